This design comes from an exercise in tuning for small area and a short achievable clock period on the open sky130 flow, not from production work. Only simulation tests tie the RTL to the original design; equivalence was not proved. Runs are listed by start time; runs that overlapped did not see each other's results, and the first one shown may already differ from the original design. Not every run is shown, and edits may drop behaviour that the tests do not exercise. Power figures rest on the tool's default switching activity, not on a simulated workload.

## flow/run.sh

```bash
#!/bin/bash
# synth_recipe.tcl (not shown) runs the flow's synth.tcl, then flattens the netlist and writes it again
# the make line also repeats each setting of config.mk as NAME=value (left out here)
make -C /OpenROAD-flow-scripts/flow DESIGN_CONFIG=/design/flow/config.mk WORK_HOME=/design/flow/orfs CLKGATE_MAP_FILE= SYNTH_SCRIPT=/design/flow/synth_recipe.tcl finish
```

## flow/config.mk

```make
export PLATFORM = sky130hd
export DESIGN_NAME = xbee_rx
export DESIGN_NICKNAME = xbee_rx
export VERILOG_FILES = /design/flow/design.v
export SDC_FILE = /design/flow/constraint.sdc
export NUM_CORES = 4
export LEC_CHECK = 0
export CAP_MARGIN = 20
export CORE_MARGIN = 2
export CORE_UTILIZATION = 30
export SLEW_MARGIN = 20
```

## flow/constraint.sdc

```tcl
create_clock -name core_clock -period 6.0 [get_ports {clk}]
set_input_delay 1.2000 -clock core_clock [delete_from_list [all_inputs] [get_ports {clk}]]
set_output_delay 1.2000 -clock core_clock [all_outputs]
set_load 0.01 [all_outputs]
```

## flow/design.v

```verilog
module xbee_rx (
    input  wire       clk,
    input  wire       rst,         
    input  wire       wr_valid,
    input  wire [7:0] wr_data,
    input  wire       run,
    input  wire [1:0] mode,        
    input  wire       flush,
    output reg  [5:0] avail,
    output reg        out_valid,
    output reg  [1:0] out_kind,
    output reg  [7:0] out_data
);
    localparam CAP = 32;
    localparam MODE_API     = 2'd1;
    localparam MODE_API_ESC = 2'd2;
    localparam ST_HUNT   = 3'd0;
    localparam ST_LEN_HI = 3'd1;
    localparam ST_LEN_LO = 3'd2;
    localparam ST_PAY    = 3'd3;
    localparam ST_CKS    = 3'd4;
    localparam K_PAYLOAD = 2'd0;
    localparam K_FRAME   = 2'd1;
    localparam K_BADCKS  = 2'd2;
    localparam K_SPECIAL = 2'd3;
    localparam [7:0] DELIM = 8'h7E;
    localparam [7:0] ESC   = 8'h7D;
    localparam [7:0] XON   = 8'h11;
    localparam [7:0] XOFF  = 8'h13;
    reg [7:0] mem [0:CAP-1];
    reg [4:0] rd;
    reg [4:0] wr;
    reg  [1:0]  ctl_mode;
    reg  [2:0]  state;
    reg         esc;
    reg  [15:0] len;
    reg  [15:0] cnt;
    reg  [7:0]  sum;
    wire mode_change = (mode != ctl_mode);
    wire parseable   = (mode == MODE_API) || (mode == MODE_API_ESC);
    wire step        = run && parseable && !mode_change && !flush && (avail != 6'd0);
    wire full        = (avail == CAP);
    wire [7:0] b = mem[rd];
    reg  [2:0]  n_state;
    reg         n_esc;
    reg  [15:0] n_len;
    reg  [15:0] n_cnt;
    reg  [7:0]  n_sum;
    reg         n_item;
    reg  [1:0]  n_kind;
    reg  [7:0]  n_data;
    reg         deliver;
    reg  [7:0]  v;
    reg  [15:0] len_new;
    always @(*) begin
        n_state = state;
        n_esc   = esc;
        n_len   = len;
        n_cnt   = cnt;
        n_sum   = sum;
        n_item  = 1'b0;
        n_kind  = K_PAYLOAD;
        n_data  = 8'h00;
        deliver = 1'b0;
        v       = b;
        len_new = 16'h0000;
        if (state == ST_HUNT) begin
            if (b == DELIM) begin
                n_state = ST_LEN_HI;
                n_esc   = 1'b0;
                n_len   = 16'h0000;
                n_cnt   = 16'h0000;
                n_sum   = 8'h00;
            end
        end else if (mode == MODE_API) begin
            deliver = 1'b1;
        end else if (esc) begin
            n_esc   = 1'b0;
            v       = b ^ 8'h20;
            deliver = 1'b1;
        end else if (b == ESC) begin
            n_esc = 1'b1;
        end else if (b == DELIM) begin
            n_item  = 1'b1;
            n_kind  = K_SPECIAL;
            n_data  = b;
            n_state = ST_LEN_HI;
            n_esc   = 1'b0;
            n_len   = 16'h0000;
            n_cnt   = 16'h0000;
            n_sum   = 8'h00;
        end else if (b == XON || b == XOFF) begin
            n_item  = 1'b1;
            n_kind  = K_SPECIAL;
            n_data  = b;
            n_state = ST_HUNT;
            n_esc   = 1'b0;
            n_len   = 16'h0000;
            n_cnt   = 16'h0000;
            n_sum   = 8'h00;
        end else begin
            deliver = 1'b1;
        end
        if (deliver) begin
            case (state)
                ST_LEN_HI: begin
                    n_len   = {v, 8'h00};
                    n_state = ST_LEN_LO;
                end
                ST_LEN_LO: begin
                    len_new = {len[15:8], v};
                    n_len   = len_new;
                    n_state = (len_new != 16'h0000) ? ST_PAY : ST_CKS;
                end
                ST_PAY: begin
                    n_item = 1'b1;
                    n_kind = K_PAYLOAD;
                    n_data = v;
                    n_sum  = sum + v;
                    n_cnt  = cnt + 16'd1;
                    if (cnt + 16'd1 == len)
                        n_state = ST_CKS;
                end
                default: begin  
                    n_item = 1'b1;
                    if (v == ~sum) begin
                        n_kind = K_FRAME;
                        n_data = v;
                    end else begin
                        n_kind = K_BADCKS;
                        n_data = ~sum;
                    end
                    n_state = ST_HUNT;
                    n_esc   = 1'b0;
                    n_len   = 16'h0000;
                    n_cnt   = 16'h0000;
                    n_sum   = 8'h00;
                end
            endcase
        end
    end
    always @(posedge clk) begin
        if (wr_valid)
            mem[wr] <= wr_data;
    end
    always @(posedge clk) begin
        if (rst) begin
            rd        <= 5'd0;
            wr        <= 5'd0;
            avail     <= 6'd0;
            ctl_mode  <= 2'd0;
            state     <= ST_HUNT;
            esc       <= 1'b0;
            len       <= 16'h0000;
            cnt       <= 16'h0000;
            sum       <= 8'h00;
            out_valid <= 1'b0;
            out_kind  <= 2'd0;
            out_data  <= 8'h00;
        end else begin
            ctl_mode <= mode;
            if (flush) begin
                rd    <= wr;
                avail <= wr_valid ? 6'd1 : 6'd0;
            end else if (step) begin
                rd    <= rd + 5'd1;
                avail <= avail - 6'd1 + (wr_valid ? 6'd1 : 6'd0);
            end else if (wr_valid) begin
                if (full)
                    rd <= rd + 5'd1;    
                else
                    avail <= avail + 6'd1;
            end
            if (wr_valid)
                wr <= wr + 5'd1;
            if (mode_change) begin
                state <= ST_HUNT;
                esc   <= 1'b0;
                len   <= 16'h0000;
                cnt   <= 16'h0000;
                sum   <= 8'h00;
            end else if (step) begin
                state <= n_state;
                esc   <= n_esc;
                len   <= n_len;
                cnt   <= n_cnt;
                sum   <= n_sum;
            end
            out_valid <= step && n_item;
            if (step && n_item) begin
                out_kind <= n_kind;
                out_data <= n_data;
            end
        end
    end
endmodule
```

==> summary.txt, run 1 <==
DIE HEIGHT = 224 um
initial antenna violation count = 0
LEAKAGE = 5.28 nW
Mapped Cells = 952
Final setup violation count = 0
fillers = 4480
io pins = 32
synth warn = 1
full die area = 50100 um2
hold_buf cts = 0
total CTS buffers = 37
Mapped Area = 14500 um2
worst skew pair latency = 0.53 ns
synth top area cells = edfxtp_1 53%, mux4_2 12%, dfxtp_1 11%
max frequency = 0.208 GHz
final WL = 32500 um
number of global-route vias before repair = 8156
Detailed Route Iter0 Violations = 726
P_int = 0.00393 W
leading cell types in the layout, fill and taps excluded = 256 x edfxtp_1, 80 x mux4_2, 76 x nor2_1, 76 x dfxtp_1, 44 x nand2_1
synth-to-layout area growth = 15.0%
first-pass GRT wire length = 50600 um
syn nets = 988
CTS tree = built
diode count = 0
final core occ = 34.9%
Final Critical Period = 4.80 ns
antenna-violating nets left = 0
Synth Register Bits = 334
overall global routing resource usage = 13.2%
number of synthesized flops with an enable pin = 256
Worst Setup Start Kind = register
Pwr Total = 0.00498 W
Reg clk slew, reported paths = 0.06 ns
Tightest Pin Transition = 1.02 ns
PD cells = 298 nW/um2
Via density = 5.12
largest net degree at the start of global routing = 33
Crit Path Category = reg2reg
proportion of layout cells with a drive suffix above 1 = 19.0%
via count = 8362
num rows = 80
status = complete, no violations
Post-CTS Resized = 0
Fin. Hold Viols = 0
Root Driver = clkbuf_16
DRC viols = 0
Clk pwr share = 44.4%
port buffer count = 31
max cap viols = 0
Die X = 224 um
CP Capture Type = register
area leader, netlist = edfxtp_1
commonest non-fill, non-tap cell in the layout = edfxtp_1
switching part of the total power = 21.1%
ys flop type = edfxtp_1
Seq/Total Area, Yosys = 63.8%
Psw = 0.00105 W
Fin Clk Skew = 0.0157 ns
Max IR drop VDD = 150 uV
post-route setup TNS = 0 ns
Post-CTS Setup Bufs = 0
register share of total power = 50.6%
RSZ-0062 raised after global routing = false
Wirelength per Cell = 19.9 um
initial core utilization = 30.4%
Final #Nets = 1031
CP Max Fanout = 32
routability cong. = 0.822
Clock Path Buffers = 3
H-tree depth = 2
Synth Area per Inst = 15.2 um2
FFs w/ async S/R, synth = 0%
Critical Path RT = 6.43 ns
Final period util = 80.0%
dpl hpwl = 21400 um
total gr overflow = 0
Tightest Hold Check Type = reg2reg
core area = 47700 um2
top-area cell type share of the netlist area = 53.0%
Worst Hold Launch = out_data[0]$_SDFFE_PP0P_
drt first pass iters = 5
clock sinks = 334
CP arrival = 5.23 ns
Slew HR = 31.9%
Logic pwr share = 4.9%
synth unique cells = 72
max-slew violations = 0
[cell families (layout without fill, tap and decap cells)]
| kind of cell | after synthesis | count (layout) | share of synthesized area [%] |
|---|---|---|---|
| AOI/OAI and AO/OA | 138 | 138 | 7.17 |
| xor gates and xnor gates | 45 | 45 | 2.72 |
| adders and majority gates | 21 | 21 | 1.86 |
| buffers and inverters | 72 | 139 | 2.36 |
| DFF | 334 | 334 | 63.8 |
| muxes | 93 | 93 | 13.5 |
| and+or+nand+nor | 249 | 249 | 8.68 |
[critical path, cell delays in order (launching register included)]
cell	delay, ns
dfxtp_2	0.83
buf_12	0.31
mux4_2	0.37
mux4_2	0.52
mux2i_1	0.40
xnor2_1	0.27
inv_1	0.18
ha_1	0.30
nand4_1	0.11
nor3_1	0.06
mux2i_1	0.26
nor2b_1	0.45
a31oi_1	0.16
o21ai_0	0.14
nand3_1	0.11
a211oi_1	0.22
[registers in the layout, summed over array words and instances (netlist names), named ones only]
register and count:
mem 256, cnt 16, len 16, out_data 8
sum 8, avail 6, rd 5, wr 5
state 3, ctl_mode 2, out_kind 2, esc 1
out_valid 1
[power groups by stage]
stage	registers [W]	clock network, W	logic (W)
6_report	0.00252	0.00221	0.000246
2_1_floorplan	0.00256	0	0.000169
3_3_place_gp	0.00257	0	0.000248
4_1_cts	0.00252	0.00226	0.000251
5_1_grt	0.00252	0.00236	0.000266
3_5_place_dp	0.00257	0	0.000250
[cells in the mapped netlist (all sizes together) (7+ instances only)]
library cell  count
a22o             19
o21ai            20
xnor2            31
a21oi            31
and3             12
xor2             14
dfxtp            78
inv              22
edfxtp          256
nand3            23
ha               20
mux4             80
nor2             76
a211oi            9
nor3             32
nand2            46
clkbuf           26
nand4             8
buf              24
o2bb2ai           7
mux2i            10
and2              7
nand2b            8
[layer usage]
| metal | global-route usage (%) | vias to the layer above | wire (um) |
|---|---|---|---|
| met5 | 0 | - | 0 |
| met4 | 3.48 | 0 | 650 |
| met3 | 2.49 | 51 | 1820 |
| met2 | 20.4 | 254 | 15100 |
| met1 | 18.9 | 4229 | 14900 |
| li1 | - | 3828 | - |
[through the flow]
step | cell area (um2) | setup slack [ns] | hold WS [ns] | instances
after global routing | 16700 | 0.847 | 0.481 | 1634
after floorplan | 14500 | 2.07 | 0.467 | 952
after CTS | 16700 | 1.15 | 0.450 | 1633
after detailed placement | 15500 | 1.18 | 0.443 | 1570
after global placement | 15500 | 1.18 | 0.445 | 1570
final | 16700 | 1.20 | 0.449 | 1634
[layout make-up]
class / count / area, um2 / area share, %
Clock buffer: 42 / 966 / 5.79
Clock inverter: 21 / 221 / 1.33
Inverter: 22 / 82.6 / 0.495
Multi-Input combinational cell: 546 / 4930 / 29.5
Sequential cell: 334 / 9250 / 55.5
Tap cell: 615 / 769 / 4.61
Timing Repair Buffer: 54 / 460 / 2.76
[path summary, 6_finish.rpt]
check                              to  cells past startpoint  slack [ns]
max          out_data[2]$_SDFFE_PP0P_                     15        1.20
min          out_data[0]$_SDFFE_PP0P_                      2        0.45
max reg2reg  out_data[2]$_SDFFE_PP0P_                     15        1.20
min reg2reg  out_data[0]$_SDFFE_PP0P_                      2        0.45
==> run 2, diff against run 1 <==
==> flow/design.v (replaced) <==
module xbee_rx (
    input  wire       clk,
    input  wire       rst,         
    input  wire       wr_valid,
    input  wire [7:0] wr_data,
    input  wire       run,
    input  wire [1:0] mode,        
    input  wire       flush,
    output reg  [5:0] avail,
    output reg        out_valid,
    output reg  [1:0] out_kind,
    output reg  [7:0] out_data
);
    localparam CAP = 32;
    localparam ST_HUNT   = 3'd0;
    localparam ST_LEN_HI = 3'd1;
    localparam ST_LEN_LO = 3'd2;
    localparam ST_PAY    = 3'd3;
    localparam ST_CKS    = 3'd4;
    localparam K_PAYLOAD = 2'd0;
    localparam K_FRAME   = 2'd1;
    localparam K_BADCKS  = 2'd2;
    localparam K_SPECIAL = 2'd3;
    localparam [7:0] DELIM = 8'h7E;
    localparam [7:0] ESC   = 8'h7D;
    localparam [7:0] XON   = 8'h11;
    localparam [7:0] XOFF  = 8'h13;
    reg [7:0] sr [0:CAP-1];    
    reg [1:0] ctl_mode;
    wire mode_change = (mode != ctl_mode);
    wire parseable   = (ctl_mode == 2'd1) || (ctl_mode == 2'd2);
    wire step        = run && parseable && !mode_change && !flush && (avail != 6'd0);
    wire full        = avail[5];
    wire [4:0] ridx = avail[4:0] - 5'd1;
    wire [7:0] b_rd = sr[ridx];
    integer i;
    always @(posedge clk) begin
        if (wr_valid) begin
            sr[0] <= wr_data;
            for (i = 1; i < CAP; i = i + 1)
                sr[i] <= sr[i-1];
        end
    end
    reg       ev_step;      
    reg       ev_hunt;      
    reg       ev_esc;       
    reg [7:0] ev_b;
    always @(posedge clk) begin
        ev_b <= b_rd;
        ev_esc <= ctl_mode[1];
        if (rst) begin
            avail    <= 6'd0;
            ctl_mode <= 2'd0;
            ev_step  <= 1'b0;
            ev_hunt  <= 1'b0;
        end else begin
            ctl_mode <= mode;
            ev_step  <= step;
            ev_hunt  <= mode_change;
            if (flush)
                avail <= {5'd0, wr_valid};
            else if (step)
                avail <= wr_valid ? avail : avail - 6'd1;
            else if (wr_valid && !full)
                avail <= avail + 6'd1;
        end
    end
    reg  [2:0]  state;
    reg         esc;
    reg  [15:0] rem;      
    reg  [7:0]  sum;
    wire [7:0] b = ev_b;
    wire [7:0] v = {b[7:6], b[5] ^ esc, b[4:0]};
    reg  [2:0]  n_state;
    reg         n_esc;
    reg  [15:0] n_rem;
    reg  [7:0]  n_sum;
    reg         n_item;
    reg  [1:0]  n_kind;
    reg  [7:0]  n_data;
    reg         deliver;
    always @(*) begin
        n_state = state;
        n_esc   = esc;
        n_rem   = rem;
        n_sum   = sum;
        n_item  = 1'b0;
        n_kind  = K_PAYLOAD;
        n_data  = v;
        deliver = 1'b0;
        if (state == ST_HUNT) begin
            if (b == DELIM) begin
                n_state = ST_LEN_HI;
                n_esc   = 1'b0;
            end
        end else if (!ev_esc) begin
            deliver = 1'b1;
        end else if (esc) begin
            n_esc   = 1'b0;
            deliver = 1'b1;
        end else if (b == ESC) begin
            n_esc = 1'b1;
        end else if (b == DELIM) begin
            n_item  = 1'b1;
            n_kind  = K_SPECIAL;
            n_state = ST_LEN_HI;
        end else if (b == XON || b == XOFF) begin
            n_item  = 1'b1;
            n_kind  = K_SPECIAL;
            n_state = ST_HUNT;
        end else begin
            deliver = 1'b1;
        end
        if (deliver) begin
            case (state)
                ST_LEN_HI: begin
                    n_rem[15:8] = v;
                    n_state     = ST_LEN_LO;
                end
                ST_LEN_LO: begin
                    n_rem[7:0] = v;
                    n_sum      = 8'h00;
                    n_state    = ({rem[15:8], v} != 16'h0000) ? ST_PAY : ST_CKS;
                end
                ST_PAY: begin
                    n_item = 1'b1;
                    n_kind = K_PAYLOAD;
                    n_sum  = sum + v;
                    n_rem  = rem - 16'd1;
                    if (rem == 16'd1)
                        n_state = ST_CKS;
                end
                default: begin  
                    n_item = 1'b1;
                    if (v == ~sum) begin
                        n_kind = K_FRAME;
                    end else begin
                        n_kind = K_BADCKS;
                        n_data = ~sum;
                    end
                    n_state = ST_HUNT;
                end
            endcase
        end
    end
    always @(posedge clk) begin
        if (rst) begin
            state     <= ST_HUNT;
            esc       <= 1'b0;
            out_valid <= 1'b0;
        end else if (ev_hunt) begin
            state     <= ST_HUNT;
            esc       <= 1'b0;
            out_valid <= 1'b0;
        end else begin
            if (ev_step) begin
                state <= n_state;
                esc   <= n_esc;
            end
            out_valid <= ev_step && n_item;
        end
        if (ev_step) begin
            rem <= n_rem;
            sum <= n_sum;
        end
        out_kind <= n_kind;
        out_data <= n_data;
    end
endmodule
==> summary.txt, run 2 <==
most common library cells after synthesis = 280 x edfxtp_1, 81 x nor2_1, 48 x a22oi_1, 48 x nand2_1, 42 x a21oi_1 (was 256 x edfxtp_1, 80 x mux4_2, 78 x dfxtp_1)
Root Driver = clkbuf_16 (unchanged)
first-pass GRT wire length = 50200 um (was 50600 um)
FF+latch area = 9090 um2 (was 9250 um2)
hold endpoint = ev_esc$_DFF_P_ (was out_data[0]$_SDFFE_PP0P_)
PD cells = 323 nW/um2 (was 298 nW/um2)
Max IR drop VDD = 236 uV (was 150 uV)
via count = 8310 (was 8362)
final WL = 33900 um (was 32500 um)
max cap viols = 0 (unchanged)
DRC viols = 0 (unchanged)
Fin. Hold Viols = 0 (unchanged)
syn nets = 937 (was 988)
setup ws final = 2.46 ns (was 1.20 ns)
largest net degree at the start of global routing = 173 (was 33)
Final #Nets = 979 (was 1031)
hold_buf cts = 0 (unchanged)
Critical Path RT = 6.44 ns (was 6.43 ns)
origin of the worst setup path = avail[3]$_SDFFE_PP0P_
routability cong. = 0.878 (was 0.822)
diode count = 0 (unchanged)
Critical R2R Capture = avail[5]$_SDFFE_PP0P_ (was out_data[2]$_SDFFE_PP0P_)
number of synthesized flops with an enable pin = 280 (was 256)
Reg clk slew, reported paths = 0.06 ns (about the same)
Synth Area per Inst = 14.2 um2 (was 15.2 um2)
max FFs per register = 256 (unchanged)
WHS Path Cells = 0 (was 2)
met1 Track Usage GR = 21.2% (was 18.9%)
GRT met3 Usage = 3.40% (was 2.49%)
area leader, netlist = edfxtp_1 (unchanged)
Slew HR = 22.1% (was 31.9%)
worst skew pair latency = 0.58 ns (was 0.53 ns)
Tightest Hold Check Type = reg2reg (unchanged)
Most flops, register = sr (was mem)
ys flop type = edfxtp_1 (unchanged)
total CTS buffers = 31 (was 37)
leading cell types in the layout, fill and taps excluded = 280 x edfxtp_1, 81 x nor2_1, 48 x nand2_1, 48 x a22oi_1, 42 x a21oi_1 (was 256 x edfxtp_1, 80 x mux4_2, 76 x nor2_1, 76 x dfxtp_1, 44 x nand2_1)
dpl hpwl = 21900 um (was 21400 um)
synth top area cells = edfxtp_1 65%, dfxtp_1 5.3%, a22oi_1 2.8% (was edfxtp_1 53%, mux4_2 12%, dfxtp_1 11%)
RSZ-0062 raised after global routing = false (unchanged)
Worst Reg-to-Reg Cells = 11 (was 15)
num rows = 75 (was 80)
initial core utilization = 30.5% (was 30.4%)
max frequency = 0.283 GHz (was 0.208 GHz)
synth warn = 2 (was 1)
Via density = 5.49 (was 5.12)
dpl ws = 2.00 ns (was 1.18 ns)
global routing usage on met2 = 22.4% (was 20.4%)
status = complete, no violations (unchanged)
LEAKAGE = 4.87 nW (was 5.28 nW)
io pins = 32 (unchanged)
Mapped Cells = 907 (was 952)
Final Instance Area = 14800 um2 (was 16700 um2)
Final Critical Period = 3.54 ns (was 4.80 ns)
core area = 42100 um2 (was 47700 um2)
synth unique cells = 80 (was 72)
max-slew violations = 0 (unchanged)
FFs w/ async S/R, synth = 0% (unchanged)
Worst Hold Launch = ctl_mode[1]$_SDFF_PP0_ (was out_data[0]$_SDFFE_PP0P_)
area of the multi-input gates = 3550 um2 (was 4930 um2)
clock sinks = 314 (was 334)
initial antenna violation count = 1 (was 0)
number of global-route vias before repair = 8023 (was 8156)
Synth Register Bits = 314 (was 334)
launch point of the worst reg-to-reg path = avail[3]$_SDFFE_PP0P_
drt first pass iters = 5 (unchanged)
Placement Cell Area = 13800 um2 (was 15500 um2)
fillers = 4010 (was 4480)
post-route setup TNS = 0 ns (unchanged)
Seq/Total Area, Yosys = 70.7% (was 63.8%)
Worst Setup Start Kind = register (unchanged)
Post-CTS Setup Bufs = 0 (unchanged)
top-area cell type share of the netlist area = 65.4% (was 53.0%)
Post-CTS Resized = 0 (unchanged)
Die X = 211 um (was 224 um)
Clock Path Buffers = 3 (unchanged)
Crit Path Category = reg2reg (unchanged)
Mapped Area = 12900 um2 (was 14500 um2)
synth-to-layout area growth = 15.1% (was 15.0%)
largest registers = sr (256), rem (16) (was mem (256), cnt (16), len (16))
Final period util = 59.0% (was 80.0%)
port buffer count = 31 (unchanged)
Wirelength per Cell = 22.4 um (was 19.9 um)
Final setup violation count = 0 (unchanged)
commonest non-fill, non-tap cell in the layout = edfxtp_1 (unchanged)
CTS tree = built (unchanged)
DIE HEIGHT = 211 um (was 224 um)
proportion of layout cells with a drive suffix above 1 = 9.14% (was 19.0%)
total gr overflow = 0 (unchanged)
CP Capture Type = register (unchanged)
setup slack, reg-to-reg = 2.46 ns (was 1.20 ns)
most common cell in the netlist = edfxtp_1 (unchanged)
overall global routing resource usage = 14.8% (was 13.2%)
CP Max Fanout = 24 (was 32)
Pwr Total = 0.00478 W (was 0.00498 W)
final core occ = 35.1% (was 34.9%)
H-tree depth = 1 (was 2)
Detailed Route Iter0 Violations = 1025 (was 726)
antenna-violating nets left = 0 (unchanged)
Most Crowded Layer GR = met2 (unchanged)
Fin Clk Skew = 0.0304 ns (was 0.0157 ns)
CP arrival = 3.98 ns (was 5.23 ns)
Tightest Pin Transition = 1.16 ns (was 1.02 ns)
full die area = 44500 um2 (was 50100 um2)
run 2: changes by cell type after synthesis, sizes merged, moves of 13 or more:
cell / previous run / this run
a22oi: 3 / 48
a31oi: 2 / 16
xnor2: 31 / 14
mux2i: 10 / 23
edfxtp: 256 / 280
dfxtp: 78 / 34
a32oi: 2 / 15
mux4: 80 / 0
run 2: logic make-up (layout without fill, tap and decap cells):
kind of cell / count (synthesis) / after routing / synth area share [%]
AO/OA/AOI/OAI: 202 / 202 / 11.1
buffers and inverters: 56 / 123 / 1.78
multiplexers: 31 / 31 / 2.52
flip-flops: 314 / 314 / 70.7
AND/OR/NAND/NOR: 265 / 265 / 10.7
adder cells (fa/ha/maj): 16 / 16 / 1.65
XOR/XNOR: 23 / 23 / 1.57
run 2: per-layer routing:
layer | wire [um] | vias up
met3 | 3000 | 70
li1 | - | 3664
met2 | 14900 | 405
met1 | 15100 | 4169
met4 | 890 | 2
met5 | 11 | -
run 2: area by class of cell:
cell class	count	share of cell area (%)
clock inverters	20	1.02
inverters	16	0.406
clock buffers	38	5.49
well taps	539	4.56
flip-flops and latches	314	61.4
repair buffers	49	3.11
multi-input cells	537	24.0
run 2: critical path, cell delays in order (launching register included):
cell      delay [ns]
dfxtp_2         0.65
buf_4           0.39
or3_1           0.45
nor3_4          0.08
nor4b_4         0.54
ha_1            0.36
a211oi_1        0.24
o21bai_1        0.10
a21oi_1         0.23
nor2_1          0.07
o21ai_0         0.20
nor3_1          0.06
run 2: stage by stage:
stage	hold WS [ns]	std cells
after global placement	0.395	1454
final	0.409	1513
after floorplan	0.367	907
after detailed placement	0.402	1455
after CTS	0.411	1513
after global routing	0.425	1513
run 2: power breakdown:
part	leakage, nW	internal [W]	total, W	switching, W
combinational	1.41	0.000109	0.000284	0.000175
clock	0.466	0.00104	0.00187	0.000829
sequential	2.99	0.00253	0.00262	0.0000967
total	4.87	0.00368	0.00478	0.00110
run 2: worst max path at each step:
stage                                 end  slack [ns]  depth (start not counted)
floorplan           avail[5]$_SDFFE_PP0P_        2.80                          9
global placement    avail[5]$_SDFFE_PP0P_        2.11                         11
detailed placement  avail[5]$_SDFFE_PP0P_        2.00                         11
CTS                 avail[5]$_SDFFE_PP0P_        2.48                         11
global route        avail[5]$_SDFFE_PP0P_        2.26                         11
finish              avail[5]$_SDFFE_PP0P_        2.46                         11
==> run 3, diff against run 2 <==
--- a/flow/design.v
+++ b/flow/design.v
@@ -27,12 +27,11 @@
     localparam [7:0] XOFF  = 8'h13;
     reg [7:0] sr [0:CAP-1];    
     reg [1:0] ctl_mode;
+    reg       nz;           
+    reg       mpar;         
     wire mode_change = (mode != ctl_mode);
-    wire parseable   = (ctl_mode == 2'd1) || (ctl_mode == 2'd2);
-    wire step        = run && parseable && !mode_change && !flush && (avail != 6'd0);
+    wire step        = run && mpar && !mode_change && !flush && nz;
     wire full        = avail[5];
-    wire [4:0] ridx = avail[4:0] - 5'd1;
-    wire [7:0] b_rd = sr[ridx];
     integer i;
     always @(posedge clk) begin
         if (wr_valid) begin
@@ -41,28 +40,64 @@
                 sr[i] <= sr[i-1];
         end
     end
+    wire [7:0] t0 [0:31];
+    wire [7:0] t1 [0:15];
+    wire [7:0] t2 [0:7];
+    wire [7:0] t3 [0:3];
+    wire [7:0] t4 [0:1];
+    genvar g;
+    generate
+        for (g = 0; g < 32; g = g + 1) begin : g_t0
+            assign t0[g] = sr[(g + 31) % 32];
+        end
+        for (g = 0; g < 16; g = g + 1) begin : g_t1
+            assign t1[g] = avail[0] ? t0[2*g+1] : t0[2*g];
+        end
+        for (g = 0; g < 8; g = g + 1) begin : g_t2
+            assign t2[g] = avail[1] ? t1[2*g+1] : t1[2*g];
+        end
+        for (g = 0; g < 4; g = g + 1) begin : g_t3
+            assign t3[g] = avail[2] ? t2[2*g+1] : t2[2*g];
+        end
+        for (g = 0; g < 2; g = g + 1) begin : g_t4
+            assign t4[g] = avail[3] ? t3[2*g+1] : t3[2*g];
+        end
+    endgenerate
+    wire [7:0] b_rd = avail[4] ? t4[1] : t4[0];
     reg       ev_step;      
     reg       ev_hunt;      
     reg       ev_esc;       
     reg [7:0] ev_b;
+    wire [5:0] avail_m1 = avail - 6'd1;
+    wire [5:0] avail_p1 = avail + 6'd1;
     always @(posedge clk) begin
         ev_b <= b_rd;
         ev_esc <= ctl_mode[1];
         if (rst) begin
             avail    <= 6'd0;
+            nz       <= 1'b0;
             ctl_mode <= 2'd0;
+            mpar     <= 1'b0;
             ev_step  <= 1'b0;
             ev_hunt  <= 1'b0;
         end else begin
             ctl_mode <= mode;
+            mpar     <= (mode == 2'd1) || (mode == 2'd2);
             ev_step  <= step;
             ev_hunt  <= mode_change;
-            if (flush)
+            if (flush) begin
                 avail <= {5'd0, wr_valid};
-            else if (step)
-                avail <= wr_valid ? avail : avail - 6'd1;
-            else if (wr_valid && !full)
-                avail <= avail + 6'd1;
+                nz    <= wr_valid;
+            end else if (step) begin
+                if (!wr_valid) begin
+                    avail <= avail_m1;
+                    nz    <= (avail != 6'd1);
+                end
+            end else if (wr_valid) begin
+                if (!full)
+                    avail <= avail_p1;
+                nz <= 1'b1;
+            end
         end
     end
     reg  [2:0]  state;
==> summary.txt, run 3 <==
status = complete, no violations (unchanged)
Post-CTS Resized = 0 (unchanged)
drt first pass iters = 4 (was 5)
Root Driver = clkbuf_16 (unchanged)
H-tree depth = 2 (was 1)
Final Critical Period = 3.33 ns (was 3.54 ns)
antenna-violating nets left = 0 (unchanged)
first-pass GRT wire length = 36800 um (was 50200 um)
Clock Path Buffers = 3 (unchanged)
proportion of layout cells with a drive suffix above 1 = 19.9% (was 9.14%)
Wirelength per Cell = 17.5 um (was 22.4 um)
syn nets = 729 (was 937)
Slew HR = 34.3% (was 22.1%)
most common cell in the netlist = edfxtp_1 (unchanged)
overall global routing resource usage = 10.4% (was 14.8%)
FFs w/ async S/R, synth = 0% (unchanged)
top-area cell type share of the netlist area = 65.8% (was 65.4%)
initial core utilization = 30.4% (was 30.5%)
compound-cell area share of the yosys netlist = 3.78% (was 11.1%)
Mapped Area = 12800 um2 (was 12900 um2)
RSZ-0062 raised after global routing = false (unchanged)
clock sinks = 316 (was 314)
synth unique cells = 59 (was 80)
port buffer count = 31 (unchanged)
Most flops, register = sr (unchanged)
num rows = 75 (unchanged)
total gr overflow = 0 (unchanged)
synth top area cells = edfxtp_1 66%, mux4_2 14%, dfxtp_1 5.6% (was edfxtp_1 65%, dfxtp_1 5.3%, a22oi_1 2.8%)
crit path cell chain = clkdlybuf4s50_1 (was buf_4 > or3_1 > nor3_4 > nor4b_4 > ha_1 > a211oi_1 > o21bai_1 > a21oi_1 > nor2_1 > o21ai_0 > nor3_1)
Crit Path Category = reg2out (was reg2reg)
ys flop type = edfxtp_1 (unchanged)
routability cong. = 0.772 (was 0.878)
Pwr Total = 0.00488 W (was 0.00478 W)
Max IR drop VDD = 154 uV (was 236 uV)
Seq/Total Area, Yosys = 71.4% (was 70.7%)
Die X = 210 um (was 211 um)
PD cells = 332 nW/um2 (was 323 nW/um2)
final WL = 22700 um (was 33900 um)
max-slew violations = 0 (unchanged)
area leader, netlist = edfxtp_1 (unchanged)
Crit path max-delay family = flip-flops (was simple AND/OR/NAND/NOR gates)
final core occ = 35.0% (was 35.1%)
Fin Clk Skew = 0.0151 ns (was 0.0304 ns)
largest registers = sr (256), rem (16) (unchanged)
Critical Path RT = 4.80 ns (was 6.44 ns)
Tightest Pin Transition = 0.986 ns (was 1.16 ns)
Post-CTS Setup Bufs = 0 (unchanged)
LEAKAGE = 4.72 nW (was 4.87 nW)
Fin. Hold Viols = 0 (unchanged)
Final setup violation count = 0 (unchanged)
mux contribution to synthesized area = 14.9% (was 2.52%)
xor/xnor cell area share of the yosys netlist = 1.71% (was 1.57%)
worst skew pair latency = 0.51 ns (was 0.58 ns)
CTS tree = built (unchanged)
Final #Nets = 766 (was 979)
leading cell types in the layout, fill and taps excluded = 280 x edfxtp_1, 80 x mux4_2, 40 x nor2_1 (was 280 x edfxtp_1, 81 x nor2_1, 48 x nand2_1, 48 x a22oi_1, 42 x a21oi_1)
commonest non-fill, non-tap cell in the layout = edfxtp_1 (unchanged)
full die area = 44300 um2 (was 44500 um2)
max cap viols = 0 (unchanged)
via count = 6401 (was 8310)
diode count = 0 (unchanged)
Critical Path Max Stage Delay = 0.92 ns (was 0.65 ns)
most common library cells after synthesis = 280 x edfxtp_1, 80 x mux4_2, 42 x nor2_1 (was 280 x edfxtp_1, 81 x nor2_1, 48 x a22oi_1, 48 x nand2_1, 42 x a21oi_1)
io pins = 32 (unchanged)
hold_buf cts = 0 (unchanged)
Mapped Cells = 700 (was 907)
DRC viols = 0 (unchanged)
CP Max Fanout = 48 (was 24)
slowest CP cell = dfxtp_4 (was dfxtp_2)
dpl ws = 2.36 ns (was 2.00 ns)
max FFs per register = 256 (unchanged)
dpl hpwl = 12900 um (was 21900 um)
synth-to-layout area growth = 15.2% (was 15.1%)
total CTS buffers = 34 (was 31)
CP bufs+invs = 1 (unchanged)
number of global-route vias before repair = 6513 (was 8023)
number of synthesized flops with an enable pin = 280 (unchanged)
synth warn = 2 (unchanged)
CP arrival = 2.13 ns (was 3.98 ns)
Synth Area per Inst = 18.3 um2 (was 14.2 um2)
Via density = 4.92 (was 5.49)
Synth Register Bits = 316 (was 314)
simple-gate share of the synthesized area = 5.03% (was 10.7%)
Detailed Route Iter0 Violations = 589 (was 1025)
Reg clk slew, reported paths = 0.06 ns (about the same)
Worst Setup Start Kind = register (unchanged)
max frequency = 0.300 GHz (was 0.283 GHz)
core area = 42000 um2 (was 42100 um2)
Final period util = 55.5% (was 59.0%)
post-route setup TNS = 0 ns (unchanged)
DIE HEIGHT = 210 um (was 211 um)
largest net degree at the start of global routing = 190 (was 173)
initial antenna violation count = 0 (was 1)
main combinational cell family by area after synthesis = multiplexers (was compound AO/OA/AOI/OAI gates)
share of synthesized cell area in full adder, half adder and majority cells = 1.43% (was 1.65%)
setup ws final = 2.67 ns (was 2.46 ns)
Tightest Hold Check Type = reg2reg (unchanged)
CP Capture Type = output port (was register)
## run 3: cell types whose count changed after synthesis, moves of 8 or more
cell,change
nor3_1,-21
nand3_1,-15
mux2i_1,-21
a22o_1,-10
nand2_1,-26
inv_1,+8
a32oi_1,-15
mux4_2,+80
a31oi_1,-10
nand3b_1,-8
a21oi_1,-9
a22oi_1,-47
nor2_1,-39
## run 3: cells by family (layout without fill, tap and decap cells)
logic type	count (synthesis)	after routing
DFF	316	316
and+or+nand+nor	128	128
muxes	89	89
AOI/OAI and AO/OA	76	76
buffers and inverters	52	114
xor gates and xnor gates	25	25
adders and majority gates	14	14
## run 3: final cells by class
| cell class | instances | area (um2) |
|---|---|---|
| repair buffers | 36 | 365 |
| inverters | 17 | 63.8 |
| multi-input cells | 332 | 3430 |
| well taps | 539 | 674 |
| flip-flops and latches | 316 | 9140 |
| clock inverters | 7 | 40.0 |
| fillers | 3929 | 27300 |
| clock buffers | 54 | 1010 |
## run 3: path summary, 6_finish.rpt
check	from	endpoint	slack (ns)	cells past startpoint
min	ctl_mode[1]$_SDFF_PP0_	ev_esc$_DFF_P_	0.39	0
min reg2reg	ctl_mode[1]$_SDFF_PP0_	ev_esc$_DFF_P_	0.39	0
max	avail[0]$_SDFFE_PP0P_	avail[0]	2.67	1
max reg2reg	avail[0]$_SDFFE_PP0P_	ev_b[0]$_DFF_P_	2.95	4
## run 3: metal layers
metal | share of wire, % | global-route usage (%) | up-vias
met1 | 49 | 15.5 | 3326
met2 | 45 | 15.4 | 128
met4 | 1.8 | 2.84 | 0
met5 | 0 | 0 | -
met3 | 4.4 | 2.18 | 38
li1 | - | - | 2909
## run 3: power breakdown
group          switching [W]  leakage, nW  internal, W  total [W]
Sequential         0.0000873         3.03      0.00253    0.00262
Clock               0.000819        0.510      0.00116    0.00198
Combinational       0.000128         1.19     0.000157   0.000285
Total                0.00103         4.72      0.00385    0.00488
## run 3: per-stage QoR
stage                     instances  hold WS [ns]  instance area (um2)
after floorplan                 700         0.350                12800
after global placement         1240         0.397                13700
after detailed placement       1240         0.388                13700
after CTS                      1301         0.392                14700
after global routing           1301         0.393                14700
final                          1301         0.390                14700
==> run 4, diff against run 3 <==
--- a/flow/config.mk
+++ b/flow/config.mk
@@ -8,4 +8,5 @@
 export CAP_MARGIN = 20
 export CORE_MARGIN = 2
 export CORE_UTILIZATION = 30
+export SETUP_SLACK_MARGIN = 3.0
 export SLEW_MARGIN = 20
==> summary.txt, run 4 <==
status = complete, no violations (unchanged)
Via density = 4.88 (was 4.92)
Tightest Hold Check Type = reg2reg (unchanged)
overall global routing resource usage = 10.5% (was 10.4%)
area leader, netlist = edfxtp_1 (unchanged)
Synth Area per Inst = 18.3 um2 (unchanged)
Root Driver = clkbuf_16 (unchanged)
largest net degree at the start of global routing = 190 (unchanged)
Seq/Total Area, Yosys = 71.4% (unchanged)
synth unique cells = 59 (unchanged)
LEAKAGE = 4.76 nW (was 4.72 nW)
max-slew violations = 0 (unchanged)
Mapped Cells = 700 (unchanged)
instance count on the critical path = 2 (was 1)
most common cell in the netlist = edfxtp_1 (unchanged)
Tightest Pin Transition = 0.972 ns (was 0.986 ns)
setup slack, reg-to-reg = 3.37 ns (was 2.95 ns)
io pins = 32 (unchanged)
Wirelength per Cell = 17.8 um (was 17.5 um)
commonest non-fill, non-tap cell in the layout = edfxtp_1 (unchanged)
most common library cells after synthesis = 280 x edfxtp_1, 80 x mux4_2, 42 x nor2_1 (unchanged)
ys flop type = edfxtp_1 (unchanged)
synth top area cells = edfxtp_1 66%, mux4_2 14%, dfxtp_1 5.6% (unchanged)
max frequency = 0.342 GHz (was 0.300 GHz)
CTS tree = built (unchanged)
FFs w/ async S/R, synth = 0% (unchanged)
top-area cell type share of the netlist area = 65.8% (unchanged)
max cap viols = 0 (unchanged)
initial core utilization = 30.4% (unchanged)
port buffer count = 31 (unchanged)
PD cells = 330 nW/um2 (was 332 nW/um2)
final core occ = 35.2% (was 35.0%)
full die area = 44300 um2 (unchanged)
Reg clk slew, reported paths = 0.06 ns (about the same)
max FFs per register = 256 (unchanged)
Crit Path Category = reg2out (unchanged)
number of global-route vias before repair = 6538 (was 6513)
synth warn = 2 (unchanged)
number of synthesized flops with an enable pin = 280 (unchanged)
via count = 6361 (was 6401)
Max IR drop VDD = 154 uV (about the same)
core area = 42000 um2 (unchanged)
worst skew pair latency = 0.51 ns (about the same)
hold endpoint = ev_esc$_DFF_P_ (unchanged)
final WL = 23200 um (was 22700 um)
hold_buf cts = 0 (unchanged)
Crit path max-delay family = buffers and inverters (was flip-flops)
drt first pass iters = 5 (was 4)
DRC viols = 0 (unchanged)
Synth Register Bits = 316 (unchanged)
CP Max Fanout = 24 (was 48)
synth-to-layout area growth = 15.8% (was 15.2%)
Clock Path Buffers = 3 (unchanged)
Worst Hold Launch = ctl_mode[1]$_SDFF_PP0_ (unchanged)
Critical Path Max Stage Delay = 0.60 ns (was 0.92 ns)
clock sinks = 316 (unchanged)
CP arrival = 1.72 ns (was 2.13 ns)
Most flops, register = sr (unchanged)
CP Capture Type = output port (unchanged)
syn nets = 729 (unchanged)
crit path cell chain = buf_6 > clkdlybuf4s50_1 (was clkdlybuf4s50_1)
Worst Setup Start Kind = register (unchanged)
DIE HEIGHT = 210 um (unchanged)
Final setup violation count = 0 (unchanged)
slowest CP cell = clkdlybuf4s50_1 (was dfxtp_4)
CP bufs+invs = 2 (was 1)
diode count = 0 (unchanged)
antenna-violating nets left = 0 (unchanged)
Final #Nets = 768 (was 766)
Worst Reg-to-Reg Cells = 4 (unchanged)
post-route setup TNS = 0 ns (unchanged)
Slew HR = 35.2% (was 34.3%)
Final Critical Period = 2.92 ns (was 3.33 ns)
largest registers = sr (256), rem (16) (unchanged)
first-pass GRT wire length = 37100 um (was 36800 um)
Fin Clk Skew = 0.0144 ns (was 0.0151 ns)
total CTS buffers = 34 (unchanged)
Fin. Hold Viols = 0 (unchanged)
Die X = 210 um (unchanged)
Mapped Area = 12800 um2 (unchanged)
H-tree depth = 2 (unchanged)
initial antenna violation count = 0 (unchanged)
WHS Path Cells = 0 (unchanged)
launch point of the worst reg-to-reg path = avail[1]$_SDFFE_PP0P_ (was avail[0]$_SDFFE_PP0P_)
Final period util = 48.7% (was 55.5%)
leading cell types in the layout, fill and taps excluded = 280 x edfxtp_1, 80 x mux4_2, 40 x nor2_1 (unchanged)
routability cong. = 0.772 (unchanged)
Detailed Route Iter0 Violations = 601 (was 589)
total gr overflow = 0 (unchanged)
proportion of layout cells with a drive suffix above 1 = 20.4% (was 19.9%)
RSZ-0062 raised after global routing = false (unchanged)
Critical R2R Capture = ev_b[4]$_DFF_P_ (was ev_b[0]$_DFF_P_)
dpl hpwl = 12900 um (unchanged)
Critical Path RT = 4.80 ns (about the same)
num rows = 75 (unchanged)
-- run 4: what timing repair did --
| item | CTS | global route |
|---|---|---|
| resized for setup | 5 | 6 |
| hold endpoints to repair | 0 | 0 |
| pin swaps | 0 | 0 |
| setup buffers | 2 | 0 |
| endpoints found under the setup margin | 9 | 19 |
-- run 4: cell type report --
| type | count | area (um2) |
|---|---|---|
| fillers | 3924 | 27200 |
| multi-input cells | 332 | 3450 |
| well taps | 539 | 674 |
| flip-flops and latches | 316 | 9140 |
| inverters | 17 | 63.8 |
| clock inverters | 7 | 40.0 |
| clock buffers | 54 | 1010 |
| repair buffers | 38 | 432 |
-- run 4: cells by family (layout without fill, tap and decap cells) --
logic type / count (synthesis) / in the layout / share of synthesized area, %
AO/OA/AOI/OAI: 76 / 76 / 3.78
XOR/XNOR: 25 / 25 / 1.71
adder cells (fa/ha/maj): 14 / 14 / 1.43
buffers and inverters: 52 / 116 / 1.77
flip-flops: 316 / 316 / 71.4
multiplexers: 89 / 89 / 14.9
AND/OR/NAND/NOR: 128 / 128 / 5.03
-- run 4: how the worst max path moves through the flow --
stage          slack, ns             startpoint                     to
2_1_floorplan       3.18                  flush  avail[1]$_SDFFE_PP0P_
4_1_cts             2.97  avail[4]$_SDFFE_PP0P_               avail[4]
6_report            3.08  avail[3]$_SDFFE_PP0P_               avail[3]
3_3_place_gp        2.49                  flush  avail[1]$_SDFFE_PP0P_
5_1_grt             3.02  avail[3]$_SDFFE_PP0P_               avail[3]
3_5_place_dp        2.36                  flush  avail[1]$_SDFFE_PP0P_
-- run 4: per-layer routing --
layer	global-route usage, %	routed length [um]	vias up
met5	0	0	-
met2	15.6	10300	126
met1	15.8	11400	3280
met3	2.18	1030	42
li1	-	-	2913
met4	2.82	442	0
-- run 4: power by group --
part,leakage (nW),total [W],switching (W),internal [W]
registers,3.03,0.00261,0.0000800,0.00253
logic,1.22,0.000301,0.000138,0.000163
clock network,0.510,0.00198,0.000821,0.00116
-- run 4: metrics by stage --
step / instances / hold slack, ns / worst slack, ns / instance area [um2] / total power (W)
after global routing: 1303 / 0.393 / 3.02 / 14800 / 0.00508
after floorplan: 700 / 0.350 / 3.18 / 12800 / 0.00282
after global placement: 1240 / 0.397 / 2.49 / 13700 / 0.00295
final: 1303 / 0.393 / 3.08 / 14800 / 0.00489
after CTS: 1303 / 0.392 / 2.97 / 14800 / 0.00497
after detailed placement: 1240 / 0.388 / 2.36 / 13700 / 0.00295
==> run 5, diff against run 4 <==
--- a/flow/design.v
+++ b/flow/design.v
@@ -27,11 +27,14 @@
     localparam [7:0] XOFF  = 8'h13;
     reg [7:0] sr [0:CAP-1];    
     reg [1:0] ctl_mode;
+    reg [4:0] ridx;         
     reg       nz;           
-    reg       mpar;         
+    reg       full;         
+    reg       m_api;        
+    reg       m_esc;        
     wire mode_change = (mode != ctl_mode);
-    wire step        = run && mpar && !mode_change && !flush && nz;
-    wire full        = avail[5];
+    wire mode_ok     = (m_api && mode == 2'd1) || (m_esc && mode == 2'd2);
+    wire step        = run && mode_ok && !flush && nz;
     integer i;
     always @(posedge clk) begin
         if (wr_valid) begin
@@ -40,63 +43,66 @@
                 sr[i] <= sr[i-1];
         end
     end
-    wire [7:0] t0 [0:31];
     wire [7:0] t1 [0:15];
     wire [7:0] t2 [0:7];
     wire [7:0] t3 [0:3];
     wire [7:0] t4 [0:1];
     genvar g;
     generate
-        for (g = 0; g < 32; g = g + 1) begin : g_t0
-            assign t0[g] = sr[(g + 31) % 32];
-        end
         for (g = 0; g < 16; g = g + 1) begin : g_t1
-            assign t1[g] = avail[0] ? t0[2*g+1] : t0[2*g];
+            assign t1[g] = ridx[0] ? sr[2*g+1] : sr[2*g];
         end
         for (g = 0; g < 8; g = g + 1) begin : g_t2
-            assign t2[g] = avail[1] ? t1[2*g+1] : t1[2*g];
+            assign t2[g] = ridx[1] ? t1[2*g+1] : t1[2*g];
         end
         for (g = 0; g < 4; g = g + 1) begin : g_t3
-            assign t3[g] = avail[2] ? t2[2*g+1] : t2[2*g];
+            assign t3[g] = ridx[2] ? t2[2*g+1] : t2[2*g];
         end
         for (g = 0; g < 2; g = g + 1) begin : g_t4
-            assign t4[g] = avail[3] ? t3[2*g+1] : t3[2*g];
+            assign t4[g] = ridx[3] ? t3[2*g+1] : t3[2*g];
         end
     endgenerate
-    wire [7:0] b_rd = avail[4] ? t4[1] : t4[0];
+    wire [7:0] b_rd = ridx[4] ? t4[1] : t4[0];
     reg       ev_step;      
     reg       ev_hunt;      
     reg       ev_esc;       
     reg [7:0] ev_b;
-    wire [5:0] avail_m1 = avail - 6'd1;
-    wire [5:0] avail_p1 = avail + 6'd1;
+    wire dec = step && !wr_valid;                  
+    wire inc = !step && !flush && wr_valid && !full;   
     always @(posedge clk) begin
-        ev_b <= b_rd;
-        ev_esc <= ctl_mode[1];
+        ev_b   <= b_rd;
+        ev_esc <= m_esc;
         if (rst) begin
             avail    <= 6'd0;
+            ridx     <= 5'd31;
             nz       <= 1'b0;
+            full     <= 1'b0;
             ctl_mode <= 2'd0;
-            mpar     <= 1'b0;
+            m_api    <= 1'b0;
+            m_esc    <= 1'b0;
             ev_step  <= 1'b0;
             ev_hunt  <= 1'b0;
         end else begin
             ctl_mode <= mode;
-            mpar     <= (mode == 2'd1) || (mode == 2'd2);
+            m_api    <= (mode == 2'd1);
+            m_esc    <= (mode == 2'd2);
             ev_step  <= step;
             ev_hunt  <= mode_change;
             if (flush) begin
                 avail <= {5'd0, wr_valid};
+                ridx  <= wr_valid ? 5'd0 : 5'd31;
                 nz    <= wr_valid;
-            end else if (step) begin
-                if (!wr_valid) begin
-                    avail <= avail_m1;
-                    nz    <= (avail != 6'd1);
-                end
-            end else if (wr_valid) begin
-                if (!full)
-                    avail <= avail_p1;
-                nz <= 1'b1;
+                full  <= 1'b0;
+            end else if (dec) begin
+                avail <= avail - 6'd1;
+                ridx  <= ridx - 5'd1;
+                nz    <= (ridx != 5'd0);
+                full  <= 1'b0;
+            end else if (inc) begin
+                avail <= avail + 6'd1;
+                ridx  <= ridx + 5'd1;
+                nz    <= 1'b1;
+                full  <= (ridx == 5'd30);
             end
         end
     end
--- a/flow/config.mk
+++ b/flow/config.mk
@@ -8,5 +8,5 @@
 export CAP_MARGIN = 20
 export CORE_MARGIN = 2
 export CORE_UTILIZATION = 30
-export SETUP_SLACK_MARGIN = 3.0
+export SETUP_SLACK_MARGIN = 3.8
 export SLEW_MARGIN = 20
==> summary.txt, run 5 <==
Mapped Cells = 717 (was 700)
switching part of the total power = 22.8% (was 21.2%)
CP dominant cell by count = a21o_1
final WL = 24700 um (was 23200 um)
Critical Path RT = 6.38 ns (was 4.80 ns)
main combinational cell family by area after synthesis = multiplexers (unchanged)
drt first pass iters = 4 (was 5)
PD cells = 328 nW/um2 (was 330 nW/um2)
full die area = 45200 um2 (was 44300 um2)
number of global-route vias before repair = 6735 (was 6538)
first-pass GRT wire length = 38600 um (was 37100 um)
Mapped Area = 13100 um2 (was 12800 um2)
Fin. Hold Viols = 0 (unchanged)
CP Capture Type = register (was output port)
initial core utilization = 30.3% (was 30.4%)
RSZ-0062 raised after global routing = true (was false)
fillers = 3981 (was 3924)
Final period util = 44.5% (was 48.7%)
clock sinks = 323 (was 316)
launch point of the worst reg-to-reg path = rem[3]$_DFFE_PP_ (was avail[1]$_SDFFE_PP0P_)
overall global routing resource usage = 10.8% (was 10.5%)
diode count = 0 (unchanged)
Final Instance Area = 15700 um2 (was 14800 um2)
synth warn = 2 (unchanged)
post-route setup TNS = 0 ns (unchanged)
P_int = 0.00399 W (was 0.00385 W)
Fin Clk Skew = 0.0244 ns (was 0.0144 ns)
Psw = 0.00118 W (was 0.00104 W)
Clk pwr share = 37.4% (was 40.4%)
origin of the worst setup path = mode[0] (was avail[3]$_SDFFE_PP0P_)
slowest CP cell = a211o_1 (was clkdlybuf4s50_1)
H-tree depth = 2 (unchanged)
proportion of layout cells with a drive suffix above 1 = 29.9% (was 20.4%)
number of synthesized flops with an enable pin = 280 (unchanged)
total gr overflow = 0 (unchanged)
Synth Area per Inst = 18.2 um2 (was 18.3 um2)
Tightest Pin Transition = 0.855 ns (was 0.972 ns)
total CTS buffers = 34 (unchanged)
top-area cell type share of the netlist area = 64.3% (was 65.8%)
CP Max Fanout = 6 (was 24)
FFs w/ async S/R, synth = 0% (unchanged)
CP arrival = 3.04 ns (was 1.72 ns)
max FFs per register = 256 (unchanged)
simple-gate share of the synthesized area = 4.93% (was 5.03%)
io pins = 32 (unchanged)
Worst Setup Start Kind = input pin (was register)
commonest non-fill, non-tap cell in the layout = edfxtp_1 (unchanged)
Detailed Route Iter0 Violations = 634 (was 601)
Logic pwr share = 10.2% (was 6.2%)
max frequency = 0.375 GHz (was 0.342 GHz)
Tightest Hold Check Type = reg2reg (unchanged)
final core occ = 36.5% (was 35.2%)
largest net degree at the start of global routing = 78 (was 190)
synth top area cells = edfxtp_1 64%, mux4_2 14%, dfxtp_1 6.6% (was edfxtp_1 66%, mux4_2 14%, dfxtp_1 5.6%)
area of the multi-input gates = 3770 um2 (was 3450 um2)
routability cong. = 0.761 (was 0.772)
ys flop type = edfxtp_1 (unchanged)
Synth Register Bits = 323 (was 316)
Critical Path Max Stage Delay = 0.33 ns (was 0.60 ns)
Clock Path Buffers = 3 (unchanged)
LEAKAGE = 5.39 nW (was 4.76 nW)
num rows = 76 (was 75)
status = complete, no violations (unchanged)
DRC viols = 0 (unchanged)
dpl hpwl = 13300 um (was 12900 um)
CP bufs+invs = 2 (unchanged)
leading cell types in the layout, fill and taps excluded = 280 x edfxtp_1, 80 x mux4_2, 41 x nor2_1 (was 280 x edfxtp_1, 80 x mux4_2, 40 x nor2_1)
Final Critical Period = 2.67 ns (was 2.92 ns)
share of synthesized cell area in full adder, half adder and majority cells = 1.99% (was 1.43%)
crit path cell chain = buf_8 > nand3b_1 > a211o_1 > nand2b_4 > inv_8 > ha_4 > a21o_1 > a21oi_2 > xnor2_2 > a21o_1 > o211a_1 > o21ai_1 (was buf_6 > clkdlybuf4s50_1)
compound-cell area share of the yosys netlist = 4.05% (was 3.78%)
Wirelength per Cell = 17.5 um (was 17.8 um)
FF+latch area = 9300 um2 (was 9140 um2)
hold slack final = 0.377 ns (was 0.393 ns)
Via density = 4.79 (was 4.88)
Placement Cell Area = 14100 um2 (was 13700 um2)
area leader, netlist = edfxtp_1 (unchanged)
Worst Hold Launch = m_esc$_SDFF_PP0_ (was ctl_mode[1]$_SDFF_PP0_)
Seq/Total Area, Yosys = 70.9% (was 71.4%)
Slew HR = 43.0% (was 35.2%)
synth unique cells = 59 (unchanged)
via count = 6768 (was 6361)
syn nets = 751 (was 729)
Crit Path Category = in2reg (was reg2out)
Most flops, register = sr (unchanged)
Crit path max-delay family = compound AO/OA/AOI/OAI gates (was buffers and inverters)
Reg clk slew, reported paths = 0.06 ns (about the same)
Final setup violation count = 0 (unchanged)
max cap viols = 0 (unchanged)
antenna-violating nets left = 0 (unchanged)
Root Driver = clkbuf_16 (unchanged)
port buffer count = 31 (unchanged)
core area = 43100 um2 (was 42000 um2)
register share of total power = 52.4% (was 53.4%)
mux contribution to synthesized area = 14.8% (was 14.9%)
Die X = 213 um (was 210 um)
most common cell in the netlist = edfxtp_1 (unchanged)
CTS tree = built (unchanged)
worst skew pair latency = 0.51 ns (about the same)
most common library cells after synthesis = 280 x edfxtp_1, 80 x mux4_2, 43 x dfxtp_1 (was 280 x edfxtp_1, 80 x mux4_2, 42 x nor2_1)
Final #Nets = 838 (was 768)
initial antenna violation count = 0 (unchanged)
max-slew violations = 0 (unchanged)
synth-to-layout area growth = 20.5% (was 15.8%)
xor/xnor cell area share of the yosys netlist = 1.81% (was 1.71%)
DIE HEIGHT = 213 um (was 210 um)
largest registers = sr (256), rem (16) (unchanged)
Max IR drop VDD = 163 uV (was 154 uV)
==> run 5: worst paths after layout <==
| kind | endpoint | slack, ns | depth (start not counted) |
|---|---|---|---|
| setup / recovery | ridx[4]$_SDFFE_PP1P_ | 3.33 | 12 |
| hold reg to reg | ev_esc$_DFF_P_ | 0.38 | 0 |
| hold / removal | ev_esc$_DFF_P_ | 0.38 | 0 |
| setup reg to reg | rem[15]$_DFFE_PP_ | 3.81 | 6 |
==> run 5: final cells by class <==
class,count,share of cell area (%)
clock inverters,11,0.342
repair inverters,1,0.0397
well taps,585,4.65
inverters,15,0.405
clock buffers,50,6.05
multi-input cells,348,23.9
repair buffers,81,5.54
flip-flops and latches,323,59.1
==> run 5: logic make-up after synthesis <==
logic type / Yosys count
muxes: 92
AOI/OAI and AO/OA: 86
DFF: 323
adders and majority gates: 19
and+or+nand+nor: 124
xor gates and xnor gates: 27
buffers and inverters: 46
==> run 5: per-layer routing <==
layer / part of all wire [%] / vias up / track usage [%] / routed length [um]
li1: - / 3078 / - / -
met1: 49 / 3505 / 16.8 / 12100
met2: 45 / 150 / 15.4 / 11100
met3: 4.6 / 35 / 2.29 / 1130
met4: 1.5 / 0 / 2.53 / 379
met5: 0 / - / 0 / 0
==> run 5: timing repair <==
item,4_1_cts,5_1_grt
pin swaps,12,16
resized for setup,127,31
cloned,2,6
hold buffers,0,0
setup buffers,22,14
setup endpoints to repair,195,110
==> run 5: through the flow <==
stage          setup slack, ns  instances  power (W)
2_1_floorplan             3.03        717    0.00303
3_3_place_gp              2.31       1309    0.00322
3_5_place_dp              2.32       1309    0.00322
4_1_cts                   3.38       1394    0.00519
5_1_grt                   3.24       1414    0.00538
6_report                  3.33       1414    0.00516
==> run 5: power groups by stage <==
stage	Sequential, W	Combinational [W]	Clock [W]
floorplan	0.00271	0.000319	0
global placement	0.00277	0.000450	0
detailed placement	0.00277	0.000453	0
CTS	0.00271	0.000486	0.00200
global route	0.00272	0.000574	0.00208
finish	0.00270	0.000526	0.00193
==> run 6, diff against run 5 <==
==> flow/design.v: back to that of run 3 <==
==> summary.txt, run 6 <==
area leader, netlist = edfxtp_1 (unchanged)
initial antenna violation count = 0 (unchanged)
H-tree depth = 2 (unchanged)
Via density = 4.95 (was 4.79)
CP Capture Type = output port (was register)
routability cong. = 0.759 (was 0.761)
Pwr Total = 0.00502 W (was 0.00516 W)
LEAKAGE = 5.09 nW (was 5.39 nW)
slowest CP cell = dfxtp_4 (was a211o_1)
max-slew violations = 0 (unchanged)
Tightest Pin Transition = 0.976 ns (was 0.855 ns)
Final period util = 38.1% (was 44.5%)
number of synthesized flops with an enable pin = 280 (unchanged)
largest registers = sr (256), rem (16) (unchanged)
port buffer count = 31 (unchanged)
leading cell types in the layout, fill and taps excluded = 280 x edfxtp_1, 80 x mux4_2, 40 x nor2_1 (was 280 x edfxtp_1, 80 x mux4_2, 41 x nor2_1)
overall global routing resource usage = 11.0% (was 10.8%)
Slew HR = 34.9% (was 43.0%)
via count = 6619 (was 6768)
Synth Register Bits = 316 (was 323)
final WL = 25300 um (was 24700 um)
ys flop type = edfxtp_1 (unchanged)
status = complete, no violations (unchanged)
io pins = 32 (unchanged)
Final Instance Area = 15500 um2 (was 15700 um2)
dpl ws = 2.48 ns (was 2.32 ns)
Critical Path RT = 4.80 ns (was 6.38 ns)
top-area cell type share of the netlist area = 65.8% (was 64.3%)
setup ws final = 3.72 ns (was 3.33 ns)
Critical Path Max Stage Delay = 0.35 ns (was 0.33 ns)
largest net degree at the start of global routing = 157 (was 78)
Mapped Area = 12800 um2 (was 13100 um2)
Die X = 210 um (was 213 um)
DIE HEIGHT = 210 um (was 213 um)
Clock Path Buffers = 3 (unchanged)
RSZ-0062 raised after global routing = true (unchanged)
Placement Cell Area = 13700 um2 (was 14100 um2)
Fin Clk Skew = 0.0120 ns (was 0.0244 ns)
Most flops, register = sr (unchanged)
PD cells = 325 nW/um2 (was 328 nW/um2)
Worst Setup Start Kind = register (was input pin)
most common library cells after synthesis = 280 x edfxtp_1, 80 x mux4_2, 42 x nor2_1 (was 280 x edfxtp_1, 80 x mux4_2, 43 x dfxtp_1)
Seq/Total Area, Yosys = 71.4% (was 70.9%)
num rows = 75 (was 76)
number of global-route vias before repair = 6667 (was 6735)
initial core utilization = 30.4% (was 30.3%)
clock sinks = 316 (was 323)
synth unique cells = 59 (unchanged)
total gr overflow = 0 (unchanged)
crit path cell chain = buf_12 > buf_6 (was buf_8 > nand3b_1 > a211o_1 > nand2b_4 > inv_8 > ha_4 > a21o_1 > a21oi_2 > xnor2_2 > a21o_1 > o211a_1 > o21ai_1)
post-route setup TNS = 0 ns (unchanged)
Mapped Cells = 700 (was 717)
max frequency = 0.438 GHz (was 0.375 GHz)
max cap viols = 0 (unchanged)
drt first pass iters = 5 (was 4)
first-pass GRT wire length = 38100 um (was 38600 um)
CP arrival = 1.08 ns (was 3.04 ns)
Crit Path Category = reg2out (was in2reg)
full die area = 44300 um2 (was 45200 um2)
Max IR drop VDD = 180 uV (was 163 uV)
CTS tree = built (unchanged)
total CTS buffers = 34 (unchanged)
Final setup violation count = 0 (unchanged)
max FFs per register = 256 (unchanged)
syn nets = 729 (was 751)
Final Critical Period = 2.28 ns (was 2.67 ns)
dpl hpwl = 13000 um (was 13300 um)
hold slack final = 0.403 ns (was 0.377 ns)
DRC viols = 0 (unchanged)
diode count = 0 (unchanged)
synth-to-layout area growth = 20.9% (was 20.5%)
worst skew pair latency = 0.52 ns (was 0.51 ns)
synth warn = 2 (unchanged)
Tightest Hold Check Type = reg2reg (unchanged)
Wirelength per Cell = 18.9 um (was 17.5 um)
Reg clk slew, reported paths = 0.06 ns (about the same)
Final #Nets = 801 (was 838)
Root Driver = clkbuf_16 (unchanged)
antenna-violating nets left = 0 (unchanged)
Synth Area per Inst = 18.3 um2 (was 18.2 um2)
hold_buf cts = 0 (unchanged)
synth top area cells = edfxtp_1 66%, mux4_2 14%, dfxtp_1 5.6% (was edfxtp_1 64%, mux4_2 14%, dfxtp_1 6.6%)
Fin. Hold Viols = 0 (unchanged)
FFs w/ async S/R, synth = 0% (unchanged)
most common cell in the netlist = edfxtp_1 (unchanged)
Detailed Route Iter0 Violations = 687 (was 634)
core area = 42000 um2 (was 43100 um2)
commonest non-fill, non-tap cell in the layout = edfxtp_1 (unchanged)
proportion of layout cells with a drive suffix above 1 = 30.7% (was 29.9%)
CP Max Fanout = 2 (was 6)
## run 6: stage by stage
| step | cells | utilization [%] |
|---|---|---|
| 2_1_floorplan | 700 | - |
| 3_3_place_gp | 1239 | 32.6 |
| 3_5_place_dp | 1239 | 32.6 |
| 4_1_cts | 1320 | 36.0 |
| 5_1_grt | 1336 | 36.8 |
| 6_report | 1336 | 36.8 |
## run 6: worst max-delay path, delay by kind of cell (launching register included)
family	cells	cell delay [ns]
flops	1	0.35
buf+inv	2	0.23
## run 6: kinds of logic (layout without fill, tap and decap cells)
logic type	after synthesis	in the layout	share of synthesized area, %
muxes	89	89	14.9
and+or+nand+nor	128	128	5.03
buffers and inverters	52	149	1.77
xor gates and xnor gates	25	25	1.71
adders and majority gates	14	14	1.43
AOI/OAI and AO/OA	76	76	3.78
DFF	316	316	71.4
## run 6: what timing repair did
| item | CTS | global route |
|---|---|---|
| setup endpoints to repair | 230 | 181 |
| resized for setup | 125 | 29 |
| cloned | 1 | 5 |
| pin swaps | 13 | 11 |
| setup buffers | 19 | 11 |
## run 6: power by group
| part | switching [W] | internal, W | leakage [nW] |
|---|---|---|---|
| combinational | 0.000163 | 0.000184 | 1.51 |
| sequential | 0.0000728 | 0.00253 | 3.03 |
| clock | 0.000849 | 0.00122 | 0.539 |
| total | 0.00108 | 0.00393 | 5.09 |
## run 6: path summary, 6_finish.rpt
check	startpoint	endpoint	slack (ns)	cells after the start
worst max-delay path	avail[3]$_SDFFE_PP0P_	avail[3]	3.72	2
worst min-delay path	ctl_mode[1]$_SDFF_PP0_	ev_esc$_DFF_P_	0.40	0
worst max register to register	avail[0]$_SDFFE_PP0P_	ev_b[6]$_DFF_P_	3.85	5
worst min register to register	ctl_mode[1]$_SDFF_PP0_	ev_esc$_DFF_P_	0.40	0
## run 6: metal layers
metal  vias up  global-route usage (%)  wire length, um
met5         -                       0                0
met4         0                    3.42              526
met3        46                    2.35             1200
met2       163                    16.7            11700
met1      3430                    15.7            11900
li1       2980                       -                -
## run 6: final cells by class
cell class | instances | area, um2
Tap cell | 539 | 674
Clock inverter | 17 | 178
Sequential cell | 316 | 9170
Timing Repair Buffer | 71 | 848
Fill cell | 3876 | 26600
Clock buffer | 44 | 918
Inverter | 17 | 68.8
Multi-Input combinational cell | 332 | 3600
==> run 7, diff against run 6 <==
--- a/flow/config.mk
+++ b/flow/config.mk
@@ -8,5 +8,7 @@
 export CAP_MARGIN = 20
 export CORE_MARGIN = 2
 export CORE_UTILIZATION = 30
+export CTS_BUF_LIST = sky130_fd_sc_hd__clkbuf_8
+export CTS_CLUSTER_SIZE = 20
 export SETUP_SLACK_MARGIN = 3.8
 export SLEW_MARGIN = 20
==> summary.txt, run 7 <==
synth unique cells = 59 (unchanged)
slowest CP cell = dfxtp_4 (unchanged)
Via density = 4.92 (was 4.95)
final cell count without fillers = 1374 (was 1336)
routability cong. = 0.759 (unchanged)
full die area = 44300 um2 (unchanged)
Reg clk slew, reported paths = 0.06 ns (about the same)
max cap viols = 0 (unchanged)
core area = 42000 um2 (unchanged)
DRC viols = 0 (unchanged)
hold_buf cts = 0 (unchanged)
Final period util = 39.2% (was 38.1%)
Clock Path Buffers = 3 (unchanged)
top-area cell type share of the netlist area = 65.8% (unchanged)
dpl hpwl = 13000 um (unchanged)
FFs w/ async S/R, synth = 0% (unchanged)
via count = 6756 (was 6619)
synth-to-layout area growth = 20.4% (was 20.9%)
final WL = 25800 um (was 25300 um)
Most flops, register = sr (unchanged)
proportion of layout cells with a drive suffix above 1 = 31.6% (was 30.7%)
PD cells = 308 nW/um2 (was 325 nW/um2)
largest registers = sr (256), rem (16) (unchanged)
Synth Register Bits = 316 (unchanged)
H-tree depth = 2 (unchanged)
Slew HR = 37.5% (was 34.9%)
CP Capture Type = output port (unchanged)
Die X = 210 um (unchanged)
syn nets = 729 (unchanged)
CP Max Fanout = 2 (unchanged)
Worst Setup Start Kind = register (unchanged)
Fin. Hold Viols = 0 (unchanged)
area leader, netlist = edfxtp_1 (unchanged)
synth top area cells = edfxtp_1 66%, mux4_2 14%, dfxtp_1 5.6% (unchanged)
fillers = 3896 (was 3876)
number of synthesized flops with an enable pin = 280 (unchanged)
Max IR drop VDD = 125 uV (was 180 uV)
overall global routing resource usage = 11.3% (was 11.0%)
RSZ-0062 raised after global routing = true (unchanged)
diode count = 0 (unchanged)
Final #Nets = 823 (was 801)
synth warn = 2 (unchanged)
Crit Path Category = reg2out (unchanged)
max FFs per register = 256 (unchanged)
Mapped Area = 12800 um2 (unchanged)
initial antenna violation count = 0 (unchanged)
largest net degree at the start of global routing = 157 (unchanged)
ys flop type = edfxtp_1 (unchanged)
Wirelength per Cell = 18.8 um (was 18.9 um)
crit path cell chain = buf_12 > buf_6 (unchanged)
hold slack final = 0.407 ns (was 0.403 ns)
status = complete, no violations (unchanged)
number of global-route vias before repair = 6839 (was 6667)
io pins = 32 (unchanged)
total CTS buffers = 50 (was 34)
Final setup violation count = 0 (unchanged)
post-route setup TNS = 0 ns (unchanged)
total gr overflow = 0 (unchanged)
Fin Clk Skew = 0.0190 ns (was 0.0120 ns)
DIE HEIGHT = 210 um (unchanged)
Tightest Pin Transition = 0.937 ns (was 0.976 ns)
Critical Path Max Stage Delay = 0.35 ns (about the same)
LEAKAGE = 5.16 nW (was 5.09 nW)
port buffer count = 31 (unchanged)
clock sinks = 316 (unchanged)
commonest non-fill, non-tap cell in the layout = edfxtp_1 (unchanged)
initial core utilization = 30.4% (unchanged)
worst skew pair latency = 0.59 ns (was 0.52 ns)
drt first pass iters = 5 (unchanged)
Final Critical Period = 2.35 ns (was 2.28 ns)
most common cell in the netlist = edfxtp_1 (unchanged)
Seq/Total Area, Yosys = 71.4% (unchanged)
Tightest Hold Check Type = reg2reg (unchanged)
Crit path max-delay family = flip-flops (unchanged)
leading cell types in the layout, fill and taps excluded = 280 x edfxtp_1, 80 x mux4_2, 54 x clkbuf_8 (was 280 x edfxtp_1, 80 x mux4_2, 40 x nor2_1)
final core occ = 36.6% (was 36.8%)
Synth Area per Inst = 18.3 um2 (unchanged)
antenna-violating nets left = 0 (unchanged)
Detailed Route Iter0 Violations = 637 (was 687)
placed insts = 1239 (unchanged)
max-slew violations = 0 (unchanged)
CTS tree = built (unchanged)
num rows = 75 (unchanged)
CP bufs+invs = 2 (unchanged)
most common library cells after synthesis = 280 x edfxtp_1, 80 x mux4_2, 42 x nor2_1 (unchanged)
CP arrival = 1.15 ns (was 1.08 ns)
first-pass GRT wire length = 39100 um (was 38100 um)
Mapped Cells = 700 (unchanged)
Critical Path RT = 4.80 ns (about the same)
max frequency = 0.425 GHz (was 0.438 GHz)
Root Driver = clkbuf_8 (was clkbuf_16)
run 7: power by group:
part	internal [W]	switching [W]	leakage, nW
Clock	0.000923	0.000848	0.567
Sequential	0.00253	0.0000736	3.03
Combinational	0.000191	0.000166	1.56
Total	0.00365	0.00109	5.16
run 7: final timing paths:
kind	startpoint	cells past startpoint	slack, ns	endpoint
max	avail[3]$_SDFFE_PP0P_	2	3.65	avail[3]
max reg2reg	avail[1]$_SDFFE_PP0P_	5	3.85	ev_b[1]$_DFF_P_
min	ctl_mode[1]$_SDFF_PP0_	0	0.41	ev_esc$_DFF_P_
min reg2reg	ctl_mode[1]$_SDFF_PP0_	0	0.41	ev_esc$_DFF_P_
run 7: final cells by class:
cell class,instances,area (um2),share of cell area (%)
clock buffers,54,743,4.83
clock inverters,39,229,1.49
inverters,17,68.8,0.447
multi-input cells,332,3590,23.4
flip-flops and latches,316,9170,59.5
well taps,539,674,4.38
repair buffers,77,918,5.97
run 7: logic make-up after synthesis:
kind of cell	synth area share [%]
adders and majority gates	1.43
buffers and inverters	1.77
muxes	14.9
and+or+nand+nor	5.03
xor gates and xnor gates	1.71
DFF	71.4
AOI/OAI and AO/OA	3.78
run 7: metal layers:
layer  part of all wire (%)  GRT usage [%]
met1                     47           16.4
met2                     46           16.8
met3                    5.4           2.50
met4                    2.2           3.67
met5                      0              0
run 7: repair_timing:
item                                    in CTS  in global routing
setup buffers                               18                 17
gates resized for setup                    116                 39
gates cloned                                 3                  4
endpoints found under the setup margin     229                191
pin swaps                                    7                 13
run 7: per-stage QoR:
step           power [W]  area, um2  worst slack, ns
2_1_floorplan    0.00282      12900             3.33
3_3_place_gp     0.00295      13700             2.52
3_5_place_dp     0.00295      13700             2.48
4_1_cts          0.00479      15100             3.60
5_1_grt          0.00495      15400             3.60
6_report         0.00473      15400             3.65
==> run 8, diff against run 7 <==
--- a/flow/config.mk
+++ b/flow/config.mk
@@ -7,8 +7,7 @@
 export LEC_CHECK = 0
 export CAP_MARGIN = 20
 export CORE_MARGIN = 2
-export CORE_UTILIZATION = 30
-export CTS_BUF_LIST = sky130_fd_sc_hd__clkbuf_8
-export CTS_CLUSTER_SIZE = 20
+export CORE_UTILIZATION = 55
+export CTS_BUF_LIST = sky130_fd_sc_hd__clkbuf_4 sky130_fd_sc_hd__clkbuf_8
 export SETUP_SLACK_MARGIN = 3.8
 export SLEW_MARGIN = 20
==> summary.txt, run 8 <==
Worst Reg-to-Reg Cells = 5 (unchanged)
CP Max Fanout = 2 (unchanged)
Via density = 6.05 (was 4.92)
hold_buf cts = 0 (unchanged)
number of synthesized flops with an enable pin = 280 (unchanged)
Crit Path Category = reg2out (unchanged)
Worst Hold Launch = ctl_mode[1]$_SDFF_PP0_ (unchanged)
commonest non-fill, non-tap cell in the layout = edfxtp_1 (unchanged)
largest registers = sr (256), rem (16) (unchanged)
most common cell in the netlist = edfxtp_1 (unchanged)
Seq/Total Area, Yosys = 71.4% (unchanged)
Final setup violation count = 0 (unchanged)
DRC viols = 0 (unchanged)
slowest CP cell = dfxtp_4 (unchanged)
Final #Nets = 810 (was 823)
Psw = 0.00107 W (was 0.00109 W)
Reg clk slew, reported paths = 0.06 ns (about the same)
P_int = 0.00376 W (was 0.00365 W)
Synth Area per Inst = 18.3 um2 (unchanged)
Detailed Route Iter0 Violations = 544 (was 637)
Critical Path Max Stage Delay = 0.36 ns (was 0.35 ns)
max cap viols = 0 (unchanged)
Tightest Hold Check Type = reg2reg (unchanged)
Logic pwr share = 7.1% (was 7.5%)
CP Capture Type = output port (unchanged)
top-area cell type share of the netlist area = 65.8% (unchanged)
CP arrival = 1.05 ns (was 1.15 ns)
diode count = 0 (unchanged)
switching part of the total power = 22.1% (was 23.0%)
hold endpoint = ev_esc$_DFF_P_ (unchanged)
syn nets = 729 (unchanged)
CP bufs+invs = 1 (was 2)
register share of total power = 54.0% (was 55.1%)
Mapped Area = 12800 um2 (unchanged)
Die X = 156 um (was 210 um)
Final period util = 37.5% (was 39.2%)
final WL = 24400 um (was 25800 um)
max-slew violations = 0 (unchanged)
antenna-violating nets left = 0 (unchanged)
RSZ-0062 raised after global routing = true (unchanged)
PD cells = 323 nW/um2 (was 308 nW/um2)
synth unique cells = 59 (unchanged)
Slew HR = 58.0% (was 37.5%)
leading cell types in the layout, fill and taps excluded = 280 x edfxtp_1, 80 x mux4_2, 55 x clkbuf_8 (was 280 x edfxtp_1, 80 x mux4_2, 54 x clkbuf_8)
via count = 6699 (was 6756)
setup slack, reg-to-reg = 3.83 ns (was 3.85 ns)
synth warn = 2 (unchanged)
Synth Register Bits = 316 (unchanged)
LEAKAGE = 5.04 nW (was 5.16 nW)
core area = 22700 um2 (was 42000 um2)
worst skew pair latency = 0.58 ns (was 0.59 ns)
Clk pwr share = 39.0% (was 37.4%)
total CTS buffers = 51 (was 50)
Root Driver = clkbuf_8 (unchanged)
Clock Path Buffers = 3 (unchanged)
Most flops, register = sr (unchanged)
dpl hpwl = 12600 um (was 13000 um)
Fin. Hold Viols = 0 (unchanged)
area leader, netlist = edfxtp_1 (unchanged)
crit path cell chain = buf_6 (was buf_12 > buf_6)
FFs w/ async S/R, synth = 0% (unchanged)
Final Critical Period = 2.25 ns (was 2.35 ns)
first-pass GRT wire length = 38300 um (was 39100 um)
routability cong. = 0.836 (was 0.759)
Critical R2R Capture = ev_b[1]$_DFF_P_ (unchanged)
most common library cells after synthesis = 280 x edfxtp_1, 80 x mux4_2, 42 x nor2_1 (unchanged)
Crit path max-delay family = flip-flops (unchanged)
Pwr Total = 0.00483 W (was 0.00473 W)
ys flop type = edfxtp_1 (unchanged)
overall global routing resource usage = 20.2% (was 11.3%)
port buffer count = 31 (unchanged)
initial core utilization = 56.3% (was 30.4%)
WHS Path Cells = 0 (unchanged)
total gr overflow = 0 (unchanged)
num rows = 55 (was 75)
number of global-route vias before repair = 7076 (was 6839)
largest net degree at the start of global routing = 118 (was 157)
post-route setup TNS = 0 ns (unchanged)
Tightest Pin Transition = 0.630 ns (was 0.937 ns)
max FFs per register = 256 (unchanged)
Mapped Cells = 700 (unchanged)
Critical Path RT = 4.80 ns (about the same)
full die area = 24500 um2 (was 44300 um2)
Wirelength per Cell = 22.0 um (was 18.8 um)
proportion of layout cells with a drive suffix above 1 = 32.4% (was 31.6%)
DIE HEIGHT = 156 um (was 210 um)
H-tree depth = 2 (unchanged)
synth top area cells = edfxtp_1 66%, mux4_2 14%, dfxtp_1 5.6% (unchanged)
launch point of the worst reg-to-reg path = avail[1]$_SDFFE_PP0P_ (unchanged)
initial antenna violation count = 0 (unchanged)
drt first pass iters = 4 (was 5)
status = complete, no violations (unchanged)
clock sinks = 316 (unchanged)
CTS tree = built (unchanged)
max frequency = 0.445 GHz (was 0.425 GHz)
Fin Clk Skew = 0.0245 ns (was 0.0190 ns)
synth-to-layout area growth = 17.0% (was 20.4%)
Max IR drop VDD = 192 uV (was 125 uV)
Worst Setup Start Kind = register (unchanged)
io pins = 32 (unchanged)
## run 8: stage by stage
stage | area (um2) | util [%] | cells | setup slack (ns) | hold WS, ns
after detailed placement | 13400 | 59.0 | 987 | 2.51 | 0.363
after global routing | 15000 | 65.9 | 1107 | 3.72 | 0.413
after CTS | 14700 | 64.8 | 1097 | 3.69 | 0.398
after global placement | 13400 | 59.0 | 987 | 2.55 | 0.363
after floorplan | 12900 | - | 700 | 3.33 | 0.350
final | 15000 | 65.9 | 1107 | 3.75 | 0.394
## run 8: cell families (layout without fill, tap and decap cells)
| group | after synthesis | in the layout | share of synthesized area [%] |
|---|---|---|---|
| mux | 89 | 89 | 14.9 |
| simple gates | 128 | 128 | 5.03 |
| buf+inv | 52 | 174 | 1.77 |
| xor+xnor | 25 | 25 | 1.71 |
| flops | 316 | 316 | 71.4 |
| fa+ha+maj | 14 | 14 | 1.43 |
| compound gates | 76 | 76 | 3.78 |
## run 8: routing by layer
| metal | part of all wire, % | wire, um | track usage [%] |
|---|---|---|---|
| met1 | 46 | 11200 | 29.2 |
| met2 | 47 | 11600 | 31.4 |
| met3 | 4.2 | 1020 | 3.57 |
| met4 | 2.3 | 568 | 7.65 |
| met5 | 0 | 0 | 0 |
## run 8: power groups by stage
stage	registers [W]	logic [W]	clock network, W
2_1_floorplan	0.00262	0.000205	0
3_3_place_gp	0.00266	0.000280	0
3_5_place_dp	0.00267	0.000285	0
4_1_cts	0.00261	0.000323	0.00194
5_1_grt	0.00262	0.000369	0.00203
6_report	0.00260	0.000342	0.00188
## run 8: area by class of cell
type                       count  area, um2
multi-input combinational    332       3600
timing repair buffer          63        728
inverter                      17       68.8
clock buffer                  74        900
clock inverter                20        139
tap                          285        357
fill                        1568       7750
sequential                   316       9170
## run 8: timing repair
action	4_1_cts	5_1_grt
gates cloned	1	2
endpoints found under the setup margin	214	150
setup buffers	15	8
endpoints found under the hold margin	0	0
gates resized for setup	120	37
pin swaps	8	13
## run 8: worst max-delay path by stage
stage	start	endpoint	slack [ns]	cells after the start
final	avail[0]$_SDFFE_PP0P_	avail[0]	3.75	1
after global placement	flush	avail[1]$_SDFFE_PP0P_	2.55	7
after floorplan	flush	avail[1]$_SDFFE_PP0P_	3.33	9
after CTS	avail[0]$_SDFFE_PP0P_	avail[0]	3.69	1
after detailed placement	flush	avail[1]$_SDFFE_PP0P_	2.51	7
after global routing	avail[0]$_SDFFE_PP0P_	avail[0]	3.72	1
==> run 9, diff against run 8 <==
--- a/flow/config.mk
+++ b/flow/config.mk
@@ -8,6 +8,8 @@
 export CAP_MARGIN = 20
 export CORE_MARGIN = 2
 export CORE_UTILIZATION = 55
-export CTS_BUF_LIST = sky130_fd_sc_hd__clkbuf_4 sky130_fd_sc_hd__clkbuf_8
+export CTS_BUF_LIST = sky130_fd_sc_hd__clkbuf_16
+export CTS_CLUSTER_DIAMETER = 100
+export CTS_CLUSTER_SIZE = 32
 export SETUP_SLACK_MARGIN = 3.8
 export SLEW_MARGIN = 20
==> summary.txt, run 9 <==
status = complete, no violations (unchanged)
Root Driver = clkbuf_16 (was clkbuf_8)
top-area cell type share of the netlist area = 65.8% (unchanged)
CP Max Fanout = 7 (was 2)
proportion of layout cells with a drive suffix above 1 = 27.3% (was 32.4%)
PD cells = 278 nW/um2 (was 323 nW/um2)
Mapped Cells = 700 (unchanged)
max cap viols = 0 (unchanged)
leading cell types in the layout, fill and taps excluded = 280 x edfxtp_1, 80 x mux4_2, 41 x nor2_1 (was 280 x edfxtp_1, 80 x mux4_2, 55 x clkbuf_8)
final core occ = 63.1% (was 65.9%)
Worst Reg-to-Reg Cells = 6 (was 5)
DIE HEIGHT = 156 um (unchanged)
core area = 22700 um2 (unchanged)
Psw = 0.000856 W (was 0.00107 W)
first-pass GRT wire length = 36400 um (was 38300 um)
Detailed Route Iter0 Violations = 560 (was 544)
final WL = 23400 um (was 24400 um)
Reg clk slew, reported paths = 0.12 ns (was 0.06 ns)
post-route setup TNS = 0 ns (unchanged)
hold slack final = 0.408 ns (was 0.394 ns)
compound-cell area share of the yosys netlist = 3.78% (unchanged)
Clk pwr share = 25.9% (was 39.0%)
CP arrival = 2.67 ns (was 1.05 ns)
setup slack, reg-to-reg = 3.74 ns (was 3.83 ns)
RSZ-0062 raised after global routing = true (unchanged)
syn nets = 729 (unchanged)
Max IR drop VDD = 156 uV (was 192 uV)
number of global-route vias before repair = 6514 (was 7076)
most common cell in the netlist = edfxtp_1 (unchanged)
WHS Path Cells = 0 (unchanged)
Critical R2R Capture = ev_b[7]$_DFF_P_ (was ev_b[1]$_DFF_P_)
share of synthesized cell area in full adder, half adder and majority cells = 1.43% (unchanged)
register share of total power = 65.3% (was 54.0%)
simple-gate share of the synthesized area = 5.03% (unchanged)
Fin. Hold Viols = 0 (unchanged)
mux contribution to synthesized area = 14.9% (unchanged)
max-slew violations = 0 (unchanged)
most common library cells after synthesis = 280 x edfxtp_1, 80 x mux4_2, 42 x nor2_1 (unchanged)
fillers = 1585 (was 1568)
dpl hpwl = 12600 um (unchanged)
drt first pass iters = 4 (unchanged)
total CTS buffers = 13 (was 51)
LEAKAGE = 4.71 nW (was 5.04 nW)
Final Instance Area = 14300 um2 (was 15000 um2)
synth-to-layout area growth = 12.1% (was 17.0%)
CP bufs+invs = 3 (was 1)
Worst Setup Start Kind = register (unchanged)
Fin Clk Skew = 0.0294 ns (was 0.0245 ns)
Tightest Pin Transition = 0.637 ns (was 0.630 ns)
Slew HR = 57.5% (was 58.0%)
port buffer count = 31 (unchanged)
largest registers = sr (256), rem (16) (unchanged)
DRC viols = 0 (unchanged)
ys flop type = edfxtp_1 (unchanged)
Pwr Total = 0.00398 W (was 0.00483 W)
P_int = 0.00312 W (was 0.00376 W)
Via density = 6.19 (was 6.05)
Final period util = 37.7% (was 37.5%)
Critical Path Max Stage Delay = 0.50 ns (was 0.36 ns)
Crit path max-delay family = multiplexers (was flip-flops)
commonest non-fill, non-tap cell in the layout = edfxtp_1 (unchanged)
initial core utilization = 56.3% (unchanged)
synth unique cells = 59 (unchanged)
xor/xnor cell area share of the yosys netlist = 1.71% (unchanged)
hold endpoint = ev_esc$_DFF_P_ (unchanged)
Most flops, register = sr (unchanged)
Placement Cell Area = 13400 um2 (unchanged)
Synth Register Bits = 316 (unchanged)
Final setup violation count = 0 (unchanged)
Seq/Total Area, Yosys = 71.4% (unchanged)
Die X = 156 um (unchanged)
crit path cell chain = buf_12 > buf_12 > clkbuf_16 > mux4_2 > mux4_2 > mux2_4 (was buf_6)
CTS tree = built (unchanged)
antenna-violating nets left = 0 (unchanged)
clock sinks = 316 (unchanged)
overall global routing resource usage = 19.0% (was 20.2%)
routability cong. = 0.836 (unchanged)
Final Critical Period = 2.26 ns (was 2.25 ns)
Wirelength per Cell = 22.5 um (was 22.0 um)
switching part of the total power = 21.5% (was 22.1%)
Critical Path RT = 6.40 ns (was 4.80 ns)
Final #Nets = 774 (was 810)
FFs w/ async S/R, synth = 0% (unchanged)
launch point of the worst reg-to-reg path = avail[0]$_SDFFE_PP0P_ (was avail[1]$_SDFFE_PP0P_)
total gr overflow = 0 (unchanged)
largest net degree at the start of global routing = 118 (unchanged)
Mapped Area = 12800 um2 (unchanged)
area leader, netlist = edfxtp_1 (unchanged)
H-tree depth = 1 (was 2)
Clock Path Buffers = 3 (unchanged)
initial antenna violation count = 0 (unchanged)
main combinational cell family by area after synthesis = multiplexers (unchanged)
Worst Hold Launch = ctl_mode[1]$_SDFF_PP0_ (unchanged)
Synth Area per Inst = 18.3 um2 (unchanged)
number of synthesized flops with an enable pin = 280 (unchanged)
diode count = 0 (unchanged)
num rows = 55 (unchanged)
full die area = 24500 um2 (unchanged)
max FFs per register = 256 (unchanged)
worst skew pair latency = 0.51 ns (was 0.58 ns)
hold_buf cts = 0 (unchanged)
Logic pwr share = 8.8% (was 7.1%)
max frequency = 0.442 GHz (was 0.445 GHz)
via count = 6418 (was 6699)
Tightest Hold Check Type = reg2reg (unchanged)
Crit Path Category = reg2reg (was reg2out)
synth top area cells = edfxtp_1 66%, mux4_2 14%, dfxtp_1 5.6% (unchanged)
io pins = 32 (unchanged)
slowest CP cell = mux4_2 (was dfxtp_4)
CP Capture Type = register (was output port)
synth warn = 2 (unchanged)
[run 9: cells by family after synthesis]
group                      after synthesis
xor gates and xnor gates                25
adders and majority gates               14
DFF                                    316
and+or+nand+nor                        128
buffers and inverters                   52
muxes                                   89
AOI/OAI and AO/OA                       76
[run 9: layout make-up]
class                   count  area [um2]  area share [%]
flip-flops and latches    316        9170            64.0
inverters                  17        68.8           0.480
multi-input cells         332        3620            25.3
clock buffers              13         325            2.27
well taps                 285         357            2.49
clock inverters             9        38.8           0.271
repair buffers             65         753            5.26
[run 9: repair_timing]
action / in CTS / in global routing
hold endpoints to repair: 0 / 0
pin swaps: 11 / 12
setup buffers: 15 / 8
gates resized for setup: 127 / 36
gates cloned: 1 / 4
setup endpoints to repair: 215 / 186
[run 9: worst max path at each step]
stage / startpoint / endpoint / depth (start not counted)
final: avail[0]$_SDFFE_PP0P_ / ev_b[7]$_DFF_P_ / 6
after detailed placement: flush / avail[1]$_SDFFE_PP0P_ / 7
after global routing: avail[0]$_SDFFE_PP0P_ / ev_b[4]$_DFF_P_ / 6
after global placement: flush / avail[1]$_SDFFE_PP0P_ / 7
after floorplan: flush / avail[1]$_SDFFE_PP0P_ / 9
after CTS: avail[0]$_SDFFE_PP0P_ / ev_b[3]$_DFF_P_ / 6
[run 9: through the flow]
| step | setup slack (ns) | std cells |
|---|---|---|
| after detailed placement | 2.51 | 987 |
| after global placement | 2.55 | 987 |
| after CTS | 3.66 | 1025 |
| after floorplan | 3.33 | 700 |
| final | 3.74 | 1037 |
| after global routing | 3.70 | 1037 |
[run 9: layer usage]
layer	vias to the layer above	wire (um)	GRT usage (%)
met5	-	0	0
met4	0	479	4.63
met3	28	728	2.30
met2	132	11200	30.2
met1	3362	11000	28.7
li1	2896	-	-
[run 9: power groups by stage]
stage,logic [W],registers (W),clock network [W]
2_1_floorplan,0.000205,0.00262,0
3_3_place_gp,0.000280,0.00266,0
3_5_place_dp,0.000285,0.00267,0
4_1_cts,0.000325,0.00260,0.00106
5_1_grt,0.000378,0.00261,0.00113
6_report,0.000350,0.00260,0.00103
==> run 10, diff against run 9 <==
--- a/flow/design.v
+++ b/flow/design.v
@@ -65,26 +65,21 @@
     endgenerate
     wire [7:0] b_rd = avail[4] ? t4[1] : t4[0];
     reg       ev_step;      
-    reg       ev_hunt;      
-    reg       ev_esc;       
     reg [7:0] ev_b;
     wire [5:0] avail_m1 = avail - 6'd1;
     wire [5:0] avail_p1 = avail + 6'd1;
     always @(posedge clk) begin
         ev_b <= b_rd;
-        ev_esc <= ctl_mode[1];
         if (rst) begin
             avail    <= 6'd0;
             nz       <= 1'b0;
             ctl_mode <= 2'd0;
             mpar     <= 1'b0;
             ev_step  <= 1'b0;
-            ev_hunt  <= 1'b0;
         end else begin
             ctl_mode <= mode;
             mpar     <= (mode == 2'd1) || (mode == 2'd2);
             ev_step  <= step;
-            ev_hunt  <= mode_change;
             if (flush) begin
                 avail <= {5'd0, wr_valid};
                 nz    <= wr_valid;
@@ -106,6 +101,7 @@
     reg  [7:0]  sum;
     wire [7:0] b = ev_b;
     wire [7:0] v = {b[7:6], b[5] ^ esc, b[4:0]};
+    wire [7:0] sum_v = sum + v;
     reg  [2:0]  n_state;
     reg         n_esc;
     reg  [15:0] n_rem;
@@ -128,7 +124,7 @@
                 n_state = ST_LEN_HI;
                 n_esc   = 1'b0;
             end
-        end else if (!ev_esc) begin
+        end else if (!ctl_mode[1]) begin
             deliver = 1'b1;
         end else if (esc) begin
             n_esc   = 1'b0;
@@ -160,19 +156,15 @@
                 ST_PAY: begin
                     n_item = 1'b1;
                     n_kind = K_PAYLOAD;
-                    n_sum  = sum + v;
+                    n_sum  = sum_v;
                     n_rem  = rem - 16'd1;
                     if (rem == 16'd1)
                         n_state = ST_CKS;
                 end
                 default: begin  
                     n_item = 1'b1;
-                    if (v == ~sum) begin
-                        n_kind = K_FRAME;
-                    end else begin
-                        n_kind = K_BADCKS;
-                        n_data = ~sum;
-                    end
+                    n_kind = (sum_v == 8'hFF) ? K_FRAME : K_BADCKS;
+                    n_data = ~sum;
                     n_state = ST_HUNT;
                 end
             endcase
@@ -183,12 +175,11 @@
             state     <= ST_HUNT;
             esc       <= 1'b0;
             out_valid <= 1'b0;
-        end else if (ev_hunt) begin
-            state     <= ST_HUNT;
-            esc       <= 1'b0;
-            out_valid <= 1'b0;
         end else begin
-            if (ev_step) begin
+            if (mode_change) begin
+                state <= ST_HUNT;
+                esc   <= 1'b0;
+            end else if (ev_step) begin
                 state <= n_state;
                 esc   <= n_esc;
             end
==> summary.txt, run 10 <==
status = complete, no violations (unchanged)
Root Driver = clkbuf_16 (unchanged)
ys flop type = edfxtp_1 (unchanged)
number of global-route vias before repair = 6519 (was 6514)
LEAKAGE = 4.82 nW (was 4.71 nW)
initial core utilization = 56.2% (was 56.3%)
overall global routing resource usage = 19.7% (was 19.0%)
Wirelength per Cell = 22.8 um (was 22.5 um)
FFs w/ async S/R, synth = 0% (unchanged)
proportion of layout cells with a drive suffix above 1 = 29.8% (was 27.3%)
synth unique cells = 55 (was 59)
number of synthesized flops with an enable pin = 280 (unchanged)
synth warn = 2 (unchanged)
DIE HEIGHT = 156 um (about the same)
fillers = 1582 (was 1585)
Die X = 156 um (about the same)
first-pass GRT wire length = 36900 um (was 36400 um)
DRC viols = 0 (unchanged)
share of synthesized cell area in full adder, half adder and majority cells = 1.51% (was 1.43%)
Worst Setup Start Kind = register (unchanged)
max-slew violations = 0 (unchanged)
Final period util = 38.5% (was 37.7%)
Reg clk slew, reported paths = 0.12 ns (about the same)
Crit Path Category = reg2out (was reg2reg)
max FFs per register = 256 (unchanged)
Synth Register Bits = 314 (was 316)
Final Critical Period = 2.31 ns (was 2.26 ns)
H-tree depth = 1 (unchanged)
RSZ-0062 raised after global routing = true (unchanged)
mux contribution to synthesized area = 15.2% (was 14.9%)
Mapped Cells = 690 (was 700)
Final setup violation count = 0 (unchanged)
clock sinks = 314 (was 316)
main combinational cell family by area after synthesis = multiplexers (unchanged)
syn nets = 719 (was 729)
worst skew pair latency = 0.51 ns (about the same)
max frequency = 0.433 GHz (was 0.442 GHz)
Synth Area per Inst = 18.5 um2 (was 18.3 um2)
compound-cell area share of the yosys netlist = 3.56% (was 3.78%)
CP Max Fanout = 2 (was 7)
most common library cells after synthesis = 280 x edfxtp_1, 80 x mux4_2, 41 x nor2_1 (was 280 x edfxtp_1, 80 x mux4_2, 42 x nor2_1)
routability cong. = 0.827 (was 0.836)
largest net degree at the start of global routing = 98 (was 118)
most common cell in the netlist = edfxtp_1 (unchanged)
largest registers = sr (256), rem (16) (unchanged)
PD cells = 282 nW/um2 (was 278 nW/um2)
core area = 22700 um2 (unchanged)
hold_buf cts = 0 (unchanged)
drt first pass iters = 5 (was 4)
Critical Path RT = 4.80 ns (was 6.40 ns)
io pins = 32 (unchanged)
Tightest Hold Check Type = reg2reg (unchanged)
final WL = 23700 um (was 23400 um)
post-route setup TNS = 0 ns (unchanged)
num rows = 55 (unchanged)
Tightest Pin Transition = 0.493 ns (was 0.637 ns)
dpl hpwl = 12700 um (was 12600 um)
simple-gate share of the synthesized area = 5.03% (about the same)
Placement Cell Area = 13400 um2 (about the same)
xor/xnor cell area share of the yosys netlist = 1.85% (was 1.71%)
Fin. Hold Viols = 0 (unchanged)
max cap viols = 0 (unchanged)
total gr overflow = 0 (unchanged)
full die area = 24400 um2 (was 24500 um2)
diode count = 0 (unchanged)
leading cell types in the layout, fill and taps excluded = 280 x edfxtp_1, 80 x mux4_2, 38 x nor2_1 (was 280 x edfxtp_1, 80 x mux4_2, 41 x nor2_1)
Seq/Total Area, Yosys = 71.3% (was 71.4%)
top-area cell type share of the netlist area = 65.9% (was 65.8%)
area leader, netlist = edfxtp_1 (unchanged)
Final Instance Area = 14500 um2 (was 14300 um2)
total CTS buffers = 14 (was 13)
antenna-violating nets left = 0 (unchanged)
CP arrival = 1.11 ns (was 2.67 ns)
Max IR drop VDD = 297 uV (was 156 uV)
synth top area cells = edfxtp_1 66%, mux4_2 14%, dfxtp_1 5.3% (was edfxtp_1 66%, mux4_2 14%, dfxtp_1 5.6%)
Slew HR = 67.0% (was 57.5%)
via count = 6533 (was 6418)
Final #Nets = 776 (was 774)
synth-to-layout area growth = 13.8% (was 12.1%)
Detailed Route Iter0 Violations = 587 (was 560)
Via density = 6.28 (was 6.19)
port buffer count = 31 (unchanged)
Fin Clk Skew = 0.0294 ns (about the same)
Most flops, register = sr (unchanged)
CP Capture Type = output port (was register)
Mapped Area = 12800 um2 (about the same)
CTS tree = built (unchanged)
commonest non-fill, non-tap cell in the layout = edfxtp_1 (unchanged)
initial antenna violation count = 0 (unchanged)
Clock Path Buffers = 3 (unchanged)
[run 10: cell count changes in the layout (fill, tap and decap cells not counted), sizes merged, moves of 4 or more]
cell | previous run | this run
a21oi | 34 | 24
o21ai | 10 | 18
buf | 51 | 58
nand4 | 9 | 3
inv | 25 | 20
a211oi | 0 | 4
a311oi | 0 | 4
bufbuf | 0 | 4
[run 10: cell families (layout without fill, tap and decap cells)]
family	count (synthesis)	count (layout)
AND/OR/NAND/NOR	127	127
XOR/XNOR	27	27
flip-flops	314	314
AO/OA/AOI/OAI	71	71
buffers and inverters	44	109
multiplexers	92	92
adder cells (fa/ha/maj)	15	15
[run 10: what timing repair did]
action | CTS | global route
setup buffers | 20 | 8
cloned | 6 | 0
pin swaps | 7 | 12
resized for setup | 139 | 35
endpoints found under the setup margin | 247 | 45
[run 10: final timing paths]
path	to	slack (ns)	start	cells past startpoint
setup / recovery	avail[1]	3.69	avail[1]$_SDFFE_PP0P_	2
hold / removal	sr[25][3]$_DFFE_PP_	0.44	sr[24][3]$_DFFE_PP_	0
setup reg to reg	out_kind[0]$_DFF_P_	3.72	sum[0]$_SDFFCE_PP0P_	9
hold reg to reg	sr[25][3]$_DFFE_PP_	0.44	sr[24][3]$_DFFE_PP_	0
[run 10: layout make-up]
| class | instances | area [um2] | share of cell area (%) |
|---|---|---|---|
| Sequential cell | 314 | 9130 | 62.9 |
| Multi-Input combinational cell | 332 | 3680 | 25.4 |
| Timing Repair Buffer | 71 | 852 | 5.87 |
| Clock buffer | 15 | 375 | 2.59 |
| Tap cell | 285 | 357 | 2.46 |
| Clock inverter | 9 | 70.1 | 0.483 |
| Inverter | 14 | 52.6 | 0.362 |
[run 10: critical path, cell delays in order (launching register included)]
cell     delay [ns]
dfxtp_4        0.38
buf_16         0.12
buf_6          0.11
[run 10: stage by stage]
| step | total power [W] | utilization (%) | std cells | hold slack, ns | worst slack, ns |
|---|---|---|---|---|---|
| final | 0.00410 | 63.9 | 1040 | 0.438 | 3.69 |
| after global routing | 0.00425 | 63.9 | 1040 | 0.452 | 3.64 |
| after CTS | 0.00413 | 63.0 | 1032 | 0.439 | 3.65 |
| after detailed placement | 0.00295 | 58.9 | 982 | 0.428 | 2.72 |
| after global placement | 0.00293 | 58.9 | 982 | 0.425 | 2.79 |
| after floorplan | 0.00281 | - | 690 | 0.421 | 3.39 |
[run 10: layer usage]
layer  GRT usage [%]  up-vias  routed length [um]
met5               0        -                   0
met4            4.06        0                 397
met3            2.82       27                 954
met2            31.6      168               11600
met1            29.4     3459               10700
li1                -     2879                   -
[run 10: report_power, final]
part | internal (W) | switching, W
clock network | 0.000475 | 0.000663
registers | 0.00251 | 0.0000729
logic | 0.000199 | 0.000174
==> run 11, diff against run 10 <==
--- a/flow/config.mk
+++ b/flow/config.mk
@@ -7,9 +7,9 @@
 export LEC_CHECK = 0
 export CAP_MARGIN = 20
 export CORE_MARGIN = 2
-export CORE_UTILIZATION = 55
+export CORE_UTILIZATION = 70
 export CTS_BUF_LIST = sky130_fd_sc_hd__clkbuf_16
-export CTS_CLUSTER_DIAMETER = 100
-export CTS_CLUSTER_SIZE = 32
-export SETUP_SLACK_MARGIN = 3.8
+export CTS_CLUSTER_DIAMETER = 80
+export CTS_CLUSTER_SIZE = 28
+export SETUP_SLACK_MARGIN = 3.7
 export SLEW_MARGIN = 20
==> summary.txt, run 11 <==
CTS tree = built (unchanged)
post-route setup TNS = 0 ns (unchanged)
slowest CP cell = dfxtp_4 (unchanged)
Reg clk slew, reported paths = 0.11 ns (was 0.12 ns)
Synth Area per Inst = 18.5 um2 (unchanged)
clock sinks = 314 (unchanged)
FFs w/ async S/R, synth = 0% (unchanged)
CP arrival = 1.10 ns (was 1.11 ns)
via count = 6695 (was 6533)
Seq/Total Area, Yosys = 71.3% (unchanged)
routability cong. = 0.848 (was 0.827)
Slew HR = 42.3% (was 67.0%)
initial core utilization = 71.2% (was 56.2%)
Final Critical Period = 2.30 ns (was 2.31 ns)
Die X = 139 um (was 156 um)
placed insts = 926 (was 982)
Clock Path Buffers = 3 (unchanged)
Final setup violation count = 0 (unchanged)
launch point of the worst reg-to-reg path = sum[0]$_SDFFCE_PP0P_ (unchanged)
Fin. Hold Viols = 0 (unchanged)
LEAKAGE = 4.72 nW (was 4.82 nW)
number of synthesized flops with an enable pin = 280 (unchanged)
status = complete, no violations (unchanged)
final cell count without fillers = 979 (was 1040)
synth-to-layout area growth = 11.4% (was 13.8%)
synth top area cells = edfxtp_1 66%, mux4_2 14%, dfxtp_1 5.3% (unchanged)
number of global-route vias before repair = 6844 (was 6519)
top-area cell type share of the netlist area = 65.9% (unchanged)
max frequency = 0.435 GHz (was 0.433 GHz)
Mapped Area = 12800 um2 (unchanged)
Mapped Cells = 690 (unchanged)
io pins = 32 (unchanged)
Pwr Total = 0.00405 W (was 0.00410 W)
H-tree depth = 1 (unchanged)
Crit path max-delay family = flip-flops (unchanged)
synth unique cells = 55 (unchanged)
total CTS buffers = 15 (was 14)
DIE HEIGHT = 139 um (was 156 um)
WHS Path Cells = 0 (unchanged)
Critical Path RT = 4.80 ns (about the same)
CP Max Fanout = 2 (unchanged)
diode count = 0 (unchanged)
Tightest Hold Check Type = reg2reg (unchanged)
max cap viols = 0 (unchanged)
full die area = 19300 um2 (was 24400 um2)
setup slack, reg-to-reg = 3.71 ns (was 3.72 ns)
DRC viols = 0 (unchanged)
antenna-violating nets left = 0 (unchanged)
max FFs per register = 256 (unchanged)
overall global routing resource usage = 25.2% (was 19.7%)
syn nets = 719 (unchanged)
Max IR drop VDD = 381 uV (was 297 uV)
fillers = 922 (was 1582)
Most flops, register = sr (unchanged)
initial antenna violation count = 0 (unchanged)
CP Capture Type = output port (unchanged)
area leader, netlist = edfxtp_1 (unchanged)
Final #Nets = 772 (was 776)
ys flop type = edfxtp_1 (unchanged)
CP bufs+invs = 2 (unchanged)
synth warn = 2 (unchanged)
most common library cells after synthesis = 280 x edfxtp_1, 80 x mux4_2, 41 x nor2_1 (unchanged)
hold slack final = 0.448 ns (was 0.438 ns)
Worst Setup Start Kind = register (unchanged)
Tightest Pin Transition = 0.866 ns (was 0.493 ns)
hold endpoint = sr[3][5]$_DFFE_PP_ (was sr[25][3]$_DFFE_PP_)
port buffer count = 31 (unchanged)
commonest non-fill, non-tap cell in the layout = edfxtp_1 (unchanged)
Via density = 6.84 (was 6.28)
total gr overflow = 0 (unchanged)
PD cells = 285 nW/um2 (was 282 nW/um2)
Detailed Route Iter0 Violations = 549 (was 587)
Final period util = 38.3% (was 38.5%)
worst skew pair latency = 0.48 ns (was 0.51 ns)
core area = 17900 um2 (was 22700 um2)
RSZ-0062 raised after global routing = true (unchanged)
Worst Reg-to-Reg Cells = 9 (unchanged)
Root Driver = clkbuf_16 (unchanged)
most common cell in the netlist = edfxtp_1 (unchanged)
Crit Path Category = reg2out (unchanged)
Wirelength per Cell = 24.9 um (was 22.8 um)
final WL = 24400 um (was 23700 um)
drt first pass iters = 4 (was 5)
Synth Register Bits = 314 (unchanged)
hold_buf cts = 0 (unchanged)
Critical Path Max Stage Delay = 0.38 ns (about the same)
crit path cell chain = buf_16 > clkbuf_2 (was buf_16 > buf_6)
first-pass GRT wire length = 37600 um (was 36900 um)
largest net degree at the start of global routing = 181 (was 98)
leading cell types in the layout, fill and taps excluded = 280 x edfxtp_1, 80 x mux4_2, 40 x nor2_1 (was 280 x edfxtp_1, 80 x mux4_2, 38 x nor2_1)
largest registers = sr (256), rem (16) (unchanged)
Worst Hold Launch = sr[2][5]$_DFFE_PP_ (was sr[24][3]$_DFFE_PP_)
max-slew violations = 0 (unchanged)
dpl hpwl = 13000 um (was 12700 um)
num rows = 49 (was 55)
final core occ = 79.4% (was 63.9%)
Critical R2R Capture = out_kind[0]$_DFF_P_ (unchanged)
Fin Clk Skew = 0.0155 ns (was 0.0294 ns)
proportion of layout cells with a drive suffix above 1 = 25.2% (was 29.8%)
==> run 11: worst max path at each step <==
stage,end,from,slack (ns),cells after the start
floorplan,avail[4]$_SDFFE_PP0P_,flush,3.39,8
global placement,avail[4]$_SDFFE_PP0P_,mode[1],2.79,9
detailed placement,avail[4]$_SDFFE_PP0P_,mode[0],2.72,9
CTS,avail[1],avail[1]$_SDFFE_PP0P_,3.52,2
global route,out_kind[0]$_DFF_P_,sum[0]$_SDFFCE_PP0P_,3.63,9
finish,avail[1],avail[1]$_SDFFE_PP0P_,3.70,2
==> run 11: power by group <==
group | switching (W) | internal, W | total [W] | leakage (nW)
clock network | 0.000633 | 0.000468 | 0.00110 | 0.228
registers | 0.0000778 | 0.00251 | 0.00259 | 3.01
logic | 0.000171 | 0.000182 | 0.000354 | 1.48
==> run 11: cell families after synthesis <==
logic type	after synthesis	synth area share [%]
mux	92	15.2
buf+inv	44	1.62
flops	314	71.3
compound gates	71	3.56
fa+ha+maj	15	1.51
simple gates	127	5.03
xor+xnor	27	1.85
==> run 11: routing by layer <==
| layer | track usage [%] | share of wire, % |
|---|---|---|
| met3 | 2.83 | 5.1 |
| met5 | 0 | 0 |
| met1 | 36.1 | 41 |
| met2 | 42.7 | 52 |
| met4 | 6.91 | 2.2 |
==> run 11: metrics by stage <==
step | setup slack (ns) | cell area (um2)
after floorplan | 3.39 | 12800
after global placement | 2.79 | 13300
after detailed placement | 2.72 | 13300
after CTS | 3.52 | 14100
after global routing | 3.63 | 14200
final | 3.70 | 14200
==> run 11: area by class of cell <==
cell class,instances,area [um2],share of cell area (%)
Tap cell,229,287,2.02
Clock buffer,15,375,2.64
Inverter,14,52.6,0.370
Multi-Input combinational cell,332,3620,25.5
Timing Repair Buffer,66,713,5.02
Sequential cell,314,9110,64.1
Clock inverter,9,47.5,0.335
==> run 11: what timing repair did <==
action | CTS | global route
endpoints found under the hold margin | 0 | 0
resized for setup | 70 | 31
setup endpoints to repair | 232 | 156
pin swaps | 8 | 5
cloned | 3 | 0
setup buffers | 20 | 6
==> run 12, diff against run 11 <==
--- a/flow/design.v
+++ b/flow/design.v
@@ -27,11 +27,14 @@
     localparam [7:0] XOFF  = 8'h13;
     reg [7:0] sr [0:CAP-1];    
     reg [1:0] ctl_mode;
+    reg [5:0] nav;          
+    reg [3:0] gc;           
     reg       nz;           
     reg       mpar;         
+    wire [5:0] cnt = ~nav;
     wire mode_change = (mode != ctl_mode);
     wire step        = run && mpar && !mode_change && !flush && nz;
-    wire full        = avail[5];
+    wire full        = cnt[5];
     integer i;
     always @(posedge clk) begin
         if (wr_valid) begin
@@ -40,38 +43,76 @@
                 sr[i] <= sr[i-1];
         end
     end
-    wire [7:0] t0 [0:31];
-    wire [7:0] t1 [0:15];
-    wire [7:0] t2 [0:7];
-    wire [7:0] t3 [0:3];
-    wire [7:0] t4 [0:1];
+    function [7:0] place;
+        input [4:0] a;
+        place = sr[(a + 5'd31) % 32];
+    endfunction
+    wire [3:0] ta1 [0:15];
+    wire [3:0] ta2 [0:7];
+    wire [3:0] ta3 [0:3];
+    wire [3:0] ta4 [0:1];
+    wire [3:0] tb1 [0:15];
+    wire [3:0] tb2 [0:7];
+    wire [3:0] tb3 [0:3];
+    wire [3:0] tb4 [0:1];
     genvar g;
     generate
-        for (g = 0; g < 32; g = g + 1) begin : g_t0
-            assign t0[g] = sr[(g + 31) % 32];
-        end
-        for (g = 0; g < 16; g = g + 1) begin : g_t1
-            assign t1[g] = avail[0] ? t0[2*g+1] : t0[2*g];
-        end
-        for (g = 0; g < 8; g = g + 1) begin : g_t2
-            assign t2[g] = avail[1] ? t1[2*g+1] : t1[2*g];
-        end
-        for (g = 0; g < 4; g = g + 1) begin : g_t3
-            assign t3[g] = avail[2] ? t2[2*g+1] : t2[2*g];
-        end
-        for (g = 0; g < 2; g = g + 1) begin : g_t4
-            assign t4[g] = avail[3] ? t3[2*g+1] : t3[2*g];
+        for (g = 0; g < 16; g = g + 1) begin : g_1
+            wire [4:0] ka0 = ~(2*g),   ka1 = ~(2*g+1);
+            wire [4:0] cb0 = 2*g,      cb1 = 2*g+1;
+            wire [4:0] kb0, kb1;
+            assign kb0[4] = ~cb0[4];
+            assign kb0[3] = cb0[3] ^ kb0[4];
+            assign kb0[2] = cb0[2] ^ kb0[3];
+            assign kb0[1] = cb0[1] ^ kb0[2];
+            assign kb0[0] = cb0[0] ^ kb0[1];
+            assign kb1[4] = ~cb1[4];
+            assign kb1[3] = cb1[3] ^ kb1[4];
+            assign kb1[2] = cb1[2] ^ kb1[3];
+            assign kb1[1] = cb1[1] ^ kb1[2];
+            assign kb1[0] = cb1[0] ^ kb1[1];
+            wire [7:0] pa0 = place(ka0), pa1 = place(ka1);
+            wire [7:0] pb0 = place(kb0), pb1 = place(kb1);
+            assign ta1[g] = nav[0] ? pa1[3:0] : pa0[3:0];
+            assign tb1[g] = gc[0]  ? pb1[7:4] : pb0[7:4];
+        end
+        for (g = 0; g < 8; g = g + 1) begin : g_2
+            assign ta2[g] = nav[1] ? ta1[2*g+1] : ta1[2*g];
+            assign tb2[g] = gc[1]  ? tb1[2*g+1] : tb1[2*g];
+        end
+        for (g = 0; g < 4; g = g + 1) begin : g_3
+            assign ta3[g] = nav[2] ? ta2[2*g+1] : ta2[2*g];
+            assign tb3[g] = gc[2]  ? tb2[2*g+1] : tb2[2*g];
+        end
+        for (g = 0; g < 2; g = g + 1) begin : g_4
+            assign ta4[g] = nav[3] ? ta3[2*g+1] : ta3[2*g];
+            assign tb4[g] = gc[3]  ? tb3[2*g+1] : tb3[2*g];
         end
     endgenerate
-    wire [7:0] b_rd = avail[4] ? t4[1] : t4[0];
+    wire [7:0] b_rd = {nav[4] ? tb4[1] : tb4[0], nav[4] ? ta4[1] : ta4[0]};
     reg       ev_step;      
     reg [7:0] ev_b;
-    wire [5:0] avail_m1 = avail - 6'd1;
-    wire [5:0] avail_p1 = avail + 6'd1;
+    wire [5:0] c_m1 = cnt - 6'd1;
+    wire [5:0] c_p1 = cnt + 6'd1;
+    wire [5:0] c_fl = {5'd0, wr_valid};
+    wire dec = !flush && step && !wr_valid;
+    wire inc = !flush && !step && wr_valid && !full;
+    function [3:0] gray4;
+        input [5:0] c;
+        gray4 = c[3:0] ^ c[4:1];
+    endfunction
+    wire [3:0] g_m1 = gray4(c_m1);
+    wire [3:0] g_p1 = gray4(c_p1);
+    wire [3:0] g_fl = {3'd0, wr_valid};
+    wire [5:0] c_nx = flush ? c_fl : dec ? c_m1 : inc ? c_p1 : cnt;
+    wire [3:0] g_nx = flush ? g_fl : dec ? g_m1 : inc ? g_p1 : gc;
+    wire       z_nx = flush ? wr_valid : dec ? (cnt != 6'd1) : inc ? 1'b1 : nz;
     always @(posedge clk) begin
         ev_b <= b_rd;
         if (rst) begin
             avail    <= 6'd0;
+            nav      <= 6'h3F;
+            gc       <= 4'd0;
             nz       <= 1'b0;
             ctl_mode <= 2'd0;
             mpar     <= 1'b0;
@@ -80,19 +121,10 @@
             ctl_mode <= mode;
             mpar     <= (mode == 2'd1) || (mode == 2'd2);
             ev_step  <= step;
-            if (flush) begin
-                avail <= {5'd0, wr_valid};
-                nz    <= wr_valid;
-            end else if (step) begin
-                if (!wr_valid) begin
-                    avail <= avail_m1;
-                    nz    <= (avail != 6'd1);
-                end
-            end else if (wr_valid) begin
-                if (!full)
-                    avail <= avail_p1;
-                nz <= 1'b1;
-            end
+            avail    <= c_nx;
+            nav      <= ~c_nx;
+            gc       <= g_nx;
+            nz       <= z_nx;
         end
     end
     reg  [2:0]  state;
--- a/flow/config.mk
+++ b/flow/config.mk
@@ -7,9 +7,9 @@
 export LEC_CHECK = 0
 export CAP_MARGIN = 20
 export CORE_MARGIN = 2
-export CORE_UTILIZATION = 70
+export CORE_UTILIZATION = 55
 export CTS_BUF_LIST = sky130_fd_sc_hd__clkbuf_16
-export CTS_CLUSTER_DIAMETER = 80
-export CTS_CLUSTER_SIZE = 28
-export SETUP_SLACK_MARGIN = 3.7
+export CTS_CLUSTER_DIAMETER = 100
+export CTS_CLUSTER_SIZE = 32
+export SETUP_SLACK_MARGIN = 3.8
 export SLEW_MARGIN = 20
==> summary.txt, run 12 <==
initial antenna violation count = 0 (unchanged)
DIE HEIGHT = 159 um (was 139 um)
routability cong. = 0.841 (was 0.848)
Final #Nets = 794 (was 772)
Reg clk slew, reported paths = 0.12 ns (was 0.11 ns)
final WL = 23700 um (was 24400 um)
worst skew pair latency = 0.49 ns (was 0.48 ns)
Final Critical Period = 2.21 ns (was 2.30 ns)
top-area cell type share of the netlist area = 63.8% (was 65.9%)
CP Max Fanout = 3 (was 2)
CP Capture Type = register (was output port)
Synth Register Bits = 324 (was 314)
largest registers = sr (256), rem (16) (unchanged)
Detailed Route Iter0 Violations = 543 (was 549)
H-tree depth = 1 (unchanged)
Mapped Area = 13200 um2 (was 12800 um2)
clock sinks = 324 (was 314)
Mapped Cells = 728 (was 690)
number of global-route vias before repair = 6820 (was 6844)
drt first pass iters = 5 (was 4)
max cap viols = 0 (unchanged)
Root Driver = clkbuf_16 (unchanged)
Clock Path Buffers = 3 (unchanged)
overall global routing resource usage = 18.8% (was 25.2%)
FFs w/ async S/R, synth = 0% (unchanged)
number of synthesized flops with an enable pin = 280 (unchanged)
max FFs per register = 256 (unchanged)
setup slack, reg-to-reg = 3.79 ns (was 3.71 ns)
hold_buf cts = 0 (unchanged)
commonest non-fill, non-tap cell in the layout = edfxtp_1 (unchanged)
Critical Path Max Stage Delay = 0.41 ns (was 0.38 ns)
Fin Clk Skew = 0.0234 ns (was 0.0155 ns)
most common cell in the netlist = edfxtp_1 (unchanged)
syn nets = 756 (was 719)
ys flop type = edfxtp_1 (unchanged)
crit path cell chain = ha_2 > fa_2 > a211o_1 > a31o_1 > a21oi_2 > xor2_2 > nand2b_1 > a2bb2oi_2 (was buf_16 > clkbuf_2)
initial core utilization = 56.1% (was 71.2%)
num rows = 56 (was 49)
max-slew violations = 0 (unchanged)
Synth Area per Inst = 18.1 um2 (was 18.5 um2)
leading cell types in the layout, fill and taps excluded = 280 x edfxtp_1, 78 x mux4_2, 33 x nor2_1 (was 280 x edfxtp_1, 80 x mux4_2, 40 x nor2_1)
Fin. Hold Viols = 0 (unchanged)
synth top area cells = edfxtp_1 64%, mux4_2 13%, dfxtp_1 6.7% (was edfxtp_1 66%, mux4_2 14%, dfxtp_1 5.3%)
DRC viols = 0 (unchanged)
Max IR drop VDD = 237 uV (was 381 uV)
synth unique cells = 64 (was 55)
Slew HR = 35.6% (was 42.3%)
via count = 6658 (was 6695)
Wirelength per Cell = 21.7 um (was 24.9 um)
Crit Path Category = reg2reg (was reg2out)
synth-to-layout area growth = 10.8% (was 11.4%)
max frequency = 0.453 GHz (was 0.435 GHz)
largest net degree at the start of global routing = 90 (was 181)
Worst Setup Start Kind = register (unchanged)
first-pass GRT wire length = 38000 um (was 37600 um)
Via density = 6.09 (was 6.84)
antenna-violating nets left = 0 (unchanged)
diode count = 0 (unchanged)
CTS tree = built (unchanged)
Critical Path RT = 6.45 ns (was 4.80 ns)
Tightest Pin Transition = 0.965 ns (was 0.866 ns)
Final period util = 36.8% (was 38.3%)
slowest CP cell = edfxtp_1 (was dfxtp_4)
PD cells = 283 nW/um2 (was 285 nW/um2)
full die area = 25200 um2 (was 19300 um2)
placed insts = 1051 (was 926)
area leader, netlist = edfxtp_1 (unchanged)
post-route setup TNS = 0 ns (unchanged)
final cell count without fillers = 1093 (was 979)
Final setup violation count = 0 (unchanged)
status = complete, no violations (unchanged)
total gr overflow = 0 (unchanged)
RSZ-0062 raised after global routing = true (unchanged)
Most flops, register = sr (unchanged)
dpl hpwl = 14400 um (was 13000 um)
CP bufs+invs = 0 (was 2)
io pins = 32 (unchanged)
port buffer count = 31 (unchanged)
most common library cells after synthesis = 280 x edfxtp_1, 78 x mux4_2, 44 x dfxtp_1 (was 280 x edfxtp_1, 80 x mux4_2, 41 x nor2_1)
Tightest Hold Check Type = reg2reg (unchanged)
synth warn = 2 (unchanged)
Die X = 159 um (was 139 um)
CP arrival = 2.66 ns (was 1.10 ns)
Seq/Total Area, Yosys = 70.5% (was 71.3%)
total CTS buffers = 14 (was 15)
LEAKAGE = 4.95 nW (was 4.72 nW)
Crit path max-delay family = compound AO/OA/AOI/OAI gates (was flip-flops)
core area = 23500 um2 (was 17900 um2)
proportion of layout cells with a drive suffix above 1 = 25.7% (was 25.2%)
run 12: cell types whose count changed after synthesis, moves of 8 or more:
cell | before | now
o21ai_1 | 0 | 17
o21ai_0 | 18 | 5
dfxtp_1 | 34 | 44
xor2_1 | 6 | 16
nand2_1 | 25 | 33
run 12: power breakdown:
group,switching [W],internal (W)
Clock,0.000663,0.000473
Sequential,0.0000711,0.00258
Combinational,0.000160,0.000182
Total,0.000894,0.00324
run 12: kinds of logic (layout without fill, tap and decap cells):
group / Yosys count / in the layout / share of synthesized area, %
flops: 324 / 324 / 70.5
simple gates: 139 / 139 / 5.49
mux: 90 / 90 / 14.6
compound gates: 79 / 79 / 3.72
buf+inv: 44 / 90 / 1.82
xor+xnor: 38 / 38 / 2.53
fa+ha+maj: 14 / 14 / 1.37
run 12: per-stage QoR:
stage	utilization [%]	setup slack [ns]	cell area [um2]	total power [W]	hold slack, ns
2_1_floorplan	-	3.56	13200	0.00289	0.417
3_5_place_dp	58.7	2.57	13800	0.00302	0.430
4_1_cts	61.1	3.76	14400	0.00416	0.441
3_3_place_gp	58.7	2.59	13800	0.00300	0.424
6_report	62.2	3.79	14600	0.00413	0.433
5_1_grt	62.2	3.68	14600	0.00429	0.453
run 12: final timing paths:
path / start / to / cells past startpoint
max reg2reg: sum[0]$_SDFFCE_PP0P_ / out_kind[1]$_DFF_P_ / 8
max: sum[0]$_SDFFCE_PP0P_ / out_kind[1]$_DFF_P_ / 8
min reg2reg: sr[30][0]$_DFFE_PP_ / sr[31][0]$_DFFE_PP_ / 0
min: sr[30][0]$_DFFE_PP_ / sr[31][0]$_DFFE_PP_ / 0
run 12: per-layer routing:
layer | share of wire, % | vias to the layer above | track usage, %
met3 | 4.7 | 28 | 2.61
met2 | 47 | 180 | 29.9
met1 | 47 | 3481 | 28.5
li1 | - | 2969 | -
met4 | 1.3 | 0 | 3.67
met5 | 0 | - | 0
run 12: timing repair:
action                                  in CTS  in global routing
pin swaps                                   13                 20
cloned                                       1                  2
endpoints found under the hold margin        0                  0
setup buffers                                9                  6
gates resized for setup                    120                 35
endpoints found under the setup margin     222                 36
run 12: final cells by class:
class                   count  area (um2)
clock inverters             9        65.1
flip-flops and latches    324        9320
inverters                  11        41.3
well taps                 319         399
repair buffers             55         573
fillers                  1726        8870
multi-input cells         360        3830
clock buffers              15         375
==> run 13, diff against run 12 <==
==> flow/design.v: back to that of run 10 <==
--- a/flow/config.mk
+++ b/flow/config.mk
@@ -13,3 +13,4 @@
 export CTS_CLUSTER_SIZE = 32
 export SETUP_SLACK_MARGIN = 3.8
 export SLEW_MARGIN = 20
+export TNS_END_PERCENT = 5
==> summary.txt, run 13 <==
final core occ = 63.1% (was 62.2%)
FF+latch area = 9110 um2 (was 9320 um2)
most common library cells after synthesis = 280 x edfxtp_1, 80 x mux4_2, 41 x nor2_1 (was 280 x edfxtp_1, 78 x mux4_2, 44 x dfxtp_1)
CP Capture Type = output port (was register)
max cap viols = 0 (unchanged)
area of the multi-input gates = 3630 um2 (was 3830 um2)
launch point of the worst reg-to-reg path = sum[0]$_SDFFCE_PP0P_ (unchanged)
CTS tree = built (unchanged)
io pins = 32 (unchanged)
crit path cell chain = clkdlybuf4s15_1 (was ha_2 > fa_2 > a211o_1 > a31o_1 > a21oi_2 > xor2_2 > nand2b_1 > a2bb2oi_2)
clock sinks = 314 (was 324)
Root Driver = clkbuf_16 (unchanged)
slowest CP cell = dfxtp_1 (was edfxtp_1)
Via density = 6.23 (was 6.09)
Worst Setup Start Kind = register (unchanged)
full die area = 24400 um2 (was 25200 um2)
Tightest Pin Transition = 0.502 ns (was 0.965 ns)
number of synthesized flops with an enable pin = 280 (unchanged)
port buffer count = 31 (unchanged)
Crit Path Category = reg2out (was reg2reg)
area leader, netlist = edfxtp_1 (unchanged)
FFs w/ async S/R, synth = 0% (unchanged)
synth-to-layout area growth = 12.3% (was 10.8%)
PD cells = 278 nW/um2 (was 283 nW/um2)
Synth Register Bits = 314 (was 324)
diode count = 0 (unchanged)
DRC viols = 0 (unchanged)
Clock Path Buffers = 3 (unchanged)
most common cell in the netlist = edfxtp_1 (unchanged)
synth warn = 2 (unchanged)
Seq/Total Area, Yosys = 71.3% (was 70.5%)
commonest non-fill, non-tap cell in the layout = edfxtp_1 (unchanged)
max-slew violations = 0 (unchanged)
Final #Nets = 768 (was 794)
CP arrival = 1.11 ns (was 2.66 ns)
Critical Path RT = 4.80 ns (was 6.45 ns)
total CTS buffers = 13 (was 14)
max FFs per register = 256 (unchanged)
ys flop type = edfxtp_1 (unchanged)
largest net degree at the start of global routing = 179 (was 90)
Die X = 156 um (was 159 um)
hold_buf cts = 0 (unchanged)
first-pass GRT wire length = 36300 um (was 38000 um)
CP Max Fanout = 2 (was 3)
Detailed Route Iter0 Violations = 438 (was 543)
Crit path max-delay family = flip-flops (was compound AO/OA/AOI/OAI gates)
largest registers = sr (256), rem (16) (unchanged)
Fin. Hold Viols = 0 (unchanged)
initial antenna violation count = 0 (unchanged)
antenna-violating nets left = 0 (unchanged)
overall global routing resource usage = 19.2% (was 18.8%)
number of global-route vias before repair = 6539 (was 6820)
Synth Area per Inst = 18.5 um2 (was 18.1 um2)
synth unique cells = 55 (was 64)
Final period util = 38.5% (was 36.8%)
drt first pass iters = 5 (unchanged)
dpl hpwl = 13000 um (was 14400 um)
Most flops, register = sr (unchanged)
Final Critical Period = 2.31 ns (was 2.21 ns)
Worst Reg-to-Reg Cells = 9 (was 8)
leading cell types in the layout, fill and taps excluded = 280 x edfxtp_1, 80 x mux4_2, 41 x nor2_1 (was 280 x edfxtp_1, 78 x mux4_2, 33 x nor2_1)
Fin Clk Skew = 0.0268 ns (was 0.0234 ns)
Wirelength per Cell = 22.6 um (was 21.7 um)
initial core utilization = 56.2% (was 56.1%)
Max IR drop VDD = 213 uV (was 237 uV)
syn nets = 719 (was 756)
H-tree depth = 1 (unchanged)
final cell count without fillers = 1031 (was 1093)
routability cong. = 0.853 (was 0.841)
final WL = 23300 um (was 23700 um)
post-route setup TNS = 0 ns (unchanged)
max frequency = 0.433 GHz (was 0.453 GHz)
DIE HEIGHT = 156 um (was 159 um)
Pwr Total = 0.00398 W (was 0.00413 W)
proportion of layout cells with a drive suffix above 1 = 24.5% (was 25.7%)
placed insts = 982 (was 1051)
Mapped Area = 12800 um2 (was 13200 um2)
WHS Path Cells = 0 (unchanged)
status = complete, no violations (unchanged)
CP bufs+invs = 1 (was 0)
Reg clk slew, reported paths = 0.12 ns (about the same)
LEAKAGE = 4.73 nW (was 4.95 nW)
top-area cell type share of the netlist area = 65.9% (was 63.8%)
Critical R2R Capture = out_kind[0]$_DFF_P_ (was out_kind[1]$_DFF_P_)
origin of the worst setup path = avail[2]$_SDFFE_PP0P_ (was sum[0]$_SDFFCE_PP0P_)
Slew HR = 66.4% (was 35.6%)
worst skew pair latency = 0.51 ns (was 0.49 ns)
Final setup violation count = 0 (unchanged)
via count = 6418 (was 6658)
Critical Path Max Stage Delay = 0.35 ns (was 0.41 ns)
fillers = 1631 (was 1726)
Mapped Cells = 690 (was 728)
hold endpoint = sr[2][5]$_DFFE_PP_ (was sr[31][0]$_DFFE_PP_)
setup slack, reg-to-reg = 3.70 ns (was 3.79 ns)
num rows = 55 (was 56)
Worst Hold Launch = sr[1][5]$_DFFE_PP_ (was sr[30][0]$_DFFE_PP_)
Tightest Hold Check Type = reg2reg (unchanged)
synth top area cells = edfxtp_1 66%, mux4_2 14%, dfxtp_1 5.3% (was edfxtp_1 64%, mux4_2 13%, dfxtp_1 6.7%)
total gr overflow = 0 (unchanged)
RSZ-0062 raised after global routing = true (unchanged)
core area = 22700 um2 (was 23500 um2)
-- run 13: cell types whose count changed after synthesis, sizes merged, moves of 5 or more --
cell and change:
dfxtp -10, clkbuf -5, nor2 +7, nand2 -8, nor4 +6, xor2 -10
-- run 13: layout make-up --
cell class	instances	area share [%]
flip-flops and latches	314	63.6
multi-input cells	332	25.3
well taps	285	2.49
clock inverters	9	0.306
repair buffers	64	5.58
inverters	14	0.367
clock buffers	13	2.27
-- run 13: per-stage QoR --
step,area [um2],hold WS (ns),worst slack [ns]
final,14300,0.456,3.69
after floorplan,12800,0.421,3.39
after CTS,14200,0.452,3.67
after global routing,14300,0.471,3.62
after detailed placement,13400,0.430,2.74
after global placement,13400,0.427,2.77
-- run 13: how the worst max path moves through the flow --
stage / to / slack, ns / cells after the start
3_3_place_gp: avail[4]$_SDFFE_PP0P_ / 2.77 / 7
3_5_place_dp: avail[4]$_SDFFE_PP0P_ / 2.74 / 9
4_1_cts: avail[4]$_SDFFE_PP0P_ / 3.67 / 9
5_1_grt: out_kind[0]$_DFF_P_ / 3.62 / 9
6_report: avail[2] / 3.69 / 1
2_1_floorplan: avail[4]$_SDFFE_PP0P_ / 3.39 / 8
-- run 13: logic make-up after synthesis --
family                   after synthesis  share of synthesized area (%)
XOR/XNOR                              27                           1.85
adder cells (fa/ha/maj)               15                           1.51
flip-flops                           314                           71.3
multiplexers                          92                           15.2
AND/OR/NAND/NOR                      127                           5.03
AO/OA/AOI/OAI                         71                           3.56
buffers and inverters                 44                           1.62
-- run 13: layer usage --
layer	part of all wire, %	vias to the layer above	track usage [%]
li1	-	2862	-
met1	44	3371	27.7
met2	51	162	32.0
met3	3.5	23	2.38
met4	1.8	0	4.59
met5	0	-	0
-- run 13: where the power goes --
| group | leakage (nW) | internal (W) | switching (W) | total [W] |
|---|---|---|---|---|
| registers | 3.01 | 0.00251 | 0.0000717 | 0.00258 |
| logic | 1.51 | 0.000193 | 0.000170 | 0.000363 |
| clock network | 0.206 | 0.000408 | 0.000624 | 0.00103 |
-- run 13: timing repair --
item	4_1_cts	5_1_grt
pin swaps	8	4
setup buffers	19	4
endpoints found under the setup margin	233	222
resized for setup	76	30
cloned	3	1
==> run 14, diff against run 13 <==
--- a/flow/design.v
+++ b/flow/design.v
@@ -27,11 +27,14 @@
     localparam [7:0] XOFF  = 8'h13;
     reg [7:0] sr [0:CAP-1];    
     reg [1:0] ctl_mode;
+    reg [5:0] nav;          
+    reg [3:0] gc;           
     reg       nz;           
     reg       mpar;         
+    wire [5:0] cnt = ~nav;
     wire mode_change = (mode != ctl_mode);
     wire step        = run && mpar && !mode_change && !flush && nz;
-    wire full        = avail[5];
+    wire full        = cnt[5];
     integer i;
     always @(posedge clk) begin
         if (wr_valid) begin
@@ -40,38 +43,76 @@
                 sr[i] <= sr[i-1];
         end
     end
-    wire [7:0] t0 [0:31];
-    wire [7:0] t1 [0:15];
-    wire [7:0] t2 [0:7];
-    wire [7:0] t3 [0:3];
-    wire [7:0] t4 [0:1];
+    function [7:0] place;
+        input [4:0] a;
+        place = sr[(a + 5'd31) % 32];
+    endfunction
+    wire [3:0] ta1 [0:15];
+    wire [3:0] ta2 [0:7];
+    wire [3:0] ta3 [0:3];
+    wire [3:0] ta4 [0:1];
+    wire [3:0] tb1 [0:15];
+    wire [3:0] tb2 [0:7];
+    wire [3:0] tb3 [0:3];
+    wire [3:0] tb4 [0:1];
     genvar g;
     generate
-        for (g = 0; g < 32; g = g + 1) begin : g_t0
-            assign t0[g] = sr[(g + 31) % 32];
-        end
-        for (g = 0; g < 16; g = g + 1) begin : g_t1
-            assign t1[g] = avail[0] ? t0[2*g+1] : t0[2*g];
-        end
-        for (g = 0; g < 8; g = g + 1) begin : g_t2
-            assign t2[g] = avail[1] ? t1[2*g+1] : t1[2*g];
-        end
-        for (g = 0; g < 4; g = g + 1) begin : g_t3
-            assign t3[g] = avail[2] ? t2[2*g+1] : t2[2*g];
-        end
-        for (g = 0; g < 2; g = g + 1) begin : g_t4
-            assign t4[g] = avail[3] ? t3[2*g+1] : t3[2*g];
+        for (g = 0; g < 16; g = g + 1) begin : g_1
+            wire [4:0] ka0 = ~(2*g),   ka1 = ~(2*g+1);
+            wire [4:0] cb0 = 2*g,      cb1 = 2*g+1;
+            wire [4:0] kb0, kb1;
+            assign kb0[4] = ~cb0[4];
+            assign kb0[3] = cb0[3] ^ kb0[4];
+            assign kb0[2] = cb0[2] ^ kb0[3];
+            assign kb0[1] = cb0[1] ^ kb0[2];
+            assign kb0[0] = cb0[0] ^ kb0[1];
+            assign kb1[4] = ~cb1[4];
+            assign kb1[3] = cb1[3] ^ kb1[4];
+            assign kb1[2] = cb1[2] ^ kb1[3];
+            assign kb1[1] = cb1[1] ^ kb1[2];
+            assign kb1[0] = cb1[0] ^ kb1[1];
+            wire [7:0] pa0 = place(ka0), pa1 = place(ka1);
+            wire [7:0] pb0 = place(kb0), pb1 = place(kb1);
+            assign ta1[g] = nav[0] ? pa1[3:0] : pa0[3:0];
+            assign tb1[g] = gc[0]  ? pb1[7:4] : pb0[7:4];
+        end
+        for (g = 0; g < 8; g = g + 1) begin : g_2
+            assign ta2[g] = nav[1] ? ta1[2*g+1] : ta1[2*g];
+            assign tb2[g] = gc[1]  ? tb1[2*g+1] : tb1[2*g];
+        end
+        for (g = 0; g < 4; g = g + 1) begin : g_3
+            assign ta3[g] = nav[2] ? ta2[2*g+1] : ta2[2*g];
+            assign tb3[g] = gc[2]  ? tb2[2*g+1] : tb2[2*g];
+        end
+        for (g = 0; g < 2; g = g + 1) begin : g_4
+            assign ta4[g] = nav[3] ? ta3[2*g+1] : ta3[2*g];
+            assign tb4[g] = gc[3]  ? tb3[2*g+1] : tb3[2*g];
         end
     endgenerate
-    wire [7:0] b_rd = avail[4] ? t4[1] : t4[0];
+    wire [7:0] b_rd = {nav[4] ? tb4[1] : tb4[0], nav[4] ? ta4[1] : ta4[0]};
     reg       ev_step;      
     reg [7:0] ev_b;
-    wire [5:0] avail_m1 = avail - 6'd1;
-    wire [5:0] avail_p1 = avail + 6'd1;
+    wire [5:0] c_m1 = cnt - 6'd1;
+    wire [5:0] c_p1 = cnt + 6'd1;
+    wire [5:0] c_fl = {5'd0, wr_valid};
+    wire dec = !flush && step && !wr_valid;
+    wire inc = !flush && !step && wr_valid && !full;
+    function [3:0] gray4;
+        input [5:0] c;
+        gray4 = c[3:0] ^ c[4:1];
+    endfunction
+    wire [3:0] g_m1 = gray4(c_m1);
+    wire [3:0] g_p1 = gray4(c_p1);
+    wire [3:0] g_fl = {3'd0, wr_valid};
+    wire [5:0] c_nx = flush ? c_fl : dec ? c_m1 : inc ? c_p1 : cnt;
+    wire [3:0] g_nx = flush ? g_fl : dec ? g_m1 : inc ? g_p1 : gc;
+    wire       z_nx = flush ? wr_valid : dec ? (cnt != 6'd1) : inc ? 1'b1 : nz;
     always @(posedge clk) begin
         ev_b <= b_rd;
         if (rst) begin
             avail    <= 6'd0;
+            nav      <= 6'h3F;
+            gc       <= 4'd0;
             nz       <= 1'b0;
             ctl_mode <= 2'd0;
             mpar     <= 1'b0;
@@ -80,19 +121,10 @@
             ctl_mode <= mode;
             mpar     <= (mode == 2'd1) || (mode == 2'd2);
             ev_step  <= step;
-            if (flush) begin
-                avail <= {5'd0, wr_valid};
-                nz    <= wr_valid;
-            end else if (step) begin
-                if (!wr_valid) begin
-                    avail <= avail_m1;
-                    nz    <= (avail != 6'd1);
-                end
-            end else if (wr_valid) begin
-                if (!full)
-                    avail <= avail_p1;
-                nz <= 1'b1;
-            end
+            avail    <= c_nx;
+            nav      <= ~c_nx;
+            gc       <= g_nx;
+            nz       <= z_nx;
         end
     end
     reg  [2:0]  state;
@@ -101,7 +133,6 @@
     reg  [7:0]  sum;
     wire [7:0] b = ev_b;
     wire [7:0] v = {b[7:6], b[5] ^ esc, b[4:0]};
-    wire [7:0] sum_v = sum + v;
     reg  [2:0]  n_state;
     reg         n_esc;
     reg  [15:0] n_rem;
@@ -156,14 +187,14 @@
                 ST_PAY: begin
                     n_item = 1'b1;
                     n_kind = K_PAYLOAD;
-                    n_sum  = sum_v;
+                    n_sum  = sum + v;
                     n_rem  = rem - 16'd1;
                     if (rem == 16'd1)
                         n_state = ST_CKS;
                 end
                 default: begin  
                     n_item = 1'b1;
-                    n_kind = (sum_v == 8'hFF) ? K_FRAME : K_BADCKS;
+                    n_kind = (v == ~sum) ? K_FRAME : K_BADCKS;
                     n_data = ~sum;
                     n_state = ST_HUNT;
                 end
--- a/flow/config.mk
+++ b/flow/config.mk
@@ -13,4 +13,3 @@
 export CTS_CLUSTER_SIZE = 32
 export SETUP_SLACK_MARGIN = 3.8
 export SLEW_MARGIN = 20
-export TNS_END_PERCENT = 5
==> summary.txt, run 14 <==
most common library cells after synthesis = 280 x edfxtp_1, 80 x mux4_2, 44 x dfxtp_1 (was 280 x edfxtp_1, 80 x mux4_2, 41 x nor2_1)
register share of total power = 63.9% (was 65.0%)
status = complete, no violations (unchanged)
Fin. Hold Viols = 0 (unchanged)
number of global-route vias before repair = 6671 (was 6539)
synth warn = 2 (unchanged)
Psw = 0.000912 W (was 0.000865 W)
area leader, netlist = edfxtp_1 (unchanged)
Die X = 159 um (was 156 um)
CP Max Fanout = 5 (was 2)
commonest non-fill, non-tap cell in the layout = edfxtp_1 (unchanged)
Final period util = 37.6% (was 38.5%)
most common cell in the netlist = edfxtp_1 (unchanged)
Logic pwr share = 8.9% (was 9.1%)
PD cells = 284 nW/um2 (was 278 nW/um2)
Clock Path Buffers = 3 (unchanged)
Via density = 5.95 (was 6.23)
clock sinks = 324 (was 314)
proportion of layout cells with a drive suffix above 1 = 27.5% (was 24.5%)
first-pass GRT wire length = 36200 um (was 36300 um)
total CTS buffers = 14 (was 13)
antenna-violating nets left = 0 (unchanged)
max cap viols = 0 (unchanged)
num rows = 56 (was 55)
top-area cell type share of the netlist area = 64.0% (was 65.9%)
worst skew pair latency = 0.51 ns (about the same)
max frequency = 0.443 GHz (was 0.433 GHz)
Clk pwr share = 27.2% (was 25.9%)
routability cong. = 0.807 (was 0.853)
Tightest Hold Check Type = reg2reg (unchanged)
leading cell types in the layout, fill and taps excluded = 280 x edfxtp_1, 80 x mux4_2, 32 x nor2_1 (was 280 x edfxtp_1, 80 x mux4_2, 41 x nor2_1)
initial antenna violation count = 0 (unchanged)
CTS tree = built (unchanged)
full die area = 25100 um2 (was 24400 um2)
drt first pass iters = 5 (unchanged)
Max IR drop VDD = 261 uV (was 213 uV)
RSZ-0062 raised after global routing = true (unchanged)
io pins = 32 (unchanged)
max FFs per register = 256 (unchanged)
initial core utilization = 56.0% (was 56.2%)
Mapped Cells = 733 (was 690)
largest net degree at the start of global routing = 183 (was 179)
Tightest Pin Transition = 1.05 ns (was 0.502 ns)
FF+latch area = 9310 um2 (was 9110 um2)
Final setup violation count = 0 (unchanged)
port buffer count = 31 (unchanged)
LEAKAGE = 4.96 nW (was 4.73 nW)
area of the multi-input gates = 3820 um2 (was 3630 um2)
Synth Area per Inst = 17.9 um2 (was 18.5 um2)
via count = 6563 (was 6418)
Most flops, register = sr (unchanged)
Root Driver = clkbuf_16 (unchanged)
Synth Register Bits = 324 (was 314)
Final #Nets = 803 (was 768)
Slew HR = 30.1% (was 66.4%)
syn nets = 761 (was 719)
dpl hpwl = 13600 um (was 13000 um)
FFs w/ async S/R, synth = 0% (unchanged)
max-slew violations = 0 (unchanged)
Critical Path RT = 6.40 ns (was 4.80 ns)
Fin Clk Skew = 0.0196 ns (was 0.0268 ns)
Worst Setup Start Kind = input pin (was register)
hold slack final = 0.444 ns (was 0.456 ns)
fillers = 1650 (was 1631)
Mapped Area = 13100 um2 (was 12800 um2)
Seq/Total Area, Yosys = 70.7% (was 71.3%)
Final Critical Period = 2.26 ns (was 2.31 ns)
Wirelength per Cell = 21.1 um (was 22.6 um)
switching part of the total power = 21.9% (was 21.7%)
synth-to-layout area growth = 12.0% (was 12.3%)
post-route setup TNS = 0 ns (unchanged)
core area = 23500 um2 (was 22700 um2)
Crit Path Category = in2reg (was reg2out)
DIE HEIGHT = 159 um (was 156 um)
synth unique cells = 55 (unchanged)
CP Capture Type = register (was output port)
Reg clk slew, reported paths = 0.11 ns (was 0.12 ns)
P_int = 0.00326 W (was 0.00311 W)
synth top area cells = edfxtp_1 64%, mux4_2 14%, dfxtp_1 6.7% (was edfxtp_1 66%, mux4_2 14%, dfxtp_1 5.3%)
DRC viols = 0 (unchanged)
Detailed Route Iter0 Violations = 723 (was 438)
overall global routing resource usage = 18.6% (was 19.2%)
CP arrival = 2.66 ns (was 1.11 ns)
ys flop type = edfxtp_1 (unchanged)
total gr overflow = 0 (unchanged)
final WL = 23300 um (about the same)
H-tree depth = 1 (unchanged)
number of synthesized flops with an enable pin = 280 (unchanged)
largest registers = sr (256), rem (16) (unchanged)
==> run 14: changes by cell type after synthesis, sizes merged, moves of 4 or more <==
cell,before,now
nand3,5,11
nor2,41,33
or4,2,6
a21oi,24,33
o22ai,0,4
a311oi,4,0
nor3,9,18
nor4,9,5
o21ai,18,23
clkbuf,13,18
xor2,6,14
dfxtp,34,44
==> run 14: cells by family (layout without fill, tap and decap cells) <==
logic type | after synthesis | in the layout | share of synthesized area, %
compound gates | 81 | 81 | 3.65
other cells | 0 | 1 | 0
simple gates | 142 | 142 | 5.84
fa+ha+maj | 13 | 13 | 1.30
mux | 89 | 89 | 14.5
buf+inv | 49 | 99 | 1.69
xor+xnor | 35 | 35 | 2.33
flops | 324 | 324 | 70.7
==> run 14: final cells by class <==
cell class,count,area share [%]
inverter,13,0.332
clock buffer,15,2.55
antenna,1,0.0170
tap,319,2.71
clock inverter,9,0.383
multi-input combinational,360,26.0
timing repair buffer,62,4.71
sequential,324,63.3
==> run 14: power groups by stage <==
stage | combinational [W] | clock (W) | sequential [W]
after floorplan | 0.000238 | 0 | 0.00268
after global placement | 0.000342 | 0 | 0.00270
after detailed placement | 0.000348 | 0 | 0.00271
after CTS | 0.000357 | 0.00118 | 0.00266
after global routing | 0.000404 | 0.00123 | 0.00268
final | 0.000371 | 0.00114 | 0.00266
==> run 14: repair_timing <==
item | in CTS | in global routing
hold buffers | 0 | 0
pin swaps | 12 | 19
gates resized for setup | 125 | 42
setup buffers | 13 | 7
setup endpoints to repair | 268 | 68
cloned | 2 | 2
==> run 14: critical path: stages <==
cell and delay (ns):
buf_8 0.11, xor2_4 0.16, buf_6 0.14, or4_4 0.52, nand2_4 0.12, o221ai_2 0.10
xor2_1 0.16, and2_1 0.14
==> run 14: path summary, 6_finish.rpt <==
check                      startpoint             endpoint  slack [ns]  cells past startpoint
hold reg to reg   sr[22][2]$_DFFE_PP_  sr[23][2]$_DFFE_PP_        0.44                      0
setup / recovery              mode[0]  avail[2]$_SDFF_PP0_        3.74                      8
hold / removal    sr[22][2]$_DFFE_PP_  sr[23][2]$_DFFE_PP_        0.44                      0
setup reg to reg     rem[2]$_DFFE_PP_    rem[13]$_DFFE_PP_        3.74                      6
==> run 14: stage by stage <==
stage | power [W] | worst slack, ns | utilization, % | instances | instance area, um2
after floorplan | 0.00292 | 3.40 | - | 733 | 13200
after global placement | 0.00305 | 2.64 | 58.7 | 1054 | 13800
after detailed placement | 0.00306 | 2.61 | 58.7 | 1054 | 13800
after CTS | 0.00420 | 3.73 | 61.4 | 1093 | 14400
after global routing | 0.00432 | 3.67 | 62.6 | 1102 | 14700
final | 0.00417 | 3.74 | 62.7 | 1103 | 14700
==> run 14: routing by layer <==
| metal | vias up | track usage, % | routed length, um |
|---|---|---|---|
| li1 | 2991 | - | - |
| met1 | 3403 | 27.2 | 10800 |
| met2 | 135 | 30.2 | 11200 |
| met3 | 34 | 2.48 | 775 |
| met4 | 0 | 4.68 | 475 |
| met5 | - | 0 | 0 |
==> run 15, diff against run 14 <==
--- a/flow/config.mk
+++ b/flow/config.mk
@@ -5,11 +5,11 @@
 export SDC_FILE = /design/flow/constraint.sdc
 export NUM_CORES = 4
 export LEC_CHECK = 0
-export CAP_MARGIN = 20
+export CAP_MARGIN = 5
 export CORE_MARGIN = 2
 export CORE_UTILIZATION = 55
 export CTS_BUF_LIST = sky130_fd_sc_hd__clkbuf_16
 export CTS_CLUSTER_DIAMETER = 100
 export CTS_CLUSTER_SIZE = 32
 export SETUP_SLACK_MARGIN = 3.8
-export SLEW_MARGIN = 20
+export SLEW_MARGIN = 5
==> summary.txt, run 15 <==
initial antenna violation count = 0 (unchanged)
Final setup violation count = 0 (unchanged)
Die X = 159 um (unchanged)
Root Driver = clkbuf_16 (unchanged)
crit path cell chain = buf_8 > xor2_4 > buf_6 > or4_4 > nand2_4 > o221ai_2 > xor2_1 > and2_1 (unchanged)
CTS tree = built (unchanged)
simple-gate share of the synthesized area = 5.84% (unchanged)
syn nets = 761 (unchanged)
max FFs per register = 256 (unchanged)
PD cells = 284 nW/um2 (unchanged)
ys flop type = edfxtp_1 (unchanged)
core area = 23500 um2 (unchanged)
Fin Clk Skew = 0.0196 ns (unchanged)
Fin. Hold Viols = 0 (unchanged)
max cap viols = 0 (unchanged)
most common cell in the netlist = edfxtp_1 (unchanged)
antenna-violating nets left = 0 (unchanged)
synth-to-layout area growth = 12.0% (unchanged)
Wirelength per Cell = 21.1 um (unchanged)
port buffer count = 31 (unchanged)
drt first pass iters = 5 (unchanged)
routability cong. = 0.807 (unchanged)
commonest non-fill, non-tap cell in the layout = edfxtp_1 (unchanged)
number of synthesized flops with an enable pin = 280 (unchanged)
Mapped Cells = 733 (unchanged)
final cell count without fillers = 1103 (unchanged)
Worst Setup Start Kind = input pin (unchanged)
placed insts = 1054 (unchanged)
dpl ws = 2.61 ns (unchanged)
Crit path max-delay family = simple AND/OR/NAND/NOR gates (unchanged)
CP Max Fanout = 5 (unchanged)
proportion of layout cells with a drive suffix above 1 = 27.5% (unchanged)
CP bufs+invs = 2 (unchanged)
Mapped Area = 13100 um2 (unchanged)
final WL = 23300 um (unchanged)
first-pass GRT wire length = 36200 um (unchanged)
LEAKAGE = 4.96 nW (unchanged)
via count = 6563 (unchanged)
synth unique cells = 55 (unchanged)
Clock Path Buffers = 3 (unchanged)
synth warn = 2 (unchanged)
hold slack final = 0.444 ns (unchanged)
RSZ-0062 raised after global routing = true (unchanged)
Critical Path RT = 6.40 ns (about the same)
status = complete, no violations (unchanged)
initial core utilization = 56.0% (unchanged)
post-route setup TNS = 0 ns (unchanged)
DIE HEIGHT = 159 um (unchanged)
FFs w/ async S/R, synth = 0% (unchanged)
main combinational cell family by area after synthesis = multiplexers (unchanged)
Synth Area per Inst = 17.9 um2 (unchanged)
total gr overflow = 0 (unchanged)
CP arrival = 2.66 ns (about the same)
Critical Path Max Stage Delay = 0.52 ns (about the same)
Final Critical Period = 2.26 ns (unchanged)
overall global routing resource usage = 18.6% (unchanged)
largest net degree at the start of global routing = 183 (unchanged)
Max IR drop VDD = 261 uV (unchanged)
total CTS buffers = 14 (unchanged)
worst skew pair latency = 0.51 ns (about the same)
DRC viols = 0 (unchanged)
share of synthesized cell area in full adder, half adder and majority cells = 1.30% (unchanged)
dpl hpwl = 13600 um (unchanged)
Tightest Hold Check Type = reg2reg (unchanged)
Tightest Pin Transition = 1.05 ns (unchanged)
Final #Nets = 803 (unchanged)
hold_buf cts = 0 (unchanged)
H-tree depth = 1 (unchanged)
slowest CP cell = or4_4 (unchanged)
Slew HR = 30.1% (unchanged)
Most flops, register = sr (unchanged)
full die area = 25100 um2 (unchanged)
largest registers = sr (256), rem (16) (unchanged)
synth top area cells = edfxtp_1 64%, mux4_2 14%, dfxtp_1 6.7% (unchanged)
most common library cells after synthesis = 280 x edfxtp_1, 80 x mux4_2, 44 x dfxtp_1 (unchanged)
number of global-route vias before repair = 6671 (unchanged)
CP Capture Type = register (unchanged)
Final period util = 37.6% (unchanged)
area leader, netlist = edfxtp_1 (unchanged)
Synth Register Bits = 324 (unchanged)
io pins = 32 (unchanged)
Detailed Route Iter0 Violations = 723 (unchanged)
setup ws final = 3.74 ns (unchanged)
max frequency = 0.443 GHz (unchanged)
top-area cell type share of the netlist area = 64.0% (unchanged)
max-slew violations = 0 (unchanged)
Reg clk slew, reported paths = 0.11 ns (about the same)
num rows = 56 (unchanged)
Crit Path Category = in2reg (unchanged)
compound-cell area share of the yosys netlist = 3.65% (unchanged)
mux contribution to synthesized area = 14.5% (unchanged)
xor/xnor cell area share of the yosys netlist = 2.33% (unchanged)
Seq/Total Area, Yosys = 70.7% (unchanged)
Via density = 5.95 (unchanged)
clock sinks = 324 (unchanged)
final core occ = 62.7% (unchanged)
leading cell types in the layout, fill and taps excluded = 280 x edfxtp_1, 80 x mux4_2, 32 x nor2_1 (unchanged)
run 15: final timing paths:
path                             from             endpoint  slack, ns  cells after the start
hold reg to reg   sr[22][2]$_DFFE_PP_  sr[23][2]$_DFFE_PP_       0.44                      0
hold / removal    sr[22][2]$_DFFE_PP_  sr[23][2]$_DFFE_PP_       0.44                      0
setup reg to reg     rem[2]$_DFFE_PP_    rem[13]$_DFFE_PP_       3.74                      6
setup / recovery              mode[0]  avail[2]$_SDFF_PP0_       3.74                      8
run 15: final cells by class:
class	count	area (um2)
Antenna cell	1	2.50
Clock buffer	15	375
Clock inverter	9	56.3
Fill cell	1650	8770
Inverter	13	48.8
Multi-Input combinational cell	360	3820
Sequential cell	324	9310
Tap cell	319	399
Timing Repair Buffer	62	693
run 15: report_power, final:
part | switching [W] | internal, W
Clock | 0.000663 | 0.000472
Combinational | 0.000173 | 0.000199
Sequential | 0.0000765 | 0.00259
run 15: logic make-up after synthesis:
family,after synthesis
DFF,324
buffers and inverters,49
xor gates and xnor gates,35
adders and majority gates,13
muxes,89
and+or+nand+nor,142
AOI/OAI and AO/OA,81
run 15: worst register-to-register path, cell delays in order (launching register included):
cell and delay, ns:
edfxtp_1 0.42, or4_4 0.58, or4_4 0.47, nor3_4 0.17, nand2_1 0.11, xor2_1 0.19
a21oi_2 0.07
run 15: metal layers:
metal  vias up  wire length [um]  GRT usage (%)
li1       2991                 -              -
met1      3403             10800           27.2
met2       135             11200           30.2
met3        34               775           2.48
met4         0               475           4.68
met5         -                 0              0
run 15: what timing repair did:
item | CTS | global route
gates cloned | 2 | 2
setup buffers | 13 | 7
pin swaps | 12 | 19
endpoints found under the setup margin | 268 | 68
resized for setup | 125 | 42
endpoints found under the hold margin | 0 | 0
run 15: per-stage QoR:
step           power, W  cell area [um2]
2_1_floorplan   0.00292            13200
3_3_place_gp    0.00305            13800
3_5_place_dp    0.00306            13800
4_1_cts         0.00420            14400
5_1_grt         0.00432            14700
6_report        0.00417            14700
==> run 16, diff against run 15 <==
--- a/flow/design.v
+++ b/flow/design.v
@@ -133,6 +133,7 @@
     reg  [7:0]  sum;
     wire [7:0] b = ev_b;
     wire [7:0] v = {b[7:6], b[5] ^ esc, b[4:0]};
+    wire [7:0] sum_v = sum + v;
     reg  [2:0]  n_state;
     reg         n_esc;
     reg  [15:0] n_rem;
@@ -187,14 +188,14 @@
                 ST_PAY: begin
                     n_item = 1'b1;
                     n_kind = K_PAYLOAD;
-                    n_sum  = sum + v;
+                    n_sum  = sum_v;
                     n_rem  = rem - 16'd1;
                     if (rem == 16'd1)
                         n_state = ST_CKS;
                 end
                 default: begin  
                     n_item = 1'b1;
-                    n_kind = (v == ~sum) ? K_FRAME : K_BADCKS;
+                    n_kind = (sum_v == 8'hFF) ? K_FRAME : K_BADCKS;
                     n_data = ~sum;
                     n_state = ST_HUNT;
                 end
==> flow/config.mk (replaced) <==
export PLATFORM = sky130hd
export DESIGN_NAME = xbee_rx
export DESIGN_NICKNAME = xbee_rx
export VERILOG_FILES = /design/flow/design.v
export SDC_FILE = /design/flow/constraint.sdc
export NUM_CORES = 4
export LEC_CHECK = 0
export CAP_MARGIN = 20
export CORE_MARGIN = 2
export CORE_UTILIZATION = 70
export CTS_BUF_LIST = sky130_fd_sc_hd__clkbuf_16
export CTS_CLUSTER_DIAMETER = 80
export CTS_CLUSTER_SIZE = 28
export SETUP_SLACK_MARGIN = 3.8
export SLEW_MARGIN = 20
==> summary.txt, run 16 <==
dpl hpwl = 13700 um (was 13600 um)
Clock Path Buffers = 3 (unchanged)
area leader, netlist = edfxtp_1 (unchanged)
Reg clk slew, reported paths = 0.11 ns (about the same)
Seq/Total Area, Yosys = 70.5% (was 70.7%)
core area = 18600 um2 (was 23500 um2)
routability cong. = 0.836 (was 0.807)
final WL = 23000 um (was 23300 um)
setup ws final = 3.75 ns (was 3.74 ns)
largest net degree at the start of global routing = 182 (was 183)
proportion of layout cells with a drive suffix above 1 = 26.1% (was 27.5%)
worst skew pair latency = 0.51 ns (about the same)
DIE HEIGHT = 141 um (was 159 um)
DRC viols = 0 (unchanged)
CP arrival = 2.65 ns (was 2.66 ns)
switching part of the total power = 21.4% (was 21.9%)
Psw = 0.000897 W (was 0.000912 W)
launch point of the worst reg-to-reg path = sum[0]$_SDFFCE_PP0P_ (was rem[2]$_DFFE_PP_)
fillers = 1001 (was 1650)
P_int = 0.00330 W (was 0.00326 W)
Root Driver = clkbuf_16 (unchanged)
Synth Register Bits = 324 (unchanged)
H-tree depth = 1 (unchanged)
largest registers = sr (256), rem (16) (unchanged)
Crit Path Category = in2reg (unchanged)
Final setup violation count = 0 (unchanged)
number of global-route vias before repair = 6708 (was 6671)
Tightest Pin Transition = 1.05 ns (about the same)
Mapped Area = 13200 um2 (was 13100 um2)
clock sinks = 324 (unchanged)
synth unique cells = 64 (was 55)
io pins = 32 (unchanged)
Fin. Hold Viols = 0 (unchanged)
initial antenna violation count = 0 (unchanged)
register share of total power = 63.3% (was 63.9%)
Clk pwr share = 28.5% (was 27.2%)
Final #Nets = 799 (was 803)
Worst Setup Start Kind = input pin (unchanged)
Placement Cell Area = 13700 um2 (was 13800 um2)
synth top area cells = edfxtp_1 64%, mux4_2 13%, dfxtp_1 6.7% (was edfxtp_1 64%, mux4_2 14%, dfxtp_1 6.7%)
Tightest Hold Check Type = reg2reg (unchanged)
syn nets = 756 (was 761)
number of synthesized flops with an enable pin = 280 (unchanged)
Final Instance Area = 14500 um2 (was 14700 um2)
Worst Hold Launch = sr[28][0]$_DFFE_PP_ (was sr[22][2]$_DFFE_PP_)
full die area = 19900 um2 (was 25100 um2)
CP Capture Type = register (unchanged)
overall global routing resource usage = 23.0% (was 18.6%)
max-slew violations = 0 (unchanged)
commonest non-fill, non-tap cell in the layout = edfxtp_1 (unchanged)
Critical R2R Capture = out_kind[1]$_DFF_P_ (was rem[13]$_DFFE_PP_)
total gr overflow = 0 (unchanged)
diode count = 0 (was 1)
Most flops, register = sr (unchanged)
PD cells = 289 nW/um2 (was 284 nW/um2)
dpl ws = 2.57 ns (was 2.61 ns)
LEAKAGE = 4.96 nW (about the same)
initial core utilization = 70.9% (was 56.0%)
max cap viols = 0 (unchanged)
Logic pwr share = 8.2% (was 8.9%)
Wirelength per Cell = 22.6 um (was 21.1 um)
Via density = 6.56 (was 5.95)
status = complete, no violations (unchanged)
synth-to-layout area growth = 10.1% (was 12.0%)
ys flop type = edfxtp_1 (unchanged)
Final period util = 37.5% (was 37.6%)
top-area cell type share of the netlist area = 63.8% (was 64.0%)
num rows = 50 (was 56)
total CTS buffers = 16 (was 14)
most common cell in the netlist = edfxtp_1 (unchanged)
Mapped Cells = 728 (was 733)
max frequency = 0.445 GHz (was 0.443 GHz)
Worst Reg-to-Reg Cells = 8 (was 6)
leading cell types in the layout, fill and taps excluded = 280 x edfxtp_1, 78 x mux4_2, 31 x nand2_1, 31 x nor2_1, 29 x dfxtp_1 (was 280 x edfxtp_1, 80 x mux4_2, 32 x nor2_1)
RSZ-0062 raised after global routing = true (unchanged)
Die X = 141 um (was 159 um)
Final Critical Period = 2.25 ns (was 2.26 ns)
hold_buf cts = 0 (unchanged)
hold endpoint = sr[29][0]$_DFFE_PP_ (was sr[23][2]$_DFFE_PP_)
CP Max Fanout = 7 (was 5)
placed insts = 965 (was 1054)
Slew HR = 30.2% (was 30.1%)
Synth Area per Inst = 18.1 um2 (was 17.9 um2)
antenna-violating nets left = 0 (unchanged)
Fin Clk Skew = 0.0247 ns (was 0.0196 ns)
CTS tree = built (unchanged)
FFs w/ async S/R, synth = 0% (unchanged)
most common library cells after synthesis = 280 x edfxtp_1, 78 x mux4_2, 44 x dfxtp_1 (was 280 x edfxtp_1, 80 x mux4_2, 44 x dfxtp_1)
first-pass GRT wire length = 35600 um (was 36200 um)
drt first pass iters = 5 (unchanged)
port buffer count = 31 (unchanged)
final cell count without fillers = 1015 (was 1103)
Detailed Route Iter0 Violations = 543 (was 723)
synth warn = 2 (unchanged)
Critical Path RT = 6.40 ns (about the same)
max FFs per register = 256 (unchanged)
via count = 6662 (was 6563)
WHS Path Cells = 0 (unchanged)
post-route setup TNS = 0 ns (unchanged)
Max IR drop VDD = 280 uV (was 261 uV)
setup slack, reg-to-reg = 3.80 ns (was 3.74 ns)
run 16: changes by cell type in the layout (fill, tap and decap cells not counted), moves of 5 or more:
cell     change
nand3_1      -5
nand2_1      +5
buf_6        -6
o21ai_1     +12
and3_1       +5
o21ai_0     -13
run 16: power by group through the flow:
stage                     clock network (W)  registers [W]  logic (W)
final                               0.00120        0.00265   0.000344
after global routing                0.00129        0.00267   0.000372
after CTS                           0.00124        0.00265   0.000323
after detailed placement                  0        0.00270   0.000311
after global placement                    0        0.00269   0.000302
after floorplan                           0        0.00267   0.000217
run 16: worst max-delay path: stages:
cell and delay (ns):
buf_12 0.11, nand4b_1 0.23, and4b_2 0.40, nand4_1 0.10
o21ai_1 0.12, xor2_1 0.09, or3_1 0.39
run 16: through the flow:
step	power [W]	hold WS [ns]	util [%]
2_1_floorplan	0.00289	0.417	-
3_3_place_gp	0.00299	0.427	73.6
3_5_place_dp	0.00301	0.429	73.6
4_1_cts	0.00421	0.440	76.9
5_1_grt	0.00433	0.442	78.1
6_report	0.00419	0.438	78.1
run 16: worst max path at each step:
stage          slack [ns]                  from  cells after the start                   to
2_1_floorplan        3.56                 flush                      7    nav[3]$_SDFF_PP1_
3_3_place_gp         2.63                 flush                      7    nav[3]$_SDFF_PP1_
3_5_place_dp         2.57                 flush                      7    nav[3]$_SDFF_PP1_
4_1_cts              3.75               mode[0]                      7    nav[3]$_SDFF_PP1_
5_1_grt              3.66  sum[0]$_SDFFCE_PP0P_                      8  out_kind[1]$_DFF_P_
6_report             3.75                 flush                      7    nav[3]$_SDFF_PP1_
run 16: per-layer routing:
layer	global-route usage, %	wire length (um)	vias to the layer above	part of all wire [%]
met5	0	0	-	0
met4	6.63	617	0	2.7
met3	3.09	1100	45	4.8
met2	37.4	11400	205	50
met1	33.7	9850	3433	43
li1	-	-	2979	-
run 16: area by class of cell:
type / instances / area (um2) / area share [%]
Sequential cell: 324 / 9310 / 64.2
Tap cell: 234 / 293 / 2.02
Multi-Input combinational cell: 360 / 3850 / 26.5
Clock buffer: 17 / 425 / 2.93
Timing Repair Buffer: 58 / 520 / 3.59
Clock inverter: 11 / 72.6 / 0.500
Inverter: 11 / 41.3 / 0.285
run 16: what timing repair did:
| action | 4_1_cts | 5_1_grt |
|---|---|---|
| setup buffers | 12 | 9 |
| gates resized for setup | 113 | 32 |
| pin swaps | 9 | 11 |
| cloned | 0 | 1 |
| setup endpoints to repair | 243 | 215 |
run 16: cells by family (layout without fill, tap and decap cells):
kind of cell	count (synthesis)	in the layout	synth area share [%]
DFF	324	324	70.5
and+or+nand+nor	139	139	5.49
muxes	90	90	14.6
AOI/OAI and AO/OA	79	79	3.72
buffers and inverters	44	97	1.82
xor gates and xnor gates	38	38	2.53
adders and majority gates	14	14	1.37
==> run 17, diff against run 16 <==
--- a/flow/config.mk
+++ b/flow/config.mk
@@ -7,9 +7,10 @@
 export LEC_CHECK = 0
 export CAP_MARGIN = 20
 export CORE_MARGIN = 2
-export CORE_UTILIZATION = 70
+export CORE_UTILIZATION = 60
 export CTS_BUF_LIST = sky130_fd_sc_hd__clkbuf_16
 export CTS_CLUSTER_DIAMETER = 80
 export CTS_CLUSTER_SIZE = 28
-export SETUP_SLACK_MARGIN = 3.8
+export SETUP_SLACK_MARGIN = 3.85
 export SLEW_MARGIN = 20
+export TNS_END_PERCENT = 30
==> summary.txt, run 17 <==
register share of total power = 62.9% (was 63.3%)
Fin Clk Skew = 0.0252 ns (was 0.0247 ns)
most common library cells after synthesis = 280 x edfxtp_1, 78 x mux4_2, 44 x dfxtp_1 (unchanged)
RSZ-0062 raised after global routing = true (unchanged)
drt first pass iters = 5 (unchanged)
DRC viols = 0 (unchanged)
largest registers = sr (256), rem (16) (unchanged)
setup ws final = 3.79 ns (was 3.75 ns)
first-pass GRT wire length = 37500 um (was 35600 um)
top-area cell type share of the netlist area = 63.8% (unchanged)
CP Max Fanout = 3 (was 7)
Fin. Hold Viols = 0 (unchanged)
status = complete, no violations (unchanged)
hold_buf cts = 0 (unchanged)
Slew HR = 34.6% (was 30.2%)
Final setup violation count = 0 (unchanged)
synth top area cells = edfxtp_1 64%, mux4_2 13%, dfxtp_1 6.7% (unchanged)
proportion of layout cells with a drive suffix above 1 = 24.8% (was 26.1%)
Mapped Area = 13200 um2 (unchanged)
leading cell types in the layout, fill and taps excluded = 280 x edfxtp_1, 78 x mux4_2, 33 x dfxtp_1 (was 280 x edfxtp_1, 78 x mux4_2, 31 x nand2_1, 31 x nor2_1, 29 x dfxtp_1)
slowest CP cell = edfxtp_1 (was and4b_2)
Clk pwr share = 28.9% (was 28.5%)
initial core utilization = 60.7% (was 70.9%)
routability cong. = 0.827 (was 0.836)
DIE HEIGHT = 152 um (was 141 um)
core area = 21700 um2 (was 18600 um2)
P_int = 0.00330 W (about the same)
ys flop type = edfxtp_1 (unchanged)
number of global-route vias before repair = 6848 (was 6708)
Most flops, register = sr (unchanged)
Clock Path Buffers = 3 (unchanged)
synth-to-layout area growth = 10.7% (was 10.1%)
Die X = 152 um (was 141 um)
max cap viols = 0 (unchanged)
post-route setup TNS = 0 ns (unchanged)
dpl hpwl = 13900 um (was 13700 um)
CP Capture Type = register (unchanged)
H-tree depth = 1 (unchanged)
initial antenna violation count = 0 (unchanged)
Synth Register Bits = 324 (unchanged)
Reg clk slew, reported paths = 0.11 ns (about the same)
most common cell in the netlist = edfxtp_1 (unchanged)
Detailed Route Iter0 Violations = 600 (was 543)
worst skew pair latency = 0.52 ns (was 0.51 ns)
Tightest Pin Transition = 0.980 ns (was 1.05 ns)
number of synthesized flops with an enable pin = 280 (unchanged)
CTS tree = built (unchanged)
switching part of the total power = 21.7% (was 21.4%)
overall global routing resource usage = 20.3% (was 23.0%)
synth warn = 2 (unchanged)
FFs w/ async S/R, synth = 0% (unchanged)
Logic pwr share = 8.2% (about the same)
antenna-violating nets left = 0 (unchanged)
dpl ws = 2.53 ns (was 2.57 ns)
Final Critical Period = 2.21 ns (was 2.25 ns)
io pins = 32 (unchanged)
max-slew violations = 0 (unchanged)
CP arrival = 2.65 ns (about the same)
Wirelength per Cell = 22.0 um (was 22.6 um)
Psw = 0.000916 W (was 0.000897 W)
Max IR drop VDD = 234 uV (was 280 uV)
num rows = 54 (was 50)
port buffer count = 31 (unchanged)
largest net degree at the start of global routing = 149 (was 182)
Critical Path RT = 6.44 ns (was 6.40 ns)
PD cells = 289 nW/um2 (about the same)
Final period util = 36.8% (was 37.5%)
synth unique cells = 64 (unchanged)
crit path cell chain = ha_2 > fa_2 > a211o_1 > a31o_1 > a21oi_2 > xor2_2 > nand2b_1 > a2bb2oi_1 (was buf_12 > nand4b_1 > and4b_2 > nand4_1 > o21ai_1 > xor2_1 > or3_1)
area leader, netlist = edfxtp_1 (unchanged)
Mapped Cells = 728 (unchanged)
final WL = 23200 um (was 23000 um)
total gr overflow = 0 (unchanged)
max FFs per register = 256 (unchanged)
max frequency = 0.452 GHz (was 0.445 GHz)
Worst Setup Start Kind = register (was input pin)
via count = 6612 (was 6662)
Crit Path Category = reg2reg (was in2reg)
Critical Path Max Stage Delay = 0.41 ns (was 0.40 ns)
Root Driver = clkbuf_16 (unchanged)
clock sinks = 324 (unchanged)
Seq/Total Area, Yosys = 70.5% (unchanged)
LEAKAGE = 4.95 nW (was 4.96 nW)
full die area = 23200 um2 (was 19900 um2)
Synth Area per Inst = 18.1 um2 (unchanged)
Final #Nets = 795 (was 799)
Via density = 6.27 (was 6.56)
commonest non-fill, non-tap cell in the layout = edfxtp_1 (unchanged)
Tightest Hold Check Type = reg2reg (unchanged)
diode count = 0 (unchanged)
syn nets = 756 (unchanged)
total CTS buffers = 16 (unchanged)
run 17: path summary, 6_finish.rpt:
check | from | endpoint | slack [ns] | cells after the start
worst max register to register | sum[0]$_SDFFCE_PP0P_ | out_kind[1]$_DFF_P_ | 3.79 | 8
worst min register to register | sr[17][0]$_DFFE_PP_ | sr[18][0]$_DFFE_PP_ | 0.44 | 0
worst min-delay path | sr[17][0]$_DFFE_PP_ | sr[18][0]$_DFFE_PP_ | 0.44 | 0
worst max-delay path | sum[0]$_SDFFCE_PP0P_ | out_kind[1]$_DFF_P_ | 3.79 | 8
run 17: routing by layer:
| metal | global-route usage (%) | vias to the layer above | share of wire [%] |
|---|---|---|---|
| met2 | 31.3 | 182 | 47 |
| met1 | 30.9 | 3407 | 45 |
| met5 | 0 | - | 0 |
| met4 | 5.74 | 0 | 2.2 |
| li1 | - | 2980 | - |
| met3 | 2.96 | 43 | 5.0 |
run 17: worst max-delay path: cells and delay by family (launching register included):
family	cells	cell delay (ns)
AND/OR/NAND/NOR	1	0.13
flip-flops	1	0.41
adder cells (fa/ha/maj)	2	0.55
AO/OA/AOI/OAI	4	0.84
XOR/XNOR	1	0.21
run 17: stage by stage:
step	power, W	util [%]	cells	area (um2)	hold WS [ns]
6_report	0.00421	67.3	1054	14600	0.444
5_1_grt	0.00437	67.3	1054	14600	0.456
4_1_cts	0.00425	66.6	1048	14400	0.439
3_5_place_dp	0.00301	63.2	1011	13700	0.428
3_3_place_gp	0.00300	63.2	1011	13700	0.426
2_1_floorplan	0.00288	-	728	13200	0.417
run 17: repair_timing:
item,CTS,global route
gates cloned,2,1
endpoints found under the hold margin,0,0
pin swaps,13,10
setup buffers,10,5
gates resized for setup,129,17
setup endpoints to repair,215,56
run 17: kinds of logic (layout without fill, tap and decap cells):
family,after synthesis,after routing,synth area share [%]
fa+ha+maj,14,14,1.37
buf+inv,44,90,1.82
xor+xnor,38,38,2.53
simple gates,139,139,5.49
compound gates,79,79,3.72
mux,90,90,14.6
flops,324,324,70.5
run 17: power groups by stage:
stage	Sequential [W]	Clock (W)	Combinational, W
2_1_floorplan	0.00267	0	0.000216
3_3_place_gp	0.00269	0	0.000306
3_5_place_dp	0.00270	0	0.000314
4_1_cts	0.00265	0.00126	0.000337
5_1_grt	0.00267	0.00133	0.000373
6_report	0.00265	0.00122	0.000345
run 17: area by class of cell:
| cell class | count | area, um2 |
|---|---|---|
| Tap cell | 280 | 350 |
| Inverter | 11 | 41.3 |
| Timing Repair Buffer | 54 | 569 |
| Clock buffer | 17 | 425 |
| Fill cell | 1400 | 7100 |
| Clock inverter | 8 | 58.8 |
| Sequential cell | 324 | 9310 |
| Multi-Input combinational cell | 360 | 3830 |
==> run 18, diff against run 17 <==
--- a/flow/design.v
+++ b/flow/design.v
@@ -12,11 +12,10 @@
     output reg  [7:0] out_data
 );
     localparam CAP = 32;
-    localparam ST_HUNT   = 3'd0;
-    localparam ST_LEN_HI = 3'd1;
-    localparam ST_LEN_LO = 3'd2;
-    localparam ST_PAY    = 3'd3;
-    localparam ST_CKS    = 3'd4;
+    localparam ST_HUNT   = 2'd0;
+    localparam ST_LEN_HI = 2'd1;
+    localparam ST_LEN_LO = 2'd2;
+    localparam ST_BODY   = 2'd3;    
     localparam K_PAYLOAD = 2'd0;
     localparam K_FRAME   = 2'd1;
     localparam K_BADCKS  = 2'd2;
@@ -127,14 +126,13 @@
             nz       <= z_nx;
         end
     end
-    reg  [2:0]  state;
+    reg  [1:0]  state;
     reg         esc;
     reg  [15:0] rem;      
     reg  [7:0]  sum;
     wire [7:0] b = ev_b;
     wire [7:0] v = {b[7:6], b[5] ^ esc, b[4:0]};
-    wire [7:0] sum_v = sum + v;
-    reg  [2:0]  n_state;
+    reg  [1:0]  n_state;
     reg         n_esc;
     reg  [15:0] n_rem;
     reg  [7:0]  n_sum;
@@ -183,21 +181,19 @@
                 ST_LEN_LO: begin
                     n_rem[7:0] = v;
                     n_sum      = 8'h00;
-                    n_state    = ({rem[15:8], v} != 16'h0000) ? ST_PAY : ST_CKS;
-                end
-                ST_PAY: begin
-                    n_item = 1'b1;
-                    n_kind = K_PAYLOAD;
-                    n_sum  = sum_v;
-                    n_rem  = rem - 16'd1;
-                    if (rem == 16'd1)
-                        n_state = ST_CKS;
+                    n_state    = ST_BODY;
                 end
                 default: begin  
                     n_item = 1'b1;
-                    n_kind = (sum_v == 8'hFF) ? K_FRAME : K_BADCKS;
-                    n_data = ~sum;
-                    n_state = ST_HUNT;
+                    if (rem != 16'h0000) begin
+                        n_kind = K_PAYLOAD;
+                        n_sum  = sum + v;
+                        n_rem  = rem - 16'd1;
+                    end else begin
+                        n_kind  = (v == ~sum) ? K_FRAME : K_BADCKS;
+                        n_data  = ~sum;
+                        n_state = ST_HUNT;
+                    end
                 end
             endcase
         end
==> flow/config.mk (replaced) <==
export PLATFORM = sky130hd
export DESIGN_NAME = xbee_rx
export DESIGN_NICKNAME = xbee_rx
export VERILOG_FILES = /design/flow/design.v
export SDC_FILE = /design/flow/constraint.sdc
export NUM_CORES = 4
export LEC_CHECK = 0
export CAP_MARGIN = 20
export CORE_MARGIN = 2
export CORE_UTILIZATION = 55
export CTS_BUF_LIST = sky130_fd_sc_hd__clkbuf_16
export CTS_CLUSTER_DIAMETER = 100
export CTS_CLUSTER_SIZE = 32
export SETUP_SLACK_MARGIN = 3.8
export SLEW_MARGIN = 20
==> summary.txt, run 18 <==
status = complete, no violations (unchanged)
Synth Register Bits = 323 (was 324)
CP arrival = 1.00 ns (was 2.65 ns)
Root Driver = clkbuf_16 (unchanged)
Psw = 0.000888 W (was 0.000916 W)
CP Capture Type = output port (was register)
crit path cell chain = buf_6 (was ha_2 > fa_2 > a211o_1 > a31o_1 > a21oi_2 > xor2_2 > nand2b_1 > a2bb2oi_1)
Crit Path Category = reg2out (was reg2reg)
max cap viols = 0 (unchanged)
FFs w/ async S/R, synth = 0% (unchanged)
Fin. Hold Viols = 0 (unchanged)
max-slew violations = 0 (unchanged)
most common library cells after synthesis = 280 x edfxtp_1, 68 x mux4_2, 43 x dfxtp_1 (was 280 x edfxtp_1, 78 x mux4_2, 44 x dfxtp_1)
CTS tree = built (unchanged)
port buffer count = 31 (unchanged)
final WL = 24100 um (was 23200 um)
Seq/Total Area, Yosys = 70.1% (was 70.5%)
number of synthesized flops with an enable pin = 280 (unchanged)
fillers = 1727 (was 1400)
via count = 6816 (was 6612)
Critical Path RT = 4.80 ns (was 6.44 ns)
Clk pwr share = 27.7% (was 28.9%)
P_int = 0.00320 W (was 0.00330 W)
total CTS buffers = 14 (was 16)
Final Critical Period = 2.20 ns (was 2.21 ns)
dpl hpwl = 14200 um (was 13900 um)
overall global routing resource usage = 19.1% (was 20.3%)
Wirelength per Cell = 21.3 um (was 22.0 um)
Logic pwr share = 7.6% (was 8.2%)
synth top area cells = edfxtp_1 64%, mux4_2 12%, dfxtp_1 6.5% (was edfxtp_1 64%, mux4_2 13%, dfxtp_1 6.7%)
FF+latch area = 9300 um2 (was 9310 um2)
Max IR drop VDD = 220 uV (was 234 uV)
Die X = 159 um (was 152 um)
commonest non-fill, non-tap cell in the layout = edfxtp_1 (unchanged)
Clock Path Buffers = 3 (unchanged)
max frequency = 0.454 GHz (was 0.452 GHz)
syn nets = 789 (was 756)
total gr overflow = 0 (unchanged)
hold slack final = 0.435 ns (was 0.444 ns)
area of the multi-input gates = 3960 um2 (was 3830 um2)
top-area cell type share of the netlist area = 63.5% (was 63.8%)
drt first pass iters = 5 (unchanged)
Slew HR = 41.4% (was 34.6%)
core area = 23500 um2 (was 21700 um2)
H-tree depth = 1 (unchanged)
area leader, netlist = edfxtp_1 (unchanged)
synth-to-layout area growth = 11.9% (was 10.7%)
Tightest Hold Check Type = reg2reg (unchanged)
Most flops, register = sr (unchanged)
leading cell types in the layout, fill and taps excluded = 280 x edfxtp_1, 68 x mux4_2, 35 x mux2i_1 (was 280 x edfxtp_1, 78 x mux4_2, 33 x dfxtp_1)
register share of total power = 64.6% (was 62.9%)
Crit path max-delay family = flip-flops (was compound AO/OA/AOI/OAI gates)
Critical Path Max Stage Delay = 0.38 ns (was 0.41 ns)
Fin Clk Skew = 0.0239 ns (was 0.0252 ns)
DIE HEIGHT = 159 um (was 152 um)
Detailed Route Iter0 Violations = 697 (was 600)
clock sinks = 323 (was 324)
slowest CP cell = dfxtp_4 (was edfxtp_1)
worst skew pair latency = 0.51 ns (was 0.52 ns)
largest registers = sr (256), rem (16) (unchanged)
diode count = 0 (unchanged)
Mapped Cells = 759 (was 728)
antenna-violating nets left = 0 (unchanged)
proportion of layout cells with a drive suffix above 1 = 24.4% (was 24.8%)
CP Max Fanout = 1 (was 3)
most common cell in the netlist = edfxtp_1 (unchanged)
PD cells = 276 nW/um2 (was 289 nW/um2)
CP bufs+invs = 1 (was 0)
Synth Area per Inst = 17.4 um2 (was 18.1 um2)
switching part of the total power = 21.7% (about the same)
hold_buf cts = 0 (unchanged)
first-pass GRT wire length = 38800 um (was 37500 um)
DRC viols = 0 (unchanged)
number of global-route vias before repair = 7046 (was 6848)
Worst Setup Start Kind = register (unchanged)
synth warn = 2 (unchanged)
Final period util = 36.7% (was 36.8%)
io pins = 32 (unchanged)
RSZ-0062 raised after global routing = true (unchanged)
synth unique cells = 58 (was 64)
Via density = 6.02 (was 6.27)
full die area = 25300 um2 (was 23200 um2)
initial core utilization = 56.2% (was 60.7%)
LEAKAGE = 5.17 nW (was 4.95 nW)
Mapped Area = 13200 um2 (about the same)
initial antenna violation count = 0 (unchanged)
max FFs per register = 256 (unchanged)
Final #Nets = 838 (was 795)
routability cong. = 0.814 (was 0.827)
Final setup violation count = 0 (unchanged)
ys flop type = edfxtp_1 (unchanged)
post-route setup TNS = 0 ns (unchanged)
largest net degree at the start of global routing = 158 (was 149)
num rows = 56 (was 54)
Tightest Pin Transition = 0.878 ns (was 0.980 ns)
Reg clk slew, reported paths = 0.12 ns (was 0.11 ns)
-- run 18: cell count changes after synthesis, sizes merged, moves of 5 or more --
| cell | change |
|---|---|
| and3 | -7 |
| mux4 | -12 |
| inv | +11 |
| a221oi | +5 |
| mux2 | -8 |
| o21a | +5 |
| mux2i | +34 |
| a21oi | -17 |
| a22oi | +6 |
| nor2b | +12 |
| o21ai | +6 |
| or4 | +7 |
| xor2 | -5 |
-- run 18: kinds of logic after synthesis --
group,share of synthesized area (%)
buffers and inverters,1.69
AO/OA/AOI/OAI,4.33
flip-flops,70.1
XOR/XNOR,2.18
AND/OR/NAND/NOR,5.97
adder cells (fa/ha/maj),1.48
multiplexers,14.3
-- run 18: path summary, 6_finish.rpt --
check                      startpoint                 end  slack, ns  cells after the start
setup / recovery  avail[0]$_SDFF_PP0_            avail[0]       3.80                      1
hold / removal     sr[1][7]$_DFFE_PP_  sr[2][7]$_DFFE_PP_       0.43                      0
setup reg to reg    rem[12]$_DFFE_PP_    rem[9]$_DFFE_PP_       3.84                      4
hold reg to reg    sr[1][7]$_DFFE_PP_  sr[2][7]$_DFFE_PP_       0.43                      0
-- run 18: what timing repair did --
action                                 in CTS  in global routing
setup endpoints to repair                 233                 47
resized for setup                         123                 30
setup buffers                              13                  9
pin swaps                                   6                 11
endpoints found under the hold margin       0                  0
gates cloned                                4                  1
-- run 18: layout make-up --
| cell class | count | share of cell area [%] |
|---|---|---|
| repair buffers | 66 | 4.37 |
| multi-input cells | 381 | 26.8 |
| clock inverters | 6 | 0.304 |
| flip-flops and latches | 323 | 62.8 |
| well taps | 319 | 2.70 |
| clock buffers | 15 | 2.53 |
| inverters | 22 | 0.558 |
-- run 18: metal layers --
metal  vias up  part of all wire, %  track usage, %
met2       136                   47            29.9
met3        24                  3.9            2.29
met1      3557                   48            29.4
met5         -                    0               0
met4         0                  1.7            3.97
li1       3099                    -               -
-- run 18: power by group through the flow --
stage,Clock (W),Sequential [W],Combinational [W]
detailed placement,0,0.00269,0.000296
CTS,0.00117,0.00265,0.000307
global route,0.00124,0.00266,0.000340
finish,0.00113,0.00264,0.000311
global placement,0,0.00269,0.000292
floorplan,0,0.00266,0.000199
-- run 18: metrics by stage --
step                setup slack (ns)  total power, W  utilization (%)  cell area (um2)  cells
global placement                2.69         0.00298             59.3            14000   1084
global route                    3.77         0.00424             62.9            14800   1132
floorplan                       3.45         0.00286                -            13300    759
finish                          3.80         0.00409             62.9            14800   1132
CTS                             3.78         0.00413             62.2            14600   1122
detailed placement              2.62         0.00299             59.3            14000   1084
==> run 19, diff against run 18 <==
--- a/flow/design.v
+++ b/flow/design.v
@@ -27,7 +27,6 @@
     reg [7:0] sr [0:CAP-1];    
     reg [1:0] ctl_mode;
     reg [5:0] nav;          
-    reg [3:0] gc;           
     reg       nz;           
     reg       mpar;         
     wire [5:0] cnt = ~nav;
@@ -42,53 +41,30 @@
                 sr[i] <= sr[i-1];
         end
     end
-    function [7:0] place;
-        input [4:0] a;
-        place = sr[(a + 5'd31) % 32];
-    endfunction
-    wire [3:0] ta1 [0:15];
-    wire [3:0] ta2 [0:7];
-    wire [3:0] ta3 [0:3];
-    wire [3:0] ta4 [0:1];
-    wire [3:0] tb1 [0:15];
-    wire [3:0] tb2 [0:7];
-    wire [3:0] tb3 [0:3];
-    wire [3:0] tb4 [0:1];
+    wire [7:0] t0 [0:31];
+    wire [7:0] t1 [0:15];
+    wire [7:0] t2 [0:7];
+    wire [7:0] t3 [0:3];
+    wire [7:0] t4 [0:1];
     genvar g;
     generate
-        for (g = 0; g < 16; g = g + 1) begin : g_1
-            wire [4:0] ka0 = ~(2*g),   ka1 = ~(2*g+1);
-            wire [4:0] cb0 = 2*g,      cb1 = 2*g+1;
-            wire [4:0] kb0, kb1;
-            assign kb0[4] = ~cb0[4];
-            assign kb0[3] = cb0[3] ^ kb0[4];
-            assign kb0[2] = cb0[2] ^ kb0[3];
-            assign kb0[1] = cb0[1] ^ kb0[2];
-            assign kb0[0] = cb0[0] ^ kb0[1];
-            assign kb1[4] = ~cb1[4];
-            assign kb1[3] = cb1[3] ^ kb1[4];
-            assign kb1[2] = cb1[2] ^ kb1[3];
-            assign kb1[1] = cb1[1] ^ kb1[2];
-            assign kb1[0] = cb1[0] ^ kb1[1];
-            wire [7:0] pa0 = place(ka0), pa1 = place(ka1);
-            wire [7:0] pb0 = place(kb0), pb1 = place(kb1);
-            assign ta1[g] = nav[0] ? pa1[3:0] : pa0[3:0];
-            assign tb1[g] = gc[0]  ? pb1[7:4] : pb0[7:4];
+        for (g = 0; g < 32; g = g + 1) begin : g_t0
+            assign t0[g] = sr[(62 - g) % 32];
         end
-        for (g = 0; g < 8; g = g + 1) begin : g_2
-            assign ta2[g] = nav[1] ? ta1[2*g+1] : ta1[2*g];
-            assign tb2[g] = gc[1]  ? tb1[2*g+1] : tb1[2*g];
+        for (g = 0; g < 16; g = g + 1) begin : g_t1
+            assign t1[g] = nav[0] ? t0[2*g+1] : t0[2*g];
         end
-        for (g = 0; g < 4; g = g + 1) begin : g_3
-            assign ta3[g] = nav[2] ? ta2[2*g+1] : ta2[2*g];
-            assign tb3[g] = gc[2]  ? tb2[2*g+1] : tb2[2*g];
+        for (g = 0; g < 8; g = g + 1) begin : g_t2
+            assign t2[g] = nav[1] ? t1[2*g+1] : t1[2*g];
         end
-        for (g = 0; g < 2; g = g + 1) begin : g_4
-            assign ta4[g] = nav[3] ? ta3[2*g+1] : ta3[2*g];
-            assign tb4[g] = gc[3]  ? tb3[2*g+1] : tb3[2*g];
+        for (g = 0; g < 4; g = g + 1) begin : g_t3
+            assign t3[g] = nav[2] ? t2[2*g+1] : t2[2*g];
+        end
+        for (g = 0; g < 2; g = g + 1) begin : g_t4
+            assign t4[g] = nav[3] ? t3[2*g+1] : t3[2*g];
         end
     endgenerate
-    wire [7:0] b_rd = {nav[4] ? tb4[1] : tb4[0], nav[4] ? ta4[1] : ta4[0]};
+    wire [7:0] b_rd = nav[4] ? t4[1] : t4[0];
     reg       ev_step;      
     reg [7:0] ev_b;
     wire [5:0] c_m1 = cnt - 6'd1;
@@ -96,22 +72,13 @@
     wire [5:0] c_fl = {5'd0, wr_valid};
     wire dec = !flush && step && !wr_valid;
     wire inc = !flush && !step && wr_valid && !full;
-    function [3:0] gray4;
-        input [5:0] c;
-        gray4 = c[3:0] ^ c[4:1];
-    endfunction
-    wire [3:0] g_m1 = gray4(c_m1);
-    wire [3:0] g_p1 = gray4(c_p1);
-    wire [3:0] g_fl = {3'd0, wr_valid};
     wire [5:0] c_nx = flush ? c_fl : dec ? c_m1 : inc ? c_p1 : cnt;
-    wire [3:0] g_nx = flush ? g_fl : dec ? g_m1 : inc ? g_p1 : gc;
     wire       z_nx = flush ? wr_valid : dec ? (cnt != 6'd1) : inc ? 1'b1 : nz;
     always @(posedge clk) begin
         ev_b <= b_rd;
         if (rst) begin
             avail    <= 6'd0;
             nav      <= 6'h3F;
-            gc       <= 4'd0;
             nz       <= 1'b0;
             ctl_mode <= 2'd0;
             mpar     <= 1'b0;
@@ -122,7 +89,6 @@
             ev_step  <= step;
             avail    <= c_nx;
             nav      <= ~c_nx;
-            gc       <= g_nx;
             nz       <= z_nx;
         end
     end
==> summary.txt, run 19 <==
H-tree depth = 1 (unchanged)
Synth Register Bits = 319 (was 323)
port buffer count = 31 (unchanged)
max-slew violations = 0 (unchanged)
synth unique cells = 62 (was 58)
clock sinks = 319 (was 323)
CP Capture Type = register (was output port)
final cell count without fillers = 1079 (was 1132)
CP Max Fanout = 4 (was 1)
Wirelength per Cell = 21.8 um (was 21.3 um)
Slew HR = 47.1% (was 41.4%)
core area = 23300 um2 (was 23500 um2)
LEAKAGE = 5.10 nW (was 5.17 nW)
FFs w/ async S/R, synth = 0% (unchanged)
Clock Path Buffers = 3 (unchanged)
CP arrival = 2.63 ns (was 1.00 ns)
area leader, netlist = edfxtp_1 (unchanged)
initial core utilization = 55.8% (was 56.2%)
dpl hpwl = 13200 um (was 14200 um)
Via density = 5.95 (was 6.02)
max cap viols = 0 (unchanged)
number of synthesized flops with an enable pin = 280 (unchanged)
CTS tree = built (unchanged)
Max IR drop VDD = 255 uV (was 220 uV)
Worst Setup Start Kind = input pin (was register)
fillers = 1685 (was 1727)
Final Critical Period = 2.21 ns (was 2.20 ns)
final WL = 23600 um (was 24100 um)
proportion of layout cells with a drive suffix above 1 = 23.9% (was 24.4%)
Fin Clk Skew = 0.0233 ns (was 0.0239 ns)
total CTS buffers = 13 (was 14)
Tightest Hold Check Type = reg2reg (unchanged)
max frequency = 0.452 GHz (was 0.454 GHz)
num rows = 56 (unchanged)
commonest non-fill, non-tap cell in the layout = edfxtp_1 (unchanged)
Fin. Hold Viols = 0 (unchanged)
DRC viols = 0 (unchanged)
post-route setup TNS = 0 ns (unchanged)
setup ws final = 3.79 ns (was 3.80 ns)
synth warn = 2 (unchanged)
initial antenna violation count = 0 (unchanged)
Synth Area per Inst = 18.2 um2 (was 17.4 um2)
drt first pass iters = 7 (was 5)
Detailed Route Iter0 Violations = 550 (was 697)
largest registers = sr (256), rem (16) (unchanged)
number of global-route vias before repair = 6666 (was 7046)
antenna-violating nets left = 0 (unchanged)
full die area = 24900 um2 (was 25300 um2)
placed insts = 1037 (was 1084)
first-pass GRT wire length = 37700 um (was 38800 um)
synth top area cells = edfxtp_1 65%, mux4_2 12%, dfxtp_1 6.0% (was edfxtp_1 64%, mux4_2 12%, dfxtp_1 6.5%)
RSZ-0062 raised after global routing = true (unchanged)
via count = 6424 (was 6816)
diode count = 0 (unchanged)
Die X = 158 um (was 159 um)
FF+latch area = 9220 um2 (was 9300 um2)
dpl ws = 2.74 ns (was 2.62 ns)
status = complete, no violations (unchanged)
syn nets = 745 (was 789)
most common library cells after synthesis = 280 x edfxtp_1, 72 x mux4_2, 39 x dfxtp_1 (was 280 x edfxtp_1, 68 x mux4_2, 43 x dfxtp_1)
leading cell types in the layout, fill and taps excluded = 280 x edfxtp_1, 72 x mux4_2, 29 x inv_1 (was 280 x edfxtp_1, 68 x mux4_2, 35 x mux2i_1)
max FFs per register = 256 (unchanged)
setup slack, reg-to-reg = 3.87 ns (was 3.84 ns)
Critical Path RT = 6.41 ns (was 4.80 ns)
synth-to-layout area growth = 10.7% (was 11.9%)
Final period util = 36.9% (was 36.7%)
Final setup violation count = 0 (unchanged)
DIE HEIGHT = 158 um (was 159 um)
Crit Path Category = in2reg (was reg2out)
area of the multi-input gates = 3740 um2 (was 3960 um2)
Most flops, register = sr (unchanged)
largest net degree at the start of global routing = 141 (was 158)
ys flop type = edfxtp_1 (unchanged)
Root Driver = clkbuf_16 (unchanged)
PD cells = 278 nW/um2 (was 276 nW/um2)
Reg clk slew, reported paths = 0.12 ns (about the same)
hold_buf cts = 0 (unchanged)
Mapped Area = 13000 um2 (was 13200 um2)
Final #Nets = 783 (was 838)
routability cong. = 0.840 (was 0.814)
most common cell in the netlist = edfxtp_1 (unchanged)
Mapped Cells = 715 (was 759)
io pins = 32 (unchanged)
Tightest Pin Transition = 0.794 ns (was 0.878 ns)
top-area cell type share of the netlist area = 64.6% (was 63.5%)
worst skew pair latency = 0.51 ns (about the same)
total gr overflow = 0 (unchanged)
Seq/Total Area, Yosys = 70.6% (was 70.1%)
overall global routing resource usage = 19.8% (was 19.1%)
-- run 19: power breakdown --
group	switching, W	internal (W)
sequential	0.0000778	0.00255
clock	0.000630	0.000407
combinational	0.000158	0.000193
-- run 19: per-stage QoR --
step	power, W	hold WS [ns]	instance area, um2	util, %
6_report	0.00401	0.440	14400	61.8
5_1_grt	0.00417	0.456	14400	61.8
4_1_cts	0.00405	0.441	14300	61.4
3_5_place_dp	0.00299	0.429	13700	58.6
3_3_place_gp	0.00298	0.426	13700	58.6
2_1_floorplan	0.00287	0.421	13100	-
-- run 19: routing by layer --
| layer | share of wire [%] | GRT usage (%) | vias up |
|---|---|---|---|
| met5 | 0 | 0 | - |
| met4 | 1.2 | 4.20 | 0 |
| met3 | 4.3 | 3.15 | 22 |
| met2 | 48 | 32.0 | 131 |
| met1 | 46 | 29.1 | 3342 |
| li1 | - | - | 2929 |
-- run 19: area by class of cell --
class	instances	area share, %
Timing Repair Buffer	56	4.28
Sequential cell	319	63.9
Clock inverter	9	0.269
Clock buffer	13	2.26
Inverter	21	0.547
Tap cell	319	2.77
Multi-Input combinational cell	342	25.9
-- run 19: cells by family (layout without fill, tap and decap cells) --
group           after synthesis  in the layout  synth area share [%]
flops                       319            319                  70.6
compound gates               81             81                  4.19
mux                          98             98                  14.5
fa+ha+maj                    15             15                  1.50
simple gates                124            124                  5.65
xor+xnor                     24             24                  1.67
buf+inv                      54             99                  1.97
-- run 19: path summary, 6_finish.rpt --
path	start	end	cells past startpoint
worst min register to register	sr[23][3]$_DFFE_PP_	sr[24][3]$_DFFE_PP_	0
worst max register to register	rem[10]$_DFFE_PP_	out_data[6]$_DFF_P_	4
worst min-delay path	sr[23][3]$_DFFE_PP_	sr[24][3]$_DFFE_PP_	0
worst max-delay path	mode[0]	avail[5]$_SDFF_PP0_	5
-- run 19: worst max-delay path, cell delays in order --
cell and delay [ns]:
buf_8 0.11, xor2_4 0.16, or4_4 0.58, or3_4 0.36
o211a_1 0.22
-- run 19: timing repair --
item,4_1_cts,5_1_grt
gates cloned,3,0
endpoints found under the setup margin,213,32
setup buffers,17,0
resized for setup,116,22
pin swaps,4,7
hold endpoints to repair,0,0
==> run 20, diff against run 19 <==
==> flow/flow/run.sh (new file) <==
#!/bin/bash
# Own layout flow: the standard ORFS flow (standard.sh), with two changes.
#  - Synthesis maps the logic with ORFS's ABC speed script less its last
#    buffering and up-sizing steps; the resizer later sizes the gates
#    against the placed layout instead. Registers are untouched.
#  - Clock tree synthesis inserts no dummy load cells.
# Each tool's output goes to ORFS's logs under orfs/logs; the output of
# standard.sh itself goes to standard.log here.
set -euo pipefail
W=$(pwd)
rm -rf "$W/scripts"
cp -r "$FLOW_HOME/scripts" "$W/scripts"
head -n -5 "$FLOW_HOME/scripts/abc_speed.script" > "$W/scripts/abc_speed.script"
echo "topo" >> "$W/scripts/abc_speed.script"
export SCRIPTS_DIR="$W/scripts"
export CTS_ARGS="-sink_clustering_enable -repair_clock_nets -dont_use_dummy_load -buf_list sky130_fd_sc_hd__clkbuf_16 -sink_clustering_size 28 -sink_clustering_max_diameter 80"
bash standard.sh > "$W/standard.log" 2>&1
==> flow/standard.sh (new file) <==
#!/bin/bash
# synth_recipe.tcl (not shown) runs the flow's synth.tcl, then flattens the netlist and writes it again
# the make line also repeats each setting of config.mk as NAME=value (left out here)
make -C /OpenROAD-flow-scripts/flow DESIGN_CONFIG=/design/flow/config.mk WORK_HOME=/design/flow/orfs CLKGATE_MAP_FILE= SYNTH_SCRIPT=/design/flow/synth_recipe.tcl "${@:-finish}"
--- a/flow/config.mk
+++ b/flow/config.mk
@@ -9,7 +9,7 @@
 export CORE_MARGIN = 2
 export CORE_UTILIZATION = 55
 export CTS_BUF_LIST = sky130_fd_sc_hd__clkbuf_16
-export CTS_CLUSTER_DIAMETER = 100
-export CTS_CLUSTER_SIZE = 32
+export CTS_CLUSTER_DIAMETER = 80
+export CTS_CLUSTER_SIZE = 28
 export SETUP_SLACK_MARGIN = 3.8
 export SLEW_MARGIN = 20
removed: flow/run.sh
==> summary.txt, run 20 <==
Worst Setup Start Kind = input pin (unchanged)
Final setup violation count = 0 (unchanged)
Max IR drop VDD = 208 uV (was 255 uV)
Mapped Area = 12800 um2 (was 13000 um2)
max-slew violations = 0 (unchanged)
syn nets = 712 (was 745)
Reg clk slew, reported paths = 0.10 ns (was 0.12 ns)
Final #Nets = 800 (was 783)
fillers = 1591 (was 1685)
Wirelength per Cell = 23.0 um (was 21.8 um)
largest registers = sr (256), rem (16) (unchanged)
hold slack final = 0.379 ns (was 0.440 ns)
routability cong. = 0.804 (was 0.840)
CP Capture Type = register (unchanged)
DIE HEIGHT = 156 um (was 158 um)
Root Driver = clkbuf_16 (unchanged)
mux contribution to synthesized area = 14.7% (was 14.5%)
CP arrival = 2.63 ns (about the same)
main combinational cell family by area after synthesis = multiplexers (unchanged)
ys flop type = edfxtp_1 (unchanged)
most common library cells after synthesis = 280 x edfxtp_1, 72 x mux4_2, 39 x dfxtp_1 (unchanged)
leading cell types in the layout, fill and taps excluded = 280 x edfxtp_1, 72 x mux4_2, 27 x nand2_1 (was 280 x edfxtp_1, 72 x mux4_2, 29 x inv_1)
share of synthesized cell area in full adder, half adder and majority cells = 1.53% (was 1.50%)
Detailed Route Iter0 Violations = 567 (was 550)
initial core utilization = 56.2% (was 55.8%)
io pins = 32 (unchanged)
Synth Register Bits = 319 (unchanged)
simple-gate share of the synthesized area = 5.28% (was 5.65%)
Crit Path Category = in2reg (unchanged)
LEAKAGE = 5.07 nW (was 5.10 nW)
Synth Area per Inst = 18.7 um2 (was 18.2 um2)
antenna-violating nets left = 0 (unchanged)
synth top area cells = edfxtp_1 66%, mux4_2 13%, dfxtp_1 6.1% (was edfxtp_1 65%, mux4_2 12%, dfxtp_1 6.0%)
dpl hpwl = 13500 um (was 13200 um)
Seq/Total Area, Yosys = 72.0% (was 70.6%)
max FFs per register = 256 (unchanged)
Via density = 6.27 (was 5.95)
CTS tree = built (unchanged)
RSZ-0062 raised after global routing = true (unchanged)
core area = 22700 um2 (was 23300 um2)
largest net degree at the start of global routing = 161 (was 141)
clock sinks = 319 (unchanged)
Final period util = 37.8% (was 36.9%)
initial antenna violation count = 0 (unchanged)
number of synthesized flops with an enable pin = 280 (unchanged)
Tightest Hold Check Type = reg2reg (unchanged)
DRC viols = 0 (unchanged)
port buffer count = 31 (unchanged)
num rows = 55 (was 56)
final WL = 24200 um (was 23600 um)
status = complete, no violations (unchanged)
area leader, netlist = edfxtp_1 (unchanged)
H-tree depth = 1 (unchanged)
max frequency = 0.441 GHz (was 0.452 GHz)
synth-to-layout area growth = 14.1% (was 10.7%)
setup ws final = 3.73 ns (was 3.79 ns)
Die X = 156 um (was 158 um)
commonest non-fill, non-tap cell in the layout = edfxtp_1 (unchanged)
max cap viols = 0 (unchanged)
dpl ws = 2.62 ns (was 2.74 ns)
post-route setup TNS = 0 ns (unchanged)
first-pass GRT wire length = 37600 um (was 37700 um)
via count = 6598 (was 6424)
synth warn = 2 (unchanged)
Clock Path Buffers = 3 (unchanged)
xor/xnor cell area share of the yosys netlist = 1.65% (was 1.67%)
compound-cell area share of the yosys netlist = 4.18% (was 4.19%)
most common cell in the netlist = edfxtp_1 (unchanged)
diode count = 0 (unchanged)
full die area = 24400 um2 (was 24900 um2)
Tightest Pin Transition = 0.819 ns (was 0.794 ns)
Final Critical Period = 2.27 ns (was 2.21 ns)
number of global-route vias before repair = 6663 (was 6666)
Critical Path RT = 6.36 ns (was 6.41 ns)
CP Max Fanout = 7 (was 4)
synth unique cells = 49 (was 62)
Most flops, register = sr (unchanged)
setup slack, reg-to-reg = 3.86 ns (was 3.87 ns)
total CTS buffers = 16 (was 13)
Mapped Cells = 682 (was 715)
worst skew pair latency = 0.52 ns (was 0.51 ns)
FFs w/ async S/R, synth = 0% (unchanged)
Fin. Hold Viols = 0 (unchanged)
overall global routing resource usage = 19.9% (was 19.8%)
PD cells = 281 nW/um2 (was 278 nW/um2)
Slew HR = 45.4% (was 47.1%)
drt first pass iters = 5 (was 7)
Fin Clk Skew = 0.0671 ns (was 0.0233 ns)
top-area cell type share of the netlist area = 65.9% (was 64.6%)
total gr overflow = 0 (unchanged)
proportion of layout cells with a drive suffix above 1 = 25.0% (was 23.9%)
## run 20: cell types whose count changed in the layout (fill, tap and decap cells not counted), moves of 2 or more
cell / change
o22ai_1: -2
o21ai_0: +6
nand4b_1: +2
ha_2: -4
inv_1: -29
buf_4: +9
ha_1: +4
buf_6: +4
nor4_2: +2
clkinv_1: +21
nand4b_4: -2
o21ai_1: -6
clkbuf_16: +4
or2_0: +2
## run 20: cell type report
| cell class | count | area, um2 | area share [%] |
|---|---|---|---|
| clock buffers | 16 | 400 | 2.75 |
| inverters | 21 | 78.8 | 0.542 |
| multi-input cells | 342 | 3700 | 25.5 |
| flip-flops and latches | 319 | 9220 | 63.4 |
| well taps | 285 | 357 | 2.45 |
| repair buffers | 70 | 791 | 5.43 |
## run 20: path summary, 6_finish.rpt
| path | startpoint | cells past startpoint | end |
|---|---|---|---|
| worst min register to register | sr[5][1]$_DFFE_PP_ | 0 | sr[6][1]$_DFFE_PP_ |
| worst min-delay path | sr[5][1]$_DFFE_PP_ | 0 | sr[6][1]$_DFFE_PP_ |
| worst max-delay path | wr_valid | 5 | avail[5]$_SDFF_PP0_ |
| worst max register to register | ev_b[0]$_DFF_P_ | 8 | sum[6]$_SDFFCE_PP0P_ |
## run 20: logic make-up (layout without fill, tap and decap cells)
logic type	Yosys count	count (layout)
flip-flops	319	319
AND/OR/NAND/NOR	124	124
XOR/XNOR	24	24
multiplexers	98	98
adder cells (fa/ha/maj)	15	15
AO/OA/AOI/OAI	81	81
buffers and inverters	21	107
## run 20: where the power goes
part	total, W	switching [W]	internal [W]
registers	0.00263	0.0000768	0.00255
clock network	0.00110	0.000621	0.000479
logic	0.000366	0.000167	0.000199
## run 20: worst max-delay path, stage by stage
cell and delay, ns:
buf_16 0.12, nand2b_4 0.14, or4_4 0.58, or3_4 0.37, o211a_1 0.22
## run 20: metal layers
layer | vias to the layer above | track usage, % | routed length, um
met5 | - | 0 | 0
met4 | 0 | 3.71 | 348
met3 | 25 | 3.05 | 979
met2 | 172 | 32.9 | 12000
met1 | 3445 | 28.9 | 10900
li1 | 2956 | - | -
## run 20: through the flow
step,total power [W],util (%),area [um2],cells
floorplan,0.00285,-,12800,682
global placement,0.00298,59.8,13600,1003
detailed placement,0.00300,59.8,13600,1003
CTS,0.00413,63.1,14300,1041
global route,0.00425,64.1,14600,1053
finish,0.00409,64.1,14600,1053
## run 20: repair_timing
| action | CTS | global route |
|---|---|---|
| endpoints found under the setup margin | 239 | 34 |
| resized for setup | 126 | 29 |
| hold buffers | 0 | 0 |
| pin swaps | 9 | 6 |
| gates cloned | 4 | 1 |
| setup buffers | 18 | 11 |
==> run 21, diff against run 20 <==
==> flow/run.sh (new file) <==
#!/bin/bash
# synth_recipe.tcl (not shown) runs the flow's synth.tcl, then flattens the netlist and writes it again
# the make line also repeats each setting of config.mk as NAME=value (left out here)
make -C /OpenROAD-flow-scripts/flow DESIGN_CONFIG=/design/flow/config.mk WORK_HOME=/design/flow/orfs CLKGATE_MAP_FILE= SYNTH_SCRIPT=/design/flow/synth_recipe.tcl finish
removed: flow/flow/run.sh
removed: flow/standard.sh
==> summary.txt, run 21 <==
status = complete, no violations (unchanged)
CP Capture Type = register (unchanged)
Max IR drop VDD = 277 uV (was 208 uV)
Reg clk slew, reported paths = 0.11 ns (was 0.10 ns)
Mapped Cells = 715 (was 682)
Clk pwr share = 29.2% (was 26.9%)
PD cells = 289 nW/um2 (was 281 nW/um2)
initial antenna violation count = 0 (unchanged)
fillers = 1676 (was 1591)
synth warn = 2 (unchanged)
max-slew violations = 0 (unchanged)
Most flops, register = sr (unchanged)
slowest CP cell = or4_4 (unchanged)
most common library cells after synthesis = 280 x edfxtp_1, 72 x mux4_2, 39 x dfxtp_1 (unchanged)
max cap viols = 0 (unchanged)
Synth Area per Inst = 18.2 um2 (was 18.7 um2)
Fin. Hold Viols = 0 (unchanged)
Die X = 158 um (was 156 um)
number of global-route vias before repair = 6661 (was 6663)
Crit Path Category = in2reg (unchanged)
Final setup violation count = 0 (unchanged)
core area = 23300 um2 (was 22700 um2)
max frequency = 0.451 GHz (was 0.441 GHz)
dpl hpwl = 13200 um (was 13500 um)
FFs w/ async S/R, synth = 0% (unchanged)
Detailed Route Iter0 Violations = 524 (was 567)
H-tree depth = 1 (unchanged)
leading cell types in the layout, fill and taps excluded = 280 x edfxtp_1, 72 x mux4_2, 27 x inv_1, 27 x nand2_1, 26 x mux2i_1 (was 280 x edfxtp_1, 72 x mux4_2, 27 x nand2_1)
DIE HEIGHT = 158 um (was 156 um)
P_int = 0.00328 W (was 0.00323 W)
ys flop type = edfxtp_1 (unchanged)
io pins = 32 (unchanged)
Crit path max-delay family = simple AND/OR/NAND/NOR gates (unchanged)
total CTS buffers = 16 (unchanged)
synth-to-layout area growth = 11.8% (was 14.1%)
largest net degree at the start of global routing = 141 (was 161)
syn nets = 745 (was 712)
crit path cell chain = buf_8 > xor2_4 > or4_4 > or3_4 > o211a_1 (was buf_16 > nand2b_4 > or4_4 > or3_4 > o211a_1)
Critical Path Max Stage Delay = 0.58 ns (about the same)
Psw = 0.000929 W (was 0.000865 W)
switching part of the total power = 22.1% (was 21.1%)
via count = 6508 (was 6598)
Critical Path RT = 6.41 ns (was 6.36 ns)
port buffer count = 31 (unchanged)
Wirelength per Cell = 21.9 um (was 23.0 um)
Slew HR = 47.2% (was 45.4%)
top-area cell type share of the netlist area = 64.6% (was 65.9%)
setup ws final = 3.78 ns (was 3.73 ns)
CP bufs+invs = 1 (unchanged)
max FFs per register = 256 (unchanged)
DRC viols = 0 (unchanged)
diode count = 0 (unchanged)
antenna-violating nets left = 0 (unchanged)
Seq/Total Area, Yosys = 70.6% (was 72.0%)
Final period util = 36.9% (was 37.8%)
Via density = 5.99 (was 6.27)
synth top area cells = edfxtp_1 65%, mux4_2 12%, dfxtp_1 6.0% (was edfxtp_1 66%, mux4_2 13%, dfxtp_1 6.1%)
Final Critical Period = 2.22 ns (was 2.27 ns)
full die area = 24900 um2 (was 24400 um2)
overall global routing resource usage = 20.1% (was 19.9%)
Tightest Pin Transition = 0.792 ns (was 0.819 ns)
number of synthesized flops with an enable pin = 280 (unchanged)
total gr overflow = 0 (unchanged)
LEAKAGE = 5.17 nW (was 5.07 nW)
first-pass GRT wire length = 38100 um (was 37600 um)
synth unique cells = 62 (was 49)
CP arrival = 2.63 ns (about the same)
worst skew pair latency = 0.51 ns (was 0.52 ns)
Mapped Area = 13000 um2 (was 12800 um2)
register share of total power = 62.4% (was 64.2%)
area leader, netlist = edfxtp_1 (unchanged)
Final #Nets = 788 (was 800)
final WL = 23800 um (was 24200 um)
commonest non-fill, non-tap cell in the layout = edfxtp_1 (unchanged)
Synth Register Bits = 319 (unchanged)
routability cong. = 0.840 (was 0.804)
dpl ws = 2.74 ns (was 2.62 ns)
CTS tree = built (unchanged)
Tightest Hold Check Type = reg2reg (unchanged)
initial core utilization = 55.8% (was 56.2%)
Logic pwr share = 8.3% (was 8.9%)
clock sinks = 319 (unchanged)
hold_buf cts = 0 (unchanged)
most common cell in the netlist = edfxtp_1 (unchanged)
drt first pass iters = 5 (unchanged)
RSZ-0062 raised after global routing = true (unchanged)
Root Driver = clkbuf_16 (unchanged)
Worst Setup Start Kind = input pin (unchanged)
CP Max Fanout = 4 (was 7)
post-route setup TNS = 0 ns (unchanged)
num rows = 56 (was 55)
proportion of layout cells with a drive suffix above 1 = 24.1% (was 25.0%)
Fin Clk Skew = 0.0189 ns (was 0.0671 ns)
largest registers = sr (256), rem (16) (unchanged)
Clock Path Buffers = 3 (unchanged)
run 21: cell count changes after synthesis, moves of 3 or more:
cell	delta
buf_4	+3
and2_1	+3
o21ai_1	+5
clkinv_1	-21
or4_1	-3
inv_1	+21
buf_6	+4
buf_1	+4
or4_4	+3
o21ai_0	-5
clkbuf_1	+12
buf_2	+10
and2_0	-3
run 21: kinds of logic after synthesis:
logic type	count (synthesis)	synth area share [%]
DFF	319	70.6
adders and majority gates	15	1.50
buffers and inverters	54	1.97
and+or+nand+nor	124	5.65
muxes	98	14.5
xor gates and xnor gates	24	1.67
AOI/OAI and AO/OA	81	4.19
run 21: layer usage:
layer / share of wire, % / GRT usage (%)
met5: 0 / 0
met4: 1.3 / 4.42
met2: 48 / 31.9
met1: 46 / 30.3
met3: 4.6 / 2.52
run 21: area by class of cell:
cell class	instances	area [um2]	share of cell area, %
Clock inverter	11	78.8	0.541
Multi-Input combinational cell	342	3740	25.7
Tap cell	319	399	2.74
Inverter	21	78.8	0.541
Clock buffer	17	425	2.92
Sequential cell	319	9210	63.3
Timing Repair Buffer	58	621	4.26
run 21: stage by stage:
step	utilization (%)	cells	cell area, um2	hold slack [ns]	power (W)
floorplan	-	715	13100	0.421	0.00287
global placement	58.6	1037	13700	0.426	0.00298
detailed placement	58.6	1037	13700	0.429	0.00299
CTS	62.0	1085	14500	0.444	0.00425
global route	62.4	1087	14600	0.452	0.00438
finish	62.4	1087	14600	0.444	0.00421
run 21: path summary, 6_finish.rpt:
path / startpoint / endpoint / slack [ns] / cells past startpoint
setup reg to reg: rem[10]$_DFFE_PP_ / out_data[1]$_DFF_P_ / 3.86 / 5
hold reg to reg: sr[18][3]$_DFFE_PP_ / sr[19][3]$_DFFE_PP_ / 0.44 / 0
hold / removal: sr[18][3]$_DFFE_PP_ / sr[19][3]$_DFFE_PP_ / 0.44 / 0
setup / recovery: mode[0] / avail[5]$_SDFF_PP0_ / 3.78 / 5
run 21: power by group through the flow:
stage               clock, W  sequential, W  combinational [W]
finish               0.00123        0.00263           0.000350
global route         0.00135        0.00264           0.000384
CTS                  0.00127        0.00263           0.000351
detailed placement         0        0.00269           0.000308
global placement           0        0.00268           0.000303
floorplan                  0        0.00264           0.000226
run 21: worst register-to-register path, cell delays in order, from the launching register on:
cell	delay, ns
edfxtp_1	0.47
or4_4	0.60
nand4b_4	0.21
or3_4	0.49
buf_4	0.17
mux2i_1	0.10
run 21: timing repair:
action                     in CTS  in global routing
gates cloned                    3                  0
setup endpoints to repair     213                 40
pin swaps                       4                  6
gates resized for setup       114                 17
setup buffers                  17                  2
==> run 22, diff against run 21 <==
--- a/flow/design.v
+++ b/flow/design.v
@@ -28,10 +28,13 @@
     reg [1:0] ctl_mode;
     reg [5:0] nav;          
     reg       nz;           
-    reg       mpar;         
+    reg       m_api;        
+    reg       m_esc;        
     wire [5:0] cnt = ~nav;
     wire mode_change = (mode != ctl_mode);
-    wire step        = run && mpar && !mode_change && !flush && nz;
+    wire mode_ok     = (m_api && !mode[1] && mode[0]) || (m_esc && mode[1] && !mode[0]);
+    wire go          = run && !flush && nz;    
+    wire step        = go && mode_ok;
     wire full        = cnt[5];
     integer i;
     always @(posedge clk) begin
@@ -70,10 +73,12 @@
     wire [5:0] c_m1 = cnt - 6'd1;
     wire [5:0] c_p1 = cnt + 6'd1;
     wire [5:0] c_fl = {5'd0, wr_valid};
-    wire dec = !flush && step && !wr_valid;
-    wire inc = !flush && !step && wr_valid && !full;
-    wire [5:0] c_nx = flush ? c_fl : dec ? c_m1 : inc ? c_p1 : cnt;
-    wire       z_nx = flush ? wr_valid : dec ? (cnt != 6'd1) : inc ? 1'b1 : nz;
+    wire [5:0] c_ns = flush ? c_fl : (wr_valid && !full) ? c_p1 : cnt;
+    wire [5:0] c_st = wr_valid ? cnt : c_m1;
+    wire       z_ns = flush ? wr_valid : (wr_valid || nz);
+    wire       z_st = wr_valid || (cnt != 6'd1);
+    wire [5:0] c_nx = step ? c_st : c_ns;
+    wire       z_nx = step ? z_st : z_ns;
     always @(posedge clk) begin
         ev_b <= b_rd;
         if (rst) begin
@@ -81,11 +86,13 @@
             nav      <= 6'h3F;
             nz       <= 1'b0;
             ctl_mode <= 2'd0;
-            mpar     <= 1'b0;
+            m_api    <= 1'b0;
+            m_esc    <= 1'b0;
             ev_step  <= 1'b0;
         end else begin
             ctl_mode <= mode;
-            mpar     <= (mode == 2'd1) || (mode == 2'd2);
+            m_api    <= (mode == 2'd1);
+            m_esc    <= (mode == 2'd2);
             ev_step  <= step;
             avail    <= c_nx;
             nav      <= ~c_nx;
--- a/flow/config.mk
+++ b/flow/config.mk
@@ -9,7 +9,7 @@
 export CORE_MARGIN = 2
 export CORE_UTILIZATION = 55
 export CTS_BUF_LIST = sky130_fd_sc_hd__clkbuf_16
-export CTS_CLUSTER_DIAMETER = 80
-export CTS_CLUSTER_SIZE = 28
+export CTS_CLUSTER_DIAMETER = 100
+export CTS_CLUSTER_SIZE = 32
 export SETUP_SLACK_MARGIN = 3.8
 export SLEW_MARGIN = 20
==> summary.txt, run 22 <==
CP Max Fanout = 8 (was 4)
Max IR drop VDD = 203 uV (was 277 uV)
overall global routing resource usage = 19.7% (was 20.1%)
CP arrival = 2.84 ns (was 2.63 ns)
Via density = 6.07 (was 5.99)
most common cell in the netlist = edfxtp_1 (unchanged)
total gr overflow = 0 (unchanged)
synth unique cells = 62 (unchanged)
Crit path max-delay family = simple AND/OR/NAND/NOR gates (unchanged)
Root Driver = clkbuf_16 (unchanged)
routability cong. = 0.791 (was 0.840)
max-slew violations = 0 (unchanged)
CTS tree = built (unchanged)
Wirelength per Cell = 21.7 um (was 21.9 um)
Tightest Hold Check Type = reg2reg (unchanged)
PD cells = 276 nW/um2 (was 289 nW/um2)
CP Capture Type = register (unchanged)
Mapped Cells = 735 (was 715)
H-tree depth = 1 (unchanged)
Synth Area per Inst = 17.6 um2 (was 18.2 um2)
Final Critical Period = 2.44 ns (was 2.22 ns)
Fin. Hold Viols = 0 (unchanged)
Pwr Total = 0.00399 W (was 0.00421 W)
Most flops, register = sr (unchanged)
fillers = 1711 (was 1676)
core area = 23300 um2 (about the same)
worst skew pair latency = 0.50 ns (was 0.51 ns)
final WL = 24100 um (was 23800 um)
Final #Nets = 816 (was 788)
Critical Path Max Stage Delay = 0.47 ns (was 0.58 ns)
syn nets = 765 (was 745)
ys flop type = edfxtp_1 (unchanged)
via count = 6736 (was 6508)
DRC viols = 0 (unchanged)
Clk pwr share = 25.9% (was 29.2%)
Final setup violation count = 0 (unchanged)
Clock Path Buffers = 3 (unchanged)
Die X = 157 um (was 158 um)
synth-to-layout area growth = 11.6% (was 11.8%)
synth warn = 2 (unchanged)
largest net degree at the start of global routing = 149 (was 141)
Detailed Route Iter0 Violations = 558 (was 524)
slowest CP cell = or4b_4 (was or4_4)
first-pass GRT wire length = 37400 um (was 38100 um)
setup slack, reg-to-reg = 3.56 ns (was 3.86 ns)
total CTS buffers = 13 (was 16)
io pins = 32 (unchanged)
top-area cell type share of the netlist area = 64.9% (was 64.6%)
Final period util = 40.6% (was 36.9%)
Logic pwr share = 8.3% (about the same)
Slew HR = 50.6% (was 47.2%)
LEAKAGE = 5.00 nW (was 5.17 nW)
full die area = 24800 um2 (was 24900 um2)
num rows = 56 (unchanged)
post-route setup TNS = 0 ns (unchanged)
DIE HEIGHT = 157 um (was 158 um)
switching part of the total power = 21.5% (was 22.1%)
register share of total power = 65.8% (was 62.4%)
initial core utilization = 55.7% (was 55.8%)
final cell count without fillers = 1110 (was 1087)
largest registers = sr (256), rem (16) (unchanged)
max cap viols = 0 (unchanged)
clock sinks = 320 (was 319)
max FFs per register = 256 (unchanged)
antenna-violating nets left = 0 (unchanged)
Worst Setup Start Kind = register (was input pin)
commonest non-fill, non-tap cell in the layout = edfxtp_1 (unchanged)
Critical Path RT = 6.41 ns (about the same)
number of global-route vias before repair = 6637 (was 6661)
Mapped Area = 13000 um2 (about the same)
synth top area cells = edfxtp_1 65%, mux4_2 13%, dfxtp_1 6.2% (was edfxtp_1 65%, mux4_2 12%, dfxtp_1 6.0%)
dpl hpwl = 13500 um (was 13200 um)
number of synthesized flops with an enable pin = 280 (unchanged)
drt first pass iters = 5 (unchanged)
CP bufs+invs = 1 (unchanged)
proportion of layout cells with a drive suffix above 1 = 23.5% (was 24.1%)
P_int = 0.00314 W (was 0.00328 W)
status = complete, no violations (unchanged)
max frequency = 0.410 GHz (was 0.451 GHz)
Crit Path Category = reg2reg (was in2reg)
leading cell types in the layout, fill and taps excluded = 280 x edfxtp_1, 72 x mux4_2, 44 x nand2_1 (was 280 x edfxtp_1, 72 x mux4_2, 27 x inv_1, 27 x nand2_1, 26 x mux2i_1)
diode count = 0 (unchanged)
FFs w/ async S/R, synth = 0% (unchanged)
Seq/Total Area, Yosys = 71.1% (was 70.6%)
hold_buf cts = 0 (unchanged)
crit path cell chain = inv_1 > ha_2 > or4b_4 > or4_4 > or3_4 > mux2i_1 (was buf_8 > xor2_4 > or4_4 > or3_4 > o211a_1)
Psw = 0.000856 W (was 0.000929 W)
port buffer count = 31 (unchanged)
area leader, netlist = edfxtp_1 (unchanged)
initial antenna violation count = 0 (unchanged)
Fin Clk Skew = 0.0133 ns (was 0.0189 ns)
RSZ-0062 raised after global routing = true (unchanged)
final core occ = 62.1% (was 62.4%)
Tightest Pin Transition = 0.740 ns (was 0.792 ns)
Synth Register Bits = 320 (was 319)
placed insts = 1056 (was 1037)
most common library cells after synthesis = 280 x edfxtp_1, 72 x mux4_2, 45 x nand2_1 (was 280 x edfxtp_1, 72 x mux4_2, 39 x dfxtp_1)
Reg clk slew, reported paths = 0.12 ns (was 0.11 ns)
==> run 22: cell types whose count changed after synthesis, moves of 4 or more <==
cell,change
nor2_1,+10
nand2_1,+18
nor2b_1,-4
nand3_1,-7
clkbuf_1,+7
or4_1,+6
a32oi_1,+9
a22oi_1,-7
nand2b_1,-5
mux2i_1,-9
xor2_1,-5
==> run 22: layer usage <==
metal	up-vias	share of wire (%)	track usage, %
met5	-	0	0
met1	3507	47	30.3
met3	34	4.3	2.70
li1	3013	-	-
met2	182	47	30.4
met4	0	1.8	4.24
==> run 22: worst reg2reg max path, stage by stage (launching register included) <==
cell	delay, ns
edfxtp_1	0.44
inv_1	0.09
ha_2	0.17
or4b_4	0.47
or4_4	0.47
or3_4	0.45
mux2i_1	0.26
==> run 22: worst paths after layout <==
kind	startpoint	to	depth (start not counted)
max	rem[0]$_DFFE_PP_	out_data[2]$_DFF_P_	6
min	sr[21][1]$_DFFE_PP_	sr[22][1]$_DFFE_PP_	0
max reg2reg	rem[0]$_DFFE_PP_	out_data[2]$_DFF_P_	6
min reg2reg	sr[21][1]$_DFFE_PP_	sr[22][1]$_DFFE_PP_	0
==> run 22: power groups by stage <==
stage	registers, W	clock network (W)	logic, W
2_1_floorplan	0.00264	0	0.000207
3_3_place_gp	0.00269	0	0.000288
3_5_place_dp	0.00269	0	0.000292
4_1_cts	0.00263	0.00107	0.000328
5_1_grt	0.00264	0.00114	0.000360
6_report	0.00263	0.00103	0.000331
==> run 22: timing repair <==
action                     CTS  global route
setup endpoints to repair  221            58
resized for setup          114            17
cloned                       3             1
pin swaps                   13            11
setup buffers               22             8
hold endpoints to repair     0             0
==> run 22: cells by family (layout without fill, tap and decap cells) <==
logic type,after synthesis,after routing,share of synthesized area [%]
multiplexers,89,89,13.8
AO/OA/AOI/OAI,84,84,4.36
buffers and inverters,59,115,1.88
flip-flops,320,320,71.1
XOR/XNOR,20,20,1.35
AND/OR/NAND/NOR,148,148,5.96
adder cells (fa/ha/maj),15,15,1.51
==> run 22: area by class of cell <==
| cell class | count | area [um2] | share of cell area, % |
|---|---|---|---|
| clock inverters | 7 | 31.3 | 0.217 |
| inverters | 25 | 96.3 | 0.667 |
| well taps | 319 | 399 | 2.76 |
| clock buffers | 13 | 325 | 2.25 |
| flip-flops and latches | 320 | 9230 | 63.9 |
| multi-input cells | 356 | 3650 | 25.2 |
| repair buffers | 70 | 722 | 5.00 |
==> run 22: through the flow <==
| stage | hold WS [ns] | area [um2] | setup WS [ns] |
|---|---|---|---|
| 2_1_floorplan | 0.421 | 13000 | 3.38 |
| 3_3_place_gp | 0.427 | 13600 | 2.79 |
| 3_5_place_dp | 0.428 | 13600 | 2.66 |
| 4_1_cts | 0.457 | 14300 | 3.45 |
| 5_1_grt | 0.463 | 14400 | 3.54 |
| 6_report | 0.454 | 14400 | 3.56 |
==> run 23, diff against run 22 <==
--- a/flow/config.mk
+++ b/flow/config.mk
@@ -9,7 +9,7 @@
 export CORE_MARGIN = 2
 export CORE_UTILIZATION = 55
 export CTS_BUF_LIST = sky130_fd_sc_hd__clkbuf_16
-export CTS_CLUSTER_DIAMETER = 100
-export CTS_CLUSTER_SIZE = 32
+export CTS_CLUSTER_DIAMETER = 90
+export CTS_CLUSTER_SIZE = 30
 export SETUP_SLACK_MARGIN = 3.8
 export SLEW_MARGIN = 20
==> summary.txt, run 23 <==
status = complete, no violations (unchanged)
Mapped Area = 13000 um2 (unchanged)
leading cell types in the layout, fill and taps excluded = 280 x edfxtp_1, 72 x mux4_2, 44 x nand2_1 (unchanged)
full die area = 24800 um2 (unchanged)
Final Critical Period = 2.44 ns (about the same)
Fin. Hold Viols = 0 (unchanged)
drt first pass iters = 5 (unchanged)
largest net degree at the start of global routing = 149 (unchanged)
Detailed Route Iter0 Violations = 665 (was 558)
Most flops, register = sr (unchanged)
Slew HR = 50.7% (was 50.6%)
Worst Setup Start Kind = register (unchanged)
Tightest Hold Check Type = reg2reg (unchanged)
FFs w/ async S/R, synth = 0% (unchanged)
via count = 6704 (was 6736)
io pins = 32 (unchanged)
worst skew pair latency = 0.51 ns (was 0.50 ns)
area leader, netlist = edfxtp_1 (unchanged)
ys flop type = edfxtp_1 (unchanged)
final WL = 24500 um (was 24100 um)
overall global routing resource usage = 20.0% (was 19.7%)
largest registers = sr (256), rem (16) (unchanged)
antenna-violating nets left = 0 (unchanged)
most common cell in the netlist = edfxtp_1 (unchanged)
CP arrival = 2.85 ns (was 2.84 ns)
LEAKAGE = 5.04 nW (was 5.00 nW)
number of global-route vias before repair = 6695 (was 6637)
dpl ws = 2.66 ns (unchanged)
first-pass GRT wire length = 38000 um (was 37400 um)
total CTS buffers = 14 (was 13)
CP dominant cell by count = or4_4
most common library cells after synthesis = 280 x edfxtp_1, 72 x mux4_2, 45 x nand2_1 (unchanged)
max FFs per register = 256 (unchanged)
Final period util = 40.6% (about the same)
Seq/Total Area, Yosys = 71.1% (unchanged)
Crit Path Category = reg2reg (unchanged)
top-area cell type share of the netlist area = 64.9% (unchanged)
Clock Path Buffers = 3 (unchanged)
Synth Register Bits = 320 (unchanged)
Final setup violation count = 0 (unchanged)
total gr overflow = 0 (unchanged)
Tightest Pin Transition = 0.739 ns (was 0.740 ns)
Placement Cell Area = 13600 um2 (unchanged)
synth top area cells = edfxtp_1 65%, mux4_2 13%, dfxtp_1 6.2% (unchanged)
proportion of layout cells with a drive suffix above 1 = 24.4% (was 23.5%)
Root Driver = clkbuf_16 (unchanged)
H-tree depth = 1 (unchanged)
Fin Clk Skew = 0.0215 ns (was 0.0133 ns)
GRT met3 Usage = 2.37% (was 2.70%)
PD cells = 280 nW/um2 (was 276 nW/um2)
num rows = 56 (unchanged)
synth unique cells = 62 (unchanged)
synth warn = 2 (unchanged)
Reg clk slew, reported paths = 0.12 ns (about the same)
post-route setup TNS = 0 ns (unchanged)
DRC viols = 0 (unchanged)
Final #Nets = 815 (was 816)
final cell count without fillers = 1111 (was 1110)
synth-to-layout area growth = 12.3% (was 11.6%)
max-slew violations = 0 (unchanged)
Die X = 157 um (unchanged)
Mapped Cells = 735 (unchanged)
Final Instance Area = 14500 um2 (was 14400 um2)
clock sinks = 320 (unchanged)
global routing usage on met2 = 30.7% (was 30.4%)
core area = 23300 um2 (unchanged)
CTS tree = built (unchanged)
Wirelength per Cell = 22.1 um (was 21.7 um)
fillers = 1698 (was 1711)
routability cong. = 0.791 (unchanged)
placed insts = 1056 (unchanged)
port buffer count = 31 (unchanged)
commonest non-fill, non-tap cell in the layout = edfxtp_1 (unchanged)
DIE HEIGHT = 157 um (unchanged)
diode count = 0 (unchanged)
RSZ-0062 raised after global routing = true (unchanged)
max frequency = 0.411 GHz (was 0.410 GHz)
crit path cell chain = or4_4 > or4_4 > or3_4 > mux2i_1 (was inv_1 > ha_2 > or4b_4 > or4_4 > or3_4 > mux2i_1)
number of synthesized flops with an enable pin = 280 (unchanged)
CP Max Fanout = 8 (unchanged)
CP bufs+invs = 0 (was 1)
Pwr Total = 0.00407 W (was 0.00399 W)
syn nets = 765 (unchanged)
dpl hpwl = 13500 um (unchanged)
initial antenna violation count = 0 (unchanged)
slowest CP cell = or4_4 (was or4b_4)
Critical Path Max Stage Delay = 0.59 ns (was 0.47 ns)
Critical Path RT = 6.41 ns (about the same)
initial core utilization = 55.7% (unchanged)
Crit path max-delay family = simple AND/OR/NAND/NOR gates (unchanged)
max cap viols = 0 (unchanged)
Synth Area per Inst = 17.6 um2 (unchanged)
Most Crowded Layer GR = met1 (was met2)
setup ws final = 3.56 ns (about the same)
Via density = 6.03 (was 6.07)
met1 Track Usage GR = 30.8% (was 30.3%)
Max IR drop VDD = 228 uV (was 203 uV)
CP Capture Type = register (unchanged)
## run 23: cell types whose count changed in the layout (fill, tap and decap cells not counted), sizes merged
cell	before	now
buf	55	53
clkbuf	14	16
clkinv	0	1
## run 23: area by class of cell
class	count	area, um2	share of cell area (%)
Timing Repair Buffer	68	748	5.14
Tap cell	319	399	2.74
Inverter	25	96.3	0.662
Sequential cell	320	9230	63.5
Clock inverter	8	36.3	0.250
Clock buffer	15	375	2.58
Multi-Input combinational cell	356	3660	25.2
## run 23: routing by layer
metal / up-vias / routed length (um)
li1: 3020 / -
met1: 3491 / 11500
met5: - / 0
met4: 0 / 539
met2: 154 / 11500
met3: 39 / 948
## run 23: final timing paths
path | start | to | slack [ns] | cells after the start
worst max-delay path | rem[9]$_DFFE_PP_ | out_data[2]$_DFF_P_ | 3.56 | 4
worst min-delay path | sr[5][1]$_DFFE_PP_ | sr[6][1]$_DFFE_PP_ | 0.44 | 0
worst max register to register | rem[9]$_DFFE_PP_ | out_data[2]$_DFF_P_ | 3.56 | 4
worst min register to register | sr[5][1]$_DFFE_PP_ | sr[6][1]$_DFFE_PP_ | 0.44 | 0
## run 23: power breakdown
| group | leakage [nW] | internal, W | switching (W) | total (W) |
|---|---|---|---|---|
| Combinational | 1.75 | 0.000177 | 0.000157 | 0.000334 |
| Sequential | 3.06 | 0.00255 | 0.0000706 | 0.00262 |
| Clock | 0.225 | 0.000463 | 0.000653 | 0.00112 |
## run 23: cells by family (layout without fill, tap and decap cells)
kind of cell / count (synthesis) / count (layout) / share of synthesized area, %
flops: 320 / 320 / 71.1
simple gates: 148 / 148 / 5.96
mux: 89 / 89 / 13.8
compound gates: 84 / 84 / 4.36
buf+inv: 59 / 116 / 1.88
xor+xnor: 20 / 20 / 1.35
fa+ha+maj: 15 / 15 / 1.51
## run 23: repair_timing
action,CTS,global route
setup buffers,20,8
setup endpoints to repair,221,59
pin swaps,13,9
resized for setup,117,25
cloned,3,1
hold buffers,0,0
## run 23: stage by stage
stage / hold slack, ns / util, %
5_1_grt: 0.460 / 62.5
2_1_floorplan: 0.421 / -
3_3_place_gp: 0.427 / 58.5
3_5_place_dp: 0.428 / 58.5
6_report: 0.445 / 62.5
4_1_cts: 0.449 / 61.8
==> run 24, diff against run 23 <==
--- a/flow/design.v
+++ b/flow/design.v
@@ -12,10 +12,11 @@
     output reg  [7:0] out_data
 );
     localparam CAP = 32;
-    localparam ST_HUNT   = 2'd0;
-    localparam ST_LEN_HI = 2'd1;
-    localparam ST_LEN_LO = 2'd2;
-    localparam ST_BODY   = 2'd3;    
+    localparam ST_HUNT   = 3'd0;
+    localparam ST_LEN_HI = 3'd1;
+    localparam ST_LEN_LO = 3'd2;
+    localparam ST_PAY    = 3'd3;
+    localparam ST_CKS    = 3'd4;
     localparam K_PAYLOAD = 2'd0;
     localparam K_FRAME   = 2'd1;
     localparam K_BADCKS  = 2'd2;
@@ -99,13 +100,13 @@
             nz       <= z_nx;
         end
     end
-    reg  [1:0]  state;
+    reg  [2:0]  state;
     reg         esc;
     reg  [15:0] rem;      
     reg  [7:0]  sum;
     wire [7:0] b = ev_b;
     wire [7:0] v = {b[7:6], b[5] ^ esc, b[4:0]};
-    reg  [1:0]  n_state;
+    reg  [2:0]  n_state;
     reg         n_esc;
     reg  [15:0] n_rem;
     reg  [7:0]  n_sum;
@@ -154,19 +155,21 @@
                 ST_LEN_LO: begin
                     n_rem[7:0] = v;
                     n_sum      = 8'h00;
-                    n_state    = ST_BODY;
+                    n_state    = ({rem[15:8], v} != 16'h0000) ? ST_PAY : ST_CKS;
+                end
+                ST_PAY: begin
+                    n_item = 1'b1;
+                    n_kind = K_PAYLOAD;
+                    n_sum  = sum + v;
+                    n_rem  = rem - 16'd1;
+                    if (rem == 16'd1)
+                        n_state = ST_CKS;
                 end
                 default: begin  
-                    n_item = 1'b1;
-                    if (rem != 16'h0000) begin
-                        n_kind = K_PAYLOAD;
-                        n_sum  = sum + v;
-                        n_rem  = rem - 16'd1;
-                    end else begin
-                        n_kind  = (v == ~sum) ? K_FRAME : K_BADCKS;
-                        n_data  = ~sum;
-                        n_state = ST_HUNT;
-                    end
+                    n_item  = 1'b1;
+                    n_kind  = (v == ~sum) ? K_FRAME : K_BADCKS;
+                    n_data  = ~sum;
+                    n_state = ST_HUNT;
                 end
             endcase
         end
--- a/flow/config.mk
+++ b/flow/config.mk
@@ -9,7 +9,7 @@
 export CORE_MARGIN = 2
 export CORE_UTILIZATION = 55
 export CTS_BUF_LIST = sky130_fd_sc_hd__clkbuf_16
-export CTS_CLUSTER_DIAMETER = 90
-export CTS_CLUSTER_SIZE = 30
+export CTS_CLUSTER_DIAMETER = 100
+export CTS_CLUSTER_SIZE = 32
 export SETUP_SLACK_MARGIN = 3.8
 export SLEW_MARGIN = 20
==> summary.txt, run 24 <==
status = complete, no violations (unchanged)
Tightest Hold Check Type = reg2reg (unchanged)
Mapped Cells = 691 (was 735)
syn nets = 719 (was 765)
full die area = 24500 um2 (was 24800 um2)
Synth Register Bits = 321 (was 320)
DRC viols = 0 (unchanged)
Critical Path Max Stage Delay = 0.35 ns (was 0.59 ns)
Mapped Area = 12800 um2 (was 13000 um2)
hold_buf cts = 0 (unchanged)
number of global-route vias before repair = 6294 (was 6695)
Crit path max-delay family = flip-flops (was simple AND/OR/NAND/NOR gates)
max-slew violations = 0 (unchanged)
setup ws final = 3.82 ns (was 3.56 ns)
Reg clk slew, reported paths = 0.12 ns (about the same)
Most flops, register = sr (unchanged)
initial antenna violation count = 0 (unchanged)
CP bufs+invs = 1 (was 0)
dpl hpwl = 12700 um (was 13500 um)
Psw = 0.000913 W (was 0.000880 W)
LEAKAGE = 4.81 nW (was 5.04 nW)
ys flop type = edfxtp_1 (unchanged)
Final period util = 36.3% (was 40.6%)
post-route setup TNS = 0 ns (unchanged)
Slew HR = 43.8% (was 50.7%)
Worst Setup Start Kind = register (unchanged)
Logic pwr share = 8.8% (was 8.2%)
antenna-violating nets left = 0 (unchanged)
slowest CP cell = dfxtp_2 (was or4_4)
Tightest Pin Transition = 0.842 ns (was 0.739 ns)
synth-to-layout area growth = 9.93% (was 12.3%)
synth unique cells = 50 (was 62)
clock sinks = 321 (was 320)
Wirelength per Cell = 21.7 um (was 22.1 um)
initial core utilization = 56.3% (was 55.7%)
leading cell types in the layout, fill and taps excluded = 280 x edfxtp_1, 80 x mux4_2, 27 x nand2_1, 27 x nor2_1, 26 x dfxtp_1 (was 280 x edfxtp_1, 72 x mux4_2, 44 x nand2_1)
max FFs per register = 256 (unchanged)
io pins = 32 (unchanged)
CP Max Fanout = 1 (was 8)
register share of total power = 64.2% (was 64.4%)
Synth Area per Inst = 18.5 um2 (was 17.6 um2)
area leader, netlist = edfxtp_1 (unchanged)
first-pass GRT wire length = 34400 um (was 38000 um)
Seq/Total Area, Yosys = 72.1% (was 71.1%)
Die X = 157 um (about the same)
via count = 6207 (was 6704)
Final Instance Area = 14100 um2 (was 14500 um2)
largest net degree at the start of global routing = 164 (was 149)
max cap viols = 0 (unchanged)
CP arrival = 0.98 ns (was 2.85 ns)
placed insts = 980 (was 1056)
total gr overflow = 0 (unchanged)
max frequency = 0.459 GHz (was 0.411 GHz)
num rows = 55 (was 56)
final cell count without fillers = 1014 (was 1111)
Fin Clk Skew = 0.0310 ns (was 0.0215 ns)
core area = 22700 um2 (was 23300 um2)
final WL = 22000 um (was 24500 um)
Final setup violation count = 0 (unchanged)
H-tree depth = 1 (unchanged)
P_int = 0.00322 W (was 0.00319 W)
diode count = 0 (unchanged)
DIE HEIGHT = 157 um (about the same)
number of synthesized flops with an enable pin = 280 (unchanged)
Detailed Route Iter0 Violations = 454 (was 665)
commonest non-fill, non-tap cell in the layout = edfxtp_1 (unchanged)
synth top area cells = edfxtp_1 66%, mux4_2 14%, dfxtp_1 6.4% (was edfxtp_1 65%, mux4_2 13%, dfxtp_1 6.2%)
RSZ-0062 raised after global routing = true (unchanged)
synth warn = 2 (unchanged)
setup slack, reg-to-reg = 3.88 ns (was 3.56 ns)
overall global routing resource usage = 18.0% (was 20.0%)
PD cells = 294 nW/um2 (was 280 nW/um2)
top-area cell type share of the netlist area = 65.7% (was 64.9%)
Via density = 6.12 (was 6.03)
Root Driver = clkbuf_16 (unchanged)
Final Critical Period = 2.18 ns (was 2.44 ns)
FFs w/ async S/R, synth = 0% (unchanged)
CTS tree = built (unchanged)
Final #Nets = 749 (was 815)
Fin. Hold Viols = 0 (unchanged)
Max IR drop VDD = 282 uV (was 228 uV)
CP Capture Type = output port (was register)
Crit Path Category = reg2out (was reg2reg)
Clk pwr share = 27.0% (was 27.4%)
fillers = 1637 (was 1698)
most common cell in the netlist = edfxtp_1 (unchanged)
crit path cell chain = buf_6 (was or4_4 > or4_4 > or3_4 > mux2i_1)
proportion of layout cells with a drive suffix above 1 = 25.0% (was 24.4%)
most common library cells after synthesis = 280 x edfxtp_1, 80 x mux4_2, 41 x dfxtp_1 (was 280 x edfxtp_1, 72 x mux4_2, 45 x nand2_1)
largest registers = sr (256), rem (16) (unchanged)
dpl ws = 2.81 ns (was 2.66 ns)
Pwr Total = 0.00413 W (was 0.00407 W)
switching part of the total power = 22.1% (was 21.6%)
drt first pass iters = 4 (was 5)
routability cong. = 0.835 (was 0.791)
Critical Path RT = 4.80 ns (was 6.41 ns)
Clock Path Buffers = 3 (unchanged)
total CTS buffers = 14 (unchanged)
Placement Cell Area = 13400 um2 (was 13600 um2)
port buffer count = 31 (unchanged)
worst skew pair latency = 0.52 ns (was 0.51 ns)
run 24: area by class of cell:
cell class,count,area (um2),share of cell area [%]
Multi-Input combinational cell,325,3480,24.8
Timing Repair Buffer,46,485,3.45
Tap cell,285,357,2.54
Inverter,13,48.8,0.347
Clock inverter,10,80.1,0.569
Sequential cell,321,9260,65.8
Clock buffer,14,350,2.49
run 24: per-stage QoR:
step | hold slack, ns | utilization, %
floorplan | 0.421 | -
global placement | 0.425 | 59.0
detailed placement | 0.428 | 59.0
CTS | 0.425 | 61.4
global route | 0.427 | 61.9
finish | 0.423 | 61.9
run 24: what timing repair did:
action                                 in CTS  in global routing
gates resized for setup                   101                 29
setup endpoints to repair                 229                171
endpoints found under the hold margin       0                  0
cloned                                      0                  2
pin swaps                                   2                  6
setup buffers                               7                  1
run 24: logic make-up (layout without fill, tap and decap cells):
kind of cell / after synthesis / in the layout / synth area share, %
multiplexers: 89 / 89 / 14.9
AND/OR/NAND/NOR: 130 / 131 / 5.15
flip-flops: 321 / 321 / 72.1
buffers and inverters: 46 / 83 / 1.56
AO/OA/AOI/OAI: 68 / 68 / 3.29
XOR/XNOR: 23 / 23 / 1.57
adder cells (fa/ha/maj): 14 / 14 / 1.41
run 24: metal layers:
metal | vias up | routed length (um) | global-route usage, %
met4 | 0 | 352 | 3.41
met1 | 3240 | 10200 | 26.9
li1 | 2819 | - | -
met2 | 124 | 10600 | 29.2
met5 | - | 0 | 0
met3 | 24 | 823 | 2.10
run 24: final timing paths:
check	endpoint	cells after the start	start
hold reg to reg	sr[2][1]$_DFFE_PP_	0	sr[1][1]$_DFFE_PP_
hold / removal	sr[2][1]$_DFFE_PP_	0	sr[1][1]$_DFFE_PP_
setup reg to reg	ev_b[6]$_DFF_P_	4	nav[1]$_SDFF_PP1_
setup / recovery	avail[1]	1	avail[1]$_SDFF_PP0_
run 24: power by group through the flow:
stage / Sequential, W / Clock [W] / Combinational, W
floorplan: 0.00266 / 0 / 0.000247
global placement: 0.00271 / 0 / 0.000329
detailed placement: 0.00272 / 0 / 0.000335
CTS: 0.00265 / 0.00116 / 0.000363
global route: 0.00267 / 0.00122 / 0.000398
finish: 0.00265 / 0.00112 / 0.000364
==> run 25, diff against run 24 <==
--- a/flow/config.mk
+++ b/flow/config.mk
@@ -9,7 +9,7 @@
 export CORE_MARGIN = 2
 export CORE_UTILIZATION = 55
 export CTS_BUF_LIST = sky130_fd_sc_hd__clkbuf_16
-export CTS_CLUSTER_DIAMETER = 100
-export CTS_CLUSTER_SIZE = 32
+export CTS_CLUSTER_DIAMETER = 90
+export CTS_CLUSTER_SIZE = 30
 export SETUP_SLACK_MARGIN = 3.8
 export SLEW_MARGIN = 20
==> summary.txt, run 25 <==
syn nets = 719 (unchanged)
setup slack, reg-to-reg = 3.87 ns (was 3.88 ns)
via count = 6194 (was 6207)
Tightest Hold Check Type = reg2reg (unchanged)
WHS Path Cells = 0 (unchanged)
placed insts = 980 (unchanged)
core area = 22700 um2 (unchanged)
crit path cell chain = buf_2 (was buf_6)
total gr overflow = 0 (unchanged)
status = complete, no violations (unchanged)
worst skew pair latency = 0.49 ns (was 0.52 ns)
CTS tree = built (unchanged)
Pwr Total = 0.00414 W (was 0.00413 W)
overall global routing resource usage = 18.0% (about the same)
first-pass GRT wire length = 34300 um (was 34400 um)
Mapped Area = 12800 um2 (unchanged)
Reg clk slew, reported paths = 0.11 ns (was 0.12 ns)
Mapped Cells = 691 (unchanged)
Most flops, register = sr (unchanged)
commonest non-fill, non-tap cell in the layout = edfxtp_1 (unchanged)
drt first pass iters = 4 (unchanged)
Critical Path RT = 4.80 ns (about the same)
Crit Path Category = reg2out (unchanged)
full die area = 24500 um2 (unchanged)
Die X = 157 um (unchanged)
num rows = 55 (unchanged)
Most Crowded Layer GR = met2 (unchanged)
dpl hpwl = 12700 um (unchanged)
Fin. Hold Viols = 0 (unchanged)
H-tree depth = 1 (unchanged)
Crit path max-delay family = flip-flops (unchanged)
GRT met3 Usage = 2.22% (was 2.10%)
Wirelength per Cell = 21.7 um (about the same)
top-area cell type share of the netlist area = 65.7% (unchanged)
total CTS buffers = 14 (unchanged)
synth warn = 2 (unchanged)
Final setup violation count = 0 (unchanged)
post-route setup TNS = 0 ns (unchanged)
initial antenna violation count = 0 (unchanged)
largest net degree at the start of global routing = 164 (unchanged)
Clock Path Buffers = 3 (unchanged)
synth unique cells = 50 (unchanged)
final cell count without fillers = 1014 (unchanged)
slowest CP cell = dfxtp_2 (unchanged)
CP Max Fanout = 1 (unchanged)
antenna-violating nets left = 0 (unchanged)
Seq/Total Area, Yosys = 72.1% (unchanged)
Via density = 6.11 (was 6.12)
CP arrival = 0.95 ns (was 0.98 ns)
hold endpoint = sr[7][3]$_DFFE_PP_ (was sr[2][1]$_DFFE_PP_)
Placement Cell Area = 13400 um2 (unchanged)
Final Critical Period = 2.15 ns (was 2.18 ns)
DIE HEIGHT = 157 um (unchanged)
CP bufs+invs = 1 (unchanged)
Max IR drop VDD = 242 uV (was 282 uV)
launch point of the worst reg-to-reg path = ev_b[0]$_DFF_P_ (was nav[1]$_SDFF_PP1_)
Final period util = 35.8% (was 36.3%)
max-slew violations = 0 (unchanged)
Tightest Pin Transition = 0.877 ns (was 0.842 ns)
max frequency = 0.465 GHz (was 0.459 GHz)
Synth Register Bits = 321 (unchanged)
met1 Track Usage GR = 26.9% (about the same)
number of synthesized flops with an enable pin = 280 (unchanged)
FFs w/ async S/R, synth = 0% (unchanged)
area leader, netlist = edfxtp_1 (unchanged)
Synth Area per Inst = 18.5 um2 (unchanged)
Worst Setup Start Kind = register (unchanged)
synth top area cells = edfxtp_1 66%, mux4_2 14%, dfxtp_1 6.4% (unchanged)
RSZ-0062 raised after global routing = true (unchanged)
CP Capture Type = output port (unchanged)
Critical Path Max Stage Delay = 0.33 ns (was 0.35 ns)
initial core utilization = 56.3% (unchanged)
Worst Reg-to-Reg Cells = 9 (was 4)
Fin Clk Skew = 0.0146 ns (was 0.0310 ns)
diode count = 0 (unchanged)
number of global-route vias before repair = 6276 (was 6294)
most common library cells after synthesis = 280 x edfxtp_1, 80 x mux4_2, 41 x dfxtp_1 (unchanged)
PD cells = 295 nW/um2 (was 294 nW/um2)
Detailed Route Iter0 Violations = 517 (was 454)
routability cong. = 0.835 (unchanged)
Root Driver = clkbuf_16 (unchanged)
Worst Hold Launch = sr[6][3]$_DFFE_PP_ (was sr[1][1]$_DFFE_PP_)
proportion of layout cells with a drive suffix above 1 = 24.4% (was 25.0%)
dpl ws = 2.81 ns (unchanged)
most common cell in the netlist = edfxtp_1 (unchanged)
port buffer count = 31 (unchanged)
io pins = 32 (unchanged)
global routing usage on met2 = 29.3% (was 29.2%)
clock sinks = 321 (unchanged)
Slew HR = 41.5% (was 43.8%)
largest registers = sr (256), rem (16) (unchanged)
setup ws final = 3.85 ns (was 3.82 ns)
LEAKAGE = 4.80 nW (was 4.81 nW)
synth-to-layout area growth = 9.74% (was 9.93%)
final WL = 22000 um (about the same)
Final Instance Area = 14000 um2 (was 14100 um2)
Critical R2R Capture = sum[6]$_SDFFCE_PP0P_ (was ev_b[6]$_DFF_P_)
DRC viols = 0 (unchanged)
max cap viols = 0 (unchanged)
Final #Nets = 749 (unchanged)
leading cell types in the layout, fill and taps excluded = 280 x edfxtp_1, 80 x mux4_2, 29 x dfxtp_1 (was 280 x edfxtp_1, 80 x mux4_2, 27 x nand2_1, 27 x nor2_1, 26 x dfxtp_1)
max FFs per register = 256 (unchanged)
ys flop type = edfxtp_1 (unchanged)
[run 25: cell counts after synthesis]
No cell type changed its count.
[run 25: stage by stage]
step | util (%) | hold slack [ns]
after floorplan | - | 0.421
after global placement | 59.0 | 0.425
after detailed placement | 59.0 | 0.428
after CTS | 61.3 | 0.454
after global routing | 61.8 | 0.457
final | 61.8 | 0.451
[run 25: what timing repair did]
| action | 4_1_cts | 5_1_grt |
|---|---|---|
| resized for setup | 104 | 20 |
| setup buffers | 7 | 1 |
| pin swaps | 3 | 4 |
| endpoints found under the setup margin | 229 | 182 |
| cloned | 0 | 2 |
| hold buffers | 0 | 0 |
[run 25: cell families after synthesis]
logic type | synth area share, %
AOI/OAI and AO/OA | 3.29
muxes | 14.9
and+or+nand+nor | 5.15
adders and majority gates | 1.41
DFF | 72.1
xor gates and xnor gates | 1.57
buffers and inverters | 1.56
[run 25: layout make-up]
class / count / area [um2]
Clock buffer: 15 / 375
Clock inverter: 9 / 61.3
Fill cell: 1636 / 8670
Inverter: 13 / 48.8
Multi-Input combinational cell: 325 / 3480
Sequential cell: 321 / 9250
Tap cell: 285 / 357
Timing Repair Buffer: 46 / 463
[run 25: power breakdown]
group | total [W] | switching [W] | internal [W]
Combinational | 0.000361 | 0.000165 | 0.000196
Clock | 0.00113 | 0.000630 | 0.000503
Sequential | 0.00265 | 0.0000804 | 0.00257
[run 25: worst max path at each step]
stage                                 endpoint  cells after the start                 from  slack [ns]
after floorplan              nav[4]$_SDFF_PP1_                      7              mode[0]        3.59
after global placement       nav[4]$_SDFF_PP1_                      7              mode[1]        2.86
after detailed placement     nav[4]$_SDFF_PP1_                      7              mode[1]        2.81
after CTS                    nav[4]$_SDFF_PP1_                      5             wr_valid        3.81
after global routing      sum[6]$_SDFFCE_PP0P_                      7      ev_b[2]$_DFF_P_        3.68
final                                 avail[4]                      1  avail[4]$_SDFF_PP0_        3.85
[run 25: metal layers]
metal | up-vias | part of all wire, %
met4 | 0 | 1.4
met2 | 105 | 49
li1 | 2819 | -
met1 | 3249 | 47
met5 | - | 0
met3 | 21 | 3.5
==> run 26, diff against run 25 <==
--- a/flow/design.v
+++ b/flow/design.v
@@ -26,16 +26,15 @@
     localparam [7:0] XON   = 8'h11;
     localparam [7:0] XOFF  = 8'h13;
     reg [7:0] sr [0:CAP-1];    
-    reg [1:0] ctl_mode;
     reg [5:0] nav;          
     reg       nz;           
     reg       m_api;        
     reg       m_esc;        
     wire [5:0] cnt = ~nav;
-    wire mode_change = (mode != ctl_mode);
     wire mode_ok     = (m_api && !mode[1] && mode[0]) || (m_esc && mode[1] && !mode[0]);
     wire go          = run && !flush && nz;    
     wire step        = go && mode_ok;
+    wire mode_change = (m_api || m_esc) && !mode_ok;   
     wire full        = cnt[5];
     integer i;
     always @(posedge clk) begin
@@ -86,12 +85,10 @@
             avail    <= 6'd0;
             nav      <= 6'h3F;
             nz       <= 1'b0;
-            ctl_mode <= 2'd0;
             m_api    <= 1'b0;
             m_esc    <= 1'b0;
             ev_step  <= 1'b0;
         end else begin
-            ctl_mode <= mode;
             m_api    <= (mode == 2'd1);
             m_esc    <= (mode == 2'd2);
             ev_step  <= step;
@@ -128,7 +125,7 @@
                 n_state = ST_LEN_HI;
                 n_esc   = 1'b0;
             end
-        end else if (!ctl_mode[1]) begin
+        end else if (!m_esc) begin
             deliver = 1'b1;
         end else if (esc) begin
             n_esc   = 1'b0;
==> summary.txt, run 26 <==
status = complete, no violations (unchanged)
fillers = 1613 (was 1636)
CP bufs+invs = 1 (unchanged)
Fin Clk Skew = 0.0173 ns (was 0.0146 ns)
Worst Reg-to-Reg Cells = 4 (was 9)
DIE HEIGHT = 156 um (was 157 um)
area leader, netlist = edfxtp_1 (unchanged)
Synth Area per Inst = 18.5 um2 (about the same)
synth top area cells = edfxtp_1 66%, mux4_2 14%, dfxtp_1 6.1% (was edfxtp_1 66%, mux4_2 14%, dfxtp_1 6.4%)
antenna-violating nets left = 0 (unchanged)
Detailed Route Iter0 Violations = 583 (was 517)
total CTS buffers = 14 (unchanged)
final core occ = 61.8% (about the same)
CP arrival = 0.98 ns (was 0.95 ns)
Final Instance Area = 14000 um2 (about the same)
Clock Path Buffers = 3 (unchanged)
first-pass GRT wire length = 34900 um (was 34300 um)
via count = 6332 (was 6194)
CP Max Fanout = 1 (unchanged)
Tightest Hold Check Type = reg2reg (unchanged)
Wirelength per Cell = 22.0 um (was 21.7 um)
Root Driver = clkbuf_16 (unchanged)
clock sinks = 319 (was 321)
Final setup violation count = 0 (unchanged)
CP Capture Type = output port (unchanged)
overall global routing resource usage = 18.4% (was 18.0%)
largest net degree at the start of global routing = 191 (was 164)
Critical Path Max Stage Delay = 0.37 ns (was 0.33 ns)
Reg clk slew, reported paths = 0.11 ns (about the same)
most common library cells after synthesis = 280 x edfxtp_1, 80 x mux4_2, 39 x dfxtp_1, 39 x nor2_1, 25 x a21oi_1 (was 280 x edfxtp_1, 80 x mux4_2, 41 x dfxtp_1)
num rows = 55 (unchanged)
Slew HR = 41.7% (was 41.5%)
Most flops, register = sr (unchanged)
Synth Register Bits = 319 (was 321)
proportion of layout cells with a drive suffix above 1 = 24.0% (was 24.4%)
Seq/Total Area, Yosys = 72.1% (about the same)
Mapped Area = 12800 um2 (about the same)
synth warn = 2 (unchanged)
max cap viols = 0 (unchanged)
LEAKAGE = 4.77 nW (was 4.80 nW)
Via density = 6.22 (was 6.11)
Max IR drop VDD = 240 uV (was 242 uV)
initial antenna violation count = 0 (unchanged)
routability cong. = 0.782 (was 0.835)
RSZ-0062 raised after global routing = true (unchanged)
io pins = 32 (unchanged)
full die area = 24400 um2 (was 24500 um2)
syn nets = 717 (was 719)
synth-to-layout area growth = 10.0% (was 9.74%)
FFs w/ async S/R, synth = 0% (unchanged)
number of global-route vias before repair = 6128 (was 6276)
max-slew violations = 0 (unchanged)
worst skew pair latency = 0.50 ns (was 0.49 ns)
port buffer count = 31 (unchanged)
slowest CP cell = dfxtp_2 (unchanged)
Die X = 156 um (was 157 um)
most common cell in the netlist = edfxtp_1 (unchanged)
largest registers = sr (256), rem (16) (unchanged)
Mapped Cells = 689 (was 691)
Final period util = 36.3% (was 35.8%)
WHS Path Cells = 0 (unchanged)
core area = 22700 um2 (unchanged)
instance count on the critical path = 1 (unchanged)
total gr overflow = 0 (unchanged)
Tightest Pin Transition = 0.874 ns (was 0.877 ns)
Crit Path Category = reg2out (unchanged)
commonest non-fill, non-tap cell in the layout = edfxtp_1 (unchanged)
post-route setup TNS = 0 ns (unchanged)
Final Critical Period = 2.18 ns (was 2.15 ns)
Crit path max-delay family = flip-flops (unchanged)
top-area cell type share of the netlist area = 65.9% (was 65.7%)
PD cells = 293 nW/um2 (was 295 nW/um2)
diode count = 0 (unchanged)
Critical Path RT = 4.80 ns (about the same)
crit path cell chain = buf_6 (was buf_2)
Worst Setup Start Kind = register (unchanged)
synth unique cells = 54 (was 50)
dpl hpwl = 12900 um (was 12700 um)
CTS tree = built (unchanged)
Fin. Hold Viols = 0 (unchanged)
DRC viols = 0 (unchanged)
number of synthesized flops with an enable pin = 280 (unchanged)
leading cell types in the layout, fill and taps excluded = 280 x edfxtp_1, 80 x mux4_2, 38 x nor2_1 (was 280 x edfxtp_1, 80 x mux4_2, 29 x dfxtp_1)
ys flop type = edfxtp_1 (unchanged)
final WL = 22400 um (was 22000 um)
Final #Nets = 753 (was 749)
Placement Cell Area = 13300 um2 (was 13400 um2)
H-tree depth = 1 (unchanged)
max frequency = 0.459 GHz (was 0.465 GHz)
initial core utilization = 56.1% (was 56.3%)
drt first pass iters = 5 (was 4)
max FFs per register = 256 (unchanged)
[run 26: cell types whose count changed in the layout (fill, tap and decap cells not counted), moves of 3 or more]
cell,previous run,this run
nor2_1,26,38
or3_1,5,2
nor3_1,16,13
o21a_1,2,5
nand2_1,27,21
buf_4,7,14
xor2_1,10,6
[run 26: what timing repair did]
| item | CTS | global route |
|---|---|---|
| pin swaps | 5 | 2 |
| hold buffers | 0 | 0 |
| setup endpoints to repair | 257 | 236 |
| gates resized for setup | 105 | 20 |
| gates cloned | 1 | 1 |
| setup buffers | 5 | 9 |
[run 26: cell type report]
class                           instances  area, um2  area share, %
Sequential cell                       319       9210           65.7
Clock buffer                           15        375           2.67
Clock inverter                          9       63.8          0.455
Timing Repair Buffer                   51        492           3.50
Tap cell                              285        357           2.54
Multi-Input combinational cell        327       3490           24.9
Inverter                               12       45.0          0.321
[run 26: path summary, 6_finish.rpt]
path / from / to / slack (ns)
setup / recovery: avail[1]$_SDFF_PP0_ / avail[1] / 3.82
hold / removal: sr[20][6]$_DFFE_PP_ / sr[21][6]$_DFFE_PP_ / 0.45
setup reg to reg: nav[0]$_SDFF_PP1_ / ev_b[4]$_DFF_P_ / 3.85
hold reg to reg: sr[20][6]$_DFFE_PP_ / sr[21][6]$_DFFE_PP_ / 0.45
[run 26: report_power, final]
| part | switching (W) | internal [W] | total, W |
|---|---|---|---|
| sequential | 0.0000758 | 0.00255 | 0.00263 |
| combinational | 0.000157 | 0.000188 | 0.000345 |
| clock | 0.000636 | 0.000504 | 0.00114 |
| total | 0.000869 | 0.00324 | 0.00411 |
[run 26: kinds of logic (layout without fill, tap and decap cells)]
| logic type | Yosys count | in the layout | share of synthesized area, % |
|---|---|---|---|
| buffers and inverters | 44 | 87 | 1.47 |
| xor gates and xnor gates | 21 | 21 | 1.44 |
| muxes | 89 | 89 | 14.9 |
| DFF | 319 | 319 | 72.1 |
| and+or+nand+nor | 128 | 128 | 5.08 |
| adders and majority gates | 14 | 14 | 1.41 |
| AOI/OAI and AO/OA | 74 | 75 | 3.61 |
[run 26: per-layer routing]
metal  share of wire [%]  vias up  global-route usage (%)  wire length (um)
met3                 4.3       20                    2.46               961
met1                  47     3322                    28.4             10400
met5                   0        -                       0                 0
met4                 1.6        0                    3.89               348
met2                  47      138                    28.7             10600
li1                    -     2852                       -                 -
[run 26: stage by stage]
step	hold WS, ns	std cells	total power, W	worst slack (ns)
2_1_floorplan	0.421	689	0.00287	3.68
3_3_place_gp	0.428	978	0.00299	2.93
3_5_place_dp	0.427	978	0.00300	2.91
4_1_cts	0.449	1008	0.00415	3.79
5_1_grt	0.459	1018	0.00427	3.76
6_report	0.450	1018	0.00411	3.82
==> run 27, diff against run 26 <==
--- a/flow/config.mk
+++ b/flow/config.mk
@@ -7,9 +7,9 @@
 export LEC_CHECK = 0
 export CAP_MARGIN = 20
 export CORE_MARGIN = 2
-export CORE_UTILIZATION = 55
+export CORE_UTILIZATION = 60
 export CTS_BUF_LIST = sky130_fd_sc_hd__clkbuf_16
 export CTS_CLUSTER_DIAMETER = 90
 export CTS_CLUSTER_SIZE = 30
-export SETUP_SLACK_MARGIN = 3.8
+export SETUP_SLACK_MARGIN = 3.85
 export SLEW_MARGIN = 20
==> summary.txt, run 27 <==
status = complete, no violations (unchanged)
Tightest Hold Check Type = reg2reg (unchanged)
crit path cell chain = buf_6 (unchanged)
Root Driver = clkbuf_16 (unchanged)
core area = 21000 um2 (was 22700 um2)
most common library cells after synthesis = 280 x edfxtp_1, 80 x mux4_2, 39 x dfxtp_1, 39 x nor2_1, 25 x a21oi_1 (unchanged)
proportion of layout cells with a drive suffix above 1 = 25.4% (was 24.0%)
Most flops, register = sr (unchanged)
Final Critical Period = 2.15 ns (was 2.18 ns)
synth top area cells = edfxtp_1 66%, mux4_2 14%, dfxtp_1 6.1% (unchanged)
FFs w/ async S/R, synth = 0% (unchanged)
Synth Area per Inst = 18.5 um2 (unchanged)
hold slack final = 0.454 ns (was 0.450 ns)
number of synthesized flops with an enable pin = 280 (unchanged)
Critical Path RT = 4.80 ns (about the same)
H-tree depth = 1 (unchanged)
CP Max Fanout = 1 (unchanged)
Critical Path Max Stage Delay = 0.36 ns (was 0.37 ns)
commonest non-fill, non-tap cell in the layout = edfxtp_1 (unchanged)
full die area = 22400 um2 (was 24400 um2)
max FFs per register = 256 (unchanged)
DIE HEIGHT = 150 um (was 156 um)
Reg clk slew, reported paths = 0.11 ns (about the same)
Wirelength per Cell = 22.3 um (was 22.0 um)
post-route setup TNS = 0 ns (unchanged)
Detailed Route Iter0 Violations = 622 (was 583)
RSZ-0062 raised after global routing = true (unchanged)
CTS tree = built (unchanged)
CP Capture Type = output port (unchanged)
Final setup violation count = 0 (unchanged)
number of global-route vias before repair = 6350 (was 6128)
total gr overflow = 0 (unchanged)
antenna-violating nets left = 0 (unchanged)
area leader, netlist = edfxtp_1 (unchanged)
fillers = 1368 (was 1613)
diode count = 0 (unchanged)
largest registers = sr (256), rem (16) (unchanged)
Clock Path Buffers = 3 (unchanged)
first-pass GRT wire length = 34700 um (was 34900 um)
Max IR drop VDD = 214 uV (was 240 uV)
most common cell in the netlist = edfxtp_1 (unchanged)
Die X = 150 um (was 156 um)
PD cells = 289 nW/um2 (was 293 nW/um2)
DRC viols = 0 (unchanged)
Slew HR = 41.9% (was 41.7%)
via count = 6460 (was 6332)
num rows = 53 (was 55)
origin of the worst setup path = avail[1]$_SDFF_PP0_ (unchanged)
CP bufs+invs = 1 (unchanged)
max frequency = 0.464 GHz (was 0.459 GHz)
Via density = 6.36 (was 6.22)
Crit Path Category = reg2out (unchanged)
synth-to-layout area growth = 11.6% (was 10.0%)
dpl hpwl = 12600 um (was 12900 um)
overall global routing resource usage = 20.0% (was 18.4%)
FF+latch area = 9220 um2 (was 9210 um2)
synth unique cells = 54 (unchanged)
Tightest Pin Transition = 0.871 ns (was 0.874 ns)
ys flop type = edfxtp_1 (unchanged)
launch point of the worst reg-to-reg path = nav[0]$_SDFF_PP1_ (unchanged)
max-slew violations = 0 (unchanged)
io pins = 32 (unchanged)
max cap viols = 0 (unchanged)
CP arrival = 0.95 ns (was 0.98 ns)
LEAKAGE = 4.87 nW (was 4.77 nW)
synth warn = 2 (unchanged)
total CTS buffers = 14 (unchanged)
leading cell types in the layout, fill and taps excluded = 280 x edfxtp_1, 80 x mux4_2, 38 x nor2_1 (unchanged)
Mapped Area = 12800 um2 (unchanged)
final WL = 22600 um (was 22400 um)
Mapped Cells = 689 (unchanged)
syn nets = 717 (unchanged)
initial core utilization = 60.8% (was 56.1%)
drt first pass iters = 5 (unchanged)
Crit path max-delay family = flip-flops (unchanged)
Synth Register Bits = 319 (unchanged)
top-area cell type share of the netlist area = 65.9% (unchanged)
initial antenna violation count = 0 (unchanged)
Seq/Total Area, Yosys = 72.1% (unchanged)
Final period util = 35.9% (was 36.3%)
slowest CP cell = dfxtp_2 (unchanged)
Worst Hold Launch = sr[5][2]$_DFFE_PP_ (was sr[20][6]$_DFFE_PP_)
Worst Setup Start Kind = register (unchanged)
worst skew pair latency = 0.49 ns (was 0.50 ns)
clock sinks = 319 (unchanged)
port buffer count = 31 (unchanged)
Fin. Hold Viols = 0 (unchanged)
area of the multi-input gates = 3510 um2 (was 3490 um2)
Final #Nets = 760 (was 753)
routability cong. = 0.831 (was 0.782)
Fin Clk Skew = 0.00937 ns (was 0.0173 ns)
largest net degree at the start of global routing = 168 (was 191)
==> run 27: cell counts after synthesis <==
Identical to the previous run, type by type.
==> run 27: stage by stage <==
step           instances  utilization [%]  cell area, um2  total power (W)  setup slack [ns]
4_1_cts             1001             66.6           14000          0.00413              3.72
3_5_place_dp         968             63.6           13300          0.00301              2.91
2_1_floorplan        689                -           12800          0.00287              3.68
3_3_place_gp         968             63.6           13300          0.00299              2.92
6_report            1015             67.9           14200          0.00412              3.85
5_1_grt             1015             67.9           14200          0.00428              3.80
==> run 27: kinds of logic after synthesis <==
logic type	after synthesis	share of synthesized area, %
muxes	89	14.9
xor gates and xnor gates	21	1.44
buffers and inverters	44	1.47
adders and majority gates	14	1.41
AOI/OAI and AO/OA	74	3.61
and+or+nand+nor	128	5.08
DFF	319	72.1
==> run 27: layout make-up <==
cell class                      count  share of cell area, %
Clock inverter                      9                  0.387
Timing Repair Buffer               58                   4.84
Sequential cell                   319                   64.7
Clock buffer                       15                   2.64
Multi-Input combinational cell    327                   24.7
Tap cell                          275                   2.42
Inverter                           12                  0.316
==> run 27: path summary, 6_finish.rpt <==
kind	end	slack, ns	depth (start not counted)
max	avail[1]	3.85	1
min reg2reg	sr[6][2]$_DFFE_PP_	0.45	0
min	sr[6][2]$_DFFE_PP_	0.45	0
max reg2reg	ev_b[0]$_DFF_P_	3.88	5
==> run 27: timing repair <==
action / in CTS / in global routing
pin swaps: 4 / 4
endpoints found under the setup margin: 235 / 102
hold buffers: 0 / 0
hold endpoints to repair: 0 / 0
resized for setup: 118 / 25
setup buffers: 7 / 10
gates cloned: 2 / 4
==> run 27: per-layer routing <==
layer	up-vias	part of all wire (%)	GRT usage, %
li1	2860	-	-
met3	31	5.7	2.50
met4	0	1.8	4.86
met1	3349	45	31.8
met2	220	47	30.3
met5	-	0	0
==> run 27: worst reg2reg max path: stages (launching register included) <==
cell	delay [ns]
dfxtp_4	0.42
buf_12	0.15
buf_6	0.15
mux4_2	0.51
mux4_2	0.52
mux2_2	0.27
==> run 27: report_power, final <==
group / switching (W) / total [W] / internal (W)
registers: 0.0000762 / 0.00263 / 0.00255
clock network: 0.000628 / 0.00111 / 0.000485
logic: 0.000166 / 0.000375 / 0.000210
total: 0.000870 / 0.00412 / 0.00325
==> run 28, diff against run 27 <==
--- a/flow/design.v
+++ b/flow/design.v
@@ -26,15 +26,16 @@
     localparam [7:0] XON   = 8'h11;
     localparam [7:0] XOFF  = 8'h13;
     reg [7:0] sr [0:CAP-1];    
+    reg [1:0] ctl_mode;
     reg [5:0] nav;          
     reg       nz;           
     reg       m_api;        
     reg       m_esc;        
     wire [5:0] cnt = ~nav;
+    wire mode_change = (mode != ctl_mode);
     wire mode_ok     = (m_api && !mode[1] && mode[0]) || (m_esc && mode[1] && !mode[0]);
     wire go          = run && !flush && nz;    
     wire step        = go && mode_ok;
-    wire mode_change = (m_api || m_esc) && !mode_ok;   
     wire full        = cnt[5];
     integer i;
     always @(posedge clk) begin
@@ -85,10 +86,12 @@
             avail    <= 6'd0;
             nav      <= 6'h3F;
             nz       <= 1'b0;
+            ctl_mode <= 2'd0;
             m_api    <= 1'b0;
             m_esc    <= 1'b0;
             ev_step  <= 1'b0;
         end else begin
+            ctl_mode <= mode;
             m_api    <= (mode == 2'd1);
             m_esc    <= (mode == 2'd2);
             ev_step  <= step;
@@ -125,7 +128,7 @@
                 n_state = ST_LEN_HI;
                 n_esc   = 1'b0;
             end
-        end else if (!m_esc) begin
+        end else if (!ctl_mode[1]) begin
             deliver = 1'b1;
         end else if (esc) begin
             n_esc   = 1'b0;
==> flow/flow/run.sh (new file) <==
#!/bin/bash
# Own layout flow: the standard ORFS flow (standard.sh) with one change:
# clock tree synthesis inserts no dummy load cells (the same CTS options as
# the standard flow otherwise, from config.mk). Each tool's output goes to
# ORFS's logs under orfs/logs; standard.sh's own output to standard.log here.
set -euo pipefail
W=$(pwd)
export CTS_ARGS="-sink_clustering_enable -repair_clock_nets -dont_use_dummy_load -buf_list sky130_fd_sc_hd__clkbuf_16 -sink_clustering_size 30 -sink_clustering_max_diameter 90"
bash standard.sh > "$W/standard.log" 2>&1
==> flow/standard.sh (new file) <==
#!/bin/bash
# synth_recipe.tcl (not shown) runs the flow's synth.tcl, then flattens the netlist and writes it again
# the make line also repeats each setting of config.mk as NAME=value (left out here)
make -C /OpenROAD-flow-scripts/flow DESIGN_CONFIG=/design/flow/config.mk WORK_HOME=/design/flow/orfs CLKGATE_MAP_FILE= SYNTH_SCRIPT=/design/flow/synth_recipe.tcl "${@:-finish}"
--- a/flow/config.mk
+++ b/flow/config.mk
@@ -7,9 +7,9 @@
 export LEC_CHECK = 0
 export CAP_MARGIN = 20
 export CORE_MARGIN = 2
-export CORE_UTILIZATION = 60
+export CORE_UTILIZATION = 55
 export CTS_BUF_LIST = sky130_fd_sc_hd__clkbuf_16
 export CTS_CLUSTER_DIAMETER = 90
 export CTS_CLUSTER_SIZE = 30
-export SETUP_SLACK_MARGIN = 3.85
+export SETUP_SLACK_MARGIN = 3.8
 export SLEW_MARGIN = 20
removed: flow/run.sh
==> summary.txt, run 28 <==
status = complete, no violations (unchanged)
ys flop type = edfxtp_1 (unchanged)
CP arrival = 0.95 ns (about the same)
mux contribution to synthesized area = 14.9% (about the same)
total gr overflow = 0 (unchanged)
Root Driver = clkbuf_16 (unchanged)
compound-cell area share of the yosys netlist = 3.29% (was 3.61%)
top-area cell type share of the netlist area = 65.7% (was 65.9%)
max FFs per register = 256 (unchanged)
io pins = 32 (unchanged)
max frequency = 0.464 GHz (about the same)
number of synthesized flops with an enable pin = 280 (unchanged)
Seq/Total Area, Yosys = 72.1% (about the same)
Worst Setup Start Kind = register (unchanged)
LEAKAGE = 4.74 nW (was 4.87 nW)
crit path cell chain = buf_2 (was buf_6)
DRC viols = 0 (unchanged)
dpl hpwl = 12700 um (was 12600 um)
Slew HR = 43.0% (was 41.9%)
P_int = 0.00319 W (was 0.00325 W)
FF+latch area = 9250 um2 (was 9220 um2)
synth unique cells = 50 (was 54)
number of global-route vias before repair = 6259 (was 6350)
initial core utilization = 56.3% (was 60.8%)
Via density = 6.12 (was 6.36)
worst skew pair latency = 0.50 ns (was 0.49 ns)
final WL = 22000 um (was 22600 um)
xor/xnor cell area share of the yosys netlist = 1.57% (was 1.44%)
routability cong. = 0.835 (was 0.831)
CP Max Fanout = 1 (unchanged)
diode count = 0 (unchanged)
Detailed Route Iter0 Violations = 454 (was 622)
CP Capture Type = output port (unchanged)
Final setup violation count = 0 (unchanged)
Fin Clk Skew = 0.0226 ns (was 0.00937 ns)
Psw = 0.000856 W (was 0.000870 W)
proportion of layout cells with a drive suffix above 1 = 24.3% (was 25.4%)
initial antenna violation count = 0 (unchanged)
max-slew violations = 0 (unchanged)
register share of total power = 65.5% (was 63.8%)
overall global routing resource usage = 18.0% (was 20.0%)
post-route setup TNS = 0 ns (unchanged)
CP bufs+invs = 1 (unchanged)
Final period util = 35.9% (about the same)
largest net degree at the start of global routing = 164 (was 168)
DIE HEIGHT = 157 um (was 150 um)
area leader, netlist = edfxtp_1 (unchanged)
share of synthesized cell area in full adder, half adder and majority cells = 1.41% (about the same)
Logic pwr share = 9.0% (was 9.1%)
via count = 6145 (was 6460)
main combinational cell family by area after synthesis = multiplexers (unchanged)
Tightest Pin Transition = 0.853 ns (was 0.871 ns)
Clk pwr share = 25.5% (was 27.0%)
FFs w/ async S/R, synth = 0% (unchanged)
Most flops, register = sr (unchanged)
syn nets = 719 (was 717)
core area = 22700 um2 (was 21000 um2)
CTS tree = built (unchanged)
port buffer count = 31 (unchanged)
Crit path max-delay family = flip-flops (unchanged)
Max IR drop VDD = 239 uV (was 214 uV)
num rows = 55 (was 53)
Die X = 157 um (was 150 um)
first-pass GRT wire length = 34400 um (was 34700 um)
most common library cells after synthesis = 280 x edfxtp_1, 80 x mux4_2, 41 x dfxtp_1 (was 280 x edfxtp_1, 80 x mux4_2, 39 x dfxtp_1, 39 x nor2_1, 25 x a21oi_1)
synth-to-layout area growth = 9.14% (was 11.6%)
RSZ-0062 raised after global routing = true (unchanged)
H-tree depth = 1 (unchanged)
simple-gate share of the synthesized area = 5.15% (was 5.08%)
area of the multi-input gates = 3480 um2 (was 3510 um2)
Critical Path RT = 4.80 ns (about the same)
Mapped Cells = 691 (was 689)
PD cells = 290 nW/um2 (was 289 nW/um2)
Wirelength per Cell = 21.9 um (was 22.3 um)
drt first pass iters = 5 (unchanged)
most common cell in the netlist = edfxtp_1 (unchanged)
Fin. Hold Viols = 0 (unchanged)
synth top area cells = edfxtp_1 66%, mux4_2 14%, dfxtp_1 6.4% (was edfxtp_1 66%, mux4_2 14%, dfxtp_1 6.1%)
Critical Path Max Stage Delay = 0.33 ns (was 0.36 ns)
Final #Nets = 749 (was 760)
Clock Path Buffers = 3 (unchanged)
slowest CP cell = dfxtp_2 (unchanged)
hold slack final = 0.442 ns (was 0.454 ns)
switching part of the total power = 21.1% (about the same)
fillers = 1639 (was 1368)
max cap viols = 0 (unchanged)
Mapped Area = 12800 um2 (about the same)
total CTS buffers = 14 (unchanged)
Synth Area per Inst = 18.5 um2 (about the same)
commonest non-fill, non-tap cell in the layout = edfxtp_1 (unchanged)
Crit Path Category = reg2out (unchanged)
Final Critical Period = 2.15 ns (about the same)
synth warn = 2 (unchanged)
Tightest Hold Check Type = reg2reg (unchanged)
antenna-violating nets left = 0 (unchanged)
clock sinks = 321 (was 319)
leading cell types in the layout, fill and taps excluded = 280 x edfxtp_1, 80 x mux4_2, 29 x dfxtp_1 (was 280 x edfxtp_1, 80 x mux4_2, 38 x nor2_1)
full die area = 24500 um2 (was 22400 um2)
Synth Register Bits = 321 (was 319)
largest registers = sr (256), rem (16) (unchanged)
Reg clk slew, reported paths = 0.12 ns (was 0.11 ns)
Pwr Total = 0.00405 W (was 0.00412 W)
==> run 28: cell types whose count changed after synthesis, sizes merged, moves of 3 or more <==
cell,change
nor2,-10
or3,+3
xor2,+4
nand2,+8
o21a,-3
==> run 28: worst paths after layout <==
kind,start,endpoint,slack (ns),cells after the start
min reg2reg,sr[20][7]$_DFFE_PP_,sr[21][7]$_DFFE_PP_,0.44,0
max reg2reg,ev_b[0]$_DFF_P_,sum[6]$_SDFFCE_PP0P_,3.86,9
max,out_data[1]$_DFF_P_,out_data[1],3.85,1
min,sr[20][7]$_DFFE_PP_,sr[21][7]$_DFFE_PP_,0.44,0
==> run 28: layout make-up <==
type	count	area share [%]
Tap cell	285	2.55
Sequential cell	321	66.3
Timing Repair Buffer	46	3.39
Clock buffer	14	2.51
Multi-Input combinational cell	325	24.9
Inverter	13	0.349
==> run 28: metrics by stage <==
stage / instance area [um2] / utilization, % / cells / setup WS, ns
after CTS: 13800 / 60.9 / 1001 / 3.80
after detailed placement: 13400 / 59.0 / 980 / 2.81
after global routing: 14000 / 61.5 / 1004 / 3.68
after global placement: 13400 / 59.0 / 980 / 2.86
after floorplan: 12800 / - / 691 / 3.59
final: 14000 / 61.5 / 1004 / 3.85
==> run 28: repair_timing <==
item | CTS | global route
resized for setup | 103 | 22
setup buffers | 7 | 1
gates cloned | 0 | 2
hold buffers | 0 | 0
endpoints found under the setup margin | 229 | 185
pin swaps | 3 | 4
==> run 28: cell families (layout without fill, tap and decap cells) <==
kind of cell	after synthesis	count (layout)
DFF	321	321
and+or+nand+nor	130	131
muxes	89	89
AOI/OAI and AO/OA	68	68
buffers and inverters	46	73
xor gates and xnor gates	23	23
adders and majority gates	14	14
==> run 28: power by group through the flow <==
stage          sequential (W)  clock, W  combinational (W)
2_1_floorplan         0.00266         0           0.000247
4_1_cts               0.00265   0.00108           0.000362
6_report              0.00265   0.00103           0.000364
3_5_place_dp          0.00272         0           0.000335
3_3_place_gp          0.00271         0           0.000329
5_1_grt               0.00267   0.00114           0.000398
==> run 28: routing by layer <==
| metal | vias up | GRT usage (%) | routed length [um] | part of all wire [%] |
|---|---|---|---|---|
| li1 | 2806 | - | - | - |
| met1 | 3229 | 27.0 | 10400 | 47 |
| met2 | 86 | 29.3 | 10600 | 48 |
| met3 | 24 | 2.35 | 682 | 3.1 |
| met4 | 0 | 3.32 | 305 | 1.4 |
| met5 | - | 0 | 0 | 0 |
==> run 28: worst reg2reg max path: stages (launching register included) <==
cell      delay [ns]
dfxtp_4         0.42
ha_1            0.19
inv_1           0.06
fa_1            0.37
nor2b_1         0.17
o21ai_0         0.13
a21boi_1        0.23
o21a_1          0.17
o21a_1          0.11
nor3_1          0.05
==> run 29, diff against run 28 <==
==> flow/run.sh (new file) <==
#!/bin/bash
# synth_recipe.tcl (not shown) runs the flow's synth.tcl, then flattens the netlist and writes it again
# the make line also repeats each setting of config.mk as NAME=value (left out here)
make -C /OpenROAD-flow-scripts/flow DESIGN_CONFIG=/design/flow/config.mk WORK_HOME=/design/flow/orfs CLKGATE_MAP_FILE= SYNTH_SCRIPT=/design/flow/synth_recipe.tcl finish
--- a/flow/config.mk
+++ b/flow/config.mk
@@ -8,7 +8,7 @@
 export CAP_MARGIN = 20
 export CORE_MARGIN = 2
 export CORE_UTILIZATION = 55
-export CTS_BUF_LIST = sky130_fd_sc_hd__clkbuf_16
+export CTS_BUF_LIST = sky130_fd_sc_hd__clkbuf_8 sky130_fd_sc_hd__clkbuf_16
 export CTS_CLUSTER_DIAMETER = 90
 export CTS_CLUSTER_SIZE = 30
 export SETUP_SLACK_MARGIN = 3.8
removed: flow/flow/run.sh
removed: flow/standard.sh
==> summary.txt, run 29 <==
DRC viols = 0 (unchanged)
Detailed Route Iter0 Violations = 521 (was 454)
Reg clk slew, reported paths = 0.11 ns (was 0.12 ns)
worst skew pair latency = 0.50 ns (about the same)
Wirelength per Cell = 21.6 um (was 21.9 um)
status = complete, no violations (unchanged)
commonest non-fill, non-tap cell in the layout = edfxtp_1 (unchanged)
proportion of layout cells with a drive suffix above 1 = 24.6% (was 24.3%)
max cap viols = 0 (unchanged)
Die X = 157 um (unchanged)
Tightest Hold Check Type = reg2reg (unchanged)
top-area cell type share of the netlist area = 65.7% (unchanged)
initial antenna violation count = 0 (unchanged)
Crit Path Category = reg2out (unchanged)
area leader, netlist = edfxtp_1 (unchanged)
Clock Path Buffers = 3 (unchanged)
total gr overflow = 0 (unchanged)
first-pass GRT wire length = 34300 um (was 34400 um)
Root Driver = clkbuf_16 (unchanged)
FFs w/ async S/R, synth = 0% (unchanged)
via count = 6197 (was 6145)
Mapped Area = 12800 um2 (unchanged)
CTS tree = built (unchanged)
Pwr Total = 0.00416 W (was 0.00405 W)
Final Critical Period = 2.15 ns (about the same)
DIE HEIGHT = 157 um (unchanged)
number of synthesized flops with an enable pin = 280 (unchanged)
max-slew violations = 0 (unchanged)
routability cong. = 0.835 (unchanged)
largest net degree at the start of global routing = 164 (unchanged)
Final setup violation count = 0 (unchanged)
Max IR drop VDD = 243 uV (was 239 uV)
Via density = 6.11 (was 6.12)
diode count = 0 (unchanged)
overall global routing resource usage = 18.0% (about the same)
synth unique cells = 50 (unchanged)
Seq/Total Area, Yosys = 72.1% (unchanged)
clock sinks = 321 (unchanged)
CP arrival = 0.95 ns (about the same)
Slew HR = 41.7% (was 43.0%)
Worst Setup Start Kind = register (unchanged)
CP Capture Type = output port (unchanged)
setup ws final = 3.85 ns (about the same)
max frequency = 0.465 GHz (was 0.464 GHz)
synth warn = 2 (unchanged)
syn nets = 719 (unchanged)
port buffer count = 31 (unchanged)
LEAKAGE = 4.81 nW (was 4.74 nW)
CP bufs+invs = 1 (unchanged)
ys flop type = edfxtp_1 (unchanged)
Synth Area per Inst = 18.5 um2 (unchanged)
dpl ws = 2.81 ns (unchanged)
core area = 22700 um2 (unchanged)
most common cell in the netlist = edfxtp_1 (unchanged)
synth top area cells = edfxtp_1 66%, mux4_2 14%, dfxtp_1 6.4% (unchanged)
num rows = 55 (unchanged)
antenna-violating nets left = 0 (unchanged)
initial core utilization = 56.3% (unchanged)
synth-to-layout area growth = 9.82% (was 9.14%)
Crit path max-delay family = flip-flops (unchanged)
total CTS buffers = 14 (unchanged)
H-tree depth = 1 (unchanged)
fillers = 1634 (was 1639)
full die area = 24500 um2 (unchanged)
Final #Nets = 749 (unchanged)
slowest CP cell = dfxtp_2 (unchanged)
Fin Clk Skew = 0.0133 ns (was 0.0226 ns)
PD cells = 296 nW/um2 (was 290 nW/um2)
drt first pass iters = 4 (was 5)
dpl hpwl = 12700 um (unchanged)
RSZ-0062 raised after global routing = true (unchanged)
Synth Register Bits = 321 (unchanged)
final WL = 21900 um (was 22000 um)
Final period util = 35.8% (was 35.9%)
number of global-route vias before repair = 6274 (was 6259)
final core occ = 61.9% (was 61.5%)
Mapped Cells = 691 (unchanged)
post-route setup TNS = 0 ns (unchanged)
io pins = 32 (unchanged)
Fin. Hold Viols = 0 (unchanged)
leading cell types in the layout, fill and taps excluded = 280 x edfxtp_1, 80 x mux4_2, 29 x dfxtp_1 (unchanged)
Most flops, register = sr (unchanged)
Critical Path RT = 4.80 ns (about the same)
most common library cells after synthesis = 280 x edfxtp_1, 80 x mux4_2, 41 x dfxtp_1 (unchanged)
crit path cell chain = buf_2 (unchanged)
Critical Path Max Stage Delay = 0.33 ns (about the same)
max FFs per register = 256 (unchanged)
CP Max Fanout = 1 (unchanged)
Tightest Pin Transition = 0.874 ns (was 0.853 ns)
largest registers = sr (256), rem (16) (unchanged)
run 29: cell count changes in the layout (fill, tap and decap cells not counted), sizes merged:
| cell | before | now |
|---|---|---|
| clkbuf | 15 | 17 |
| bufinv | 0 | 1 |
| clkinv | 0 | 1 |
| inv | 13 | 19 |
run 29: per-stage QoR:
stage               instances  instance area, um2  hold WS [ns]
floorplan                 691               12800         0.421
global placement          980               13400         0.425
detailed placement        980               13400         0.428
CTS                      1011               13900         0.454
global route             1014               14000         0.457
finish                   1014               14000         0.454
run 29: layout make-up:
type	count	area (um2)	share of cell area, %
repair buffers	46	463	3.30
well taps	285	357	2.54
clock buffers	16	389	2.77
clock inverters	8	57.6	0.410
multi-input cells	325	3480	24.8
flip-flops and latches	321	9250	65.9
inverters	13	48.8	0.347
run 29: path summary, 6_finish.rpt:
path	slack [ns]	start	depth (start not counted)	endpoint
max	3.85	avail[4]$_SDFF_PP0_	1	avail[4]
min	0.45	sr[20][7]$_DFFE_PP_	0	sr[21][7]$_DFFE_PP_
max reg2reg	3.87	ev_b[0]$_DFF_P_	9	sum[6]$_SDFFCE_PP0P_
min reg2reg	0.45	sr[20][7]$_DFFE_PP_	0	sr[21][7]$_DFFE_PP_
run 29: kinds of logic after synthesis:
group	share of synthesized area (%)
xor+xnor	1.57
fa+ha+maj	1.41
simple gates	5.15
flops	72.1
compound gates	3.29
mux	14.9
buf+inv	1.56
run 29: power breakdown:
part	switching (W)	total (W)	internal (W)
combinational	0.000165	0.000361	0.000196
sequential	0.0000802	0.00265	0.00257
clock	0.000630	0.00115	0.000516
total	0.000875	0.00416	0.00328
run 29: what timing repair did:
action / in CTS / in global routing
gates resized for setup: 104 / 20
pin swaps: 3 / 4
hold buffers: 0 / 0
setup buffers: 7 / 1
endpoints found under the setup margin: 229 / 182
cloned: 0 / 2
hold endpoints to repair: 0 / 0
run 29: metal layers:
metal / GRT usage [%] / vias up / routed length (um)
li1: - / 2823 / -
met1: 26.9 / 3241 / 10200
met2: 29.3 / 112 / 10600
met3: 2.22 / 21 / 829
met4: 3.32 / 0 / 315
met5: 0 / - / 0
==> run 30, diff against run 29 <==
--- a/flow/design.v
+++ b/flow/design.v
@@ -26,16 +26,15 @@
     localparam [7:0] XON   = 8'h11;
     localparam [7:0] XOFF  = 8'h13;
     reg [7:0] sr [0:CAP-1];    
-    reg [1:0] ctl_mode;
     reg [5:0] nav;          
     reg       nz;           
     reg       m_api;        
     reg       m_esc;        
     wire [5:0] cnt = ~nav;
-    wire mode_change = (mode != ctl_mode);
     wire mode_ok     = (m_api && !mode[1] && mode[0]) || (m_esc && mode[1] && !mode[0]);
     wire go          = run && !flush && nz;    
     wire step        = go && mode_ok;
+    wire mode_change = (m_api || m_esc) && !mode_ok;   
     wire full        = cnt[5];
     integer i;
     always @(posedge clk) begin
@@ -86,12 +85,10 @@
             avail    <= 6'd0;
             nav      <= 6'h3F;
             nz       <= 1'b0;
-            ctl_mode <= 2'd0;
             m_api    <= 1'b0;
             m_esc    <= 1'b0;
             ev_step  <= 1'b0;
         end else begin
-            ctl_mode <= mode;
             m_api    <= (mode == 2'd1);
             m_esc    <= (mode == 2'd2);
             ev_step  <= step;
@@ -128,7 +125,7 @@
                 n_state = ST_LEN_HI;
                 n_esc   = 1'b0;
             end
-        end else if (!ctl_mode[1]) begin
+        end else if (!m_esc) begin
             deliver = 1'b1;
         end else if (esc) begin
             n_esc   = 1'b0;
==> flow/flow/run.sh (new file) <==
#!/bin/bash
# Own layout flow: the standard ORFS flow (standard.sh) with one change:
# clock tree synthesis inserts no dummy load cells (the same CTS options as
# the standard flow otherwise, from config.mk). Each tool's output goes to
# ORFS's logs under orfs/logs; standard.sh's own output to standard.log here.
set -euo pipefail
W=$(pwd)
export CTS_ARGS="-sink_clustering_enable -repair_clock_nets -dont_use_dummy_load -buf_list sky130_fd_sc_hd__clkbuf_16 -sink_clustering_size 30 -sink_clustering_max_diameter 90"
bash standard.sh > "$W/standard.log" 2>&1
==> flow/standard.sh (new file) <==
#!/bin/bash
# synth_recipe.tcl (not shown) runs the flow's synth.tcl, then flattens the netlist and writes it again
# the make line also repeats each setting of config.mk as NAME=value (left out here)
make -C /OpenROAD-flow-scripts/flow DESIGN_CONFIG=/design/flow/config.mk WORK_HOME=/design/flow/orfs CLKGATE_MAP_FILE= SYNTH_SCRIPT=/design/flow/synth_recipe.tcl "${@:-finish}"
--- a/flow/config.mk
+++ b/flow/config.mk
@@ -8,7 +8,7 @@
 export CAP_MARGIN = 20
 export CORE_MARGIN = 2
 export CORE_UTILIZATION = 55
-export CTS_BUF_LIST = sky130_fd_sc_hd__clkbuf_8 sky130_fd_sc_hd__clkbuf_16
+export CTS_BUF_LIST = sky130_fd_sc_hd__clkbuf_16
 export CTS_CLUSTER_DIAMETER = 90
 export CTS_CLUSTER_SIZE = 30
 export SETUP_SLACK_MARGIN = 3.8
removed: flow/run.sh
==> summary.txt, run 30 <==
Clock Path Buffers = 3 (unchanged)
PD cells = 287 nW/um2 (was 296 nW/um2)
Critical Path RT = 4.80 ns (about the same)
overall global routing resource usage = 18.7% (was 18.0%)
CP arrival = 0.97 ns (was 0.95 ns)
number of synthesized flops with an enable pin = 280 (unchanged)
total gr overflow = 0 (unchanged)
crit path cell chain = buf_6 (was buf_2)
CP Max Fanout = 1 (unchanged)
Crit path max-delay family = flip-flops (unchanged)
commonest non-fill, non-tap cell in the layout = edfxtp_1 (unchanged)
syn nets = 717 (was 719)
launch point of the worst reg-to-reg path = nav[0]$_SDFF_PP1_ (was ev_b[0]$_DFF_P_)
Via density = 6.24 (was 6.11)
hold_buf cts = 0 (unchanged)
H-tree depth = 1 (unchanged)
Psw = 0.000848 W (was 0.000875 W)
dpl hpwl = 12900 um (was 12700 um)
initial antenna violation count = 0 (unchanged)
routability cong. = 0.782 (was 0.835)
Reg clk slew, reported paths = 0.11 ns (about the same)
first-pass GRT wire length = 35400 um (was 34300 um)
synth top area cells = edfxtp_1 66%, mux4_2 14%, dfxtp_1 6.1% (was edfxtp_1 66%, mux4_2 14%, dfxtp_1 6.4%)
Final setup violation count = 0 (unchanged)
Mapped Area = 12800 um2 (about the same)
CP bufs+invs = 1 (unchanged)
synth unique cells = 54 (was 50)
core area = 22700 um2 (unchanged)
switching part of the total power = 21.1% (about the same)
diode count = 0 (unchanged)
ys flop type = edfxtp_1 (unchanged)
max frequency = 0.460 GHz (was 0.465 GHz)
post-route setup TNS = 0 ns (unchanged)
proportion of layout cells with a drive suffix above 1 = 24.5% (was 24.6%)
CTS tree = built (unchanged)
num rows = 55 (unchanged)
top-area cell type share of the netlist area = 65.9% (was 65.7%)
final WL = 22600 um (was 21900 um)
drt first pass iters = 5 (was 4)
Wirelength per Cell = 22.3 um (was 21.6 um)
register share of total power = 65.4% (was 63.7%)
Seq/Total Area, Yosys = 72.1% (about the same)
Mapped Cells = 689 (was 691)
CP Capture Type = output port (unchanged)
Worst Setup Start Kind = register (unchanged)
max cap viols = 0 (unchanged)
setup ws final = 3.83 ns (was 3.85 ns)
Worst Hold Launch = sr[20][1]$_DFFE_PP_ (was sr[20][7]$_DFFE_PP_)
FFs w/ async S/R, synth = 0% (unchanged)
leading cell types in the layout, fill and taps excluded = 280 x edfxtp_1, 80 x mux4_2, 38 x nor2_1 (was 280 x edfxtp_1, 80 x mux4_2, 29 x dfxtp_1)
Synth Register Bits = 319 (was 321)
status = complete, no violations (unchanged)
Logic pwr share = 8.8% (was 8.7%)
Most flops, register = sr (unchanged)
Fin Clk Skew = 0.0251 ns (was 0.0133 ns)
Final Critical Period = 2.17 ns (was 2.15 ns)
origin of the worst setup path = avail[1]$_SDFF_PP0_ (was avail[4]$_SDFF_PP0_)
via count = 6305 (was 6197)
max FFs per register = 256 (unchanged)
Final #Nets = 756 (was 749)
Root Driver = clkbuf_16 (unchanged)
Tightest Hold Check Type = reg2reg (unchanged)
clock sinks = 319 (was 321)
total CTS buffers = 14 (unchanged)
DRC viols = 0 (unchanged)
Synth Area per Inst = 18.5 um2 (about the same)
Crit Path Category = reg2out (unchanged)
full die area = 24400 um2 (was 24500 um2)
P_int = 0.00317 W (was 0.00328 W)
synth warn = 2 (unchanged)
Fin. Hold Viols = 0 (unchanged)
dpl ws = 2.91 ns (was 2.81 ns)
most common library cells after synthesis = 280 x edfxtp_1, 80 x mux4_2, 39 x dfxtp_1, 39 x nor2_1, 25 x a21oi_1 (was 280 x edfxtp_1, 80 x mux4_2, 41 x dfxtp_1)
Critical Path Max Stage Delay = 0.37 ns (was 0.33 ns)
Max IR drop VDD = 233 uV (was 243 uV)
Clk pwr share = 25.8% (was 27.6%)
Final period util = 36.2% (was 35.8%)
antenna-violating nets left = 0 (unchanged)
largest net degree at the start of global routing = 96 (was 164)
Tightest Pin Transition = 0.886 ns (was 0.874 ns)
Detailed Route Iter0 Violations = 608 (was 521)
Slew HR = 40.8% (was 41.7%)
number of global-route vias before repair = 6178 (was 6274)
placed insts = 978 (was 980)
largest registers = sr (256), rem (16) (unchanged)
port buffer count = 31 (unchanged)
synth-to-layout area growth = 9.75% (was 9.82%)
RSZ-0062 raised after global routing = true (unchanged)
io pins = 32 (unchanged)
Die X = 156 um (was 157 um)
final cell count without fillers = 1011 (was 1014)
max-slew violations = 0 (unchanged)
worst skew pair latency = 0.50 ns (about the same)
LEAKAGE = 4.74 nW (was 4.81 nW)
most common cell in the netlist = edfxtp_1 (unchanged)
area leader, netlist = edfxtp_1 (unchanged)
DIE HEIGHT = 156 um (was 157 um)
initial core utilization = 56.1% (was 56.3%)
slowest CP cell = dfxtp_2 (unchanged)
## run 30: metrics by stage
stage          instance area (um2)  total power [W]  hold slack, ns  util, %
2_1_floorplan                12800          0.00287           0.421        -
3_3_place_gp                 13300          0.00299           0.428     58.7
3_5_place_dp                 13300          0.00300           0.427     58.7
4_1_cts                      13800          0.00405           0.442     60.8
5_1_grt                      14000          0.00418           0.457     61.6
6_report                     14000          0.00402           0.440     61.6
## run 30: cells by family after synthesis
| family | count (synthesis) | synth area share (%) |
|---|---|---|
| DFF | 319 | 72.1 |
| and+or+nand+nor | 128 | 5.08 |
| muxes | 89 | 14.9 |
| AOI/OAI and AO/OA | 74 | 3.61 |
| buffers and inverters | 44 | 1.47 |
| xor gates and xnor gates | 21 | 1.44 |
| adders and majority gates | 14 | 1.41 |
## run 30: timing repair
item	4_1_cts	5_1_grt
setup endpoints to repair	257	53
pin swaps	5	4
endpoints found under the hold margin	0	0
gates cloned	2	1
setup buffers	6	10
gates resized for setup	103	23
## run 30: final timing paths
check | end | slack, ns | cells past startpoint
max reg2reg | ev_b[4]$_DFF_P_ | 3.85 | 5
min | sr[21][1]$_DFFE_PP_ | 0.44 | 0
min reg2reg | sr[21][1]$_DFFE_PP_ | 0.44 | 0
max | avail[1] | 3.83 | 1
## run 30: final cells by class
type | instances | area (um2)
repair buffers | 54 | 556
fillers | 1631 | 8710
multi-input cells | 327 | 3480
clock buffers | 14 | 350
well taps | 285 | 357
flip-flops and latches | 319 | 9210
inverters | 12 | 45.0
## run 30: power groups by stage
stage	combinational [W]	sequential, W	clock (W)
after floorplan	0.000228	0.00264	0
after global placement	0.000308	0.00269	0
after detailed placement	0.000314	0.00269	0
after CTS	0.000340	0.00263	0.00108
after global routing	0.000385	0.00264	0.00115
final	0.000353	0.00263	0.00104
## run 30: per-layer routing
layer,global-route usage [%],up-vias,wire length [um]
met5,0,-,0
met4,3.93,0,375
met3,2.41,24,926
met2,29.4,149,10700
met1,28.6,3287,10600
li1,-,2845,-
==> run 31, diff against run 30 <==
--- a/flow/design.v
+++ b/flow/design.v
@@ -26,15 +26,16 @@
     localparam [7:0] XON   = 8'h11;
     localparam [7:0] XOFF  = 8'h13;
     reg [7:0] sr [0:CAP-1];    
+    reg [1:0] ctl_mode;
     reg [5:0] nav;          
     reg       nz;           
     reg       m_api;        
     reg       m_esc;        
     wire [5:0] cnt = ~nav;
+    wire mode_change = (mode != ctl_mode);
     wire mode_ok     = (m_api && !mode[1] && mode[0]) || (m_esc && mode[1] && !mode[0]);
     wire go          = run && !flush && nz;    
     wire step        = go && mode_ok;
-    wire mode_change = (m_api || m_esc) && !mode_ok;   
     wire full        = cnt[5];
     integer i;
     always @(posedge clk) begin
@@ -85,10 +86,12 @@
             avail    <= 6'd0;
             nav      <= 6'h3F;
             nz       <= 1'b0;
+            ctl_mode <= 2'd0;
             m_api    <= 1'b0;
             m_esc    <= 1'b0;
             ev_step  <= 1'b0;
         end else begin
+            ctl_mode <= mode;
             m_api    <= (mode == 2'd1);
             m_esc    <= (mode == 2'd2);
             ev_step  <= step;
@@ -125,7 +128,7 @@
                 n_state = ST_LEN_HI;
                 n_esc   = 1'b0;
             end
-        end else if (!m_esc) begin
+        end else if (!ctl_mode[1]) begin
             deliver = 1'b1;
         end else if (esc) begin
             n_esc   = 1'b0;
==> flow/flow/run.sh (replaced) <==
#!/bin/bash
# Own layout flow: the standard ORFS flow (standard.sh) with one change:
# clock tree synthesis inserts no dummy load cells (the same CTS options as
# the standard flow otherwise, from config.mk). Each tool's output goes to
# ORFS's logs under orfs/logs; standard.sh's own output to standard.log here.
set -euo pipefail
W=$(pwd)
export CTS_ARGS="-sink_clustering_enable -repair_clock_nets -dont_use_dummy_load -buf_list sky130_fd_sc_hd__clkbuf_16 -sink_clustering_size 30 -sink_clustering_max_diameter 100"
bash standard.sh > "$W/standard.log" 2>&1
--- a/flow/config.mk
+++ b/flow/config.mk
@@ -7,9 +7,9 @@
 export LEC_CHECK = 0
 export CAP_MARGIN = 20
 export CORE_MARGIN = 2
-export CORE_UTILIZATION = 55
+export CORE_UTILIZATION = 50
 export CTS_BUF_LIST = sky130_fd_sc_hd__clkbuf_16
-export CTS_CLUSTER_DIAMETER = 90
+export CTS_CLUSTER_DIAMETER = 100
 export CTS_CLUSTER_SIZE = 30
 export SETUP_SLACK_MARGIN = 3.8
 export SLEW_MARGIN = 20
==> summary.txt, run 31 <==
status = complete, no violations (unchanged)
drt first pass iters = 5 (unchanged)
LEAKAGE = 4.78 nW (was 4.74 nW)
synth-to-layout area growth = 10.1% (was 9.75%)
CP Capture Type = register (was output port)
CP arrival = 2.55 ns (was 0.97 ns)
proportion of layout cells with a drive suffix above 1 = 24.5% (about the same)
max-slew violations = 0 (unchanged)
CTS tree = built (unchanged)
synth unique cells = 50 (was 54)
Max IR drop VDD = 192 uV (was 233 uV)
Root Driver = clkbuf_16 (unchanged)
top-area cell type share of the netlist area = 65.7% (was 65.9%)
antenna-violating nets left = 0 (unchanged)
Critical Path RT = 6.34 ns (was 4.80 ns)
total gr overflow = 0 (unchanged)
Final setup violation count = 0 (unchanged)
crit path cell chain = buf_16 > nand2b_1 > nor3_1 > nand3_1 > o211ai_1 > o311ai_1 (was buf_6)
max cap viols = 0 (unchanged)
leading cell types in the layout, fill and taps excluded = 280 x edfxtp_1, 80 x mux4_2, 28 x dfxtp_1 (was 280 x edfxtp_1, 80 x mux4_2, 38 x nor2_1)
most common library cells after synthesis = 280 x edfxtp_1, 80 x mux4_2, 41 x dfxtp_1 (was 280 x edfxtp_1, 80 x mux4_2, 39 x dfxtp_1, 39 x nor2_1, 25 x a21oi_1)
max FFs per register = 256 (unchanged)
port buffer count = 31 (unchanged)
Via density = 5.91 (was 6.24)
initial core utilization = 50.8% (was 56.1%)
Critical Path Max Stage Delay = 0.36 ns (was 0.37 ns)
Slew HR = 42.8% (was 40.8%)
commonest non-fill, non-tap cell in the layout = edfxtp_1 (unchanged)
diode count = 0 (unchanged)
Synth Register Bits = 321 (was 319)
via count = 6252 (was 6305)
final core occ = 55.9% (was 61.6%)
max frequency = 0.452 GHz (was 0.460 GHz)
final WL = 22600 um (about the same)
total CTS buffers = 14 (unchanged)
hold_buf cts = 0 (unchanged)
overall global routing resource usage = 17.0% (was 18.7%)
Worst Setup Start Kind = input pin (was register)
number of global-route vias before repair = 6404 (was 6178)
Tightest Hold Check Type = reg2reg (unchanged)
CP Max Fanout = 60 (was 1)
Die X = 164 um (was 156 um)
FFs w/ async S/R, synth = 0% (unchanged)
Fin. Hold Viols = 0 (unchanged)
H-tree depth = 1 (unchanged)
Placement Cell Area = 13500 um2 (was 13300 um2)
Reg clk slew, reported paths = 0.11 ns (about the same)
synth top area cells = edfxtp_1 66%, mux4_2 14%, dfxtp_1 6.4% (was edfxtp_1 66%, mux4_2 14%, dfxtp_1 6.1%)
ys flop type = edfxtp_1 (unchanged)
Final Critical Period = 2.21 ns (was 2.17 ns)
Final period util = 36.8% (was 36.2%)
RSZ-0062 raised after global routing = true (unchanged)
Final #Nets = 757 (was 756)
Most flops, register = sr (unchanged)
dpl hpwl = 12700 um (was 12900 um)
area leader, netlist = edfxtp_1 (unchanged)
PD cells = 289 nW/um2 (was 287 nW/um2)
Clock Path Buffers = 3 (unchanged)
largest net degree at the start of global routing = 150 (was 96)
DIE HEIGHT = 164 um (was 156 um)
synth warn = 2 (unchanged)
core area = 25200 um2 (was 22700 um2)
Detailed Route Iter0 Violations = 561 (was 608)
most common cell in the netlist = edfxtp_1 (unchanged)
hold slack final = 0.423 ns (was 0.440 ns)
routability cong. = 0.799 (was 0.782)
worst skew pair latency = 0.49 ns (was 0.50 ns)
Wirelength per Cell = 21.3 um (was 22.3 um)
post-route setup TNS = 0 ns (unchanged)
first-pass GRT wire length = 35500 um (was 35400 um)
num rows = 58 (was 55)
io pins = 32 (unchanged)
slowest CP cell = nor3_1 (was dfxtp_2)
Crit Path Category = in2reg (was reg2out)
number of synthesized flops with an enable pin = 280 (unchanged)
DRC viols = 0 (unchanged)
largest registers = sr (256), rem (16) (unchanged)
Mapped Cells = 691 (was 689)
initial antenna violation count = 0 (unchanged)
syn nets = 719 (was 717)
full die area = 26900 um2 (was 24400 um2)
clock sinks = 321 (was 319)
Final Instance Area = 14100 um2 (was 14000 um2)
Seq/Total Area, Yosys = 72.1% (about the same)
Tightest Pin Transition = 0.857 ns (was 0.886 ns)
Mapped Area = 12800 um2 (about the same)
Fin Clk Skew = 0.0261 ns (was 0.0251 ns)
Synth Area per Inst = 18.5 um2 (about the same)
==> run 31: through the flow <==
step                setup WS, ns  total power, W  instances
detailed placement          2.84         0.00305       1025
CTS                         3.81         0.00410       1047
global placement            2.87         0.00304       1025
global route                3.69         0.00424       1057
finish                      3.79         0.00407       1057
floorplan                   3.59         0.00291        691
==> run 31: kinds of logic after synthesis <==
| kind of cell | synth area share, % |
|---|---|
| buf+inv | 1.56 |
| mux | 14.9 |
| simple gates | 5.15 |
| xor+xnor | 1.57 |
| compound gates | 3.29 |
| flops | 72.1 |
| fa+ha+maj | 1.41 |
==> run 31: what timing repair did <==
action / CTS / global route
setup buffers: 7 / 9
pin swaps: 2 / 4
cloned: 1 / 1
resized for setup: 105 / 19
endpoints found under the setup margin: 215 / 44
==> run 31: final timing paths <==
kind / from / endpoint / slack, ns / cells past startpoint
setup / recovery: wr_valid / nav[5]$_SDFF_PP1_ / 3.79 / 6
hold / removal: sr[13][1]$_DFFE_PP_ / sr[14][1]$_DFFE_PP_ / 0.42 / 0
setup reg to reg: nav[0]$_SDFF_PP1_ / ev_b[4]$_DFF_P_ / 3.85 / 5
hold reg to reg: sr[13][1]$_DFFE_PP_ / sr[14][1]$_DFFE_PP_ / 0.42 / 0
==> run 31: cell type report <==
type / count / area, um2
clock buffers: 14 / 350
fillers: 1897 / 11100
inverters: 13 / 48.8
flip-flops and latches: 321 / 9260
multi-input cells: 324 / 3450
repair buffers: 55 / 569
well taps: 330 / 413
==> run 31: where the power goes <==
part	leakage [nW]	total [W]	internal, W	switching, W
Sequential	3.07	0.00265	0.00257	0.0000809
Clock	0.173	0.00104	0.000424	0.000620
Combinational	1.54	0.000373	0.000205	0.000168
Total	4.78	0.00407	0.00320	0.000869
==> run 31: layer usage <==
layer	up-vias	part of all wire, %	global-route usage [%]
met4	0	1.3	3.35
met3	26	4.0	2.30
met5	-	0	0
met1	3247	47	25.7
met2	150	47	26.9
li1	2829	-	-
==> run 31: worst max-delay path: cells and delay by family <==
kind	cells	cell delay [ns]
simple gates	3	0.72
buf+inv	1	0.23
compound gates	2	0.32
==> run 32, diff against run 31 <==
--- a/flow/design.v
+++ b/flow/design.v
@@ -26,16 +26,15 @@
     localparam [7:0] XON   = 8'h11;
     localparam [7:0] XOFF  = 8'h13;
     reg [7:0] sr [0:CAP-1];    
-    reg [1:0] ctl_mode;
     reg [5:0] nav;          
     reg       nz;           
     reg       m_api;        
     reg       m_esc;        
     wire [5:0] cnt = ~nav;
-    wire mode_change = (mode != ctl_mode);
     wire mode_ok     = (m_api && !mode[1] && mode[0]) || (m_esc && mode[1] && !mode[0]);
     wire go          = run && !flush && nz;    
     wire step        = go && mode_ok;
+    wire mode_change = (m_api || m_esc) && !mode_ok;   
     wire full        = cnt[5];
     integer i;
     always @(posedge clk) begin
@@ -86,12 +85,10 @@
             avail    <= 6'd0;
             nav      <= 6'h3F;
             nz       <= 1'b0;
-            ctl_mode <= 2'd0;
             m_api    <= 1'b0;
             m_esc    <= 1'b0;
             ev_step  <= 1'b0;
         end else begin
-            ctl_mode <= mode;
             m_api    <= (mode == 2'd1);
             m_esc    <= (mode == 2'd2);
             ev_step  <= step;
@@ -108,8 +105,6 @@
     wire [7:0] v = {b[7:6], b[5] ^ esc, b[4:0]};
     reg  [2:0]  n_state;
     reg         n_esc;
-    reg  [15:0] n_rem;
-    reg  [7:0]  n_sum;
     reg         n_item;
     reg  [1:0]  n_kind;
     reg  [7:0]  n_data;
@@ -117,8 +112,6 @@
     always @(*) begin
         n_state = state;
         n_esc   = esc;
-        n_rem   = rem;
-        n_sum   = sum;
         n_item  = 1'b0;
         n_kind  = K_PAYLOAD;
         n_data  = v;
@@ -128,7 +121,7 @@
                 n_state = ST_LEN_HI;
                 n_esc   = 1'b0;
             end
-        end else if (!ctl_mode[1]) begin
+        end else if (!m_esc) begin
             deliver = 1'b1;
         end else if (esc) begin
             n_esc   = 1'b0;
@@ -149,19 +142,14 @@
         if (deliver) begin
             case (state)
                 ST_LEN_HI: begin
-                    n_rem[15:8] = v;
                     n_state     = ST_LEN_LO;
                 end
                 ST_LEN_LO: begin
-                    n_rem[7:0] = v;
-                    n_sum      = 8'h00;
                     n_state    = ({rem[15:8], v} != 16'h0000) ? ST_PAY : ST_CKS;
                 end
                 ST_PAY: begin
                     n_item = 1'b1;
                     n_kind = K_PAYLOAD;
-                    n_sum  = sum + v;
-                    n_rem  = rem - 16'd1;
                     if (rem == 16'd1)
                         n_state = ST_CKS;
                 end
@@ -189,9 +177,19 @@
             end
             out_valid <= ev_step && n_item;
         end
-        if (ev_step) begin
-            rem <= n_rem;
-            sum <= n_sum;
+        if (ev_step && deliver) begin
+            case (state)
+                ST_LEN_HI: rem[15:8] <= v;
+                ST_LEN_LO: begin
+                    rem[7:0] <= v;
+                    sum      <= 8'h00;
+                end
+                ST_PAY: begin
+                    rem <= rem - 16'd1;
+                    sum <= sum + v;
+                end
+                default: ;
+            endcase
         end
         out_kind <= n_kind;
         out_data <= n_data;
==> flow/flow/run.sh (replaced) <==
#!/bin/bash
# Own layout flow: the standard ORFS flow (standard.sh) with one change:
# clock tree synthesis inserts no dummy load cells (the same CTS options as
# the standard flow otherwise, from config.mk). Each tool's output goes to
# ORFS's logs under orfs/logs; standard.sh's own output to standard.log here.
set -euo pipefail
W=$(pwd)
export CTS_ARGS="-sink_clustering_enable -repair_clock_nets -dont_use_dummy_load -buf_list sky130_fd_sc_hd__clkbuf_16 -sink_clustering_size 30 -sink_clustering_max_diameter 90"
bash standard.sh > "$W/standard.log" 2>&1
--- a/flow/config.mk
+++ b/flow/config.mk
@@ -7,9 +7,9 @@
 export LEC_CHECK = 0
 export CAP_MARGIN = 20
 export CORE_MARGIN = 2
-export CORE_UTILIZATION = 50
+export CORE_UTILIZATION = 55
 export CTS_BUF_LIST = sky130_fd_sc_hd__clkbuf_16
-export CTS_CLUSTER_DIAMETER = 100
+export CTS_CLUSTER_DIAMETER = 90
 export CTS_CLUSTER_SIZE = 30
 export SETUP_SLACK_MARGIN = 3.8
 export SLEW_MARGIN = 20
==> summary.txt, run 32 <==
status = complete, no violations (unchanged)
max cap viols = 0 (unchanged)
commonest non-fill, non-tap cell in the layout = edfxtp_1 (unchanged)
total gr overflow = 0 (unchanged)
worst skew pair latency = 0.50 ns (was 0.49 ns)
final cell count without fillers = 1012 (was 1057)
total CTS buffers = 14 (unchanged)
Slew HR = 45.4% (was 42.8%)
Worst Reg-to-Reg Cells = 6 (was 5)
ys flop type = edfxtp_1 (unchanged)
CTS tree = built (unchanged)
Tightest Hold Check Type = reg2reg (unchanged)
num rows = 55 (was 58)
Reg clk slew, reported paths = 0.11 ns (about the same)
area leader, netlist = edfxtp_1 (unchanged)
CP Capture Type = register (unchanged)
Max IR drop VDD = 226 uV (was 192 uV)
number of synthesized flops with an enable pin = 280 (unchanged)
fillers = 1609 (was 1897)
FFs w/ async S/R, synth = 0% (unchanged)
Fin. Hold Viols = 0 (unchanged)
syn nets = 711 (was 719)
DIE HEIGHT = 156 um (was 164 um)
hold endpoint = sr[26][5]$_DFFE_PP_ (was sr[14][1]$_DFFE_PP_)
port buffer count = 31 (unchanged)
overall global routing resource usage = 18.8% (was 17.0%)
WHS Path Cells = 0 (unchanged)
drt first pass iters = 6 (was 5)
leading cell types in the layout, fill and taps excluded = 280 x edfxtp_1, 80 x mux4_2, 36 x nor2_1 (was 280 x edfxtp_1, 80 x mux4_2, 28 x dfxtp_1)
Critical R2R Capture = rem[12]$_DFFE_PP_ (was ev_b[4]$_DFF_P_)
Detailed Route Iter0 Violations = 498 (was 561)
Seq/Total Area, Yosys = 72.2% (was 72.1%)
most common library cells after synthesis = 280 x edfxtp_1, 80 x mux4_2, 39 x dfxtp_1 (was 280 x edfxtp_1, 80 x mux4_2, 41 x dfxtp_1)
synth unique cells = 55 (was 50)
Root Driver = clkbuf_16 (unchanged)
Placement Cell Area = 13400 um2 (was 13500 um2)
area of the multi-input gates = 3500 um2 (was 3450 um2)
Final setup violation count = 0 (unchanged)
dpl hpwl = 13100 um (was 12700 um)
synth warn = 2 (unchanged)
Tightest Pin Transition = 0.817 ns (was 0.857 ns)
Final Critical Period = 2.19 ns (was 2.21 ns)
Final period util = 36.4% (was 36.8%)
CP Max Fanout = 6 (was 60)
Final #Nets = 757 (unchanged)
synth top area cells = edfxtp_1 66%, mux4_2 14%, dfxtp_1 6.1% (was edfxtp_1 66%, mux4_2 14%, dfxtp_1 6.4%)
final core occ = 62.1% (was 55.9%)
setup ws final = 3.81 ns (was 3.79 ns)
post-route setup TNS = 0 ns (unchanged)
LEAKAGE = 4.81 nW (was 4.78 nW)
CP arrival = 2.57 ns (was 2.55 ns)
proportion of layout cells with a drive suffix above 1 = 26.3% (was 24.5%)
synth-to-layout area growth = 10.6% (was 10.1%)
Synth Area per Inst = 18.6 um2 (was 18.5 um2)
max FFs per register = 256 (unchanged)
Most flops, register = sr (unchanged)
Mapped Area = 12700 um2 (was 12800 um2)
RSZ-0062 raised after global routing = true (unchanged)
via count = 6273 (was 6252)
max frequency = 0.458 GHz (was 0.452 GHz)
first-pass GRT wire length = 35700 um (was 35500 um)
Final Instance Area = 14100 um2 (about the same)
routability cong. = 0.768 (was 0.799)
top-area cell type share of the netlist area = 66.1% (was 65.7%)
diode count = 0 (unchanged)
dpl ws = 2.69 ns (was 2.84 ns)
io pins = 32 (unchanged)
H-tree depth = 1 (unchanged)
Crit Path Category = in2reg (unchanged)
Die X = 156 um (was 164 um)
largest registers = sr (256), rem (16) (unchanged)
Via density = 6.20 (was 5.91)
Synth Register Bits = 319 (was 321)
launch point of the worst reg-to-reg path = rem[3]$_DFFE_PP_ (was nav[0]$_SDFF_PP1_)
placed insts = 977 (was 1025)
number of global-route vias before repair = 6381 (was 6404)
clock sinks = 319 (was 321)
most common cell in the netlist = edfxtp_1 (unchanged)
initial antenna violation count = 0 (unchanged)
DRC viols = 0 (unchanged)
antenna-violating nets left = 0 (unchanged)
largest net degree at the start of global routing = 106 (was 150)
Wirelength per Cell = 22.6 um (was 21.3 um)
Worst Setup Start Kind = input pin (unchanged)
initial core utilization = 56.2% (was 50.8%)
final WL = 22900 um (was 22600 um)
Mapped Cells = 683 (was 691)
FF+latch area = 9210 um2 (was 9260 um2)
core area = 22600 um2 (was 25200 um2)
Critical Path RT = 6.38 ns (was 6.34 ns)
Clock Path Buffers = 3 (unchanged)
PD cells = 283 nW/um2 (was 289 nW/um2)
Fin Clk Skew = 0.0372 ns (was 0.0261 ns)
full die area = 24400 um2 (was 26900 um2)
max-slew violations = 0 (unchanged)
setup slack, reg-to-reg = 3.86 ns (was 3.85 ns)
hold_buf cts = 0 (unchanged)
Worst Hold Launch = sr[25][5]$_DFFE_PP_ (was sr[13][1]$_DFFE_PP_)
-- run 32: critical path: stages --
cell      delay (ns)
buf_2           0.12
nand3b_1        0.18
a21o_4          0.26
or4_4           0.43
nand3_2         0.09
o21ai_2         0.06
or2_4           0.22
-- run 32: where the power goes --
part	internal, W	switching (W)
Sequential	0.00255	0.0000742
Combinational	0.000175	0.000147
Clock	0.000424	0.000609
Total	0.00315	0.000830
-- run 32: stage by stage --
step,hold slack [ns],power [W]
2_1_floorplan,0.421,0.00284
3_3_place_gp,0.425,0.00296
3_5_place_dp,0.431,0.00297
4_1_cts,0.425,0.00401
5_1_grt,0.438,0.00413
6_report,0.417,0.00398
-- run 32: cells by family (layout without fill, tap and decap cells) --
family          after synthesis  after routing  synth area share, %
buf+inv                      44             88                 1.48
compound gates               63             63                 3.16
xor+xnor                     20             20                 1.38
flops                       319            319                 72.2
simple gates                133            133                 5.29
fa+ha+maj                    14             14                 1.42
mux                          90             90                 15.0
-- run 32: what timing repair did --
action                                  4_1_cts  5_1_grt
gates cloned                                  1        1
endpoints found under the setup margin      230       44
setup buffers                                11        8
resized for setup                           105       23
pin swaps                                     3        7
-- run 32: worst max-delay path by stage --
| stage | cells after the start | to | start | slack [ns] |
|---|---|---|---|---|
| floorplan | 6 | nav[5]$_SDFF_PP1_ | mode[1] | 3.44 |
| global placement | 7 | nav[5]$_SDFF_PP1_ | mode[1] | 2.73 |
| detailed placement | 7 | nav[5]$_SDFF_PP1_ | mode[1] | 2.69 |
| CTS | 4 | ev_b[2]$_DFF_P_ | nav[0]$_SDFF_PP1_ | 3.79 |
| global route | 5 | out_valid$_SDFF_PP0_ | ev_b[7]$_DFF_P_ | 3.77 |
| finish | 7 | nav[5]$_SDFF_PP1_ | mode[1] | 3.81 |
-- run 32: layout make-up --
| cell class | count | share of cell area (%) |
|---|---|---|
| Sequential cell | 319 | 65.5 |
| Multi-Input combinational cell | 320 | 24.9 |
| Timing Repair Buffer | 58 | 4.18 |
| Tap cell | 285 | 2.54 |
| Inverter | 16 | 0.427 |
| Clock buffer | 14 | 2.49 |
-- run 32: routing by layer --
| metal | track usage (%) | wire length (um) | share of wire (%) | up-vias |
|---|---|---|---|---|
| met2 | 29.9 | 10900 | 48 | 149 |
| met3 | 2.31 | 897 | 3.9 | 25 |
| met1 | 28.5 | 10700 | 47 | 3287 |
| li1 | - | - | - | 2812 |
| met5 | 0 | 0 | 0 | - |
| met4 | 4.33 | 369 | 1.6 | 0 |
==> run 33, diff against run 32 <==
==> flow/run.sh (new file) <==
#!/bin/bash
# synth_recipe.tcl (not shown) runs the flow's synth.tcl, then flattens the netlist and writes it again
# the make line also repeats each setting of config.mk as NAME=value (left out here)
make -C /OpenROAD-flow-scripts/flow DESIGN_CONFIG=/design/flow/config.mk WORK_HOME=/design/flow/orfs CLKGATE_MAP_FILE= SYNTH_SCRIPT=/design/flow/synth_recipe.tcl finish
removed: flow/flow/run.sh
removed: flow/standard.sh
==> summary.txt, run 33 <==
Synth Area per Inst = 18.6 um2 (unchanged)
core area = 22600 um2 (unchanged)
leading cell types in the layout, fill and taps excluded = 280 x edfxtp_1, 80 x mux4_2, 36 x nor2_1 (unchanged)
via count = 6373 (was 6273)
num rows = 55 (unchanged)
Met2 Routed Length = 10900 um (about the same)
Fin Clk Skew = 0.0186 ns (was 0.0372 ns)
PD cells = 289 nW/um2 (was 283 nW/um2)
CP Max Fanout = 6 (unchanged)
number of synthesized flops with an enable pin = 280 (unchanged)
final WL = 23100 um (was 22900 um)
Worst Setup Start Kind = input pin (unchanged)
met3 wire length = 934 um (was 897 um)
total CTS buffers = 14 (unchanged)
synth top area cells = edfxtp_1 66%, mux4_2 14%, dfxtp_1 6.1% (unchanged)
Tightest Pin Transition = 0.821 ns (was 0.817 ns)
CTS tree = built (unchanged)
post-route setup TNS = 0 ns (unchanged)
largest registers = sr (256), rem (16) (unchanged)
simple-gate share of the synthesized area = 5.29% (unchanged)
wl on met1 = 10900 um (was 10700 um)
status = complete, no violations (unchanged)
Die X = 156 um (unchanged)
top-area cell type share of the netlist area = 66.1% (unchanged)
most common library cells after synthesis = 280 x edfxtp_1, 80 x mux4_2, 39 x dfxtp_1 (unchanged)
Clock Path Buffers = 3 (unchanged)
diode count = 0 (unchanged)
largest net degree at the start of global routing = 106 (unchanged)
Final Instance Area = 14200 um2 (was 14100 um2)
Most flops, register = sr (unchanged)
Wirelength per Cell = 22.5 um (was 22.6 um)
CP Capture Type = register (unchanged)
max FFs per register = 256 (unchanged)
Final period util = 36.2% (was 36.4%)
synth-to-layout area growth = 11.4% (was 10.6%)
syn nets = 711 (unchanged)
antenna-violating nets left = 0 (unchanged)
Fin. Hold Viols = 0 (unchanged)
H-tree depth = 1 (unchanged)
Placement Cell Area = 13400 um2 (unchanged)
commonest non-fill, non-tap cell in the layout = edfxtp_1 (unchanged)
proportion of layout cells with a drive suffix above 1 = 26.6% (was 26.3%)
top routing layer in use = met4 (unchanged)
area leader, netlist = edfxtp_1 (unchanged)
initial antenna violation count = 0 (unchanged)
Final setup violation count = 0 (unchanged)
total gr overflow = 0 (unchanged)
DRC viols = 0 (unchanged)
CP arrival = 2.57 ns (about the same)
FFs w/ async S/R, synth = 0% (unchanged)
worst skew pair latency = 0.50 ns (about the same)
max frequency = 0.460 GHz (was 0.458 GHz)
max-slew violations = 0 (unchanged)
drt first pass iters = 4 (was 6)
main combinational cell family by area after synthesis = multiplexers (unchanged)
Slew HR = 45.2% (was 45.4%)
routability cong. = 0.768 (unchanged)
mux contribution to synthesized area = 15.0% (unchanged)
Reg clk slew, reported paths = 0.11 ns (about the same)
Mapped Cells = 683 (unchanged)
Synth Register Bits = 319 (unchanged)
most common cell in the netlist = edfxtp_1 (unchanged)
number of global-route vias before repair = 6397 (was 6381)
clock sinks = 319 (unchanged)
Max IR drop VDD = 229 uV (was 226 uV)
ys flop type = edfxtp_1 (unchanged)
Tightest Hold Check Type = reg2reg (unchanged)
Via density = 6.23 (was 6.20)
final core occ = 62.6% (was 62.1%)
hold_buf cts = 0 (unchanged)
initial core utilization = 56.2% (unchanged)
max cap viols = 0 (unchanged)
Final Critical Period = 2.17 ns (was 2.19 ns)
Mapped Area = 12700 um2 (unchanged)
synth unique cells = 55 (unchanged)
Root Driver = clkbuf_16 (unchanged)
share of synthesized cell area in full adder, half adder and majority cells = 1.42% (unchanged)
overall global routing resource usage = 18.8% (about the same)
area of the multi-input gates = 3500 um2 (unchanged)
first-pass GRT wire length = 35800 um (was 35700 um)
full die area = 24400 um2 (unchanged)
Detailed Route Iter0 Violations = 480 (was 498)
synth warn = 2 (unchanged)
io pins = 32 (unchanged)
RSZ-0062 raised after global routing = true (unchanged)
xor/xnor cell area share of the yosys netlist = 1.38% (unchanged)
DIE HEIGHT = 156 um (unchanged)
compound-cell area share of the yosys netlist = 3.16% (unchanged)
Crit Path Category = in2reg (unchanged)
FF+latch area = 9210 um2 (unchanged)
port buffer count = 31 (unchanged)
Seq/Total Area, Yosys = 72.2% (unchanged)
Final #Nets = 758 (was 757)
fillers = 1604 (was 1609)
dpl hpwl = 13100 um (unchanged)
Critical Path RT = 6.40 ns (was 6.38 ns)
LEAKAGE = 4.89 nW (was 4.81 nW)
-- run 33: cell counts after synthesis --
Identical to the previous run, type by type.
-- run 33: kinds of logic (layout without fill, tap and decap cells) --
group,Yosys count,after routing
DFF,319,319
xor gates and xnor gates,20,20
and+or+nand+nor,133,133
AOI/OAI and AO/OA,63,63
buffers and inverters,44,99
adders and majority gates,14,14
muxes,90,90
-- run 33: area by class of cell --
class | count | share of cell area (%)
sequential | 319 | 65.0
multi-input combinational | 320 | 24.7
clock buffer | 17 | 3.00
tap | 285 | 2.52
clock inverter | 7 | 0.194
inverter | 16 | 0.424
timing repair buffer | 59 | 4.16
-- run 33: timing repair --
item,CTS,global route
pin swaps,3,7
gates resized for setup,104,23
setup endpoints to repair,230,45
setup buffers,12,8
cloned,1,1
-- run 33: per-layer routing --
metal | up-vias | GRT usage [%]
met5 | - | 0
met1 | 3373 | 28.7
met3 | 28 | 2.17
li1 | 2827 | -
met4 | 0 | 4.15
met2 | 145 | 30.0
-- run 33: final timing paths --
check                                          from             endpoint  slack, ns  cells after the start
worst min-delay path            sr[25][5]$_DFFE_PP_  sr[26][5]$_DFFE_PP_       0.45                      0
worst min register to register  sr[25][5]$_DFFE_PP_  sr[26][5]$_DFFE_PP_       0.45                      0
worst max register to register     rem[3]$_DFFE_PP_    rem[12]$_DFFE_PP_       3.86                      6
worst max-delay path                        mode[1]    nav[5]$_SDFF_PP1_       3.83                      7
-- run 33: worst max-delay path, cell delays in order --
cell      delay (ns)
buf_2           0.12
nand3b_1        0.18
a21o_4          0.26
or4_4           0.43
nand3_2         0.09
o21ai_2         0.06
or2_4           0.22
-- run 33: report_power, final --
part           switching, W  internal [W]
clock              0.000636      0.000514
combinational      0.000148      0.000175
sequential        0.0000744       0.00255
-- run 33: through the flow --
stage	hold WS, ns	cells	power (W)	setup WS [ns]
6_report	0.445	1023	0.00409	3.83
5_1_grt	0.461	1023	0.00425	3.77
3_5_place_dp	0.431	977	0.00297	2.69
3_3_place_gp	0.425	977	0.00296	2.73
4_1_cts	0.446	1014	0.00413	3.80
2_1_floorplan	0.421	683	0.00284	3.44
==> run 34, diff against run 33 <==
==> flow/design.v: back to that of run 24 <==
==> flow/flow/run.sh (new file) <==
#!/bin/bash
# Own layout flow: the standard ORFS flow (standard.sh) with one change:
# clock tree synthesis inserts no dummy load cells (the same CTS options as
# the standard flow otherwise, from config.mk). Each tool's output goes to
# ORFS's logs under orfs/logs; standard.sh's own output to standard.log here.
set -euo pipefail
W=$(pwd)
export CTS_ARGS="-sink_clustering_enable -repair_clock_nets -dont_use_dummy_load -buf_list sky130_fd_sc_hd__clkbuf_16 -sink_clustering_size 30 -sink_clustering_max_diameter 90"
bash standard.sh > "$W/standard.log" 2>&1
==> flow/standard.sh (new file) <==
#!/bin/bash
# synth_recipe.tcl (not shown) runs the flow's synth.tcl, then flattens the netlist and writes it again
# the make line also repeats each setting of config.mk as NAME=value (left out here)
make -C /OpenROAD-flow-scripts/flow DESIGN_CONFIG=/design/flow/config.mk WORK_HOME=/design/flow/orfs CLKGATE_MAP_FILE= SYNTH_SCRIPT=/design/flow/synth_recipe.tcl "${@:-finish}"
--- a/flow/config.mk
+++ b/flow/config.mk
@@ -7,7 +7,7 @@
 export LEC_CHECK = 0
 export CAP_MARGIN = 20
 export CORE_MARGIN = 2
-export CORE_UTILIZATION = 55
+export CORE_UTILIZATION = 58
 export CTS_BUF_LIST = sky130_fd_sc_hd__clkbuf_16
 export CTS_CLUSTER_DIAMETER = 90
 export CTS_CLUSTER_SIZE = 30
removed: flow/run.sh
==> summary.txt, run 34 <==
CP Capture Type = register (unchanged)
largest net degree at the start of global routing = 158 (was 106)
area leader, netlist = edfxtp_1 (unchanged)
ys flop type = edfxtp_1 (unchanged)
CTS tree = built (unchanged)
leading cell types in the layout, fill and taps excluded = 280 x edfxtp_1, 80 x mux4_2, 35 x dfxtp_1 (was 280 x edfxtp_1, 80 x mux4_2, 36 x nor2_1)
Fin. Hold Viols = 0 (unchanged)
io pins = 32 (unchanged)
antenna-violating nets left = 0 (unchanged)
CP bufs+invs = 2 (was 1)
WHS Path Cells = 0 (unchanged)
most common library cells after synthesis = 280 x edfxtp_1, 80 x mux4_2, 41 x dfxtp_1 (was 280 x edfxtp_1, 80 x mux4_2, 39 x dfxtp_1)
hold slack final = 0.445 ns (about the same)
max-slew violations = 0 (unchanged)
max cap viols = 0 (unchanged)
H-tree depth = 1 (unchanged)
synth unique cells = 50 (was 55)
Via density = 6.27 (was 6.23)
Mapped Cells = 691 (was 683)
Seq/Total Area, Yosys = 72.1% (was 72.2%)
Final setup violation count = 0 (unchanged)
initial antenna violation count = 0 (unchanged)
overall global routing resource usage = 19.2% (was 18.8%)
crit path cell chain = buf_12 > buf_16 > mux4_2 > mux4_2 > mux2_4 (was buf_2 > nand3b_1 > a21o_4 > or4_4 > nand3_2 > o21ai_2 > or2_4)
Wirelength per Cell = 22.4 um (was 22.5 um)
clock sinks = 321 (was 319)
RSZ-0062 raised after global routing = true (unchanged)
Max IR drop VDD = 226 uV (was 229 uV)
full die area = 23300 um2 (was 24400 um2)
top-area cell type share of the netlist area = 65.7% (was 66.1%)
number of global-route vias before repair = 6395 (was 6397)
Crit Path Category = reg2reg (was in2reg)
post-route setup TNS = 0 ns (unchanged)
worst skew pair latency = 0.49 ns (was 0.50 ns)
LEAKAGE = 4.83 nW (was 4.89 nW)
Critical Path Max Stage Delay = 0.51 ns (was 0.43 ns)
Mapped Area = 12800 um2 (was 12700 um2)
syn nets = 719 (was 711)
Tightest Hold Check Type = reg2reg (unchanged)
commonest non-fill, non-tap cell in the layout = edfxtp_1 (unchanged)
launch point of the worst reg-to-reg path = nav[0]$_SDFF_PP1_ (was rem[3]$_DFFE_PP_)
CP arrival = 2.57 ns (about the same)
Die X = 153 um (was 156 um)
Critical R2R Capture = ev_b[6]$_DFF_P_ (was rem[12]$_DFFE_PP_)
total CTS buffers = 14 (unchanged)
Worst Reg-to-Reg Cells = 5 (was 6)
Worst Hold Launch = sr[22][0]$_DFFE_PP_ (was sr[25][5]$_DFFE_PP_)
Root Driver = clkbuf_16 (unchanged)
diode count = 0 (unchanged)
GRT met3 Usage = 3.16% (was 2.17%)
Fin Clk Skew = 0.0267 ns (was 0.0186 ns)
synth-to-layout area growth = 9.72% (was 11.4%)
fillers = 1515 (was 1604)
dpl hpwl = 12500 um (was 13100 um)
Most Crowded Layer GR = met2 (unchanged)
Synth Register Bits = 321 (was 319)
slowest CP cell = mux4_2 (was or4_4)
Crit path max-delay family = multiplexers (was simple AND/OR/NAND/NOR gates)
DRC viols = 0 (unchanged)
Final Critical Period = 2.18 ns (was 2.17 ns)
final WL = 22500 um (was 23100 um)
Most flops, register = sr (unchanged)
hold_buf cts = 0 (unchanged)
num rows = 54 (was 55)
routability cong. = 0.833 (was 0.768)
Tightest Pin Transition = 0.916 ns (was 0.821 ns)
Pwr Total = 0.00407 W (was 0.00409 W)
global routing usage on met2 = 30.2% (was 30.0%)
max frequency = 0.458 GHz (was 0.460 GHz)
PD cells = 290 nW/um2 (was 289 nW/um2)
total gr overflow = 0 (unchanged)
status = complete, no violations (unchanged)
initial core utilization = 58.8% (was 56.2%)
proportion of layout cells with a drive suffix above 1 = 23.9% (was 26.6%)
first-pass GRT wire length = 35800 um (about the same)
Final period util = 36.4% (was 36.2%)
max FFs per register = 256 (unchanged)
CP Max Fanout = 6 (unchanged)
Clock Path Buffers = 3 (unchanged)
most common cell in the netlist = edfxtp_1 (unchanged)
hold endpoint = sr[23][0]$_DFFE_PP_ (was sr[26][5]$_DFFE_PP_)
Critical Path RT = 6.38 ns (was 6.40 ns)
Slew HR = 38.9% (was 45.2%)
number of synthesized flops with an enable pin = 280 (unchanged)
Final #Nets = 757 (was 758)
Worst Setup Start Kind = register (was input pin)
synth warn = 2 (unchanged)
via count = 6312 (was 6373)
DIE HEIGHT = 153 um (was 156 um)
met1 Track Usage GR = 29.4% (was 28.7%)
FFs w/ async S/R, synth = 0% (unchanged)
port buffer count = 31 (unchanged)
largest registers = sr (256), rem (16) (unchanged)
synth top area cells = edfxtp_1 66%, mux4_2 14%, dfxtp_1 6.4% (was edfxtp_1 66%, mux4_2 14%, dfxtp_1 6.1%)
core area = 21800 um2 (was 22600 um2)
drt first pass iters = 5 (was 4)
CP dominant cell by count = mux4_2
Synth Area per Inst = 18.5 um2 (was 18.6 um2)
Reg clk slew, reported paths = 0.11 ns (about the same)
setup slack, reg-to-reg = 3.82 ns (was 3.86 ns)
Detailed Route Iter0 Violations = 465 (was 480)
final core occ = 64.5% (was 62.6%)
run 34: stage by stage:
stage | setup WS (ns) | cells | area [um2]
finish | 3.82 | 1007 | 14000
global route | 3.73 | 1007 | 14000
CTS | 3.81 | 1000 | 13900
detailed placement | 2.76 | 975 | 13400
global placement | 2.89 | 975 | 13400
floorplan | 3.59 | 691 | 12800
run 34: worst max-delay path by stage:
stage | slack, ns | start | to | cells past startpoint
after floorplan | 3.59 | mode[0] | nav[4]$_SDFF_PP1_ | 7
after global placement | 2.89 | mode[1] | nav[4]$_SDFF_PP1_ | 7
after detailed placement | 2.76 | mode[1] | nav[4]$_SDFF_PP1_ | 7
after CTS | 3.81 | mode[1] | nav[4]$_SDFF_PP1_ | 7
after global routing | 3.73 | ev_b[0]$_DFF_P_ | sum[6]$_SDFFCE_PP0P_ | 9
final | 3.82 | nav[0]$_SDFF_PP1_ | ev_b[6]$_DFF_P_ | 5
run 34: repair_timing:
action / CTS / global route
hold endpoints to repair: 0 / 0
gates resized for setup: 98 / 22
gates cloned: 2 / 2
pin swaps: 4 / 5
setup buffers: 9 / 5
setup endpoints to repair: 222 / 45
run 34: report_power, final:
| part | internal [W] | switching (W) | total, W | leakage, nW |
|---|---|---|---|---|
| sequential | 0.00257 | 0.0000779 | 0.00265 | 3.07 |
| combinational | 0.000210 | 0.000175 | 0.000385 | 1.59 |
| clock | 0.000424 | 0.000612 | 0.00104 | 0.173 |
run 34: area by class of cell:
class | count | area, um2 | area share [%]
sequential | 321 | 9240 | 65.9
multi-input combinational | 325 | 3490 | 24.9
clock buffer | 14 | 350 | 2.50
tap | 280 | 350 | 2.50
inverter | 13 | 48.8 | 0.348
timing repair buffer | 54 | 554 | 3.95
run 34: metal layers:
| layer | share of wire [%] | vias to the layer above |
|---|---|---|
| met3 | 4.9 | 30 |
| met5 | 0 | - |
| met4 | 1.9 | 0 |
| li1 | - | 2836 |
| met2 | 47 | 147 |
| met1 | 46 | 3299 |
run 34: logic make-up after synthesis:
| logic type | synth area share (%) |
|---|---|
| fa+ha+maj | 1.41 |
| simple gates | 5.15 |
| flops | 72.1 |
| mux | 14.9 |
| compound gates | 3.29 |
| buf+inv | 1.56 |
| xor+xnor | 1.57 |
==> run 35, diff against run 34 <==
--- a/flow/config.mk
+++ b/flow/config.mk
@@ -7,9 +7,10 @@
 export LEC_CHECK = 0
 export CAP_MARGIN = 20
 export CORE_MARGIN = 2
-export CORE_UTILIZATION = 58
+export CORE_UTILIZATION = 55
 export CTS_BUF_LIST = sky130_fd_sc_hd__clkbuf_16
 export CTS_CLUSTER_DIAMETER = 90
 export CTS_CLUSTER_SIZE = 30
+export GPL_TIMING_DRIVEN = 0
 export SETUP_SLACK_MARGIN = 3.8
 export SLEW_MARGIN = 20
==> summary.txt, run 35 <==
status = complete, no violations (unchanged)
CTS tree = built (unchanged)
diode count = 0 (unchanged)
Most flops, register = sr (unchanged)
Wirelength per Cell = 24.5 um (was 22.4 um)
max FFs per register = 256 (unchanged)
dpl hpwl = 15600 um (was 12500 um)
Final #Nets = 788 (was 757)
ys flop type = edfxtp_1 (unchanged)
syn nets = 719 (unchanged)
clock sinks = 321 (unchanged)
crit path cell chain = buf_8 > buf_12 > buf_16 > mux4_2 > mux4_2 > mux2_4 (was buf_12 > buf_16 > mux4_2 > mux4_2 > mux2_4)
Worst Setup Start Kind = register (unchanged)
FFs w/ async S/R, synth = 0% (unchanged)
routability cong. = 0.885 (was 0.833)
proportion of layout cells with a drive suffix above 1 = 26.1% (was 23.9%)
total gr overflow = 0 (unchanged)
Tightest Pin Transition = 1.05 ns (was 0.916 ns)
hold_buf cts = 0 (unchanged)
Max IR drop VDD = 200 uV (was 226 uV)
top-area cell type share of the netlist area = 65.7% (unchanged)
Critical Path RT = 6.37 ns (was 6.38 ns)
Fin. Hold Viols = 0 (unchanged)
Clock Path Buffers = 3 (unchanged)
final WL = 25600 um (was 22500 um)
Die X = 157 um (was 153 um)
commonest non-fill, non-tap cell in the layout = edfxtp_1 (unchanged)
slowest CP cell = mux4_2 (unchanged)
CP bufs+invs = 3 (was 2)
first-pass GRT wire length = 38600 um (was 35800 um)
most common cell in the netlist = edfxtp_1 (unchanged)
Slew HR = 30.2% (was 38.9%)
CP Capture Type = register (unchanged)
CP arrival = 2.61 ns (was 2.57 ns)
via count = 6538 (was 6312)
num rows = 55 (was 54)
Final Critical Period = 2.25 ns (was 2.18 ns)
post-route setup TNS = 0 ns (unchanged)
Mapped Cells = 691 (unchanged)
largest registers = sr (256), rem (16) (unchanged)
area leader, netlist = edfxtp_1 (unchanged)
LEAKAGE = 4.95 nW (was 4.83 nW)
Critical Path Max Stage Delay = 0.51 ns (about the same)
synth warn = 2 (unchanged)
synth-to-layout area growth = 12.2% (was 9.72%)
Seq/Total Area, Yosys = 72.1% (unchanged)
placed insts = 1008 (was 975)
Pwr Total = 0.00411 W (was 0.00407 W)
antenna-violating nets left = 0 (unchanged)
Crit Path Category = reg2reg (unchanged)
Fin Clk Skew = 0.0323 ns (was 0.0267 ns)
port buffer count = 30 (was 31)
Reg clk slew, reported paths = 0.11 ns (about the same)
DIE HEIGHT = 157 um (was 153 um)
CP Max Fanout = 6 (unchanged)
worst skew pair latency = 0.50 ns (was 0.49 ns)
Synth Register Bits = 321 (unchanged)
synth unique cells = 50 (unchanged)
io pins = 32 (unchanged)
final cell count without fillers = 1043 (was 1007)
Via density = 6.27 (about the same)
core area = 22700 um2 (was 21800 um2)
full die area = 24500 um2 (was 23300 um2)
overall global routing resource usage = 21.2% (was 19.2%)
Tightest Hold Check Type = reg2reg (unchanged)
Crit path max-delay family = multiplexers (unchanged)
Root Driver = clkbuf_16 (unchanged)
H-tree depth = 1 (unchanged)
max cap viols = 0 (unchanged)
initial antenna violation count = 0 (unchanged)
Mapped Area = 12800 um2 (unchanged)
largest net degree at the start of global routing = 117 (was 158)
Final Instance Area = 14400 um2 (was 14000 um2)
Final setup violation count = 0 (unchanged)
synth top area cells = edfxtp_1 66%, mux4_2 14%, dfxtp_1 6.4% (unchanged)
Detailed Route Iter0 Violations = 511 (was 465)
max frequency = 0.445 GHz (was 0.458 GHz)
number of synthesized flops with an enable pin = 280 (unchanged)
leading cell types in the layout, fill and taps excluded = 280 x edfxtp_1, 80 x mux4_2, 36 x dfxtp_1 (was 280 x edfxtp_1, 80 x mux4_2, 35 x dfxtp_1)
total CTS buffers = 14 (unchanged)
number of global-route vias before repair = 6570 (was 6395)
CP dominant cell by count = mux4_2 (unchanged)
drt first pass iters = 5 (unchanged)
most common library cells after synthesis = 280 x edfxtp_1, 80 x mux4_2, 41 x dfxtp_1 (unchanged)
PD cells = 286 nW/um2 (was 290 nW/um2)
Placement Cell Area = 13500 um2 (was 13400 um2)
Final period util = 37.5% (was 36.4%)
RSZ-0062 raised after global routing = true (unchanged)
Synth Area per Inst = 18.5 um2 (unchanged)
DRC viols = 0 (unchanged)
initial core utilization = 56.3% (was 58.8%)
max-slew violations = 0 (unchanged)
## run 35: cell counts after synthesis
No cell type changed its count.
## run 35: cell families after synthesis
family	after synthesis	synth area share [%]
DFF	321	72.1
and+or+nand+nor	130	5.15
muxes	89	14.9
AOI/OAI and AO/OA	68	3.29
buffers and inverters	46	1.56
xor gates and xnor gates	23	1.57
adders and majority gates	14	1.41
## run 35: worst reg2reg max path: stages (launching register included)
cell and delay (ns):
dfxtp_2 0.37, buf_8 0.15, buf_12 0.14, buf_16 0.14
mux4_2 0.51, mux4_2 0.51, mux2_4 0.30
## run 35: final cells by class
class	instances	area, um2
Inverter	13	48.8
Multi-Input combinational cell	325	3520
Sequential cell	321	9240
Tap cell	285	357
Fill cell	1621	8350
Buffer	33	312
Timing Repair Buffer	52	534
Clock buffer	14	350
## run 35: through the flow
stage	hold slack [ns]	utilization (%)	setup slack [ns]
detailed placement	0.431	59.7	2.80
global placement	0.427	59.4	-4.83
finish	0.436	63.2	3.75
global route	0.457	63.2	3.72
floorplan	0.421	-	3.59
CTS	0.431	62.4	3.72
## run 35: timing repair
item,4_1_cts,5_1_grt
gates resized for setup,140,26
setup endpoints to repair,67,70
pin swaps,5,7
endpoints found under the hold margin,0,0
setup buffers,10,6
gates cloned,3,2
## run 35: report_power, final
part / internal [W] / switching (W)
Sequential: 0.00257 / 0.0000712
Clock: 0.000424 / 0.000619
Combinational: 0.000223 / 0.000202
## run 35: worst paths after layout
kind | start | to | slack (ns) | cells after the start
worst min register to register | sr[9][6]$_DFFE_PP_ | sr[10][6]$_DFFE_PP_ | 0.44 | 0
worst max-delay path | nav[0]$_SDFF_PP1_ | ev_b[1]$_DFF_P_ | 3.75 | 6
worst min-delay path | sr[9][6]$_DFFE_PP_ | sr[10][6]$_DFFE_PP_ | 0.44 | 0
worst max register to register | nav[0]$_SDFF_PP1_ | ev_b[1]$_DFF_P_ | 3.75 | 6
## run 35: metal layers
metal / global-route usage [%] / vias up / routed length, um
met1: 30.8 / 3449 / 11300
met5: 0 / - / 0
met2: 36.1 / 161 / 12900
met3: 1.99 / 26 / 992
li1: - / 2902 / -
met4: 3.98 / 0 / 361

==> afterwards: timing with drivers on the ports <==
In the flow no input, the clock included, has a driving cell. The finished layouts below were timed again as built, in two steps. Step 1 (the two cells are an assumption about what drives the block):
set clk [get_ports {clk}]
set_driving_cell -lib_cell sky130_fd_sc_hd__clkbuf_16 $clk
set_driving_cell -lib_cell sky130_fd_sc_hd__buf_2 [delete_from_list [all_inputs] $clk]
Step 2, shift: input delay + t, output delay - t, t = (earliest + latest rising clock arrival at the registers) / 2. This alone moves slack from input paths to output paths. a / b / c = ideal ports / drivers / drivers and shift; a / b = the first two.
| run | t (ns) | slack for setup (ns) | slew at the worst register clock pin (ns) | worst slew at a driven data input, ns | cell pins on the clock port's net |
|---|---|---|---|---|---|
| run 1 | 0.575 | 1.202 / 1.202 / 1.202 | 0.06 / 0.06 | 0.04 | 1 |
| run 2 | 0.613 | 2.462 / 2.456 / 1.973 | 0.07 / 0.07 | 0.05 | 1 |
| run 3 | 0.546 | 2.669 / 2.623 / 2.367 | 0.06 / 0.06 | 0.05 | 1 |
| run 4 | 0.546 | 3.080 / 3.033 / 2.644 | 0.06 / 0.06 | 0.05 | 1 |
| run 5 | 0.543 | 3.332 / 3.331 / 2.788 | 0.06 / 0.06 | 0.11 | 1 |
| run 6 | 0.561 | 3.717 / 3.670 / 3.318 | 0.06 / 0.06 | 0.18 | 1 |
| run 7 | 0.621 | 3.648 / 3.606 / 3.166 | 0.07 / 0.07 | 0.08 | 1 |
| run 8 | 0.609 | 3.750 / 3.708 / 3.230 | 0.07 / 0.07 | 0.15 | 1 |
| run 9 | 0.544 | 3.737 / 3.737 / 3.330 | 0.12 / 0.12 | 0.15 | 1 |
| run 10 | 0.542 | 3.689 / 3.644 / 3.206 | 0.12 / 0.12 | 0.06 | 1 |
| run 11 | 0.524 | 3.700 / 3.653 / 3.196 | 0.11 / 0.11 | 0.06 | 1 |
| run 12 | 0.534 | 3.791 / 3.765 / 3.258 | 0.12 / 0.12 | 0.19 | 1 |
| run 13 | 0.544 | 3.690 / 3.641 / 3.236 | 0.12 / 0.12 | 0.08 | 1 |
| run 14 | 0.546 | 3.745 / 3.732 / 3.187 | 0.12 / 0.12 | 0.20 | 1 |
| run 15 | 0.546 | 3.745 / 3.732 / 3.187 | 0.12 / 0.12 | 0.20 | 1 |
| run 16 | 0.536 | 3.752 / 3.676 / 3.139 | 0.11 / 0.11 | 0.15 | 1 |
| run 17 | 0.550 | 3.789 / 3.668 / 3.118 | 0.11 / 0.11 | 0.27 | 1 |
| run 18 | 0.543 | 3.798 / 3.751 / 3.258 | 0.12 / 0.12 | 0.13 | 1 |
| run 19 | 0.542 | 3.786 / 3.710 / 3.167 | 0.12 / 0.12 | 0.26 | 1 |
| run 20 | 0.530 | 3.731 / 3.645 / 3.115 | 0.11 / 0.11 | 0.21 | 1 |
| run 21 | 0.552 | 3.784 / 3.717 / 3.164 | 0.11 / 0.11 | 0.26 | 1 |
| run 22 | 0.541 | 3.563 / 3.563 / 3.130 | 0.12 / 0.12 | 0.26 | 1 |
| run 23 | 0.548 | 3.564 / 3.564 / 3.157 | 0.12 / 0.12 | 0.21 | 1 |
| run 24 | 0.548 | 3.819 / 3.774 / 3.291 | 0.12 / 0.12 | 0.22 | 1 |
| run 25 | 0.534 | 3.851 / 3.804 / 3.318 | 0.11 / 0.11 | 0.21 | 1 |
| run 26 | 0.532 | 3.822 / 3.778 / 3.330 | 0.11 / 0.11 | 0.08 | 1 |
| run 27 | 0.530 | 3.847 / 3.803 / 3.323 | 0.11 / 0.11 | 0.13 | 1 |
| run 28 | 0.533 | 3.846 / 3.799 / 3.300 | 0.12 / 0.12 | 0.20 | 1 |
| run 29 | 0.536 | 3.850 / 3.802 / 3.325 | 0.11 / 0.11 | 0.20 | 1 |
| run 30 | 0.525 | 3.825 / 3.781 / 3.352 | 0.11 / 0.11 | 0.08 | 1 |
| run 31 | 0.526 | 3.790 / 3.657 / 3.131 | 0.11 / 0.11 | 0.18 | 1 |
| run 32 | 0.523 | 3.815 / 3.799 / 3.306 | 0.11 / 0.11 | 0.20 | 1 |
| run 33 | 0.532 | 3.827 / 3.801 / 3.311 | 0.11 / 0.11 | 0.20 | 1 |
| run 34 | 0.528 | 3.816 / 3.815 / 3.322 | 0.11 / 0.11 | 0.14 | 1 |
| run 35 | 0.536 | 3.752 / 3.752 / 3.299 | 0.11 / 0.11 | 0.06 | 1 |
After both steps every run listed still meets setup and hold. The setup slack of run 17, which loses most, moves by -0.121 ns with the drivers and by -0.671 ns with both steps.
